This design comes from an exercise in tuning for small area, a short achievable clock period and few clock cycles per item on the open sky130 flow, not from production work. Where RTL was checked, it was by simulation tests only, not by an equivalence proof against the original. The runs stand in the order in which they began. Some may have run side by side, so a run need not build on the results above it, and the first need not be the original design. Some runs may be left out. An edit can pass the tests and still lose a function that they never use. Function not checked in runs 3 to 8 and 10 to 16: the RTL went through the layout flow alone. No activity file was given, so power comes from the tool's default toggle rates.

==> design.v <==
module muxcodec_quant (
    input  wire        clk,
    input  wire        rst,         
    input  wire        in_valid,
    output wire        in_ready,
    input  wire        in_op,       
    input  wire [2:0]  in_res,      
    input  wire [2:0]  in_qty,      
    input  wire [63:0] in_din,
    output reg         out_valid,
    output reg  [63:0] out_dout,
    output reg  [2:0]  out_err      
);
    localparam [2:0] ERR_NONE    = 3'd0;
    localparam [2:0] ERR_BADRES  = 3'd3;
    localparam [2:0] ERR_ILLEGAL = 3'd5;
    localparam [1:0] S_IDLE = 2'd0;
    localparam [1:0] S_DIV  = 2'd1;
    localparam [1:0] S_MUL  = 2'd2;
    localparam [1:0] S_FIN  = 2'd3;
    localparam [63:0] NAN_F64 = 64'h7FF8000000000000;
    function [63:0] scale_bits;
        input [2:0] q;
        input [1:0] r;
        begin
            case ({q, r})
                5'b000_00: scale_bits = 64'h3F847AE147AE147B;  
                5'b000_01: scale_bits = 64'h3F1A36E2EB1C432D;  
                5'b000_10: scale_bits = 64'h3EE4F8B588E368F1;  
                5'b001_00: scale_bits = 64'h3FB999999999999A;  
                5'b001_01: scale_bits = 64'h3F30624DD2F1A9FC;  
                5'b001_10: scale_bits = 64'h3EE4F8B588E368F1;  
                5'b010_00: scale_bits = 64'h3FE0000000000000;  
                5'b010_01: scale_bits = 64'h3F847AE147AE147B;  
                5'b010_10: scale_bits = 64'h3F50624DD2F1A9FC;  
                5'b011_00: scale_bits = 64'h3F80204081020408;  
                5'b011_01: scale_bits = 64'h3F00002000400080;  
                5'b011_10: scale_bits = 64'h3E00000000200000;  
                5'b100_00: scale_bits = 64'h3FE0000000000000;  
                5'b100_01: scale_bits = 64'h3FB999999999999A;  
                5'b100_10: scale_bits = 64'h3F50624DD2F1A9FC;  
                5'b101_00: scale_bits = 64'h3FF0000000000000;  
                5'b101_01: scale_bits = 64'h3FB999999999999A;  
                5'b101_10: scale_bits = 64'h3F50624DD2F1A9FC;  
                5'b110_00: scale_bits = 64'h3F847AE147AE147B;  
                5'b110_01: scale_bits = 64'h3F50624DD2F1A9FC;  
                5'b110_10: scale_bits = 64'h3EB0C6F7A0B5ED8D;  
                5'b111_00: scale_bits = 64'h3FF0000000000000;  
                5'b111_01: scale_bits = 64'h3FB999999999999A;  
                5'b111_10: scale_bits = 64'h3F50624DD2F1A9FC;  
                default:   scale_bits = 64'h3FF0000000000000;
            endcase
        end
    endfunction
    function [31:0] f64_to_f32;
        input [63:0] v;
        reg        s;
        reg [10:0] e;
        reg [51:0] f;
        reg [52:0] m;
        reg [11:0] d;
        reg [22:0] q;
        reg        rb, sb, up;
        reg [30:0] body;
        reg [115:0] ext;
        begin
            s = v[63];
            e = v[62:52];
            f = v[51:0];
            m = {1'b1, f};
            if (e == 11'h7FF) begin
                if (f == 52'd0)
                    f64_to_f32 = {s, 8'hFF, 23'd0};
                else
                    f64_to_f32 = {s, 8'hFF, 1'b1, f[50:29]};
            end else if (e == 11'd0) begin
                f64_to_f32 = {s, 31'd0};
            end else if (e >= 11'd1151) begin
                f64_to_f32 = {s, 8'hFF, 23'd0};
            end else if (e >= 11'd897) begin
                rb   = f[28];
                sb   = |f[27:0];
                up   = rb & (sb | f[29]);
                body = {e[7:0] - 8'd128, f[51:29]} + {30'd0, up};
                f64_to_f32 = {s, body};
            end else begin
                d   = 12'd926 - {1'b0, e};
                if (d > 12'd63) d = 12'd63;
                ext = {m, 63'd0} >> d[5:0];
                q   = ext[85:63];
                rb  = ext[62];
                sb  = |ext[61:0];
                up   = rb & (sb | q[0]);
                body = {8'd0, q} + {30'd0, up};
                f64_to_f32 = {s, body};
            end
        end
    endfunction
    function [63:0] f32_to_f64;
        input [31:0] u;
        reg        s;
        reg [7:0]  e;
        reg [22:0] m;
        reg [4:0]  p;
        reg [51:0] fr;
        integer    i;
        begin
            s = u[31];
            e = u[30:23];
            m = u[22:0];
            if (e == 8'hFF) begin
                if (m == 23'd0)
                    f32_to_f64 = {s, 11'h7FF, 52'd0};
                else
                    f32_to_f64 = {s, 11'h7FF, 1'b1, m[21:0], 29'd0};
            end else if (e == 8'd0) begin
                if (m == 23'd0) begin
                    f32_to_f64 = {s, 63'd0};
                end else begin
                    p = 5'd0;
                    for (i = 0; i < 23; i = i + 1)
                        if (m[i]) p = i[4:0];
                    fr = {29'd0, m} << (6'd52 - {1'b0, p});
                    f32_to_f64 = {s, 11'd874 + {6'd0, p}, fr};
                end
            end else begin
                f32_to_f64 = {s, {3'd0, e} + 11'd896, m, 29'd0};
            end
        end
    endfunction
    reg  [1:0]   state;
    reg          r_op;        
    reg  [1:0]   r_res;
    reg          r_neg;
    reg  [5:0]   r_cnt;
    reg  [52:0]  r_mb;        
    reg  [10:0]  r_eb;        
    reg  signed [12:0] r_exp;      
    reg  [4:0]   r_sh;        
    reg  [53:0]  r_rem;       
    reg  [53:0]  r_quo;       
    reg  [52:0]  r_hi;        
    reg  [31:0]  r_lo;        
    assign in_ready = (state == S_IDLE);
    wire accept = in_valid && in_ready;
    wire [63:0] sc       = scale_bits(in_qty, in_res[1:0]);
    wire [52:0] sc_m     = {1'b1, sc[51:0]};
    wire [10:0] sc_e     = sc[62:52];
    wire [10:0] din_e    = in_din[62:52];
    wire [52:0] din_m    = {1'b1, in_din[51:0]};
    reg  [31:0] k_in;
    always @(*) begin
        case (in_res[1:0])
            2'd0:    k_in = {{24{in_din[7]}},  in_din[7:0]};
            2'd1:    k_in = {{16{in_din[15]}}, in_din[15:0]};
            default: k_in = in_din[31:0];
        endcase
    end
    reg [31:0] k_min;
    always @(*) begin
        case (in_res[1:0])
            2'd0:    k_min = 32'hFFFFFF80;
            2'd1:    k_min = 32'hFFFF8000;
            default: k_min = 32'h80000000;
        endcase
    end
    wire [31:0] k_abs = k_in[31] ? (~k_in + 32'd1) : k_in;
    reg [4:0] k_lz;
    integer   j;
    always @(*) begin
        k_lz = 5'd0;
        for (j = 0; j < 32; j = j + 1)
            if (k_abs[j]) k_lz = 5'd31 - j[4:0];
    end
    wire        div_ge  = (r_rem >= {1'b0, r_mb});
    wire [53:0] div_sub = r_rem - {1'b0, r_mb};
    wire        dq_rb  = r_quo[0];
    wire        dq_sb  = |r_rem;
    wire        dq_up  = dq_rb & (dq_sb | r_quo[1]);
    wire [53:0] dq_rnd = {1'b0, r_quo[53:1]} + {53'd0, dq_up};
    wire [52:0] dq_man = dq_rnd[53] ? dq_rnd[53:1] : dq_rnd[52:0];
    wire signed [12:0] dq_exp = dq_rnd[53] ? (r_exp + 13'sd1) : r_exp;
    reg  [30:0] q_maxv;
    reg  [5:0]  q_wm1;    
    always @(*) begin
        case (r_res)
            2'd0:    begin q_maxv = 31'h7F;       q_wm1 = 6'd7;  end
            2'd1:    begin q_maxv = 31'h7FFF;     q_wm1 = 6'd15; end
            default: begin q_maxv = 31'h7FFFFFFF; q_wm1 = 6'd31; end
        endcase
    end
    reg  [30:0] q_mag;
    always @(*) begin
        if (dq_exp >= $signed({7'd0, q_wm1}))
            q_mag = q_maxv;
        else if (dq_exp < 0)
            q_mag = 31'd0;
        else
            q_mag = dq_man >> (6'd52 - dq_exp[5:0]);
    end
    wire [31:0] q_val = r_neg ? (~{1'b0, q_mag} + 32'd1) : {1'b0, q_mag};
    reg  [63:0] q_dout;
    always @(*) begin
        case (r_res)
            2'd0:    q_dout = {56'd0, q_val[7:0]};
            2'd1:    q_dout = {48'd0, q_val[15:0]};
            default: q_dout = {32'd0, q_val};
        endcase
    end
    wire [53:0] mul_sum = {1'b0, r_hi} + (r_lo[0] ? {1'b0, r_mb} : 54'd0);
    wire [84:0] mp     = {r_hi, r_lo};
    wire        mp_top = mp[84];
    wire [52:0] mp_man = mp_top ? mp[84:32] : mp[83:31];
    wire        mp_rb  = mp_top ? mp[31] : mp[30];
    wire        mp_sb  = mp_top ? (|mp[30:0]) : (|mp[29:0]);
    wire        mp_up  = mp_rb & (mp_sb | mp_man[0]);
    wire [53:0] mp_rnd = {1'b0, mp_man} + {53'd0, mp_up};
    wire [11:0] mp_exp = {1'b0, r_eb} + (mp_top ? 12'd84 : 12'd83) - 12'd52
                         - {7'd0, r_sh} + {11'd0, mp_rnd[53]};
    wire [51:0] mp_fr  = mp_rnd[53] ? mp_rnd[52:1] : mp_rnd[51:0];
    wire [63:0] m_dout = {r_neg, mp_exp[10:0], mp_fr};
    always @(posedge clk) begin
        if (rst) begin
            state     <= S_IDLE;
            out_valid <= 1'b0;
            out_dout  <= 64'd0;
            out_err   <= ERR_NONE;
        end else begin
            out_valid <= 1'b0;
            case (state)
                S_IDLE: begin
                    if (accept) begin
                        r_op  <= in_op;
                        r_res <= in_res[1:0];
                        r_mb  <= sc_m;
                        r_eb  <= sc_e;
                        if (in_res >= 3'd5) begin
                            out_valid <= 1'b1;
                            out_dout  <= 64'd0;
                            out_err   <= ERR_ILLEGAL;
                        end else if (in_res == 3'd4) begin
                            out_valid <= 1'b1;
                            out_dout  <= 64'd0;
                            out_err   <= ERR_BADRES;
                        end else if (in_res == 3'd3) begin
                            out_valid <= 1'b1;
                            out_err   <= ERR_NONE;
                            if (!in_op)
                                out_dout <= {32'd0, f64_to_f32(in_din)};
                            else
                                out_dout <= f32_to_f64(in_din[31:0]);
                        end else if (!in_op) begin
                            if (din_e == 11'h7FF) begin
                                out_valid <= 1'b1;
                                out_err   <= ERR_NONE;
                                out_dout  <= {32'd0, k_min} & (in_res[1:0] == 2'd0 ? 64'hFF :
                                                              in_res[1:0] == 2'd1 ? 64'hFFFF :
                                                                                    64'hFFFFFFFF);
                            end else if (din_e == 11'd0) begin
                                out_valid <= 1'b1;
                                out_err   <= ERR_NONE;
                                out_dout  <= 64'd0;
                            end else begin
                                r_neg <= in_din[63];
                                r_quo <= 54'd0;
                                r_cnt <= 6'd54;
                                if (din_m < sc_m) begin
                                    r_rem <= {din_m, 1'b0};
                                    r_exp <= $signed({2'b00, din_e}) - $signed({2'b00, sc_e}) - 13'sd1;
                                end else begin
                                    r_rem <= {1'b0, din_m};
                                    r_exp <= $signed({2'b00, din_e}) - $signed({2'b00, sc_e});
                                end
                                state <= S_DIV;
                            end
                        end else begin
                            if (k_in == k_min) begin
                                out_valid <= 1'b1;
                                out_err   <= ERR_NONE;
                                out_dout  <= NAN_F64;
                            end else if (k_in == 32'd0) begin
                                out_valid <= 1'b1;
                                out_err   <= ERR_NONE;
                                out_dout  <= 64'd0;
                            end else begin
                                r_neg <= k_in[31];
                                r_sh  <= k_lz;
                                r_hi  <= 53'd0;
                                r_lo  <= k_abs << k_lz;
                                r_cnt <= 6'd32;
                                state <= S_MUL;
                            end
                        end
                    end
                end
                S_DIV: begin
                    if (div_ge) begin
                        r_rem <= {div_sub[52:0], 1'b0};
                        r_quo <= {r_quo[52:0], 1'b1};
                    end else begin
                        r_rem <= {r_rem[52:0], 1'b0};
                        r_quo <= {r_quo[52:0], 1'b0};
                    end
                    r_cnt <= r_cnt - 6'd1;
                    if (r_cnt == 6'd1) state <= S_FIN;
                end
                S_MUL: begin
                    r_hi  <= mul_sum[53:1];
                    r_lo  <= {mul_sum[0], r_lo[31:1]};
                    r_cnt <= r_cnt - 6'd1;
                    if (r_cnt == 6'd1) state <= S_FIN;
                end
                S_FIN: begin
                    out_valid <= 1'b1;
                    out_err   <= ERR_NONE;
                    out_dout  <= r_op ? m_dout : q_dout;
                    state     <= S_IDLE;
                end
            endcase
        end
    end
endmodule
==> run.sh <==
#!/bin/bash
# synth_recipe.tcl (not shown) runs the flow's synth.tcl, then flattens the netlist and writes it again
# the make line also repeats each setting of config.mk as NAME=value (left out here)
make -C /OpenROAD-flow-scripts/flow DESIGN_CONFIG=/design/flow/config.mk WORK_HOME=/design/flow/orfs CLKGATE_MAP_FILE= SYNTH_SCRIPT=/design/flow/synth_recipe.tcl finish
==> config.mk <==
export PLATFORM = sky130hd
export DESIGN_NAME = muxcodec_quant
export DESIGN_NICKNAME = muxcodec_quant
export VERILOG_FILES = /design/flow/design.v
export SDC_FILE = /design/flow/constraint.sdc
export NUM_CORES = 4
export LEC_CHECK = 0
export CAP_MARGIN = 20
export CORE_MARGIN = 2
export CORE_UTILIZATION = 40
export SLEW_MARGIN = 20
==> constraint.sdc <==
create_clock -name core_clock -period 9.0 [get_ports {clk}]
set_input_delay 1.8000 -clock core_clock [delete_from_list [all_inputs] [get_ports {clk}]]
set_output_delay 1.8000 -clock core_clock [all_outputs]
set_load 0.01 [all_outputs]
==> key figures, run 1 <==
Floorplanning
  • Die height: 341 um
  • Die Area: 116,000 um2
  • Starting Density: 40.3%
  • Rows: 123
  • Die width: 341 um
  • Top Ports: 143
  • Core Box Area: 112,000 um2

Detailed routing
  • Routed Antenna Nets: 0
  • DR WL/cell: 29.7 um
  • Drt first pass iters: 7
  • DRC violation count after routing: 0
  • Post-DR vias/cell: 6.66
  • Total wire length: 224,000 um
  • Vias: 50,300
  • Initial DRC count: 6,400

Critical path
  • Max incr delay on CP: 0.73 ns
  • Worst path cell trace: clkdlybuf4s50_1 > ha_1 > and4_1 > or3_4 > a21oi_4 > o21ai_4 > nor2_1 > a222oi_1 > o21ai_1 > o311ai_0 > buf_4 > o22ai_1 > nor2_1 > ha_1 > inv_1 > a2111oi_1 > or4b_1 > buf_4 > xnor2_1 > a21oi_1 > o21ai_0 > a221oi_1 > nor3_1
  • Slowest CP cell: o21ai_4
  • CP required: 9.56 ns
  • Crit-path max FO: 28
  • Worst Path Arrival: 8.85 ns
  • Worst Path Buf+Inv: 4
  • Critical setup path kind: primary input to flip-flop
  • Crit. End Element: flip-flop
  • CP top delay family: compound AO/OA/AOI/OAI gates
  • Critical path launch point type: primary input

Clocking
  • CTS root buf: clkbuf_16
  • Worst-skew pair later-pin latency: 0.65 ns
  • Register clock-pin slew on the reported worst setup and hold paths: 0.06 ns
  • CTS tree: built
  • CTS Sinks: 336
  • H-tree levels: 2
  • Setup bufs post-CTS: 0
  • CTS resizes: 0
  • Hold_buf cts: 0
  • Deepest clock path buffer count: 3
  • CTS buffer count: 46

Finish
  • Final Util: 44.7%
  • Reg area: 9390 um2
  • Area occupied by multi-input gates: 33,300 um2
  • Fillers: 11,500
  • Final nets: 6,300
  • Area growth, synth to finish: 10.8%
  • Share of cells above drive strength 1: 9.41%

Power
  • Switching pwr: 4.00 mW
  • Clock group share of total power: 21.0%
  • Peak VDD IR: 0.192 mV
  • Gate power share: 51.4%
  • Internal: 4.77 mW
  • Static Leak: 19.0 nW
  • Cell Pwr Density: 174 nW/um2
  • Switching Fraction: 45.6%
  • Reg power frac: 27.6%

Global routing
  • Antenna violations before repair: 14
  • GRT Residual Overflow: 0
  • Total track usage: 37.1%
  • Vias in the first global route: 46,000
  • Largest net degree at the start of global routing: 103
  • First-pass GRT wire length: 322,000 um

STA
  • Fin crit period: 8.29 ns
  • WHS: 0.477 ns
  • RSZ-0062 raised after global routing: no
  • Fmax: 121 MHz
  • Final TNS setup: 0 ns
  • Final Hold Vio Count: 0
  • Fin Clk Skew: 0.0586 ns
  • Final-report setup violation count: 0
  • Rel. slew slack: 16.8%
  • Final period util: 92.1%
  • Worst-Margin Slew: 1.24 ns
  • Max-slew violation count: 0

Yosys
  • Netlist Area Pre-Place: 45,400 um2
  • Syn_nets: 6,326
  • EDFF count, synth: 266
  • Synth top area cells: edfxtp_1 (18%), ha_1 (5.7%), mux2i_1 (5.4%), nand2_1 (4.9%), o21ai_0 (4.8%)
  • Count leader, synth: nand2_1
  • Yosys warns: 1
  • Cell variety after synth: 124
  • Sequential cell area fraction in the yosys report: 20.7%
  • Area share of the largest cell type after synthesis: 17.6%
  • #FFs+latches synth: 336
  • Syn avg cell area: 7.52 um2
  • Area leader, netlist: edfxtp_1
  • Top FF cell, synth: edfxtp_1
  • Gate Count Post-Synth: 6,039
  • Most frequent cells after synthesis: nand2_1 (593), nor2_1 (564), o21ai_0 (434), a21oi_1 (424), clkbuf_1 (319)
  • Ys async rst share: 0%

Run
  • Max cap viols: 0

Place
  • Hpwl dp: 173,000 um
  • GP Congestion: 1.08
  • PortBufs: 142

Outcome
  • Status: complete, no violations

Hold path
  • Worst Hold Class: flip-flop to flip-flop
-- worst paths after layout --
kind,slack (ns),from,cells after the start,end
setup / recovery,0.71,in_din[53],23,out_dout[14]$_SDFFE_PP0P_
hold / removal,0.48,out_err[2]$_SDFFE_PP0P_,2,out_err[2]$_SDFFE_PP0P_
setup reg to reg,0.95,r_quo[8]$_SDFFCE_PN0P_,20,out_dout[31]$_SDFFE_PP0P_
hold reg to reg,0.48,out_err[2]$_SDFFE_PP0P_,2,out_err[2]$_SDFFE_PP0P_
-- registers in the layout, summed over array words and instances, names as in the netlist --
name	count
r_eb	5
r_sh	5
r_hi	53
r_op	1
r_exp	13
r_mb	40
r_rem	54
state	2
out_err	3
r_lo	32
r_res	2
r_neg	1
out_dout	64
r_quo	54
out_valid	1
r_cnt	6
-- metal layers --
| metal | GRT usage [%] | vias to the layer above | wire (um) |
|---|---|---|---|
| li1 | - | 22500 | - |
| met1 | 48.9 | 24100 | 91200 |
| met2 | 55.6 | 2974 | 95700 |
| met3 | 7.37 | 691 | 21300 |
| met4 | 22.8 | 16 | 15700 |
| met5 | 0 | - | 105 |
-- metrics by stage --
stage / cell area (um2) / setup WS, ns / power [mW] / std cells
6_report: 50300 / 0.710 / 8.77 / 7556
5_1_grt: 50300 / 0.273 / 9.17 / 7548
4_1_cts: 50300 / 0.904 / 8.67 / 7548
3_5_place_dp: 48800 / 0.279 / 6.81 / 7465
3_3_place_gp: 48800 / 0.376 / 6.79 / 7465
2_1_floorplan: 45400 / 0.465 / 5.10 / 6039
-- cells by family after synthesis --
kind of cell / after synthesis / share of synthesized area, %
compound gates: 1867 / 27.1
xor+xnor: 292 / 5.71
flops: 336 / 20.7
simple gates: 2279 / 24.8
mux: 363 / 9.52
buf+inv: 689 / 6.21
fa+ha+maj: 213 / 6.00
-- worst reg2reg max path, delay by kind of cell (launching register included) --
family,cells,cell delay (ns)
adder cells (fa/ha/maj),1,0.29
buffers and inverters,3,0.69
XOR/XNOR,1,0.81
multiplexers,2,0.74
AO/OA/AOI/OAI,5,1.96
flip-flops,1,0.59
AND/OR/NAND/NOR,8,2.81
-- power groups by stage --
stage / clock network (mW) / logic [mW] / registers, mW
2_1_floorplan: 0 / 2.79 / 2.32
6_report: 1.84 / 4.50 / 2.42
3_5_place_dp: 0 / 4.37 / 2.44
5_1_grt: 1.92 / 4.82 / 2.43
3_3_place_gp: 0 / 4.35 / 2.44
4_1_cts: 1.86 / 4.39 / 2.41
-- layout make-up --
type,count,area share [%]
Antenna cell,8,0.0398
Clock buffer,58,2.44
Clock inverter,25,0.475
Inverter,226,1.69
Multi-Input combinational cell,5014,66.3
Sequential cell,336,18.7
Tap cell,1500,3.73
Timing Repair Buffer,389,6.64
-- placed cells by master, fill, tap and decap left out, drive strengths merged, types with 61 or more instances in the layout --
master	synthesis	layout
buf	144	250
o22ai	62	62
a21oi	429	429
a211oi	145	145
mux2	69	69
and3	82	82
and2	150	150
nand3	208	208
nor4	85	85
xnor2	170	170
xor2	120	120
a31oi	75	75
o211ai	137	137
a21o	98	98
nand2	594	594
nor2	566	566
dfxtp	70	70
ha	205	205
nand2b	71	71
mux2i	246	246
inv	223	228
nand4	99	99
nor3	183	183
edfxtp	266	266
o31ai	61	61
clkdlybuf4s50	0	139
nor2b	72	72
o21ai	448	448
Testbench counts, summed over its fixed seeds: cycles 396,293, items 12,000.
==> run 2: changes to the inputs <==
==> design.v (replaced) <==
module muxcodec_quant (
    input  wire        clk,
    input  wire        rst,         
    input  wire        in_valid,
    output wire        in_ready,
    input  wire        in_op,       
    input  wire [2:0]  in_res,      
    input  wire [2:0]  in_qty,      
    input  wire [63:0] in_din,
    output reg         out_valid,
    output reg  [63:0] out_dout,
    output reg  [2:0]  out_err      
);
    localparam [1:0] K_DIV = 2'd0;    
    localparam [1:0] K_MUL = 2'd1;    
    localparam [1:0] K_F2F = 2'd2;    
    localparam [1:0] K_F2D = 2'd3;    
    localparam [1:0] C_NONE = 2'd0;
    localparam [1:0] C_ZERO = 2'd1;   
    localparam [1:0] C_INF  = 2'd2;   
    localparam [1:0] C_NAN  = 2'd3;   
    function [63:0] scale_bits;
        input [2:0] q;
        input [1:0] r;
        begin
            case ({q, r})
                5'b000_00: scale_bits = 64'h3F847AE147AE147B;  
                5'b000_01: scale_bits = 64'h3F1A36E2EB1C432D;  
                5'b000_10: scale_bits = 64'h3EE4F8B588E368F1;  
                5'b001_00: scale_bits = 64'h3FB999999999999A;  
                5'b001_01: scale_bits = 64'h3F30624DD2F1A9FC;  
                5'b001_10: scale_bits = 64'h3EE4F8B588E368F1;  
                5'b010_00: scale_bits = 64'h3FE0000000000000;  
                5'b010_01: scale_bits = 64'h3F847AE147AE147B;  
                5'b010_10: scale_bits = 64'h3F50624DD2F1A9FC;  
                5'b011_00: scale_bits = 64'h3F80204081020408;  
                5'b011_01: scale_bits = 64'h3F00002000400080;  
                5'b011_10: scale_bits = 64'h3E00000000200000;  
                5'b100_00: scale_bits = 64'h3FE0000000000000;  
                5'b100_01: scale_bits = 64'h3FB999999999999A;  
                5'b100_10: scale_bits = 64'h3F50624DD2F1A9FC;  
                5'b101_00: scale_bits = 64'h3FF0000000000000;  
                5'b101_01: scale_bits = 64'h3FB999999999999A;  
                5'b101_10: scale_bits = 64'h3F50624DD2F1A9FC;  
                5'b110_00: scale_bits = 64'h3F847AE147AE147B;  
                5'b110_01: scale_bits = 64'h3F50624DD2F1A9FC;  
                5'b110_10: scale_bits = 64'h3EB0C6F7A0B5ED8D;  
                5'b111_00: scale_bits = 64'h3FF0000000000000;  
                5'b111_01: scale_bits = 64'h3FB999999999999A;  
                5'b111_10: scale_bits = 64'h3F50624DD2F1A9FC;  
                default:   scale_bits = 64'h3FF0000000000000;
            endcase
        end
    endfunction
    reg         busy;       
    reg         fin;        
    reg         first;      
    reg  [1:0]  kind;
    reg  [2:0]  err;        
    reg  [1:0]  cst;        
    reg  [1:0]  res;
    reg  [2:0]  qty;
    reg         neg;
    reg         seen;       
    reg         lo1, lo2, stk;   
    reg         up;         
    reg         sat;        
    reg  [54:0] A;          
    reg  [31:0] B;          
    reg  [10:0] X;          
    reg  [5:0]  T;          
    assign in_ready = ~busy;
    wire accept = in_valid & ~busy;
    wire        i_int  = ~in_res[2] & ~(in_res[1] & in_res[0]);
    wire        i_err  = in_res[2];
    wire        i_flt  = (in_res == 3'd3);
    wire [10:0] i_e64  = in_din[62:52];
    wire [7:0]  i_e32  = in_din[30:23];
    wire        i_f2f_sub = (i_e64[10:5] == 6'b011011) | (i_e64 == 11'd896);
    wire        i_f2d_sub = (i_e32 == 8'd0);
    wire        i_iter = i_int | (i_flt & (in_op ? i_f2d_sub : i_f2f_sub));
    wire [63:0] i_sc   = scale_bits(in_qty, in_res[1:0]);
    reg  [31:0] i_k;
    always @(*) begin
        case (in_res[1:0])
            2'd0:    i_k = {{24{in_din[7]}},  in_din[7:0]};
            2'd1:    i_k = {{16{in_din[15]}}, in_din[15:0]};
            default: i_k = in_din[31:0];
        endcase
    end
    reg  [31:0] i_krev;
    integer i;
    always @(*) begin
        for (i = 0; i < 32; i = i + 1)
            i_krev[31 - i] = i_k[i];
    end
    wire        i_e32ff = (i_e32 == 8'hFF);
    wire [22:0] i_m32   = {in_din[22] | (i_e32ff & (|in_din[21:0])), in_din[21:0]};
    wire [10:0] i_x32   = i_e32ff ? 11'h7FF :
                          (i_e32 == 8'd0) ? 11'd897 :
                          {i_e32[7], ~i_e32[7], ~i_e32[7], ~i_e32[7], i_e32[6:0]};
    wire [63:0] sc  = scale_bits(qty, res);
    wire [52:0] d   = {1'b1, sc[51:0]};
    wire [10:0] c1  = sc[62:52] - 11'd1;
    wire        kraw   = B[31];
    wire        kbit   = neg ? (seen ? ~kraw : kraw) : kraw;
    wire        seen_n = seen | kraw;
    reg         noadd, sub;
    always @(*) begin
        case (kind)
            K_DIV:   begin noadd = 1'b0;  sub = ~A[54]; end
            K_MUL:   begin noadd = ~kbit; sub = 1'b1;   end
            default: begin noadd = 1'b1;  sub = 1'b1;   end
        endcase
    end
    wire [54:0] Y = noadd ? {55{1'b1}} : (sub ? ~{2'b00, d} : {2'b00, d});
    wire [54:0] S = A + Y + {54'd0, noadd | sub};
    wire        qbit = ~S[54];
    wire        q_int  = (X != c1);
    reg  [5:0]  q_w;      
    always @(*) begin
        case (res)
            2'd0:    q_w = 6'd8;
            2'd1:    q_w = 6'd16;
            default: q_w = 6'd32;
        endcase
    end
    wire        q_nan  = (X == 11'h7FF);
    wire        q_zero = (X == 11'd0) | (X < c1);
    wire        q_sat  = ({1'b0, X} >= {1'b0, c1} + {6'd0, q_w} + 12'd1);
    wire        k_rest = neg ? (&B[30:0]) : ~(|B[30:0]);
    wire        k_done = k_rest & (~neg | seen_n);
    reg  [31:0] k_min_rev;
    always @(*) begin
        case (res)
            2'd0:    k_min_rev = 32'h01FFFFFF;
            2'd1:    k_min_rev = 32'h0001FFFF;
            default: k_min_rev = 32'h00000001;
        endcase
    end
    reg  [30:0] q_max;
    reg         q_top, q_ones;
    always @(*) begin
        case (res)
            2'd0:    begin q_max = 31'h7F;       q_top = B[7];  q_ones = &B[6:0];  end
            2'd1:    begin q_max = 31'h7FFF;     q_top = B[15]; q_ones = &B[14:0]; end
            default: begin q_max = 31'h7FFFFFFF; q_top = B[31]; q_ones = &B[30:0]; end
        endcase
    end
    wire        q_satf = sat | q_top | (up & q_ones);
    wire [31:0] q_base = q_satf ? {1'b0, q_max} : B;
    wire        q_u    = ~q_satf & up;
    wire [31:0] q_val  = (neg ? ~q_base : q_base) + {31'd0, neg ^ q_u};
    reg  [63:0] q_dout;
    always @(*) begin
        case (res)
            2'd0:    q_dout = {56'd0, q_val[7:0]};
            2'd1:    q_dout = {48'd0, q_val[15:0]};
            default: q_dout = {32'd0, q_val};
        endcase
    end
    reg  [63:0] q_sent;
    always @(*) begin
        case (res)
            2'd0:    q_sent = 64'h80;
            2'd1:    q_sent = 64'h8000;
            default: q_sent = 64'h80000000;
        endcase
    end
    wire [52:0] acc    = ~A[52:0];
    wire        m_top  = acc[52];
    wire [52:0] m_man  = m_top ? acc : {acc[51:0], lo1};
    wire        m_rb   = m_top ? lo1 : lo2;
    wire        m_sb   = m_top ? (lo2 | stk) : stk;
    wire        m_up   = m_rb & (m_sb | m_man[0]);
    wire [53:0] m_rnd  = {1'b0, m_man} + {53'd0, m_up};
    wire [10:0] m_exp  = X + {10'd0, m_top} + {10'd0, m_rnd[53]};
    wire [63:0] m_dout = {neg, m_exp, m_rnd[51:0]};
    wire [52:0] fm     = ~A[52:0];
    wire        f_rb   = fm[28];
    wire        f_sb   = (|fm[27:0]) | lo1 | lo2 | stk;
    wire        f_up   = f_rb & (f_sb | fm[29]);
    wire [7:0]  f_e8   = {~X[7], X[6:0]} & {8{fm[52]}};
    wire [30:0] f_body = {f_e8, fm[51:29]} + {30'd0, f_up};
    wire        f_nan  = |fm[51:0];
    reg  [31:0] f_out;
    always @(*) begin
        case (cst)
            C_ZERO:  f_out = {neg, 31'd0};
            C_INF:   f_out = {neg, 8'hFF, 23'd0};
            C_NAN:   f_out = f_nan ? {neg, 8'hFF, 1'b1, fm[50:29]} : {neg, 8'hFF, 23'd0};
            default: f_out = {neg, f_body};
        endcase
    end
    wire [63:0] d_dout = {neg, X, B[22:0], 29'd0};
    reg  [63:0] r_dout;
    always @(*) begin
        if (err != 3'd0)
            r_dout = 64'd0;
        else begin
            case (kind)
                K_DIV:   r_dout = (cst == C_INF) ? q_sent : q_dout;
                K_MUL:   r_dout = (cst == C_ZERO) ? 64'd0 :
                                  (cst == C_NAN)  ? 64'h7FF8000000000000 : m_dout;
                K_F2F:   r_dout = {32'd0, f_out};
                default: r_dout = (cst == C_ZERO) ? {neg, 63'd0} : d_dout;
            endcase
        end
    end
    reg done;    
    always @(*) begin
        done = 1'b0;
        case (kind)
            K_DIV: begin
                if (first & (q_nan | q_zero | q_sat))
                    done = 1'b1;
                else if (~q_int & (~qbit | (T == 6'd1)))
                    done = 1'b1;
            end
            K_MUL: done = (first & ((B == 32'd0) | (B == k_min_rev))) | k_done;
            K_F2F: done = (X == 11'd896);
            default: done = B[22] | (first & (B[22:0] == 23'd0));
        endcase
    end
    always @(posedge clk) begin
        out_dout <= r_dout;
        out_err  <= err;
        if (accept) begin
            res   <= in_res[1:0];
            qty   <= in_qty;
            first <= 1'b1;
            err   <= (in_res == 3'd4) ? 3'd3 : in_res[2] ? 3'd5 : 3'd0;
            lo1   <= 1'b0;
            lo2   <= 1'b0;
            stk   <= 1'b0;
            up    <= 1'b0;
            sat   <= 1'b0;
            seen  <= 1'b0;
            T     <= 6'd54;
            cst   <= C_NONE;
            if (in_op) begin
                if (i_flt) begin
                    kind <= K_F2D;
                    neg  <= in_din[31];
                    X    <= i_x32;
                    B    <= {9'd0, i_m32};
                end else begin
                    kind <= K_MUL;
                    neg  <= i_k[31];
                    X    <= i_sc[62:52] - 11'd1;
                    B    <= i_krev;
                end
                A <= {55{1'b1}};
            end else begin
                kind <= i_flt ? K_F2F : K_DIV;
                neg  <= in_din[63];
                X    <= i_e64;
                A    <= {55{i_flt}} ^ {2'b00, 1'b1, in_din[51:0]};
                B    <= 32'd0;
                if (i_flt) begin
                    if (i_e64 == 11'h7FF)
                        cst <= C_NAN;
                    else if (i_e64 >= 11'd1151)
                        cst <= C_INF;
                    else if (i_e64 <= 11'd872)
                        cst <= C_ZERO;
                end
            end
        end else begin
            first <= 1'b0;
            case (kind)
                K_DIV: begin
                    A <= {S[53:0], 1'b0};
                    if (first & (q_nan | q_zero | q_sat)) begin
                        cst <= q_nan ? C_INF : C_NONE;
                        sat <= q_sat & ~q_nan & ~q_zero;
                    end else if (q_int) begin
                        B <= {B[30:0], qbit};
                        X <= X - 11'd1;
                        if (~first | qbit) T <= T - 6'd1;
                    end else begin
                        T  <= T - 6'd1;
                        up <= qbit;
                    end
                end
                K_MUL: begin
                    A    <= {S[54], S[54:1]};
                    lo1  <= ~S[0];
                    lo2  <= lo1;
                    stk  <= stk | lo2;
                    B    <= {B[30:0], neg};
                    X    <= X + 11'd1;
                    seen <= seen_n;
                    if (first & (B == 32'd0))      cst <= C_ZERO;
                    if (first & (B == k_min_rev))  cst <= C_NAN;
                end
                K_F2F: begin
                    A   <= {S[54], S[54:1]};
                    lo1 <= ~S[0];
                    lo2 <= lo1;
                    stk <= stk | lo2;
                    X   <= X + 11'd1;
                end
                default: begin
                    B <= {B[30:0], 1'b0};
                    X <= X - 11'd1;
                    if (first & (B[22:0] == 23'd0)) cst <= C_ZERO;
                end
            endcase
        end
        if (rst) begin
            busy      <= 1'b0;
            fin       <= 1'b0;
            out_valid <= 1'b0;
        end else begin
            out_valid <= fin;
            if (accept) begin
                busy <= i_iter & ~i_err;
                fin  <= ~(i_iter & ~i_err);
            end else if (busy) begin
                busy <= ~done;
                fin  <= done;
            end else begin
                fin  <= 1'b0;
            end
        end
    end
endmodule
==> key figures, run 2 <==
Yosys
  • Yosys warns: 1 (unchanged)
  • Gate Count Post-Synth: 2,888 (was 6,039)
  • Count leader, synth: nand2_1 (unchanged)
  • Synth top area cells: edfxtp_1 (15%), dfxtp_1 (12%), ha_1 (6.9%), a21oi_1 (6.7%), xnor2_1 (5.5%) (was edfxtp_1 (18%), ha_1 (5.7%), mux2i_1 (5.4%), nand2_1 (4.9%), o21ai_0 (4.8%))
  • Area share of the largest cell type after synthesis: 15.3% (was 17.6%)
  • Area leader, netlist: edfxtp_1 (unchanged)
  • Netlist Area Pre-Place: 21,700 um2 (was 45,400 um2)
  • Syn avg cell area: 7.52 um2 (about the same)
  • Syn_nets: 3,085 (was 6,326)
  • Cell variety after synth: 96 (was 124)
  • Most frequent cells after synthesis: nand2_1 (311), a21oi_1 (291), nor2_1 (289), o21ai_0 (225), clkbuf_1 (173) (was nand2_1 (593), nor2_1 (564), o21ai_0 (434), a21oi_1 (424), clkbuf_1 (319))
  • EDFF count, synth: 111 (was 266)
  • #FFs+latches synth: 239 (was 336)
  • Sequential cell area fraction in the yosys report: 27.1% (was 20.7%)
  • Ys async rst share: 0% (unchanged)
  • Top FF cell, synth: dfxtp_1 (was edfxtp_1)

STA
  • Worst-Margin Slew: 1.19 ns (was 1.24 ns)
  • Fmax: 154 MHz (was 121 MHz)
  • Fin crit period: 6.48 ns (was 8.29 ns)
  • Final period util: 72.0% (was 92.1%)
  • Fin Clk Skew: 0.0393 ns (was 0.0586 ns)
  • WHS: 0.433 ns (was 0.477 ns)
  • Rel. slew slack: 20.4% (was 16.8%)
  • Final Hold Vio Count: 0 (unchanged)
  • Max-slew violation count: 0 (unchanged)
  • Final-report setup violation count: 0 (unchanged)
  • RSZ-0062 raised after global routing: no (unchanged)
  • Final TNS setup: 0 ns (unchanged)
  • Final worst setup slack: 2.52 ns (was 0.710 ns)

Global routing
  • Grt peak-use layer: met2 (unchanged)
  • Met2 usage: 51.4% (was 55.6%)
  • Largest net degree at the start of global routing: 80 (was 103)
  • First-pass GRT wire length: 139,000 um (was 322,000 um)
  • Met1 Use GR: 44.3% (was 48.9%)
  • GRT Residual Overflow: 0 (unchanged)
  • GR Util met3: 5.32% (was 7.37%)
  • Vias in the first global route: 21,100 (was 46,000)
  • Total track usage: 32.7% (was 37.1%)
  • Antenna violations before repair: 0 (was 14)

Floorplanning
  • Die Area: 56,200 um2 (was 116,000 um2)
  • Die width: 237 um (was 341 um)
  • Starting Density: 40.4% (was 40.3%)
  • Rows: 85 (was 123)
  • Die height: 237 um (was 341 um)
  • Core Box Area: 53,700 um2 (was 112,000 um2)
  • Top Ports: 143 (unchanged)

Finish
  • Fin cells: 3,601 (was 7,556)
  • Area occupied by multi-input gates: 14,700 um2 (was 33,300 um2)
  • Area growth, synth to finish: 12.8% (was 10.8%)
  • Max reg flops: 64 (unchanged)
  • Biggest register: out_dout (unchanged)
  • Final nets: 3,077 (was 6,300)
  • Reg area: 5900 um2 (was 9390 um2)
  • Commonest non-fill, non-tap cell in the layout: nand2_1 (unchanged)
  • Share of cells above drive strength 1: 4.78% (was 9.41%)
  • Fillers: 5,437 (was 11,500)
  • Most frequent cells in the layout: nand2_1 (309), a21oi_1 (291), nor2_1 (286) (was nand2_1 (593), nor2_1 (561), o21ai_0 (431))
  • N_diodes: 0 (was 8)

Place
  • GP Congestion: 1.05 (was 1.08)
  • Post-placement setup slack: 2.71 ns (was 0.279 ns)
  • Hpwl dp: 72,800 um (was 173,000 um)
  • PortBufs: 142 (unchanged)
  • DP Cell Count: 3,543 (was 7,465)

Clocking
  • Deepest clock path buffer count: 3 (unchanged)
  • CTS root buf: clkbuf_16 (unchanged)
  • CTS buffer count: 31 (was 46)
  • Worst-skew pair later-pin latency: 0.62 ns (was 0.65 ns)
  • Register clock-pin slew on the reported worst setup and hold paths: 0.06 ns (about the same)
  • CTS tree: built (unchanged)
  • CTS Sinks: 239 (was 336)
  • Setup bufs post-CTS: 0 (unchanged)
  • CTS resizes: 0 (unchanged)
  • Hold_buf cts: 0 (unchanged)
  • H-tree levels: 1 (was 2)

Detailed routing
  • DR WL/cell: 26.5 um (was 29.7 um)
  • Post-DR vias/cell: 6.44 (was 6.66)
  • Vias: 23,200 (was 50,300)
  • Initial DRC count: 2,945 (was 6,400)
  • Drt first pass iters: 7 (unchanged)
  • Routed Antenna Nets: 0 (unchanged)
  • DRC violation count after routing: 0 (unchanged)
  • Total wire length: 95,300 um (was 224,000 um)

Hold path
  • WHS Path Cells: 0 (was 2)
  • Worst Min Path Start: err[2]$_SDFFCE_PN0P_ (was out_err[2]$_SDFFE_PP0P_)
  • Hold endpoint: out_err[2]$_DFF_P_ (was out_err[2]$_SDFFE_PP0P_)
  • Worst Hold Class: flip-flop to flip-flop (unchanged)

Critical path
  • Crit-path max FO: 19 (was 28)
  • Critical setup path kind: flip-flop to flip-flop (was primary input to flip-flop)
  • Worst path cell trace: inv_1 > nand2_1 > clkinv_1 > ha_1 > and3_1 > o21a_1 > o21ai_0 > nand2b_1 > ha_1 > o2111a_1 > a2111oi_0 > a31oi_1 > o21ai_1 > and2_1 > inv_1 > or3_1 > a21oi_1 (was clkdlybuf4s50_1 > ha_1 > and4_1 > or3_4 > a21oi_4 > o21ai_4 > nor2_1 > a222oi_1 > o21ai_1 > o311ai_0 > buf_4 > o22ai_1 > nor2_1 > ha_1 > inv_1 > a2111oi_1 > or4b_1 > buf_4 > xnor2_1 > a21oi_1 > o21ai_0 > a221oi_1 > nor3_1)
  • RR Endpoint: T[0]$_SDFFE_PP0P_ (was out_dout[31]$_SDFFE_PP0P_)
  • Worst Path Buf+Inv: 3 (was 4)
  • CP top delay family: compound AO/OA/AOI/OAI gates (unchanged)
  • Max incr delay on CP: 0.92 ns (was 0.73 ns)
  • R2R setup slack: 2.52 ns (was 0.95 ns)
  • Crit. End Element: flip-flop (unchanged)
  • Critical path launch point type: flip-flop (was primary input)
  • Worst r2r path cells: 17 (was 20)
  • Worst Path Arrival: 7.02 ns (was 8.85 ns)
  • FF-to-FF Start: res[1]$_DFFE_PP_ (was r_quo[8]$_SDFFCE_PN0P_)
  • CP required: 9.54 ns (was 9.56 ns)
  • Slowest CP cell: edfxtp_1 (was o21ai_4)

Run
  • Max cap viols: 0 (unchanged)

Outcome
  • Status: complete, no violations (unchanged)

Power
  • Cell Pwr Density: 319 nW/um2 (was 174 nW/um2)
  • Static Leak: 9.01 nW (was 19.0 nW)
  • Overall power: 7.81 mW (was 8.77 mW)
  • Peak VDD IR: 0.183 mV (was 0.192 mV)
## run 2: report_power, final
part / total [mW] / leakage, nW / internal [mW] / switching, mW
Sequential: 2.21 / 2.18 / 1.48 / 0.729
Clock: 1.29 / 0.529 / 0.756 / 0.530
Combinational: 4.31 / 6.30 / 1.62 / 2.69
Total: 7.81 / 9.01 / 3.85 / 3.95
## run 2: per-stage QoR
stage	instance area (um2)	util [%]
2_1_floorplan	21700	-
3_3_place_gp	23400	43.7
3_5_place_dp	23400	43.7
4_1_cts	24500	45.6
5_1_grt	24500	45.6
6_report	24500	45.6
## run 2: worst max path at each step
stage                            startpoint                 to  depth (start not counted)
after CTS                 kind[1]$_DFFE_PP_  T[2]$_SDFFE_PP1P_                         18
after floorplan            res[1]$_DFFE_PP_     B[0]$_DFFE_PP_                         16
after global placement     res[1]$_DFFE_PP_  T[0]$_SDFFE_PP0P_                         17
final                      res[1]$_DFFE_PP_  T[0]$_SDFFE_PP0P_                         17
after detailed placement  kind[1]$_DFFE_PP_  T[2]$_SDFFE_PP1P_                         18
after global routing       res[1]$_DFFE_PP_  T[0]$_SDFFE_PP0P_                         17
## run 2: cell type report
cell class	instances	share of cell area, %
multi-input combinational	2346	59.9
tap	696	3.56
inverter	84	1.29
clock inverter	15	0.603
timing repair buffer	178	6.89
sequential	239	24.1
clock buffer	43	3.66
## run 2: kinds of logic after synthesis
logic type	share of synthesized area [%]
AOI/OAI and AO/OA	27.0
xor gates and xnor gates	7.58
adders and majority gates	7.22
buffers and inverters	5.40
DFF	27.1
muxes	2.82
and+or+nand+nor	22.9
## run 2: metal layers
| metal | vias up | wire, um |
|---|---|---|
| met5 | - | 0 |
| met4 | 0 | 4520 |
| met3 | 184 | 8930 |
| met2 | 1291 | 42400 |
| met1 | 11100 | 39400 |
| li1 | 10600 | - |
Testbench counts for the RTL of run 2, summed over its fixed seeds: cycles 127,014, items 12,000.
==> run 3: changes to the inputs <==
--- a/design.v
+++ b/design.v
@@ -21,35 +21,2 @@
     localparam [1:0] C_NAN  = 2'd3;   
-    function [63:0] scale_bits;
-        input [2:0] q;
-        input [1:0] r;
-        begin
-            case ({q, r})
-                5'b000_00: scale_bits = 64'h3F847AE147AE147B;  
-                5'b000_01: scale_bits = 64'h3F1A36E2EB1C432D;  
-                5'b000_10: scale_bits = 64'h3EE4F8B588E368F1;  
-                5'b001_00: scale_bits = 64'h3FB999999999999A;  
-                5'b001_01: scale_bits = 64'h3F30624DD2F1A9FC;  
-                5'b001_10: scale_bits = 64'h3EE4F8B588E368F1;  
-                5'b010_00: scale_bits = 64'h3FE0000000000000;  
-                5'b010_01: scale_bits = 64'h3F847AE147AE147B;  
-                5'b010_10: scale_bits = 64'h3F50624DD2F1A9FC;  
-                5'b011_00: scale_bits = 64'h3F80204081020408;  
-                5'b011_01: scale_bits = 64'h3F00002000400080;  
-                5'b011_10: scale_bits = 64'h3E00000000200000;  
-                5'b100_00: scale_bits = 64'h3FE0000000000000;  
-                5'b100_01: scale_bits = 64'h3FB999999999999A;  
-                5'b100_10: scale_bits = 64'h3F50624DD2F1A9FC;  
-                5'b101_00: scale_bits = 64'h3FF0000000000000;  
-                5'b101_01: scale_bits = 64'h3FB999999999999A;  
-                5'b101_10: scale_bits = 64'h3F50624DD2F1A9FC;  
-                5'b110_00: scale_bits = 64'h3F847AE147AE147B;  
-                5'b110_01: scale_bits = 64'h3F50624DD2F1A9FC;  
-                5'b110_10: scale_bits = 64'h3EB0C6F7A0B5ED8D;  
-                5'b111_00: scale_bits = 64'h3FF0000000000000;  
-                5'b111_01: scale_bits = 64'h3FB999999999999A;  
-                5'b111_10: scale_bits = 64'h3F50624DD2F1A9FC;  
-                default:   scale_bits = 64'h3FF0000000000000;
-            endcase
-        end
-    endfunction
     reg         busy;       
@@ -57,2 +24,3 @@
     reg         first;      
+    reg         fr;         
     reg  [1:0]  kind;
@@ -73,2 +41,63 @@
     wire accept = in_valid & ~busy;
+    reg  [51:0] rom_m;
+    reg  [10:0] rom_c1, rom_cs;
+    always @(*) begin
+        case ({qty, res})
+                5'b000_00: begin rom_m = 52'h47AE147AE147B; rom_c1 = 11'd1015; rom_cs = 11'd1024; end
+                5'b000_01: begin rom_m = 52'hA36E2EB1C432D; rom_c1 = 11'd1008; rom_cs = 11'd1025; end
+                5'b000_10: begin rom_m = 52'h4F8B588E368F1; rom_c1 = 11'd1005; rom_cs = 11'd1038; end
+                5'b001_00: begin rom_m = 52'h999999999999A; rom_c1 = 11'd1018; rom_cs = 11'd1027; end
+                5'b001_01: begin rom_m = 52'h0624DD2F1A9FC; rom_c1 = 11'd1010; rom_cs = 11'd1027; end
+                5'b001_10: begin rom_m = 52'h4F8B588E368F1; rom_c1 = 11'd1005; rom_cs = 11'd1038; end
+                5'b010_00: begin rom_m = 52'h0000000000000; rom_c1 = 11'd1021; rom_cs = 11'd1030; end
+                5'b010_01: begin rom_m = 52'h47AE147AE147B; rom_c1 = 11'd1015; rom_cs = 11'd1032; end
+                5'b010_10: begin rom_m = 52'h0624DD2F1A9FC; rom_c1 = 11'd1012; rom_cs = 11'd1045; end
+                5'b011_00: begin rom_m = 52'h0204081020408; rom_c1 = 11'd1015; rom_cs = 11'd1024; end
+                5'b011_01: begin rom_m = 52'h0002000400080; rom_c1 = 11'd1007; rom_cs = 11'd1024; end
+                5'b011_10: begin rom_m = 52'h0000000200000; rom_c1 = 11'd991; rom_cs = 11'd1024; end
+                5'b100_00: begin rom_m = 52'h0000000000000; rom_c1 = 11'd1021; rom_cs = 11'd1030; end
+                5'b100_01: begin rom_m = 52'h999999999999A; rom_c1 = 11'd1018; rom_cs = 11'd1035; end
+                5'b100_10: begin rom_m = 52'h0624DD2F1A9FC; rom_c1 = 11'd1012; rom_cs = 11'd1045; end
+                5'b101_00: begin rom_m = 52'h0000000000000; rom_c1 = 11'd1022; rom_cs = 11'd1031; end
+                5'b101_01: begin rom_m = 52'h999999999999A; rom_c1 = 11'd1018; rom_cs = 11'd1035; end
+                5'b101_10: begin rom_m = 52'h0624DD2F1A9FC; rom_c1 = 11'd1012; rom_cs = 11'd1045; end
+                5'b110_00: begin rom_m = 52'h47AE147AE147B; rom_c1 = 11'd1015; rom_cs = 11'd1024; end
+                5'b110_01: begin rom_m = 52'h0624DD2F1A9FC; rom_c1 = 11'd1012; rom_cs = 11'd1029; end
+                5'b110_10: begin rom_m = 52'h0C6F7A0B5ED8D; rom_c1 = 11'd1002; rom_cs = 11'd1035; end
+                5'b111_00: begin rom_m = 52'h0000000000000; rom_c1 = 11'd1022; rom_cs = 11'd1031; end
+                5'b111_01: begin rom_m = 52'h999999999999A; rom_c1 = 11'd1018; rom_cs = 11'd1035; end
+                5'b111_10: begin rom_m = 52'h0624DD2F1A9FC; rom_c1 = 11'd1012; rom_cs = 11'd1045; end
+            default:   begin rom_m = 52'd0; rom_c1 = 11'd1022; rom_cs = 11'd1055; end
+        endcase
+    end
+    reg  [10:0] i_c1;
+    always @(*) begin
+        case ({in_qty, in_res[1:0]})
+                5'b000_00: i_c1 = 11'd1015;
+                5'b000_01: i_c1 = 11'd1008;
+                5'b000_10: i_c1 = 11'd1005;
+                5'b001_00: i_c1 = 11'd1018;
+                5'b001_01: i_c1 = 11'd1010;
+                5'b001_10: i_c1 = 11'd1005;
+                5'b010_00: i_c1 = 11'd1021;
+                5'b010_01: i_c1 = 11'd1015;
+                5'b010_10: i_c1 = 11'd1012;
+                5'b011_00: i_c1 = 11'd1015;
+                5'b011_01: i_c1 = 11'd1007;
+                5'b011_10: i_c1 = 11'd991;
+                5'b100_00: i_c1 = 11'd1021;
+                5'b100_01: i_c1 = 11'd1018;
+                5'b100_10: i_c1 = 11'd1012;
+                5'b101_00: i_c1 = 11'd1022;
+                5'b101_01: i_c1 = 11'd1018;
+                5'b101_10: i_c1 = 11'd1012;
+                5'b110_00: i_c1 = 11'd1015;
+                5'b110_01: i_c1 = 11'd1012;
+                5'b110_10: i_c1 = 11'd1002;
+                5'b111_00: i_c1 = 11'd1022;
+                5'b111_01: i_c1 = 11'd1018;
+                5'b111_10: i_c1 = 11'd1012;
+            default:   i_c1 = 11'd1022;
+        endcase
+    end
     wire        i_int  = ~in_res[2] & ~(in_res[1] & in_res[0]);
@@ -81,3 +110,2 @@
     wire        i_iter = i_int | (i_flt & (in_op ? i_f2d_sub : i_f2f_sub));
-    wire [63:0] i_sc   = scale_bits(in_qty, in_res[1:0]);
     reg  [31:0] i_k;
@@ -101,7 +129,4 @@
                           {i_e32[7], ~i_e32[7], ~i_e32[7], ~i_e32[7], i_e32[6:0]};
-    wire [63:0] sc  = scale_bits(qty, res);
-    wire [52:0] d   = {1'b1, sc[51:0]};
-    wire [10:0] c1  = sc[62:52] - 11'd1;
     wire        kraw   = B[31];
-    wire        kbit   = neg ? (seen ? ~kraw : kraw) : kraw;
+    wire        kbit   = neg & seen ? ~kraw : kraw;
     wire        seen_n = seen | kraw;
@@ -115,17 +140,10 @@
     end
-    wire [54:0] Y = noadd ? {55{1'b1}} : (sub ? ~{2'b00, d} : {2'b00, d});
+    wire [54:0] Y = {55{noadd}} | ({55{sub}} ^ {2'b00, 1'b1, rom_m});
     wire [54:0] S = A + Y + {54'd0, noadd | sub};
     wire        qbit = ~S[54];
-    wire        q_int  = (X != c1);
-    reg  [5:0]  q_w;      
-    always @(*) begin
-        case (res)
-            2'd0:    q_w = 6'd8;
-            2'd1:    q_w = 6'd16;
-            default: q_w = 6'd32;
-        endcase
-    end
+    wire        q_int  = ~fr & (X != rom_c1);
     wire        q_nan  = (X == 11'h7FF);
-    wire        q_zero = (X == 11'd0) | (X < c1);
-    wire        q_sat  = ({1'b0, X} >= {1'b0, c1} + {6'd0, q_w} + 12'd1);
+    wire        q_zero = (X < rom_c1);
+    wire        q_sat  = (X >= rom_cs);
+    wire        q_spec = first & (q_nan | q_zero | q_sat);
     wire        k_rest = neg ? (&B[30:0]) : ~(|B[30:0]);
@@ -140,2 +158,4 @@
     end
+    wire        k_zero = (B == 32'd0);
+    wire        k_min  = (B == k_min_rev);
     reg  [30:0] q_max;
@@ -176,3 +196,3 @@
     wire [53:0] m_rnd  = {1'b0, m_man} + {53'd0, m_up};
-    wire [10:0] m_exp  = X + {10'd0, m_top} + {10'd0, m_rnd[53]};
+    wire [10:0] m_exp  = X + {9'd0, m_top & m_rnd[53], m_top ^ m_rnd[53]};
     wire [63:0] m_dout = {neg, m_exp, m_rnd[51:0]};
@@ -194,3 +214,3 @@
     end
-    wire [63:0] d_dout = {neg, X, B[22:0], 29'd0};
+    wire [63:0] d_dout = (cst == C_ZERO) ? {neg, 63'd0} : {neg, X, B[22:0], 29'd0};
     reg  [63:0] r_dout;
@@ -205,3 +225,3 @@
                 K_F2F:   r_dout = {32'd0, f_out};
-                default: r_dout = (cst == C_ZERO) ? {neg, 63'd0} : d_dout;
+                default: r_dout = d_dout;
             endcase
@@ -211,12 +231,6 @@
     always @(*) begin
-        done = 1'b0;
         case (kind)
-            K_DIV: begin
-                if (first & (q_nan | q_zero | q_sat))
-                    done = 1'b1;
-                else if (~q_int & (~qbit | (T == 6'd1)))
-                    done = 1'b1;
-            end
-            K_MUL: done = (first & ((B == 32'd0) | (B == k_min_rev))) | k_done;
-            K_F2F: done = (X == 11'd896);
+            K_DIV:   done = q_spec | (~q_int & (~qbit | (T == 6'd1)));
+            K_MUL:   done = (first & k_min) | k_done;
+            K_F2F:   done = (X == 11'd896);
             default: done = B[22] | (first & (B[22:0] == 23'd0));
@@ -224,2 +238,3 @@
     end
+    wire        x_dn = ~kind[0] ^ kind[1];
     always @(posedge clk) begin
@@ -231,2 +246,3 @@
             first <= 1'b1;
+            fr    <= 1'b0;
             err   <= (in_res == 3'd4) ? 3'd3 : in_res[2] ? 3'd5 : 3'd0;
@@ -249,3 +265,3 @@
                     neg  <= i_k[31];
-                    X    <= i_sc[62:52] - 11'd1;
+                    X    <= i_c1;
                     B    <= i_krev;
@@ -270,14 +286,21 @@
             first <= 1'b0;
+            X     <= X + (x_dn ? 11'h7FF : 11'h001);
+            lo1   <= ~S[0];
+            lo2   <= lo1;
+            stk   <= stk | lo2;
+            seen  <= seen_n;
+            if (kind == K_DIV)
+                A <= {S[53:0], 1'b0};
+            else
+                A <= {S[54], S[54:1]};
+            if (~(first & ~qbit & q_int)) T <= T - 6'd1;
             case (kind)
                 K_DIV: begin
-                    A <= {S[53:0], 1'b0};
-                    if (first & (q_nan | q_zero | q_sat)) begin
+                    if (q_spec) begin
                         cst <= q_nan ? C_INF : C_NONE;
-                        sat <= q_sat & ~q_nan & ~q_zero;
+                        sat <= q_sat & ~q_nan;
                     end else if (q_int) begin
                         B <= {B[30:0], qbit};
-                        X <= X - 11'd1;
-                        if (~first | qbit) T <= T - 6'd1;
                     end else begin
-                        T  <= T - 6'd1;
+                        fr <= 1'b1;
                         up <= qbit;
@@ -286,22 +309,9 @@
                 K_MUL: begin
-                    A    <= {S[54], S[54:1]};
-                    lo1  <= ~S[0];
-                    lo2  <= lo1;
-                    stk  <= stk | lo2;
-                    B    <= {B[30:0], neg};
-                    X    <= X + 11'd1;
-                    seen <= seen_n;
-                    if (first & (B == 32'd0))      cst <= C_ZERO;
-                    if (first & (B == k_min_rev))  cst <= C_NAN;
-                end
-                K_F2F: begin
-                    A   <= {S[54], S[54:1]};
-                    lo1 <= ~S[0];
-                    lo2 <= lo1;
-                    stk <= stk | lo2;
-                    X   <= X + 11'd1;
+                    B <= {B[30:0], neg};
+                    if (first & k_zero) cst <= C_ZERO;
+                    if (first & k_min)  cst <= C_NAN;
                 end
+                K_F2F: ;
                 default: begin
                     B <= {B[30:0], 1'b0};
-                    X <= X - 11'd1;
                     if (first & (B[22:0] == 23'd0)) cst <= C_ZERO;
@@ -317,4 +327,4 @@
             if (accept) begin
-                busy <= i_iter & ~i_err;
-                fin  <= ~(i_iter & ~i_err);
+                busy <= i_iter;
+                fin  <= ~i_iter;
             end else if (busy) begin
==> key figures, run 3 <==
Outcome
  • Status: complete, no violations (unchanged)

Finish
  • Final nets: 2,954 (was 3,077)
  • Share of cells above drive strength 1: 5.13% (was 4.78%)
  • Max reg flops: 64 (unchanged)
  • Most frequent cells in the layout: nand2_1 (350), nor2_1 (240), a21oi_1 (232) (was nand2_1 (309), a21oi_1 (291), nor2_1 (286))
  • Fin cells: 3,469 (was 3,601)
  • Biggest register: out_dout (unchanged)
  • Area growth, synth to finish: 13.6% (was 12.8%)
  • Commonest non-fill, non-tap cell in the layout: nand2_1 (unchanged)

STA
  • Final-report setup violation count: 0 (unchanged)
  • Final TNS setup: 0 ns (unchanged)
  • WHS: 0.362 ns (was 0.433 ns)
  • Final Hold Vio Count: 0 (unchanged)
  • Max-slew violation count: 0 (unchanged)
  • Fin Clk Skew: 0.0206 ns (was 0.0393 ns)
  • Worst-Margin Slew: 1.18 ns (was 1.19 ns)
  • Fin crit period: 6.39 ns (was 6.48 ns)
  • Fmax: 156 MHz (was 154 MHz)
  • RSZ-0062 raised after global routing: no (unchanged)
  • Rel. slew slack: 21.1% (was 20.4%)
  • Final period util: 71.0% (was 72.0%)

Floorplanning
  • Die width: 231 um (was 237 um)
  • Die height: 231 um (was 237 um)
  • Top Ports: 143 (unchanged)
  • Core Box Area: 51,100 um2 (was 53,700 um2)
  • Rows: 83 (was 85)
  • Starting Density: 40.3% (was 40.4%)
  • Die Area: 53,400 um2 (was 56,200 um2)

Critical path
  • Worst r2r path cells: 21 (was 17)
  • Worst Path Arrival: 6.89 ns (was 7.02 ns)
  • Crit-path max FO: 42 (was 19)
  • CP required: 9.50 ns (was 9.54 ns)
  • RR Endpoint: T[5]$_SDFFE_PP1N_ (was T[0]$_SDFFE_PP0P_)
  • R2R setup slack: 2.61 ns (was 2.52 ns)
  • FF-to-FF Start: kind[1]$_DFFE_PP_ (was res[1]$_DFFE_PP_)
  • Crit. End Element: flip-flop (unchanged)
  • Critical path launch point type: flip-flop (unchanged)
  • Critical setup path kind: flip-flop to flip-flop (unchanged)

Hold path
  • Worst Hold Class: flip-flop to flip-flop (unchanged)
  • Worst Min Path Start: err[1]$_SDFFCE_PN1P_ (was err[2]$_SDFFCE_PN0P_)
  • Hold endpoint: out_err[1]$_DFF_P_ (was out_err[2]$_DFF_P_)
  • WHS Path Cells: 0 (unchanged)

Detailed routing
  • DR WL/cell: 24.4 um (was 26.5 um)
  • Drt first pass iters: 6 (was 7)
  • Metal3 WL: 7220 um (was 8930 um)
  • Routed Antenna Nets: 0 (unchanged)
  • Wire length on met1: 35,300 um (was 39,400 um)
  • Post-DR vias/cell: 6.25 (was 6.44)
  • Uppermost layer routed: met5 (was met4)
  • DR WL met2: 37,500 um (was 42,400 um)
  • Total wire length: 84,800 um (was 95,300 um)
  • Initial DRC count: 2,652 (was 2,945)
  • Vias: 21,700 (was 23,200)
  • DRC violation count after routing: 0 (unchanged)

Yosys
  • Simple-gate area share of the yosys netlist: 23.0% (was 22.9%)
  • Gate Count Post-Synth: 2,753 (was 2,888)
  • Xor/xnor share of the synthesized area: 10.4% (was 7.58%)
  • Area share of the largest cell type after synthesis: 19.5% (was 15.3%)
  • Most frequent cells after synthesis: nand2_1 (352), nor2_1 (241), a21oi_1 (233), dfxtp_1 (201), o21ai_0 (192) (was nand2_1 (311), a21oi_1 (291), nor2_1 (289), o21ai_0 (225), clkbuf_1 (173))
  • Count leader, synth: nand2_1 (unchanged)
  • Adder-Cell Fraction of Synth Area: 7.19% (was 7.22%)
  • Area leader, netlist: dfxtp_1 (was edfxtp_1)
  • Synth top area cells: dfxtp_1 (20%), xnor2_1 (8.1%), ha_1 (6.8%), edfxtp_1 (6.6%), nand2_1 (6.4%) (was edfxtp_1 (15%), dfxtp_1 (12%), ha_1 (6.9%), a21oi_1 (6.7%), xnor2_1 (5.5%))
  • #FFs+latches synth: 246 (was 239)
  • Ys async rst share: 0% (unchanged)
  • Cell variety after synth: 96 (unchanged)
  • Syn avg cell area: 7.49 um2 (was 7.52 um2)
  • Proportion of synthesized area in mux cells: 1.94% (was 2.82%)
  • EDFF count, synth: 45 (was 111)
  • Sequential cell area fraction in the yosys report: 26.1% (was 27.1%)
  • Yosys warns: 1 (unchanged)
  • Main combinational cell family by area after synthesis: compound AO/OA/AOI/OAI gates (unchanged)
  • Complex-gate fraction of the synthesized area: 26.4% (was 27.0%)
  • Syn_nets: 2,943 (was 3,085)
  • Top FF cell, synth: dfxtp_1 (unchanged)
  • Netlist Area Pre-Place: 20,600 um2 (was 21,700 um2)

Clocking
  • H-tree levels: 1 (unchanged)
  • Hold_buf cts: 0 (unchanged)
  • CTS root buf: clkbuf_16 (unchanged)
  • CTS tree: built (unchanged)
  • Deepest clock path buffer count: 3 (unchanged)
  • Worst-skew pair later-pin latency: 0.62 ns (about the same)
  • CTS resizes: 0 (unchanged)
  • Setup bufs post-CTS: 0 (unchanged)
  • CTS buffer count: 30 (was 31)
  • CTS Sinks: 246 (was 239)
  • Register clock-pin slew on the reported worst setup and hold paths: 0.06 ns (about the same)

Power
  • Static Leak: 8.63 nW (was 9.01 nW)
  • Gate power share: 53.2% (was 55.2%)
  • Clock group share of total power: 17.9% (was 16.5%)
  • Cell Pwr Density: 308 nW/um2 (was 319 nW/um2)
  • Reg power frac: 28.9% (was 28.3%)
  • Switching Fraction: 48.8% (was 50.6%)
  • Overall power: 7.23 mW (was 7.81 mW)
  • Switching pwr: 3.53 mW (was 3.95 mW)
  • Internal: 3.70 mW (was 3.85 mW)
  • Peak VDD IR: 0.192 mV (was 0.183 mV)

Run
  • Max cap viols: 0 (unchanged)

Global routing
  • GRT Residual Overflow: 0 (unchanged)
  • Largest net degree at the start of global routing: 77 (was 80)
  • Vias in the first global route: 20,300 (was 21,100)
  • Total track usage: 30.9% (was 32.7%)
  • First-pass GRT wire length: 127,000 um (was 139,000 um)
  • Antenna violations before repair: 2 (was 0)

Place
  • PortBufs: 142 (unchanged)
  • GP Congestion: 0.982 (was 1.05)
  • DP Cell Count: 3,412 (was 3,543)
  • Hpwl dp: 64,300 um (was 72,800 um)
## run 3: changes by cell type after synthesis, sizes merged, moves of 13 or more
cell    previous run  this run
o21ai            238       205
xnor2            136       191
dfxtp            128       201
mux2i             54        32
clkbuf           173       141
nand2            311       355
a21oi            292       233
a31oi             34        47
edfxtp           111        45
nor2             289       241
## run 3: logic make-up after synthesis
family | Yosys count
mux | 37
flops | 246
xor+xnor | 245
fa+ha+maj | 116
buf+inv | 265
simple gates | 991
compound gates | 853
## run 3: worst max path at each step
stage,start,to,depth (start not counted)
global placement,neg$_DFFE_PP_,T[5]$_SDFFE_PP1N_,21
floorplan,A[52]$_DFF_P_,out_dout[62]$_SDFF_PP0_,24
CTS,kind[1]$_DFFE_PP_,fin$_SDFF_PP0_,21
finish,kind[1]$_DFFE_PP_,T[5]$_SDFFE_PP1N_,21
global route,kind[1]$_DFFE_PP_,T[5]$_SDFFE_PP1N_,21
detailed placement,kind[1]$_DFFE_PP_,T[5]$_SDFFE_PP1N_,21
## run 3: area by class of cell
cell class,count,area [um2]
antenna,1,2.50
clock buffer,39,795
clock inverter,17,245
fill,5126,27700
inverter,73,274
multi-input combinational,2242,14200
sequential,246,5380
tap,680,851
timing repair buffer,171,1640
## run 3: power groups by stage
stage,clock network [mW],registers [mW],logic [mW]
2_1_floorplan,0,1.60,3.01
6_report,1.30,2.09,3.84
3_5_place_dp,0,2.08,3.73
5_1_grt,1.36,2.12,4.21
3_3_place_gp,0,2.07,3.70
4_1_cts,1.31,2.05,3.75
## run 3: metal layers
metal	track usage [%]	vias to the layer above
li1	-	10000
met3	4.20	200
met5	0	-
met4	15.9	2
met1	41.2	10400
met2	48.5	1118
## run 3: critical path, cell delays in order, from the launching register on
cell and delay (ns):
edfxtp_1 0.42, inv_1 0.12, ha_1 0.57, nor2_1 0.13, a21oi_2 0.12, buf_4 0.38
nand3_1 0.19, inv_1 0.10, fa_1 0.18, inv_1 0.06, fa_1 0.40, a21o_1 0.17
a21oi_1 0.21, o21ai_0 0.24, a221oi_1 0.66, o31ai_1 0.22, a31o_2 0.33, a31oi_1 0.65
nor4_1 0.21, o31a_1 0.37, o21ai_0 0.16, or3b_1 0.35
## run 3: stage by stage
stage	cell area, um2	utilization [%]	setup WS, ns
floorplan	20600	-	3.53
global placement	22400	43.8	2.80
detailed placement	22400	43.8	2.71
CTS	23400	45.8	2.70
global route	23400	45.8	2.23
finish	23400	45.8	2.61
==> run 4: changes to the inputs <==
--- a/config.mk
+++ b/config.mk
@@ -10,2 +10,3 @@
 export CORE_UTILIZATION = 40
+export SETUP_SLACK_MARGIN = 4.5
 export SLEW_MARGIN = 20
==> key figures, run 4 <==
Place
  • PortBufs: 142 (unchanged)
  • DP Cell Count: 3,415 (was 3,412)
  • Hpwl dp: 65,200 um (was 64,300 um)
  • GP Congestion: 0.962 (was 0.982)
  • Post-placement setup slack: 3.13 ns (was 2.71 ns)

Floorplanning
  • Die width: 231 um (unchanged)
  • Rows: 83 (unchanged)
  • Die Area: 53,400 um2 (unchanged)
  • Core Box Area: 51,100 um2 (unchanged)
  • Top Ports: 143 (unchanged)
  • Die height: 231 um (unchanged)
  • Starting Density: 40.3% (unchanged)

Global routing
  • Vias in the first global route: 21,000 (was 20,300)
  • GRT Residual Overflow: 0 (unchanged)
  • First-pass GRT wire length: 132,000 um (was 127,000 um)
  • Largest net degree at the start of global routing: 74 (was 77)
  • Antenna violations before repair: 6 (was 2)
  • Total track usage: 32.4% (was 30.9%)

Critical path
  • RR Endpoint: T[2]$_SDFFE_PP1N_ (was T[5]$_SDFFE_PP1N_)
  • Critical setup path kind: flip-flop to flip-flop (unchanged)
  • FF-to-FF Start: neg$_DFFE_PP_ (was kind[1]$_DFFE_PP_)
  • Most used cell, CP: nand2_1 (was inv_1)
  • Beginning of the critical path: neg$_DFFE_PP_ (was kind[1]$_DFFE_PP_)
  • Critical Path Stages: 19 (was 21)
  • Crit. End Element: flip-flop (unchanged)
  • CP top delay family: compound AO/OA/AOI/OAI gates (unchanged)
  • Critical path launch point type: flip-flop (unchanged)
  • R2R setup slack: 4.44 ns (was 2.61 ns)
  • Max incr delay on CP: 0.40 ns (was 0.66 ns)
  • Worst r2r path cells: 19 (was 21)
  • CP required: 9.55 ns (was 9.50 ns)
  • Worst Path Buf+Inv: 3 (was 4)
  • Slowest CP cell: ha_1 (was a221oi_1)
  • Crit-path max FO: 13 (was 42)
  • Worst Path Arrival: 5.11 ns (was 6.89 ns)
  • Worst path cell trace: buf_12 > nand2_1 > xor2_1 > a21oi_4 > bufbuf_16 > nand2_1 > ha_1 > a21o_1 > a31oi_1 > o21ai_0 > a221oi_4 > o31ai_2 > a31o_2 > a31oi_4 > nor4_4 > o31a_1 > buf_6 > or3_1 > nand3_1 (was inv_1 > ha_1 > nor2_1 > a21oi_2 > buf_4 > nand3_1 > inv_1 > fa_1 > inv_1 > fa_1 > a21o_1 > a21oi_1 > o21ai_0 > a221oi_1 > o31ai_1 > a31o_2 > a31oi_1 > nor4_1 > o31a_1 > o21ai_0 > or3b_1)

STA
  • Final TNS setup: 0 ns (unchanged)
  • Worst-Margin Slew: 0.967 ns (was 1.18 ns)
  • Fmax: 219 MHz (was 156 MHz)
  • Final-report setup violation count: 0 (unchanged)
  • Rel. slew slack: 35.3% (was 21.1%)
  • Final period util: 50.6% (was 71.0%)
  • Final Hold Vio Count: 0 (unchanged)
  • Final worst setup slack: 4.44 ns (was 2.61 ns)
  • Max-slew violation count: 0 (unchanged)
  • Fin Clk Skew: 0.0203 ns (was 0.0206 ns)
  • RSZ-0062 raised after global routing: yes (was no)
  • Fin crit period: 4.56 ns (was 6.39 ns)

Yosys
  • Sequential cell area fraction in the yosys report: 26.1% (unchanged)
  • EDFF count, synth: 45 (unchanged)
  • Gate Count Post-Synth: 2,753 (unchanged)
  • Simple-gate area share of the yosys netlist: 23.0% (unchanged)
  • Synth top area cells: dfxtp_1 (20%), xnor2_1 (8.1%), ha_1 (6.8%), edfxtp_1 (6.6%), nand2_1 (6.4%) (unchanged)
  • Main combinational cell family by area after synthesis: compound AO/OA/AOI/OAI gates (unchanged)
  • Most frequent cells after synthesis: nand2_1 (352), nor2_1 (241), a21oi_1 (233), dfxtp_1 (201), o21ai_0 (192) (unchanged)
  • Syn_nets: 2,943 (unchanged)
  • Cell variety after synth: 96 (unchanged)
  • Proportion of synthesized area in mux cells: 1.94% (unchanged)
  • Complex-gate fraction of the synthesized area: 26.4% (unchanged)
  • Adder-Cell Fraction of Synth Area: 7.19% (unchanged)
  • Area leader, netlist: dfxtp_1 (unchanged)
  • #FFs+latches synth: 246 (unchanged)
  • Top FF cell, synth: dfxtp_1 (unchanged)
  • Yosys warns: 1 (unchanged)
  • Syn avg cell area: 7.49 um2 (unchanged)
  • Netlist Area Pre-Place: 20,600 um2 (unchanged)
  • Xor/xnor share of the synthesized area: 10.4% (unchanged)
  • Area share of the largest cell type after synthesis: 19.5% (unchanged)
  • Count leader, synth: nand2_1 (unchanged)
  • Ys async rst share: 0% (unchanged)

Finish
  • Share of cells above drive strength 1: 13.1% (was 5.13%)
  • Biggest register: out_dout (unchanged)
  • Final Util: 49.8% (was 45.8%)
  • Max reg flops: 64 (unchanged)
  • Commonest non-fill, non-tap cell in the layout: nand2_1 (unchanged)
  • Fin cells: 3,585 (was 3,469)
  • Area growth, synth to finish: 23.5% (was 13.6%)
  • Final nets: 3,069 (was 2,954)
  • Most frequent cells in the layout: nand2_1 (341), nor2_1 (235), a21oi_1 (220) (was nand2_1 (350), nor2_1 (240), a21oi_1 (232))

Outcome
  • Status: complete, no violations (unchanged)

Detailed routing
  • Metal3 WL: 8260 um (was 7220 um)
  • Initial DRC count: 2,718 (was 2,652)
  • Routed Antenna Nets: 0 (unchanged)
  • Drt first pass iters: 6 (unchanged)
  • DRC violation count after routing: 0 (unchanged)
  • DR WL met2: 40,000 um (was 37,500 um)
  • Uppermost layer routed: met5 (unchanged)
  • Post-DR vias/cell: 6.27 (was 6.25)
  • Wire length on met1: 35,900 um (was 35,300 um)
  • Total wire length: 89,900 um (was 84,800 um)
  • Vias: 22,500 (was 21,700)
  • DR WL/cell: 25.1 um (was 24.4 um)

Hold path
  • WHS Path Cells: 0 (unchanged)
  • Worst Min Path Start: err[2]$_SDFFCE_PN0P_ (was err[1]$_SDFFCE_PN1P_)
  • Hold endpoint: out_err[2]$_DFF_P_ (was out_err[1]$_DFF_P_)
  • Worst Hold Class: flip-flop to flip-flop (unchanged)

Power
  • Overall power: 7.87 mW (was 7.23 mW)
  • Peak VDD IR: 0.172 mV (was 0.192 mV)
  • Cell Pwr Density: 309 nW/um2 (was 308 nW/um2)
  • Static Leak: 9.45 nW (was 8.63 nW)

Run
  • Max cap viols: 0 (unchanged)

Clocking
  • CTS buffer count: 30 (unchanged)
  • Hold_buf cts: 0 (unchanged)
  • Worst-skew pair later-pin latency: 0.62 ns (about the same)
  • CTS tree: built (unchanged)
  • Register clock-pin slew on the reported worst setup and hold paths: 0.06 ns (about the same)
  • Deepest clock path buffer count: 3 (unchanged)
  • H-tree levels: 1 (unchanged)
  • CTS Sinks: 246 (unchanged)
  • CTS root buf: clkbuf_16 (unchanged)
==> run 4: cell families after synthesis <==
group | count (synthesis)
xor+xnor | 245
flops | 246
compound gates | 853
simple gates | 991
fa+ha+maj | 116
mux | 37
buf+inv | 265
==> run 4: worst max-delay path by stage <==
stage,to,slack (ns)
after global routing,T[5]$_SDFFE_PP1N_,4.29
after global placement,fin$_SDFF_PP0_,3.23
final,T[2]$_SDFFE_PP1N_,4.44
after floorplan,T[5]$_SDFFE_PP1N_,4.51
after CTS,T[4]$_SDFFE_PP1N_,4.49
after detailed placement,fin$_SDFF_PP0_,3.13
==> run 4: stage by stage <==
step                hold slack [ns]  cell area (um2)
floorplan                     0.339            20700
global placement              0.352            22400
detailed placement            0.350            22400
global route                  0.381            25500
finish                        0.364            25500
CTS                           0.364            24700
==> run 4: power breakdown <==
group          switching [mW]  total [mW]  internal [mW]
logic                    2.69        4.64           1.95
registers               0.613        2.01           1.39
clock network           0.544        1.23          0.684
==> run 4: per-layer routing <==
layer / vias up / track usage [%]
met1: 10800 / 41.6
met4: 8 / 18.4
met2: 1199 / 51.2
met3: 261 / 5.61
li1: 10300 / -
met5: - / 0
==> run 4: final cells by class <==
type	count	area, um2
fill	5012	25600
multi-input combinational	2242	15100
sequential	246	5380
timing repair buffer	286	2880
tap	680	851
clock buffer	38	821
inverter	73	279
clock inverter	18	175
antenna	2	5.00
==> run 4: repair_timing <==
action                                  in CTS  in global routing
setup buffers                               63                 38
cloned                                      10                  1
pin swaps                                   36                 57
endpoints found under the hold margin        0                  0
gates resized for setup                     87                 94
endpoints found under the setup margin     119                 78
==> run 5: changes to the inputs <==
==> design.v (replaced) <==
module muxcodec_quant (
    input  wire        clk,
    input  wire        rst,         
    input  wire        in_valid,
    output wire        in_ready,
    input  wire        in_op,       
    input  wire [2:0]  in_res,      
    input  wire [2:0]  in_qty,      
    input  wire [63:0] in_din,
    output reg         out_valid,
    output reg  [63:0] out_dout,
    output reg  [2:0]  out_err      
);
    localparam [1:0] K_DIV = 2'd0;    
    localparam [1:0] K_MUL = 2'd1;    
    localparam [1:0] K_F2F = 2'd2;    
    localparam [1:0] K_F2D = 2'd3;    
    localparam [1:0] C_NONE = 2'd0;
    localparam [1:0] C_ZERO = 2'd1;   
    localparam [1:0] C_INF  = 2'd2;   
    localparam [1:0] C_NAN  = 2'd3;   
    reg         busy;       
    reg         fin;        
    reg         first;      
    reg         fr;         
    reg  [1:0]  kind;
    reg  [2:0]  err;        
    reg  [1:0]  cst;        
    reg  [1:0]  res;
    reg  [2:0]  qty;
    reg         neg;
    reg         seen;       
    reg         h1, h0;     
    reg         g1, g0;     
    reg         stk;        
    reg         up;         
    reg         sat;        
    reg  [54:0] A;          
    reg  [31:0] B;          
    reg  [10:0] X;          
    reg  [5:0]  T;          
    wire [53:0] inc_out;    
    assign in_ready = ~busy;
    wire accept = in_valid & ~busy;
    wire [31:0] rom_a = 32'd1 << {qty, res};
    wire [51:0] rom_m;
    wire [54:0] rom_m3;
    wire [10:0] rom_c1, rom_cs;
    assign rom_m[0] = rom_a[0] | rom_a[1] | rom_a[2] | rom_a[6] | rom_a[9] | rom_a[24] | rom_a[26];
    assign rom_m[1] = rom_a[0] | rom_a[4] | rom_a[9] | rom_a[17] | rom_a[21] | rom_a[24] | rom_a[29];
    assign rom_m[2] = rom_a[1] | rom_a[5] | rom_a[10] | rom_a[18] | rom_a[22] | rom_a[25] | rom_a[26] | rom_a[30];
    assign rom_m[3] = rom_a[0] | rom_a[1] | rom_a[4] | rom_a[5] | rom_a[9] | rom_a[10] | rom_a[12] | rom_a[17] | rom_a[18] | rom_a[21] | rom_a[22] | rom_a[24] | rom_a[25] | rom_a[26] | rom_a[29] | rom_a[30];
    assign rom_m[4] = rom_a[0] | rom_a[2] | rom_a[4] | rom_a[5] | rom_a[6] | rom_a[9] | rom_a[10] | rom_a[17] | rom_a[18] | rom_a[21] | rom_a[22] | rom_a[24] | rom_a[25] | rom_a[29] | rom_a[30];
    assign rom_m[5] = rom_a[0] | rom_a[1] | rom_a[2] | rom_a[5] | rom_a[6] | rom_a[9] | rom_a[10] | rom_a[18] | rom_a[22] | rom_a[24] | rom_a[25] | rom_a[30];
    assign rom_m[6] = rom_a[0] | rom_a[2] | rom_a[5] | rom_a[6] | rom_a[9] | rom_a[10] | rom_a[18] | rom_a[22] | rom_a[24] | rom_a[25] | rom_a[30];
    assign rom_m[7] = rom_a[2] | rom_a[4] | rom_a[5] | rom_a[6] | rom_a[10] | rom_a[13] | rom_a[17] | rom_a[18] | rom_a[21] | rom_a[22] | rom_a[25] | rom_a[26] | rom_a[29] | rom_a[30];
    assign rom_m[8] = rom_a[1] | rom_a[4] | rom_a[5] | rom_a[10] | rom_a[17] | rom_a[18] | rom_a[21] | rom_a[22] | rom_a[25] | rom_a[26] | rom_a[29] | rom_a[30];
    assign rom_m[9] = rom_a[1];
    assign rom_m[10] = rom_a[0] | rom_a[9] | rom_a[12] | rom_a[24] | rom_a[26];
    assign rom_m[11] = rom_a[2] | rom_a[4] | rom_a[5] | rom_a[6] | rom_a[10] | rom_a[17] | rom_a[18] | rom_a[21] | rom_a[22] | rom_a[25] | rom_a[26] | rom_a[29] | rom_a[30];
    assign rom_m[12] = rom_a[0] | rom_a[4] | rom_a[9] | rom_a[17] | rom_a[21] | rom_a[24] | rom_a[29];
    assign rom_m[13] = rom_a[2] | rom_a[5] | rom_a[6] | rom_a[10] | rom_a[18] | rom_a[22] | rom_a[25] | rom_a[26] | rom_a[30];
    assign rom_m[14] = rom_a[1] | rom_a[2] | rom_a[6] | rom_a[26];
    assign rom_m[15] = rom_a[4] | rom_a[5] | rom_a[10] | rom_a[17] | rom_a[18] | rom_a[21] | rom_a[22] | rom_a[25] | rom_a[26] | rom_a[29] | rom_a[30];
    assign rom_m[16] = rom_a[2] | rom_a[4] | rom_a[5] | rom_a[6] | rom_a[10] | rom_a[17] | rom_a[18] | rom_a[21] | rom_a[22] | rom_a[25] | rom_a[26] | rom_a[29] | rom_a[30];
    assign rom_m[17] = rom_a[0] | rom_a[2] | rom_a[6] | rom_a[9] | rom_a[12] | rom_a[24];
    assign rom_m[18] = rom_a[0] | rom_a[1] | rom_a[9] | rom_a[24] | rom_a[26];
    assign rom_m[19] = rom_a[0] | rom_a[1] | rom_a[4] | rom_a[9] | rom_a[17] | rom_a[21] | rom_a[24] | rom_a[29];
    assign rom_m[20] = rom_a[1] | rom_a[4] | rom_a[5] | rom_a[10] | rom_a[17] | rom_a[18] | rom_a[21] | rom_a[22] | rom_a[25] | rom_a[26] | rom_a[29] | rom_a[30];
    assign rom_m[21] = rom_a[0] | rom_a[2] | rom_a[5] | rom_a[6] | rom_a[9] | rom_a[10] | rom_a[14] | rom_a[18] | rom_a[22] | rom_a[24] | rom_a[25] | rom_a[26] | rom_a[30];
    assign rom_m[22] = rom_a[2] | rom_a[5] | rom_a[6] | rom_a[10] | rom_a[13] | rom_a[18] | rom_a[22] | rom_a[25] | rom_a[30];
    assign rom_m[23] = rom_a[0] | rom_a[2] | rom_a[4] | rom_a[5] | rom_a[6] | rom_a[9] | rom_a[10] | rom_a[17] | rom_a[18] | rom_a[21] | rom_a[22] | rom_a[24] | rom_a[25] | rom_a[26] | rom_a[29] | rom_a[30];
    assign rom_m[24] = rom_a[0] | rom_a[1] | rom_a[4] | rom_a[9] | rom_a[12] | rom_a[17] | rom_a[21] | rom_a[24] | rom_a[29];
    assign rom_m[25] = rom_a[0] | rom_a[1] | rom_a[5] | rom_a[9] | rom_a[10] | rom_a[18] | rom_a[22] | rom_a[24] | rom_a[25] | rom_a[30];
    assign rom_m[26] = rom_a[0] | rom_a[9] | rom_a[24];
    assign rom_m[27] = rom_a[1] | rom_a[2] | rom_a[4] | rom_a[6] | rom_a[17] | rom_a[21] | rom_a[29];
    assign rom_m[28] = rom_a[4] | rom_a[5] | rom_a[10] | rom_a[17] | rom_a[18] | rom_a[21] | rom_a[22] | rom_a[25] | rom_a[29] | rom_a[30];
    assign rom_m[29] = rom_a[1] | rom_a[26];
    assign rom_m[30] = rom_a[0] | rom_a[1] | rom_a[5] | rom_a[9] | rom_a[10] | rom_a[18] | rom_a[22] | rom_a[24] | rom_a[25] | rom_a[30];
    assign rom_m[31] = rom_a[1] | rom_a[2] | rom_a[4] | rom_a[5] | rom_a[6] | rom_a[10] | rom_a[12] | rom_a[17] | rom_a[18] | rom_a[21] | rom_a[22] | rom_a[25] | rom_a[26] | rom_a[29] | rom_a[30];
    assign rom_m[32] = rom_a[0] | rom_a[2] | rom_a[4] | rom_a[5] | rom_a[6] | rom_a[9] | rom_a[10] | rom_a[17] | rom_a[18] | rom_a[21] | rom_a[22] | rom_a[24] | rom_a[25] | rom_a[26] | rom_a[29] | rom_a[30];
    assign rom_m[33] = rom_a[1] | rom_a[26];
    assign rom_m[34] = rom_a[2] | rom_a[5] | rom_a[6] | rom_a[10] | rom_a[18] | rom_a[22] | rom_a[25] | rom_a[26] | rom_a[30];
    assign rom_m[35] = rom_a[4] | rom_a[5] | rom_a[10] | rom_a[17] | rom_a[18] | rom_a[21] | rom_a[22] | rom_a[25] | rom_a[29] | rom_a[30];
    assign rom_m[36] = rom_a[2] | rom_a[4] | rom_a[6] | rom_a[17] | rom_a[21] | rom_a[26] | rom_a[29];
    assign rom_m[37] = rom_a[0] | rom_a[1] | rom_a[2] | rom_a[6] | rom_a[9] | rom_a[13] | rom_a[24] | rom_a[26];
    assign rom_m[38] = rom_a[0] | rom_a[1] | rom_a[5] | rom_a[9] | rom_a[10] | rom_a[12] | rom_a[18] | rom_a[22] | rom_a[24] | rom_a[25] | rom_a[26] | rom_a[30];
    assign rom_m[39] = rom_a[0] | rom_a[1] | rom_a[2] | rom_a[4] | rom_a[6] | rom_a[9] | rom_a[17] | rom_a[21] | rom_a[24] | rom_a[26] | rom_a[29];
    assign rom_m[40] = rom_a[4] | rom_a[17] | rom_a[21] | rom_a[29];
    assign rom_m[41] = rom_a[0] | rom_a[1] | rom_a[5] | rom_a[9] | rom_a[10] | rom_a[18] | rom_a[22] | rom_a[24] | rom_a[25] | rom_a[26] | rom_a[30];
    assign rom_m[42] = rom_a[1] | rom_a[26];
    assign rom_m[43] = rom_a[0] | rom_a[2] | rom_a[4] | rom_a[6] | rom_a[9] | rom_a[17] | rom_a[21] | rom_a[24] | rom_a[29];
    assign rom_m[44] = rom_a[0] | rom_a[1] | rom_a[2] | rom_a[4] | rom_a[6] | rom_a[9] | rom_a[17] | rom_a[21] | rom_a[24] | rom_a[29];
    assign rom_m[45] = rom_a[0] | rom_a[1] | rom_a[2] | rom_a[5] | rom_a[6] | rom_a[9] | rom_a[10] | rom_a[12] | rom_a[18] | rom_a[22] | rom_a[24] | rom_a[25] | rom_a[30];
    assign rom_m[46] = rom_a[0] | rom_a[2] | rom_a[5] | rom_a[6] | rom_a[9] | rom_a[10] | rom_a[18] | rom_a[22] | rom_a[24] | rom_a[25] | rom_a[26] | rom_a[30];
    assign rom_m[47] = rom_a[2] | rom_a[4] | rom_a[6] | rom_a[17] | rom_a[21] | rom_a[26] | rom_a[29];
    assign rom_m[48] = rom_a[4] | rom_a[17] | rom_a[21] | rom_a[29];
    assign rom_m[49] = rom_a[1];
    assign rom_m[50] = rom_a[0] | rom_a[2] | rom_a[6] | rom_a[9] | rom_a[24];
    assign rom_m[51] = rom_a[1] | rom_a[4] | rom_a[17] | rom_a[21] | rom_a[29];
    assign rom_m3[0] = rom_a[0] | rom_a[1] | rom_a[2] | rom_a[6] | rom_a[9] | rom_a[24] | rom_a[26];
    assign rom_m3[1] = rom_a[1] | rom_a[2] | rom_a[4] | rom_a[6] | rom_a[17] | rom_a[21] | rom_a[26] | rom_a[29];
    assign rom_m3[2] = rom_a[1] | rom_a[4] | rom_a[5] | rom_a[10] | rom_a[17] | rom_a[18] | rom_a[21] | rom_a[22] | rom_a[25] | rom_a[26] | rom_a[29] | rom_a[30];
    assign rom_m3[3] = rom_a[4] | rom_a[12] | rom_a[17] | rom_a[21] | rom_a[29];
    assign rom_m3[4] = rom_a[0] | rom_a[2] | rom_a[5] | rom_a[6] | rom_a[9] | rom_a[10] | rom_a[12] | rom_a[18] | rom_a[22] | rom_a[24] | rom_a[25] | rom_a[30];
    assign rom_m3[5] = rom_a[0] | rom_a[5] | rom_a[9] | rom_a[10] | rom_a[18] | rom_a[22] | rom_a[24] | rom_a[25] | rom_a[26] | rom_a[30];
    assign rom_m3[6] = rom_a[0] | rom_a[2] | rom_a[4] | rom_a[5] | rom_a[6] | rom_a[9] | rom_a[10] | rom_a[17] | rom_a[18] | rom_a[21] | rom_a[22] | rom_a[24] | rom_a[25] | rom_a[29] | rom_a[30];
    assign rom_m3[7] = rom_a[1] | rom_a[2] | rom_a[4] | rom_a[5] | rom_a[6] | rom_a[10] | rom_a[13] | rom_a[17] | rom_a[18] | rom_a[21] | rom_a[22] | rom_a[25] | rom_a[26] | rom_a[29] | rom_a[30];
    assign rom_m3[8] = rom_a[0] | rom_a[1] | rom_a[5] | rom_a[9] | rom_a[10] | rom_a[13] | rom_a[18] | rom_a[22] | rom_a[24] | rom_a[25] | rom_a[30];
    assign rom_m3[9] = rom_a[2] | rom_a[6];
    assign rom_m3[10] = rom_a[0] | rom_a[4] | rom_a[5] | rom_a[9] | rom_a[10] | rom_a[12] | rom_a[17] | rom_a[18] | rom_a[21] | rom_a[22] | rom_a[24] | rom_a[25] | rom_a[29] | rom_a[30];
    assign rom_m3[11] = rom_a[0] | rom_a[1] | rom_a[2] | rom_a[4] | rom_a[5] | rom_a[6] | rom_a[9] | rom_a[10] | rom_a[12] | rom_a[17] | rom_a[18] | rom_a[21] | rom_a[22] | rom_a[24] | rom_a[25] | rom_a[26] | rom_a[29] | rom_a[30];
    assign rom_m3[12] = rom_a[0] | rom_a[2] | rom_a[5] | rom_a[6] | rom_a[9] | rom_a[10] | rom_a[18] | rom_a[22] | rom_a[24] | rom_a[25] | rom_a[30];
    assign rom_m3[13] = rom_a[0] | rom_a[2] | rom_a[5] | rom_a[6] | rom_a[9] | rom_a[10] | rom_a[18] | rom_a[22] | rom_a[24] | rom_a[25] | rom_a[30];
    assign rom_m3[14] = rom_a[1] | rom_a[4] | rom_a[5] | rom_a[10] | rom_a[17] | rom_a[18] | rom_a[21] | rom_a[22] | rom_a[25] | rom_a[26] | rom_a[29] | rom_a[30];
    assign rom_m3[15] = rom_a[1] | rom_a[4] | rom_a[5] | rom_a[10] | rom_a[17] | rom_a[18] | rom_a[21] | rom_a[22] | rom_a[25] | rom_a[26] | rom_a[29] | rom_a[30];
    assign rom_m3[16] = rom_a[26];
    assign rom_m3[17] = rom_a[0] | rom_a[2] | rom_a[6] | rom_a[9] | rom_a[12] | rom_a[24];
    assign rom_m3[18] = rom_a[1] | rom_a[4] | rom_a[5] | rom_a[10] | rom_a[12] | rom_a[17] | rom_a[18] | rom_a[21] | rom_a[22] | rom_a[25] | rom_a[29] | rom_a[30];
    assign rom_m3[19] = rom_a[0] | rom_a[2] | rom_a[4] | rom_a[6] | rom_a[9] | rom_a[17] | rom_a[21] | rom_a[24] | rom_a[29];
    assign rom_m3[20] = rom_a[1] | rom_a[5] | rom_a[10] | rom_a[18] | rom_a[22] | rom_a[25] | rom_a[30];
    assign rom_m3[21] = rom_a[2] | rom_a[6] | rom_a[14] | rom_a[26];
    assign rom_m3[22] = rom_a[1] | rom_a[4] | rom_a[5] | rom_a[10] | rom_a[13] | rom_a[14] | rom_a[17] | rom_a[18] | rom_a[21] | rom_a[22] | rom_a[25] | rom_a[29] | rom_a[30];
    assign rom_m3[23] = rom_a[2] | rom_a[4] | rom_a[5] | rom_a[6] | rom_a[10] | rom_a[13] | rom_a[17] | rom_a[18] | rom_a[21] | rom_a[22] | rom_a[25] | rom_a[29] | rom_a[30];
    assign rom_m3[24] = rom_a[0] | rom_a[1] | rom_a[9] | rom_a[12] | rom_a[24];
    assign rom_m3[25] = rom_a[0] | rom_a[2] | rom_a[6] | rom_a[9] | rom_a[12] | rom_a[24] | rom_a[26];
    assign rom_m3[26] = rom_a[0] | rom_a[4] | rom_a[9] | rom_a[17] | rom_a[21] | rom_a[24] | rom_a[29];
    assign rom_m3[27] = rom_a[2] | rom_a[4] | rom_a[5] | rom_a[6] | rom_a[10] | rom_a[17] | rom_a[18] | rom_a[21] | rom_a[22] | rom_a[25] | rom_a[29] | rom_a[30];
    assign rom_m3[28] = rom_a[0] | rom_a[2] | rom_a[5] | rom_a[6] | rom_a[9] | rom_a[10] | rom_a[18] | rom_a[22] | rom_a[24] | rom_a[25] | rom_a[30];
    assign rom_m3[29] = rom_a[5] | rom_a[10] | rom_a[18] | rom_a[22] | rom_a[25] | rom_a[26] | rom_a[30];
    assign rom_m3[30] = rom_a[0] | rom_a[1] | rom_a[4] | rom_a[5] | rom_a[9] | rom_a[10] | rom_a[17] | rom_a[18] | rom_a[21] | rom_a[22] | rom_a[24] | rom_a[25] | rom_a[26] | rom_a[29] | rom_a[30];
    assign rom_m3[31] = rom_a[0] | rom_a[1] | rom_a[2] | rom_a[4] | rom_a[6] | rom_a[9] | rom_a[12] | rom_a[17] | rom_a[21] | rom_a[24] | rom_a[26] | rom_a[29];
    assign rom_m3[32] = rom_a[0] | rom_a[5] | rom_a[9] | rom_a[10] | rom_a[12] | rom_a[18] | rom_a[22] | rom_a[24] | rom_a[25] | rom_a[30];
    assign rom_m3[33] = rom_a[0] | rom_a[9] | rom_a[24] | rom_a[26];
    assign rom_m3[34] = rom_a[4] | rom_a[17] | rom_a[21] | rom_a[26] | rom_a[29];
    assign rom_m3[35] = rom_a[1] | rom_a[4] | rom_a[5] | rom_a[10] | rom_a[17] | rom_a[18] | rom_a[21] | rom_a[22] | rom_a[25] | rom_a[29] | rom_a[30];
    assign rom_m3[36] = 1'b0;
    assign rom_m3[37] = rom_a[0] | rom_a[1] | rom_a[2] | rom_a[5] | rom_a[6] | rom_a[9] | rom_a[10] | rom_a[13] | rom_a[18] | rom_a[22] | rom_a[24] | rom_a[25] | rom_a[26] | rom_a[30];
    assign rom_m3[38] = rom_a[4] | rom_a[5] | rom_a[10] | rom_a[12] | rom_a[13] | rom_a[17] | rom_a[18] | rom_a[21] | rom_a[22] | rom_a[25] | rom_a[26] | rom_a[29] | rom_a[30];
    assign rom_m3[39] = rom_a[0] | rom_a[1] | rom_a[4] | rom_a[5] | rom_a[9] | rom_a[10] | rom_a[12] | rom_a[17] | rom_a[18] | rom_a[21] | rom_a[22] | rom_a[24] | rom_a[25] | rom_a[26] | rom_a[29] | rom_a[30];
    assign rom_m3[40] = 1'b0;
    assign rom_m3[41] = rom_a[2] | rom_a[5] | rom_a[6] | rom_a[10] | rom_a[18] | rom_a[22] | rom_a[25] | rom_a[30];
    assign rom_m3[42] = rom_a[1] | rom_a[4] | rom_a[5] | rom_a[10] | rom_a[17] | rom_a[18] | rom_a[21] | rom_a[22] | rom_a[25] | rom_a[26] | rom_a[29] | rom_a[30];
    assign rom_m3[43] = rom_a[2] | rom_a[4] | rom_a[6] | rom_a[17] | rom_a[21] | rom_a[29];
    assign rom_m3[44] = rom_a[0] | rom_a[9] | rom_a[24] | rom_a[26];
    assign rom_m3[45] = rom_a[0] | rom_a[1] | rom_a[2] | rom_a[5] | rom_a[6] | rom_a[9] | rom_a[10] | rom_a[12] | rom_a[18] | rom_a[22] | rom_a[24] | rom_a[25] | rom_a[30];
    assign rom_m3[46] = rom_a[0] | rom_a[2] | rom_a[4] | rom_a[6] | rom_a[9] | rom_a[12] | rom_a[17] | rom_a[21] | rom_a[24] | rom_a[26] | rom_a[29];
    assign rom_m3[47] = rom_a[1] | rom_a[2] | rom_a[4] | rom_a[6] | rom_a[17] | rom_a[21] | rom_a[29];
    assign rom_m3[48] = rom_a[0] | rom_a[5] | rom_a[9] | rom_a[10] | rom_a[18] | rom_a[22] | rom_a[24] | rom_a[25] | rom_a[30];
    assign rom_m3[49] = rom_a[1] | rom_a[2] | rom_a[6] | rom_a[26];
    assign rom_m3[50] = rom_a[0] | rom_a[1] | rom_a[2] | rom_a[4] | rom_a[6] | rom_a[9] | rom_a[17] | rom_a[21] | rom_a[24] | rom_a[29];
    assign rom_m3[51] = rom_a[0] | rom_a[1] | rom_a[2] | rom_a[4] | rom_a[6] | rom_a[9] | rom_a[17] | rom_a[21] | rom_a[24] | rom_a[29];
    assign rom_m3[52] = rom_a[0] | rom_a[2] | rom_a[5] | rom_a[6] | rom_a[8] | rom_a[9] | rom_a[10] | rom_a[12] | rom_a[13] | rom_a[14] | rom_a[16] | rom_a[18] | rom_a[20] | rom_a[22] | rom_a[24] | rom_a[25] | rom_a[26] | rom_a[28] | rom_a[30];
    assign rom_m3[53] = rom_a[0] | rom_a[2] | rom_a[5] | rom_a[6] | rom_a[8] | rom_a[9] | rom_a[10] | rom_a[12] | rom_a[13] | rom_a[14] | rom_a[16] | rom_a[18] | rom_a[20] | rom_a[22] | rom_a[24] | rom_a[25] | rom_a[26] | rom_a[28] | rom_a[30];
    assign rom_m3[54] = rom_a[1] | rom_a[4] | rom_a[17] | rom_a[21] | rom_a[29];
    assign rom_c1[0] = rom_a[0] | rom_a[2] | rom_a[6] | rom_a[8] | rom_a[9] | rom_a[12] | rom_a[13] | rom_a[14] | rom_a[16] | rom_a[24];
    assign rom_c1[1] = rom_a[0] | rom_a[3] | rom_a[4] | rom_a[5] | rom_a[7] | rom_a[9] | rom_a[11] | rom_a[12] | rom_a[13] | rom_a[14] | rom_a[15] | rom_a[17] | rom_a[19] | rom_a[20] | rom_a[21] | rom_a[23] | rom_a[24] | rom_a[26] | rom_a[27] | rom_a[28] | rom_a[29] | rom_a[31];
    assign rom_c1[2] = rom_a[0] | rom_a[2] | rom_a[3] | rom_a[6] | rom_a[7] | rom_a[8] | rom_a[9] | rom_a[10] | rom_a[11] | rom_a[12] | rom_a[13] | rom_a[14] | rom_a[15] | rom_a[16] | rom_a[18] | rom_a[19] | rom_a[20] | rom_a[22] | rom_a[23] | rom_a[24] | rom_a[25] | rom_a[27] | rom_a[28] | rom_a[30] | rom_a[31];
    assign rom_c1[3] = rom_a[2] | rom_a[3] | rom_a[4] | rom_a[6] | rom_a[7] | rom_a[8] | rom_a[11] | rom_a[13] | rom_a[14] | rom_a[15] | rom_a[16] | rom_a[17] | rom_a[19] | rom_a[20] | rom_a[21] | rom_a[23] | rom_a[26] | rom_a[27] | rom_a[28] | rom_a[29] | rom_a[31];
    assign rom_c1[4] = rom_a[0] | rom_a[1] | rom_a[3] | rom_a[4] | rom_a[5] | rom_a[7] | rom_a[8] | rom_a[9] | rom_a[10] | rom_a[11] | rom_a[12] | rom_a[14] | rom_a[15] | rom_a[16] | rom_a[17] | rom_a[18] | rom_a[19] | rom_a[20] | rom_a[21] | rom_a[22] | rom_a[23] | rom_a[24] | rom_a[25] | rom_a[27] | rom_a[28] | rom_a[29] | rom_a[30] | rom_a[31];
    assign rom_c1[5] = rom_a[0] | rom_a[1] | rom_a[2] | rom_a[3] | rom_a[4] | rom_a[5] | rom_a[6] | rom_a[7] | rom_a[8] | rom_a[9] | rom_a[10] | rom_a[11] | rom_a[12] | rom_a[13] | rom_a[15] | rom_a[16] | rom_a[17] | rom_a[18] | rom_a[19] | rom_a[20] | rom_a[21] | rom_a[22] | rom_a[23] | rom_a[24] | rom_a[25] | rom_a[26] | rom_a[27] | rom_a[28] | rom_a[29] | rom_a[30] | rom_a[31];
    assign rom_c1[6] = 1'b1;
    assign rom_c1[7] = 1'b1;
    assign rom_c1[8] = 1'b1;
    assign rom_c1[9] = 1'b1;
    assign rom_c1[10] = 1'b0;
    assign rom_cs[0] = rom_a[1] | rom_a[3] | rom_a[4] | rom_a[5] | rom_a[7] | rom_a[10] | rom_a[11] | rom_a[15] | rom_a[17] | rom_a[18] | rom_a[19] | rom_a[20] | rom_a[21] | rom_a[22] | rom_a[23] | rom_a[25] | rom_a[26] | rom_a[27] | rom_a[28] | rom_a[29] | rom_a[30] | rom_a[31];
    assign rom_cs[1] = rom_a[2] | rom_a[3] | rom_a[4] | rom_a[5] | rom_a[6] | rom_a[7] | rom_a[8] | rom_a[11] | rom_a[15] | rom_a[16] | rom_a[17] | rom_a[19] | rom_a[20] | rom_a[21] | rom_a[23] | rom_a[26] | rom_a[27] | rom_a[28] | rom_a[29] | rom_a[31];
    assign rom_cs[2] = rom_a[2] | rom_a[3] | rom_a[6] | rom_a[7] | rom_a[8] | rom_a[10] | rom_a[11] | rom_a[15] | rom_a[16] | rom_a[18] | rom_a[19] | rom_a[20] | rom_a[22] | rom_a[23] | rom_a[25] | rom_a[27] | rom_a[28] | rom_a[30] | rom_a[31];
    assign rom_cs[3] = rom_a[2] | rom_a[3] | rom_a[6] | rom_a[7] | rom_a[9] | rom_a[11] | rom_a[15] | rom_a[17] | rom_a[19] | rom_a[21] | rom_a[23] | rom_a[26] | rom_a[27] | rom_a[29] | rom_a[31];
    assign rom_cs[4] = rom_a[3] | rom_a[7] | rom_a[10] | rom_a[11] | rom_a[15] | rom_a[18] | rom_a[19] | rom_a[22] | rom_a[23] | rom_a[27] | rom_a[30] | rom_a[31];
    assign rom_cs[5] = 1'b0;
    assign rom_cs[6] = 1'b0;
    assign rom_cs[7] = 1'b0;
    assign rom_cs[8] = 1'b0;
    assign rom_cs[9] = 1'b0;
    assign rom_cs[10] = 1'b1;
    reg  [10:0] i_c0;
    always @(*) begin
        case ({in_qty, in_res[1:0]})
            5'b000_00: i_c0 = 11'd1014;
            5'b000_01: i_c0 = 11'd1007;
            5'b000_10: i_c0 = 11'd1004;
            5'b001_00: i_c0 = 11'd1017;
            5'b001_01: i_c0 = 11'd1009;
            5'b001_10: i_c0 = 11'd1004;
            5'b010_00: i_c0 = 11'd1020;
            5'b010_01: i_c0 = 11'd1014;
            5'b010_10: i_c0 = 11'd1011;
            5'b011_00: i_c0 = 11'd1014;
            5'b011_01: i_c0 = 11'd1006;
            5'b011_10: i_c0 = 11'd990;
            5'b100_00: i_c0 = 11'd1020;
            5'b100_01: i_c0 = 11'd1017;
            5'b100_10: i_c0 = 11'd1011;
            5'b101_00: i_c0 = 11'd1021;
            5'b101_01: i_c0 = 11'd1017;
            5'b101_10: i_c0 = 11'd1011;
            5'b110_00: i_c0 = 11'd1014;
            5'b110_01: i_c0 = 11'd1011;
            5'b110_10: i_c0 = 11'd1001;
            5'b111_00: i_c0 = 11'd1021;
            5'b111_01: i_c0 = 11'd1017;
            5'b111_10: i_c0 = 11'd1011;
            default:   i_c0 = 11'd1021;
        endcase
    end
    function [55:0] add55;
        input [54:0] a, b;
        input        cin;
        reg   [55:0] g, p, pg;
        integer      l, k, j;
        begin
            g[0] = cin; p[0] = 1'b0;
            for (k = 1; k < 56; k = k + 1) begin
                g[k] = a[k-1] & b[k-1];
                p[k] = a[k-1] ^ b[k-1];
            end
            pg = p;
            for (l = 0; l < 6; l = l + 1)
                for (k = 0; k < 56; k = k + 1)
                    if (((k >> l) & 1) != 0) begin
                        j = ((k >> l) << l) - 1;
                        g[k]  = g[k] | (pg[k] & g[j]);
                        pg[k] = pg[k] & pg[j];
                    end
            add55 = {g[55], p[55:1] ^ g[54:0]};
        end
    endfunction
    function [53:0] inc54;
        input [53:0] a;
        input        cin;
        reg   [54:0] c;
        integer      l, k, j;
        begin
            c = {a, cin};
            for (l = 0; l < 6; l = l + 1)
                for (k = 0; k < 55; k = k + 1)
                    if (((k >> l) & 1) != 0) begin
                        j = ((k >> l) << l) - 1;
                        c[k] = c[k] & c[j];
                    end
            inc54 = a ^ c[53:0];
        end
    endfunction
    wire        i_int  = ~in_res[2] & ~(in_res[1] & in_res[0]);
    wire        i_flt  = (in_res == 3'd3);
    wire [10:0] i_e64  = in_din[62:52];
    wire [7:0]  i_e32  = in_din[30:23];
    wire        i_f2f_sub = (i_e64[10:5] == 6'b011011) | (i_e64 == 11'd896);
    wire        i_f2d_sub = (i_e32 == 8'd0);
    wire        i_iter = i_int | (i_flt & (in_op ? i_f2d_sub : i_f2f_sub));
    reg  [31:0] i_k;
    always @(*) begin
        case (in_res[1:0])
            2'd0:    i_k = {{24{in_din[7]}},  in_din[7:0]};
            2'd1:    i_k = {{16{in_din[15]}}, in_din[15:0]};
            default: i_k = in_din[31:0];
        endcase
    end
    reg  [31:0] i_krev;
    integer i;
    always @(*) begin
        for (i = 0; i < 32; i = i + 1)
            i_krev[31 - i] = i_k[i];
    end
    wire        i_e32ff = (i_e32 == 8'hFF);
    wire [22:0] i_m32   = {in_din[22] | (i_e32ff & (|in_din[21:0])), in_din[21:0]};
    wire [10:0] i_x32   = i_e32ff ? 11'h7FF :
                          (i_e32 == 8'd0) ? 11'd897 :
                          {i_e32[7], ~i_e32[7], ~i_e32[7], ~i_e32[7], i_e32[6:0]};
    wire [52:0] d  = {1'b1, rom_m};
    wire [55:0] S1 = add55(A, ~{2'b00, d},      1'b1);    
    wire [55:0] S2 = add55(A, ~{1'b0, d, 1'b0}, 1'b1);    
    wire [55:0] S3 = add55(A, ~rom_m3,          1'b1);    
    wire        ge1 = S1[55], ge2 = S2[55], ge3 = S3[55];
    wire        qb0 = ge2;                    
    wire        qb1 = ge3 | (ge1 & ~ge2);     
    wire        kr0    = B[31], kr1 = B[30];
    wire        km0    = (neg & seen) ? ~kr0 : kr0;
    wire        seen0  = seen | kr0;
    wire        km1    = (neg & seen0) ? ~kr1 : kr1;
    wire        seen1  = seen0 | kr1;
    reg  [1:0]  sel;
    always @(*) begin
        case (kind)
            K_DIV:   sel = {qb0, qb1};
            K_MUL:   sel = {km1, km0};
            default: sel = 2'd0;
        endcase
    end
    reg  [54:0] Ss;
    always @(*) begin
        case (sel)
            2'd0:    Ss = A;
            2'd1:    Ss = S1[54:0];
            2'd2:    Ss = S2[54:0];
            default: Ss = S3[54:0];
        endcase
    end
    wire        x_c1   = (X == rom_c1);
    wire        x_c1p  = (X == rom_c1 + 11'd1);
    wire        f0     = fr | x_c1;               
    wire        f1     = fr | x_c1 | x_c1p;       
    wire        in1    = (T != 6'd1);             
    wire        q_hit0 = (f0 & ~qb0) | (f1 & in1 & ~qb1);
    wire        q_nan  = (X == 11'h7FF);
    wire        q_zero = (X < rom_c1);
    wire        q_sat  = (X >= rom_cs);
    wire        q_spec = first & (q_nan | q_zero | q_sat);
    wire        k_rest = neg ? (&B[29:0]) : ~(|B[29:0]);
    wire        k_done = k_rest & (~neg | seen1);
    reg  [31:0] k_min_rev;
    always @(*) begin
        case (res)
            2'd0:    k_min_rev = 32'h01FFFFFF;
            2'd1:    k_min_rev = 32'h0001FFFF;
            default: k_min_rev = 32'h00000001;
        endcase
    end
    wire        k_zero = (B == 32'd0);
    wire        k_min  = (B == k_min_rev);
    reg  [30:0] q_max;
    reg         q_top, q_ones;
    always @(*) begin
        case (res)
            2'd0:    begin q_max = 31'h7F;       q_top = B[7];  q_ones = &B[6:0];  end
            2'd1:    begin q_max = 31'h7FFF;     q_top = B[15]; q_ones = &B[14:0]; end
            default: begin q_max = 31'h7FFFFFFF; q_top = B[31]; q_ones = &B[30:0]; end
        endcase
    end
    wire        q_satf = sat | q_top | (up & q_ones);
    wire [31:0] q_base = q_satf ? {1'b0, q_max} : B;
    wire        q_u    = ~q_satf & up;
    wire [31:0] q_val  = inc_out[31:0];
    reg  [63:0] q_dout;
    always @(*) begin
        case (res)
            2'd0:    q_dout = {56'd0, q_val[7:0]};
            2'd1:    q_dout = {48'd0, q_val[15:0]};
            default: q_dout = {32'd0, q_val};
        endcase
    end
    reg  [63:0] q_sent;
    always @(*) begin
        case (res)
            2'd0:    q_sent = 64'h80;
            2'd1:    q_sent = 64'h8000;
            default: q_sent = 64'h80000000;
        endcase
    end
    wire [52:0] acc    = ~A[52:0];
    reg  [52:0] m_man;
    reg         m_rb, m_sb;
    reg  [1:0]  m_adj;
    always @(*) begin
        if (acc[52]) begin
            m_man = acc;                  m_rb = h1; m_sb = h0 | g1 | g0 | stk; m_adj = 2'd2;
        end else if (acc[51]) begin
            m_man = {acc[51:0], h1};      m_rb = h0; m_sb = g1 | g0 | stk;      m_adj = 2'd1;
        end else begin
            m_man = {acc[50:0], h1, h0};  m_rb = g1; m_sb = g0 | stk;           m_adj = 2'd0;
        end
    end
    wire        m_up   = m_rb & (m_sb | m_man[0]);
    wire [53:0] m_rnd  = inc_out;
    wire [10:0] m_exp  = X + {9'd0, m_adj} + {10'd0, m_rnd[53]};
    wire [63:0] m_dout = {neg, m_exp, m_rnd[51:0]};
    wire [52:0] fm     = ~A[52:0];
    wire        f_rb   = fm[28];
    wire        f_sb   = (|fm[27:0]) | h1 | h0 | g1 | g0 | stk;
    wire        f_up   = f_rb & (f_sb | fm[29]);
    wire [7:0]  f_e8   = {~X[7], X[6:0]} & {8{fm[52]}};
    wire [30:0] f_body = inc_out[30:0];
    wire        f_nan  = |fm[51:0];
    reg  [31:0] f_out;
    always @(*) begin
        case (cst)
            C_ZERO:  f_out = {neg, 31'd0};
            C_INF:   f_out = {neg, 8'hFF, 23'd0};
            C_NAN:   f_out = f_nan ? {neg, 8'hFF, 1'b1, fm[50:29]} : {neg, 8'hFF, 23'd0};
            default: f_out = {neg, f_body};
        endcase
    end
    wire [63:0] d_dout = (cst == C_ZERO) ? {neg, 63'd0} : {neg, X, B[22:0], 29'd0};
    reg  [53:0] inc_in;
    reg         inc_c;
    always @(*) begin
        case (kind)
            K_DIV:   begin inc_in = {22'd0, neg ? ~q_base : q_base}; inc_c = neg ^ q_u; end
            K_MUL:   begin inc_in = {1'b0, m_man};                   inc_c = m_up;      end
            default: begin inc_in = {23'd0, f_e8, fm[51:29]};       inc_c = f_up;      end
        endcase
    end
    assign inc_out = inc54(inc_in, inc_c);
    reg  [63:0] r_dout;
    always @(*) begin
        if (err != 3'd0)
            r_dout = 64'd0;
        else begin
            case (kind)
                K_DIV:   r_dout = (cst == C_INF) ? q_sent : q_dout;
                K_MUL:   r_dout = (cst == C_ZERO) ? 64'd0 :
                                  (cst == C_NAN)  ? 64'h7FF8000000000000 : m_dout;
                K_F2F:   r_dout = {32'd0, f_out};
                default: r_dout = d_dout;
            endcase
        end
    end
    reg done;    
    always @(*) begin
        case (kind)
            K_DIV:   done = q_spec | q_hit0 | (T == 6'd2) | (T == 6'd1);
            K_MUL:   done = (first & k_min) | k_done;
            K_F2F:   done = (X == 11'd896);
            default: done = B[22] | (first & (B[22:0] == 23'd0));
        endcase
    end
    reg  [10:0] x_step;
    always @(*) begin
        case (kind)
            K_DIV:   x_step = 11'h7FE;    
            K_MUL:   x_step = 11'h002;    
            K_F2F:   x_step = 11'h001;    
            default: x_step = 11'h7FF;    
        endcase
    end
    always @(posedge clk) begin
        out_dout <= r_dout;
        out_err  <= err;
        if (accept) begin
            res   <= in_res[1:0];
            qty   <= in_qty;
            first <= 1'b1;
            fr    <= 1'b0;
            err   <= (in_res == 3'd4) ? 3'd3 : in_res[2] ? 3'd5 : 3'd0;
            h1    <= 1'b0;
            h0    <= 1'b0;
            g1    <= 1'b0;
            g0    <= 1'b0;
            stk   <= 1'b0;
            up    <= 1'b0;
            sat   <= 1'b0;
            seen  <= 1'b0;
            T     <= 6'd54;
            cst   <= C_NONE;
            if (in_op) begin
                if (i_flt) begin
                    kind <= K_F2D;
                    neg  <= in_din[31];
                    X    <= i_x32;
                    B    <= {9'd0, i_m32};
                end else begin
                    kind <= K_MUL;
                    neg  <= i_k[31];
                    X    <= i_c0;
                    B    <= i_krev;
                end
                A <= {55{1'b1}};
            end else begin
                kind <= i_flt ? K_F2F : K_DIV;
                neg  <= in_din[63];
                X    <= i_e64;
                A    <= i_flt ? ~{2'b00, 1'b1, in_din[51:0]} : {1'b0, 1'b1, in_din[51:0], 1'b0};
                B    <= 32'd0;
                if (i_flt) begin
                    if (i_e64 == 11'h7FF)
                        cst <= C_NAN;
                    else if (i_e64 >= 11'd1151)
                        cst <= C_INF;
                    else if (i_e64 <= 11'd872)
                        cst <= C_ZERO;
                end
            end
        end else begin
            first <= 1'b0;
            X     <= X + x_step;
            T     <= first ? (qb0 ? 6'd52 : 6'd53) : T - 6'd2;
            seen  <= seen1;
            g1    <= h1;
            g0    <= h0;
            stk   <= stk | g1 | g0;
            case (kind)
                K_DIV:   A <= {Ss[52:0], 2'b00};
                K_F2F:   A <= {1'b1, A[54:1]};
                default: A <= {2'b11, Ss[54:2]};
            endcase
            if (kind == K_F2F) begin
                h1 <= ~A[0];
                h0 <= 1'b0;
            end else begin
                h1 <= ~Ss[1];
                h0 <= ~Ss[0];
            end
            case (kind)
                K_DIV: begin
                    if (q_spec) begin
                        cst <= q_nan ? C_INF : C_NONE;
                        sat <= q_sat & ~q_nan;
                    end else begin
                        if (~f1)
                            B <= {B[29:0], qb0, qb1};
                        else if (~f0)
                            B <= {B[30:0], qb0};
                        if (f1) fr <= 1'b1;
                        up <= ~q_hit0;
                    end
                end
                K_MUL: begin
                    B <= {B[29:0], neg, neg};
                    if (first & k_zero) cst <= C_ZERO;
                    if (first & k_min)  cst <= C_NAN;
                end
                K_F2F: ;
                default: begin
                    B <= {B[30:0], 1'b0};
                    if (first & (B[22:0] == 23'd0)) cst <= C_ZERO;
                end
            endcase
        end
        if (rst) begin
            busy      <= 1'b0;
            fin       <= 1'b0;
            out_valid <= 1'b0;
        end else begin
            out_valid <= fin;
            if (accept) begin
                busy <= i_iter;
                fin  <= ~i_iter;
            end else if (busy) begin
                busy <= ~done;
                fin  <= done;
            end else begin
                fin  <= 1'b0;
            end
        end
    end
endmodule
==> key figures, run 5 <==
Detailed routing
  • DR WL/cell: 30.1 um (was 25.1 um)
  • DRC violation count after routing: 0 (unchanged)
  • Post-DR vias/cell: 6.96 (was 6.27)
  • Total wire length: 136,000 um (was 89,900 um)
  • Routed Antenna Nets: 0 (unchanged)
  • Initial DRC count: 5,223 (was 2,718)
  • Vias: 31,500 (was 22,500)
  • Drt first pass iters: 11 (was 6)

Global routing
  • Largest net degree at the start of global routing: 74 (unchanged)
  • GRT Residual Overflow: 0 (unchanged)
  • Total track usage: 40.2% (was 32.4%)
  • Vias in the first global route: 27,700 (was 21,000)
  • Antenna violations before repair: 2 (was 6)
  • First-pass GRT wire length: 189,000 um (was 132,000 um)

Yosys
  • Ys async rst share: 0% (unchanged)
  • #FFs+latches synth: 197 (was 246)
  • Gate Count Post-Synth: 3,388 (was 2,753)
  • Synth top area cells: dfxtp_1 (12%), ha_1 (10%), a21oi_1 (6.9%), edfxtp_1 (5.5%), nor2_1 (5.4%) (was dfxtp_1 (20%), xnor2_1 (8.1%), ha_1 (6.8%), edfxtp_1 (6.6%), nand2_1 (6.4%))
  • Area leader, netlist: dfxtp_1 (unchanged)
  • Count leader, synth: nor2_1 (was nand2_1)
  • Most frequent cells after synthesis: nor2_1 (352), a21oi_1 (339), nand2_1 (322), o21ai_0 (212), ha_1 (198) (was nand2_1 (352), nor2_1 (241), a21oi_1 (233), dfxtp_1 (201), o21ai_0 (192))
  • Netlist Area Pre-Place: 24,700 um2 (was 20,600 um2)
  • EDFF count, synth: 45 (unchanged)
  • Yosys warns: 1 (unchanged)
  • Cell variety after synth: 95 (was 96)
  • Syn_nets: 3,677 (was 2,943)
  • Syn avg cell area: 7.29 um2 (was 7.49 um2)
  • Sequential cell area fraction in the yosys report: 17.8% (was 26.1%)
  • Top FF cell, synth: dfxtp_1 (unchanged)
  • Area share of the largest cell type after synthesis: 12.3% (was 19.5%)

Floorplanning
  • Rows: 91 (was 83)
  • Top Ports: 143 (unchanged)
  • Die width: 252 um (was 231 um)
  • Die Area: 63,700 um2 (was 53,400 um2)
  • Core Box Area: 61,400 um2 (was 51,100 um2)
  • Die height: 252 um (was 231 um)
  • Starting Density: 40.2% (was 40.3%)

Place
  • GP Congestion: 1.08 (was 0.962)
  • Hpwl dp: 89,700 um (was 65,200 um)
  • PortBufs: 142 (unchanged)

Hold path
  • Worst Hold Class: flip-flop to flip-flop (unchanged)

STA
  • Worst-Margin Slew: 1.43 ns (was 0.967 ns)
  • Final Hold Vio Count: 0 (unchanged)
  • Fin Clk Skew: 0.0182 ns (was 0.0203 ns)
  • Fmax: 182 MHz (was 219 MHz)
  • Max-slew violation count: 0 (unchanged)
  • RSZ-0062 raised after global routing: yes (unchanged)
  • Final-report setup violation count: 0 (unchanged)
  • Rel. slew slack: 3.81% (was 35.3%)
  • Fin crit period: 5.50 ns (was 4.56 ns)
  • Final TNS setup: 0 ns (unchanged)
  • Final period util: 61.1% (was 50.6%)
  • WHS: 0.425 ns (was 0.364 ns)

Clocking
  • Register clock-pin slew on the reported worst setup and hold paths: 0.08 ns (was 0.06 ns)
  • CTS buffer count: 17 (was 30)
  • CTS tree: built (unchanged)
  • CTS root buf: clkbuf_16 (unchanged)
  • CTS Sinks: 197 (was 246)
  • Worst-skew pair later-pin latency: 0.51 ns (was 0.62 ns)
  • H-tree levels: 4 (was 1)
  • Deepest clock path buffer count: 2 (was 3)

Finish
  • Most frequent cells in the layout: nor2_1 (301), nand2_1 (290), a21oi_1 (274) (was nand2_1 (341), nor2_1 (235), a21oi_1 (220))
  • Max reg flops: 64 (unchanged)
  • Share of cells above drive strength 1: 26.2% (was 13.1%)
  • Final nets: 4,011 (was 3,069)
  • Biggest register: out_dout (unchanged)
  • Area growth, synth to finish: 40.3% (was 23.5%)
  • Commonest non-fill, non-tap cell in the layout: nor2_1 (was nand2_1)
  • Fillers: 5,426 (was 5,012)

Power
  • Peak VDD IR: 0.195 mV (was 0.172 mV)
  • Static Leak: 13.3 nW (was 9.45 nW)
  • Cell Pwr Density: 273 nW/um2 (was 309 nW/um2)

Critical path
  • Critical path launch point type: flip-flop (unchanged)
  • CP required: 9.43 ns (was 9.55 ns)
  • Worst Path Arrival: 5.93 ns (was 5.11 ns)
  • Critical setup path kind: flip-flop to flip-flop (unchanged)
  • Crit. End Element: flip-flop (unchanged)
  • Crit-path max FO: 15 (was 13)

Outcome
  • Status: complete, no violations (unchanged)

Run
  • Max cap viols: 0 (unchanged)
run 5: per-stage QoR:
step	std cells	setup slack, ns	util [%]	total power [mW]	cell area [um2]
6_report	4527	3.50	56.5	9.47	34600
5_1_grt	4524	3.47	56.4	9.77	34600
4_1_cts	4436	3.78	53.1	8.54	32600
3_5_place_dp	4135	1.70	44.2	6.58	27100
3_3_place_gp	4135	1.68	44.2	6.61	27100
2_1_floorplan	3388	4.18	-	5.07	25500
run 5: where the power goes:
group	internal, mW	leakage, nW	switching (mW)
clock	0.379	0.277	0.429
sequential	1.09	1.73	0.571
combinational	2.93	11.3	4.06
total	4.40	13.3	5.06
run 5: area by class of cell:
type                    count  area [um2]  area share, %
diodes                      3        7.51         0.0217
clock buffers              20         457           1.32
flip-flops and latches    197        4400           12.7
multi-input cells        2839       22300           64.5
inverters                 114         498           1.44
well taps                 790         988           2.85
clock inverters            11         108          0.311
repair buffers            553        5850           16.9
run 5: repair_timing:
item	CTS	global route
hold buffers	0	0
cloned	31	5
endpoints found under the setup margin	180	157
pin swaps	146	163
resized for setup	491	242
setup buffers	239	82
run 5: worst paths after layout:
check,start,to,slack (ns),cells past startpoint
worst max register to register,qty[2]$_DFFE_PP_,A[26]$_DFF_P_,3.50,23
worst max-delay path,qty[2]$_DFFE_PP_,A[26]$_DFF_P_,3.50,23
worst min-delay path,err[0]$_SDFFCE_PN1P_,out_err[0]$_DFF_P_,0.43,0
worst min register to register,err[0]$_SDFFCE_PN1P_,out_err[0]$_DFF_P_,0.43,0
run 5: worst max-delay path: stages, from the launching register on:
cell	delay, ns
edfxtp_1	0.53
buf_6	0.19
clkinvlp_4	0.14
buf_6	0.19
nand2_1	0.07
nand2_1	0.20
a22o_2	0.40
nor3_4	0.29
ha_1	0.23
and2_1	0.24
nand2_1	0.13
nor3_4	0.33
o211ai_4	0.17
a2111oi_4	0.43
o21ai_2	0.15
o221ai_4	0.20
o311ai_4	0.16
buf_12	0.21
buf_12	0.13
buf_16	0.15
and3_1	0.18
a211oi_4	0.35
a22oi_1	0.16
a21oi_1	0.17
run 5: kinds of logic after synthesis:
kind of cell	after synthesis	synth area share, %
compound gates	1198	32.2
simple gates	1131	21.8
buf+inv	359	5.87
fa+ha+maj	215	11.4
flops	197	17.8
xor+xnor	179	6.35
mux	109	4.62
run 5: routing by layer:
metal  track usage [%]  part of all wire [%]
met2              55.2                    39
met5                 0                     0
met3              14.5                    16
met1              54.3                    38
met4              21.0                   7.2
==> run 6: changes to the inputs <==
--- a/config.mk
+++ b/config.mk
@@ -10,3 +10,3 @@
 export CORE_UTILIZATION = 40
-export SETUP_SLACK_MARGIN = 4.5
+export SETUP_SLACK_MARGIN = 5
 export SLEW_MARGIN = 20
==> key figures, run 6 <==
Outcome
  • Status: complete, no violations (unchanged)

Power
  • Cell Pwr Density: 267 nW/um2 (was 273 nW/um2)
  • Switching Fraction: 53.7% (was 53.5%)
  • Clock group share of total power: 8.9% (was 8.5%)
  • Internal: 4.28 mW (was 4.40 mW)
  • Static Leak: 13.4 nW (was 13.3 nW)
  • Gate power share: 72.4% (was 73.9%)
  • Switching pwr: 4.97 mW (was 5.07 mW)
  • Peak VDD IR: 0.165 mV (was 0.195 mV)
  • Reg power frac: 18.7% (was 17.5%)

Critical path
  • Worst Path Buf+Inv: 7 (was 6)
  • Crit. End Element: flip-flop (unchanged)
  • Critical path launch point type: flip-flop (unchanged)
  • Worst Path Arrival: 5.74 ns (was 5.93 ns)
  • CP top delay family: compound AO/OA/AOI/OAI gates (unchanged)
  • Slowest CP cell: edfxtp_1 (unchanged)
  • Critical setup path kind: flip-flop to flip-flop (unchanged)
  • Max incr delay on CP: 0.49 ns (was 0.53 ns)
  • Crit-path max FO: 14 (was 15)
  • Worst path cell trace: buf_12 > buf_16 > buf_4 > nor2_1 > a21oi_2 > buf_4 > buf_6 > ha_4 > nand4_1 > a211oi_2 > a21boi_4 > o211ai_4 > a2111oi_4 > o21ai_2 > o221ai_4 > o311ai_4 > buf_6 > buf_12 > nor2_4 > a22oi_2 > a32oi_1 > a32oi_1 (was buf_6 > clkinvlp_4 > buf_6 > nand2_1 > nand2_1 > a22o_2 > nor3_4 > ha_1 > and2_1 > nand2_1 > nor3_4 > o211ai_4 > a2111oi_4 > o21ai_2 > o221ai_4 > o311ai_4 > buf_12 > buf_12 > buf_16 > and3_1 > a211oi_4 > a22oi_1 > a21oi_1)
  • CP required: 9.34 ns (was 9.43 ns)

Run
  • Max cap viols: 0 (unchanged)

Place
  • Hpwl dp: 89,800 um (was 89,700 um)
  • PortBufs: 142 (unchanged)
  • Area after DPL: 27,200 um2 (was 27,100 um2)
  • GP Congestion: 1.01 (was 1.08)

Finish
  • Commonest non-fill, non-tap cell in the layout: nor2_1 (unchanged)
  • Biggest register: out_dout (unchanged)
  • Most frequent cells in the layout: nor2_1 (306), nand2_1 (286), a21oi_1 (280) (was nor2_1 (301), nand2_1 (290), a21oi_1 (274))
  • N_diodes: 0 (was 3)
  • Share of cells above drive strength 1: 27.2% (was 26.2%)
  • Fin area: 34,600 um2 (about the same)
  • Final nets: 4,007 (was 4,011)
  • Area growth, synth to finish: 40.2% (was 40.3%)
  • Max reg flops: 64 (unchanged)

Detailed routing
  • Vias: 31,800 (was 31,500)
  • Routed Antenna Nets: 0 (unchanged)
  • DRC violation count after routing: 0 (unchanged)
  • Post-DR vias/cell: 7.03 (was 6.96)
  • DR WL/cell: 30.3 um (was 30.1 um)
  • Initial DRC count: 5,099 (was 5,223)
  • Drt first pass iters: 9 (was 11)
  • Total wire length: 137,000 um (was 136,000 um)

STA
  • Max-slew violation count: 0 (unchanged)
  • Fmax: 185 MHz (was 182 MHz)
  • Final period util: 60.0% (was 61.1%)
  • RSZ-0062 raised after global routing: yes (unchanged)
  • Fin crit period: 5.40 ns (was 5.50 ns)
  • Rel. slew slack: 17.1% (was 3.81%)
  • Final Hold Vio Count: 0 (unchanged)
  • Worst-Margin Slew: 1.24 ns (was 1.43 ns)
  • WHS: 0.435 ns (was 0.425 ns)
  • Fin Clk Skew: 0.0185 ns (was 0.0182 ns)
  • Final TNS setup: 0 ns (unchanged)
  • Final-report setup violation count: 0 (unchanged)

Floorplanning
  • Die width: 252 um (unchanged)
  • Die height: 252 um (unchanged)
  • Rows: 91 (unchanged)
  • Die Area: 63,700 um2 (unchanged)
  • Core Box Area: 61,400 um2 (unchanged)
  • Top Ports: 143 (unchanged)
  • Starting Density: 40.2% (unchanged)

Yosys
  • Cell variety after synth: 95 (unchanged)
  • EDFF count, synth: 45 (unchanged)
  • Syn avg cell area: 7.29 um2 (unchanged)
  • Netlist Area Pre-Place: 24,700 um2 (unchanged)
  • #FFs+latches synth: 197 (unchanged)
  • Top FF cell, synth: dfxtp_1 (unchanged)
  • Sequential cell area fraction in the yosys report: 17.8% (unchanged)
  • Most frequent cells after synthesis: nor2_1 (352), a21oi_1 (339), nand2_1 (322), o21ai_0 (212), ha_1 (198) (unchanged)
  • Syn_nets: 3,677 (unchanged)
  • Count leader, synth: nor2_1 (unchanged)
  • Ys async rst share: 0% (unchanged)
  • Yosys warns: 1 (unchanged)
  • Gate Count Post-Synth: 3,388 (unchanged)
  • Area share of the largest cell type after synthesis: 12.3% (unchanged)
  • Synth top area cells: dfxtp_1 (12%), ha_1 (10%), a21oi_1 (6.9%), edfxtp_1 (5.5%), nor2_1 (5.4%) (unchanged)
  • Area leader, netlist: dfxtp_1 (unchanged)

Global routing
  • Largest net degree at the start of global routing: 91 (was 74)
  • Antenna violations before repair: 2 (unchanged)
  • First-pass GRT wire length: 186,000 um (was 189,000 um)
  • Total track usage: 39.5% (was 40.2%)
  • Vias in the first global route: 27,900 (was 27,700)
  • GRT Residual Overflow: 0 (unchanged)

Clocking
  • CTS Sinks: 197 (unchanged)
  • Hold_buf cts: 0 (unchanged)
  • H-tree levels: 4 (unchanged)
  • CTS buffer count: 17 (unchanged)
  • CTS tree: built (unchanged)
  • Worst-skew pair later-pin latency: 0.52 ns (was 0.51 ns)
  • Register clock-pin slew on the reported worst setup and hold paths: 0.09 ns (was 0.08 ns)
  • Deepest clock path buffer count: 2 (unchanged)
  • CTS root buf: clkbuf_16 (unchanged)

Hold path
  • Worst Hold Class: flip-flop to flip-flop (unchanged)
[run 6: cell count changes in the layout (fill, tap and decap cells not counted), moves of 8 or more]
cell     before  now
dfxtp_1     150  116
dfxtp_2       1   32
buf_6        66   54
nor3_2       11   21
nor3_1       63   55
[run 6: timing repair]
action	4_1_cts	5_1_grt
cloned	28	11
setup endpoints to repair	193	185
pin swaps	117	136
resized for setup	358	381
setup buffers	188	128
endpoints found under the hold margin	0	0
[run 6: cells by family after synthesis]
| logic type | Yosys count | share of synthesized area (%) |
|---|---|---|
| AO/OA/AOI/OAI | 1198 | 32.2 |
| AND/OR/NAND/NOR | 1131 | 21.8 |
| buffers and inverters | 359 | 5.87 |
| adder cells (fa/ha/maj) | 215 | 11.4 |
| flip-flops | 197 | 17.8 |
| XOR/XNOR | 179 | 6.35 |
| multiplexers | 109 | 4.62 |
[run 6: through the flow]
stage	setup WS (ns)	utilization (%)	instances	total power, mW
global route	3.60	56.4	4521	9.58
finish	3.60	56.4	4521	9.25
global placement	2.03	44.3	4132	6.62
floorplan	4.19	-	3388	5.12
CTS	3.86	51.5	4380	8.17
detailed placement	1.90	44.3	4132	6.59
[run 6: per-layer routing]
layer	share of wire (%)	GRT usage, %	routed length [um]	vias up
met5	0.015	0	20	-
met4	7.6	22.8	10400	2
met3	16	15.1	22400	734
met2	39	55.0	53600	2763
met1	37	51.5	50300	14900
li1	-	-	-	13400
[run 6: final timing paths]
kind	startpoint	endpoint	slack, ns	cells after the start
max	res[1]$_DFFE_PP_	A[43]$_DFF_P_	3.60	22
min	err[1]$_SDFFCE_PN1P_	out_err[1]$_DFF_P_	0.43	0
max reg2reg	res[1]$_DFFE_PP_	A[43]$_DFF_P_	3.60	22
min reg2reg	err[1]$_SDFFCE_PN1P_	out_err[1]$_DFF_P_	0.43	0
[run 6: power groups by stage]
stage / clock network [mW] / logic [mW] / registers [mW]
floorplan: 0 / 3.82 / 1.29
global placement: 0 / 4.89 / 1.73
detailed placement: 0 / 4.86 / 1.73
CTS: 0.823 / 5.71 / 1.64
global route: 0.853 / 7.01 / 1.72
finish: 0.825 / 6.70 / 1.73
[run 6: layout make-up]
cell class	count	area, um2
clock buffers	18	439
clock inverters	14	154
fillers	5406	26800
inverters	114	527
multi-input cells	2842	22300
flip-flops and latches	197	4450
well taps	790	988
repair buffers	544	5760
repair inverters	2	18.8
==> run 7: changes to the inputs <==
==> design.v (replaced) <==
module muxcodec_quant (
    input  wire        clk,
    input  wire        rst,         
    input  wire        in_valid,
    output wire        in_ready,
    input  wire        in_op,       
    input  wire [2:0]  in_res,      
    input  wire [2:0]  in_qty,      
    input  wire [63:0] in_din,
    output reg         out_valid,
    output reg  [63:0] out_dout,
    output reg  [2:0]  out_err      
);
    localparam [1:0] K_DIV = 2'd0;    
    localparam [1:0] K_MUL = 2'd1;    
    localparam [1:0] K_F2F = 2'd2;    
    localparam [1:0] K_F2D = 2'd3;    
    localparam [1:0] C_NONE = 2'd0;
    localparam [1:0] C_ZERO = 2'd1;   
    localparam [1:0] C_INF  = 2'd2;   
    localparam [1:0] C_NAN  = 2'd3;   
    reg         busy;       
    reg         fin;        
    reg         first;      
    reg         fr;         
    reg  [1:0]  kind;
    reg  [2:0]  err;        
    reg  [1:0]  cst;        
    reg  [1:0]  res;
    reg  [2:0]  qty;
    reg         neg;
    reg         seen;       
    reg         h1, h0;     
    reg         g1, g0;     
    reg         stk;        
    reg         up;         
    reg         sat;        
    reg  [54:0] A;          
    reg  [31:0] B;          
    reg  [10:0] X;          
    reg  [5:0]  T;          
    wire [53:0] inc_out;    
    assign in_ready = ~busy;
    wire accept = in_valid & ~busy;
    reg  [51:0] rom_m;
    reg  [54:0] rom_m3;
    reg  [10:0] rom_c1, rom_cs;
    always @(*) begin
        case ({qty, res})
            5'b000_00: begin rom_m = 52'h47AE147AE147B; rom_m3 = 55'h3D70A3D70A3D71; rom_c1 = 11'd1015; rom_cs = 11'd1024; end
            5'b000_01: begin rom_m = 52'hA36E2EB1C432D; rom_m3 = 55'h4EA4A8C154C987; rom_c1 = 11'd1008; rom_cs = 11'd1025; end
            5'b000_10: begin rom_m = 52'h4F8B588E368F1; rom_m3 = 55'h3EEA209AAA3AD3; rom_c1 = 11'd1005; rom_cs = 11'd1038; end
            5'b001_00: begin rom_m = 52'h999999999999A; rom_m3 = 55'h4CCCCCCCCCCCCE; rom_c1 = 11'd1018; rom_cs = 11'd1027; end
            5'b001_01: begin rom_m = 52'h0624DD2F1A9FC; rom_m3 = 55'h3126E978D4FDF4; rom_c1 = 11'd1010; rom_cs = 11'd1027; end
            5'b001_10: begin rom_m = 52'h4F8B588E368F1; rom_m3 = 55'h3EEA209AAA3AD3; rom_c1 = 11'd1005; rom_cs = 11'd1038; end
            5'b010_00: begin rom_m = 52'h0000000000000; rom_m3 = 55'h30000000000000; rom_c1 = 11'd1021; rom_cs = 11'd1030; end
            5'b010_01: begin rom_m = 52'h47AE147AE147B; rom_m3 = 55'h3D70A3D70A3D71; rom_c1 = 11'd1015; rom_cs = 11'd1032; end
            5'b010_10: begin rom_m = 52'h0624DD2F1A9FC; rom_m3 = 55'h3126E978D4FDF4; rom_c1 = 11'd1012; rom_cs = 11'd1045; end
            5'b011_00: begin rom_m = 52'h0204081020408; rom_m3 = 55'h3060C183060C18; rom_c1 = 11'd1015; rom_cs = 11'd1024; end
            5'b011_01: begin rom_m = 52'h0002000400080; rom_m3 = 55'h30006000C00180; rom_c1 = 11'd1007; rom_cs = 11'd1024; end
            5'b011_10: begin rom_m = 52'h0000000200000; rom_m3 = 55'h30000000600000; rom_c1 = 11'd991; rom_cs = 11'd1024; end
            5'b100_00: begin rom_m = 52'h0000000000000; rom_m3 = 55'h30000000000000; rom_c1 = 11'd1021; rom_cs = 11'd1030; end
            5'b100_01: begin rom_m = 52'h999999999999A; rom_m3 = 55'h4CCCCCCCCCCCCE; rom_c1 = 11'd1018; rom_cs = 11'd1035; end
            5'b100_10: begin rom_m = 52'h0624DD2F1A9FC; rom_m3 = 55'h3126E978D4FDF4; rom_c1 = 11'd1012; rom_cs = 11'd1045; end
            5'b101_00: begin rom_m = 52'h0000000000000; rom_m3 = 55'h30000000000000; rom_c1 = 11'd1022; rom_cs = 11'd1031; end
            5'b101_01: begin rom_m = 52'h999999999999A; rom_m3 = 55'h4CCCCCCCCCCCCE; rom_c1 = 11'd1018; rom_cs = 11'd1035; end
            5'b101_10: begin rom_m = 52'h0624DD2F1A9FC; rom_m3 = 55'h3126E978D4FDF4; rom_c1 = 11'd1012; rom_cs = 11'd1045; end
            5'b110_00: begin rom_m = 52'h47AE147AE147B; rom_m3 = 55'h3D70A3D70A3D71; rom_c1 = 11'd1015; rom_cs = 11'd1024; end
            5'b110_01: begin rom_m = 52'h0624DD2F1A9FC; rom_m3 = 55'h3126E978D4FDF4; rom_c1 = 11'd1012; rom_cs = 11'd1029; end
            5'b110_10: begin rom_m = 52'h0C6F7A0B5ED8D; rom_m3 = 55'h3254E6E221C8A7; rom_c1 = 11'd1002; rom_cs = 11'd1035; end
            5'b111_00: begin rom_m = 52'h0000000000000; rom_m3 = 55'h30000000000000; rom_c1 = 11'd1022; rom_cs = 11'd1031; end
            5'b111_01: begin rom_m = 52'h999999999999A; rom_m3 = 55'h4CCCCCCCCCCCCE; rom_c1 = 11'd1018; rom_cs = 11'd1035; end
            5'b111_10: begin rom_m = 52'h0624DD2F1A9FC; rom_m3 = 55'h3126E978D4FDF4; rom_c1 = 11'd1012; rom_cs = 11'd1045; end
            default:   begin rom_m = 52'd0; rom_m3 = 55'd0; rom_c1 = 11'd1022; rom_cs = 11'd1055; end
        endcase
    end
    reg  [10:0] i_c0;
    always @(*) begin
        case ({in_qty, in_res[1:0]})
            5'b000_00: i_c0 = 11'd1014;
            5'b000_01: i_c0 = 11'd1007;
            5'b000_10: i_c0 = 11'd1004;
            5'b001_00: i_c0 = 11'd1017;
            5'b001_01: i_c0 = 11'd1009;
            5'b001_10: i_c0 = 11'd1004;
            5'b010_00: i_c0 = 11'd1020;
            5'b010_01: i_c0 = 11'd1014;
            5'b010_10: i_c0 = 11'd1011;
            5'b011_00: i_c0 = 11'd1014;
            5'b011_01: i_c0 = 11'd1006;
            5'b011_10: i_c0 = 11'd990;
            5'b100_00: i_c0 = 11'd1020;
            5'b100_01: i_c0 = 11'd1017;
            5'b100_10: i_c0 = 11'd1011;
            5'b101_00: i_c0 = 11'd1021;
            5'b101_01: i_c0 = 11'd1017;
            5'b101_10: i_c0 = 11'd1011;
            5'b110_00: i_c0 = 11'd1014;
            5'b110_01: i_c0 = 11'd1011;
            5'b110_10: i_c0 = 11'd1001;
            5'b111_00: i_c0 = 11'd1021;
            5'b111_01: i_c0 = 11'd1017;
            5'b111_10: i_c0 = 11'd1011;
            default:   i_c0 = 11'd1021;
        endcase
    end
    function [55:0] add55;
        input [54:0] a, b;
        input        cin;
        reg   [55:0] g, p, pg;
        integer      l, k, j;
        begin
            g[0] = cin; p[0] = 1'b0;
            for (k = 1; k < 56; k = k + 1) begin
                g[k] = a[k-1] & b[k-1];
                p[k] = a[k-1] ^ b[k-1];
            end
            pg = p;
            for (l = 0; l < 6; l = l + 1)
                for (k = 0; k < 56; k = k + 1)
                    if (((k >> l) & 1) != 0) begin
                        j = ((k >> l) << l) - 1;
                        g[k]  = g[k] | (pg[k] & g[j]);
                        pg[k] = pg[k] & pg[j];
                    end
            add55 = {g[55], p[55:1] ^ g[54:0]};
        end
    endfunction
    function [53:0] inc54;
        input [53:0] a;
        input        cin;
        reg   [54:0] c;
        integer      l, k, j;
        begin
            c = {a, cin};
            for (l = 0; l < 6; l = l + 1)
                for (k = 0; k < 55; k = k + 1)
                    if (((k >> l) & 1) != 0) begin
                        j = ((k >> l) << l) - 1;
                        c[k] = c[k] & c[j];
                    end
            inc54 = a ^ c[53:0];
        end
    endfunction
    wire        i_int  = ~in_res[2] & ~(in_res[1] & in_res[0]);
    wire        i_flt  = (in_res == 3'd3);
    wire [10:0] i_e64  = in_din[62:52];
    wire [7:0]  i_e32  = in_din[30:23];
    wire        i_f2f_sub = (i_e64[10:5] == 6'b011011) | (i_e64 == 11'd896);
    wire        i_f2d_sub = (i_e32 == 8'd0);
    wire        i_iter = i_int | (i_flt & (in_op ? i_f2d_sub : i_f2f_sub));
    reg  [31:0] i_k;
    always @(*) begin
        case (in_res[1:0])
            2'd0:    i_k = {{24{in_din[7]}},  in_din[7:0]};
            2'd1:    i_k = {{16{in_din[15]}}, in_din[15:0]};
            default: i_k = in_din[31:0];
        endcase
    end
    reg  [31:0] i_krev;
    integer i;
    always @(*) begin
        for (i = 0; i < 32; i = i + 1)
            i_krev[31 - i] = i_k[i];
    end
    wire        i_e32ff = (i_e32 == 8'hFF);
    wire [22:0] i_m32   = {in_din[22] | (i_e32ff & (|in_din[21:0])), in_din[21:0]};
    wire [10:0] i_x32   = i_e32ff ? 11'h7FF :
                          (i_e32 == 8'd0) ? 11'd897 :
                          {i_e32[7], ~i_e32[7], ~i_e32[7], ~i_e32[7], i_e32[6:0]};
    wire [52:0] d  = {1'b1, rom_m};
    wire [55:0] S1 = add55(A, ~{2'b00, d},      1'b1);    
    wire [55:0] S2 = add55(A, ~{1'b0, d, 1'b0}, 1'b1);    
    wire [55:0] S3 = add55(A, ~rom_m3,          1'b1);    
    wire        ge1 = S1[55], ge2 = S2[55], ge3 = S3[55];
    wire        qb0 = ge2;                    
    wire        qb1 = ge3 | (ge1 & ~ge2);     
    wire        kr0    = B[31], kr1 = B[30];
    wire        km0    = (neg & seen) ? ~kr0 : kr0;
    wire        seen0  = seen | kr0;
    wire        km1    = (neg & seen0) ? ~kr1 : kr1;
    wire        seen1  = seen0 | kr1;
    reg  [1:0]  sel;
    always @(*) begin
        case (kind)
            K_DIV:   sel = {qb0, qb1};
            K_MUL:   sel = {km1, km0};
            default: sel = 2'd0;
        endcase
    end
    reg  [54:0] Ss;
    always @(*) begin
        case (sel)
            2'd0:    Ss = A;
            2'd1:    Ss = S1[54:0];
            2'd2:    Ss = S2[54:0];
            default: Ss = S3[54:0];
        endcase
    end
    wire        x_c1   = (X == rom_c1);
    wire        x_c1p  = (X == rom_c1 + 11'd1);
    wire        f0     = fr | x_c1;               
    wire        f1     = fr | x_c1 | x_c1p;       
    wire        in1    = (T != 6'd1);             
    wire        q_hit0 = (f0 & ~qb0) | (f1 & in1 & ~qb1);
    wire        q_nan  = (X == 11'h7FF);
    wire        q_zero = (X < rom_c1);
    wire        q_sat  = (X >= rom_cs);
    wire        q_spec = first & (q_nan | q_zero | q_sat);
    wire        k_rest = neg ? (&B[29:0]) : ~(|B[29:0]);
    wire        k_done = k_rest & (~neg | seen1);
    reg  [31:0] k_min_rev;
    always @(*) begin
        case (res)
            2'd0:    k_min_rev = 32'h01FFFFFF;
            2'd1:    k_min_rev = 32'h0001FFFF;
            default: k_min_rev = 32'h00000001;
        endcase
    end
    wire        k_zero = (B == 32'd0);
    wire        k_min  = (B == k_min_rev);
    reg  [30:0] q_max;
    reg         q_top, q_ones;
    always @(*) begin
        case (res)
            2'd0:    begin q_max = 31'h7F;       q_top = B[7];  q_ones = &B[6:0];  end
            2'd1:    begin q_max = 31'h7FFF;     q_top = B[15]; q_ones = &B[14:0]; end
            default: begin q_max = 31'h7FFFFFFF; q_top = B[31]; q_ones = &B[30:0]; end
        endcase
    end
    wire        q_satf = sat | q_top | (up & q_ones);
    wire [31:0] q_base = q_satf ? {1'b0, q_max} : B;
    wire        q_u    = ~q_satf & up;
    wire [31:0] q_val  = inc_out[31:0];
    reg  [63:0] q_dout;
    always @(*) begin
        case (res)
            2'd0:    q_dout = {56'd0, q_val[7:0]};
            2'd1:    q_dout = {48'd0, q_val[15:0]};
            default: q_dout = {32'd0, q_val};
        endcase
    end
    reg  [63:0] q_sent;
    always @(*) begin
        case (res)
            2'd0:    q_sent = 64'h80;
            2'd1:    q_sent = 64'h8000;
            default: q_sent = 64'h80000000;
        endcase
    end
    wire [52:0] acc    = ~A[52:0];
    reg  [52:0] m_man;
    reg         m_rb, m_sb;
    reg  [1:0]  m_adj;
    always @(*) begin
        if (acc[52]) begin
            m_man = acc;                  m_rb = h1; m_sb = h0 | g1 | g0 | stk; m_adj = 2'd2;
        end else if (acc[51]) begin
            m_man = {acc[51:0], h1};      m_rb = h0; m_sb = g1 | g0 | stk;      m_adj = 2'd1;
        end else begin
            m_man = {acc[50:0], h1, h0};  m_rb = g1; m_sb = g0 | stk;           m_adj = 2'd0;
        end
    end
    wire        m_up   = m_rb & (m_sb | m_man[0]);
    wire [53:0] m_rnd  = inc_out;
    wire [10:0] m_exp  = X + {9'd0, m_adj} + {10'd0, m_rnd[53]};
    wire [63:0] m_dout = {neg, m_exp, m_rnd[51:0]};
    wire [52:0] fm     = ~A[52:0];
    wire        f_rb   = fm[28];
    wire        f_sb   = (|fm[27:0]) | h1 | h0 | g1 | g0 | stk;
    wire        f_up   = f_rb & (f_sb | fm[29]);
    wire [7:0]  f_e8   = {~X[7], X[6:0]} & {8{fm[52]}};
    wire [30:0] f_body = inc_out[30:0];
    wire        f_nan  = |fm[51:0];
    reg  [31:0] f_out;
    always @(*) begin
        case (cst)
            C_ZERO:  f_out = {neg, 31'd0};
            C_INF:   f_out = {neg, 8'hFF, 23'd0};
            C_NAN:   f_out = f_nan ? {neg, 8'hFF, 1'b1, fm[50:29]} : {neg, 8'hFF, 23'd0};
            default: f_out = {neg, f_body};
        endcase
    end
    wire [63:0] d_dout = (cst == C_ZERO) ? {neg, 63'd0} : {neg, X, B[22:0], 29'd0};
    reg  [53:0] inc_in;
    reg         inc_c;
    always @(*) begin
        case (kind)
            K_DIV:   begin inc_in = {22'd0, neg ? ~q_base : q_base}; inc_c = neg ^ q_u; end
            K_MUL:   begin inc_in = {1'b0, m_man};                   inc_c = m_up;      end
            default: begin inc_in = {23'd0, f_e8, fm[51:29]};       inc_c = f_up;      end
        endcase
    end
    assign inc_out = inc54(inc_in, inc_c);
    reg  [63:0] r_dout;
    always @(*) begin
        if (err != 3'd0)
            r_dout = 64'd0;
        else begin
            case (kind)
                K_DIV:   r_dout = (cst == C_INF) ? q_sent : q_dout;
                K_MUL:   r_dout = (cst == C_ZERO) ? 64'd0 :
                                  (cst == C_NAN)  ? 64'h7FF8000000000000 : m_dout;
                K_F2F:   r_dout = {32'd0, f_out};
                default: r_dout = d_dout;
            endcase
        end
    end
    reg done;    
    always @(*) begin
        case (kind)
            K_DIV:   done = q_spec | q_hit0 | (T == 6'd2) | (T == 6'd1);
            K_MUL:   done = (first & k_min) | k_done;
            K_F2F:   done = (X == 11'd896);
            default: done = B[22] | (first & (B[22:0] == 23'd0));
        endcase
    end
    reg  [10:0] x_step;
    always @(*) begin
        case (kind)
            K_DIV:   x_step = 11'h7FE;    
            K_MUL:   x_step = 11'h002;    
            K_F2F:   x_step = 11'h001;    
            default: x_step = 11'h7FF;    
        endcase
    end
    always @(posedge clk) begin
        out_dout <= r_dout;
        out_err  <= err;
        if (accept) begin
            res   <= in_res[1:0];
            qty   <= in_qty;
            first <= 1'b1;
            fr    <= 1'b0;
            err   <= (in_res == 3'd4) ? 3'd3 : in_res[2] ? 3'd5 : 3'd0;
            h1    <= 1'b0;
            h0    <= 1'b0;
            g1    <= 1'b0;
            g0    <= 1'b0;
            stk   <= 1'b0;
            up    <= 1'b0;
            sat   <= 1'b0;
            seen  <= 1'b0;
            T     <= 6'd54;
            cst   <= C_NONE;
            if (in_op) begin
                if (i_flt) begin
                    kind <= K_F2D;
                    neg  <= in_din[31];
                    X    <= i_x32;
                    B    <= {9'd0, i_m32};
                end else begin
                    kind <= K_MUL;
                    neg  <= i_k[31];
                    X    <= i_c0;
                    B    <= i_krev;
                end
                A <= {55{1'b1}};
            end else begin
                kind <= i_flt ? K_F2F : K_DIV;
                neg  <= in_din[63];
                X    <= i_e64;
                A    <= i_flt ? ~{2'b00, 1'b1, in_din[51:0]} : {1'b0, 1'b1, in_din[51:0], 1'b0};
                B    <= 32'd0;
                if (i_flt) begin
                    if (i_e64 == 11'h7FF)
                        cst <= C_NAN;
                    else if (i_e64 >= 11'd1151)
                        cst <= C_INF;
                    else if (i_e64 <= 11'd872)
                        cst <= C_ZERO;
                end
            end
        end else begin
            first <= 1'b0;
            X     <= X + x_step;
            T     <= first ? (qb0 ? 6'd52 : 6'd53) : T - 6'd2;
            seen  <= seen1;
            g1    <= h1;
            g0    <= h0;
            stk   <= stk | g1 | g0;
            case (kind)
                K_DIV:   A <= {Ss[52:0], 2'b00};
                K_F2F:   A <= {1'b1, A[54:1]};
                default: A <= {2'b11, Ss[54:2]};
            endcase
            if (kind == K_F2F) begin
                h1 <= ~A[0];
                h0 <= 1'b0;
            end else begin
                h1 <= ~Ss[1];
                h0 <= ~Ss[0];
            end
            case (kind)
                K_DIV: begin
                    if (q_spec) begin
                        cst <= q_nan ? C_INF : C_NONE;
                        sat <= q_sat & ~q_nan;
                    end else begin
                        if (~f1)
                            B <= {B[29:0], qb0, qb1};
                        else if (~f0)
                            B <= {B[30:0], qb0};
                        if (f1) fr <= 1'b1;
                        up <= ~q_hit0;
                    end
                end
                K_MUL: begin
                    B <= {B[29:0], neg, neg};
                    if (first & k_zero) cst <= C_ZERO;
                    if (first & k_min)  cst <= C_NAN;
                end
                K_F2F: ;
                default: begin
                    B <= {B[30:0], 1'b0};
                    if (first & (B[22:0] == 23'd0)) cst <= C_ZERO;
                end
            endcase
        end
        if (rst) begin
            busy      <= 1'b0;
            fin       <= 1'b0;
            out_valid <= 1'b0;
        end else begin
            out_valid <= fin;
            if (accept) begin
                busy <= i_iter;
                fin  <= ~i_iter;
            end else if (busy) begin
                busy <= ~done;
                fin  <= done;
            end else begin
                fin  <= 1'b0;
            end
        end
    end
endmodule
--- a/config.mk
+++ b/config.mk
@@ -10,3 +10,3 @@
 export CORE_UTILIZATION = 40
-export SETUP_SLACK_MARGIN = 5
+export SETUP_SLACK_MARGIN = 4.5
 export SLEW_MARGIN = 20
==> key figures, run 7 <==
Outcome
  • Status: complete, no violations (unchanged)

Yosys
  • Area share of the largest cell type after synthesis: 17.5% (was 12.3%)
  • Sequential cell area fraction in the yosys report: 22.5% (was 17.8%)
  • Most frequent cells after synthesis: nand2_1 (351), a21oi_1 (333), nor2_1 (321), dfxtp_1 (235), o21ai_0 (211) (was nor2_1 (352), a21oi_1 (339), nand2_1 (322), o21ai_0 (212), ha_1 (198))
  • Area leader, netlist: dfxtp_1 (unchanged)
  • Syn avg cell area: 7.55 um2 (was 7.29 um2)
  • Netlist Area Pre-Place: 26,900 um2 (was 24,700 um2)
  • Cell variety after synth: 99 (was 95)
  • Top FF cell, synth: dfxtp_1 (unchanged)
  • Gate Count Post-Synth: 3,566 (was 3,388)
  • #FFs+latches synth: 280 (was 197)
  • Count leader, synth: nand2_1 (was nor2_1)
  • Yosys warns: 1 (unchanged)
  • EDFF count, synth: 45 (unchanged)
  • Ys async rst share: 0% (unchanged)
  • Syn_nets: 3,863 (was 3,677)
  • Synth top area cells: dfxtp_1 (17%), ha_1 (9.6%), a21oi_1 (6.2%), edfxtp_1 (5.0%), nand2_1 (4.9%) (was dfxtp_1 (12%), ha_1 (10%), a21oi_1 (6.9%), edfxtp_1 (5.5%), nor2_1 (5.4%))

Clocking
  • H-tree levels: 2 (was 4)
  • CTS root buf: clkbuf_16 (unchanged)
  • Register clock-pin slew on the reported worst setup and hold paths: 0.08 ns (was 0.09 ns)
  • Deepest clock path buffer count: 3 (was 2)
  • CTS tree: built (unchanged)
  • Hold_buf cts: 0 (unchanged)
  • Worst-skew pair later-pin latency: 0.59 ns (was 0.52 ns)
  • CTS buffer count: 36 (was 17)
  • CTS Sinks: 280 (was 197)

Place
  • DP Cell Count: 4,393 (was 4,132)
  • GP Congestion: 0.998 (was 1.01)
  • Post-placement setup slack: 2.94 ns (was 1.90 ns)
  • Hpwl dp: 87,800 um (was 89,800 um)
  • Area after DPL: 29,100 um2 (was 27,200 um2)
  • PortBufs: 142 (unchanged)

STA
  • Rel. slew slack: 31.9% (was 17.1%)
  • RSZ-0062 raised after global routing: yes (unchanged)
  • Max-slew violation count: 0 (unchanged)
  • Final TNS setup: 0 ns (unchanged)
  • WHS: 0.360 ns (was 0.435 ns)
  • Final Hold Vio Count: 0 (unchanged)
  • Fin Clk Skew: 0.0401 ns (was 0.0185 ns)
  • Final worst setup slack: 3.65 ns (was 3.60 ns)
  • Final period util: 59.4% (was 60.0%)
  • Final-report setup violation count: 0 (unchanged)
  • Fin crit period: 5.35 ns (was 5.40 ns)
  • Worst-Margin Slew: 1.02 ns (was 1.24 ns)
  • Fmax: 187 MHz (was 185 MHz)

Critical path
  • Most used cell, CP: buf_4
  • CP top delay family: simple AND/OR/NAND/NOR gates (was compound AO/OA/AOI/OAI gates)
  • CP required: 9.46 ns (was 9.34 ns)
  • Worst Path Arrival: 5.81 ns (was 5.74 ns)
  • Worst path cell trace: nand4_1 > or4_4 > buf_4 > or3_1 > o31ai_4 > buf_4 > a22oi_1 > xnor2_1 > a221oi_1 > nor4b_4 > and2b_2 > nand4_1 > nor2_2 > nand3_2 > fa_2 > inv_2 > fa_2 > buf_4 > buf_6 > nor2_1 > nor2_1 > o221a_2 (was buf_12 > buf_16 > buf_4 > nor2_1 > a21oi_2 > buf_4 > buf_6 > ha_4 > nand4_1 > a211oi_2 > a21boi_4 > o211ai_4 > a2111oi_4 > o21ai_2 > o221ai_4 > o311ai_4 > buf_6 > buf_12 > nor2_4 > a22oi_2 > a32oi_1 > a32oi_1)
  • Crit. End Element: flip-flop (unchanged)
  • Crit-path max FO: 5 (was 14)
  • Critical path launch point type: flip-flop (unchanged)
  • Worst Path Buf+Inv: 5 (was 7)
  • Max incr delay on CP: 0.73 ns (was 0.49 ns)
  • Slowest CP cell: a221oi_1 (was edfxtp_1)
  • Critical setup path kind: flip-flop to flip-flop (unchanged)

Power
  • Peak VDD IR: 0.151 mV (was 0.165 mV)
  • Cell Pwr Density: 320 nW/um2 (was 267 nW/um2)
  • Static Leak: 13.0 nW (was 13.4 nW)
  • Overall power: 10.4 mW (was 9.25 mW)

Floorplanning
  • Die height: 263 um (was 252 um)
  • Rows: 95 (was 91)
  • Die width: 263 um (was 252 um)
  • Top Ports: 143 (unchanged)
  • Die Area: 69,400 um2 (was 63,700 um2)
  • Core Box Area: 66,900 um2 (was 61,400 um2)
  • Starting Density: 40.2% (about the same)

Detailed routing
  • Total wire length: 122,000 um (was 137,000 um)
  • Initial DRC count: 4,108 (was 5,099)
  • Post-DR vias/cell: 6.47 (was 7.03)
  • Drt first pass iters: 6 (was 9)
  • DRC violation count after routing: 0 (unchanged)
  • Routed Antenna Nets: 0 (unchanged)
  • Vias: 29,800 (was 31,800)
  • DR WL/cell: 26.4 um (was 30.3 um)

Finish
  • Most frequent cells in the layout: nand2_1 (348), a21oi_1 (320), nor2_1 (311) (was nor2_1 (306), nand2_1 (286), a21oi_1 (280))
  • Fin area: 32,600 um2 (was 34,600 um2)
  • Area growth, synth to finish: 21.2% (was 40.2%)
  • Final nets: 3,996 (was 4,007)
  • Fin cells: 4,602 (was 4,521)
  • Final Util: 48.8% (was 56.4%)
  • Biggest register: out_dout (unchanged)
  • Share of cells above drive strength 1: 13.8% (was 27.2%)
  • Commonest non-fill, non-tap cell in the layout: nand2_1 (was nor2_1)
  • Max reg flops: 64 (unchanged)

Run
  • Max cap viols: 0 (unchanged)

Global routing
  • Total track usage: 33.0% (was 39.5%)
  • Antenna violations before repair: 1 (was 2)
  • GRT Residual Overflow: 0 (unchanged)
  • First-pass GRT wire length: 175,000 um (was 186,000 um)
  • Largest net degree at the start of global routing: 85 (was 91)
  • Vias in the first global route: 26,800 (was 27,900)

Hold path
  • Worst Hold Class: flip-flop to flip-flop (unchanged)
## run 7: cell count changes after synthesis, sizes merged, moves of 18 or more
cell / change
clkbuf: +30
nor2: -32
buf: -25
dfxtp: +83
o211ai: +28
nand3: +18
inv: +63
xnor2: -24
nand2: +27
mux2i: +27
mux2: +22
## run 7: power breakdown
part / leakage, nW / switching (mW) / total [mW] / internal, mW
clock: 0.583 / 0.622 / 1.51 / 0.887
sequential: 2.43 / 0.564 / 2.13 / 1.57
combinational: 10.0 / 4.07 / 6.80 / 2.73
total: 13.0 / 5.26 / 10.4 / 5.18
## run 7: logic make-up (layout without fill, tap and decap cells)
| kind of cell | count (synthesis) | in the layout | share of synthesized area [%] |
|---|---|---|---|
| xor+xnor | 168 | 168 | 5.46 |
| other cells | 0 | 2 | 0 |
| mux | 160 | 160 | 6.33 |
| simple gates | 1131 | 1132 | 19.8 |
| flops | 280 | 280 | 22.5 |
| compound gates | 1178 | 1180 | 28.9 |
| fa+ha+maj | 224 | 224 | 10.9 |
| buf+inv | 425 | 583 | 6.14 |
## run 7: repair_timing
action | in CTS | in global routing
hold endpoints to repair | 0 | 0
gates resized for setup | 112 | 163
pin swaps | 38 | 61
setup buffers | 95 | 37
endpoints found under the setup margin | 204 | 149
cloned | 7 | 2
## run 7: cell type report
| class | instances | area [um2] |
|---|---|---|
| fillers | 6595 | 34300 |
| multi-input cells | 2864 | 20300 |
| flip-flops and latches | 280 | 6110 |
| repair buffers | 342 | 3270 |
| well taps | 873 | 1090 |
| clock buffers | 57 | 1080 |
| inverters | 175 | 706 |
| clock inverters | 9 | 114 |
| diodes | 2 | 5.00 |
## run 7: worst reg2reg max path, stage by stage, from the launching register on
cell	delay (ns)
edfxtp_1	0.40
nand4_1	0.13
or4_4	0.57
buf_4	0.17
or3_1	0.39
o31ai_4	0.36
buf_4	0.23
a22oi_1	0.12
xnor2_1	0.19
a221oi_1	0.73
nor4b_4	0.12
and2b_2	0.27
nand4_1	0.12
nor2_2	0.06
nand3_2	0.08
fa_2	0.20
inv_2	0.05
fa_2	0.38
buf_4	0.15
buf_6	0.11
nor2_1	0.09
nor2_1	0.05
o221a_2	0.26
## run 7: worst paths after layout
path,endpoint,startpoint,cells past startpoint,slack (ns)
setup / recovery,out_dout[54]$_SDFF_PP0_,B[9]$_DFFE_PP_,22,3.65
hold / removal,out_err[1]$_DFF_P_,err[1]$_SDFFCE_PN1P_,0,0.36
setup reg to reg,out_dout[54]$_SDFF_PP0_,B[9]$_DFFE_PP_,22,3.65
hold reg to reg,out_err[1]$_DFF_P_,err[1]$_SDFFCE_PN1P_,0,0.36
## run 7: routing by layer
| metal | routed length (um) | vias to the layer above | GRT usage (%) |
|---|---|---|---|
| met3 | 13200 | 390 | 7.02 |
| met4 | 7530 | 2 | 16.1 |
| li1 | - | 13500 | - |
| met1 | 49600 | 14100 | 44.6 |
| met2 | 51300 | 1864 | 49.9 |
| met5 | 7 | - | 0 |
==> run 8: changes to the inputs <==
--- a/design.v
+++ b/design.v
@@ -35,2 +35,3 @@
     reg         stk;        
+    reg         fst;        
     reg         up;         
@@ -79,27 +80,27 @@
         case ({in_qty, in_res[1:0]})
-            5'b000_00: i_c0 = 11'd1014;
-            5'b000_01: i_c0 = 11'd1007;
-            5'b000_10: i_c0 = 11'd1004;
-            5'b001_00: i_c0 = 11'd1017;
-            5'b001_01: i_c0 = 11'd1009;
-            5'b001_10: i_c0 = 11'd1004;
-            5'b010_00: i_c0 = 11'd1020;
-            5'b010_01: i_c0 = 11'd1014;
-            5'b010_10: i_c0 = 11'd1011;
-            5'b011_00: i_c0 = 11'd1014;
-            5'b011_01: i_c0 = 11'd1006;
-            5'b011_10: i_c0 = 11'd990;
-            5'b100_00: i_c0 = 11'd1020;
-            5'b100_01: i_c0 = 11'd1017;
-            5'b100_10: i_c0 = 11'd1011;
-            5'b101_00: i_c0 = 11'd1021;
-            5'b101_01: i_c0 = 11'd1017;
-            5'b101_10: i_c0 = 11'd1011;
-            5'b110_00: i_c0 = 11'd1014;
-            5'b110_01: i_c0 = 11'd1011;
-            5'b110_10: i_c0 = 11'd1001;
-            5'b111_00: i_c0 = 11'd1021;
-            5'b111_01: i_c0 = 11'd1017;
-            5'b111_10: i_c0 = 11'd1011;
-            default:   i_c0 = 11'd1021;
+            5'b000_00: i_c0 = 11'd1015;
+            5'b000_01: i_c0 = 11'd1008;
+            5'b000_10: i_c0 = 11'd1005;
+            5'b001_00: i_c0 = 11'd1018;
+            5'b001_01: i_c0 = 11'd1010;
+            5'b001_10: i_c0 = 11'd1005;
+            5'b010_00: i_c0 = 11'd1021;
+            5'b010_01: i_c0 = 11'd1015;
+            5'b010_10: i_c0 = 11'd1012;
+            5'b011_00: i_c0 = 11'd1015;
+            5'b011_01: i_c0 = 11'd1007;
+            5'b011_10: i_c0 = 11'd991;
+            5'b100_00: i_c0 = 11'd1021;
+            5'b100_01: i_c0 = 11'd1018;
+            5'b100_10: i_c0 = 11'd1012;
+            5'b101_00: i_c0 = 11'd1022;
+            5'b101_01: i_c0 = 11'd1018;
+            5'b101_10: i_c0 = 11'd1012;
+            5'b110_00: i_c0 = 11'd1015;
+            5'b110_01: i_c0 = 11'd1012;
+            5'b110_10: i_c0 = 11'd1002;
+            5'b111_00: i_c0 = 11'd1022;
+            5'b111_01: i_c0 = 11'd1018;
+            5'b111_10: i_c0 = 11'd1012;
+            default:   i_c0 = 11'd1022;
         endcase
@@ -182,2 +183,3 @@
     wire        seen1  = seen0 | kr1;
+    wire        k_one  = (neg ? (&B[30:0]) : ~(|B[30:0])) & (~neg | seen0);
     reg  [1:0]  sel;
@@ -186,3 +188,3 @@
             K_DIV:   sel = {qb0, qb1};
-            K_MUL:   sel = {km1, km0};
+            K_MUL:   sel = {km1 & ~k_one, km0};
             default: sel = 2'd0;
@@ -231,5 +233,4 @@
     wire        q_satf = sat | q_top | (up & q_ones);
-    wire [31:0] q_base = q_satf ? {1'b0, q_max} : B;
-    wire        q_u    = ~q_satf & up;
-    wire [31:0] q_val  = inc_out[31:0];
+    wire [31:0] q_satv = neg ? (~{1'b0, q_max} + 32'd1) : {1'b0, q_max};
+    wire [31:0] q_val  = q_satf ? q_satv : inc_out[31:0];
     reg  [63:0] q_dout;
@@ -251,17 +252,11 @@
     wire [52:0] acc    = ~A[52:0];
-    reg  [52:0] m_man;
-    reg         m_rb, m_sb;
-    reg  [1:0]  m_adj;
-    always @(*) begin
-        if (acc[52]) begin
-            m_man = acc;                  m_rb = h1; m_sb = h0 | g1 | g0 | stk; m_adj = 2'd2;
-        end else if (acc[51]) begin
-            m_man = {acc[51:0], h1};      m_rb = h0; m_sb = g1 | g0 | stk;      m_adj = 2'd1;
-        end else begin
-            m_man = {acc[50:0], h1, h0};  m_rb = g1; m_sb = g0 | stk;           m_adj = 2'd0;
-        end
-    end
+    wire        m_top  = acc[52];
+    wire [52:0] m_man  = m_top ? acc : {acc[51:0], h1};
+    wire        m_rb   = m_top ? h1 : h0;
+    wire        m_sb   = m_top ? (h0 | g1 | g0 | stk) : (g1 | g0 | stk);
     wire        m_up   = m_rb & (m_sb | m_man[0]);
     wire [53:0] m_rnd  = inc_out;
-    wire [10:0] m_exp  = X + {9'd0, m_adj} + {10'd0, m_rnd[53]};
+    wire [10:0] m_exp0 = X + {10'd0, m_top};
+    wire [10:0] m_exp1 = X + {9'd0, m_top, ~m_top};
+    wire [10:0] m_exp  = m_rnd[53] ? m_exp1 : m_exp0;
     wire [63:0] m_dout = {neg, m_exp, m_rnd[51:0]};
@@ -269,4 +264,3 @@
     wire        f_rb   = fm[28];
-    wire        f_sb   = (|fm[27:0]) | h1 | h0 | g1 | g0 | stk;
-    wire        f_up   = f_rb & (f_sb | fm[29]);
+    wire        f_up   = f_rb & (fst | fm[29]);
     wire [7:0]  f_e8   = {~X[7], X[6:0]} & {8{fm[52]}};
@@ -288,3 +282,3 @@
         case (kind)
-            K_DIV:   begin inc_in = {22'd0, neg ? ~q_base : q_base}; inc_c = neg ^ q_u; end
+            K_DIV:   begin inc_in = {22'd0, neg ? ~B : B};           inc_c = neg ^ up;  end
             K_MUL:   begin inc_in = {1'b0, m_man};                   inc_c = m_up;      end
@@ -312,3 +306,3 @@
             K_DIV:   done = q_spec | q_hit0 | (T == 6'd2) | (T == 6'd1);
-            K_MUL:   done = (first & k_min) | k_done;
+            K_MUL:   done = (first & k_min) | k_one | k_done;
             K_F2F:   done = (X == 11'd896);
@@ -321,3 +315,3 @@
             K_DIV:   x_step = 11'h7FE;    
-            K_MUL:   x_step = 11'h002;    
+            K_MUL:   x_step = k_one ? 11'h001 : 11'h002;    
             K_F2F:   x_step = 11'h001;    
@@ -326,2 +320,3 @@
     end
+    wire r1 = (kind == K_F2F) | k_one;
     always @(posedge clk) begin
@@ -340,2 +335,3 @@
             stk   <= 1'b0;
+            fst   <= |in_din[27:0];
             up    <= 1'b0;
@@ -378,13 +374,15 @@
             seen  <= seen1;
-            g1    <= h1;
-            g0    <= h0;
             stk   <= stk | g1 | g0;
-            case (kind)
-                K_DIV:   A <= {Ss[52:0], 2'b00};
-                K_F2F:   A <= {1'b1, A[54:1]};
-                default: A <= {2'b11, Ss[54:2]};
-            endcase
-            if (kind == K_F2F) begin
-                h1 <= ~A[0];
-                h0 <= 1'b0;
+            fst   <= fst | ~A[28];
+            if (kind == K_DIV)
+                A <= {Ss[52:0], 2'b00};
+            else if (r1)
+                A <= {1'b1, Ss[54:1]};
+            else
+                A <= {2'b11, Ss[54:2]};
+            if (r1) begin
+                h1 <= ~Ss[0];
+                h0 <= h1;
+                g1 <= h0;
+                g0 <= 1'b0;
             end else begin
@@ -392,2 +390,4 @@
                 h0 <= ~Ss[0];
+                g1 <= h1;
+                g0 <= h0;
             end
==> key figures, run 8 <==
Floorplanning
  • Top Ports: 143 (unchanged)
  • Die width: 263 um (about the same)
  • Die height: 263 um (about the same)
  • Rows: 94 (was 95)
  • Core Box Area: 66,100 um2 (was 66,900 um2)
  • Die Area: 69,100 um2 (was 69,400 um2)
  • Starting Density: 40.5% (was 40.2%)

Yosys
  • Sequential cell area fraction in the yosys report: 22.7% (was 22.5%)
  • Yosys warns: 1 (unchanged)
  • Netlist Area Pre-Place: 26,800 um2 (was 26,900 um2)
  • Area share of the largest cell type after synthesis: 17.6% (was 17.5%)
  • Count leader, synth: nor2_1 (was nand2_1)
  • #FFs+latches synth: 281 (was 280)
  • Area leader, netlist: dfxtp_1 (unchanged)
  • Cell variety after synth: 108 (was 99)
  • Synth top area cells: dfxtp_1 (18%), ha_1 (9.7%), nor2_1 (5.2%), edfxtp_1 (5.0%), nand2_1 (5.0%) (was dfxtp_1 (17%), ha_1 (9.6%), a21oi_1 (6.2%), edfxtp_1 (5.0%), nand2_1 (4.9%))
  • Most frequent cells after synthesis: nor2_1 (371), nand2_1 (356), o21ai_0 (260), a21oi_1 (259), dfxtp_1 (236) (was nand2_1 (351), a21oi_1 (333), nor2_1 (321), dfxtp_1 (235), o21ai_0 (211))
  • Syn_nets: 3,844 (was 3,863)
  • Gate Count Post-Synth: 3,546 (was 3,566)
  • Top FF cell, synth: dfxtp_1 (unchanged)
  • Syn avg cell area: 7.56 um2 (was 7.55 um2)
  • EDFF count, synth: 45 (unchanged)
  • Ys async rst share: 0% (unchanged)

Global routing
  • First-pass GRT wire length: 171,000 um (was 175,000 um)
  • Antenna violations before repair: 4 (was 1)
  • Vias in the first global route: 26,400 (was 26,800)
  • Largest net degree at the start of global routing: 107 (was 85)
  • GRT Residual Overflow: 0 (unchanged)
  • Total track usage: 32.1% (was 33.0%)

Place
  • PortBufs: 142 (unchanged)
  • Hpwl dp: 87,000 um (was 87,800 um)
  • Area after DPL: 28,800 um2 (was 29,100 um2)
  • GP Congestion: 1.04 (was 0.998)

STA
  • Final Hold Vio Count: 0 (unchanged)
  • Fin crit period: 4.68 ns (was 5.35 ns)
  • Final TNS setup: 0 ns (unchanged)
  • Fin Clk Skew: 0.0266 ns (was 0.0401 ns)
  • Final-report setup violation count: 0 (unchanged)
  • Worst-Margin Slew: 0.959 ns (was 1.02 ns)
  • Fmax: 214 MHz (was 187 MHz)
  • Rel. slew slack: 35.8% (was 31.9%)
  • Max-slew violation count: 0 (unchanged)
  • RSZ-0062 raised after global routing: yes (unchanged)
  • Final period util: 52.0% (was 59.4%)

Clocking
  • Deepest clock path buffer count: 3 (unchanged)
  • Worst-skew pair later-pin latency: 0.58 ns (was 0.59 ns)
  • CTS buffer count: 35 (was 36)
  • Register clock-pin slew on the reported worst setup and hold paths: 0.06 ns (was 0.08 ns)
  • Hold_buf cts: 0 (unchanged)
  • CTS root buf: clkbuf_16 (unchanged)
  • CTS tree: built (unchanged)
  • CTS Sinks: 281 (was 280)
  • H-tree levels: 2 (unchanged)

Detailed routing
  • Initial DRC count: 4,240 (was 4,108)
  • Uppermost layer routed: met5 (unchanged)
  • Vias: 29,200 (was 29,800)
  • Post-DR vias/cell: 6.46 (was 6.47)
  • DRC violation count after routing: 0 (unchanged)
  • DR WL/cell: 25.7 um (was 26.4 um)
  • Total wire length: 116,000 um (was 122,000 um)
  • Wire length on met1: 47,100 um (was 49,600 um)
  • DR WL met2: 48,200 um (was 51,300 um)
  • Routed Antenna Nets: 0 (unchanged)
  • Metal3 WL: 15,400 um (was 13,200 um)
  • Drt first pass iters: 9 (was 6)

Critical path
  • Critical path launch point type: flip-flop (unchanged)
  • Worst Path Arrival: 5.18 ns (was 5.81 ns)
  • Critical setup path kind: flip-flop to flip-flop (unchanged)
  • Crit. End Element: flip-flop (unchanged)
  • Most used cell, CP: nor2_1 (was buf_4)
  • CP required: 9.50 ns (was 9.46 ns)
  • Max incr delay on CP: 0.52 ns (was 0.73 ns)
  • Crit-path max FO: 7 (was 5)
  • Worst path cell trace: buf_6 > ha_4 > buf_4 > buf_4 > or2_4 > o2bb2ai_2 > a21oi_1 > a211o_1 > nor4_4 > or4b_4 > nand3b_4 > nor3_4 > nand2_1 > nor3_2 > ha_1 > ha_2 > inv_2 > fa_2 > buf_6 > nor2_2 > nor2_1 > nor2_1 > o22ai_1 > nor2_1 (was nand4_1 > or4_4 > buf_4 > or3_1 > o31ai_4 > buf_4 > a22oi_1 > xnor2_1 > a221oi_1 > nor4b_4 > and2b_2 > nand4_1 > nor2_2 > nand3_2 > fa_2 > inv_2 > fa_2 > buf_4 > buf_6 > nor2_1 > nor2_1 > o221a_2)
  • Slowest CP cell: or4b_4 (was a221oi_1)

Power
  • Peak VDD IR: 0.146 mV (was 0.151 mV)
  • Overall power: 10.6 mW (was 10.4 mW)
  • Cell Pwr Density: 338 nW/um2 (was 320 nW/um2)
  • Static Leak: 12.7 nW (was 13.0 nW)

Finish
  • Fin area: 31,300 um2 (was 32,600 um2)
  • Max reg flops: 64 (unchanged)
  • Final nets: 3,930 (was 3,996)
  • Commonest non-fill, non-tap cell in the layout: nor2_1 (was nand2_1)
  • Share of cells above drive strength 1: 10.1% (was 13.8%)
  • Biggest register: out_dout (unchanged)
  • N_diodes: 0 (was 2)
  • Most frequent cells in the layout: nor2_1 (362), nand2_1 (350), a21oi_1 (255) (was nand2_1 (348), a21oi_1 (320), nor2_1 (311))
  • Area growth, synth to finish: 16.9% (was 21.2%)

Outcome
  • Status: complete, no violations (unchanged)

Run
  • Max cap viols: 0 (unchanged)

Hold path
  • Worst Hold Class: flip-flop to flip-flop (unchanged)
## run 8: cell count changes in the layout (fill, tap and decap cells not counted), sizes merged, moves of 21 or more
cell / delta
nand3: -31
nor2: +53
buf: -65
a21oi: -74
o211ai: -21
a211oi: -23
o21ai: +64
## run 8: worst paths after layout
kind                             start                       to  slack, ns  cells after the start
hold reg to reg   err[1]$_SDFFCE_PN1P_       out_err[1]$_DFF_P_       0.43                      0
setup reg to reg     kind[0]$_DFFE_PP_  out_dout[56]$_SDFF_PP0_       4.32                     24
hold / removal    err[1]$_SDFFCE_PN1P_       out_err[1]$_DFF_P_       0.43                      0
setup / recovery     kind[0]$_DFFE_PP_  out_dout[56]$_SDFF_PP0_       4.32                     24
## run 8: timing repair
item | 4_1_cts | 5_1_grt
endpoints found under the setup margin | 184 | 110
resized for setup | 66 | 62
hold endpoints to repair | 0 | 0
cloned | 5 | 0
setup buffers | 42 | 43
pin swaps | 24 | 27
## run 8: through the flow
stage          hold WS (ns)  std cells  worst slack, ns  util [%]
6_report              0.429       4522             4.32      47.4
5_1_grt               0.443       4522             4.14      47.4
4_1_cts               0.426       4479             4.32      46.5
3_5_place_dp          0.410       4369             2.89      43.6
3_3_place_gp          0.406       4369             3.07      43.6
2_1_floorplan         0.372       3546             4.14         -
## run 8: routing by layer
layer	vias to the layer above	track usage (%)
met5	-	0
met1	13600	43.8
met2	2010	47.2
met3	352	8.81
met4	4	13.9
li1	13300	-
## run 8: cells by family after synthesis
family | count (synthesis) | synth area share [%]
DFF | 281 | 22.7
muxes | 132 | 5.11
adders and majority gates | 224 | 10.9
buffers and inverters | 402 | 6.07
AOI/OAI and AO/OA | 1168 | 29.1
xor gates and xnor gates | 179 | 5.85
and+or+nand+nor | 1160 | 20.3
## run 8: layout make-up
cell class | count | area, um2
fillers | 6539 | 34800
multi-input cells | 2865 | 19600
flip-flops and latches | 281 | 6100
repair buffers | 275 | 2700
well taps | 864 | 1080
clock buffers | 47 | 1040
inverters | 174 | 678
clock inverters | 16 | 159
## run 8: where the power goes
part | leakage [nW] | switching (mW) | internal [mW] | total, mW
sequential | 2.44 | 0.719 | 1.57 | 2.29
clock | 0.583 | 0.634 | 0.875 | 1.51
combinational | 9.67 | 4.10 | 2.71 | 6.80
total | 12.7 | 5.45 | 5.15 | 10.6
## run 8: critical path: cells and delay by family (launching register included)
| family | cells | cell delay [ns] |
|---|---|---|
| adder cells (fa/ha/maj) | 4 | 0.98 |
| buffers and inverters | 5 | 0.62 |
| AND/OR/NAND/NOR | 11 | 2.02 |
| flip-flops | 1 | 0.42 |
| AO/OA/AOI/OAI | 4 | 0.58 |
==> run 9: changes to the inputs <==
--- a/design.v
+++ b/design.v
@@ -35,3 +35,2 @@
     reg         stk;        
-    reg         fst;        
     reg         up;         
@@ -42,3 +41,2 @@
     reg  [5:0]  T;          
-    wire [53:0] inc_out;    
     assign in_ready = ~busy;
@@ -80,67 +78,29 @@
         case ({in_qty, in_res[1:0]})
-            5'b000_00: i_c0 = 11'd1015;
-            5'b000_01: i_c0 = 11'd1008;
-            5'b000_10: i_c0 = 11'd1005;
-            5'b001_00: i_c0 = 11'd1018;
-            5'b001_01: i_c0 = 11'd1010;
-            5'b001_10: i_c0 = 11'd1005;
-            5'b010_00: i_c0 = 11'd1021;
-            5'b010_01: i_c0 = 11'd1015;
-            5'b010_10: i_c0 = 11'd1012;
-            5'b011_00: i_c0 = 11'd1015;
-            5'b011_01: i_c0 = 11'd1007;
-            5'b011_10: i_c0 = 11'd991;
-            5'b100_00: i_c0 = 11'd1021;
-            5'b100_01: i_c0 = 11'd1018;
-            5'b100_10: i_c0 = 11'd1012;
-            5'b101_00: i_c0 = 11'd1022;
-            5'b101_01: i_c0 = 11'd1018;
-            5'b101_10: i_c0 = 11'd1012;
-            5'b110_00: i_c0 = 11'd1015;
-            5'b110_01: i_c0 = 11'd1012;
-            5'b110_10: i_c0 = 11'd1002;
-            5'b111_00: i_c0 = 11'd1022;
-            5'b111_01: i_c0 = 11'd1018;
-            5'b111_10: i_c0 = 11'd1012;
-            default:   i_c0 = 11'd1022;
-        endcase
-    end
-    function [55:0] add55;
-        input [54:0] a, b;
-        input        cin;
-        reg   [55:0] g, p, pg;
-        integer      l, k, j;
-        begin
-            g[0] = cin; p[0] = 1'b0;
-            for (k = 1; k < 56; k = k + 1) begin
-                g[k] = a[k-1] & b[k-1];
-                p[k] = a[k-1] ^ b[k-1];
-            end
-            pg = p;
-            for (l = 0; l < 6; l = l + 1)
-                for (k = 0; k < 56; k = k + 1)
-                    if (((k >> l) & 1) != 0) begin
-                        j = ((k >> l) << l) - 1;
-                        g[k]  = g[k] | (pg[k] & g[j]);
-                        pg[k] = pg[k] & pg[j];
-                    end
-            add55 = {g[55], p[55:1] ^ g[54:0]};
-        end
-    endfunction
-    function [53:0] inc54;
-        input [53:0] a;
-        input        cin;
-        reg   [54:0] c;
-        integer      l, k, j;
-        begin
-            c = {a, cin};
-            for (l = 0; l < 6; l = l + 1)
-                for (k = 0; k < 55; k = k + 1)
-                    if (((k >> l) & 1) != 0) begin
-                        j = ((k >> l) << l) - 1;
-                        c[k] = c[k] & c[j];
-                    end
-            inc54 = a ^ c[53:0];
-        end
-    endfunction
+            5'b000_00: i_c0 = 11'd1014;
+            5'b000_01: i_c0 = 11'd1007;
+            5'b000_10: i_c0 = 11'd1004;
+            5'b001_00: i_c0 = 11'd1017;
+            5'b001_01: i_c0 = 11'd1009;
+            5'b001_10: i_c0 = 11'd1004;
+            5'b010_00: i_c0 = 11'd1020;
+            5'b010_01: i_c0 = 11'd1014;
+            5'b010_10: i_c0 = 11'd1011;
+            5'b011_00: i_c0 = 11'd1014;
+            5'b011_01: i_c0 = 11'd1006;
+            5'b011_10: i_c0 = 11'd990;
+            5'b100_00: i_c0 = 11'd1020;
+            5'b100_01: i_c0 = 11'd1017;
+            5'b100_10: i_c0 = 11'd1011;
+            5'b101_00: i_c0 = 11'd1021;
+            5'b101_01: i_c0 = 11'd1017;
+            5'b101_10: i_c0 = 11'd1011;
+            5'b110_00: i_c0 = 11'd1014;
+            5'b110_01: i_c0 = 11'd1011;
+            5'b110_10: i_c0 = 11'd1001;
+            5'b111_00: i_c0 = 11'd1021;
+            5'b111_01: i_c0 = 11'd1017;
+            5'b111_10: i_c0 = 11'd1011;
+            default:   i_c0 = 11'd1021;
+        endcase
+    end
     wire        i_int  = ~in_res[2] & ~(in_res[1] & in_res[0]);
@@ -172,5 +132,5 @@
     wire [52:0] d  = {1'b1, rom_m};
-    wire [55:0] S1 = add55(A, ~{2'b00, d},      1'b1);    
-    wire [55:0] S2 = add55(A, ~{1'b0, d, 1'b0}, 1'b1);    
-    wire [55:0] S3 = add55(A, ~rom_m3,          1'b1);    
+    wire [55:0] S1 = {1'b0, A} + {1'b0, ~{2'b00, d}}       + 56'd1;    
+    wire [55:0] S2 = {1'b0, A} + {1'b0, ~{1'b0, d, 1'b0}}  + 56'd1;    
+    wire [55:0] S3 = {1'b0, A} + {1'b0, ~rom_m3}           + 56'd1;    
     wire        ge1 = S1[55], ge2 = S2[55], ge3 = S3[55];
@@ -183,3 +143,2 @@
     wire        seen1  = seen0 | kr1;
-    wire        k_one  = (neg ? (&B[30:0]) : ~(|B[30:0])) & (~neg | seen0);
     reg  [1:0]  sel;
@@ -188,3 +147,3 @@
             K_DIV:   sel = {qb0, qb1};
-            K_MUL:   sel = {km1 & ~k_one, km0};
+            K_MUL:   sel = {km1, km0};
             default: sel = 2'd0;
@@ -233,4 +192,5 @@
     wire        q_satf = sat | q_top | (up & q_ones);
-    wire [31:0] q_satv = neg ? (~{1'b0, q_max} + 32'd1) : {1'b0, q_max};
-    wire [31:0] q_val  = q_satf ? q_satv : inc_out[31:0];
+    wire [31:0] q_base = q_satf ? {1'b0, q_max} : B;
+    wire        q_u    = ~q_satf & up;
+    wire [31:0] q_val  = (neg ? ~q_base : q_base) + {31'd0, neg ^ q_u};
     reg  [63:0] q_dout;
@@ -252,11 +212,17 @@
     wire [52:0] acc    = ~A[52:0];
-    wire        m_top  = acc[52];
-    wire [52:0] m_man  = m_top ? acc : {acc[51:0], h1};
-    wire        m_rb   = m_top ? h1 : h0;
-    wire        m_sb   = m_top ? (h0 | g1 | g0 | stk) : (g1 | g0 | stk);
+    reg  [52:0] m_man;
+    reg         m_rb, m_sb;
+    reg  [1:0]  m_adj;
+    always @(*) begin
+        if (acc[52]) begin
+            m_man = acc;                  m_rb = h1; m_sb = h0 | g1 | g0 | stk; m_adj = 2'd2;
+        end else if (acc[51]) begin
+            m_man = {acc[51:0], h1};      m_rb = h0; m_sb = g1 | g0 | stk;      m_adj = 2'd1;
+        end else begin
+            m_man = {acc[50:0], h1, h0};  m_rb = g1; m_sb = g0 | stk;           m_adj = 2'd0;
+        end
+    end
     wire        m_up   = m_rb & (m_sb | m_man[0]);
-    wire [53:0] m_rnd  = inc_out;
-    wire [10:0] m_exp0 = X + {10'd0, m_top};
-    wire [10:0] m_exp1 = X + {9'd0, m_top, ~m_top};
-    wire [10:0] m_exp  = m_rnd[53] ? m_exp1 : m_exp0;
+    wire [53:0] m_rnd  = {1'b0, m_man} + {53'd0, m_up};
+    wire [10:0] m_exp  = X + {9'd0, m_adj} + {10'd0, m_rnd[53]};
     wire [63:0] m_dout = {neg, m_exp, m_rnd[51:0]};
@@ -264,5 +230,6 @@
     wire        f_rb   = fm[28];
-    wire        f_up   = f_rb & (fst | fm[29]);
+    wire        f_sb   = (|fm[27:0]) | h1 | h0 | g1 | g0 | stk;
+    wire        f_up   = f_rb & (f_sb | fm[29]);
     wire [7:0]  f_e8   = {~X[7], X[6:0]} & {8{fm[52]}};
-    wire [30:0] f_body = inc_out[30:0];
+    wire [30:0] f_body = {f_e8, fm[51:29]} + {30'd0, f_up};
     wire        f_nan  = |fm[51:0];
@@ -278,12 +245,2 @@
     wire [63:0] d_dout = (cst == C_ZERO) ? {neg, 63'd0} : {neg, X, B[22:0], 29'd0};
-    reg  [53:0] inc_in;
-    reg         inc_c;
-    always @(*) begin
-        case (kind)
-            K_DIV:   begin inc_in = {22'd0, neg ? ~B : B};           inc_c = neg ^ up;  end
-            K_MUL:   begin inc_in = {1'b0, m_man};                   inc_c = m_up;      end
-            default: begin inc_in = {23'd0, f_e8, fm[51:29]};       inc_c = f_up;      end
-        endcase
-    end
-    assign inc_out = inc54(inc_in, inc_c);
     reg  [63:0] r_dout;
@@ -306,3 +263,3 @@
             K_DIV:   done = q_spec | q_hit0 | (T == 6'd2) | (T == 6'd1);
-            K_MUL:   done = (first & k_min) | k_one | k_done;
+            K_MUL:   done = (first & k_min) | k_done;
             K_F2F:   done = (X == 11'd896);
@@ -315,3 +272,3 @@
             K_DIV:   x_step = 11'h7FE;    
-            K_MUL:   x_step = k_one ? 11'h001 : 11'h002;    
+            K_MUL:   x_step = 11'h002;    
             K_F2F:   x_step = 11'h001;    
@@ -320,3 +277,2 @@
     end
-    wire r1 = (kind == K_F2F) | k_one;
     always @(posedge clk) begin
@@ -335,3 +291,2 @@
             stk   <= 1'b0;
-            fst   <= |in_din[27:0];
             up    <= 1'b0;
@@ -374,15 +329,13 @@
             seen  <= seen1;
+            g1    <= h1;
+            g0    <= h0;
             stk   <= stk | g1 | g0;
-            fst   <= fst | ~A[28];
-            if (kind == K_DIV)
-                A <= {Ss[52:0], 2'b00};
-            else if (r1)
-                A <= {1'b1, Ss[54:1]};
-            else
-                A <= {2'b11, Ss[54:2]};
-            if (r1) begin
-                h1 <= ~Ss[0];
-                h0 <= h1;
-                g1 <= h0;
-                g0 <= 1'b0;
+            case (kind)
+                K_DIV:   A <= {Ss[52:0], 2'b00};
+                K_F2F:   A <= {1'b1, A[54:1]};
+                default: A <= {2'b11, Ss[54:2]};
+            endcase
+            if (kind == K_F2F) begin
+                h1 <= ~A[0];
+                h0 <= 1'b0;
             end else begin
@@ -390,4 +343,2 @@
                 h0 <= ~Ss[0];
-                g1 <= h1;
-                g0 <= h0;
             end
==> key figures, run 9 <==
Hold path
  • Worst Hold Class: flip-flop to flip-flop (unchanged)

Floorplanning
  • Die width: 281 um (was 263 um)
  • Rows: 101 (was 94)
  • Starting Density: 40.4% (was 40.5%)
  • Top Ports: 143 (unchanged)
  • Core Box Area: 75,800 um2 (was 66,100 um2)
  • Die height: 281 um (was 263 um)
  • Die Area: 78,800 um2 (was 69,100 um2)

Yosys
  • Syn avg cell area: 7.18 um2 (was 7.56 um2)
  • Yosys warns: 1 (unchanged)
  • Count leader, synth: nand2_1 (was nor2_1)
  • EDFF count, synth: 45 (unchanged)
  • Top FF cell, synth: dfxtp_1 (unchanged)
  • Sequential cell area fraction in the yosys report: 19.8% (was 22.7%)
  • Most frequent cells after synthesis: nand2_1 (470), a21oi_1 (416), nor2_1 (365), o21ai_0 (279), dfxtp_1 (235) (was nor2_1 (371), nand2_1 (356), o21ai_0 (260), a21oi_1 (259), dfxtp_1 (236))
  • Gate Count Post-Synth: 4,269 (was 3,546)
  • Synth top area cells: dfxtp_1 (15%), ha_1 (8.3%), a21oi_1 (6.8%), nand2_1 (5.8%), o21ai_0 (4.6%) (was dfxtp_1 (18%), ha_1 (9.7%), nor2_1 (5.2%), edfxtp_1 (5.0%), nand2_1 (5.0%))
  • Ys async rst share: 0% (unchanged)
  • Area leader, netlist: dfxtp_1 (unchanged)
  • Netlist Area Pre-Place: 30,600 um2 (was 26,800 um2)
  • #FFs+latches synth: 280 (was 281)
  • Syn_nets: 4,553 (was 3,844)
  • Area share of the largest cell type after synthesis: 15.4% (was 17.6%)
  • Cell variety after synth: 115 (was 108)

Critical path
  • R2R setup slack: 4.56 ns (was 4.32 ns)
  • Max incr delay on CP: 0.62 ns (was 0.52 ns)
  • Worst Path Arrival: 4.86 ns (was 5.18 ns)
  • CP required: 9.43 ns (was 9.50 ns)
  • Worst path cell trace: clkinvlp_4 > ha_4 > nand4_1 > or4b_1 > a31oi_2 > o41ai_4 > o31ai_4 > a31o_4 > a21oi_4 > nor2_4 > buf_12 > mux2_2 > a221oi_1 > a21oi_1 (was buf_6 > ha_4 > buf_4 > buf_4 > or2_4 > o2bb2ai_2 > a21oi_1 > a211o_1 > nor4_4 > or4b_4 > nand3b_4 > nor3_4 > nand2_1 > nor3_2 > ha_1 > ha_2 > inv_2 > fa_2 > buf_6 > nor2_2 > nor2_1 > nor2_1 > o22ai_1 > nor2_1)
  • Slowest CP cell: or4b_1 (was or4b_4)
  • Beginning of the critical path: rom_m3[26]$_DFF_P_ (was kind[0]$_DFFE_PP_)
  • RR Endpoint: A[18]$_DFF_P_ (was out_dout[56]$_SDFF_PP0_)
  • Crit. End Element: flip-flop (unchanged)
  • Critical setup path kind: flip-flop to flip-flop (unchanged)
  • FF-to-FF Start: rom_m3[26]$_DFF_P_ (was kind[0]$_DFFE_PP_)
  • CP Capture Point: A[18]$_DFF_P_ (was out_dout[56]$_SDFF_PP0_)
  • Crit-path max FO: 38 (was 7)
  • Critical path launch point type: flip-flop (unchanged)
  • Worst r2r path cells: 14 (was 24)

Place
  • Hpwl dp: 109,000 um (was 87,000 um)
  • GP Congestion: 1.02 (was 1.04)
  • Post-placement setup slack: 3.19 ns (was 2.89 ns)
  • DP Cell Count: 5,148 (was 4,369)
  • PortBufs: 142 (unchanged)
  • Area after DPL: 32,600 um2 (was 28,800 um2)

STA
  • Worst-Margin Slew: 1.09 ns (was 0.959 ns)
  • Final TNS setup: 0 ns (unchanged)
  • Fmax: 225 MHz (was 214 MHz)
  • Final Hold Vio Count: 0 (unchanged)
  • RSZ-0062 raised after global routing: yes (unchanged)
  • Fin Clk Skew: 0.0283 ns (was 0.0266 ns)
  • Final-report setup violation count: 0 (unchanged)
  • Final worst setup slack: 4.56 ns (was 4.32 ns)
  • Final period util: 49.3% (was 52.0%)
  • Fin crit period: 4.44 ns (was 4.68 ns)
  • Max-slew violation count: 0 (unchanged)
  • WHS: 0.362 ns (was 0.429 ns)
  • Rel. slew slack: 26.4% (was 35.8%)

Detailed routing
  • Vias: 35,000 (was 29,200)
  • Post-DR vias/cell: 6.61 (was 6.46)
  • Routed Antenna Nets: 0 (unchanged)
  • Total wire length: 145,000 um (was 116,000 um)
  • Drt first pass iters: 8 (was 9)
  • DR WL/cell: 27.3 um (was 25.7 um)
  • Initial DRC count: 4,773 (was 4,240)
  • DRC violation count after routing: 0 (unchanged)

Finish
  • Share of cells above drive strength 1: 9.20% (was 10.1%)
  • Reg area: 6090 um2 (was 6100 um2)
  • Area growth, synth to finish: 14.7% (was 16.9%)
  • Fin area: 35,100 um2 (was 31,300 um2)
  • Most frequent cells in the layout: nand2_1 (469), a21oi_1 (409), nor2_1 (355) (was nor2_1 (362), nand2_1 (350), a21oi_1 (255))
  • Final Util: 46.3% (was 47.4%)
  • Final nets: 4,572 (was 3,930)
  • Fillers: 7,740 (was 6,539)
  • Area occupied by multi-input gates: 23,200 um2 (was 19,600 um2)
  • Max reg flops: 64 (unchanged)
  • Biggest register: out_dout (unchanged)
  • Commonest non-fill, non-tap cell in the layout: nand2_1 (was nor2_1)
  • Fin cells: 5,293 (was 4,522)

Global routing
  • Total track usage: 35.2% (was 32.1%)
  • Antenna violations before repair: 10 (was 4)
  • Largest net degree at the start of global routing: 76 (was 107)
  • GRT Residual Overflow: 0 (unchanged)
  • Vias in the first global route: 31,600 (was 26,400)
  • First-pass GRT wire length: 209,000 um (was 171,000 um)

Power
  • Static Leak: 13.5 nW (was 12.7 nW)
  • Internal: 5.50 mW (was 5.15 mW)
  • Cell Pwr Density: 341 nW/um2 (was 338 nW/um2)
  • Switching Fraction: 54.1% (was 51.4%)
  • Clock group share of total power: 12.6% (was 14.2%)
  • Peak VDD IR: 0.144 mV (was 0.146 mV)
  • Overall power: 12.0 mW (was 10.6 mW)
  • Reg power frac: 18.2% (was 21.6%)
  • Gate power share: 69.2% (was 64.2%)
  • Switching pwr: 6.47 mW (was 5.45 mW)

Clocking
  • H-tree levels: 2 (unchanged)
  • CTS root buf: clkbuf_16 (unchanged)
  • Hold_buf cts: 0 (unchanged)
  • CTS tree: built (unchanged)
  • Register clock-pin slew on the reported worst setup and hold paths: 0.07 ns (was 0.06 ns)
  • Worst-skew pair later-pin latency: 0.57 ns (was 0.58 ns)
  • Deepest clock path buffer count: 3 (unchanged)
  • CTS Sinks: 280 (was 281)
  • CTS buffer count: 35 (unchanged)

Outcome
  • Status: complete, no violations (unchanged)

Run
  • Max cap viols: 0 (unchanged)
run 9: layout make-up:
cell class | count | area share, %
timing repair inverter | 1 | 0.0214
clock buffer | 45 | 2.78
sequential | 280 | 17.3
clock inverter | 17 | 0.652
timing repair buffer | 276 | 7.53
multi-input combinational | 3508 | 66.1
tap | 978 | 3.48
inverter | 186 | 2.06
antenna | 2 | 0.0142
run 9: how the worst min path moves through the flow:
stage | start | endpoint | cells after the start
after floorplan | err[2]$_SDFFCE_PN0P_ | out_err[2]$_DFF_P_ | 0
after global placement | err[1]$_SDFFCE_PN1P_ | out_err[1]$_DFF_P_ | 0
after detailed placement | err[0]$_SDFFCE_PN1P_ | out_err[0]$_DFF_P_ | 0
after CTS | err[0]$_SDFFCE_PN1P_ | out_err[0]$_DFF_P_ | 0
after global routing | err[0]$_SDFFCE_PN1P_ | out_err[0]$_DFF_P_ | 0
final | err[0]$_SDFFCE_PN1P_ | out_err[0]$_DFF_P_ | 0
run 9: cell families after synthesis:
group	synth area share, %
compound gates	31.2
buf+inv	6.31
mux	4.02
xor+xnor	6.78
flops	19.8
simple gates	23.2
fa+ha+maj	8.72
run 9: metal layers:
layer  part of all wire, %  GRT usage (%)  vias to the layer above
li1                      -              -                    15800
met1                    41           48.2                    16500
met2                    41           51.7                     2264
met3                    13           9.70                      387
met4                   4.7           14.6                        8
met5                 0.037              0                        -
run 9: worst max-delay path, delay by kind of cell (launching register included):
family / cells / cell delay (ns)
AO/OA/AOI/OAI: 7 / 1.62
adder cells (fa/ha/maj): 1 / 0.41
buffers and inverters: 2 / 0.54
flip-flops: 1 / 0.36
multiplexers: 1 / 0.42
AND/OR/NAND/NOR: 3 / 0.93
run 9: power groups by stage:
stage               Sequential (mW)  Combinational (mW)  Clock (mW)
detailed placement             2.23                7.45           0
global route                   2.18                8.83        1.57
CTS                            2.13                7.83        1.53
finish                         2.18                8.28        1.51
global placement               2.24                7.47           0
floorplan                      1.78                5.55           0
run 9: what timing repair did:
item | CTS | global route
gates cloned | 7 | 0
pin swaps | 9 | 16
gates resized for setup | 64 | 90
endpoints found under the setup margin | 147 | 110
setup buffers | 55 | 19
endpoints found under the hold margin | 0 | 0
Testbench counts for the RTL of run 9, summed over its fixed seeds: cycles 71,988, items 12,000.
==> run 10: changes to the inputs <==
--- a/design.v
+++ b/design.v
@@ -35,2 +35,3 @@
     reg         stk;        
+    reg         fst;        
     reg         up;         
@@ -41,2 +42,3 @@
     reg  [5:0]  T;          
+    wire [53:0] inc_out;    
     assign in_ready = ~busy;
@@ -78,29 +80,67 @@
         case ({in_qty, in_res[1:0]})
-            5'b000_00: i_c0 = 11'd1014;
-            5'b000_01: i_c0 = 11'd1007;
-            5'b000_10: i_c0 = 11'd1004;
-            5'b001_00: i_c0 = 11'd1017;
-            5'b001_01: i_c0 = 11'd1009;
-            5'b001_10: i_c0 = 11'd1004;
-            5'b010_00: i_c0 = 11'd1020;
-            5'b010_01: i_c0 = 11'd1014;
-            5'b010_10: i_c0 = 11'd1011;
-            5'b011_00: i_c0 = 11'd1014;
-            5'b011_01: i_c0 = 11'd1006;
-            5'b011_10: i_c0 = 11'd990;
-            5'b100_00: i_c0 = 11'd1020;
-            5'b100_01: i_c0 = 11'd1017;
-            5'b100_10: i_c0 = 11'd1011;
-            5'b101_00: i_c0 = 11'd1021;
-            5'b101_01: i_c0 = 11'd1017;
-            5'b101_10: i_c0 = 11'd1011;
-            5'b110_00: i_c0 = 11'd1014;
-            5'b110_01: i_c0 = 11'd1011;
-            5'b110_10: i_c0 = 11'd1001;
-            5'b111_00: i_c0 = 11'd1021;
-            5'b111_01: i_c0 = 11'd1017;
-            5'b111_10: i_c0 = 11'd1011;
-            default:   i_c0 = 11'd1021;
-        endcase
-    end
+            5'b000_00: i_c0 = 11'd1015;
+            5'b000_01: i_c0 = 11'd1008;
+            5'b000_10: i_c0 = 11'd1005;
+            5'b001_00: i_c0 = 11'd1018;
+            5'b001_01: i_c0 = 11'd1010;
+            5'b001_10: i_c0 = 11'd1005;
+            5'b010_00: i_c0 = 11'd1021;
+            5'b010_01: i_c0 = 11'd1015;
+            5'b010_10: i_c0 = 11'd1012;
+            5'b011_00: i_c0 = 11'd1015;
+            5'b011_01: i_c0 = 11'd1007;
+            5'b011_10: i_c0 = 11'd991;
+            5'b100_00: i_c0 = 11'd1021;
+            5'b100_01: i_c0 = 11'd1018;
+            5'b100_10: i_c0 = 11'd1012;
+            5'b101_00: i_c0 = 11'd1022;
+            5'b101_01: i_c0 = 11'd1018;
+            5'b101_10: i_c0 = 11'd1012;
+            5'b110_00: i_c0 = 11'd1015;
+            5'b110_01: i_c0 = 11'd1012;
+            5'b110_10: i_c0 = 11'd1002;
+            5'b111_00: i_c0 = 11'd1022;
+            5'b111_01: i_c0 = 11'd1018;
+            5'b111_10: i_c0 = 11'd1012;
+            default:   i_c0 = 11'd1022;
+        endcase
+    end
+    function [55:0] add55;
+        input [54:0] a, b;
+        input        cin;
+        reg   [55:0] g, p, pg;
+        integer      l, k, j;
+        begin
+            g[0] = cin; p[0] = 1'b0;
+            for (k = 1; k < 56; k = k + 1) begin
+                g[k] = a[k-1] & b[k-1];
+                p[k] = a[k-1] ^ b[k-1];
+            end
+            pg = p;
+            for (l = 0; l < 6; l = l + 1)
+                for (k = 0; k < 56; k = k + 1)
+                    if (((k >> l) & 1) != 0) begin
+                        j = ((k >> l) << l) - 1;
+                        g[k]  = g[k] | (pg[k] & g[j]);
+                        pg[k] = pg[k] & pg[j];
+                    end
+            add55 = {g[55], p[55:1] ^ g[54:0]};
+        end
+    endfunction
+    function [53:0] inc54;
+        input [53:0] a;
+        input        cin;
+        reg   [54:0] c;
+        integer      l, k, j;
+        begin
+            c = {a, cin};
+            for (l = 0; l < 6; l = l + 1)
+                for (k = 0; k < 55; k = k + 1)
+                    if (((k >> l) & 1) != 0) begin
+                        j = ((k >> l) << l) - 1;
+                        c[k] = c[k] & c[j];
+                    end
+            inc54 = a ^ c[53:0];
+        end
+    endfunction
     wire        i_int  = ~in_res[2] & ~(in_res[1] & in_res[0]);
@@ -132,5 +172,5 @@
     wire [52:0] d  = {1'b1, rom_m};
-    wire [55:0] S1 = {1'b0, A} + {1'b0, ~{2'b00, d}}       + 56'd1;    
-    wire [55:0] S2 = {1'b0, A} + {1'b0, ~{1'b0, d, 1'b0}}  + 56'd1;    
-    wire [55:0] S3 = {1'b0, A} + {1'b0, ~rom_m3}           + 56'd1;    
+    wire [55:0] S1 = add55(A, ~{2'b00, d},      1'b1);    
+    wire [55:0] S2 = add55(A, ~{1'b0, d, 1'b0}, 1'b1);    
+    wire [55:0] S3 = add55(A, ~rom_m3,          1'b1);    
     wire        ge1 = S1[55], ge2 = S2[55], ge3 = S3[55];
@@ -143,2 +183,3 @@
     wire        seen1  = seen0 | kr1;
+    wire        k_one  = (neg ? (&B[30:0]) : ~(|B[30:0])) & (~neg | seen0);
     reg  [1:0]  sel;
@@ -147,3 +188,3 @@
             K_DIV:   sel = {qb0, qb1};
-            K_MUL:   sel = {km1, km0};
+            K_MUL:   sel = {km1 & ~k_one, km0};
             default: sel = 2'd0;
@@ -192,5 +233,4 @@
     wire        q_satf = sat | q_top | (up & q_ones);
-    wire [31:0] q_base = q_satf ? {1'b0, q_max} : B;
-    wire        q_u    = ~q_satf & up;
-    wire [31:0] q_val  = (neg ? ~q_base : q_base) + {31'd0, neg ^ q_u};
+    wire [31:0] q_satv = neg ? (~{1'b0, q_max} + 32'd1) : {1'b0, q_max};
+    wire [31:0] q_val  = q_satf ? q_satv : inc_out[31:0];
     reg  [63:0] q_dout;
@@ -212,17 +252,12 @@
     wire [52:0] acc    = ~A[52:0];
-    reg  [52:0] m_man;
-    reg         m_rb, m_sb;
-    reg  [1:0]  m_adj;
-    always @(*) begin
-        if (acc[52]) begin
-            m_man = acc;                  m_rb = h1; m_sb = h0 | g1 | g0 | stk; m_adj = 2'd2;
-        end else if (acc[51]) begin
-            m_man = {acc[51:0], h1};      m_rb = h0; m_sb = g1 | g0 | stk;      m_adj = 2'd1;
-        end else begin
-            m_man = {acc[50:0], h1, h0};  m_rb = g1; m_sb = g0 | stk;           m_adj = 2'd0;
-        end
-    end
+    wire        m_top  = acc[52];
+    wire [52:0] m_man  = m_top ? acc : {acc[51:0], h1};
+    wire        m_rb   = m_top ? h1 : h0;
+    wire        m_sb   = m_top ? (h0 | g1 | g0 | stk) : (g1 | g0 | stk);
     wire        m_up   = m_rb & (m_sb | m_man[0]);
-    wire [53:0] m_rnd  = {1'b0, m_man} + {53'd0, m_up};
-    wire [10:0] m_exp  = X + {9'd0, m_adj} + {10'd0, m_rnd[53]};
+    wire [53:0] m_rnd  = inc_out;
+    wire [10:0] m_exp0 = X + {10'd0, m_top};
+    wire [10:0] m_exp1 = X + {9'd0, m_top, ~m_top};
+    wire        m_cy   = m_up & (&acc[51:0]) & (m_top | h1);
+    wire [10:0] m_exp  = m_cy ? m_exp1 : m_exp0;
     wire [63:0] m_dout = {neg, m_exp, m_rnd[51:0]};
@@ -230,6 +265,5 @@
     wire        f_rb   = fm[28];
-    wire        f_sb   = (|fm[27:0]) | h1 | h0 | g1 | g0 | stk;
-    wire        f_up   = f_rb & (f_sb | fm[29]);
+    wire        f_up   = f_rb & (fst | fm[29]);
     wire [7:0]  f_e8   = {~X[7], X[6:0]} & {8{fm[52]}};
-    wire [30:0] f_body = {f_e8, fm[51:29]} + {30'd0, f_up};
+    wire [30:0] f_body = inc_out[30:0];
     wire        f_nan  = |fm[51:0];
@@ -245,2 +279,12 @@
     wire [63:0] d_dout = (cst == C_ZERO) ? {neg, 63'd0} : {neg, X, B[22:0], 29'd0};
+    reg  [53:0] inc_in;
+    reg         inc_c;
+    always @(*) begin
+        case (kind)
+            K_DIV:   begin inc_in = {22'd0, neg ? ~B : B};           inc_c = neg ^ up;  end
+            K_MUL:   begin inc_in = {1'b0, m_man};                   inc_c = m_up;      end
+            default: begin inc_in = {23'd0, f_e8, fm[51:29]};       inc_c = f_up;      end
+        endcase
+    end
+    assign inc_out = inc54(inc_in, inc_c);
     reg  [63:0] r_dout;
@@ -263,3 +307,3 @@
             K_DIV:   done = q_spec | q_hit0 | (T == 6'd2) | (T == 6'd1);
-            K_MUL:   done = (first & k_min) | k_done;
+            K_MUL:   done = (first & k_min) | k_one | k_done;
             K_F2F:   done = (X == 11'd896);
@@ -272,3 +316,3 @@
             K_DIV:   x_step = 11'h7FE;    
-            K_MUL:   x_step = 11'h002;    
+            K_MUL:   x_step = k_one ? 11'h001 : 11'h002;    
             K_F2F:   x_step = 11'h001;    
@@ -277,2 +321,3 @@
     end
+    wire r1 = (kind == K_F2F) | k_one;
     always @(posedge clk) begin
@@ -291,2 +336,3 @@
             stk   <= 1'b0;
+            fst   <= |in_din[27:0];
             up    <= 1'b0;
@@ -329,13 +375,15 @@
             seen  <= seen1;
-            g1    <= h1;
-            g0    <= h0;
             stk   <= stk | g1 | g0;
-            case (kind)
-                K_DIV:   A <= {Ss[52:0], 2'b00};
-                K_F2F:   A <= {1'b1, A[54:1]};
-                default: A <= {2'b11, Ss[54:2]};
-            endcase
-            if (kind == K_F2F) begin
-                h1 <= ~A[0];
-                h0 <= 1'b0;
+            fst   <= fst | ~A[28];
+            if (kind == K_DIV)
+                A <= {Ss[52:0], 2'b00};
+            else if (r1)
+                A <= {1'b1, Ss[54:1]};
+            else
+                A <= {2'b11, Ss[54:2]};
+            if (r1) begin
+                h1 <= ~Ss[0];
+                h0 <= h1;
+                g1 <= h0;
+                g0 <= 1'b0;
             end else begin
@@ -343,2 +391,4 @@
                 h0 <= ~Ss[0];
+                g1 <= h1;
+                g0 <= h0;
             end
==> key figures, run 10 <==
Floorplanning
  • Die Area: 67,900 um2 (was 78,800 um2)
  • Rows: 94 (was 101)
  • Die height: 261 um (was 281 um)
  • Top Ports: 143 (unchanged)
  • Starting Density: 40.2% (was 40.4%)
  • Die width: 261 um (was 281 um)
  • Core Box Area: 65,500 um2 (was 75,800 um2)

Hold path
  • Worst Hold Class: flip-flop to flip-flop (unchanged)

Finish
  • Area occupied by multi-input gates: 19,200 um2 (was 23,200 um2)
  • Final nets: 3,938 (was 4,572)
  • Biggest register: out_dout (unchanged)
  • Fin cells: 4,528 (was 5,293)
  • Reg area: 6100 um2 (was 6090 um2)
  • Fillers: 6,537 (was 7,740)
  • Fin area: 31,100 um2 (was 35,100 um2)
  • Area growth, synth to finish: 17.9% (was 14.7%)
  • Most frequent cells in the layout: nand2_1 (372), nor2_1 (348), a21oi_1 (290) (was nand2_1 (469), a21oi_1 (409), nor2_1 (355))
  • Commonest non-fill, non-tap cell in the layout: nand2_1 (unchanged)
  • Max reg flops: 64 (unchanged)
  • Final Util: 47.4% (was 46.3%)
  • Share of cells above drive strength 1: 10.1% (was 9.20%)

Critical path
  • Slowest CP cell: a31oi_1 (was or4b_1)
  • Most used cell, CP: buf_4
  • Crit. End Element: flip-flop (unchanged)
  • Crit-path max FO: 15 (was 38)
  • CP top delay family: compound AO/OA/AOI/OAI gates (unchanged)
  • Max incr delay on CP: 0.62 ns (about the same)
  • Critical setup path kind: flip-flop to flip-flop (unchanged)
  • Worst Path Arrival: 5.03 ns (was 4.86 ns)
  • Worst path cell trace: inv_1 > ha_1 > a21o_1 > nor3_1 > a211o_1 > a21oi_1 > buf_4 > o2111a_1 > o211ai_1 > and4_4 > a21oi_4 > buf_4 > clkbuf_16 > a31oi_1 > a22oi_1 > o221ai_1 (was clkinvlp_4 > ha_4 > nand4_1 > or4b_1 > a31oi_2 > o41ai_4 > o31ai_4 > a31o_4 > a21oi_4 > nor2_4 > buf_12 > mux2_2 > a221oi_1 > a21oi_1)
  • Critical path launch point type: flip-flop (unchanged)
  • R2R setup slack: 4.50 ns (was 4.56 ns)
  • Worst Path Buf+Inv: 4 (was 2)
  • CP required: 9.52 ns (was 9.43 ns)

Detailed routing
  • Initial DRC count: 4,078 (was 4,773)
  • Total wire length: 121,000 um (was 145,000 um)
  • Routed Antenna Nets: 0 (unchanged)
  • Drt first pass iters: 9 (was 8)
  • Post-DR vias/cell: 6.50 (was 6.61)
  • Vias: 29,400 (was 35,000)
  • DR WL/cell: 26.8 um (was 27.3 um)
  • DRC violation count after routing: 0 (unchanged)

Yosys
  • Gate Count Post-Synth: 3,518 (was 4,269)
  • Count leader, synth: nand2_1 (unchanged)
  • Cell variety after synth: 95 (was 115)
  • Yosys warns: 1 (unchanged)
  • Netlist Area Pre-Place: 26,300 um2 (was 30,600 um2)
  • Syn_nets: 3,816 (was 4,553)
  • Ys async rst share: 0% (unchanged)
  • Sequential cell area fraction in the yosys report: 23.1% (was 19.8%)
  • EDFF count, synth: 45 (unchanged)
  • #FFs+latches synth: 281 (was 280)
  • Most frequent cells after synthesis: nand2_1 (374), nor2_1 (354), a21oi_1 (297), dfxtp_1 (236), o21ai_0 (209) (was nand2_1 (470), a21oi_1 (416), nor2_1 (365), o21ai_0 (279), dfxtp_1 (235))
  • Area leader, netlist: dfxtp_1 (unchanged)
  • Top FF cell, synth: dfxtp_1 (unchanged)
  • Area share of the largest cell type after synthesis: 17.9% (was 15.4%)
  • Syn avg cell area: 7.49 um2 (was 7.18 um2)
  • Synth top area cells: dfxtp_1 (18%), ha_1 (9.9%), a21oi_1 (5.6%), nand2_1 (5.3%), edfxtp_1 (5.1%) (was dfxtp_1 (15%), ha_1 (8.3%), a21oi_1 (6.8%), nand2_1 (5.8%), o21ai_0 (4.6%))

STA
  • Max-slew violation count: 0 (unchanged)
  • Fmax: 222 MHz (was 225 MHz)
  • Rel. slew slack: 22.7% (was 26.4%)
  • WHS: 0.368 ns (was 0.362 ns)
  • Worst-Margin Slew: 1.16 ns (was 1.09 ns)
  • Final Hold Vio Count: 0 (unchanged)
  • Final worst setup slack: 4.50 ns (was 4.56 ns)
  • Fin crit period: 4.50 ns (was 4.44 ns)
  • Final period util: 50.0% (was 49.3%)
  • Fin Clk Skew: 0.0373 ns (was 0.0283 ns)
  • RSZ-0062 raised after global routing: yes (unchanged)
  • Final-report setup violation count: 0 (unchanged)
  • Final TNS setup: 0 ns (unchanged)

Place
  • Area after DPL: 28,500 um2 (was 32,600 um2)
  • GP Congestion: 1.06 (was 1.02)
  • DP Cell Count: 4,372 (was 5,148)
  • Hpwl dp: 88,500 um (was 109,000 um)
  • Post-placement setup slack: 3.35 ns (was 3.19 ns)
  • PortBufs: 142 (unchanged)

Power
  • Peak VDD IR: 0.162 mV (was 0.144 mV)
  • Static Leak: 12.5 nW (was 13.5 nW)
  • Overall power: 10.6 mW (was 12.0 mW)
  • Cell Pwr Density: 342 nW/um2 (was 341 nW/um2)

Clocking
  • CTS tree: built (unchanged)
  • CTS buffer count: 31 (was 35)
  • Worst-skew pair later-pin latency: 0.63 ns (was 0.57 ns)
  • Register clock-pin slew on the reported worst setup and hold paths: 0.06 ns (was 0.07 ns)
  • CTS root buf: clkbuf_16 (unchanged)
  • Deepest clock path buffer count: 3 (unchanged)
  • H-tree levels: 1 (was 2)
  • CTS Sinks: 281 (was 280)

Global routing
  • First-pass GRT wire length: 175,000 um (was 209,000 um)
  • Vias in the first global route: 26,500 (was 31,600)
  • Total track usage: 34.2% (was 35.2%)
  • GRT Residual Overflow: 0 (unchanged)
  • Antenna violations before repair: 4 (was 10)
  • Largest net degree at the start of global routing: 80 (was 76)

Run
  • Max cap viols: 0 (unchanged)

Outcome
  • Status: complete, no violations (unchanged)
run 10: cell types whose count changed in the layout (fill, tap and decap cells not counted), moves of 27 or more:
cell,delta
a21oi_1,-119
buf_4,+27
nand2_1,-97
nand2b_1,-28
nand3_1,-66
nor2b_1,-28
nor3_1,-35
o21ai_0,-69
o21ai_1,+51
xnor2_1,-42
run 10: worst paths after layout:
path | startpoint | endpoint | cells after the start
max | rom_m3[6]$_DFF_P_ | A[35]$_DFF_P_ | 16
min | err[1]$_SDFFCE_PN1P_ | out_err[1]$_DFF_P_ | 0
max reg2reg | rom_m3[6]$_DFF_P_ | A[35]$_DFF_P_ | 16
min reg2reg | err[1]$_SDFFCE_PN1P_ | out_err[1]$_DFF_P_ | 0
run 10: power by group:
group / switching, mW / leakage [nW] / internal, mW
combinational: 4.49 / 9.50 / 2.70
clock: 0.571 / 0.517 / 0.740
sequential: 0.565 / 2.44 / 1.57
total: 5.63 / 12.5 / 5.01
run 10: worst register-to-register path: cells and delay by family (launching register included):
kind,cells,cell delay (ns)
compound gates,9,2.27
fa+ha+maj,1,0.35
buf+inv,4,0.68
flops,1,0.51
simple gates,2,0.58
run 10: cells by family after synthesis:
family,synth area share [%]
simple gates,20.3
flops,23.1
mux,4.81
xor+xnor,6.55
compound gates,28.0
fa+ha+maj,11.1
buf+inv,6.18
run 10: metal layers:
layer / wire length [um] / vias up / global-route usage (%)
met5: 29 / - / 0
met3: 16100 / 478 / 10.9
li1: - / 13200 / -
met4: 8270 / 4 / 19.1
met1: 47200 / 13700 / 44.3
met2: 49700 / 2059 / 49.9
run 10: repair_timing:
action / in CTS / in global routing
setup buffers: 48 / 43
gates cloned: 3 / 5
setup endpoints to repair: 167 / 136
pin swaps: 18 / 28
hold endpoints to repair: 0 / 0
hold buffers: 0 / 0
resized for setup: 70 / 70
run 10: final cells by class:
type | count | area share (%)
antenna | 1 | 0.00806
clock buffer | 44 | 2.95
clock inverter | 12 | 0.371
inverter | 187 | 2.32
multi-input combinational | 2830 | 61.7
sequential | 281 | 19.6
tap | 864 | 3.48
timing repair buffer | 309 | 9.51
==> run 11: changes to the inputs <==
--- a/config.mk
+++ b/config.mk
@@ -9,3 +9,3 @@
 export CORE_MARGIN = 2
-export CORE_UTILIZATION = 40
+export CORE_UTILIZATION = 60
 export SETUP_SLACK_MARGIN = 4.5
==> key figures, run 11 <==
Hold path
  • Worst Hold Class: flip-flop to flip-flop (unchanged)
  • Worst Min Path Start: err[0]$_SDFFCE_PN1P_ (was err[1]$_SDFFCE_PN1P_)
  • Hold endpoint: out_err[0]$_DFF_P_ (was out_err[1]$_DFF_P_)
  • WHS Path Cells: 0 (unchanged)

Global routing
  • Met1 Use GR: 57.7% (was 44.3%)
  • Antenna violations before repair: 3 (was 4)
  • GRT Residual Overflow: 0 (unchanged)
  • GR Util met3: 16.5% (was 10.9%)
  • Grt peak-use layer: met2 (unchanged)
  • Total track usage: 49.3% (was 34.2%)
  • Vias in the first global route: 27,600 (was 26,500)
  • Largest net degree at the start of global routing: 90 (was 80)
  • First-pass GRT wire length: 169,000 um (was 175,000 um)
  • Met2 usage: 71.6% (was 49.9%)

Critical path
  • Crit-path max FO: 19 (was 15)
  • R2R setup slack: 4.49 ns (was 4.50 ns)
  • RR Endpoint: A[25]$_DFF_P_ (was A[35]$_DFF_P_)
  • Beginning of the critical path: A[19]$_DFF_P_ (was rom_m3[6]$_DFF_P_)
  • Worst Path Arrival: 4.96 ns (was 5.03 ns)
  • Worst r2r path cells: 13 (was 16)
  • Critical path launch point type: flip-flop (unchanged)
  • Crit. End Element: flip-flop (unchanged)
  • CP required: 9.45 ns (was 9.52 ns)
  • Critical setup path kind: flip-flop to flip-flop (unchanged)
  • FF-to-FF Start: A[19]$_DFF_P_ (was rom_m3[6]$_DFF_P_)

Finish
  • Final nets: 3,894 (was 3,938)
  • Area growth, synth to finish: 15.7% (was 17.9%)
  • Commonest non-fill, non-tap cell in the layout: nand2_1 (unchanged)
  • Fillers: 3,581 (was 6,537)
  • Most frequent cells in the layout: nand2_1 (372), nor2_1 (349), a21oi_1 (292) (was nand2_1 (372), nor2_1 (348), a21oi_1 (290))
  • Share of cells above drive strength 1: 9.42% (was 10.1%)
  • Max reg flops: 64 (unchanged)
  • Biggest register: out_dout (unchanged)

Clocking
  • Register clock-pin slew on the reported worst setup and hold paths: 0.06 ns (about the same)
  • CTS tree: built (unchanged)
  • Deepest clock path buffer count: 3 (unchanged)
  • H-tree levels: 2 (was 1)
  • CTS Sinks: 281 (unchanged)
  • CTS root buf: clkbuf_16 (unchanged)
  • Worst-skew pair later-pin latency: 0.58 ns (was 0.63 ns)
  • Hold_buf cts: 0 (unchanged)
  • CTS buffer count: 34 (was 31)

Detailed routing
  • Post-DR vias/cell: 7.26 (was 6.50)
  • Initial DRC count: 5,232 (was 4,078)
  • Drt first pass iters: 12 (was 9)
  • Total wire length: 117,000 um (was 121,000 um)
  • Routed Antenna Nets: 0 (unchanged)
  • Vias: 30,500 (was 29,400)
  • DRC violation count after routing: 0 (unchanged)
  • DR WL/cell: 27.7 um (was 26.8 um)

Yosys
  • Sequential cell area fraction in the yosys report: 23.1% (unchanged)
  • #FFs+latches synth: 281 (unchanged)
  • Ys async rst share: 0% (unchanged)
  • Gate Count Post-Synth: 3,518 (unchanged)
  • Syn avg cell area: 7.49 um2 (unchanged)
  • Yosys warns: 1 (unchanged)
  • Syn_nets: 3,816 (unchanged)
  • Area share of the largest cell type after synthesis: 17.9% (unchanged)
  • Synth top area cells: dfxtp_1 (18%), ha_1 (9.9%), a21oi_1 (5.6%), nand2_1 (5.3%), edfxtp_1 (5.1%) (unchanged)
  • Netlist Area Pre-Place: 26,300 um2 (unchanged)
  • Top FF cell, synth: dfxtp_1 (unchanged)
  • Most frequent cells after synthesis: nand2_1 (374), nor2_1 (354), a21oi_1 (297), dfxtp_1 (236), o21ai_0 (209) (unchanged)
  • Cell variety after synth: 95 (unchanged)
  • Count leader, synth: nand2_1 (unchanged)
  • Area leader, netlist: dfxtp_1 (unchanged)
  • EDFF count, synth: 45 (unchanged)

Floorplanning
  • Rows: 76 (was 94)
  • Top Ports: 143 (unchanged)
  • Die height: 214 um (was 261 um)
  • Core Box Area: 43,200 um2 (was 65,500 um2)
  • Die Area: 45,600 um2 (was 67,900 um2)
  • Starting Density: 61.0% (was 40.2%)
  • Die width: 214 um (was 261 um)

STA
  • Final worst setup slack: 4.49 ns (was 4.50 ns)
  • Final-report setup violation count: 0 (unchanged)
  • Fin Clk Skew: 0.0434 ns (was 0.0373 ns)
  • Final period util: 50.1% (was 50.0%)
  • Fmax: 222 MHz (about the same)
  • Fin crit period: 4.51 ns (was 4.50 ns)
  • Rel. slew slack: 23.6% (was 22.7%)
  • Worst-Margin Slew: 1.14 ns (was 1.16 ns)
  • Final TNS setup: 0 ns (unchanged)
  • Final Hold Vio Count: 0 (unchanged)
  • RSZ-0062 raised after global routing: yes (unchanged)
  • Max-slew violation count: 0 (unchanged)

Power
  • Cell Pwr Density: 350 nW/um2 (was 342 nW/um2)
  • Static Leak: 12.2 nW (was 12.5 nW)
  • Peak VDD IR: 0.279 mV (was 0.162 mV)

Place
  • GP Congestion: 1.11 (was 1.06)
  • PortBufs: 142 (unchanged)
  • Hpwl dp: 84,200 um (was 88,500 um)
  • Post-placement setup slack: 3.13 ns (was 3.35 ns)

Run
  • Max cap viols: 0 (unchanged)

Outcome
  • Status: complete, no violations (unchanged)
[run 11: metal layers]
layer / vias to the layer above / share of wire [%]
li1: 13100 / -
met3: 810 / 14
met5: - / 0.077
met1: 14000 / 34
met2: 2658 / 41
met4: 2 / 11
[run 11: kinds of logic (layout without fill, tap and decap cells)]
kind of cell / Yosys count / in the layout / synth area share [%]
xor gates and xnor gates: 197 / 197 / 6.55
and+or+nand+nor: 1146 / 1146 / 20.3
muxes: 122 / 122 / 4.81
buffers and inverters: 409 / 512 / 6.18
DFF: 281 / 281 / 23.1
adders and majority gates: 224 / 224 / 11.1
other: 0 / 2 / 0
AOI/OAI and AO/OA: 1139 / 1139 / 28.0
[run 11: final cells by class]
type	count	area (um2)	share of cell area, %
diodes	2	5.00	0.0164
clock buffers	46	988	3.24
clock inverters	15	194	0.637
inverters	187	732	2.40
multi-input cells	2828	19100	62.8
flip-flops and latches	281	6110	20.1
well taps	585	732	2.40
repair buffers	264	2570	8.45
[run 11: what timing repair did]
action                                  4_1_cts  5_1_grt
gates resized for setup                      65       85
pin swaps                                     9       26
setup buffers                                41       35
cloned                                        0        5
endpoints found under the setup margin      175      127
[run 11: worst max path at each step]
stage          cells past startpoint                       to
2_1_floorplan                     22  out_dout[50]$_SDFF_PP0_
4_1_cts                           15            A[38]$_DFF_P_
6_report                          13            A[25]$_DFF_P_
3_3_place_gp                      10            d[38]$_DFF_P_
3_5_place_dp                      10            d[38]$_DFF_P_
5_1_grt                           20  out_dout[41]$_SDFF_PP0_
[run 11: worst max-delay path, cell delays in order, from the launching register on]
cell and delay [ns]:
dfxtp_1 0.68, ha_1 0.39, and4_1 0.27, a221o_1 0.41, a221oi_4 0.47, a21o_4 0.26
a21o_1 0.18, nand4_1 0.23, a21oi_4 0.23, buf_12 0.22, mux2i_1 0.12, mux2i_1 0.48
o221ai_1 0.24, a21o_1 0.20
[run 11: per-stage QoR]
step                      cell area, um2  std cells  hold slack, ns  util, %  power, mW
final                              30500       4208           0.362     70.6       10.7
after global routing               30500       4206           0.389     70.6       11.1
after CTS                          29700       4166           0.363     68.8       9.98
after detailed placement           28000       4064           0.350     64.8       8.36
after global placement             28000       4064           0.344     64.8       8.18
after floorplan                    26400       3518           0.339        -       6.42
[run 11: power by group]
part | switching [mW] | total [mW] | leakage, nW | internal, mW
Clock | 0.612 | 1.50 | 0.575 | 0.890
Combinational | 4.22 | 6.83 | 9.21 | 2.61
Sequential | 0.760 | 2.33 | 2.44 | 1.57
==> run 12: changes to the inputs <==
--- a/design.v
+++ b/design.v
@@ -325,3 +325,3 @@
         out_err  <= err;
-        if (accept) begin
+        if (~busy) begin
             res   <= in_res[1:0];
--- a/config.mk
+++ b/config.mk
@@ -9,3 +9,3 @@
 export CORE_MARGIN = 2
-export CORE_UTILIZATION = 60
+export CORE_UTILIZATION = 40
 export SETUP_SLACK_MARGIN = 4.5
==> key figures, run 12 <==
Yosys
  • Netlist Area Pre-Place: 26,200 um2 (was 26,300 um2)
  • Syn avg cell area: 7.58 um2 (was 7.49 um2)
  • Most frequent cells after synthesis: nand2_1 (340), nor2_1 (324), a21oi_1 (320), o21ai_0 (251), dfxtp_1 (236) (was nand2_1 (374), nor2_1 (354), a21oi_1 (297), dfxtp_1 (236), o21ai_0 (209))
  • Sequential cell area fraction in the yosys report: 23.2% (was 23.1%)
  • #FFs+latches synth: 281 (unchanged)
  • Yosys warns: 1 (unchanged)
  • Ys async rst share: 0% (unchanged)
  • Area leader, netlist: dfxtp_1 (unchanged)
  • Synth top area cells: dfxtp_1 (18%), ha_1 (9.9%), a21oi_1 (6.1%), edfxtp_1 (5.1%), nand2_1 (4.9%) (was dfxtp_1 (18%), ha_1 (9.9%), a21oi_1 (5.6%), nand2_1 (5.3%), edfxtp_1 (5.1%))
  • Area share of the largest cell type after synthesis: 18.0% (was 17.9%)
  • Top FF cell, synth: dfxtp_1 (unchanged)
  • Cell variety after synth: 91 (was 95)
  • EDFF count, synth: 45 (unchanged)
  • Count leader, synth: nand2_1 (unchanged)
  • Syn_nets: 3,758 (was 3,816)
  • Gate Count Post-Synth: 3,460 (was 3,518)

Hold path
  • Worst Hold Class: flip-flop to flip-flop (unchanged)

Critical path
  • Critical setup path kind: flip-flop to flip-flop (unchanged)
  • Worst Path Arrival: 5.00 ns (was 4.96 ns)
  • Crit. End Element: flip-flop (unchanged)
  • CP required: 9.49 ns (was 9.45 ns)
  • Worst Path Buf+Inv: 4 (was 1)
  • Crit-path max FO: 5 (was 19)
  • Critical path launch point type: flip-flop (unchanged)
  • Slowest CP cell: a31oi_1 (was dfxtp_1)
  • Worst path cell trace: inv_1 > ha_1 > a21oi_1 > o21ai_0 > a221oi_2 > o211ai_1 > nand3_1 > o2111a_2 > a2111oi_4 > buf_6 > nor3_4 > clkbuf_16 > buf_4 > a211oi_1 > a31oi_1 > a21oi_1 > o211ai_1 (was ha_1 > and4_1 > a221o_1 > a221oi_4 > a21o_4 > a21o_1 > nand4_1 > a21oi_4 > buf_12 > mux2i_1 > mux2i_1 > o221ai_1 > a21o_1)
  • Max incr delay on CP: 0.55 ns (was 0.68 ns)
  • CP top delay family: compound AO/OA/AOI/OAI gates (unchanged)

Power
  • Cell Pwr Density: 232 nW/um2 (was 350 nW/um2)
  • Gate power share: 55.2% (was 64.0%)
  • Internal: 3.85 mW (was 5.08 mW)
  • Peak VDD IR: 0.137 mV (was 0.279 mV)
  • Switching Fraction: 46.6% (was 52.4%)
  • Clock group share of total power: 20.7% (was 14.1%)
  • Static Leak: 12.5 nW (was 12.2 nW)
  • Reg power frac: 24.1% (was 21.9%)
  • Switching pwr: 3.37 mW (was 5.59 mW)

Floorplanning
  • Die width: 260 um (was 214 um)
  • Die height: 260 um (was 214 um)
  • Die Area: 67,700 um2 (was 45,600 um2)
  • Top Ports: 143 (unchanged)
  • Starting Density: 40.6% (was 61.0%)
  • Rows: 93 (was 76)
  • Core Box Area: 64,700 um2 (was 43,200 um2)

Detailed routing
  • Post-DR vias/cell: 6.54 (was 7.26)
  • Vias: 29,100 (was 30,500)
  • Routed Antenna Nets: 0 (unchanged)
  • DRC violation count after routing: 0 (unchanged)
  • DR WL/cell: 26.7 um (was 27.7 um)
  • Drt first pass iters: 7 (was 12)
  • Initial DRC count: 4,449 (was 5,232)
  • Total wire length: 119,000 um (was 117,000 um)

Clocking
  • Deepest clock path buffer count: 3 (unchanged)
  • CTS Sinks: 281 (unchanged)
  • H-tree levels: 2 (unchanged)
  • Worst-skew pair later-pin latency: 0.59 ns (was 0.58 ns)
  • CTS tree: built (unchanged)
  • Hold_buf cts: 0 (unchanged)
  • CTS root buf: clkbuf_16 (unchanged)
  • CTS buffer count: 34 (unchanged)
  • Register clock-pin slew on the reported worst setup and hold paths: 0.06 ns (about the same)

Place
  • PortBufs: 142 (unchanged)
  • GP Congestion: 1.01 (was 1.11)
  • Hpwl dp: 87,300 um (was 84,200 um)
  • DP Cell Count: 4,291 (was 4,064)
  • Area after DPL: 28,300 um2 (was 28,000 um2)

Finish
  • Most frequent cells in the layout: nand2_1 (336), nor2_1 (319), a21oi_1 (313) (was nand2_1 (372), nor2_1 (349), a21oi_1 (292))
  • Area growth, synth to finish: 18.4% (was 15.7%)
  • N_diodes: 0 (was 2)
  • Commonest non-fill, non-tap cell in the layout: nand2_1 (unchanged)
  • Max reg flops: 64 (unchanged)
  • Share of cells above drive strength 1: 11.5% (was 9.42%)
  • Final nets: 3,864 (was 3,894)
  • Fin area: 31,100 um2 (was 30,500 um2)
  • Biggest register: out_dout (unchanged)
  • Fin cells: 4,446 (was 4,208)

Global routing
  • Total track usage: 33.6% (was 49.3%)
  • GRT Residual Overflow: 0 (unchanged)
  • Largest net degree at the start of global routing: 80 (was 90)
  • Vias in the first global route: 26,300 (was 27,600)
  • First-pass GRT wire length: 171,000 um (was 169,000 um)
  • Antenna violations before repair: 2 (was 3)

STA
  • Rel. slew slack: 24.1% (was 23.6%)
  • RSZ-0062 raised after global routing: yes (unchanged)
  • Max-slew violation count: 0 (unchanged)
  • Final period util: 50.1% (about the same)
  • Fin crit period: 4.51 ns (about the same)
  • Final Hold Vio Count: 0 (unchanged)
  • Worst-Margin Slew: 1.14 ns (about the same)
  • Fmax: 222 MHz (about the same)
  • Fin Clk Skew: 0.0370 ns (was 0.0434 ns)
  • Final TNS setup: 0 ns (unchanged)
  • Final-report setup violation count: 0 (unchanged)

Outcome
  • Status: complete, no violations (unchanged)

Run
  • Max cap viols: 0 (unchanged)
[run 12: cell count changes after synthesis, sizes merged, moves of 15 or more]
cell and delta:
a211oi -22, a21oi +23, a221oi -22, a22o +37, inv -22, mux2 +30, mux2i -15, nand2 -34
nor2 -31
[run 12: layout make-up]
cell class                      count  area [um2]
Clock buffer                       48        1030
Sequential cell                   281        6150
Inverter                          167         648
Fill cell                        6498       33600
Timing Repair Buffer              288        2740
Clock inverter                     13         160
Tap cell                          855        1070
Multi-Input combinational cell   2794       19300
[run 12: path summary, 6_finish.rpt]
check	endpoint	from	cells past startpoint	slack [ns]
worst max-delay path	A[19]$_DFF_P_	d[32]$_DFF_P_	17	4.49
worst min register to register	out_err[1]$_DFF_P_	err[1]$_SDFFCE_PN1N_	0	0.35
worst max register to register	A[19]$_DFF_P_	d[32]$_DFF_P_	17	4.49
worst min-delay path	out_err[1]$_DFF_P_	err[1]$_SDFFCE_PN1N_	0	0.35
[run 12: metal layers]
metal / wire length [um] / vias up / share of wire (%) / track usage, %
li1: - / 13000 / - / -
met1: 47900 / 13600 / 40 / 45.9
met2: 48100 / 2071 / 41 / 47.9
met3: 15700 / 394 / 13 / 9.21
met4: 6770 / 2 / 5.7 / 17.3
met5: 11 / - / 0.0093 / 0
[run 12: logic make-up after synthesis]
family                   Yosys count  share of synthesized area [%]
buffers and inverters            389                           5.76
AO/OA/AOI/OAI                   1142                           28.4
multiplexers                     136                           5.44
flip-flops                       281                           23.2
AND/OR/NAND/NOR                 1087                           19.4
adder cells (fa/ha/maj)          224                           11.1
XOR/XNOR                         201                           6.71
[run 12: metrics by stage]
stage               setup slack [ns]  util (%)  hold slack (ns)  total power [mW]
finish                          4.49      48.0            0.348              7.22
global route                    4.41      48.0            0.377              7.53
CTS                             4.45      46.6            0.349              6.87
detailed placement              3.34      43.8            0.361              5.26
global placement                3.47      43.8            0.356              5.26
floorplan                       4.51         -            0.339              4.11
[run 12: what timing repair did]
| action | in CTS | in global routing |
|---|---|---|
| setup endpoints to repair | 114 | 114 |
| pin swaps | 14 | 28 |
| cloned | 5 | 2 |
| hold endpoints to repair | 0 | 0 |
| setup buffers | 32 | 55 |
| resized for setup | 74 | 129 |
[run 12: power groups by stage]
stage               Sequential, mW  Combinational (mW)  Clock [mW]
floorplan                     1.58                2.53           0
global placement              1.75                3.51           0
detailed placement            1.76                3.50           0
CTS                           1.72                3.65        1.50
global route                  1.75                4.24        1.55
finish                        1.74                3.99        1.49
==> run 13: changes to the inputs <==
--- a/config.mk
+++ b/config.mk
@@ -10,3 +10,3 @@
 export CORE_UTILIZATION = 40
-export SETUP_SLACK_MARGIN = 4.5
+export SETUP_SLACK_MARGIN = 4
 export SLEW_MARGIN = 20
==> key figures, run 13 <==
STA
  • Final-report setup violation count: 0 (unchanged)
  • Worst-Margin Slew: 1.17 ns (was 1.14 ns)
  • Final Hold Vio Count: 0 (unchanged)
  • Fmax: 202 MHz (was 222 MHz)
  • Fin crit period: 4.96 ns (was 4.51 ns)
  • Rel. slew slack: 21.5% (was 24.1%)
  • Final worst setup slack: 4.04 ns (was 4.49 ns)
  • Max-slew violation count: 0 (unchanged)
  • Final TNS setup: 0 ns (unchanged)
  • Final period util: 55.1% (was 50.1%)
  • RSZ-0062 raised after global routing: yes (unchanged)
  • Fin Clk Skew: 0.0288 ns (was 0.0370 ns)

Yosys
  • Area leader, netlist: dfxtp_1 (unchanged)
  • Syn_nets: 3,758 (unchanged)
  • Yosys warns: 1 (unchanged)
  • EDFF count, synth: 45 (unchanged)
  • Cell variety after synth: 91 (unchanged)
  • Count leader, synth: nand2_1 (unchanged)
  • Ys async rst share: 0% (unchanged)
  • Synth top area cells: dfxtp_1 (18%), ha_1 (9.9%), a21oi_1 (6.1%), edfxtp_1 (5.1%), nand2_1 (4.9%) (unchanged)
  • Gate Count Post-Synth: 3,460 (unchanged)
  • Most frequent cells after synthesis: nand2_1 (340), nor2_1 (324), a21oi_1 (320), o21ai_0 (251), dfxtp_1 (236) (unchanged)
  • #FFs+latches synth: 281 (unchanged)
  • Sequential cell area fraction in the yosys report: 23.2% (unchanged)
  • Top FF cell, synth: dfxtp_1 (unchanged)
  • Syn avg cell area: 7.58 um2 (unchanged)
  • Netlist Area Pre-Place: 26,200 um2 (unchanged)
  • Area share of the largest cell type after synthesis: 18.0% (unchanged)

Critical path
  • FF-to-FF Start: A[35]$_DFF_P_ (was d[32]$_DFF_P_)
  • Worst Path Arrival: 5.49 ns (was 5.00 ns)
  • Critical path launch point type: flip-flop (unchanged)
  • CP required: 9.53 ns (was 9.49 ns)
  • Worst r2r path cells: 14 (was 17)
  • Critical setup path kind: flip-flop to flip-flop (unchanged)
  • Beginning of the critical path: A[35]$_DFF_P_ (was d[32]$_DFF_P_)
  • Crit. End Element: flip-flop (unchanged)
  • Crit-path max FO: 37 (was 5)

Floorplanning
  • Core Box Area: 64,700 um2 (unchanged)
  • Top Ports: 143 (unchanged)
  • Die Area: 67,700 um2 (unchanged)
  • Die height: 260 um (unchanged)
  • Starting Density: 40.6% (unchanged)
  • Rows: 93 (unchanged)
  • Die width: 260 um (unchanged)

Finish
  • Area growth, synth to finish: 13.8% (was 18.4%)
  • Biggest register: out_dout (unchanged)
  • Fin area: 29,900 um2 (was 31,100 um2)
  • Max reg flops: 64 (unchanged)
  • Most frequent cells in the layout: nand2_1 (339), nor2_1 (321), a21oi_1 (319) (was nand2_1 (336), nor2_1 (319), a21oi_1 (313))
  • Commonest non-fill, non-tap cell in the layout: nand2_1 (unchanged)
  • Share of cells above drive strength 1: 6.96% (was 11.5%)
  • Final nets: 3,781 (was 3,864)
  • Final Util: 46.2% (was 48.0%)

Detailed routing
  • Total wire length: 115,000 um (was 119,000 um)
  • DR WL/cell: 26.3 um (was 26.7 um)
  • Vias: 28,400 (was 29,100)
  • Routed Antenna Nets: 0 (unchanged)
  • Post-DR vias/cell: 6.52 (was 6.54)
  • DRC violation count after routing: 0 (unchanged)
  • Initial DRC count: 4,106 (was 4,449)
  • Drt first pass iters: 8 (was 7)

Power
  • Peak VDD IR: 0.139 mV (was 0.137 mV)
  • Overall power: 6.95 mW (was 7.22 mW)
  • Static Leak: 12.0 nW (was 12.5 nW)
  • Cell Pwr Density: 233 nW/um2 (was 232 nW/um2)

Outcome
  • Status: complete, no violations (unchanged)

Hold path
  • Worst Min Path Start: err[0]$_SDFFCE_PN1N_ (was err[1]$_SDFFCE_PN1N_)
  • WHS Path Cells: 0 (unchanged)
  • Worst Hold Class: flip-flop to flip-flop (unchanged)

Clocking
  • CTS root buf: clkbuf_16 (unchanged)
  • CTS buffer count: 34 (unchanged)
  • CTS Sinks: 281 (unchanged)
  • H-tree levels: 2 (unchanged)
  • CTS tree: built (unchanged)
  • Deepest clock path buffer count: 3 (unchanged)
  • Worst-skew pair later-pin latency: 0.59 ns (about the same)
  • Register clock-pin slew on the reported worst setup and hold paths: 0.06 ns (about the same)

Global routing
  • Largest net degree at the start of global routing: 79 (was 80)
  • Vias in the first global route: 26,000 (was 26,300)
  • Antenna violations before repair: 2 (unchanged)
  • First-pass GRT wire length: 169,000 um (was 171,000 um)
  • Total track usage: 32.9% (was 33.6%)
  • GRT Residual Overflow: 0 (unchanged)

Place
  • PortBufs: 142 (unchanged)
  • Post-placement setup slack: 3.29 ns (was 3.34 ns)
  • Hpwl dp: 87,100 um (was 87,300 um)
  • Area after DPL: 28,200 um2 (was 28,300 um2)
  • GP Congestion: 1.00 (was 1.01)

Run
  • Max cap viols: 0 (unchanged)
==> run 13: cells by family (layout without fill, tap and decap cells) <==
group	count (synthesis)	count (layout)	synth area share [%]
AO/OA/AOI/OAI	1142	1142	28.4
adder cells (fa/ha/maj)	224	224	11.1
multiplexers	136	136	5.44
AND/OR/NAND/NOR	1087	1088	19.4
XOR/XNOR	201	201	6.71
buffers and inverters	389	436	5.76
flip-flops	281	281	23.2
other	0	1	0
==> run 13: worst paths after layout <==
path,slack [ns],endpoint
max,4.04,A[38]$_DFF_P_
max reg2reg,4.04,A[38]$_DFF_P_
min,0.36,out_err[0]$_DFF_P_
min reg2reg,0.36,out_err[0]$_DFF_P_
==> run 13: cell type report <==
type | instances | area (um2)
Timing Repair Buffer | 207 | 1990
Multi-Input combinational cell | 2791 | 18900
Antenna cell | 1 | 2.50
Fill cell | 6598 | 34800
Sequential cell | 281 | 6090
Clock buffer | 46 | 977
Clock inverter | 15 | 214
Timing Repair inverter | 1 | 5.00
Inverter | 167 | 634
Tap cell | 855 | 1070
==> run 13: metrics by stage <==
step                hold WS (ns)  cells
finish                     0.362   4364
global route               0.379   4363
CTS                        0.363   4346
detailed placement         0.355   4279
global placement           0.347   4279
floorplan                  0.339   3460
==> run 13: what timing repair did <==
action / 4_1_cts / 5_1_grt
setup endpoints to repair: 81 / 69
setup buffers: 4 / 17
gates resized for setup: 22 / 36
pin swaps: 5 / 7
hold buffers: 0 / 0
endpoints found under the hold margin: 0 / 0
cloned: 2 / 0
==> run 13: power by group <==
| part | switching, mW | internal [mW] | total [mW] |
|---|---|---|---|
| Combinational | 2.29 | 1.38 | 3.67 |
| Clock | 0.629 | 0.866 | 1.50 |
| Sequential | 0.345 | 1.44 | 1.79 |
| Total | 3.26 | 3.69 | 6.95 |
==> run 13: per-layer routing <==
metal	global-route usage (%)	part of all wire, %	vias up
met5	0	0.016	-
met4	15.4	5.3	2
li1	-	-	12800
met1	45.6	42	13400
met3	7.80	12	326
met2	47.9	41	1942
==> run 13: critical path: stages (launching register included) <==
cell and delay, ns:
dfxtp_1 0.79, ha_1 0.41, and4_1 0.32, a221oi_1 0.56, o211ai_1 0.29, nand3_1 0.17, o2111a_1 0.36, a2111oi_4 0.10
buf_4 0.20, nor3_4 0.24, buf_8 0.33, mux2_2 0.44, a221oi_1 0.44, o21ai_0 0.15, nand2_1 0.09
==> run 14: changes to the inputs <==
--- a/config.mk
+++ b/config.mk
@@ -10,3 +10,3 @@
 export CORE_UTILIZATION = 40
-export SETUP_SLACK_MARGIN = 4
+export SETUP_SLACK_MARGIN = 5
 export SLEW_MARGIN = 20
==> key figures, run 14 <==
Outcome
  • Status: complete, no violations (unchanged)

Detailed routing
  • Initial DRC count: 4,513 (was 4,106)
  • Routed Antenna Nets: 0 (unchanged)
  • Drt first pass iters: 10 (was 8)
  • Vias: 30,600 (was 28,400)
  • Total wire length: 128,000 um (was 115,000 um)
  • DR WL/cell: 28.0 um (was 26.3 um)
  • DRC violation count after routing: 0 (unchanged)
  • Post-DR vias/cell: 6.66 (was 6.52)

Clocking
  • H-tree levels: 2 (unchanged)
  • CTS tree: built (unchanged)
  • Register clock-pin slew on the reported worst setup and hold paths: 0.07 ns (was 0.06 ns)
  • CTS root buf: clkbuf_16 (unchanged)
  • Deepest clock path buffer count: 3 (unchanged)
  • CTS buffer count: 35 (was 34)
  • CTS Sinks: 281 (unchanged)
  • Worst-skew pair later-pin latency: 0.60 ns (was 0.59 ns)

Floorplanning
  • Die height: 260 um (unchanged)
  • Top Ports: 143 (unchanged)
  • Die width: 260 um (unchanged)
  • Rows: 93 (unchanged)
  • Starting Density: 40.6% (unchanged)
  • Core Box Area: 64,700 um2 (unchanged)
  • Die Area: 67,700 um2 (unchanged)

Critical path
  • Crit. End Element: flip-flop (unchanged)
  • Worst path cell trace: clkinvlp_4 > buf_4 > buf_4 > ha_2 > a21oi_1 > o21ai_1 > a31oi_1 > o21ai_1 > a211o_1 > o2111ai_4 > a21oi_4 > buf_4 > nor3_4 > buf_6 > clkbuf_16 > mux2i_4 > o221ai_2 > o31ai_1 > o21ai_1 (was ha_1 > and4_1 > a221oi_1 > o211ai_1 > nand3_1 > o2111a_1 > a2111oi_4 > buf_4 > nor3_4 > buf_8 > mux2_2 > a221oi_1 > o21ai_0 > nand2_1)
  • Critical setup path kind: flip-flop to flip-flop (unchanged)
  • CP top delay family: compound AO/OA/AOI/OAI gates (unchanged)
  • Beginning of the critical path: rom_m3[42]$_DFF_P_ (was A[35]$_DFF_P_)
  • Worst Path Arrival: 4.67 ns (was 5.49 ns)
  • Worst Path Buf+Inv: 6 (was 2)
  • FF-to-FF Start: rom_m3[42]$_DFF_P_ (was A[35]$_DFF_P_)
  • Crit-path max FO: 7 (was 37)
  • Max incr delay on CP: 0.39 ns (was 0.79 ns)
  • Slowest CP cell: a211o_1 (was dfxtp_1)
  • Critical path launch point type: flip-flop (unchanged)
  • CP required: 9.43 ns (was 9.53 ns)

Finish
  • Final nets: 4,005 (was 3,781)
  • Fin area: 34,200 um2 (was 29,900 um2)
  • Commonest non-fill, non-tap cell in the layout: nand2_1 (unchanged)
  • Max reg flops: 64 (unchanged)
  • Biggest register: out_dout (unchanged)
  • Most frequent cells in the layout: nand2_1 (333), nor2_1 (312), a21oi_1 (288) (was nand2_1 (339), nor2_1 (321), a21oi_1 (319))
  • Share of cells above drive strength 1: 20.6% (was 6.96%)
  • Area growth, synth to finish: 30.3% (was 13.8%)

Place
  • PortBufs: 142 (unchanged)
  • GP Congestion: 1.00 (about the same)
  • Hpwl dp: 88,900 um (was 87,100 um)
  • Area after DPL: 28,400 um2 (was 28,200 um2)
  • Post-placement setup slack: 3.54 ns (was 3.29 ns)

Global routing
  • Total track usage: 35.3% (was 32.9%)
  • Vias in the first global route: 27,500 (was 26,000)
  • Antenna violations before repair: 3 (was 2)
  • Largest net degree at the start of global routing: 57 (was 79)
  • First-pass GRT wire length: 180,000 um (was 169,000 um)
  • GRT Residual Overflow: 0 (unchanged)

Yosys
  • #FFs+latches synth: 281 (unchanged)
  • Yosys warns: 1 (unchanged)
  • Netlist Area Pre-Place: 26,200 um2 (unchanged)
  • Area leader, netlist: dfxtp_1 (unchanged)
  • Cell variety after synth: 91 (unchanged)
  • Count leader, synth: nand2_1 (unchanged)
  • Gate Count Post-Synth: 3,460 (unchanged)
  • EDFF count, synth: 45 (unchanged)
  • Ys async rst share: 0% (unchanged)
  • Synth top area cells: dfxtp_1 (18%), ha_1 (9.9%), a21oi_1 (6.1%), edfxtp_1 (5.1%), nand2_1 (4.9%) (unchanged)
  • Sequential cell area fraction in the yosys report: 23.2% (unchanged)
  • Syn_nets: 3,758 (unchanged)
  • Area share of the largest cell type after synthesis: 18.0% (unchanged)
  • Most frequent cells after synthesis: nand2_1 (340), nor2_1 (324), a21oi_1 (320), o21ai_0 (251), dfxtp_1 (236) (unchanged)
  • Top FF cell, synth: dfxtp_1 (unchanged)
  • Syn avg cell area: 7.58 um2 (unchanged)

Hold path
  • Worst Hold Class: flip-flop to flip-flop (unchanged)
  • Worst Min Path Start: err[1]$_SDFFCE_PN1N_ (was err[0]$_SDFFCE_PN1N_)

STA
  • Fin Clk Skew: 0.0362 ns (was 0.0288 ns)
  • WHS: 0.371 ns (was 0.362 ns)
  • Final Hold Vio Count: 0 (unchanged)
  • Final worst setup slack: 4.75 ns (was 4.04 ns)
  • Final period util: 47.2% (was 55.1%)
  • Final-report setup violation count: 0 (unchanged)
  • Final TNS setup: 0 ns (unchanged)
  • Rel. slew slack: 21.9% (was 21.5%)
  • RSZ-0062 raised after global routing: yes (unchanged)
  • Max-slew violation count: 0 (unchanged)
  • Fmax: 236 MHz (was 202 MHz)
  • Fin crit period: 4.25 ns (was 4.96 ns)
  • Worst-Margin Slew: 1.17 ns (about the same)

Power
  • Cell Pwr Density: 237 nW/um2 (was 233 nW/um2)
  • Peak VDD IR: 0.138 mV (was 0.139 mV)
  • Static Leak: 13.6 nW (was 12.0 nW)

Run
  • Max cap viols: 0 (unchanged)
## run 14: cell counts after synthesis
Identical to the previous run, type by type.
## run 14: area by class of cell
class                   count  area (um2)
inverters                 167         661
diodes                      3        7.51
flip-flops and latches    281        6210
multi-input cells        2795       20800
fillers                  6167       30500
clock buffers              50        1020
well taps                 855        1070
repair buffers            427        4230
clock inverters            13         173
## run 14: final timing paths
check | slack (ns) | depth (start not counted) | end
worst max-delay path | 4.75 | 19 | A[45]$_DFF_P_
worst max register to register | 4.75 | 19 | A[45]$_DFF_P_
worst min register to register | 0.37 | 0 | out_err[1]$_DFF_P_
worst min-delay path | 0.37 | 0 | out_err[1]$_DFF_P_
## run 14: cell families after synthesis
group           share of synthesized area, %
xor+xnor                                6.71
buf+inv                                 5.76
flops                                   23.2
fa+ha+maj                               11.1
mux                                     5.44
compound gates                          28.4
simple gates                            19.4
## run 14: power breakdown
part	leakage [nW]	switching, mW	total, mW	internal, mW
Clock	0.572	0.642	1.50	0.860
Combinational	10.6	2.90	4.87	1.97
Sequential	2.46	0.281	1.74	1.45
Total	13.6	3.82	8.11	4.28
## run 14: through the flow
step           power, mW  instances  utilization, %
5_1_grt             8.38       4588            52.8
3_3_place_gp        5.32       4296            43.9
3_5_place_dp        5.31       4296            43.9
6_report            8.11       4591            52.8
4_1_cts             7.25       4475            49.2
2_1_floorplan       4.13       3460               -
## run 14: timing repair
| action | 4_1_cts | 5_1_grt |
|---|---|---|
| endpoints found under the setup margin | 179 | 144 |
| resized for setup | 290 | 286 |
| hold buffers | 0 | 0 |
| gates cloned | 7 | 12 |
| hold endpoints to repair | 0 | 0 |
| setup buffers | 109 | 101 |
| pin swaps | 60 | 108 |
## run 14: layer usage
metal | up-vias | GRT usage [%] | part of all wire, %
li1 | 13300 | - | -
met2 | 2386 | 50.1 | 40
met1 | 14400 | 47.9 | 39
met4 | 2 | 19.3 | 7.1
met3 | 564 | 10.1 | 15
met5 | - | 0 | 0.010
==> run 15: changes to the inputs <==
--- a/config.mk
+++ b/config.mk
@@ -7,2 +7,3 @@
 export LEC_CHECK = 0
+export ABC_AREA = 1
 export CAP_MARGIN = 20
@@ -10,3 +11,3 @@
 export CORE_UTILIZATION = 40
-export SETUP_SLACK_MARGIN = 5
+export SETUP_SLACK_MARGIN = 4.5
 export SLEW_MARGIN = 20
==> key figures, run 15 <==
Outcome
  • Status: complete, no violations (unchanged)

Yosys
  • Area leader, netlist: dfxtp_1 (unchanged)
  • Count leader, synth: nand2_1 (unchanged)
  • Most frequent cells after synthesis: nand2_1 (1,066), inv_1 (607), nand3_1 (434), a21oi_1 (351), nor2_1 (350) (was nand2_1 (340), nor2_1 (324), a21oi_1 (320), o21ai_0 (251), dfxtp_1 (236))
  • Gate Count Post-Synth: 4,584 (was 3,460)
  • Ys async rst share: 0% (unchanged)
  • EDFF count, synth: 45 (unchanged)
  • Area share of the largest cell type after synthesis: 16.5% (was 18.0%)
  • Sequential cell area fraction in the yosys report: 21.3% (was 23.2%)
  • Syn_nets: 4,882 (was 3,758)
  • Syn avg cell area: 6.23 um2 (was 7.58 um2)
  • Cell variety after synth: 76 (was 91)
  • Netlist Area Pre-Place: 28,600 um2 (was 26,200 um2)
  • Yosys warns: 1 (unchanged)
  • Top FF cell, synth: dfxtp_1 (unchanged)
  • Synth top area cells: dfxtp_1 (17%), nand2_1 (14%), ha_1 (9.1%), inv_1 (8.0%), nand3_1 (7.6%) (was dfxtp_1 (18%), ha_1 (9.9%), a21oi_1 (6.1%), edfxtp_1 (5.1%), nand2_1 (4.9%))
  • #FFs+latches synth: 281 (unchanged)

Finish
  • Area growth, synth to finish: 12.2% (was 30.3%)
  • Commonest non-fill, non-tap cell in the layout: nand2_1 (unchanged)
  • Final nets: 4,923 (was 4,005)
  • Biggest register: out_dout (unchanged)
  • Most frequent cells in the layout: nand2_1 (1,059), inv_1 (598), nand3_1 (434) (was nand2_1 (333), nor2_1 (312), a21oi_1 (288))
  • N_diodes: 0 (was 3)
  • Share of cells above drive strength 1: 5.83% (was 20.6%)
  • Max reg flops: 64 (unchanged)

Detailed routing
  • DR WL/cell: 22.8 um (was 28.0 um)
  • Post-DR vias/cell: 5.90 (was 6.66)
  • Drt first pass iters: 6 (was 10)
  • Initial DRC count: 4,599 (was 4,513)
  • DRC violation count after routing: 0 (unchanged)
  • Total wire length: 128,000 um (about the same)
  • Vias: 33,000 (was 30,600)
  • Routed Antenna Nets: 0 (unchanged)

STA
  • RSZ-0062 raised after global routing: yes (unchanged)
  • Final TNS setup: 0 ns (unchanged)
  • Fin Clk Skew: 0.0201 ns (was 0.0362 ns)
  • Max-slew violation count: 0 (unchanged)
  • Rel. slew slack: 26.3% (was 21.9%)
  • Final-report setup violation count: 0 (unchanged)
  • Fin crit period: 4.41 ns (was 4.25 ns)
  • Final Hold Vio Count: 0 (unchanged)
  • Fmax: 227 MHz (was 236 MHz)
  • Worst-Margin Slew: 1.10 ns (was 1.17 ns)
  • Final period util: 49.0% (was 47.2%)

Global routing
  • First-pass GRT wire length: 188,000 um (was 180,000 um)
  • Largest net degree at the start of global routing: 88 (was 57)
  • Total track usage: 33.5% (was 35.3%)
  • Grt peak-use layer: met2 (unchanged)
  • GRT Residual Overflow: 0 (unchanged)
  • GR Util met3: 8.91% (was 10.1%)
  • Vias in the first global route: 29,600 (was 27,500)
  • Met2 usage: 49.6% (was 50.1%)
  • Antenna violations before repair: 3 (unchanged)
  • Met1 Use GR: 45.8% (was 47.9%)

Clocking
  • Worst-skew pair later-pin latency: 0.57 ns (was 0.60 ns)
  • Register clock-pin slew on the reported worst setup and hold paths: 0.07 ns (about the same)
  • CTS Sinks: 281 (unchanged)
  • Hold_buf cts: 0 (unchanged)
  • H-tree levels: 2 (unchanged)
  • CTS root buf: clkbuf_16 (unchanged)
  • CTS buffer count: 36 (was 35)
  • Deepest clock path buffer count: 3 (unchanged)
  • CTS tree: built (unchanged)

Critical path
  • CP required: 9.42 ns (was 9.43 ns)
  • Critical setup path kind: primary input to flip-flop (was flip-flop to flip-flop)
  • Worst path cell trace: clkdlybuf4s50_1 > ha_1 > nand2_2 > buf_4 > inv_2 > buf_6 > nor2_1 > o31ai_1 > nand4_1 (was clkinvlp_4 > buf_4 > buf_4 > ha_2 > a21oi_1 > o21ai_1 > a31oi_1 > o21ai_1 > a211o_1 > o2111ai_4 > a21oi_4 > buf_4 > nor3_4 > buf_6 > clkbuf_16 > mux2i_4 > o221ai_2 > o31ai_1 > o21ai_1)
  • Crit. End Element: flip-flop (unchanged)
  • Worst Path Arrival: 4.84 ns (was 4.67 ns)
  • Max incr delay on CP: 0.77 ns (was 0.39 ns)
  • Critical path launch point type: primary input (was flip-flop)
  • CP top delay family: buffers and inverters (was compound AO/OA/AOI/OAI gates)
  • Slowest CP cell: o31ai_1 (was a211o_1)
  • Crit-path max FO: 87 (was 7)
  • Worst Path Buf+Inv: 4 (was 6)

Power
  • Peak VDD IR: 0.174 mV (was 0.138 mV)
  • Cell Pwr Density: 219 nW/um2 (was 237 nW/um2)
  • Overall power: 7.01 mW (was 8.11 mW)
  • Static Leak: 14.8 nW (was 13.6 nW)

Place
  • Hpwl dp: 97,600 um (was 88,900 um)
  • PortBufs: 142 (unchanged)
  • GP Congestion: 1.03 (was 1.00)

Floorplanning
  • Die Area: 73,500 um2 (was 67,700 um2)
  • Die width: 271 um (was 260 um)
  • Starting Density: 40.6% (about the same)
  • Die height: 271 um (was 260 um)
  • Core Box Area: 70,400 um2 (was 64,700 um2)
  • Rows: 97 (was 93)
  • Top Ports: 143 (unchanged)

Hold path
  • Worst Hold Class: flip-flop to flip-flop (unchanged)

Run
  • Max cap viols: 0 (unchanged)
[run 15: cell types whose count changed after synthesis, sizes merged, moves of 65 or more]
cell	previous run	this run
nand4	50	192
inv	165	631
mux2i	92	0
clkbuf	178	90
buf	44	109
nand2	340	1091
nand3	70	441
[run 15: logic make-up (layout without fill, tap and decap cells)]
| kind of cell | count (synthesis) | count (layout) | synth area share, % |
|---|---|---|---|
| AOI/OAI and AO/OA | 872 | 872 | 17.5 |
| xor gates and xnor gates | 114 | 114 | 3.50 |
| adders and majority gates | 224 | 224 | 10.2 |
| buffers and inverters | 838 | 903 | 12.1 |
| DFF | 281 | 281 | 21.3 |
| and+or+nand+nor | 2255 | 2258 | 35.4 |
[run 15: repair_timing]
| action | in CTS | in global routing |
|---|---|---|
| endpoints found under the hold margin | 0 | 0 |
| gates resized for setup | 20 | 54 |
| pin swaps | 2 | 1 |
| setup buffers | 1 | 17 |
| cloned | 2 | 2 |
| endpoints found under the setup margin | 80 | 103 |
[run 15: final timing paths]
check | start | to | slack (ns) | cells past startpoint
max | in_res[1] | A[17]$_DFF_P_ | 4.59 | 9
min | err[2]$_SDFFCE_PN0N_ | out_err[2]$_DFF_P_ | 0.37 | 0
max reg2reg | A[28]$_DFF_P_ | A[31]$_DFF_P_ | 4.59 | 17
min reg2reg | err[2]$_SDFFCE_PN0N_ | out_err[2]$_DFF_P_ | 0.37 | 0
[run 15: stage by stage]
| stage | utilization [%] | instance area [um2] | instances | hold WS [ns] | setup slack (ns) |
|---|---|---|---|---|---|
| 2_1_floorplan | - | 28600 | 4584 | 0.349 | 4.55 |
| 3_3_place_gp | 43.2 | 30400 | 5505 | 0.363 | 3.66 |
| 3_5_place_dp | 43.2 | 30400 | 5505 | 0.359 | 3.60 |
| 4_1_cts | 45.1 | 31700 | 5573 | 0.369 | 4.48 |
| 5_1_grt | 45.5 | 32000 | 5592 | 0.391 | 4.48 |
| 6_report | 45.5 | 32000 | 5592 | 0.370 | 4.59 |
[run 15: cell type report]
class / count / area (um2)
timing repair inverter: 1 / 5.00
multi-input combinational: 3468 / 19200
sequential: 281 / 6080
inverter: 639 / 2460
fill: 7572 / 38300
timing repair buffer: 198 / 1940
clock inverter: 19 / 205
clock buffer: 46 / 990
tap: 940 / 1180
[run 15: power by group]
part / switching (mW) / internal (mW)
Sequential: 0.297 / 1.45
Combinational: 2.51 / 1.24
Clock: 0.640 / 0.873
[run 15: layer usage]
layer,vias to the layer above,wire length (um)
li1,15500,-
met1,15200,52600
met2,1966,52700
met3,318,16100
met4,2,6180
met5,-,12
==> run 16: changes to the inputs <==
--- a/design.v
+++ b/design.v
@@ -172,5 +172,5 @@
     wire [52:0] d  = {1'b1, rom_m};
-    wire [55:0] S1 = add55(A, ~{2'b00, d},      1'b1);    
-    wire [55:0] S2 = add55(A, ~{1'b0, d, 1'b0}, 1'b1);    
-    wire [55:0] S3 = add55(A, ~rom_m3,          1'b1);    
+    wire [55:0] S1 = {1'b0, A} + {1'b0, ~{2'b00, d}}       + 56'd1;    
+    wire [55:0] S2 = {1'b0, A} + {1'b0, ~{1'b0, d, 1'b0}}  + 56'd1;    
+    wire [55:0] S3 = {1'b0, A} + {1'b0, ~rom_m3}           + 56'd1;    
     wire        ge1 = S1[55], ge2 = S2[55], ge3 = S3[55];
--- a/config.mk
+++ b/config.mk
@@ -7,3 +7,2 @@
 export LEC_CHECK = 0
-export ABC_AREA = 1
 export CAP_MARGIN = 20
==> key figures, run 16 <==
Outcome
  • Status: complete, no violations (unchanged)

Floorplanning
  • Die width: 274 um (was 271 um)
  • Starting Density: 40.6% (about the same)
  • Top Ports: 143 (unchanged)
  • Die height: 274 um (was 271 um)
  • Die Area: 75,000 um2 (was 73,500 um2)
  • Rows: 98 (was 97)
  • Core Box Area: 71,700 um2 (was 70,400 um2)

Critical path
  • Crit. End Element: flip-flop (unchanged)
  • RR Endpoint: out_dout[51]$_SDFF_PP0_ (was A[31]$_DFF_P_)
  • CP required: 9.54 ns (was 9.42 ns)
  • Worst Path Arrival: 5.14 ns (was 4.84 ns)
  • Crit-path max FO: 8 (was 87)
  • R2R setup slack: 4.40 ns (was 4.59 ns)
  • Worst r2r path cells: 17 (unchanged)
  • Critical setup path kind: flip-flop to flip-flop (was primary input to flip-flop)
  • Critical path launch point type: flip-flop (was primary input)
  • FF-to-FF Start: kind[0]$_DFFE_PN_ (was A[28]$_DFF_P_)

Global routing
  • GRT Residual Overflow: 0 (unchanged)
  • Largest net degree at the start of global routing: 68 (was 88)
  • Vias in the first global route: 31,000 (was 29,600)
  • Antenna violations before repair: 3 (unchanged)
  • Total track usage: 39.2% (was 33.5%)
  • First-pass GRT wire length: 217,000 um (was 188,000 um)

Clocking
  • Hold_buf cts: 0 (unchanged)
  • H-tree levels: 2 (unchanged)
  • Worst-skew pair later-pin latency: 0.60 ns (was 0.57 ns)
  • CTS buffer count: 36 (unchanged)
  • Deepest clock path buffer count: 3 (unchanged)
  • CTS Sinks: 281 (unchanged)
  • Register clock-pin slew on the reported worst setup and hold paths: 0.07 ns (about the same)
  • CTS root buf: clkbuf_16 (unchanged)
  • CTS tree: built (unchanged)

Yosys
  • Simple-gate area share of the yosys netlist: 21.6% (was 35.4%)
  • Syn_nets: 4,316 (was 4,882)
  • Gate Count Post-Synth: 4,030 (was 4,584)
  • Ys async rst share: 0% (unchanged)
  • Top FF cell, synth: dfxtp_1 (unchanged)
  • Area share of the largest cell type after synthesis: 16.2% (was 16.5%)
  • Most frequent cells after synthesis: nand2_1 (436), a21oi_1 (362), nor2_1 (359), o21ai_0 (289), dfxtp_1 (236) (was nand2_1 (1,066), inv_1 (607), nand3_1 (434), a21oi_1 (351), nor2_1 (350))
  • Synth top area cells: dfxtp_1 (16%), ha_1 (8.9%), a21oi_1 (6.2%), nand2_1 (5.6%), o21ai_0 (5.0%) (was dfxtp_1 (17%), nand2_1 (14%), ha_1 (9.1%), inv_1 (8.0%), nand3_1 (7.6%))
  • Xor/xnor share of the synthesized area: 6.71% (was 3.50%)
  • #FFs+latches synth: 281 (unchanged)
  • Sequential cell area fraction in the yosys report: 20.9% (was 21.3%)
  • Adder-Cell Fraction of Synth Area: 9.24% (was 10.2%)
  • Netlist Area Pre-Place: 29,100 um2 (was 28,600 um2)
  • Yosys warns: 1 (unchanged)
  • Proportion of synthesized area in mux cells: 3.04% (was 0%)
  • Area leader, netlist: dfxtp_1 (unchanged)
  • Complex-gate fraction of the synthesized area: 32.5% (was 17.5%)
  • EDFF count, synth: 45 (unchanged)
  • Count leader, synth: nand2_1 (unchanged)
  • Cell variety after synth: 92 (was 76)
  • Syn avg cell area: 7.22 um2 (was 6.23 um2)
  • Main combinational cell family by area after synthesis: compound AO/OA/AOI/OAI gates (was simple AND/OR/NAND/NOR gates)

Run
  • Max cap viols: 0 (unchanged)

Finish
  • Biggest register: out_dout (unchanged)
  • Area growth, synth to finish: 19.4% (was 12.2%)
  • Most frequent cells in the layout: nand2_1 (431), nor2_1 (351), a21oi_1 (336) (was nand2_1 (1,059), inv_1 (598), nand3_1 (434))
  • Fin area: 34,800 um2 (was 32,000 um2)
  • Final nets: 4,406 (was 4,923)
  • Commonest non-fill, non-tap cell in the layout: nand2_1 (unchanged)
  • Share of cells above drive strength 1: 11.9% (was 5.83%)
  • Max reg flops: 64 (unchanged)

Detailed routing
  • Drt first pass iters: 10 (was 6)
  • Post-DR vias/cell: 6.75 (was 5.90)
  • Initial DRC count: 5,331 (was 4,599)
  • DRC violation count after routing: 0 (unchanged)
  • Vias: 34,400 (was 33,000)
  • Routed Antenna Nets: 0 (unchanged)
  • DR WL/cell: 30.2 um (was 22.8 um)
  • Total wire length: 154,000 um (was 128,000 um)

Place
  • PortBufs: 142 (unchanged)
  • GP Congestion: 1.08 (was 1.03)
  • Area after DPL: 31,300 um2 (was 30,400 um2)
  • Hpwl dp: 117,000 um (was 97,600 um)

Power
  • Static Leak: 13.8 nW (was 14.8 nW)
  • Cell Pwr Density: 242 nW/um2 (was 219 nW/um2)
  • Peak VDD IR: 0.137 mV (was 0.174 mV)

Hold path
  • Worst Hold Class: flip-flop to flip-flop (unchanged)
  • Worst Min Path Start: err[1]$_SDFFCE_PN1N_ (was err[2]$_SDFFCE_PN0N_)
  • WHS Path Cells: 0 (unchanged)
  • Hold endpoint: out_err[1]$_DFF_P_ (was out_err[2]$_DFF_P_)

STA
  • Fin Clk Skew: 0.0283 ns (was 0.0201 ns)
  • Final period util: 51.1% (was 49.0%)
  • Final Hold Vio Count: 0 (unchanged)
  • Max-slew violation count: 0 (unchanged)
  • Fin crit period: 4.60 ns (was 4.41 ns)
  • Fmax: 217 MHz (was 227 MHz)
  • RSZ-0062 raised after global routing: yes (unchanged)
  • Final-report setup violation count: 0 (unchanged)
  • Worst-Margin Slew: 1.02 ns (was 1.10 ns)
  • Final TNS setup: 0 ns (unchanged)
  • Rel. slew slack: 32.2% (was 26.3%)
## run 16: changes by cell type after synthesis, moves of 62 or more
cell / change
nand2_1: -630
inv_1: -426
nand3_1: -349
clkbuf_1: +130
nand4_1: -116
a21o_1: +86
xnor2_1: +82
mux2i_1: +78
a211oi_1: +67
a22oi_1: +62
## run 16: per-layer routing
layer  part of all wire (%)  wire (um)  global-route usage [%]
met2                     40      62400                    56.4
met5                      0          0                       0
met4                    9.0      13900                    29.2
met1                     39      60000                    51.1
met3                     12      17700                    8.74
## run 16: worst max path at each step
stage / startpoint / end / slack (ns) / cells past startpoint
2_1_floorplan: kind[0]$_DFFE_PN_ / out_dout[51]$_SDFF_PP0_ / 4.03 / 26
3_3_place_gp: A[1]$_DFF_P_ / A[40]$_DFF_P_ / 3.16 / 16
3_5_place_dp: A[1]$_DFF_P_ / A[40]$_DFF_P_ / 2.91 / 16
4_1_cts: kind[0]$_DFFE_PN_ / out_dout[51]$_SDFF_PP0_ / 4.28 / 17
5_1_grt: kind[0]$_DFFE_PN_ / out_dout[51]$_SDFF_PP0_ / 4.34 / 17
6_report: kind[0]$_DFFE_PN_ / out_dout[51]$_SDFF_PP0_ / 4.40 / 17
## run 16: cell type report
type | count | area [um2]
fillers | 7182 | 37000
multi-input cells | 3294 | 22300
flip-flops and latches | 281 | 6120
repair buffers | 322 | 3150
well taps | 950 | 1190
clock buffers | 51 | 1100
inverters | 185 | 713
clock inverters | 13 | 190
diodes | 4 | 10.0
## run 16: cell families after synthesis
logic type,after synthesis
compound gates,1443
simple gates,1329
buf+inv,456
flops,281
xor+xnor,223
fa+ha+maj,212
mux,86
## run 16: where the power goes
group          total (mW)  switching (mW)  leakage [nW]  internal, mW
combinational        5.09            3.31          10.7          1.78
clock                1.64           0.687         0.632         0.955
sequential           1.70           0.264          2.46          1.44
total                8.43            4.26          13.8          4.17
## run 16: what timing repair did
item                                    4_1_cts  5_1_grt
endpoints found under the hold margin         0        0
cloned                                        6        4
endpoints found under the setup margin      116       98
pin swaps                                    22       42
setup buffers                                49       47
gates resized for setup                     152      116
## run 16: worst max-delay path: stages (launching register included)
cell       delay, ns
edfxtp_1        0.41
buf_4           0.15
inv_2           0.05
ha_4            0.22
or2_4           0.30
buf_4           0.16
buf_12          0.13
a2bb2oi_1       0.17
a221oi_1        0.29
o22a_2          0.27
nand4_1         0.16
nor4_4          0.40
nand4b_4        0.14
or4b_4          0.53
or4_4           0.45
or4_1           0.42
a31oi_1         0.18
a21o_1          0.11
## run 16: through the flow
step / hold WS, ns / total power [mW] / utilization [%] / setup WS [ns] / cells
after floorplan: 0.372 / 4.50 / - / 4.03 / 4030
after CTS: 0.404 / 8.00 / 47.2 / 4.28 / 5045
final: 0.401 / 8.43 / 48.5 / 4.40 / 5100
after global routing: 0.420 / 8.70 / 48.5 / 4.34 / 5096
after global placement: 0.386 / 6.18 / 43.7 / 3.16 / 4925
after detailed placement: 0.390 / 6.13 / 43.7 / 2.91 / 4926
==> run 17: changes to the inputs <==
--- a/design.v
+++ b/design.v
@@ -22,2 +22,3 @@
     reg         busy;       
+    reg         rdy;        
     reg         fin;        
@@ -43,3 +44,3 @@
     wire [53:0] inc_out;    
-    assign in_ready = ~busy;
+    assign in_ready = rdy;
     wire accept = in_valid & ~busy;
@@ -172,5 +173,5 @@
     wire [52:0] d  = {1'b1, rom_m};
-    wire [55:0] S1 = {1'b0, A} + {1'b0, ~{2'b00, d}}       + 56'd1;    
-    wire [55:0] S2 = {1'b0, A} + {1'b0, ~{1'b0, d, 1'b0}}  + 56'd1;    
-    wire [55:0] S3 = {1'b0, A} + {1'b0, ~rom_m3}           + 56'd1;    
+    wire [55:0] S1 = add55(A, ~{2'b00, d},      1'b1);    
+    wire [55:0] S2 = add55(A, ~{1'b0, d, 1'b0}, 1'b1);    
+    wire [55:0] S3 = add55(A, ~rom_m3,          1'b1);    
     wire        ge1 = S1[55], ge2 = S2[55], ge3 = S3[55];
@@ -422,2 +423,3 @@
             busy      <= 1'b0;
+            rdy       <= 1'b1;
             fin       <= 1'b0;
@@ -428,2 +430,3 @@
                 busy <= i_iter;
+                rdy  <= ~i_iter;
                 fin  <= ~i_iter;
@@ -431,2 +434,3 @@
                 busy <= ~done;
+                rdy  <= done;
                 fin  <= done;
==> key figures, run 17 <==
Outcome
  • Status: complete, no violations (unchanged)

Place
  • Hpwl dp: 89,800 um (was 117,000 um)
  • PortBufs: 142 (unchanged)
  • Post-placement setup slack: 3.49 ns (was 2.91 ns)
  • Area after DPL: 28,200 um2 (was 31,300 um2)
  • GP Congestion: 1.04 (was 1.08)

Clocking
  • CTS root buf: clkbuf_16 (unchanged)
  • H-tree levels: 2 (unchanged)
  • Deepest clock path buffer count: 3 (unchanged)
  • Worst-skew pair later-pin latency: 0.57 ns (was 0.60 ns)
  • CTS Sinks: 282 (was 281)
  • Register clock-pin slew on the reported worst setup and hold paths: 0.06 ns (was 0.07 ns)
  • Hold_buf cts: 0 (unchanged)
  • CTS buffer count: 34 (was 36)
  • CTS tree: built (unchanged)

STA
  • Fin crit period: 4.55 ns (was 4.60 ns)
  • Max-slew violation count: 0 (unchanged)
  • Final-report setup violation count: 0 (unchanged)
  • Final period util: 50.6% (was 51.1%)
  • Final worst setup slack: 4.45 ns (was 4.40 ns)
  • Rel. slew slack: 25.0% (was 32.2%)
  • Worst-Margin Slew: 1.11 ns (was 1.02 ns)
  • RSZ-0062 raised after global routing: yes (unchanged)
  • Final TNS setup: 0 ns (unchanged)
  • Final Hold Vio Count: 0 (unchanged)
  • Fmax: 220 MHz (was 217 MHz)
  • Fin Clk Skew: 0.0244 ns (was 0.0283 ns)

Hold path
  • Worst Hold Class: flip-flop to flip-flop (unchanged)

Yosys
  • Main combinational cell family by area after synthesis: compound AO/OA/AOI/OAI gates (unchanged)
  • Ys async rst share: 0% (unchanged)
  • Count leader, synth: nand2_1 (unchanged)
  • Top FF cell, synth: dfxtp_1 (unchanged)
  • Netlist Area Pre-Place: 26,100 um2 (was 29,100 um2)
  • Proportion of synthesized area in mux cells: 5.02% (was 3.04%)
  • Gate Count Post-Synth: 3,404 (was 4,030)
  • Complex-gate fraction of the synthesized area: 28.4% (was 32.5%)
  • Most frequent cells after synthesis: nand2_1 (350), a21oi_1 (303), nor2_1 (276), o21ai_0 (238), dfxtp_1 (237) (was nand2_1 (436), a21oi_1 (362), nor2_1 (359), o21ai_0 (289), dfxtp_1 (236))
  • Cell variety after synth: 103 (was 92)
  • Sequential cell area fraction in the yosys report: 23.3% (was 20.9%)
  • Yosys warns: 1 (unchanged)
  • #FFs+latches synth: 282 (was 281)
  • Simple-gate area share of the yosys netlist: 19.6% (was 21.6%)
  • Adder-Cell Fraction of Synth Area: 11.2% (was 9.24%)
  • Xor/xnor share of the synthesized area: 6.71% (about the same)
  • Area share of the largest cell type after synthesis: 18.2% (was 16.2%)
  • Syn_nets: 3,702 (was 4,316)
  • EDFF count, synth: 45 (unchanged)
  • Area leader, netlist: dfxtp_1 (unchanged)
  • Synth top area cells: dfxtp_1 (18%), ha_1 (10%), a21oi_1 (5.8%), edfxtp_1 (5.2%), nand2_1 (5.0%) (was dfxtp_1 (16%), ha_1 (8.9%), a21oi_1 (6.2%), nand2_1 (5.6%), o21ai_0 (5.0%))
  • Syn avg cell area: 7.67 um2 (was 7.22 um2)

Detailed routing
  • DRC violation count after routing: 0 (unchanged)
  • Drt first pass iters: 7 (was 10)
  • Post-DR vias/cell: 6.61 (was 6.75)
  • Total wire length: 120,000 um (was 154,000 um)
  • DR WL/cell: 27.4 um (was 30.2 um)
  • Initial DRC count: 4,143 (was 5,331)
  • Routed Antenna Nets: 0 (unchanged)
  • Vias: 29,000 (was 34,400)

Finish
  • Commonest non-fill, non-tap cell in the layout: nand2_1 (unchanged)
  • Share of cells above drive strength 1: 10.7% (was 11.9%)
  • Most frequent cells in the layout: nand2_1 (350), a21oi_1 (299), nor2_1 (269) (was nand2_1 (431), nor2_1 (351), a21oi_1 (336))
  • Area growth, synth to finish: 17.2% (was 19.4%)
  • Fillers: 6,431 (was 7,182)
  • Final nets: 3,801 (was 4,406)
  • Max reg flops: 64 (unchanged)
  • Final Util: 47.5% (was 48.5%)
  • Fin area: 30,600 um2 (was 34,800 um2)
  • Biggest register: out_dout (unchanged)

Global routing
  • GRT Residual Overflow: 0 (unchanged)
  • Antenna violations before repair: 6 (was 3)
  • First-pass GRT wire length: 173,000 um (was 217,000 um)
  • Total track usage: 34.2% (was 39.2%)
  • Vias in the first global route: 26,000 (was 31,000)
  • Largest net degree at the start of global routing: 85 (was 68)

Critical path
  • R2R setup slack: 4.45 ns (was 4.40 ns)
  • Critical setup path kind: flip-flop to flip-flop (unchanged)
  • CP required: 9.41 ns (was 9.54 ns)
  • Worst Path Arrival: 4.96 ns (was 5.14 ns)
  • Critical path launch point type: flip-flop (unchanged)
  • Crit. End Element: flip-flop (unchanged)
  • Crit-path max FO: 5 (was 8)

Power
  • Cell Pwr Density: 225 nW/um2 (was 242 nW/um2)
  • Peak VDD IR: 0.126 mV (was 0.137 mV)
  • Static Leak: 12.1 nW (was 13.8 nW)
  • Overall power: 6.88 mW (was 8.43 mW)

Run
  • Max cap viols: 0 (unchanged)

Floorplanning
  • Rows: 93 (was 98)
  • Die width: 260 um (was 274 um)
  • Die Area: 67,300 um2 (was 75,000 um2)
  • Core Box Area: 64,500 um2 (was 71,700 um2)
  • Top Ports: 143 (unchanged)
  • Starting Density: 40.5% (was 40.6%)
  • Die height: 260 um (was 274 um)
-- run 17: changes by cell type after synthesis, sizes merged, moves of 46 or more --
cell	previous run	this run
a21o	93	42
a21oi	363	303
o21ai	291	245
clkbuf	220	149
nand2	436	352
nor2	359	277
-- run 17: report_power, final --
group | switching [mW] | total [mW] | internal, mW
clock | 0.593 | 1.41 | 0.814
sequential | 0.290 | 1.74 | 1.45
combinational | 2.32 | 3.73 | 1.42
total | 3.20 | 6.88 | 3.68
-- run 17: metal layers --
| metal | track usage (%) | wire length [um] |
|---|---|---|
| met5 | 0 | 0 |
| met4 | 15.8 | 6660 |
| met3 | 10.3 | 16600 |
| met2 | 49.9 | 49300 |
| met1 | 46.0 | 47500 |
-- run 17: through the flow --
| step | std cells | hold WS (ns) |
|---|---|---|
| floorplan | 3404 | 0.372 |
| global placement | 4241 | 0.390 |
| detailed placement | 4241 | 0.390 |
| CTS | 4340 | 0.395 |
| global route | 4382 | 0.412 |
| finish | 4386 | 0.389 |
-- run 17: layout make-up --
cell class	instances	area [um2]	share of cell area, %
Multi-Input combinational cell	2747	19000	62.2
Timing Repair Buffer	271	2560	8.37
Tap cell	855	1070	3.50
Antenna cell	4	10.0	0.0327
Inverter	167	653	2.13
Sequential cell	282	6160	20.1
Clock buffer	50	1010	3.31
Clock inverter	10	93.8	0.307
-- run 17: logic make-up (layout without fill, tap and decap cells) --
family	count (synthesis)	in the layout
flops	282	282
xor+xnor	200	200
simple gates	1070	1073
fa+ha+maj	224	224
buf+inv	378	498
mux	121	121
other cells	0	4
compound gates	1129	1129
-- run 17: path summary, 6_finish.rpt --
path / start / end / cells after the start
worst max register to register: rom_m3[7]$_DFF_P_ / A[36]$_DFF_P_ / 14
worst min register to register: err[2]$_SDFFCE_PN0N_ / out_err[2]$_DFF_P_ / 0
worst max-delay path: rom_m3[7]$_DFF_P_ / A[36]$_DFF_P_ / 14
worst min-delay path: err[2]$_SDFFCE_PN0N_ / out_err[2]$_DFF_P_ / 0
-- run 17: critical path, cell delays in order (launching register included) --
cell and delay, ns:
dfxtp_2 0.37, inv_1 0.06, ha_1 0.29, nand4_1 0.16, nor2_1 0.07, or4_4 0.58, nor4b_1 0.69, nor2_1 0.33
a31o_2 0.31, a21oi_1 0.17, xor2_1 0.35, nor2_1 0.08, o32ai_1 0.62, a22o_1 0.24, o22ai_1 0.07
-- run 17: what timing repair did --
item / in CTS / in global routing
resized for setup: 54 / 96
endpoints found under the setup margin: 113 / 119
setup buffers: 36 / 41
cloned: 3 / 1
pin swaps: 5 / 13
Testbench counts for the RTL of run 17, summed over its fixed seeds: cycles 71,988, items 12,000.
==> run 18: changes to the inputs <==
--- a/config.mk
+++ b/config.mk
@@ -10,3 +10,3 @@
 export CORE_UTILIZATION = 40
-export SETUP_SLACK_MARGIN = 4.5
+export SETUP_SLACK_MARGIN = 4.7
 export SLEW_MARGIN = 20
==> key figures, run 18 <==
Global routing
  • First-pass GRT wire length: 174,000 um (was 173,000 um)
  • Largest net degree at the start of global routing: 85 (unchanged)
  • GRT Residual Overflow: 0 (unchanged)
  • Total track usage: 34.3% (was 34.2%)
  • Antenna violations before repair: 1 (was 6)
  • Vias in the first global route: 26,200 (was 26,000)

Finish
  • Fin area: 32,000 um2 (was 30,600 um2)
  • Share of cells above drive strength 1: 15.1% (was 10.7%)
  • Reg area: 6190 um2 (was 6160 um2)
  • Fillers: 6,343 (was 6,431)
  • Final Util: 49.6% (was 47.5%)
  • Most frequent cells in the layout: nand2_1 (347), a21oi_1 (287), nor2_1 (266) (was nand2_1 (350), a21oi_1 (299), nor2_1 (269))
  • Biggest register: out_dout (unchanged)
  • N_diodes: 0 (was 4)
  • Max reg flops: 64 (unchanged)
  • Commonest non-fill, non-tap cell in the layout: nand2_1 (unchanged)
  • Area occupied by multi-input gates: 19,700 um2 (was 19,000 um2)
  • Area growth, synth to finish: 22.4% (was 17.2%)
  • Final nets: 3,869 (was 3,801)

Clocking
  • CTS Sinks: 282 (unchanged)
  • Register clock-pin slew on the reported worst setup and hold paths: 0.07 ns (was 0.06 ns)
  • Worst-skew pair later-pin latency: 0.64 ns (was 0.57 ns)
  • CTS tree: built (unchanged)
  • Deepest clock path buffer count: 3 (unchanged)
  • CTS buffer count: 31 (was 34)
  • CTS root buf: clkbuf_16 (unchanged)
  • H-tree levels: 1 (was 2)

Detailed routing
  • Drt first pass iters: 8 (was 7)
  • DRC violation count after routing: 0 (unchanged)
  • Routed Antenna Nets: 0 (unchanged)
  • Total wire length: 123,000 um (was 120,000 um)
  • Post-DR vias/cell: 6.58 (was 6.61)
  • Initial DRC count: 4,257 (was 4,143)
  • DR WL/cell: 27.5 um (was 27.4 um)
  • Vias: 29,300 (was 29,000)

Place
  • Area after DPL: 28,200 um2 (about the same)
  • GP Congestion: 1.04 (about the same)
  • Hpwl dp: 89,600 um (was 89,800 um)
  • Post-placement setup slack: 3.57 ns (was 3.49 ns)
  • PortBufs: 142 (unchanged)

Power
  • Clock group share of total power: 20.9% (was 20.5%)
  • Gate power share: 54.8% (was 54.3%)
  • Peak VDD IR: 0.167 mV (was 0.126 mV)
  • Cell Pwr Density: 227 nW/um2 (was 225 nW/um2)
  • Internal: 3.95 mW (was 3.68 mW)
  • Switching pwr: 3.32 mW (was 3.20 mW)
  • Reg power frac: 24.3% (was 25.3%)
  • Static Leak: 12.7 nW (was 12.1 nW)
  • Switching Fraction: 45.7% (was 46.5%)

Yosys
  • Gate Count Post-Synth: 3,404 (unchanged)
  • Ys async rst share: 0% (unchanged)
  • Count leader, synth: nand2_1 (unchanged)
  • Netlist Area Pre-Place: 26,100 um2 (unchanged)
  • Sequential cell area fraction in the yosys report: 23.3% (unchanged)
  • Top FF cell, synth: dfxtp_1 (unchanged)
  • Syn_nets: 3,702 (unchanged)
  • Area share of the largest cell type after synthesis: 18.2% (unchanged)
  • Area leader, netlist: dfxtp_1 (unchanged)
  • EDFF count, synth: 45 (unchanged)
  • Synth top area cells: dfxtp_1 (18%), ha_1 (10%), a21oi_1 (5.8%), edfxtp_1 (5.2%), nand2_1 (5.0%) (unchanged)
  • Syn avg cell area: 7.67 um2 (unchanged)
  • Most frequent cells after synthesis: nand2_1 (350), a21oi_1 (303), nor2_1 (276), o21ai_0 (238), dfxtp_1 (237) (unchanged)
  • Yosys warns: 1 (unchanged)
  • #FFs+latches synth: 282 (unchanged)
  • Cell variety after synth: 103 (unchanged)

STA
  • Final period util: 47.4% (was 50.6%)
  • Worst-Margin Slew: 1.56 ns (was 1.11 ns)
  • Final Hold Vio Count: 0 (unchanged)
  • Fin crit period: 4.27 ns (was 4.55 ns)
  • Final worst setup slack: 4.73 ns (was 4.45 ns)
  • Fin Clk Skew: 0.0228 ns (was 0.0244 ns)
  • Final-report setup violation count: 0 (unchanged)
  • Final TNS setup: 0 ns (unchanged)
  • Max-slew violation count: 16 (was 0)
  • Rel. slew slack: -4.23% (was 25.0%)
  • RSZ-0062 raised after global routing: yes (unchanged)
  • Fmax: 234 MHz (was 220 MHz)

Hold path
  • Worst Hold Class: flip-flop to flip-flop (unchanged)
  • Worst Min Path Start: err[0]$_SDFFCE_PN1N_ (was err[2]$_SDFFCE_PN0N_)

Outcome
  • Blocking Checks: max-capacitance violations, max-slew violations
  • Status: finished with violations (was complete, no violations)

Floorplanning
  • Rows: 93 (unchanged)
  • Top Ports: 143 (unchanged)
  • Core Box Area: 64,500 um2 (unchanged)
  • Die height: 260 um (unchanged)
  • Starting Density: 40.5% (unchanged)
  • Die width: 260 um (unchanged)
  • Die Area: 67,300 um2 (unchanged)

Critical path
  • Critical path launch point type: flip-flop (unchanged)
  • Worst Path Arrival: 4.79 ns (was 4.96 ns)
  • Beginning of the critical path: A[13]$_DFF_P_ (was rom_m3[7]$_DFF_P_)
  • CP required: 9.52 ns (was 9.41 ns)
  • Critical setup path kind: flip-flop to flip-flop (unchanged)
  • Crit-path max FO: 14 (was 5)
  • Crit. End Element: flip-flop (unchanged)
  • FF-to-FF Start: A[13]$_DFF_P_ (was rom_m3[7]$_DFF_P_)

Run
  • Max cap viols: 1 (was 0)
run 18: power by group through the flow:
stage               clock, mW  sequential, mW  combinational, mW
floorplan                   0            1.58               2.39
global placement            0            1.79               3.27
detailed placement          0            1.79               3.26
finish                   1.52            1.77               3.98
CTS                      1.52            1.75               3.48
global route             1.57            1.77               4.21
run 18: final timing paths:
kind                        end  slack (ns)  cells past startpoint
max reg2reg        A[7]$_DFF_P_        4.73                     13
min reg2reg  out_err[0]$_DFF_P_        0.40                      0
max                A[7]$_DFF_P_        4.73                     13
min          out_err[0]$_DFF_P_        0.40                      0
run 18: cells by family (layout without fill, tap and decap cells):
kind of cell	count (synthesis)	after routing	synth area share, %
compound gates	1129	1130	28.4
simple gates	1070	1077	19.6
buf+inv	378	562	5.72
flops	282	282	23.3
fa+ha+maj	224	224	11.2
xor+xnor	200	200	6.71
mux	121	121	5.02
run 18: stage by stage:
stage | total power, mW | instances | hold slack, ns
6_report | 7.27 | 4451 | 0.401
5_1_grt | 7.54 | 4451 | 0.408
4_1_cts | 6.75 | 4342 | 0.398
3_5_place_dp | 5.04 | 4237 | 0.384
3_3_place_gp | 5.05 | 4237 | 0.384
2_1_floorplan | 3.97 | 3404 | 0.372
run 18: critical path, cell delays in order, from the launching register on:
cell	delay, ns
dfxtp_1	0.71
ha_1	0.38
nand2_1	0.08
o21ai_1	0.17
o211ai_1	0.46
a211oi_4	0.10
or2_4	0.31
a31oi_4	0.30
o221a_4	0.28
nor2_4	0.08
bufbuf_16	0.33
or3_1	0.36
a31o_2	0.30
a221oi_1	0.30
run 18: timing repair:
| action | in CTS | in global routing |
|---|---|---|
| hold buffers | 0 | 0 |
| endpoints found under the setup margin | 116 | 133 |
| gates cloned | 7 | 4 |
| setup buffers | 40 | 104 |
| pin swaps | 11 | 55 |
| gates resized for setup | 116 | 183 |
run 18: layout make-up:
class                      count  area share [%]
tap                          855            3.35
sequential                   282            19.4
inverter                     167            2.05
clock buffer                  39            2.71
multi-input combinational   2752            61.5
timing repair buffer         337            9.99
clock inverter                19            1.03
run 18: per-layer routing:
| metal | global-route usage (%) | part of all wire (%) | up-vias |
|---|---|---|---|
| met5 | 0 | 0.0090 | - |
| met4 | 15.0 | 5.3 | 2 |
| met3 | 11.0 | 14 | 426 |
| met2 | 49.9 | 41 | 2057 |
| met1 | 46.2 | 40 | 13900 |
| li1 | - | - | 12900 |
==> run 19: changes to the inputs <==
--- a/config.mk
+++ b/config.mk
@@ -9,4 +9,4 @@
 export CORE_MARGIN = 2
-export CORE_UTILIZATION = 40
-export SETUP_SLACK_MARGIN = 4.7
+export CORE_UTILIZATION = 50
+export SETUP_SLACK_MARGIN = 4.5
 export SLEW_MARGIN = 20
==> key figures, run 19 <==
Clocking
  • CTS tree: built (unchanged)
  • Register clock-pin slew on the reported worst setup and hold paths: 0.06 ns (was 0.07 ns)
  • CTS root buf: clkbuf_16 (unchanged)
  • H-tree levels: 2 (was 1)
  • Worst-skew pair later-pin latency: 0.60 ns (was 0.64 ns)
  • Deepest clock path buffer count: 3 (unchanged)
  • CTS buffer count: 35 (was 31)
  • CTS Sinks: 282 (unchanged)
  • Hold_buf cts: 0 (unchanged)

Floorplanning
  • Die width: 233 um (was 260 um)
  • Die Area: 54,100 um2 (was 67,300 um2)
  • Rows: 83 (was 93)
  • Core Box Area: 51,500 um2 (was 64,500 um2)
  • Die height: 233 um (was 260 um)
  • Top Ports: 143 (unchanged)
  • Starting Density: 50.7% (was 40.5%)

Power
  • Switching pwr: 3.41 mW (was 3.32 mW)
  • Gate power share: 55.1% (was 54.8%)
  • Peak VDD IR: 0.164 mV (was 0.167 mV)
  • Overall power: 7.19 mW (was 7.27 mW)
  • Clock group share of total power: 20.3% (was 20.9%)
  • Static Leak: 12.4 nW (was 12.7 nW)
  • Switching Fraction: 47.4% (was 45.7%)
  • Cell Pwr Density: 231 nW/um2 (was 227 nW/um2)
  • Internal: 3.78 mW (was 3.95 mW)
  • Reg power frac: 24.6% (was 24.3%)

Finish
  • Final Util: 60.4% (was 49.6%)
  • Final nets: 3,823 (was 3,869)
  • Commonest non-fill, non-tap cell in the layout: nand2_1 (unchanged)
  • Most frequent cells in the layout: nand2_1 (347), a21oi_1 (295), nor2_1 (266) (was nand2_1 (347), a21oi_1 (287), nor2_1 (266))
  • Area growth, synth to finish: 19.1% (was 22.4%)
  • Biggest register: out_dout (unchanged)
  • Fillers: 4,745 (was 6,343)
  • Fin cells: 4,235 (was 4,451)
  • Max reg flops: 64 (unchanged)
  • Share of cells above drive strength 1: 12.3% (was 15.1%)

STA
  • Fin crit period: 4.54 ns (was 4.27 ns)
  • Final Hold Vio Count: 0 (unchanged)
  • WHS: 0.437 ns (was 0.401 ns)
  • Fin Clk Skew: 0.0518 ns (was 0.0228 ns)
  • Max-slew violation count: 0 (was 16)
  • Fmax: 220 MHz (was 234 MHz)
  • Final period util: 50.5% (was 47.4%)
  • Worst-Margin Slew: 1.03 ns (was 1.56 ns)
  • Rel. slew slack: 29.7% (was -4.23%)
  • RSZ-0062 raised after global routing: yes (unchanged)
  • Final-report setup violation count: 0 (unchanged)
  • Final TNS setup: 0 ns (unchanged)

Critical path
  • Critical path launch point type: flip-flop (unchanged)
  • Max incr delay on CP: 0.57 ns (was 0.71 ns)
  • Crit. End Element: flip-flop (unchanged)
  • Slowest CP cell: nor3_1 (was dfxtp_1)
  • Worst Path Arrival: 5.04 ns (was 4.79 ns)
  • CP required: 9.50 ns (was 9.52 ns)
  • Crit-path max FO: 8 (was 14)
  • Critical setup path kind: flip-flop to flip-flop (unchanged)
  • Most used cell, CP: a21oi_1
  • Worst path cell trace: ha_1 > a21oi_1 > o21ai_0 > a21oi_1 > o21ai_2 > a2111o_1 > or3b_4 > o221a_4 > nor3_1 > a21oi_1 > o221ai_1 > o221ai_1 > o21ai_1 (was ha_1 > nand2_1 > o21ai_1 > o211ai_1 > a211oi_4 > or2_4 > a31oi_4 > o221a_4 > nor2_4 > bufbuf_16 > or3_1 > a31o_2 > a221oi_1)
  • R2R setup slack: 4.46 ns (was 4.73 ns)

Global routing
  • Total track usage: 44.8% (was 34.3%)
  • Vias in the first global route: 27,200 (was 26,200)
  • Antenna violations before repair: 7 (was 1)
  • Largest net degree at the start of global routing: 80 (was 85)
  • First-pass GRT wire length: 180,000 um (was 174,000 um)
  • GRT Residual Overflow: 0 (unchanged)

Yosys
  • Gate Count Post-Synth: 3,404 (unchanged)
  • Count leader, synth: nand2_1 (unchanged)
  • Ys async rst share: 0% (unchanged)
  • Cell variety after synth: 103 (unchanged)
  • Most frequent cells after synthesis: nand2_1 (350), a21oi_1 (303), nor2_1 (276), o21ai_0 (238), dfxtp_1 (237) (unchanged)
  • Syn_nets: 3,702 (unchanged)
  • Yosys warns: 1 (unchanged)
  • Syn avg cell area: 7.67 um2 (unchanged)
  • Netlist Area Pre-Place: 26,100 um2 (unchanged)
  • Synth top area cells: dfxtp_1 (18%), ha_1 (10%), a21oi_1 (5.8%), edfxtp_1 (5.2%), nand2_1 (5.0%) (unchanged)
  • Area leader, netlist: dfxtp_1 (unchanged)
  • #FFs+latches synth: 282 (unchanged)
  • Top FF cell, synth: dfxtp_1 (unchanged)
  • EDFF count, synth: 45 (unchanged)
  • Sequential cell area fraction in the yosys report: 23.3% (unchanged)
  • Area share of the largest cell type after synthesis: 18.2% (unchanged)

Hold path
  • Worst Hold Class: flip-flop to flip-flop (unchanged)

Place
  • Hpwl dp: 92,100 um (was 89,600 um)
  • GP Congestion: 1.07 (was 1.04)
  • PortBufs: 142 (unchanged)
  • DP Cell Count: 4,060 (was 4,237)

Run
  • Max cap viols: 0 (was 1)

Detailed routing
  • Total wire length: 127,000 um (was 123,000 um)
  • Initial DRC count: 4,736 (was 4,257)
  • Drt first pass iters: 12 (was 8)
  • DRC violation count after routing: 0 (unchanged)
  • Post-DR vias/cell: 7.07 (was 6.58)
  • Routed Antenna Nets: 0 (unchanged)
  • DR WL/cell: 30.0 um (was 27.5 um)
  • Vias: 29,900 (was 29,300)

Outcome
  • Status: complete, no violations (was finished with violations)
==> run 19: layout make-up <==
cell class	count	area, um2	share of cell area, %
clock buffer	47	993	3.19
sequential	282	6200	19.9
multi-input combinational	2748	19300	62.1
clock inverter	17	173	0.555
tap	680	851	2.73
antenna	3	7.51	0.0241
inverter	167	642	2.06
timing repair buffer	291	2940	9.44
==> run 19: timing repair <==
action,in CTS,in global routing
resized for setup,113,109
pin swaps,9,38
cloned,3,7
setup buffers,32,66
endpoints found under the setup margin,103,92
==> run 19: cell families after synthesis <==
group	synth area share [%]
mux	5.02
simple gates	19.6
buf+inv	5.72
xor+xnor	6.71
compound gates	28.4
fa+ha+maj	11.2
flops	23.3
==> run 19: power by group through the flow <==
stage	clock, mW	combinational (mW)	sequential [mW]
5_1_grt	1.51	4.15	1.76
3_5_place_dp	0	3.35	1.77
4_1_cts	1.46	3.54	1.74
3_3_place_gp	0	3.31	1.77
6_report	1.46	3.96	1.77
2_1_floorplan	0	2.38	1.58
==> run 19: final timing paths <==
check | from | to | cells after the start
hold reg to reg | err[1]$_SDFFCE_PN1N_ | out_err[1]$_DFF_P_ | 0
hold / removal | err[1]$_SDFFCE_PN1N_ | out_err[1]$_DFF_P_ | 0
setup / recovery | A[32]$_DFF_P_ | A[42]$_DFF_P_ | 13
setup reg to reg | A[32]$_DFF_P_ | A[42]$_DFF_P_ | 13
==> run 19: through the flow <==
stage | setup slack, ns | instance area (um2)
after floorplan | 4.51 | 26300
after global placement | 3.41 | 27900
after detailed placement | 3.40 | 27900
after CTS | 4.43 | 29900
after global routing | 4.41 | 31100
final | 4.46 | 31100
==> run 19: per-layer routing <==
layer	global-route usage, %	share of wire [%]
met1	56.4	37
met2	65.1	40
met3	13.4	14
met4	31.3	9.1
met5	0.184	0.042
==> run 19: worst max-delay path: cells and delay by family, from the launching register on <==
family | cells | cell delay (ns)
DFF | 1 | 0.56
and+or+nand+nor | 2 | 1.03
adders and majority gates | 1 | 0.35
AOI/OAI and AO/OA | 10 | 2.51
==> run 20: changes to the inputs <==
--- a/config.mk
+++ b/config.mk
@@ -7,6 +7,6 @@
 export LEC_CHECK = 0
-export CAP_MARGIN = 20
+export CAP_MARGIN = 10
 export CORE_MARGIN = 2
-export CORE_UTILIZATION = 50
+export CORE_UTILIZATION = 40
 export SETUP_SLACK_MARGIN = 4.5
-export SLEW_MARGIN = 20
+export SLEW_MARGIN = 10
==> key figures, run 20 <==
Yosys
  • Most frequent cells after synthesis: nand2_1 (350), a21oi_1 (303), nor2_1 (276), o21ai_0 (238), dfxtp_1 (237) (unchanged)
  • Area share of the largest cell type after synthesis: 18.2% (unchanged)
  • #FFs+latches synth: 282 (unchanged)
  • Area leader, netlist: dfxtp_1 (unchanged)
  • Gate Count Post-Synth: 3,404 (unchanged)
  • Syn avg cell area: 7.67 um2 (unchanged)
  • Synth top area cells: dfxtp_1 (18%), ha_1 (10%), a21oi_1 (5.8%), edfxtp_1 (5.2%), nand2_1 (5.0%) (unchanged)
  • Ys async rst share: 0% (unchanged)
  • EDFF count, synth: 45 (unchanged)
  • Top FF cell, synth: dfxtp_1 (unchanged)
  • Sequential cell area fraction in the yosys report: 23.3% (unchanged)
  • Cell variety after synth: 103 (unchanged)
  • Yosys warns: 1 (unchanged)
  • Syn_nets: 3,702 (unchanged)
  • Netlist Area Pre-Place: 26,100 um2 (unchanged)
  • Count leader, synth: nand2_1 (unchanged)

Floorplanning
  • Die Area: 67,300 um2 (was 54,100 um2)
  • Rows: 93 (was 83)
  • Die width: 260 um (was 233 um)
  • Die height: 260 um (was 233 um)
  • Starting Density: 40.5% (was 50.7%)
  • Core Box Area: 64,500 um2 (was 51,500 um2)
  • Top Ports: 143 (unchanged)

STA
  • Max-slew violation count: 0 (unchanged)
  • Worst-Margin Slew: 1.21 ns (was 1.03 ns)
  • Rel. slew slack: 19.3% (was 29.7%)
  • Final-report setup violation count: 0 (unchanged)
  • Final TNS setup: 0 ns (unchanged)
  • RSZ-0062 raised after global routing: yes (unchanged)
  • Fin Clk Skew: 0.0196 ns (was 0.0518 ns)
  • Fin crit period: 4.53 ns (was 4.54 ns)
  • Final period util: 50.4% (was 50.5%)
  • Fmax: 221 MHz (was 220 MHz)
  • Final Hold Vio Count: 0 (unchanged)

Clocking
  • CTS buffer count: 34 (was 35)
  • CTS root buf: clkbuf_16 (unchanged)
  • Hold_buf cts: 0 (unchanged)
  • Register clock-pin slew on the reported worst setup and hold paths: 0.06 ns (about the same)
  • Deepest clock path buffer count: 3 (unchanged)
  • Worst-skew pair later-pin latency: 0.56 ns (was 0.60 ns)
  • H-tree levels: 2 (unchanged)
  • CTS Sinks: 282 (unchanged)
  • CTS tree: built (unchanged)

Critical path
  • Crit. End Element: flip-flop (unchanged)
  • Critical setup path kind: flip-flop to flip-flop (unchanged)
  • Worst Path Arrival: 4.99 ns (was 5.04 ns)
  • Critical path launch point type: flip-flop (unchanged)
  • RR Endpoint: A[21]$_DFF_P_ (was A[42]$_DFF_P_)
  • R2R setup slack: 4.47 ns (was 4.46 ns)
  • CP Capture Point: A[21]$_DFF_P_ (was A[42]$_DFF_P_)
  • Crit-path max FO: 18 (was 8)
  • CP required: 9.45 ns (was 9.50 ns)
  • Beginning of the critical path: rom_m3[39]$_DFF_P_ (was A[32]$_DFF_P_)
  • FF-to-FF Start: rom_m3[39]$_DFF_P_ (was A[32]$_DFF_P_)
  • Worst r2r path cells: 16 (was 13)

Finish
  • Fillers: 6,427 (was 4,745)
  • Fin cells: 4,387 (was 4,235)
  • Biggest register: out_dout (unchanged)
  • Share of cells above drive strength 1: 10.7% (was 12.3%)
  • Commonest non-fill, non-tap cell in the layout: nand2_1 (unchanged)
  • Final Util: 47.5% (was 60.4%)
  • Most frequent cells in the layout: nand2_1 (350), a21oi_1 (299), nor2_1 (270) (was nand2_1 (347), a21oi_1 (295), nor2_1 (266))
  • Area occupied by multi-input gates: 19,100 um2 (was 19,300 um2)
  • Reg area: 6160 um2 (was 6200 um2)
  • Area growth, synth to finish: 17.3% (was 19.1%)
  • Final nets: 3,804 (was 3,823)
  • Max reg flops: 64 (unchanged)

Detailed routing
  • DR WL/cell: 27.4 um (was 30.0 um)
  • Total wire length: 120,000 um (was 127,000 um)
  • DRC violation count after routing: 0 (unchanged)
  • Vias: 28,900 (was 29,900)
  • Post-DR vias/cell: 6.59 (was 7.07)
  • Drt first pass iters: 6 (was 12)
  • Routed Antenna Nets: 0 (unchanged)
  • Initial DRC count: 4,295 (was 4,736)

Power
  • Static Leak: 12.1 nW (was 12.4 nW)
  • Internal: 3.68 mW (was 3.78 mW)
  • Reg power frac: 25.2% (was 24.6%)
  • Clock group share of total power: 20.4% (was 20.3%)
  • Switching pwr: 3.21 mW (was 3.41 mW)
  • Overall power: 6.89 mW (was 7.19 mW)
  • Gate power share: 54.4% (was 55.1%)
  • Switching Fraction: 46.5% (was 47.4%)
  • Cell Pwr Density: 225 nW/um2 (was 231 nW/um2)
  • Peak VDD IR: 0.126 mV (was 0.164 mV)

Global routing
  • Largest net degree at the start of global routing: 85 (was 80)
  • Total track usage: 34.2% (was 44.8%)
  • First-pass GRT wire length: 173,000 um (was 180,000 um)
  • Vias in the first global route: 26,000 (was 27,200)
  • Antenna violations before repair: 6 (was 7)
  • GRT Residual Overflow: 0 (unchanged)

Hold path
  • Worst Hold Class: flip-flop to flip-flop (unchanged)
  • WHS Path Cells: 0 (unchanged)

Place
  • DP Cell Count: 4,241 (was 4,060)
  • GP Congestion: 1.04 (was 1.07)
  • Hpwl dp: 89,800 um (was 92,100 um)
  • PortBufs: 142 (unchanged)

Run
  • Max cap viols: 0 (unchanged)

Outcome
  • Status: complete, no violations (unchanged)
run 20: metal layers:
| layer | part of all wire, % | wire length (um) | vias up | GRT usage [%] |
|---|---|---|---|---|
| met5 | 0 | 0 | - | 0 |
| met4 | 5.7 | 6810 | 0 | 15.8 |
| met3 | 14 | 16800 | 452 | 10.3 |
| met2 | 41 | 49300 | 2104 | 49.9 |
| met1 | 39 | 47400 | 13500 | 46.0 |
| li1 | - | - | 12800 | - |
run 20: kinds of logic (layout without fill, tap and decap cells):
kind of cell	count (synthesis)	after routing	share of synthesized area, %
AOI/OAI and AO/OA	1129	1129	28.4
xor gates and xnor gates	200	200	6.71
adders and majority gates	224	224	11.2
buffers and inverters	378	500	5.72
DFF	282	282	23.3
muxes	121	121	5.02
other	0	2	0
and+or+nand+nor	1070	1074	19.6
run 20: cell type report:
cell class                 count  share of cell area, %
clock buffer                  50                   3.31
sequential                   282                   20.1
clock inverter                10                  0.306
tap                          855                   3.49
inverter                     167                   2.13
antenna                        2                 0.0163
timing repair buffer         273                   8.43
multi-input combinational   2748                   62.2
run 20: repair_timing:
action / in CTS / in global routing
setup endpoints to repair: 113 / 119
resized for setup: 54 / 98
pin swaps: 5 / 14
setup buffers: 36 / 43
cloned: 3 / 2
run 20: worst max-delay path, stage by stage, from the launching register on:
cell,delay [ns]
dfxtp_1,0.35
clkinvlp_4,0.22
buf_12,0.20
ha_1,0.19
or2_2,0.32
a31oi_4,0.24
o311a_1,0.28
nor2_1,0.08
a2111o_1,0.38
or3b_4,0.44
o221ai_4,0.26
buf_4,0.18
buf_6,0.16
nand2_8,0.17
o2bb2ai_1,0.48
o221ai_1,0.20
a22o_1,0.26
run 20: power groups by stage:
stage	logic [mW]	clock network [mW]	registers [mW]
6_report	3.75	1.41	1.74
5_1_grt	3.98	1.46	1.74
4_1_cts	3.44	1.41	1.72
3_5_place_dp	3.29	0	1.78
3_3_place_gp	3.31	0	1.77
2_1_floorplan	2.38	0	1.58
run 20: per-stage QoR:
step	worst slack (ns)	hold slack, ns	instance area [um2]
after global placement	3.56	0.390	28200
after global routing	4.32	0.412	30600
after detailed placement	3.49	0.390	28200
final	4.47	0.394	30600
after floorplan	4.51	0.372	26300
after CTS	4.45	0.395	29800
run 20: worst min path at each step:
stage	slack, ns	startpoint	end
floorplan	0.37	err[2]$_SDFFCE_PN0N_	out_err[2]$_DFF_P_
global placement	0.39	err[1]$_SDFFCE_PN1N_	out_err[1]$_DFF_P_
detailed placement	0.39	err[1]$_SDFFCE_PN1N_	out_err[1]$_DFF_P_
CTS	0.40	err[1]$_SDFFCE_PN1N_	out_err[1]$_DFF_P_
global route	0.41	err[1]$_SDFFCE_PN1N_	out_err[1]$_DFF_P_
finish	0.39	err[1]$_SDFFCE_PN1N_	out_err[1]$_DFF_P_
==> run 21: changes to the inputs <==
--- a/config.mk
+++ b/config.mk
@@ -7,6 +7,6 @@
 export LEC_CHECK = 0
-export CAP_MARGIN = 10
+export CAP_MARGIN = 20
 export CORE_MARGIN = 2
 export CORE_UTILIZATION = 40
-export SETUP_SLACK_MARGIN = 4.5
-export SLEW_MARGIN = 10
+export SETUP_SLACK_MARGIN = 4.4
+export SLEW_MARGIN = 20
==> key figures, run 21 <==
Finish
  • Biggest register: out_dout (unchanged)
  • Commonest non-fill, non-tap cell in the layout: nand2_1 (unchanged)
  • Max reg flops: 64 (unchanged)
  • Final nets: 3,824 (was 3,804)
  • Most frequent cells in the layout: nand2_1 (349), a21oi_1 (300), nor2_1 (272) (was nand2_1 (350), a21oi_1 (299), nor2_1 (270))
  • Area growth, synth to finish: 17.7% (was 17.3%)
  • Share of cells above drive strength 1: 10.6% (was 10.7%)

STA
  • WHS: 0.398 ns (was 0.394 ns)
  • Final Hold Vio Count: 0 (unchanged)
  • Final period util: 51.6% (was 50.4%)
  • Fmax: 216 MHz (was 221 MHz)
  • Fin crit period: 4.64 ns (was 4.53 ns)
  • Final-report setup violation count: 0 (unchanged)
  • Rel. slew slack: 17.1% (was 19.3%)
  • Worst-Margin Slew: 1.24 ns (was 1.21 ns)
  • RSZ-0062 raised after global routing: yes (unchanged)
  • Final TNS setup: 0 ns (unchanged)
  • Max-slew violation count: 0 (unchanged)
  • Fin Clk Skew: 0.0247 ns (was 0.0196 ns)

Detailed routing
  • DRC violation count after routing: 0 (unchanged)
  • DR WL/cell: 27.3 um (was 27.4 um)
  • Vias: 28,900 (about the same)
  • Post-DR vias/cell: 6.56 (was 6.59)
  • Initial DRC count: 4,060 (was 4,295)
  • Routed Antenna Nets: 0 (unchanged)
  • Drt first pass iters: 6 (unchanged)
  • Total wire length: 120,000 um (about the same)

Global routing
  • Largest net degree at the start of global routing: 80 (was 85)
  • Antenna violations before repair: 1 (was 6)
  • GR Util met3: 7.69% (was 10.3%)
  • Total track usage: 33.8% (was 34.2%)
  • Vias in the first global route: 25,700 (was 26,000)
  • Grt peak-use layer: met2 (unchanged)
  • Met1 Use GR: 46.5% (was 46.0%)
  • First-pass GRT wire length: 172,000 um (was 173,000 um)
  • GRT Residual Overflow: 0 (unchanged)
  • Met2 usage: 50.0% (was 49.9%)

Critical path
  • Crit. End Element: flip-flop (unchanged)
  • Slowest CP cell: nor4_1 (was o2bb2ai_1)
  • Crit-path max FO: 8 (was 18)
  • Most used cell, CP: a21oi_1
  • CP top delay family: compound AO/OA/AOI/OAI gates (unchanged)
  • Critical path launch point type: flip-flop (unchanged)
  • Max incr delay on CP: 0.61 ns (was 0.48 ns)
  • Worst Path Arrival: 5.06 ns (was 4.99 ns)
  • Critical setup path kind: flip-flop to flip-flop (unchanged)
  • Worst path cell trace: nand4_1 > nor4_1 > nand4_1 > mux2i_1 > and2_2 > o211ai_1 > fa_1 > a21o_1 > a21oi_1 > o21bai_1 > a21oi_1 > o21bai_1 > a21oi_1 > o21bai_1 > a21oi_1 > xnor2_1 > a21oi_1 (was clkinvlp_4 > buf_12 > ha_1 > or2_2 > a31oi_4 > o311a_1 > nor2_1 > a2111o_1 > or3b_4 > o221ai_4 > buf_4 > buf_6 > nand2_8 > o2bb2ai_1 > o221ai_1 > a22o_1)
  • Worst Path Buf+Inv: 0 (was 4)
  • CP required: 9.42 ns (was 9.45 ns)

Floorplanning
  • Top Ports: 143 (unchanged)
  • Die width: 260 um (unchanged)
  • Starting Density: 40.5% (unchanged)
  • Rows: 93 (unchanged)
  • Die height: 260 um (unchanged)
  • Die Area: 67,300 um2 (unchanged)
  • Core Box Area: 64,500 um2 (unchanged)

Clocking
  • CTS Sinks: 282 (unchanged)
  • Hold_buf cts: 0 (unchanged)
  • Register clock-pin slew on the reported worst setup and hold paths: 0.06 ns (about the same)
  • H-tree levels: 2 (unchanged)
  • CTS buffer count: 35 (was 34)
  • Deepest clock path buffer count: 3 (unchanged)
  • CTS root buf: clkbuf_16 (unchanged)
  • Worst-skew pair later-pin latency: 0.57 ns (was 0.56 ns)
  • CTS tree: built (unchanged)

Yosys
  • Cell variety after synth: 103 (unchanged)
  • Gate Count Post-Synth: 3,404 (unchanged)
  • Syn avg cell area: 7.67 um2 (unchanged)
  • Most frequent cells after synthesis: nand2_1 (350), a21oi_1 (303), nor2_1 (276), o21ai_0 (238), dfxtp_1 (237) (unchanged)
  • EDFF count, synth: 45 (unchanged)
  • #FFs+latches synth: 282 (unchanged)
  • Synth top area cells: dfxtp_1 (18%), ha_1 (10%), a21oi_1 (5.8%), edfxtp_1 (5.2%), nand2_1 (5.0%) (unchanged)
  • Ys async rst share: 0% (unchanged)
  • Top FF cell, synth: dfxtp_1 (unchanged)
  • Syn_nets: 3,702 (unchanged)
  • Yosys warns: 1 (unchanged)
  • Sequential cell area fraction in the yosys report: 23.3% (unchanged)
  • Area share of the largest cell type after synthesis: 18.2% (unchanged)
  • Netlist Area Pre-Place: 26,100 um2 (unchanged)
  • Area leader, netlist: dfxtp_1 (unchanged)
  • Count leader, synth: nand2_1 (unchanged)

Outcome
  • Status: complete, no violations (unchanged)

Place
  • PortBufs: 142 (unchanged)
  • Hpwl dp: 89,900 um (was 89,800 um)
  • GP Congestion: 1.02 (was 1.04)

Power
  • Cell Pwr Density: 225 nW/um2 (about the same)
  • Peak VDD IR: 0.132 mV (was 0.126 mV)
  • Static Leak: 12.3 nW (was 12.1 nW)

Hold path
  • Worst Hold Class: flip-flop to flip-flop (unchanged)

Run
  • Max cap viols: 0 (unchanged)
==> run 21: cell counts after synthesis <==
Identical to the previous run, type by type.
==> run 21: cell type report <==
| cell class | instances | area [um2] |
|---|---|---|
| tap | 855 | 1070 |
| fill | 6440 | 33700 |
| clock inverter | 20 | 236 |
| inverter | 167 | 646 |
| clock buffer | 42 | 955 |
| multi-input combinational | 2748 | 18900 |
| antenna | 3 | 7.51 |
| timing repair buffer | 292 | 2730 |
| sequential | 282 | 6160 |
==> run 21: kinds of logic (layout without fill, tap and decap cells) <==
kind of cell / count (synthesis) / after routing / synth area share [%]
xor+xnor: 200 / 200 / 6.71
mux: 121 / 121 / 5.02
other cells: 0 / 3 / 0
compound gates: 1129 / 1130 / 28.4
buf+inv: 378 / 521 / 5.72
flops: 282 / 282 / 23.3
simple gates: 1070 / 1073 / 19.6
fa+ha+maj: 224 / 224 / 11.2
==> run 21: power by group <==
group / total (mW) / switching (mW) / leakage [nW] / internal, mW
Combinational: 3.69 / 2.29 / 9.28 / 1.40
Clock: 1.51 / 0.624 / 0.579 / 0.883
Sequential: 1.74 / 0.290 / 2.47 / 1.45
Total: 6.93 / 3.20 / 12.3 / 3.73
==> run 21: final timing paths <==
check | cells after the start | slack (ns) | from | end
max | 17 | 4.36 | B[24]$_DFFE_PP_ | X[10]$_DFF_P_
min | 0 | 0.40 | err[2]$_SDFFCE_PN0N_ | out_err[2]$_DFF_P_
max reg2reg | 17 | 4.36 | B[24]$_DFFE_PP_ | X[10]$_DFF_P_
min reg2reg | 0 | 0.40 | err[2]$_SDFFCE_PN0N_ | out_err[2]$_DFF_P_
==> run 21: what timing repair did <==
item / CTS / global route
gates cloned: 3 / 5
pin swaps: 4 / 17
endpoints found under the setup margin: 106 / 92
gates resized for setup: 66 / 63
setup buffers: 17 / 74
==> run 21: routing by layer <==
layer,wire [um],vias up
met5,0,-
met4,6740,0
met3,15600,458
met2,49700,2036
met1,48200,13600
li1,-,12900
==> run 21: stage by stage <==
step / total power, mW / util (%) / area, um2 / cells / setup WS, ns
floorplan: 3.96 / - / 26200 / 3404 / 4.40
global placement: 5.08 / 43.8 / 28200 / 4245 / 3.13
detailed placement: 5.07 / 43.8 / 28200 / 4245 / 3.15
CTS: 6.64 / 46.3 / 29800 / 4327 / 4.40
global route: 7.21 / 47.7 / 30700 / 4406 / 4.22
finish: 6.93 / 47.7 / 30700 / 4409 / 4.36
==> run 22: changes to the inputs <==
--- a/config.mk
+++ b/config.mk
@@ -10,3 +10,3 @@
 export CORE_UTILIZATION = 40
-export SETUP_SLACK_MARGIN = 4.4
+export SETUP_SLACK_MARGIN = 4.6
 export SLEW_MARGIN = 20
==> key figures, run 22 <==
Power
  • Peak VDD IR: 0.113 mV (was 0.132 mV)
  • Overall power: 7.09 mW (was 6.93 mW)
  • Clock group share of total power: 21.3% (was 21.7%)
  • Switching pwr: 3.28 mW (was 3.20 mW)
  • Gate power share: 54.2% (was 53.2%)
  • Static Leak: 12.3 nW (about the same)
  • Cell Pwr Density: 229 nW/um2 (was 225 nW/um2)
  • Switching Fraction: 46.3% (was 46.2%)
  • Internal: 3.81 mW (was 3.73 mW)
  • Reg power frac: 24.5% (was 25.1%)

Yosys
  • Ys async rst share: 0% (unchanged)
  • Gate Count Post-Synth: 3,404 (unchanged)
  • Syn_nets: 3,702 (unchanged)
  • Synth top area cells: dfxtp_1 (18%), ha_1 (10%), a21oi_1 (5.8%), edfxtp_1 (5.2%), nand2_1 (5.0%) (unchanged)
  • Syn avg cell area: 7.67 um2 (unchanged)
  • EDFF count, synth: 45 (unchanged)
  • Most frequent cells after synthesis: nand2_1 (350), a21oi_1 (303), nor2_1 (276), o21ai_0 (238), dfxtp_1 (237) (unchanged)
  • #FFs+latches synth: 282 (unchanged)
  • Area leader, netlist: dfxtp_1 (unchanged)
  • Count leader, synth: nand2_1 (unchanged)
  • Top FF cell, synth: dfxtp_1 (unchanged)
  • Cell variety after synth: 103 (unchanged)
  • Yosys warns: 1 (unchanged)
  • Area share of the largest cell type after synthesis: 18.2% (unchanged)
  • Netlist Area Pre-Place: 26,100 um2 (unchanged)
  • Sequential cell area fraction in the yosys report: 23.3% (unchanged)

Run
  • Max cap viols: 0 (unchanged)

Global routing
  • First-pass GRT wire length: 175,000 um (was 172,000 um)
  • Vias in the first global route: 26,300 (was 25,700)
  • Largest net degree at the start of global routing: 78 (was 80)
  • GRT Residual Overflow: 0 (unchanged)
  • Total track usage: 34.5% (was 33.8%)
  • Antenna violations before repair: 4 (was 1)

Place
  • Hpwl dp: 91,000 um (was 89,900 um)
  • DP Cell Count: 4,245 (unchanged)
  • Area after DPL: 28,200 um2 (about the same)
  • GP Congestion: 1.03 (was 1.02)
  • PortBufs: 142 (unchanged)

Detailed routing
  • Post-DR vias/cell: 6.64 (was 6.56)
  • Initial DRC count: 4,606 (was 4,060)
  • Total wire length: 123,000 um (was 120,000 um)
  • DR WL/cell: 28.0 um (was 27.3 um)
  • Vias: 29,200 (was 28,900)
  • Drt first pass iters: 6 (unchanged)
  • Routed Antenna Nets: 0 (unchanged)
  • DRC violation count after routing: 0 (unchanged)

Clocking
  • CTS buffer count: 35 (unchanged)
  • Register clock-pin slew on the reported worst setup and hold paths: 0.07 ns (was 0.06 ns)
  • Deepest clock path buffer count: 3 (unchanged)
  • Worst-skew pair later-pin latency: 0.58 ns (was 0.57 ns)
  • H-tree levels: 2 (unchanged)
  • CTS Sinks: 282 (unchanged)
  • CTS root buf: clkbuf_16 (unchanged)
  • CTS tree: built (unchanged)

Floorplanning
  • Die width: 260 um (unchanged)
  • Top Ports: 143 (unchanged)
  • Die height: 260 um (unchanged)
  • Die Area: 67,300 um2 (unchanged)
  • Starting Density: 40.5% (unchanged)
  • Rows: 93 (unchanged)
  • Core Box Area: 64,500 um2 (unchanged)

Hold path
  • Worst Hold Class: flip-flop to flip-flop (unchanged)
  • WHS Path Cells: 0 (unchanged)
  • Worst Min Path Start: err[2]$_SDFFCE_PN0N_ (unchanged)
  • Hold endpoint: out_err[2]$_DFF_P_ (unchanged)

STA
  • Final-report setup violation count: 0 (unchanged)
  • Final Hold Vio Count: 0 (unchanged)
  • Rel. slew slack: 26.6% (was 17.1%)
  • Fin Clk Skew: 0.0334 ns (was 0.0247 ns)
  • Max-slew violation count: 0 (unchanged)
  • Final TNS setup: 0 ns (unchanged)
  • Worst-Margin Slew: 1.10 ns (was 1.24 ns)
  • RSZ-0062 raised after global routing: yes (unchanged)
  • Fmax: 225 MHz (was 216 MHz)
  • Final period util: 49.4% (was 51.6%)
  • Fin crit period: 4.44 ns (was 4.64 ns)

Critical path
  • Critical setup path kind: flip-flop to flip-flop (unchanged)
  • CP top delay family: compound AO/OA/AOI/OAI gates (unchanged)
  • Critical path launch point type: flip-flop (unchanged)
  • CP required: 9.40 ns (was 9.42 ns)
  • RR Endpoint: A[19]$_DFF_P_ (was X[10]$_DFF_P_)
  • Worst path cell trace: ha_1 > nand2_1 > a2bb2oi_1 > o311a_1 > nor2_1 > a2111o_1 > or3b_4 > o221a_4 > nor2_4 > buf_4 > buf_12 > clkbuf_16 > mux2i_2 > a2bb2oi_1 > o221ai_1 (was nand4_1 > nor4_1 > nand4_1 > mux2i_1 > and2_2 > o211ai_1 > fa_1 > a21o_1 > a21oi_1 > o21bai_1 > a21oi_1 > o21bai_1 > a21oi_1 > o21bai_1 > a21oi_1 > xnor2_1 > a21oi_1)
  • R2R setup slack: 4.56 ns (was 4.36 ns)
  • Crit-path max FO: 10 (was 8)
  • Worst Path Buf+Inv: 3 (was 0)
  • Worst Path Arrival: 4.85 ns (was 5.06 ns)
  • Most used cell, CP: a2bb2oi_1 (was a21oi_1)
  • Crit. End Element: flip-flop (unchanged)
  • Slowest CP cell: dfxtp_1 (was nor4_1)
  • Worst r2r path cells: 15 (was 17)
  • Max incr delay on CP: 0.88 ns (was 0.61 ns)
  • FF-to-FF Start: A[46]$_DFF_P_ (was B[24]$_DFFE_PP_)

Finish
  • Biggest register: out_dout (unchanged)
  • Most frequent cells in the layout: nand2_1 (348), a21oi_1 (292), nor2_1 (270) (was nand2_1 (349), a21oi_1 (300), nor2_1 (272))
  • Fillers: 6,496 (was 6,440)
  • Final Util: 48.1% (was 47.7%)
  • Commonest non-fill, non-tap cell in the layout: nand2_1 (unchanged)
  • Final nets: 3,815 (was 3,824)
  • Share of cells above drive strength 1: 12.1% (was 10.6%)
  • Fin cells: 4,396 (was 4,409)
  • Fin area: 31,000 um2 (was 30,700 um2)
  • N_diodes: 0 (was 3)
  • Max reg flops: 64 (unchanged)
  • Area growth, synth to finish: 18.7% (was 17.7%)

Outcome
  • Status: complete, no violations (unchanged)
-- run 22: cell counts after synthesis --
Identical to the previous run, type by type.
-- run 22: how the worst max path moves through the flow --
stage                             startpoint                       to  slack [ns]  cells past startpoint
after floorplan            kind[1]$_DFFE_PN_  out_dout[31]$_SDFF_PP0_        4.55                     25
after global placement     kind[1]$_DFFE_PN_  out_dout[51]$_SDFF_PP0_        3.56                     17
after detailed placement   kind[1]$_DFFE_PN_  out_dout[51]$_SDFF_PP0_        3.55                     17
after CTS                 rom_m3[51]$_DFF_P_            A[19]$_DFF_P_        4.56                     15
after global routing          B[7]$_DFFE_PP_            X[10]$_DFF_P_        4.43                     20
final                          A[46]$_DFF_P_            A[19]$_DFF_P_        4.56                     15
-- run 22: power by group through the flow --
stage          Combinational [mW]  Sequential [mW]  Clock, mW
3_5_place_dp                 3.30             1.78          0
4_1_cts                      3.47             1.71       1.51
5_1_grt                      4.06             1.74       1.56
3_3_place_gp                 3.32             1.78          0
2_1_floorplan                2.39             1.58          0
6_report                     3.85             1.73       1.51
-- run 22: final cells by class --
cell class	count	area (um2)	area share, %
clock buffer	46	1020	3.29
multi-input combinational	2747	19200	62.0
tap	855	1070	3.45
timing repair buffer	284	2690	8.68
inverter	167	643	2.08
sequential	282	6170	19.9
clock inverter	15	168	0.541
-- run 22: repair_timing --
| action | 4_1_cts | 5_1_grt |
|---|---|---|
| setup buffers | 43 | 41 |
| cloned | 3 | 3 |
| hold buffers | 0 | 0 |
| gates resized for setup | 80 | 104 |
| pin swaps | 6 | 20 |
| setup endpoints to repair | 106 | 104 |
| hold endpoints to repair | 0 | 0 |
-- run 22: cells by family (layout without fill, tap and decap cells) --
group | after synthesis | count (layout) | share of synthesized area, %
XOR/XNOR | 200 | 200 | 6.71
buffers and inverters | 378 | 512 | 5.72
multiplexers | 121 | 121 | 5.02
adder cells (fa/ha/maj) | 224 | 224 | 11.2
flip-flops | 282 | 282 | 23.3
AND/OR/NAND/NOR | 1070 | 1072 | 19.6
AO/OA/AOI/OAI | 1129 | 1130 | 28.4
-- run 22: per-layer routing --
metal	global-route usage (%)	vias to the layer above	wire length, um
li1	-	12800	-
met1	45.9	13700	48000
met2	51.3	2178	51200
met3	10.8	463	17500
met4	14.7	6	6370
met5	0	-	37
-- run 22: metrics by stage --
step,hold WS (ns),setup slack (ns)
2_1_floorplan,0.372,4.55
3_3_place_gp,0.418,3.56
3_5_place_dp,0.431,3.55
4_1_cts,0.444,4.56
5_1_grt,0.470,4.43
6_report,0.444,4.56

static timing again, ports no longer ideal:
Ports are ideal in the flow. The routed layouts listed here were re-timed in OpenROAD. Step 1, drivers: a clkbuf_16 drives clk and a buf_2 each remaining input, both assumed. Step 2, shift: input delay + t, output delay - t, t = (earliest + latest rising clock arrival at the registers) / 2. This alone moves slack from input paths to output paths. Three values: no drivers, after step 1, after step 2; two values: the first two.
| run | t (ns) | setup slack, ns | hold WS [ns] | slew at the worst register clock pin (ns) | pins driven straight from the clock port |
|---|---|---|---|---|---|
| run 1 | 0.709 | 0.710 / 0.769 / 0.060 | 0.477 / 0.477 / 0.477 | 0.07 / 0.07 | 1 |
| run 2 | 0.655 | 2.521 / 2.521 / 2.521 | 0.433 / 0.433 / 0.433 | 0.07 / 0.07 | 1 |
| run 3 | 0.666 | 2.607 / 2.607 / 2.607 | 0.362 / 0.362 / 0.362 | 0.07 / 0.07 | 1 |
| run 4 | 0.669 | 4.442 / 4.442 / 3.931 | 0.364 / 0.364 / 0.364 | 0.07 / 0.07 | 1 |
| run 5 | 0.563 | 3.499 / 3.499 / 3.499 | 0.425 / 0.425 / 0.425 | 0.09 / 0.09 | 1 |
| run 6 | 0.569 | 3.604 / 3.604 / 3.604 | 0.435 / 0.435 / 0.435 | 0.10 / 0.10 | 1 |
| run 7 | 0.641 | 3.651 / 3.651 / 3.651 | 0.360 / 0.360 / 0.360 | 0.08 / 0.08 | 1 |
| run 8 | 0.630 | 4.323 / 4.323 / 4.068 | 0.429 / 0.429 / 0.429 | 0.08 / 0.08 | 1 |
| run 9 | 0.625 | 4.564 / 4.564 / 3.997 | 0.362 / 0.362 / 0.362 | 0.07 / 0.07 | 1 |
| run 10 | 0.683 | 4.496 / 4.496 / 4.039 | 0.368 / 0.368 / 0.368 | 0.08 / 0.08 | 1 |
| run 11 | 0.623 | 4.494 / 4.494 / 3.974 | 0.362 / 0.362 / 0.362 | 0.07 / 0.07 | 1 |
| run 12 | 0.633 | 4.491 / 4.491 / 4.033 | 0.348 / 0.348 / 0.348 | 0.07 / 0.07 | 1 |
| run 13 | 0.630 | 4.040 / 4.040 / 3.783 | 0.362 / 0.362 / 0.362 | 0.08 / 0.08 | 1 |
| run 14 | 0.640 | 4.754 / 4.754 / 4.332 | 0.371 / 0.371 / 0.371 | 0.07 / 0.07 | 1 |
| run 15 | 0.628 | 4.586 / 4.590 / 3.972 | 0.370 / 0.370 / 0.370 | 0.07 / 0.07 | 1 |
| run 16 | 0.646 | 4.397 / 4.397 / 3.958 | 0.401 / 0.401 / 0.401 | 0.07 / 0.07 | 1 |
| run 17 | 0.610 | 4.450 / 4.450 / 4.080 | 0.389 / 0.389 / 0.389 | 0.08 / 0.08 | 1 |
| run 18 | 0.681 | 4.732 / 4.732 / 4.131 | 0.401 / 0.401 / 0.401 | 0.08 / 0.08 | 1 |
| run 19 | 0.638 | 4.459 / 4.459 / 3.936 | 0.437 / 0.437 / 0.437 | 0.07 / 0.07 | 1 |
| run 20 | 0.607 | 4.468 / 4.468 / 4.149 | 0.394 / 0.394 / 0.394 | 0.08 / 0.08 | 1 |
| run 21 | 0.611 | 4.360 / 4.360 / 4.056 | 0.398 / 0.398 / 0.398 | 0.07 / 0.07 | 1 |
| run 22 | 0.617 | 4.555 / 4.555 / 4.164 | 0.444 / 0.444 / 0.444 | 0.08 / 0.08 | 1 |
The setup slack of run 1, which loses most, moves by +0.059 ns with the drivers and by -0.650 ns with both steps.
